What follows belongs to an exercise in optimizing a design on an open flow for small area, a short achievable clock period and few clock cycles per item; a production flow would make more cautious choices. Where RTL was checked, it was by simulation tests only, not by an equivalence proof against the original. Runs are listed by start time; runs that overlapped did not see each other's results, and the first one shown may already differ from the original design. Not every run is shown, and edits may drop behaviour that the tests do not exercise. For runs 2 and 4 to 10, only the layout was checked, not whether the RTL still works.

--- design/flow/constraint.sdc ---
create_clock -name core_clock -period 6.0 [get_ports {clk}]
set_input_delay 1.2000 -clock core_clock [delete_from_list [all_inputs] [get_ports {clk}]]
set_output_delay 1.2000 -clock core_clock [all_outputs]
set_load 0.01 [all_outputs]
--- design/flow/design.v ---
module lzdec (
    input  wire        clk,
    input  wire        rst,             
    input  wire        cmd_valid,
    output wire        cmd_ready,
    input  wire        cmd_kind,        
    input  wire        cmd_len_known,
    input  wire        cmd_cap_en,
    input  wire [15:0] cmd_src_len,
    input  wire [31:0] cmd_skip,
    input  wire [31:0] cmd_take,
    input  wire [31:0] cmd_max_out,
    input  wire [7:0]  cmd_fill,
    input  wire        in_valid,
    input  wire [7:0]  in_data,
    output wire        in_ready,
    output wire        out_valid,
    output wire [7:0]  out_data,
    input  wire        out_ready,
    output wire        done,
    output wire [2:0]  err,
    output wire        win_we,
    output wire [11:0] win_waddr,
    output wire [7:0]  win_wdata,
    output wire [11:0] win_raddr,
    input  wire [7:0]  win_rdata
);
    localparam [11:0] CUR_INIT = 12'd4078;
    localparam [2:0] E_NONE  = 3'd0,
                     E_TRUNC = 3'd1,
                     E_RANGE = 3'd3,
                     E_OVF   = 3'd4;
    localparam [4:0] S_IDLE    = 5'd0,
                     S_FIN     = 5'd1,
                     S_L_FLAG  = 5'd2,
                     S_L_NEXT  = 5'd3,
                     S_L_LIT   = 5'd4,
                     S_L_M0    = 5'd5,
                     S_L_M1    = 5'd6,
                     S_G_FIRST = 5'd7,
                     S_G_TOK   = 5'd8,
                     S_G_P1    = 5'd9,
                     S_G_P2    = 5'd10,
                     S_G_LIT   = 5'd11,
                     S_G_SHORT = 5'd12,
                     S_G_NEAR  = 5'd13,
                     S_G_GD    = 5'd14,
                     S_G_GC    = 5'd15,
                     S_G_FARLO = 5'd16,
                     S_CHECK   = 5'd17,
                     S_C_RD    = 5'd18,
                     S_C_WT    = 5'd19,
                     S_C_NX    = 5'd20,
                     S_PROD    = 5'd21;
    localparam [1:0] G_SEL   = 2'd0,    
                     G_REPN  = 2'd1,    
                     G_FARN  = 2'd2;    
    reg  [4:0]  state;
    reg  [4:0]  ret;           
    reg  [4:0]  tok_ret;       
    reg         kind;
    reg         len_known;
    reg         cap_en;
    reg  [15:0] src_len;
    reg  [31:0] max_out;
    reg  [7:0]  fill;
    reg  [15:0] pos;
    reg  [31:0] out_count;
    reg  [31:0] skip_rem;
    reg  [31:0] take_rem;
    reg  [11:0] cur;
    reg  [12:0] wcount;        
    reg  [2:0]  err_r;
    reg  [7:0]  flags;
    reg  [3:0]  fcnt;
    reg  [7:0]  acc;
    reg  [3:0]  bcnt;
    reg         lwm;
    reg  [12:0] last_off;
    reg  [31:0] g;
    reg  [1:0]  gsel;
    reg  [31:0] h;
    reg  [7:0]  b;
    reg  [7:0]  byte0;
    reg  [12:0] d;
    reg         d_big;         
    reg  [33:0] n;
    reg  [1:0]  sbits;
    reg  [3:0]  sd;
    reg         set_last;
    wire src_empty = (pos == src_len);
    wire want_byte = (state == S_L_FLAG) || (state == S_L_LIT) ||
                     (state == S_L_M0)   || (state == S_L_M1)  ||
                     (state == S_G_FIRST) || (state == S_G_LIT) ||
                     (state == S_G_NEAR) || (state == S_G_FARLO);
    wire want_bit  = (state == S_G_TOK) || (state == S_G_P1) ||
                     (state == S_G_P2)  || (state == S_G_SHORT) ||
                     (state == S_G_GD)  || (state == S_G_GC);
    wire refill    = want_bit && (bcnt == 4'd0);
    assign in_ready = (want_byte || refill) && !src_empty;
    wire   byte_take = in_ready && in_valid;
    wire bit_ok  = want_bit && ((bcnt != 4'd0) || byte_take);
    wire bit_val = (bcnt != 4'd0) ? acc[7] : in_data[7];
    wire eoi = (want_byte || refill) && src_empty;
    wire cap_hit   = cap_en && (out_count == max_out);
    wire skipping  = (skip_rem != 32'd0);
    wire prod_go   = (state == S_PROD) && !cap_hit && (skipping || out_ready);
    assign out_valid = (state == S_PROD) && !cap_hit && !skipping;
    assign out_data  = b;
    assign win_we    = prod_go;
    assign win_waddr = cur;
    assign win_wdata = b;
    assign win_raddr = cur - d[11:0];
    assign cmd_ready = (state == S_IDLE);
    assign done      = (state == S_FIN);
    assign err       = err_r;
    wire [31:0] g_next  = {g[30:0], bit_val};
    wire [31:0] h_sel   = lwm ? (g - 32'd2) : (g - 32'd3);
    wire [12:0] d_far   = {h[4:0], in_data};
    wire        big_far = (h > 32'd16);
    wire [33:0] far_n   = {2'b00, g} + ((d >= 13'd1280 || d_big) ? 34'd1 : 34'd0)
                                     + ((d < 13'd128 && !d_big) ? 34'd2 : 34'd0);
    always @(posedge clk) begin
        if (rst) begin
            state <= S_IDLE;
            err_r <= E_NONE;
            cur   <= CUR_INIT;
            d     <= 13'd0;
        end else begin
            if (byte_take)
                pos <= pos + 16'd1;
            if (bit_ok) begin
                if (bcnt != 4'd0) begin
                    acc  <= {acc[6:0], 1'b0};
                    bcnt <= bcnt - 4'd1;
                end else begin
                    acc  <= {in_data[6:0], 1'b0};
                    bcnt <= 4'd7;
                end
            end
            if (eoi) begin
                err_r <= len_known ? E_TRUNC : E_NONE;
                state <= S_FIN;
            end
            case (state)
            S_IDLE: begin
                if (cmd_valid) begin
                    kind      <= cmd_kind;
                    len_known <= cmd_len_known;
                    cap_en    <= cmd_cap_en;
                    src_len   <= cmd_src_len;
                    max_out   <= cmd_max_out;
                    fill      <= cmd_fill;
                    skip_rem  <= cmd_skip;
                    take_rem  <= cmd_take;
                    pos       <= 16'd0;
                    out_count <= 32'd0;
                    cur       <= CUR_INIT;
                    wcount    <= 13'd0;
                    flags     <= 8'd0;
                    fcnt      <= 4'd0;
                    acc       <= 8'd0;
                    bcnt      <= 4'd0;
                    lwm       <= 1'b0;
                    last_off  <= 13'd0;
                    tok_ret   <= cmd_kind ? S_G_TOK : S_L_NEXT;
                    err_r     <= E_NONE;
                    if (cmd_len_known && cmd_take == 32'd0)
                        state <= S_FIN;
                    else
                        state <= cmd_kind ? S_G_FIRST : S_L_FLAG;
                end
            end
            S_FIN: state <= S_IDLE;
            S_L_FLAG: if (byte_take) begin
                flags <= in_data;
                fcnt  <= 4'd8;
                state <= S_L_NEXT;
            end
            S_L_NEXT: begin
                if (fcnt == 4'd0) begin
                    state <= S_L_FLAG;
                end else begin
                    flags <= {1'b0, flags[7:1]};
                    fcnt  <= fcnt - 4'd1;
                    state <= flags[0] ? S_L_LIT : S_L_M0;
                end
            end
            S_L_LIT: if (byte_take) begin
                b     <= in_data;
                ret   <= S_L_NEXT;
                state <= S_PROD;
            end
            S_L_M0: if (byte_take) begin
                byte0 <= in_data;
                state <= S_L_M1;
            end
            S_L_M1: if (byte_take) begin
                d        <= {1'b0, in_data[7:4], byte0};
                d_big    <= 1'b0;
                n        <= {30'd0, in_data[3:0]} + 34'd3;
                set_last <= 1'b0;
                state    <= S_CHECK;
            end
            S_G_FIRST: if (byte_take) begin
                b     <= in_data;
                lwm   <= 1'b0;
                ret   <= S_G_TOK;
                state <= S_PROD;
            end
            S_G_TOK: if (bit_ok) begin
                state <= bit_val ? S_G_P1 : S_G_LIT;
            end
            S_G_P1: if (bit_ok) begin
                if (bit_val) begin
                    state <= S_G_P2;
                end else begin
                    g     <= 32'd1;
                    gsel  <= G_SEL;
                    state <= S_G_GD;
                end
            end
            S_G_P2: if (bit_ok) begin
                if (bit_val) begin
                    sbits <= 2'd0;
                    sd    <= 4'd0;
                    state <= S_G_SHORT;
                end else begin
                    state <= S_G_NEAR;
                end
            end
            S_G_LIT: if (byte_take) begin
                b     <= in_data;
                lwm   <= 1'b0;
                ret   <= S_G_TOK;
                state <= S_PROD;
            end
            S_G_SHORT: if (bit_ok) begin
                sd    <= {sd[2:0], bit_val};
                sbits <= sbits + 2'd1;
                if (sbits == 2'd3) begin
                    lwm <= 1'b0;
                    if ({sd[2:0], bit_val} == 4'd0) begin
                        b     <= 8'h00;
                        ret   <= S_G_TOK;
                        state <= S_PROD;
                    end else begin
                        d        <= {9'd0, sd[2:0], bit_val};
                        d_big    <= 1'b0;
                        n        <= 34'd1;
                        set_last <= 1'b0;
                        state    <= S_CHECK;
                    end
                end
            end
            S_G_NEAR: if (byte_take) begin
                if (in_data[7:1] == 7'd0) begin
                    err_r <= len_known ? E_TRUNC : E_NONE;
                    state <= S_FIN;
                end else begin
                    d        <= {6'd0, in_data[7:1]};
                    d_big    <= 1'b0;
                    n        <= in_data[0] ? 34'd3 : 34'd2;
                    lwm      <= 1'b1;
                    set_last <= 1'b1;
                    state    <= S_CHECK;
                end
            end
            S_G_GD: if (bit_ok) begin
                g     <= g_next;
                state <= S_G_GC;
            end
            S_G_GC: if (bit_ok) begin
                if (bit_val) begin
                    if (g[31]) begin
                        err_r <= E_RANGE;
                        state <= S_FIN;
                    end else begin
                        state <= S_G_GD;
                    end
                end else begin
                    case (gsel)
                    G_SEL: begin
                        if (!lwm && g == 32'd2) begin
                            g     <= 32'd1;
                            gsel  <= G_REPN;
                            state <= S_G_GD;
                        end else begin
                            h     <= h_sel;
                            state <= S_G_FARLO;
                        end
                    end
                    G_REPN: begin
                        d        <= last_off;
                        d_big    <= 1'b0;
                        n        <= {2'b00, g};
                        lwm      <= 1'b1;
                        set_last <= 1'b0;
                        state    <= S_CHECK;
                    end
                    default: begin
                        n        <= far_n;
                        lwm      <= 1'b1;
                        set_last <= 1'b1;
                        state    <= S_CHECK;
                    end
                    endcase
                end
            end
            S_G_FARLO: if (byte_take) begin
                d     <= d_far;
                d_big <= big_far;
                g     <= 32'd1;
                gsel  <= G_FARN;
                state <= S_G_GD;
            end
            S_CHECK: begin
                if (d == 13'd0 || d_big || d > 13'd4096) begin
                    err_r <= E_RANGE;
                    state <= S_FIN;
                end else begin
                    if (set_last)
                        last_off <= d;
                    state <= S_C_RD;
                end
            end
            S_C_RD: state <= S_C_WT;
            S_C_WT: begin
                b     <= (d > wcount) ? fill : win_rdata;
                ret   <= S_C_NX;
                state <= S_PROD;
            end
            S_C_NX: begin
                if (n == 34'd1) begin
                    state <= tok_ret;
                end else begin
                    n     <= n - 34'd1;
                    state <= S_C_RD;
                end
            end
            S_PROD: begin
                if (cap_hit) begin
                    err_r <= E_OVF;
                    state <= S_FIN;
                end else if (prod_go) begin
                    cur       <= cur + 12'd1;
                    out_count <= out_count + 32'd1;
                    if (wcount != 13'd4096)
                        wcount <= wcount + 13'd1;
                    if (skipping) begin
                        skip_rem <= skip_rem - 32'd1;
                        state    <= ret;
                    end else if (len_known) begin
                        take_rem <= take_rem - 32'd1;
                        if (take_rem == 32'd1)
                            state <= S_FIN;
                        else
                            state <= ret;
                    end else begin
                        state <= ret;
                    end
                end
            end
            default: state <= S_IDLE;
            endcase
        end
    end
endmodule
--- design/flow/config.mk ---
export PLATFORM = sky130hd
export DESIGN_NAME = lzdec
export DESIGN_NICKNAME = lzdec
export VERILOG_FILES = /design/flow/design.v
export SDC_FILE = /design/flow/constraint.sdc
export NUM_CORES = 4
export LEC_CHECK = 0
export CAP_MARGIN = 20
export CORE_MARGIN = 2
export CORE_UTILIZATION = 40
export SLEW_MARGIN = 20
--- design/flow/run.sh ---
#!/bin/bash
# synth_recipe.tcl (not shown) runs the flow's synth.tcl, then flattens the netlist and writes it again
# the make line also repeats each setting of config.mk as NAME=value (left out here)
make -C /OpenROAD-flow-scripts/flow DESIGN_CONFIG=/design/flow/config.mk WORK_HOME=/design/flow/orfs CLKGATE_MAP_FILE= SYNTH_SCRIPT=/design/flow/synth_recipe.tcl finish
==> impl_results.rst, run 1 <==
.. list-table::
   :header-rows: 1

   * - Metric
     - Value
   * - Status
     - no timing/DRC/antenna violations
   * - Total of max-cap violations
     - 0
   * - Core Footprint
     - 0.0527 mm^2
   * - Sequential cell area fraction in the yosys report
     - 52.2%
   * - Top post-synthesis cells by area
     - edfxtp_1, xnor2_1, xor2_1, nor2_1, nand2_1
   * - Estimated wirelength of the detail-placed design
     - 43,600 um
   * - Most numerous cell on the critical path
     - nor2_1
   * - Utilization after layout
     - 48.9%
   * - Yosys top cell area share
     - 49.1%
   * - Clock latency of the later-clocked register in the worst-skew pair
     - 580 ps
   * - Required arrival time at the worst endpoint
     - 4800 ps
   * - Post-synthesis cell type count
     - 82
   * - Placer congestion estimate
     - 0.940
   * - Final worst path period share
     - 85.9%
   * - First-pass GRT wire length
     - 96,200 um
   * - Share of final-layout standard cells stronger than drive strength 1
     - 6.64%
   * - Netlist Area Pre-Place
     - 0.0214 mm^2
   * - Worst path setup slack after routing
     - 844 ps
   * - Gate count after technology mapping
     - 2,078
   * - Critical Setup Path Class
     - register to primary output
   * - Setup repair after global routing missed its margin
     - no
   * - Number of synthesized flops with an enable pin
     - 349
   * - Cell taking the most area after synthesis
     - edfxtp_1
   * - Die X
     - 235 um
   * - Vias per Instance
     - 5.67
   * - Overall fraction of global-route tracks in use
     - 21.8%
   * - Worst hold path type
     - register to register
   * - Element type at the critical path start
     - register
   * - Die extent in y
     - 235 um
   * - # resized after CTS
     - 0
   * - Count of boundary I/O pins
     - 192
   * - Kind of capture point of the worst setup path
     - primary output
   * - Filler cell count
     - 4,812
   * - Placement-stage worst setup slack
     - 1530 ps
   * - Number of antenna repair diodes
     - 0
   * - Slew Limit Fails
     - 0
   * - Count of H-tree levels built during CTS
     - 2
   * - CP max FO
     - 23
   * - Setup Viol. Count Final
     - 0
   * - Number of sinks handled by clock tree synthesis
     - 382
   * - Final Net Count
     - 2,446
   * - Largest net degree at the start of global routing
     - 119
   * - Overall via count from detail_route
     - 16,900
   * - Total CTS buffers
     - 44
   * - Post-route clock skew
     - 28.6 ps
   * - Time the final worst path needs with I/O delays and setup
     - 5160 ps
   * - Mean instance size in the synthesized netlist
     - 10.3 um^2
   * - Transition time at the pin with the least slew margin
     - 1030 ps
   * - Port Buffer Count
     - 191
   * - Clock tree from TritonCTS
     - built
   * - Final number of hold-violating endpoints
     - 0
   * - Setup TNS
     - 0 ps
   * - Most frequently used cell type in the post-synthesis netlist
     - edfxtp_1
   * - Number of instances on the worst hold path
     - 2
   * - Die outline area
     - 0.0553 mm^2
   * - Number of placement rows
     - 84
   * - Clock transition at the register clock pins on the worst setup and hold paths after CTS
     - 60 ps
   * - Total of flip-flops plus latches after synthesis
     - 382
   * - Detailed-route wire length per cell
     - 20.4 um
   * - Number of warning messages in the yosys log
     - 1
   * - Root buf cell
     - clkbuf_16
   * - Number of nets with antenna violations after detailed routing
     - 0
   * - Max Buffers Root-to-Sink
     - 3
   * - Normalized max-slew margin
     - 31.0%
   * - Relative area change from synthesis to final layout
     - 20.4%
   * - Worst EP arrival
     - 3960 ps
   * - Via count of the first global-routing pass
     - 16,800
   * - Total DRC errors in the routed layout
     - 0
   * - Number of search-and-repair iterations in the first detailed-routing pass
     - 5
   * - Slowest stage cell, crit path
     - dfxtp_1
   * - Synth Flop Type
     - edfxtp_1
   * - Cells traversed along the worst timing path
     - clkinv_1 > nor2_1 > nand3_4 > nor2_1 > inv_1 > nor2_1 > clkdlybuf4s50_1
   * - Synth cell count leaders
     - edfxtp_1, nor2_1, nand2_1
   * - Largest stage delay on the critical path
     - 880 ps
   * - Number of cells traversed by the worst register-to-register path
     - 13
   * - Antenna violations before repair
     - 0
   * - Synth Net Count
     - 2,268
   * - Hold buffer count at cts
     - 0
   * - Total overflow reported by the global router
     - 0
   * - Starting density of the core
     - 40.6%
   * - DRC violation total after the first TritonRoute iteration
     - 1,594
   * - Total wire length after detailed routing
     - 60,900 um
   * - Max Fclk
     - 194 MHz
   * - Proportion of synthesized flip-flops having asynchronous set or reset
     - 0%
   * - Post-CTS repair timing setup buffer count
     - 0
==> worst paths after layout <==
check	startpoint	to	slack, ps
max reg2reg	state[3]$_SDFF_PP0_	n[26]$_DFFE_PP_	1700
max	state[2]$_SDFF_PP0_	win_we	840
min	last_off[7]$_SDFFCE_PN0P_	d[7]$_SDFFE_PP0P_	540
min reg2reg	last_off[7]$_SDFFCE_PN0P_	d[7]$_SDFFE_PP0P_	540
==> layer usage <==
metal / track usage (%) / wire [um] / vias up
met5: 0 / 0 / -
met3: 3.70 / 3930 / 108
met4: 7.86 / 2030 / 0
li1: - / - / 8013
met1: 30.5 / 27600 / 8217
met2: 34.0 / 27300 / 550
==> layout by cell type (no fill, tap or decap), drive strengths merged, types with 12 or more instances in the layout <==
cell type	Yosys	layout
a211oi	18	18
a21oi	64	64
a311oi	13	13
a31oi	12	12
and2	12	12
and3	58	58
buf	17	47
clkbuf	89	57
clkdlybuf4s50	0	191
clkinv	2	14
dfxtp	33	33
edfxtp	349	349
ha	44	44
inv	65	65
nand2	207	207
nand2b	16	16
nand3	68	68
nand4	30	30
nor2	229	229
nor3	64	64
nor4	65	65
o211ai	20	20
o21ai	96	96
o22ai	34	34
or3	29	29
or4	26	26
xnor2	135	135
xor2	126	126
==> worst max-delay path: cells and delay by family, from the launching register on <==
kind,cells,cell delay [ps]
flops,1,880
simple gates,4,1220
buf+inv,3,1260
==> cell type report <==
cell class	instances	area [um^2]	share of cell area (%)
Sequential cell	382	11100	43.3
Multi-Input combinational cell	1523	9650	37.5
Timing Repair Buffer	238	2260	8.80
Clock buffer	57	1230	4.79
Tap cell	688	861	3.35
Clock inverter	23	333	1.29
Inverter	67	251	0.977
==> logic make-up (layout without fill, tap and decap cells) <==
group                      count (synthesis)  in the layout  share of synthesized area, %
buffers and inverters                    173            385                          3.25
adders and majority gates                 47             47                          2.81
and+or+nand+nor                          860            860                          20.0
AOI/OAI and AO/OA                        345            345                          10.6
DFF                                      382            382                          52.2
xor gates and xnor gates                 261            261                          10.7
muxes                                     10             10                         0.474
==> metrics by stage <==
stage	hold slack [ps]	instances	area, um^2
final	536	2978	25700
after floorplan	499	2078	21400
after global placement	526	2898	24200
after CTS	542	2978	25700
after global routing	568	2978	25700
after detailed placement	523	2898	24200
==> state kept, by name (all words and copies together) (netlist names), 12 cells and up <==
register / flops
pos: 16
take_rem: 32
max_out: 32
n: 34
out_count: 32
cur: 12
skip_rem: 32
last_off: 13
h: 32
src_len: 16
d: 13
g: 32
wcount: 13
Testbench counts, summed over its fixed seeds: cycles 2,468,972, bytes 529,560.
Power of run 1 is not shown: the default activity estimate is doubtful for this run.
==> inputs of run 2 (changes only) <==
==> design/flow/design.v (replaced) <==
module lzdec (
    input  wire        clk,
    input  wire        rst,             
    input  wire        cmd_valid,
    output wire        cmd_ready,
    input  wire        cmd_kind,        
    input  wire        cmd_len_known,
    input  wire        cmd_cap_en,
    input  wire [15:0] cmd_src_len,
    input  wire [31:0] cmd_skip,
    input  wire [31:0] cmd_take,
    input  wire [31:0] cmd_max_out,
    input  wire [7:0]  cmd_fill,
    input  wire        in_valid,
    input  wire [7:0]  in_data,
    output wire        in_ready,
    output wire        out_valid,
    output wire [7:0]  out_data,
    input  wire        out_ready,
    output wire        done,
    output wire [2:0]  err,
    output wire        win_we,
    output wire [11:0] win_waddr,
    output wire [7:0]  win_wdata,
    output wire [11:0] win_raddr,
    input  wire [7:0]  win_rdata
);
    localparam [2:0] E_NONE  = 3'd0,
                     E_TRUNC = 3'd1,
                     E_RANGE = 3'd3,
                     E_OVF   = 3'd4;
    localparam [3:0] P_IDLE  = 4'd0,
                     P_FIRST = 4'd1,    
                     P_TOK   = 4'd2,    
                     P_P1    = 4'd3,    
                     P_P2    = 4'd4,    
                     P_LIT   = 4'd5,    
                     P_NEAR  = 4'd6,    
                     P_SHORT = 4'd7,    
                     P_GAM   = 4'd8,    
                     P_GC    = 4'd9,    
                     P_FARLO = 4'd10,   
                     P_LM0   = 4'd11,   
                     P_LM1   = 4'd12,   
                     P_END   = 4'd13;   
    localparam [1:0] G_SEL  = 2'd0,     
                     G_REPN = 2'd1,     
                     G_FARN = 2'd2;     
    localparam [1:0] T_LIT = 2'd0,      
                     T_RAM = 2'd1,      
                     T_BYP = 2'd2;      
    reg         run;
    reg         fin;
    reg  [2:0]  err_r;
    reg         kind;
    reg         len_known;
    reg         cap_en;
    reg  [7:0]  fill;
    reg  [15:0] src_rem;
    reg         src_z;
    reg  [31:0] skip_rem;
    reg         skip_nz;
    reg  [31:0] take_rem;
    reg         take_one;
    reg  [31:0] cap_rem;
    reg         cap_z;
    reg  [3:0]  ps;
    reg  [7:0]  acc;           
    reg  [3:0]  bcnt;          
    reg         lwm;
    reg  [12:0] last_off;
    reg  [31:0] g;
    reg  [1:0]  gsel;
    reg  [12:0] pd;            
    reg         pbig;          
    reg  [3:0]  sd;
    reg  [1:0]  sbits;
    reg         c_act;
    reg         c_last;
    reg         c_byp;
    reg  [32:0] c_n;
    reg  [11:0] rptr;
    reg         rneg;          
    reg         w_valid;
    reg  [1:0]  w_type;
    reg  [7:0]  w_byte;
    reg  [11:0] w_addr;
    reg  [7:0]  lastb;
    reg  [11:0] nidx;          
    reg         nfull;         
    wire       cap_blk = cap_en && cap_z;
    wire       w_prod  = run && w_valid && !cap_blk && (skip_nz || out_ready);
    wire       w_acc   = !w_valid || w_prod;
    wire [7:0] w_val   = (w_type == T_RAM) ? win_rdata :
                         (w_type == T_BYP) ? lastb : w_byte;
    wire       take_end = w_prod && !skip_nz && len_known && take_one;
    wire       ovf      = run && w_valid && cap_blk;
    assign out_valid = run && w_valid && !cap_blk && !skip_nz;
    assign out_data  = w_val;
    assign win_we    = w_prod;
    assign win_waddr = w_addr;
    assign win_wdata = w_val;
    assign win_raddr = rptr;
    assign cmd_ready = !run;
    assign done      = fin;
    assign err       = err_r;
    wire r2w    = c_act && w_acc;
    wire lit_ok = !c_act && w_acc;
    wire cpy_ok = !c_act || (c_last && w_acc);
    wire       have_acc = (bcnt != 4'd0);
    wire [7:0] in_rev   = {in_data[0], in_data[1], in_data[2], in_data[3],
                           in_data[4], in_data[5], in_data[6], in_data[7]};
    wire [7:0] in_bits  = kind ? in_data : in_rev;
    wire [7:0] ew       = have_acc ? acc : in_bits;
    wire [3:0] nb       = have_acc ? bcnt : 4'd8;
    wire [31:0] gv      = {g[30:0], ew[7]};
    reg  [3:0]  ps_n;
    reg  [31:0] g_n;
    reg  [1:0]  gsel_n;
    reg  [12:0] pd_n;
    reg         pbig_n;
    reg  [3:0]  sd_n;
    reg  [1:0]  sbits_n;
    reg         lwm_n;
    reg  [12:0] lo_n;
    reg  [2:0]  k;             
    reg         nbits;         
    reg         brd;           
    reg         bok;           
    reg         e_lit, e_cpy, e_n1, e_end;
    reg  [7:0]  e_litv;
    reg  [12:0] e_d;
    reg  [32:0] e_n;
    reg  [2:0]  e_err;
    reg         cbit;
    reg  [31:0] gval;
    reg  [3:0]  dd;
    reg         sdone;
    always @(*) begin
        ps_n    = ps;
        g_n     = g;
        gsel_n  = gsel;
        pd_n    = pd;
        pbig_n  = pbig;
        sd_n    = sd;
        sbits_n = sbits;
        lwm_n   = lwm;
        lo_n    = last_off;
        k       = 3'd0;
        nbits   = 1'b0;
        brd     = 1'b0;
        bok     = 1'b1;
        e_lit   = 1'b0;
        e_cpy   = 1'b0;
        e_n1    = 1'b0;
        e_end   = 1'b0;
        e_litv  = in_data;
        e_d     = pd;
        e_n     = 33'd0;
        e_err   = len_known ? E_TRUNC : E_NONE;
        cbit    = 1'b0;
        gval    = gv;
        dd      = 4'd0;
        sdone   = 1'b0;
        case (ps)
        P_FIRST, P_LIT: begin
            brd   = 1'b1;
            bok   = lit_ok;
            e_lit = 1'b1;
            lwm_n = 1'b0;
            ps_n  = P_TOK;
        end
        P_TOK: begin
            nbits = 1'b1;
            if (!kind) begin
                k = 3'd1;
                if (ew[7]) begin
                    if (have_acc) begin
                        brd   = 1'b1;
                        bok   = lit_ok;
                        e_lit = 1'b1;
                    end else begin
                        ps_n = P_LIT;
                    end
                end else begin
                    if (have_acc) begin
                        brd        = 1'b1;
                        pd_n[7:0]  = in_data;
                        ps_n       = P_LM1;
                    end else begin
                        ps_n = P_LM0;
                    end
                end
            end else if (!ew[7]) begin
                k     = 3'd1;
                lwm_n = 1'b0;
                if (have_acc) begin
                    brd   = 1'b1;
                    bok   = lit_ok;
                    e_lit = 1'b1;
                end else begin
                    ps_n = P_LIT;
                end
            end else if (nb == 4'd1) begin
                k    = 3'd1;
                ps_n = P_P1;
            end else if (!ew[6]) begin
                k      = 3'd2;
                g_n    = 32'd1;
                gsel_n = G_SEL;
                ps_n   = P_GAM;
            end else if (nb == 4'd2) begin
                k    = 3'd2;
                ps_n = P_P2;
            end else begin
                k       = 3'd3;
                sbits_n = 2'd0;
                ps_n    = ew[5] ? P_SHORT : P_NEAR;
            end
        end
        P_P1: begin
            nbits = 1'b1;
            if (!ew[7]) begin
                k      = 3'd1;
                g_n    = 32'd1;
                gsel_n = G_SEL;
                ps_n   = P_GAM;
            end else if (nb == 4'd1) begin
                k    = 3'd1;
                ps_n = P_P2;
            end else begin
                k       = 3'd2;
                sbits_n = 2'd0;
                ps_n    = ew[6] ? P_SHORT : P_NEAR;
            end
        end
        P_P2: begin
            nbits   = 1'b1;
            k       = 3'd1;
            sbits_n = 2'd0;
            ps_n    = ew[7] ? P_SHORT : P_NEAR;
        end
        P_SHORT: begin
            nbits = 1'b1;
            if (sbits == 2'd0 && nb >= 4'd4) begin
                k     = 3'd4;
                dd    = ew[7:4];
                sdone = 1'b1;
            end else begin
                k       = 3'd1;
                sd_n    = {sd[2:0], ew[7]};
                sbits_n = sbits + 2'd1;
                dd      = {sd[2:0], ew[7]};
                sdone   = (sbits == 2'd3);
            end
            if (sdone) begin
                lwm_n = 1'b0;
                ps_n  = P_TOK;
                if (dd == 4'd0) begin
                    e_lit  = 1'b1;
                    e_litv = 8'h00;
                end else begin
                    e_cpy = 1'b1;
                    e_d   = {9'd0, dd};
                    e_n   = 33'd1;
                    e_n1  = 1'b1;
                end
            end
        end
        P_NEAR: begin
            brd = 1'b1;
            bok = cpy_ok;
            if (in_data[7:1] == 7'd0) begin
                e_end = 1'b1;
            end else begin
                e_cpy = 1'b1;
                e_d   = {6'd0, in_data[7:1]};
                e_n   = in_data[0] ? 33'd3 : 33'd2;
                lo_n  = {6'd0, in_data[7:1]};
                lwm_n = 1'b1;
                ps_n  = P_TOK;
            end
        end
        P_GAM, P_GC: begin
            nbits = 1'b1;
            if (ps == P_GAM && nb == 4'd1) begin
                k    = 3'd1;
                g_n  = gv;
                ps_n = P_GC;
            end else begin
                k    = (ps == P_GAM) ? 3'd2 : 3'd1;
                cbit = (ps == P_GAM) ? ew[6] : ew[7];
                gval = (ps == P_GAM) ? gv : g;
                if (cbit) begin
                    if (gval[31]) begin
                        e_end = 1'b1;
                        e_err = E_RANGE;
                    end else begin
                        g_n  = gval;
                        ps_n = P_GAM;
                    end
                end else begin
                    case (gsel)
                    G_SEL: begin
                        if (!lwm && gval == 32'd2) begin
                            g_n    = 32'd1;
                            gsel_n = G_REPN;
                            ps_n   = P_GAM;
                        end else begin
                            pd_n[12:8] = gval[4:0] - (lwm ? 5'd2 : 5'd3);
                            pbig_n     = lwm ? (gval > 32'd18) : (gval > 32'd19);
                            ps_n       = P_FARLO;
                        end
                    end
                    G_REPN: begin
                        if (last_off == 13'd0) begin
                            e_end = 1'b1;
                            e_err = E_RANGE;
                        end else begin
                            e_cpy = 1'b1;
                            e_d   = last_off;
                            e_n   = {1'b0, gval};
                            lwm_n = 1'b1;
                            ps_n  = P_TOK;
                        end
                    end
                    default: begin
                        if (pd == 13'd0 || pbig || pd > 13'd4096) begin
                            e_end = 1'b1;
                            e_err = E_RANGE;
                        end else begin
                            e_cpy = 1'b1;
                            e_d   = pd;
                            e_n   = {1'b0, gval}
                                  + ((pd >= 13'd1280) ? 33'd1 : 33'd0)
                                  + ((pd < 13'd128) ? 33'd2 : 33'd0);
                            lo_n  = pd;
                            lwm_n = 1'b1;
                            ps_n  = P_TOK;
                        end
                    end
                    endcase
                end
            end
        end
        P_FARLO: begin
            brd       = 1'b1;
            pd_n[7:0] = in_data;
            g_n       = 32'd1;
            gsel_n    = G_FARN;
            ps_n      = P_GAM;
        end
        P_LM0: begin
            brd       = 1'b1;
            pd_n[7:0] = in_data;
            ps_n      = P_LM1;
        end
        P_LM1: begin
            brd = 1'b1;
            bok = cpy_ok;
            if ({in_data[7:4], pd[7:0]} == 12'd0) begin
                e_end = 1'b1;
                e_err = E_RANGE;
            end else begin
                e_cpy = 1'b1;
                e_d   = {1'b0, in_data[7:4], pd[7:0]};
                e_n   = {29'd0, in_data[3:0]} + 33'd3;
                ps_n  = P_TOK;
            end
        end
        default: ;
        endcase
        if (e_end)
            ps_n = P_END;
    end
    wire stepping = run && (ps != P_IDLE) && (ps != P_END);
    wire refill   = nbits && !have_acc;
    wire emit_ok  = e_lit ? lit_ok : (e_cpy ? cpy_ok : 1'b1);
    wire eoi = stepping && (refill || brd) && src_z;
    assign in_ready = stepping && !src_z && (refill || (brd && bok));
    wire byte_take  = in_ready && in_valid;
    wire refill_only = refill && !src_z && in_valid && (e_lit || e_cpy);
    wire commit = stepping &&
                  (brd     ? (!src_z && in_valid && bok) :
                   refill  ? (!src_z && in_valid && !(e_lit || e_cpy)) :
                             emit_ok);
    wire lit_go = commit && e_lit;
    wire cpy_go = commit && e_cpy;
    wire [13:0] s_new = {1'b0, nfull, nidx} + {13'd0, c_act} - {1'b0, e_d};
    always @(posedge clk) begin
        if (rst) begin
            run     <= 1'b0;
            fin     <= 1'b0;
            err_r   <= E_NONE;
            ps      <= P_IDLE;
            c_act   <= 1'b0;
            w_valid <= 1'b0;
        end else if (!run) begin
            fin <= 1'b0;
            if (cmd_valid) begin
                kind      <= cmd_kind;
                len_known <= cmd_len_known;
                cap_en    <= cmd_cap_en;
                fill      <= cmd_fill;
                src_rem   <= cmd_src_len;
                src_z     <= (cmd_src_len == 16'd0);
                skip_rem  <= cmd_skip;
                skip_nz   <= (cmd_skip != 32'd0);
                take_rem  <= cmd_take;
                take_one  <= (cmd_take == 32'd1);
                cap_rem   <= cmd_max_out;
                cap_z     <= (cmd_max_out == 32'd0);
                acc       <= 8'd0;
                bcnt      <= 4'd0;
                lwm       <= 1'b0;
                last_off  <= 13'd0;
                nidx      <= 12'd0;
                nfull     <= 1'b0;
                c_act     <= 1'b0;
                w_valid   <= 1'b0;
                err_r     <= E_NONE;
                if (cmd_len_known && cmd_take == 32'd0) begin
                    fin <= 1'b1;
                    ps  <= P_IDLE;
                end else begin
                    run <= 1'b1;
                    ps  <= cmd_kind ? P_FIRST : P_TOK;
                end
            end
        end else begin
            if (byte_take) begin
                src_rem <= src_rem - 16'd1;
                src_z   <= (src_rem == 16'd1);
            end
            if (eoi) begin
                err_r <= len_known ? E_TRUNC : E_NONE;
                ps    <= P_END;
            end else if (refill_only) begin
                acc  <= in_bits;
                bcnt <= 4'd8;
            end else if (commit) begin
                if (nbits) begin
                    acc  <= ew << k;
                    bcnt <= nb - {1'b0, k};
                end
                ps       <= ps_n;
                g        <= g_n;
                gsel     <= gsel_n;
                pd       <= pd_n;
                pbig     <= pbig_n;
                sd       <= sd_n;
                sbits    <= sbits_n;
                lwm      <= lwm_n;
                last_off <= lo_n;
                if (e_end)
                    err_r <= e_err;
            end
            if (cpy_go) begin
                c_act  <= 1'b1;
                c_n    <= e_n;
                c_last <= e_n1;
                c_byp  <= (e_d == 13'd1);
                rptr   <= s_new[11:0];
                rneg   <= s_new[13];
            end else if (r2w) begin
                c_n    <= c_n - 33'd1;
                c_last <= (c_n == 33'd2);
                rptr   <= rptr + 12'd1;
                if (rptr == 12'hfff)
                    rneg <= 1'b0;
                if (c_last)
                    c_act <= 1'b0;
            end
            if (r2w || lit_go) begin
                w_valid <= 1'b1;
                w_addr  <= nidx;
                nidx    <= nidx + 12'd1;
                if (nidx == 12'hfff)
                    nfull <= 1'b1;
                if (r2w) begin
                    w_type <= rneg ? T_LIT : (c_byp ? T_BYP : T_RAM);
                    w_byte <= fill;
                end else begin
                    w_type <= T_LIT;
                    w_byte <= e_litv;
                end
            end else if (w_prod) begin
                w_valid <= 1'b0;
            end else if (w_valid && w_type == T_RAM) begin
                w_type <= T_LIT;
                w_byte <= win_rdata;
            end
            if (w_prod) begin
                lastb   <= w_val;
                cap_rem <= cap_rem - 32'd1;
                cap_z   <= (cap_rem == 32'd1);
                if (skip_nz) begin
                    skip_rem <= skip_rem - 32'd1;
                    skip_nz  <= (skip_rem != 32'd1);
                end else if (len_known) begin
                    take_rem <= take_rem - 32'd1;
                    take_one <= (take_rem == 32'd2);
                end
            end
            if (take_end) begin
                run   <= 1'b0;
                fin   <= 1'b1;
                err_r <= E_NONE;
            end else if (ovf) begin
                run   <= 1'b0;
                fin   <= 1'b1;
                err_r <= E_OVF;
            end else if (ps == P_END && !c_act && !w_valid) begin
                run <= 1'b0;
                fin <= 1'b1;
            end
        end
    end
endmodule
==> impl_results.rst, run 2 <==
.. list-table::
   :header-rows: 1

   * - Metric
     - Value
   * - Most frequent cells in the layout
     - edfxtp_1, nor2_1, a21oi_1, nand2_1, clkdlybuf4s50_1
   * - Number of search-and-repair iterations in the first detailed-routing pass
     - 7 (+2)
   * - Die outline area
     - 0.0536 mm^2 (-3.1%)
   * - Total of flip-flops plus latches after synthesis
     - 308 (-19%)
   * - First-pass GRT wire length
     - 96,300 um (+0.14%)
   * - Final number of hold-violating endpoints
     - 0 (unchanged)
   * - Worst setup path startpoint
     - in_data[1]
   * - Detailed-route wire length per cell
     - 20.2 um (-1.2%)
   * - Antenna violations before repair
     - 5 (+5)
   * - Relative area change from synthesis to final layout
     - 19.6%
   * - Placer congestion estimate
     - 0.917 (-2.5%)
   * - Most frequently used cell type in the post-synthesis netlist
     - edfxtp_1
   * - Worst EP arrival
     - 5870 ps (+1910 ps)
   * - CP max FO
     - 3 (-87%)
   * - Normalized max-slew margin
     - 33.1% (+2.1 points)
   * - Largest net degree at the start of global routing
     - 99 (-17%)
   * - Netlist Area Pre-Place
     - 0.0207 mm^2 (-3.1%)
   * - Yosys top cell area share
     - 43.1% (-6.0 points)
   * - Starting density of the core
     - 40.4% (-0.15 points)
   * - Clock tree from TritonCTS
     - built
   * - Number of logic stages on the critical path including buffering
     - 20 (+13)
   * - Setup Viol. Count Final
     - 0 (unchanged)
   * - Setup repair after global routing missed its margin
     - no
   * - Vias per Instance
     - 5.82 (+2.7%)
   * - Total of max-cap violations
     - 0 (unchanged)
   * - Total CTS buffers
     - 39 (-11%)
   * - Number of instances on the worst hold path
     - 0 (-2)
   * - Port Buffer Count
     - 191 (unchanged)
   * - Slew Limit Fails
     - 0 (unchanged)
   * - Root buf cell
     - clkbuf_16
   * - Count of boundary I/O pins
     - 192 (unchanged)
   * - Number of placement rows
     - 83 (-1.2%)
   * - Proportion of synthesized flip-flops having asynchronous set or reset
     - 0% (unchanged)
   * - Transition time at the pin with the least slew margin
     - 1000 ps (-28.9 ps)
   * - Count of H-tree levels built during CTS
     - 2 (unchanged)
   * - Via count of the first global-routing pass
     - 17,500 (+3.6%)
   * - Status
     - no timing/DRC/antenna violations
   * - Required arrival time at the worst endpoint
     - 6380 ps (+1580 ps)
   * - Number of nets with antenna violations after detailed routing
     - 0 (unchanged)
   * - Post-CTS repair timing setup buffer count
     - 0 (unchanged)
   * - Number of cells traversed by the worst register-to-register path
     - 20 (+7)
   * - Overall via count from detail_route
     - 18,000 (+6.6%)
   * - Critical Setup Path Class
     - primary input to register
   * - Top post-synthesis cells by area
     - edfxtp_1, a21oi_1, xnor2_1, nor2_1, nand2_1
   * - Startpoint of the worst-slack reg-to-reg timing path
     - bcnt[1]$_SDFFCE_PP0P_
   * - Element type at the critical path start
     - primary input
   * - Synth Net Count
     - 2,416 (+6.5%)
   * - Cell class contributing the biggest share of worst-path delay
     - compound AO/OA/AOI/OAI gates
   * - Number of warning messages in the yosys log
     - 1 (unchanged)
   * - Number of sinks handled by clock tree synthesis
     - 308 (-19%)
   * - Mean instance size in the synthesized netlist
     - 9.32 um^2 (-9.4%)
   * - Final Net Count
     - 2,576 (+5.3%)
   * - Final worst path period share
     - 91.5% (+5.5 points)
   * - Slowest stage cell, crit path
     - clkdlybuf4s50_1
   * - Kind of capture point of the worst setup path
     - register
   * - # resized after CTS
     - 0 (unchanged)
   * - Total overflow reported by the global router
     - 0 (unchanged)
   * - Synth Flop Type
     - edfxtp_1
   * - Clock latency of the later-clocked register in the worst-skew pair
     - 560 ps (-20 ps)
   * - Flip-flop count of the largest register after layout
     - 33 (-2.9%)
   * - Die X
     - 231 um (-1.5%)
   * - Buffers & Inverters on Critical Path
     - 2 (-1)
   * - DRC violation total after the first TritonRoute iteration
     - 1,499 (-6.0%)
   * - Gate count after technology mapping
     - 2,221 (+6.9%)
   * - Hold buffer count at cts
     - 0 (unchanged)
   * - Most common library cell in the layout ignoring fill and taps
     - edfxtp_1
   * - Share of final-layout standard cells stronger than drive strength 1
     - 7.06% (+0.42 points)
   * - Synth cell count leaders
     - edfxtp_1, nor2_1, a21oi_1
   * - Total DRC errors in the routed layout
     - 0 (unchanged)
   * - Total wire length after detailed routing
     - 62,400 um (+2.5%)
   * - Core Footprint
     - 0.0512 mm^2 (-2.8%)
   * - Time the final worst path needs with I/O delays and setup
     - 5490 ps (+332 ps)
   * - Cells traversed along the worst timing path
     - clkdlybuf4s50_1 > mux2_1 > mux2_2 > mux2_2 > o31ai_1 > o211ai_1 > or2_0 > a21boi_0 > ha_1 > ha_1 > a21o_1 > a21o_1 > a21oi_1 > o21ai_0 > nand4_1 > o21ai_0 > o41ai_1 > buf_4 > nor3_1 > nor4_1
   * - Estimated wirelength of the detail-placed design
     - 45,600 um (+4.7%)
   * - Die extent in y
     - 231 um (-1.5%)
   * - Clock transition at the register clock pins on the worst setup and hold paths after CTS
     - 60 ps (about the same)
   * - Overall fraction of global-route tracks in use
     - 22.7% (+0.97 points)
   * - Destination of the critical timing path
     - rneg$_SDFFCE_PP0P_
   * - Number of synthesized flops with an enable pin
     - 297 (-15%)
   * - Max Buffers Root-to-Sink
     - 3 (unchanged)
   * - Capturing point of the worst reg2reg path
     - rneg$_SDFFCE_PP0P_
   * - Worst hold path type
     - register to register
   * - Post-route clock skew
     - 17.1 ps (-11.5 ps)
   * - Largest register by flop count
     - c_n
   * - Post-synthesis cell type count
     - 93 (+13%)
   * - Setup TNS
     - 0 ps (unchanged)
   * - Sequential cell area fraction in the yosys report
     - 44.2% (-8.0 points)
   * - Cell taking the most area after synthesis
     - edfxtp_1
   * - Max Fclk
     - 182 MHz (-6.1%)
   * - Reg-to-reg setup timing slack
     - 570 ps (-1130 ps)
   * - Largest stage delay on the critical path
     - 430 ps (-450 ps)
-- run 2: changes by cell type after synthesis, moves of 18 or more --
cell | previous run | this run
a21oi_1 | 64 | 218
and3_1 | 58 | 30
dfxtp_1 | 33 | 11
edfxtp_1 | 349 | 297
mux2i_1 | 9 | 66
nor2_1 | 229 | 263
nor3_1 | 62 | 85
o21ai_0 | 95 | 66
o21ai_1 | 1 | 19
o22ai_1 | 34 | 15
xnor2_1 | 135 | 117
xor2_1 | 126 | 56
-- run 2: final cells by class --
cell class | count | area [um^2]
fill | 4761 | 26400
multi-input combinational | 1716 | 10800
sequential | 308 | 9140
timing repair buffer | 261 | 2490
clock buffer | 50 | 1040
tap | 680 | 851
clock inverter | 19 | 211
inverter | 55 | 206
antenna | 1 | 2.50
-- run 2: through the flow --
step | instance area (um^2) | setup WS (ps) | std cells | utilization, % | hold slack, ps
4_1_cts | 24700 | 586 | 3087 | 48.2 | 466
3_3_place_gp | 23400 | 91.5 | 3018 | 45.8 | 449
3_5_place_dp | 23400 | 26.0 | 3018 | 45.8 | 453
5_1_grt | 24800 | 189 | 3089 | 48.3 | 478
6_report | 24800 | 512 | 3090 | 48.3 | 470
2_1_floorplan | 20700 | 444 | 2221 | - | 426
-- run 2: worst min-delay path by stage --
| stage | start | endpoint | slack (ps) |
|---|---|---|---|
| after floorplan | sd[0]$_DFFE_PP_ | sd[1]$_DFFE_PP_ | 430 |
| after global placement | sd[1]$_DFFE_PP_ | sd[2]$_DFFE_PP_ | 450 |
| after detailed placement | sd[1]$_DFFE_PP_ | sd[2]$_DFFE_PP_ | 450 |
| after CTS | sd[1]$_DFFE_PP_ | sd[2]$_DFFE_PP_ | 470 |
| after global routing | sd[1]$_DFFE_PP_ | sd[2]$_DFFE_PP_ | 480 |
| final | sd[0]$_DFFE_PP_ | sd[1]$_DFFE_PP_ | 470 |
-- run 2: per-layer routing --
metal  vias to the layer above  track usage, %  wire (um)
li1                       8628               -          -
met1                      8630            29.9      26900
met2                       589            36.6      28900
met3                       143            4.00       4100
met4                         8            10.1       2410
met5                         -               0         51
-- run 2: cells by family after synthesis --
kind of cell,count (synthesis),share of synthesized area [%]
and+or+nand+nor,894,21.4
adders and majority gates,52,3.24
xor gates and xnor gates,173,7.32
buffers and inverters,197,3.89
muxes,88,4.39
DFF,308,44.2
AOI/OAI and AO/OA,509,15.5
Power of run 2 is not shown: the default activity estimate is doubtful for this run.
==> inputs of run 3 (changes only) <==
--- a/design/flow/design.v
+++ b/design/flow/design.v
@@ -48,5 +48,2 @@
                      G_FARN = 2'd2;     
-    localparam [1:0] T_LIT = 2'd0,      
-                     T_RAM = 2'd1,      
-                     T_BYP = 2'd2;      
     reg         run;
@@ -73,6 +70,3 @@
     reg  [1:0]  gsel;
-    reg  [12:0] pd;            
     reg         pbig;          
-    reg  [3:0]  sd;
-    reg  [1:0]  sbits;
     reg         c_act;
@@ -81,11 +75,8 @@
     reg  [32:0] c_n;
-    reg  [11:0] rptr;
-    reg         rneg;          
+    reg  [12:0] c_d;           
     reg         w_valid;
-    reg  [1:0]  w_type;
-    reg  [7:0]  w_byte;
-    reg  [11:0] w_addr;
-    reg  [7:0]  lastb;
-    reg  [11:0] nidx;          
-    reg         nfull;         
+    reg         w_ram;         
+    reg  [7:0]  w_byte;        
+    reg  [11:0] cur;           
+    reg         full;          
     wire       cap_blk = cap_en && cap_z;
@@ -93,4 +84,3 @@
     wire       w_acc   = !w_valid || w_prod;
-    wire [7:0] w_val   = (w_type == T_RAM) ? win_rdata :
-                         (w_type == T_BYP) ? lastb : w_byte;
+    wire [7:0] w_val   = w_ram ? win_rdata : w_byte;
     wire       take_end = w_prod && !skip_nz && len_known && take_one;
@@ -100,5 +90,7 @@
     assign win_we    = w_prod;
-    assign win_waddr = w_addr;
+    assign win_waddr = cur;
     assign win_wdata = w_val;
-    assign win_raddr = rptr;
+    wire [13:0] rsrc = {1'b0, full, cur} + {13'd0, w_valid} - {1'b0, c_d};
+    wire        rneg = rsrc[13];   
+    assign win_raddr = rsrc[11:0];
     assign cmd_ready = !run;
@@ -116,2 +108,4 @@
     wire [31:0] gv      = {g[30:0], ew[7]};
+    wire [31:0] gva     = {g[30:0], acc[7]};
+    wire [31:0] gvala   = (ps == P_GAM) ? gva : g;
     reg  [3:0]  ps_n;
@@ -119,6 +113,3 @@
     reg  [1:0]  gsel_n;
-    reg  [12:0] pd_n;
     reg         pbig_n;
-    reg  [3:0]  sd_n;
-    reg  [1:0]  sbits_n;
     reg         lwm_n;
@@ -138,2 +129,3 @@
     reg         sdone;
+    wire [12:0] pd = last_off;     
     always @(*) begin
@@ -142,6 +134,3 @@
         gsel_n  = gsel;
-        pd_n    = pd;
         pbig_n  = pbig;
-        sd_n    = sd;
-        sbits_n = sbits;
         lwm_n   = lwm;
@@ -187,3 +176,3 @@
                         brd        = 1'b1;
-                        pd_n[7:0]  = in_data;
+                        lo_n[7:0]  = in_data;
                         ps_n       = P_LM1;
@@ -216,3 +205,3 @@
                 k       = 3'd3;
-                sbits_n = 2'd0;
+                g_n     = 32'd1;
                 ps_n    = ew[5] ? P_SHORT : P_NEAR;
@@ -232,3 +221,3 @@
                 k       = 3'd2;
-                sbits_n = 2'd0;
+                g_n     = 32'd1;
                 ps_n    = ew[6] ? P_SHORT : P_NEAR;
@@ -239,3 +228,3 @@
             k       = 3'd1;
-            sbits_n = 2'd0;
+            g_n     = 32'd1;
             ps_n    = ew[7] ? P_SHORT : P_NEAR;
@@ -244,12 +233,11 @@
             nbits = 1'b1;
-            if (sbits == 2'd0 && nb >= 4'd4) begin
+            if (g[3:0] == 4'd1 && nb >= 4'd4) begin
                 k     = 3'd4;
-                dd    = ew[7:4];
+                dd    = acc[7:4];
                 sdone = 1'b1;
             end else begin
-                k       = 3'd1;
-                sd_n    = {sd[2:0], ew[7]};
-                sbits_n = sbits + 2'd1;
-                dd      = {sd[2:0], ew[7]};
-                sdone   = (sbits == 2'd3);
+                k     = 3'd1;
+                g_n   = gv;
+                dd    = gva[3:0];
+                sdone = g[3];
             end
@@ -309,3 +297,3 @@
                         end else begin
-                            pd_n[12:8] = gval[4:0] - (lwm ? 5'd2 : 5'd3);
+                            lo_n[12:8] = gval[4:0] - (lwm ? 5'd2 : 5'd3);
                             pbig_n     = lwm ? (gval > 32'd18) : (gval > 32'd19);
@@ -321,3 +309,3 @@
                             e_d   = last_off;
-                            e_n   = {1'b0, gval};
+                            e_n   = {1'b0, gvala};
                             lwm_n = 1'b1;
@@ -333,6 +321,5 @@
                             e_d   = pd;
-                            e_n   = {1'b0, gval}
+                            e_n   = {1'b0, gvala}
                                   + ((pd >= 13'd1280) ? 33'd1 : 33'd0)
                                   + ((pd < 13'd128) ? 33'd2 : 33'd0);
-                            lo_n  = pd;
                             lwm_n = 1'b1;
@@ -347,3 +334,3 @@
             brd       = 1'b1;
-            pd_n[7:0] = in_data;
+            lo_n[7:0] = in_data;
             g_n       = 32'd1;
@@ -354,3 +341,3 @@
             brd       = 1'b1;
-            pd_n[7:0] = in_data;
+            lo_n[7:0] = in_data;
             ps_n      = P_LM1;
@@ -388,3 +375,2 @@
     wire cpy_go = commit && e_cpy;
-    wire [13:0] s_new = {1'b0, nfull, nidx} + {13'd0, c_act} - {1'b0, e_d};
     always @(posedge clk) begin
@@ -416,4 +402,4 @@
                 last_off  <= 13'd0;
-                nidx      <= 12'd0;
-                nfull     <= 1'b0;
+                cur       <= 12'd0;
+                full      <= 1'b0;
                 c_act     <= 1'b0;
@@ -448,6 +434,3 @@
                 gsel     <= gsel_n;
-                pd       <= pd_n;
                 pbig     <= pbig_n;
-                sd       <= sd_n;
-                sbits    <= sbits_n;
                 lwm      <= lwm_n;
@@ -462,4 +445,3 @@
                 c_byp  <= (e_d == 13'd1);
-                rptr   <= s_new[11:0];
-                rneg   <= s_new[13];
+                c_d    <= e_d;
             end else if (r2w) begin
@@ -467,5 +449,2 @@
                 c_last <= (c_n == 33'd2);
-                rptr   <= rptr + 12'd1;
-                if (rptr == 12'hfff)
-                    rneg <= 1'b0;
                 if (c_last)
@@ -473,23 +452,17 @@
             end
-            if (r2w || lit_go) begin
+            if (r2w || lit_go)
                 w_valid <= 1'b1;
-                w_addr  <= nidx;
-                nidx    <= nidx + 12'd1;
-                if (nidx == 12'hfff)
-                    nfull <= 1'b1;
-                if (r2w) begin
-                    w_type <= rneg ? T_LIT : (c_byp ? T_BYP : T_RAM);
-                    w_byte <= fill;
-                end else begin
-                    w_type <= T_LIT;
-                    w_byte <= e_litv;
-                end
-            end else if (w_prod) begin
+            else if (w_prod)
                 w_valid <= 1'b0;
-            end else if (w_valid && w_type == T_RAM) begin
-                w_type <= T_LIT;
-                w_byte <= win_rdata;
-            end
+            w_ram <= r2w && !rneg && !c_byp;
+            if (lit_go)
+                w_byte <= e_litv;
+            else if (r2w && rneg)
+                w_byte <= fill;
+            else
+                w_byte <= w_val;
             if (w_prod) begin
-                lastb   <= w_val;
+                cur     <= cur + 12'd1;
+                if (cur == 12'hfff)
+                    full <= 1'b1;
                 cap_rem <= cap_rem - 32'd1;
==> impl_results.rst, run 3 <==
.. list-table::
   :header-rows: 1

   * - Metric
     - Value
   * - Proportion of synthesized flip-flops having asynchronous set or reset
     - 0% (unchanged)
   * - Detailed-route wire length per cell
     - 19.1 um (-5.4%)
   * - Number of nets with antenna violations after detailed routing
     - 0 (unchanged)
   * - Sequential cell area fraction in the yosys report
     - 41.4% (-2.8 points)
   * - Placer congestion estimate
     - 0.909 (-0.86%)
   * - Cell taking the most area after synthesis
     - edfxtp_1
   * - Slew Limit Fails
     - 0 (unchanged)
   * - Estimated wirelength of the detail-placed design
     - 40,200 um (-12%)
   * - Netlist Area Pre-Place
     - 0.0192 mm^2 (-7.0%)
   * - Total wire length after detailed routing
     - 55,300 um (-11%)
   * - Synth Net Count
     - 2,314 (-4.2%)
   * - Setup TNS
     - 0 ps (unchanged)
   * - Post-route clock skew
     - 35.1 ps (+18.0 ps)
   * - Flip-flop count of the largest register after layout
     - 33 (unchanged)
   * - Max Buffers Root-to-Sink
     - 3 (unchanged)
   * - Mean instance size in the synthesized netlist
     - 9.07 um^2 (-2.7%)
   * - Clock tree from TritonCTS
     - built
   * - Die X
     - 223 um (-3.5%)
   * - Max Fclk
     - 191 MHz (+5.0%)
   * - Via count of the first global-routing pass
     - 16,500 (-5.6%)
   * - Transition time at the pin with the least slew margin
     - 1080 ps (+81.4 ps)
   * - DRC violation total after the first TritonRoute iteration
     - 1,391 (-7.2%)
   * - Core Footprint
     - 0.0476 mm^2 (-6.9%)
   * - Reg-to-reg setup timing slack
     - 1550 ps (+980 ps)
   * - Worst EP arrival
     - 4030 ps (-1840 ps)
   * - Clock latency of the later-clocked register in the worst-skew pair
     - 560 ps (about the same)
   * - Utilization after layout
     - 47.7% (-0.63 points)
   * - First-pass GRT wire length
     - 87,800 um (-8.9%)
   * - Largest net degree at the start of global routing
     - 101 (+2.0%)
   * - Starting density of the core
     - 40.4% (about the same)
   * - Final Net Count
     - 2,446 (-5.0%)
   * - Root buf cell
     - clkbuf_16
   * - Post-CTS repair timing setup buffer count
     - 0 (unchanged)
   * - Most common library cell in the layout ignoring fill and taps
     - nor2_1
   * - Number of warning messages in the yosys log
     - 1 (unchanged)
   * - Count of H-tree levels built during CTS
     - 2 (unchanged)
   * - Worst hold path type
     - register to register
   * - # resized after CTS
     - 0 (unchanged)
   * - Count of boundary I/O pins
     - 192 (unchanged)
   * - Normalized max-slew margin
     - 27.6% (-5.5 points)
   * - Final number of hold-violating endpoints
     - 0 (unchanged)
   * - Largest register by flop count
     - c_n
   * - Die extent in y
     - 223 um (-3.5%)
   * - Setup repair after global routing missed its margin
     - no
   * - Buffers & Inverters on Critical Path
     - 4 (+2)
   * - Slowest stage cell, crit path
     - clkdlybuf4s50_1
   * - Critical Setup Path Class
     - register to primary output
   * - Antenna violations before repair
     - 3 (-2)
   * - Cells traversed along the worst timing path
     - inv_1 > ha_1 > inv_1 > ha_1 > inv_1 > fa_1 > nor2b_1 > o21ai_0 > a21boi_0 > o21ai_0 > a21boi_0 > o21ai_0 > nand2_1 > o311ai_0 > clkdlybuf4s50_1
   * - Total of max-cap violations
     - 0 (unchanged)
   * - Status
     - no timing/DRC/antenna violations
   * - Number of synthesized flops with an enable pin
     - 258 (-13%)
   * - Vias per Instance
     - 5.80 (-0.45%)
   * - Overall fraction of global-route tracks in use
     - 21.8% (-0.99 points)
   * - Share of final-layout standard cells stronger than drive strength 1
     - 7.07% (+0.011 points)
   * - Number of search-and-repair iterations in the first detailed-routing pass
     - 5 (-2)
   * - Synth Flop Type
     - edfxtp_1
   * - Total overflow reported by the global router
     - 0 (unchanged)
   * - Element type at the critical path start
     - register
   * - Number of placement rows
     - 80 (-3.6%)
   * - Setup Viol. Count Final
     - 0 (unchanged)
   * - CP max FO
     - 5 (+2)
   * - Kind of capture point of the worst setup path
     - primary output
   * - Total DRC errors in the routed layout
     - 0 (unchanged)
   * - Clock transition at the register clock pins on the worst setup and hold paths after CTS
     - 70 ps (about the same)
   * - Most frequent cells in the layout
     - nor2_1, edfxtp_1, nand2_1, clkdlybuf4s50_1, a21oi_1
   * - Post-synthesis cell type count
     - 100 (+7.5%)
   * - Largest stage delay on the critical path
     - 600 ps (+170 ps)
   * - Number of sinks handled by clock tree synthesis
     - 269 (-13%)
   * - Gate count after technology mapping
     - 2,122 (-4.5%)
   * - Placed cell area
     - 0.0216 mm^2 (-7.6%)
   * - Yosys top cell area share
     - 40.3% (-2.8 points)
   * - Top post-synthesis cells by area
     - edfxtp_1, nor2_1, a21oi_1, xnor2_1, nand2_1
   * - Port Buffer Count
     - 191 (unchanged)
   * - Die outline area
     - 0.0499 mm^2 (-6.9%)
   * - Synth cell count leaders
     - nor2_1, edfxtp_1, nand2_1
   * - Required arrival time at the worst endpoint
     - 4800 ps (-1580 ps)
   * - Cell class contributing the biggest share of worst-path delay
     - compound AO/OA/AOI/OAI gates
   * - Time the final worst path needs with I/O delays and setup
     - 5230 ps (-263 ps)
   * - Relative area change from synthesis to final layout
     - 18.1%
   * - Most frequently used cell type in the post-synthesis netlist
     - nor2_1
   * - Final worst path period share
     - 87.1% (-4.4 points)
   * - Overall via count from detail_route
     - 16,800 (-6.7%)
   * - Design area
     - 0.0227 mm^2 (-8.2%)
   * - Total of flip-flops plus latches after synthesis
     - 269 (-13%)
   * - Total CTS buffers
     - 34 (-13%)
   * - Hold buffer count at cts
     - 0 (unchanged)
run 3: worst min-delay path, stage by stage (launching register included):
cell,delay (ps)
dfxtp_1,330
o22ai_1,80
nor2_1,70
run 3: cells by family (layout without fill, tap and decap cells):
family	count (synthesis)	after routing	synth area share, %
AO/OA/AOI/OAI	488	488	16.2
XOR/XNOR	159	159	7.24
adder cells (fa/ha/maj)	48	48	3.24
buffers and inverters	198	354	4.42
flip-flops	269	269	41.4
multiplexers	94	94	5.33
other	0	2	0
AND/OR/NAND/NOR	866	866	22.2
run 3: metal layers:
metal	up-vias	GRT usage [%]	routed length [um]
li1	8157	-	-
met3	85	3.65	3460
met4	2	7.12	1400
met2	525	36.2	26000
met1	8018	28.9	24400
met5	-	0	11
run 3: final timing paths:
path	startpoint	to	cells past startpoint
worst min register to register	fin$_SDFFE_PP0P_	fin$_SDFFE_PP0P_	2
worst min-delay path	fin$_SDFFE_PP0P_	fin$_SDFFE_PP0P_	2
worst max-delay path	cur[0]$_SDFFCE_PN0P_	win_raddr[10]	15
worst max register to register	ps[3]$_SDFFE_PP0P_	g[11]$_DFFE_PP_	9
run 3: area by class of cell:
type                            count  area, um^2
Fill cell                        4543       24900
Clock inverter                     21         169
Clock buffer                       39         870
Sequential cell                   269        7970
Tap cell                          615         769
Multi-Input combinational cell   1655       10500
Timing Repair Buffer              230        2230
Antenna cell                        2        5.00
Inverter                           64         240
run 3: metrics by stage:
step	hold WS, ps	setup slack (ps)	cells
6_report	517	774	2895
5_1_grt	557	412	2893
4_1_cts	523	769	2891
3_5_place_dp	511	913	2831
3_3_place_gp	498	987	2831
2_1_floorplan	509	606	2122
Testbench counts for the RTL of run 3, summed over its fixed seeds: cycles 647,354, bytes 529,560.
Power of run 3 is not shown: the default activity estimate is doubtful for this run.
==> inputs of run 4 (changes only) <==
--- a/design/flow/design.v
+++ b/design/flow/design.v
@@ -109,3 +109,2 @@
     wire [31:0] gva     = {g[30:0], acc[7]};
-    wire [31:0] gvala   = (ps == P_GAM) ? gva : g;
     reg  [3:0]  ps_n;
@@ -129,2 +128,8 @@
     reg         sdone;
+    reg         two;           
+    reg  [31:0] gvala;         
+    reg         to_sn;         
+    reg         sn_bit;
+    reg         near_do;       
+    reg         farlo_do;      
     wire [12:0] pd = last_off;     
@@ -153,2 +158,8 @@
         sdone   = 1'b0;
+        two     = 1'b0;
+        gvala   = g;
+        to_sn   = 1'b0;
+        sn_bit  = 1'b0;
+        near_do = 1'b0;
+        farlo_do = 1'b0;
         case (ps)
@@ -204,5 +215,5 @@
             end else begin
-                k       = 3'd3;
-                g_n     = 32'd1;
-                ps_n    = ew[5] ? P_SHORT : P_NEAR;
+                k      = 3'd3;
+                to_sn  = 1'b1;
+                sn_bit = ew[5];
             end
@@ -220,5 +231,5 @@
             end else begin
-                k       = 3'd2;
-                g_n     = 32'd1;
-                ps_n    = ew[6] ? P_SHORT : P_NEAR;
+                k      = 3'd2;
+                to_sn  = 1'b1;
+                sn_bit = ew[6];
             end
@@ -228,4 +239,4 @@
             k       = 3'd1;
-            g_n     = 32'd1;
-            ps_n    = ew[7] ? P_SHORT : P_NEAR;
+            to_sn   = 1'b1;
+            sn_bit  = ew[7];
         end
@@ -257,16 +268,3 @@
         end
-        P_NEAR: begin
-            brd = 1'b1;
-            bok = cpy_ok;
-            if (in_data[7:1] == 7'd0) begin
-                e_end = 1'b1;
-            end else begin
-                e_cpy = 1'b1;
-                e_d   = {6'd0, in_data[7:1]};
-                e_n   = in_data[0] ? 33'd3 : 33'd2;
-                lo_n  = {6'd0, in_data[7:1]};
-                lwm_n = 1'b1;
-                ps_n  = P_TOK;
-            end
-        end
+        P_NEAR: near_do = 1'b1;
         P_GAM, P_GC: begin
@@ -278,5 +276,14 @@
             end else begin
-                k    = (ps == P_GAM) ? 3'd2 : 3'd1;
-                cbit = (ps == P_GAM) ? ew[6] : ew[7];
-                gval = (ps == P_GAM) ? gv : g;
+                cbit  = (ps == P_GAM) ? ew[6] : ew[7];
+                gval  = (ps == P_GAM) ? gv : g;
+                gvala = (ps == P_GAM) ? gva : g;
+                two   = (ps == P_GAM) && nb >= 4'd4 && ew[6] && !gv[31];
+                if (two) begin
+                    k     = 3'd4;
+                    cbit  = ew[4];
+                    gval  = {gv[30:0], ew[5]};
+                    gvala = {gva[30:0], acc[5]};
+                end else begin
+                    k     = (ps == P_GAM) ? 3'd2 : 3'd1;
+                end
                 if (cbit) begin
@@ -299,3 +306,6 @@
                             pbig_n     = lwm ? (gval > 32'd18) : (gval > 32'd19);
-                            ps_n       = P_FARLO;
+                            if (have_acc)
+                                farlo_do = 1'b1;
+                            else
+                                ps_n = P_FARLO;
                         end
@@ -332,9 +342,3 @@
         end
-        P_FARLO: begin
-            brd       = 1'b1;
-            lo_n[7:0] = in_data;
-            g_n       = 32'd1;
-            gsel_n    = G_FARN;
-            ps_n      = P_GAM;
-        end
+        P_FARLO: farlo_do = 1'b1;
         P_LM0: begin
@@ -359,2 +363,32 @@
         endcase
+        if (to_sn) begin
+            g_n = 32'd1;
+            if (sn_bit)
+                ps_n = P_SHORT;
+            else if (have_acc)
+                near_do = 1'b1;
+            else
+                ps_n = P_NEAR;
+        end
+        if (near_do) begin
+            brd = 1'b1;
+            bok = cpy_ok;
+            if (in_data[7:1] == 7'd0) begin
+                e_end = 1'b1;
+            end else begin
+                e_cpy = 1'b1;
+                e_d   = {6'd0, in_data[7:1]};
+                e_n   = in_data[0] ? 33'd3 : 33'd2;
+                lo_n  = {6'd0, in_data[7:1]};
+                lwm_n = 1'b1;
+                ps_n  = P_TOK;
+            end
+        end
+        if (farlo_do) begin
+            brd       = 1'b1;
+            lo_n[7:0] = in_data;
+            g_n       = 32'd1;
+            gsel_n    = G_FARN;
+            ps_n      = P_GAM;
+        end
         if (e_end)
--- a/design/flow/config.mk
+++ b/design/flow/config.mk
@@ -7,2 +7,3 @@
 export LEC_CHECK = 0
+export ABC_CLOCK_PERIOD_IN_PS = 4000
 export CAP_MARGIN = 20
@@ -10,2 +11,3 @@
 export CORE_UTILIZATION = 40
+export SETUP_SLACK_MARGIN = 1.5
 export SLEW_MARGIN = 20
==> impl_results.rst, run 4 <==
.. list-table::
   :header-rows: 1

   * - Metric
     - Value
   * - Status
     - no timing/DRC/antenna violations
   * - Most used routing layer in global routing
     - met2
   * - Total wire length after detailed routing
     - 65,300 um (+18%)
   * - Startpoint of the worst-slack reg-to-reg timing path
     - bcnt[1]$_SDFFCE_PP0P_
   * - Estimated wirelength of the detail-placed design
     - 46,400 um (+15%)
   * - First-pass GRT wire length
     - 99,400 um (+13%)
   * - Worst EP arrival
     - 3550 ps (-480 ps)
   * - Total DRC errors in the routed layout
     - 0 (unchanged)
   * - Synth cell count leaders
     - nor2_1, edfxtp_1, a21oi_1
   * - Hold EP
     - err_r[0]$_SDFFE_PP0P_
   * - Number of cells traversed by the worst register-to-register path
     - 16 (+7)
   * - Kind of capture point of the worst setup path
     - primary output
   * - Slew Limit Fails
     - 0 (unchanged)
   * - Antenna violations before repair
     - 3 (unchanged)
   * - Die X
     - 224 um (+0.41%)
   * - Number of placement rows
     - 80 (unchanged)
   * - Gate count after technology mapping
     - 2,191 (+3.3%)
   * - Relative area change from synthesis to final layout
     - 26.0%
   * - Max Fclk
     - 211 MHz (+10%)
   * - Detailed-route wire length per cell
     - 21.4 um (+12%)
   * - Time the final worst path needs with I/O delays and setup
     - 4750 ps (-479 ps)
   * - Sequential cell area fraction in the yosys report
     - 41.1% (-0.34 points)
   * - Cell class contributing the biggest share of worst-path delay
     - simple AND/OR/NAND/NOR gates
   * - Number of nets with antenna violations after detailed routing
     - 0 (unchanged)
   * - Final number of hold-violating endpoints
     - 0 (unchanged)
   * - Setup Viol. Count Final
     - 0 (unchanged)
   * - Largest register by flop count
     - c_n
   * - Count of H-tree levels built during CTS
     - 2 (unchanged)
   * - Most frequently used cell type in the post-synthesis netlist
     - nor2_1
   * - Clock tree from TritonCTS
     - built
   * - Worst hold path type
     - register to register
   * - Overall fraction of global-route tracks in use
     - 25.0% (+3.2 points)
   * - Design area
     - 0.0244 mm^2 (+7.5%)
   * - Cell taking the most area after synthesis
     - edfxtp_1
   * - Critical Setup Path Class
     - primary input to primary output
   * - Global Route met1 Usage
     - 33.6% (+4.8 points)
   * - Number of synthesized flops with an enable pin
     - 258 (unchanged)
   * - Total of max-cap violations
     - 0 (unchanged)
   * - Transition time at the pin with the least slew margin
     - 1070 ps (-11.3 ps)
   * - Top post-synthesis cells by area
     - edfxtp_1, nor2_1, a21oi_1, xnor2_1, nand2_1
   * - Netlist Area Pre-Place
     - 0.0194 mm^2 (+0.83%)
   * - Setup TNS
     - 0 ps (unchanged)
   * - Starting density of the core
     - 40.6% (+0.17 points)
   * - CP max FO
     - 6 (+1)
   * - Die outline area
     - 0.0503 mm^2 (+0.82%)
   * - Number of instances on the worst hold path
     - 2 (unchanged)
   * - Largest net degree at the start of global routing
     - 97 (-4.0%)
   * - Final Net Count
     - 2,606 (+6.5%)
   * - Number of warning messages in the yosys log
     - 1 (unchanged)
   * - Hold buffer count at cts
     - 0 (unchanged)
   * - Capturing point of the worst reg2reg path
     - g[1]$_SDFFCE_PN0P_
   * - Flip-flop count of the largest register after layout
     - 33 (unchanged)
   * - Worst path setup slack after routing
     - 1250 ps (+479 ps)
   * - Required arrival time at the worst endpoint
     - 4800 ps (about the same)
   * - Clock transition at the register clock pins on the worst setup and hold paths after CTS
     - 50 ps (-20 ps)
   * - Overall via count from detail_route
     - 18,400 (+9.6%)
   * - Buffers & Inverters on Critical Path
     - 2 (-2)
   * - Core Footprint
     - 0.0478 mm^2 (+0.42%)
   * - Setup repair after global routing missed its margin
     - yes
   * - Cells traversed along the worst timing path
     - dlygate4sd2_1 > mux2_4 > mux2i_2 > a31oi_1 > or4_4 > a21oi_4 > o211ai_1 > nor2_1 > o21ai_2 > nand2_1 > nor2_2 > buf_2
   * - Die extent in y
     - 224 um (+0.41%)
   * - Placer congestion estimate
     - 0.958 (+5.5%)
   * - Placement-stage worst setup slack
     - 219 ps (-694 ps)
   * - Total overflow reported by the global router
     - 0 (unchanged)
   * - Post-synthesis cell type count
     - 92 (-8.0%)
   * - Count of boundary I/O pins
     - 192 (unchanged)
   * - Via count of the first global-routing pass
     - 17,800 (+7.9%)
   * - Yosys top cell area share
     - 39.9% (-0.33 points)
   * - Number of search-and-repair iterations in the first detailed-routing pass
     - 6 (+1)
   * - Number of sinks handled by clock tree synthesis
     - 269 (unchanged)
   * - GR met3 Demand/Resource
     - 5.32% (+1.7 points)
   * - Post-route clock skew
     - 32.8 ps (-2.29 ps)
   * - Share of final-layout standard cells stronger than drive strength 1
     - 13.1% (+6.0 points)
   * - Total of flip-flops plus latches after synthesis
     - 269 (unchanged)
   * - Normalized max-slew margin
     - 28.4% (+0.76 points)
   * - Root buf cell
     - clkbuf_16
   * - Max Buffers Root-to-Sink
     - 3 (unchanged)
   * - Slowest stage cell, crit path
     - or4_4
   * - Most frequent cells in the layout
     - nor2_1, edfxtp_1, nand2_1, a21oi_1, clkdlybuf4s50_1
   * - Reg-to-reg setup timing slack
     - 1560 ps (about the same)
   * - Total CTS buffers
     - 36 (+5.9%)
   * - Source of the worst hold timing path
     - err_r[0]$_SDFFE_PP0P_
   * - Proportion of synthesized flip-flops having asynchronous set or reset
     - 0% (unchanged)
   * - Grt met2 use
     - 39.3% (+3.2 points)
   * - Synth Net Count
     - 2,383 (+3.0%)
   * - Port Buffer Count
     - 191 (unchanged)
   * - Clock latency of the later-clocked register in the worst-skew pair
     - 560 ps (about the same)
   * - DRC violation total after the first TritonRoute iteration
     - 1,922 (+38%)
   * - Final worst path period share
     - 79.1% (-8.0 points)
   * - Synth Flop Type
     - edfxtp_1
   * - Most common library cell in the layout ignoring fill and taps
     - nor2_1
   * - Element type at the critical path start
     - primary input
   * - Mean instance size in the synthesized netlist
     - 8.86 um^2 (-2.3%)
   * - Largest stage delay on the critical path
     - 520 ps (-80 ps)
   * - Placed cell area
     - 0.0222 mm^2 (+2.4%)
   * - Vias per Instance
     - 6.02 (+3.8%)
-- run 4: layout make-up --
| cell class | count | area, um^2 |
|---|---|---|
| antenna | 1 | 2.50 |
| clock buffer | 50 | 1020 |
| clock inverter | 15 | 151 |
| fill | 4451 | 23400 |
| inverter | 61 | 229 |
| multi-input combinational | 1720 | 11100 |
| sequential | 269 | 7980 |
| tap | 615 | 769 |
| timing repair buffer | 326 | 3210 |
-- run 4: tightest hold or removal path, cell delays in order, from the launching register on --
cell	delay, ps
dfxtp_1	310
nand2_1	50
mux2i_1	50
-- run 4: how the worst max path moves through the flow --
stage | startpoint | endpoint | slack (ps) | cells after the start
final | in_data[7] | in_ready | 1250 | 12
after global routing | bcnt[1]$_SDFFCE_PP0P_ | in_ready | 1170 | 13
after CTS | in_data[3] | in_ready | 1270 | 12
after detailed placement | in_data[1] | in_ready | 220 | 12
after global placement | in_data[1] | in_ready | 190 | 12
after floorplan | in_data[1] | c_n[26]$_DFFE_PP_ | 920 | 20
-- run 4: repair_timing --
| action | in CTS | in global routing |
|---|---|---|
| resized for setup | 75 | 55 |
| gates cloned | 2 | 7 |
| endpoints found under the setup margin | 164 | 116 |
| setup buffers | 36 | 24 |
| pin swaps | 25 | 27 |
-- run 4: layer usage --
layer / vias up / routed length (um)
li1: 8636 / -
met1: 8838 / 28000
met2: 760 / 29800
met3: 158 / 5040
met4: 4 / 2400
met5: - / 32
-- run 4: logic make-up after synthesis --
group                    share of synthesized area, %
flip-flops                                       41.1
AO/OA/AOI/OAI                                    18.3
XOR/XNOR                                         7.18
buffers and inverters                            4.37
adder cells (fa/ha/maj)                          3.21
multiplexers                                     3.79
AND/OR/NAND/NOR                                  22.1
-- run 4: per-stage QoR --
| step | util (%) | std cells | hold slack (ps) |
|---|---|---|---|
| after floorplan | - | 2191 | 479 |
| after global placement | 46.3 | 2922 | 450 |
| after detailed placement | 46.3 | 2922 | 447 |
| after CTS | 49.9 | 3025 | 465 |
| after global routing | 51.1 | 3057 | 495 |
| final | 51.1 | 3057 | 467 |
Power of run 4 is not shown: the default activity estimate is doubtful for this run.
==> inputs of run 5 (changes only) <==
--- a/design/flow/design.v
+++ b/design/flow/design.v
@@ -74,2 +74,3 @@
     reg         c_byp;
+    reg         c_off;         
     reg  [32:0] c_n;
@@ -92,4 +93,7 @@
     assign win_wdata = w_val;
-    wire [13:0] rsrc = {1'b0, full, cur} + {13'd0, w_valid} - {1'b0, c_d};
+    wire [12:0] e_fd = (ps == P_SHORT) ? {9'd0, dd} : last_off;
+    wire [12:0] dsel = c_act ? c_d : e_fd;
+    wire [13:0] rsrc = {1'b0, full, cur} + {13'd0, w_valid} - {1'b0, dsel};
     wire        rneg = rsrc[13];   
+    wire        rbyp = c_act ? c_byp : (e_fd == 13'd1);
     assign win_raddr = rsrc[11:0];
@@ -119,3 +123,3 @@
     reg         bok;           
-    reg         e_lit, e_cpy, e_n1, e_end;
+    reg         e_lit, e_cpy, e_n1, e_n2, e_fast, e_end;
     reg  [7:0]  e_litv;
@@ -149,2 +153,4 @@
         e_n1    = 1'b0;
+        e_n2    = 1'b0;
+        e_fast  = 1'b0;
         e_end   = 1'b0;
@@ -261,6 +267,7 @@
                 end else begin
-                    e_cpy = 1'b1;
-                    e_d   = {9'd0, dd};
-                    e_n   = 33'd1;
-                    e_n1  = 1'b1;
+                    e_cpy  = 1'b1;
+                    e_fast = 1'b1;
+                    e_d    = {9'd0, dd};
+                    e_n    = 33'd1;
+                    e_n1   = 1'b1;
                 end
@@ -317,5 +324,7 @@
                         end else begin
-                            e_cpy = 1'b1;
-                            e_d   = last_off;
-                            e_n   = {1'b0, gvala};
+                            e_cpy  = 1'b1;
+                            e_fast = 1'b1;
+                            e_d    = last_off;
+                            e_n    = {1'b0, gvala};
+                            e_n2   = (gvala == 32'd2);
                             lwm_n = 1'b1;
@@ -329,4 +338,6 @@
                         end else begin
-                            e_cpy = 1'b1;
-                            e_d   = pd;
+                            e_cpy  = 1'b1;
+                            e_fast = 1'b1;
+                            e_n2   = (gvala == 32'd2) && pd >= 13'd128 && pd < 13'd1280;
+                            e_d    = pd;
                             e_n   = {1'b0, gvala}
@@ -409,2 +420,4 @@
     wire cpy_go = commit && e_cpy;
+    wire fast_go = cpy_go && e_fast && !c_act && w_acc;
+    wire ent_r   = r2w || fast_go;     
     always @(posedge clk) begin
@@ -475,5 +488,6 @@
             if (cpy_go) begin
-                c_act  <= 1'b1;
+                c_act  <= !(fast_go && e_n1);
                 c_n    <= e_n;
-                c_last <= e_n1;
+                c_last <= fast_go ? e_n2 : e_n1;
+                c_off  <= fast_go;
                 c_byp  <= (e_d == 13'd1);
@@ -482,3 +496,3 @@
                 c_n    <= c_n - 33'd1;
-                c_last <= (c_n == 33'd2);
+                c_last <= (c_n == {31'd0, 1'b1, c_off});
                 if (c_last)
@@ -486,3 +500,3 @@
             end
-            if (r2w || lit_go)
+            if (ent_r || lit_go)
                 w_valid <= 1'b1;
@@ -490,6 +504,6 @@
                 w_valid <= 1'b0;
-            w_ram <= r2w && !rneg && !c_byp;
+            w_ram <= ent_r && !rneg && !rbyp;
             if (lit_go)
                 w_byte <= e_litv;
-            else if (r2w && rneg)
+            else if (ent_r && rneg)
                 w_byte <= fill;
--- a/design/flow/config.mk
+++ b/design/flow/config.mk
@@ -7,3 +7,2 @@
 export LEC_CHECK = 0
-export ABC_CLOCK_PERIOD_IN_PS = 4000
 export CAP_MARGIN = 20
@@ -11,3 +10,2 @@
 export CORE_UTILIZATION = 40
-export SETUP_SLACK_MARGIN = 1.5
 export SLEW_MARGIN = 20
==> impl_results.rst, run 5 <==
.. list-table::
   :header-rows: 1

   * - Metric
     - Value
   * - Number of instances on the worst hold path
     - 2 (unchanged)
   * - Max Buffers Root-to-Sink
     - 3 (unchanged)
   * - Die extent in y
     - 227 um (+1.1%)
   * - Seq. cell area
     - 0.00800 mm^2 (+0.30%)
   * - Estimated wirelength of the detail-placed design
     - 47,600 um (+2.5%)
   * - Synth cell count leaders
     - nor2_1, edfxtp_1, a21oi_1
   * - Relative area change from synthesis to final layout
     - 20.2%
   * - Gate count after technology mapping
     - 2,280 (+4.1%)
   * - Antenna violations before repair
     - 6 (+3)
   * - Share of final-layout standard cells stronger than drive strength 1
     - 8.61% (-4.5 points)
   * - Setup TNS
     - 0 ps (unchanged)
   * - Post-route clock skew
     - 16.7 ps (-16.1 ps)
   * - Final Net Count
     - 2,629 (+0.88%)
   * - Total overflow reported by the global router
     - 0 (unchanged)
   * - Element type at the critical path start
     - register
   * - Proportion of synthesized flip-flops having asynchronous set or reset
     - 0% (unchanged)
   * - Worst hold path type
     - register to register
   * - Total DRC errors in the routed layout
     - 0 (unchanged)
   * - Kind of capture point of the worst setup path
     - primary output
   * - CP max FO
     - 2 (-4)
   * - Cells traversed along the worst timing path
     - or4b_4 > a21oi_4 > mux2i_1 > nor2_1 > a21oi_2 > o21ai_1 > ha_1 > inv_1 > ha_1 > inv_1 > fa_2 > nor2b_1 > o21ai_1 > nand2_1 > a21o_1 > a21o_1 > a21o_1 > a21o_1 > a21o_1 > a21oi_2 > xnor2_1 > buf_2
   * - Number of search-and-repair iterations in the first detailed-routing pass
     - 6 (unchanged)
   * - Placer congestion estimate
     - 0.953 (-0.57%)
   * - Cell taking the most area after synthesis
     - edfxtp_1
   * - DRC violation total after the first TritonRoute iteration
     - 1,636 (-15%)
   * - Number of sinks handled by clock tree synthesis
     - 270 (+0.37%)
   * - GR met3 Demand/Resource
     - 4.17% (-1.1 points)
   * - Netlist Area Pre-Place
     - 0.0198 mm^2 (+2.3%)
   * - Count of boundary I/O pins
     - 192 (unchanged)
   * - Core Footprint
     - 0.0490 mm^2 (+2.3%)
   * - Total wire length after detailed routing
     - 63,500 um (-2.8%)
   * - Multi-input gate area
     - 0.0112 mm^2 (+0.56%)
   * - Die X
     - 227 um (+1.1%)
   * - Total CTS buffers
     - 35 (-2.8%)
   * - Grt met2 use
     - 39.2% (-0.15 points)
   * - Synth Flop Type
     - edfxtp_1
   * - Number of cells traversed by the worst register-to-register path
     - 19 (+3)
   * - Most numerous cell on the critical path
     - a21o_1
   * - Vias per Instance
     - 5.87 (-2.4%)
   * - Yosys top cell area share
     - 39.2% (-0.73 points)
   * - Filler cell count
     - 4,659 (+4.7%)
   * - Number of placement rows
     - 81 (+1.3%)
   * - Time the final worst path needs with I/O delays and setup
     - 5850 ps (+1110 ps)
   * - Clock transition at the register clock pins on the worst setup and hold paths after CTS
     - 60 ps (about the same)
   * - Number of warning messages in the yosys log
     - 1 (unchanged)
   * - Max Fclk
     - 171 MHz (-19%)
   * - Most frequently used cell type in the post-synthesis netlist
     - nor2_1
   * - Synth Net Count
     - 2,471 (+3.7%)
   * - Largest register by flop count
     - c_n
   * - Number of nets with antenna violations after detailed routing
     - 0 (unchanged)
   * - Normalized max-slew margin
     - 30.1% (+1.7 points)
   * - Worst EP arrival
     - 4650 ps (+1100 ps)
   * - Total of max-cap violations
     - 0 (unchanged)
   * - Post-CTS repair timing setup buffer count
     - 0 (-100%)
   * - Slowest stage cell, crit path
     - or4b_4
   * - Required arrival time at the worst endpoint
     - 4800 ps (about the same)
   * - Clock latency of the later-clocked register in the worst-skew pair
     - 550 ps (about the same)
   * - Final worst path period share
     - 97.5% (+18 points)
   * - Setup repair after global routing missed its margin
     - yes
   * - Most frequent cells in the layout
     - nor2_1, edfxtp_1, nand2_1, a21oi_1, clkdlybuf4s50_1
   * - Flip-flop count of the largest register after layout
     - 33 (unchanged)
   * - Most used routing layer in global routing
     - met2
   * - Post-synthesis cell type count
     - 88 (-4.3%)
   * - Hold buffer count at cts
     - 0 (unchanged)
   * - First-pass GRT wire length
     - 99,500 um (+0.17%)
   * - Largest stage delay on the critical path
     - 570 ps (+50 ps)
   * - Die outline area
     - 0.0514 mm^2 (+2.2%)
   * - Mean instance size in the synthesized netlist
     - 8.70 um^2 (-1.7%)
   * - Starting density of the core
     - 40.5% (about the same)
   * - Transition time at the pin with the least slew margin
     - 1050 ps (-23.4 ps)
   * - Global Route met1 Usage
     - 34.0% (+0.37 points)
   * - Setup Viol. Count Final
     - 0 (unchanged)
   * - Overall via count from detail_route
     - 18,400 (-0.060%)
   * - Detailed-route wire length per cell
     - 20.3 um (-5.1%)
   * - Via count of the first global-routing pass
     - 17,800 (-0.023%)
   * - Overall fraction of global-route tracks in use
     - 24.7% (-0.34 points)
   * - Largest net degree at the start of global routing
     - 84 (-13%)
   * - Count of H-tree levels built during CTS
     - 2 (unchanged)
   * - Utilization after layout
     - 48.7% (-2.4 points)
   * - Most common library cell in the layout ignoring fill and taps
     - nor2_1
   * - Sequential cell area fraction in the yosys report
     - 40.3% (-0.75 points)
   * - Root buf cell
     - clkbuf_16
   * - Status
     - no timing/DRC/antenna violations
   * - Number of synthesized flops with an enable pin
     - 259 (+0.39%)
   * - Port Buffer Count
     - 191 (unchanged)
   * - Final number of hold-violating endpoints
     - 0 (unchanged)
   * - Slew Limit Fails
     - 0 (unchanged)
   * - Total of flip-flops plus latches after synthesis
     - 270 (+0.37%)
   * - Critical Setup Path Class
     - register to primary output
   * - Clock tree from TritonCTS
     - built
   * - Top post-synthesis cells by area
     - edfxtp_1, a21oi_1, nor2_1, xnor2_1, nand2_1
-- run 5: cell count changes after synthesis, moves of 9 or more --
cell / previous run / this run
a22o_1: 22 / 10
o21ai_0: 93 / 121
xor2_1: 63 / 54
a21oi_1: 210 / 226
and3_1: 15 / 35
o22ai_1: 26 / 13
nand3_1: 65 / 56
nor4_1: 71 / 85
nand2_1: 203 / 224
a211oi_1: 13 / 23
buf_1: 11 / 20
-- run 5: logic make-up (layout without fill, tap and decap cells) --
logic type / Yosys count / count (layout) / synth area share, %
muxes: 85 / 85 / 4.76
adders and majority gates: 47 / 47 / 3.08
other: 0 / 3 / 0
and+or+nand+nor: 945 / 945 / 22.9
xor gates and xnor gates: 155 / 155 / 6.84
AOI/OAI and AO/OA: 576 / 576 / 18.0
DFF: 270 / 270 / 40.3
buffers and inverters: 202 / 385 / 4.13
-- run 5: path summary, 6_finish.rpt --
kind,startpoint,end,slack (ps)
setup / recovery,g[3]$_SDFFCE_PN0P_,win_raddr[10],150
hold reg to reg,err_r[0]$_SDFFE_PP0P_,err_r[0]$_SDFFE_PP0P_,480
hold / removal,err_r[0]$_SDFFE_PP0P_,err_r[0]$_SDFFE_PP0P_,480
setup reg to reg,g[3]$_SDFFCE_PN0P_,w_byte[5]$_DFFE_PP_,870
-- run 5: layout make-up --
class | instances | area share [%]
tap | 664 | 3.48
clock inverter | 24 | 1.01
inverter | 54 | 0.850
sequential | 270 | 33.5
antenna | 3 | 0.0315
multi-input combinational | 1808 | 46.8
clock buffer | 38 | 3.81
timing repair buffer | 269 | 10.5
-- run 5: per-layer routing --
metal | share of wire, % | vias up
li1 | - | 8821
met1 | 45 | 8765
met2 | 45 | 691
met3 | 6.8 | 104
met4 | 3.0 | 4
met5 | 0.047 | -
-- run 5: metrics by stage --
stage	area (um^2)	hold slack, ps	cells	setup WS [ps]
floorplan	19900	406	2280	359
global placement	22600	451	3064	55.9
detailed placement	22600	476	3064	14.5
CTS	23800	488	3126	7.45
global route	23900	502	3129	-30.2
finish	23900	484	3130	148
-- run 5: timing repair --
item,CTS,global route
pin swaps,1,1
resized for setup,15,4
endpoints found under the setup margin,5,3
-- run 5: worst max-delay path: cells and delay by family, from the launching register on --
family,cells,cell delay [ps]
muxes,1,230
xor gates and xnor gates,1,120
and+or+nand+nor,4,790
AOI/OAI and AO/OA,10,1640
DFF,1,380
adders and majority gates,3,670
buffers and inverters,3,260
Power of run 5 is not shown: the default activity estimate is doubtful for this run.
==> inputs of run 6 (changes only) <==
--- a/design/flow/design.v
+++ b/design/flow/design.v
@@ -36,11 +36,7 @@
                      P_P2    = 4'd4,    
-                     P_LIT   = 4'd5,    
-                     P_NEAR  = 4'd6,    
-                     P_SHORT = 4'd7,    
-                     P_GAM   = 4'd8,    
-                     P_GC    = 4'd9,    
-                     P_FARLO = 4'd10,   
-                     P_LM0   = 4'd11,   
-                     P_LM1   = 4'd12,   
-                     P_END   = 4'd13;   
+                     P_SHORT = 4'd5,    
+                     P_GAM   = 4'd6,    
+                     P_GC    = 4'd7,    
+                     P_LM1   = 4'd8,    
+                     P_END   = 4'd9;    
     localparam [1:0] G_SEL  = 2'd0,     
@@ -67,4 +63,4 @@
     reg         lwm;
-    reg  [12:0] last_off;
-    reg  [31:0] g;
+    reg  [12:0] last_off;      
+    reg  [31:0] g;             
     reg  [1:0]  gsel;
@@ -93,8 +89,2 @@
     assign win_wdata = w_val;
-    wire [12:0] e_fd = (ps == P_SHORT) ? {9'd0, dd} : last_off;
-    wire [12:0] dsel = c_act ? c_d : e_fd;
-    wire [13:0] rsrc = {1'b0, full, cur} + {13'd0, w_valid} - {1'b0, dsel};
-    wire        rneg = rsrc[13];   
-    wire        rbyp = c_act ? c_byp : (e_fd == 13'd1);
-    assign win_raddr = rsrc[11:0];
     assign cmd_ready = !run;
@@ -108,7 +98,3 @@
                            in_data[4], in_data[5], in_data[6], in_data[7]};
-    wire [7:0] in_bits  = kind ? in_data : in_rev;
-    wire [7:0] ew       = have_acc ? acc : in_bits;
-    wire [3:0] nb       = have_acc ? bcnt : 4'd8;
-    wire [31:0] gv      = {g[30:0], ew[7]};
-    wire [31:0] gva     = {g[30:0], acc[7]};
+    wire [31:0] gv      = {g[30:0], acc[7]};
     reg  [3:0]  ps_n;
@@ -123,3 +109,6 @@
     reg         bok;           
-    reg         e_lit, e_cpy, e_n1, e_n2, e_fast, e_end;
+    reg         e_lit;         
+    reg         e_cpy;         
+    reg         e_cpyv;        
+    reg         e_n1, e_n2, e_fast, e_end;
     reg  [7:0]  e_litv;
@@ -133,3 +122,2 @@
     reg         two;           
-    reg  [31:0] gvala;         
     reg         to_sn;         
@@ -137,4 +125,3 @@
     reg         near_do;       
-    reg         farlo_do;      
-    wire [12:0] pd = last_off;     
+    wire [12:0] pd = last_off;
     always @(*) begin
@@ -152,2 +139,3 @@
         e_cpy   = 1'b0;
+        e_cpyv  = 1'b0;
         e_n1    = 1'b0;
@@ -165,3 +153,2 @@
         two     = 1'b0;
-        gvala   = g;
         to_sn   = 1'b0;
@@ -169,5 +156,4 @@
         near_do = 1'b0;
-        farlo_do = 1'b0;
         case (ps)
-        P_FIRST, P_LIT: begin
+        P_FIRST: begin
             brd   = 1'b1;
@@ -181,25 +167,5 @@
             if (!kind) begin
-                k = 3'd1;
-                if (ew[7]) begin
-                    if (have_acc) begin
-                        brd   = 1'b1;
-                        bok   = lit_ok;
-                        e_lit = 1'b1;
-                    end else begin
-                        ps_n = P_LIT;
-                    end
-                end else begin
-                    if (have_acc) begin
-                        brd        = 1'b1;
-                        lo_n[7:0]  = in_data;
-                        ps_n       = P_LM1;
-                    end else begin
-                        ps_n = P_LM0;
-                    end
-                end
-            end else if (!ew[7]) begin
-                k     = 3'd1;
-                lwm_n = 1'b0;
-                if (have_acc) begin
-                    brd   = 1'b1;
+                k   = 3'd1;
+                brd = 1'b1;
+                if (acc[7]) begin
                     bok   = lit_ok;
@@ -207,8 +173,15 @@
                 end else begin
-                    ps_n = P_LIT;
+                    lo_n[7:0] = in_data;
+                    ps_n      = P_LM1;
                 end
-            end else if (nb == 4'd1) begin
+            end else if (!acc[7]) begin
+                k     = 3'd1;
+                brd   = 1'b1;
+                bok   = lit_ok;
+                e_lit = 1'b1;
+                lwm_n = 1'b0;
+            end else if (bcnt == 4'd1) begin
                 k    = 3'd1;
                 ps_n = P_P1;
-            end else if (!ew[6]) begin
+            end else if (!acc[6]) begin
                 k      = 3'd2;
@@ -217,3 +190,3 @@
                 ps_n   = P_GAM;
-            end else if (nb == 4'd2) begin
+            end else if (bcnt == 4'd2) begin
                 k    = 3'd2;
@@ -223,3 +196,3 @@
                 to_sn  = 1'b1;
-                sn_bit = ew[5];
+                sn_bit = acc[5];
             end
@@ -228,3 +201,3 @@
             nbits = 1'b1;
-            if (!ew[7]) begin
+            if (!acc[7]) begin
                 k      = 3'd1;
@@ -233,3 +206,3 @@
                 ps_n   = P_GAM;
-            end else if (nb == 4'd1) begin
+            end else if (bcnt == 4'd1) begin
                 k    = 3'd1;
@@ -239,3 +212,3 @@
                 to_sn  = 1'b1;
-                sn_bit = ew[6];
+                sn_bit = acc[6];
             end
@@ -243,6 +216,6 @@
         P_P2: begin
-            nbits   = 1'b1;
-            k       = 3'd1;
-            to_sn   = 1'b1;
-            sn_bit  = ew[7];
+            nbits  = 1'b1;
+            k      = 3'd1;
+            to_sn  = 1'b1;
+            sn_bit = acc[7];
         end
@@ -250,3 +223,3 @@
             nbits = 1'b1;
-            if (g[3:0] == 4'd1 && nb >= 4'd4) begin
+            if (g[3:0] == 4'd1 && bcnt >= 4'd4) begin
                 k     = 3'd4;
@@ -257,3 +230,3 @@
                 g_n   = gv;
-                dd    = gva[3:0];
+                dd    = gv[3:0];
                 sdone = g[3];
@@ -268,2 +241,3 @@
                     e_cpy  = 1'b1;
+                    e_cpyv = 1'b1;
                     e_fast = 1'b1;
@@ -275,6 +249,5 @@
         end
-        P_NEAR: near_do = 1'b1;
         P_GAM, P_GC: begin
             nbits = 1'b1;
-            if (ps == P_GAM && nb == 4'd1) begin
+            if (ps == P_GAM && bcnt == 4'd1) begin
                 k    = 3'd1;
@@ -283,13 +256,11 @@
             end else begin
-                cbit  = (ps == P_GAM) ? ew[6] : ew[7];
-                gval  = (ps == P_GAM) ? gv : g;
-                gvala = (ps == P_GAM) ? gva : g;
-                two   = (ps == P_GAM) && nb >= 4'd4 && ew[6] && !gv[31];
+                cbit = (ps == P_GAM) ? acc[6] : acc[7];
+                gval = (ps == P_GAM) ? gv : g;
+                two  = (ps == P_GAM) && bcnt >= 4'd4 && acc[6] && !gv[31];
                 if (two) begin
-                    k     = 3'd4;
-                    cbit  = ew[4];
-                    gval  = {gv[30:0], ew[5]};
-                    gvala = {gva[30:0], acc[5]};
+                    k    = 3'd4;
+                    cbit = acc[4];
+                    gval = {gv[30:0], acc[5]};
                 end else begin
-                    k     = (ps == P_GAM) ? 3'd2 : 3'd1;
+                    k    = (ps == P_GAM) ? 3'd2 : 3'd1;
                 end
@@ -311,8 +282,8 @@
                         end else begin
-                            lo_n[12:8] = gval[4:0] - (lwm ? 5'd2 : 5'd3);
+                            brd        = 1'b1;
+                            lo_n       = {gval[4:0] - (lwm ? 5'd2 : 5'd3), in_data};
                             pbig_n     = lwm ? (gval > 32'd18) : (gval > 32'd19);
-                            if (have_acc)
-                                farlo_do = 1'b1;
-                            else
-                                ps_n = P_FARLO;
+                            g_n        = 32'd1;
+                            gsel_n     = G_FARN;
+                            ps_n       = P_GAM;
                         end
@@ -325,8 +296,9 @@
                             e_cpy  = 1'b1;
+                            e_cpyv = 1'b1;
                             e_fast = 1'b1;
                             e_d    = last_off;
-                            e_n    = {1'b0, gvala};
-                            e_n2   = (gvala == 32'd2);
-                            lwm_n = 1'b1;
-                            ps_n  = P_TOK;
+                            e_n    = {1'b0, gval};
+                            e_n2   = (gval == 32'd2);
+                            lwm_n  = 1'b1;
+                            ps_n   = P_TOK;
                         end
@@ -339,10 +311,11 @@
                             e_cpy  = 1'b1;
+                            e_cpyv = 1'b1;
                             e_fast = 1'b1;
-                            e_n2   = (gvala == 32'd2) && pd >= 13'd128 && pd < 13'd1280;
+                            e_n2   = (gval == 32'd2) && pd >= 13'd128 && pd < 13'd1280;
                             e_d    = pd;
-                            e_n   = {1'b0, gvala}
-                                  + ((pd >= 13'd1280) ? 33'd1 : 33'd0)
-                                  + ((pd < 13'd128) ? 33'd2 : 33'd0);
-                            lwm_n = 1'b1;
-                            ps_n  = P_TOK;
+                            e_n    = {1'b0, gval}
+                                   + ((pd >= 13'd1280) ? 33'd1 : 33'd0)
+                                   + ((pd < 13'd128) ? 33'd2 : 33'd0);
+                            lwm_n  = 1'b1;
+                            ps_n   = P_TOK;
                         end
@@ -353,11 +326,9 @@
         end
-        P_FARLO: farlo_do = 1'b1;
-        P_LM0: begin
-            brd       = 1'b1;
-            lo_n[7:0] = in_data;
-            ps_n      = P_LM1;
-        end
         P_LM1: begin
-            brd = 1'b1;
-            bok = cpy_ok;
+            brd   = 1'b1;
+            bok   = cpy_ok;
+            e_cpy = 1'b1;
+            e_d   = {1'b0, in_data[7:4], pd[7:0]};
+            e_n   = {29'd0, in_data[3:0]} + 33'd3;
+            ps_n  = P_TOK;
             if ({in_data[7:4], pd[7:0]} == 12'd0) begin
@@ -366,6 +337,3 @@
             end else begin
-                e_cpy = 1'b1;
-                e_d   = {1'b0, in_data[7:4], pd[7:0]};
-                e_n   = {29'd0, in_data[3:0]} + 33'd3;
-                ps_n  = P_TOK;
+                e_cpyv = 1'b1;
             end
@@ -378,27 +346,18 @@
                 ps_n = P_SHORT;
-            else if (have_acc)
-                near_do = 1'b1;
             else
-                ps_n = P_NEAR;
+                near_do = 1'b1;
         end
         if (near_do) begin
-            brd = 1'b1;
-            bok = cpy_ok;
-            if (in_data[7:1] == 7'd0) begin
+            brd   = 1'b1;
+            bok   = cpy_ok;
+            e_cpy = 1'b1;
+            e_d   = {6'd0, in_data[7:1]};
+            e_n   = in_data[0] ? 33'd3 : 33'd2;
+            lo_n  = {6'd0, in_data[7:1]};
+            lwm_n = 1'b1;
+            ps_n  = P_TOK;
+            if (in_data[7:1] == 7'd0)
                 e_end = 1'b1;
-            end else begin
-                e_cpy = 1'b1;
-                e_d   = {6'd0, in_data[7:1]};
-                e_n   = in_data[0] ? 33'd3 : 33'd2;
-                lo_n  = {6'd0, in_data[7:1]};
-                lwm_n = 1'b1;
-                ps_n  = P_TOK;
-            end
-        end
-        if (farlo_do) begin
-            brd       = 1'b1;
-            lo_n[7:0] = in_data;
-            g_n       = 32'd1;
-            gsel_n    = G_FARN;
-            ps_n      = P_GAM;
+            else
+                e_cpyv = 1'b1;
         end
@@ -413,11 +372,15 @@
     wire byte_take  = in_ready && in_valid;
-    wire refill_only = refill && !src_z && in_valid && (e_lit || e_cpy);
-    wire commit = stepping &&
-                  (brd     ? (!src_z && in_valid && bok) :
-                   refill  ? (!src_z && in_valid && !(e_lit || e_cpy)) :
-                             emit_ok);
-    wire lit_go = commit && e_lit;
-    wire cpy_go = commit && e_cpy;
-    wire fast_go = cpy_go && e_fast && !c_act && w_acc;
+    wire commit = stepping && !refill &&
+                  (brd ? (!src_z && in_valid && bok) : emit_ok);
+    wire lit_go  = commit && e_lit;
+    wire r_load  = commit && e_cpy;    
+    wire cpy_go  = commit && e_cpyv;   
+    wire fast_go = commit && e_fast && !c_act && w_acc;
     wire ent_r   = r2w || fast_go;     
+    wire [12:0] e_fd = (ps == P_SHORT) ? {9'd0, dd} : last_off;
+    wire [12:0] dsel = c_act ? c_d : e_fd;
+    wire [13:0] rsrc = {1'b0, full, cur} + {13'd0, w_valid} - {1'b0, dsel};
+    wire        rneg = rsrc[13];   
+    wire        rbyp = c_act ? c_byp : (e_fd == 13'd1);
+    assign win_raddr = rsrc[11:0];
     always @(posedge clk) begin
@@ -470,9 +433,11 @@
                 ps    <= P_END;
-            end else if (refill_only) begin
-                acc  <= in_bits;
-                bcnt <= 4'd8;
+            end else if (refill) begin
+                if (byte_take) begin
+                    acc  <= kind ? in_data : in_rev;
+                    bcnt <= 4'd8;
+                end
             end else if (commit) begin
                 if (nbits) begin
-                    acc  <= ew << k;
-                    bcnt <= nb - {1'b0, k};
+                    acc  <= acc << k;
+                    bcnt <= bcnt - {1'b0, k};
                 end
@@ -487,4 +452,3 @@
             end
-            if (cpy_go) begin
-                c_act  <= !(fast_go && e_n1);
+            if (r_load) begin
                 c_n    <= e_n;
@@ -497,5 +461,7 @@
                 c_last <= (c_n == {31'd0, 1'b1, c_off});
-                if (c_last)
-                    c_act <= 1'b0;
             end
+            if (cpy_go)
+                c_act <= !(fast_go && e_n1);
+            else if (r2w && c_last)
+                c_act <= 1'b0;
             if (ent_r || lit_go)
--- a/design/flow/config.mk
+++ b/design/flow/config.mk
@@ -7,2 +7,3 @@
 export LEC_CHECK = 0
+export ABC_CLOCK_PERIOD_IN_PS = 4000
 export CAP_MARGIN = 20
@@ -10,2 +11,3 @@
 export CORE_UTILIZATION = 40
+export SETUP_SLACK_MARGIN = 1.5
 export SLEW_MARGIN = 20
==> impl_results.rst, run 6 <==
.. list-table::
   :header-rows: 1

   * - Metric
     - Value
   * - Status
     - no timing/DRC/antenna violations
   * - Number of placement rows
     - 80 (-1.2%)
   * - Gate count after technology mapping
     - 2,188 (-4.0%)
   * - Final number of hold-violating endpoints
     - 0 (unchanged)
   * - Core Footprint
     - 0.0479 mm^2 (-2.1%)
   * - Transition time at the pin with the least slew margin
     - 1040 ps (-10.1 ps)
   * - Number of instances on the worst hold path
     - 2 (unchanged)
   * - Hold buffer count at cts
     - 0 (unchanged)
   * - Largest net degree at the start of global routing
     - 224 (+170%)
   * - Source of the worst hold timing path
     - err_r[2]$_SDFFE_PP0P_
   * - Worst EP arrival
     - 4410 ps (-240 ps)
   * - Adder and majority cell fraction of the synthesized area
     - 3.19% (+0.11 points)
   * - Normalized max-slew margin
     - 30.8% (+0.67 points)
   * - Clock transition at the register clock pins on the worst setup and hold paths after CTS
     - 60 ps (about the same)
   * - Total overflow reported by the global router
     - 0 (unchanged)
   * - Max Buffers Root-to-Sink
     - 3 (unchanged)
   * - Max Fclk
     - 178 MHz (+4.3%)
   * - First-pass GRT wire length
     - 94,100 um (-5.5%)
   * - Post-synthesis cell type count
     - 103 (+17%)
   * - Number of nets with antenna violations after detailed routing
     - 0 (unchanged)
   * - Kind of capture point of the worst setup path
     - primary output
   * - Post-route clock skew
     - 19.8 ps (+3.10 ps)
   * - Post-synthesis simple-gate area fraction
     - 22.5% (-0.41 points)
   * - Die outline area
     - 0.0506 mm^2 (-1.6%)
   * - Capturing point of the worst reg2reg path
     - w_byte[6]$_DFFE_PP_
   * - Combinational family with the most area after synthesis
     - simple AND/OR/NAND/NOR gates
   * - Via count of the first global-routing pass
     - 17,200 (-3.2%)
   * - Netlist Area Pre-Place
     - 0.0195 mm^2 (-1.6%)
   * - Synth Net Count
     - 2,380 (-3.7%)
   * - Total DRC errors in the routed layout
     - 0 (unchanged)
   * - Mean instance size in the synthesized netlist
     - 8.92 um^2 (+2.5%)
   * - Detailed-route wire length per cell
     - 20.0 um (-1.4%)
   * - Required arrival time at the worst endpoint
     - 4800 ps (about the same)
   * - Worst setup path startpoint
     - g[1]$_SDFFCE_PP0P_
   * - Setup repair after global routing missed its margin
     - yes
   * - Overall via count from detail_route
     - 17,800 (-3.1%)
   * - Hold EP
     - err_r[2]$_SDFFE_PP0P_
   * - Total of flip-flops plus latches after synthesis
     - 270 (unchanged)
   * - Final worst path period share
     - 93.6% (-4.0 points)
   * - CP max FO
     - 2 (unchanged)
   * - Top post-synthesis cells by area
     - edfxtp_1, nor2_1, a21oi_1, xnor2_1, nand2_1
   * - Overall fraction of global-route tracks in use
     - 23.3% (-1.3 points)
   * - Count of boundary I/O pins
     - 192 (unchanged)
   * - Critical Setup Path Class
     - register to primary output
   * - Starting density of the core
     - 40.7% (+0.18 points)
   * - Vias per Instance
     - 5.91 (+0.66%)
   * - Yosys top cell area share
     - 39.8% (+0.64 points)
   * - Port Buffer Count
     - 191 (unchanged)
   * - Element type at the critical path start
     - register
   * - Relative area change from synthesis to final layout
     - 22.1%
   * - Number of search-and-repair iterations in the first detailed-routing pass
     - 6 (unchanged)
   * - Total of max-cap violations
     - 0 (unchanged)
   * - Clock latency of the later-clocked register in the worst-skew pair
     - 560 ps (about the same)
   * - Final Net Count
     - 2,569 (-2.3%)
   * - Proportion of synthesized flip-flops having asynchronous set or reset
     - 0% (unchanged)
   * - Number of synthesized flops with an enable pin
     - 259 (unchanged)
   * - Die extent in y
     - 225 um (-0.80%)
   * - Setup Viol. Count Final
     - 0 (unchanged)
   * - Synth Flop Type
     - edfxtp_1
   * - Synth cell count leaders
     - nor2_1, edfxtp_1, a21oi_1
   * - Worst hold path type
     - register to register
   * - Root buf cell
     - clkbuf_16
   * - Number of sinks handled by clock tree synthesis
     - 270 (unchanged)
   * - DRC violation total after the first TritonRoute iteration
     - 1,297 (-21%)
   * - Clock tree from TritonCTS
     - built
   * - Time the final worst path needs with I/O delays and setup
     - 5610 ps (-239 ps)
   * - Total wire length after detailed routing
     - 60,200 um (-5.1%)
   * - Die X
     - 225 um (-0.80%)
   * - Most frequent cells in the layout
     - nor2_1, edfxtp_1, nand2_1, a21oi_1, clkdlybuf4s50_1
   * - Complex-gate fraction of the synthesized area
     - 17.6% (-0.39 points)
   * - Total CTS buffers
     - 35 (unchanged)
   * - Cell taking the most area after synthesis
     - edfxtp_1
   * - Estimated wirelength of the detail-placed design
     - 43,000 um (-9.7%)
   * - Area share of xor/xnor cells in the synthesized design
     - 7.18% (+0.34 points)
   * - Number of cells traversed by the worst register-to-register path
     - 21 (+2)
   * - Share of final-layout standard cells stronger than drive strength 1
     - 11.4% (+2.8 points)
   * - Startpoint of the worst-slack reg-to-reg timing path
     - g[1]$_SDFFCE_PP0P_
   * - Largest register by flop count
     - c_n
   * - Setup TNS
     - 0 ps (unchanged)
   * - Flip-flop count of the largest register after layout
     - 33 (unchanged)
   * - Slew Limit Fails
     - 0 (unchanged)
   * - Count of H-tree levels built during CTS
     - 2 (unchanged)
   * - Reg-to-reg setup timing slack
     - 1410 ps (+540 ps)
   * - Mux share of post-synthesis cell area
     - 4.26% (-0.51 points)
   * - Number of warning messages in the yosys log
     - 1 (unchanged)
   * - Number of antenna repair diodes
     - 0 (-3)
   * - Sequential cell area fraction in the yosys report
     - 41.0% (+0.66 points)
   * - Most frequently used cell type in the post-synthesis netlist
     - nor2_1
   * - Placer congestion estimate
     - 0.933 (-2.1%)
   * - Antenna violations before repair
     - 3 (-3)
   * - Most common library cell in the layout ignoring fill and taps
     - nor2_1
==> run 6: cell types whose count changed in the layout (fill, tap and decap cells not counted), sizes merged, moves of 8 or more <==
cell | before | now
clkbuf | 38 | 52
mux2 | 26 | 16
clkdlybuf4s50 | 187 | 179
mux2i | 55 | 65
nand2 | 224 | 197
nor4 | 86 | 71
a22oi | 16 | 6
a22o | 10 | 29
a21oi | 229 | 201
clkinv | 17 | 7
buf | 79 | 100
and3 | 35 | 14
==> run 6: how the worst max path moves through the flow <==
stage	to	slack [ps]	depth (start not counted)
floorplan	win_raddr[10]	1130	22
global placement	win_raddr[10]	360	22
detailed placement	win_raddr[10]	330	22
CTS	win_raddr[10]	340	21
global route	win_raddr[10]	120	22
finish	win_raddr[10]	390	22
==> run 6: routing by layer <==
metal  share of wire [%]  vias up  GRT usage, %  wire length [um]
li1                    -     8521             -                 -
met1                  42     8508          30.2             25300
met2                  47      644          38.5             28400
met3                 7.2      136          4.33              4350
met4                 3.5        6          9.23              2130
met5               0.058        -             0                35
==> run 6: cell type report <==
type                       count  area (um^2)
clock buffer                  50          972
clock inverter                 8         60.1
fill                        4501        24100
inverter                      62          236
multi-input combinational   1725        11100
sequential                   270         8000
tap                          615          769
timing repair buffer         282         2680
timing repair inverter         1         5.00
==> run 6: metrics by stage <==
step           std cells  setup WS [ps]  utilization, %  instance area, um^2  hold slack, ps
3_5_place_dp        2912            329            46.1                22100             475
4_1_cts             2982            342            48.6                23300             483
2_1_floorplan       2188           1130               -                19600             406
3_3_place_gp        2912            357            46.1                22100             468
5_1_grt             3013            124            49.7                23800             514
6_report            3013            387            49.7                23800             480
==> run 6: repair_timing <==
action / 4_1_cts / 5_1_grt
hold endpoints to repair: 0 / 0
gates cloned: 2 / 1
gates resized for setup: 64 / 68
setup buffers: 10 / 26
endpoints found under the setup margin: 47 / 46
pin swaps: 16 / 22
==> run 6: kinds of logic after synthesis <==
kind of cell | after synthesis
DFF | 270
buffers and inverters | 195
adders and majority gates | 48
muxes | 81
and+or+nand+nor | 898
AOI/OAI and AO/OA | 536
xor gates and xnor gates | 160
==> run 6: critical path, stage by stage (launching register included) <==
cell and delay (ps):
edfxtp_1 380, or2_4 280, nor4b_4 290, mux2i_1 300, nor2_1 90, a21oi_2 180, o21ai_2 100, ha_4 270
inv_2 30, ha_4 160, inv_2 50, fa_2 190, nor2b_1 50, o21ai_1 210, a21boi_1 120, o21ai_1 140
nand2_1 80, a21o_1 160, a21o_1 160, a21o_1 190, a21oi_2 160, xnor2_2 120, buf_2 140
Power of run 6 is not shown: the default activity estimate is doubtful for this run.
==> inputs of run 7 (changes only) <==
--- a/design/flow/design.v
+++ b/design/flow/design.v
@@ -76,3 +76,3 @@
     reg  [7:0]  w_byte;        
-    reg  [11:0] cur;           
+    reg  [11:0] ni;            
     reg         full;          
@@ -87,3 +87,3 @@
     assign win_we    = w_prod;
-    assign win_waddr = cur;
+    assign win_waddr = ni - 12'd1;     
     assign win_wdata = w_val;
@@ -242,3 +242,2 @@
                     e_cpyv = 1'b1;
-                    e_fast = 1'b1;
                     e_d    = {9'd0, dd};
@@ -379,7 +378,6 @@
     wire ent_r   = r2w || fast_go;     
-    wire [12:0] e_fd = (ps == P_SHORT) ? {9'd0, dd} : last_off;
-    wire [12:0] dsel = c_act ? c_d : e_fd;
-    wire [13:0] rsrc = {1'b0, full, cur} + {13'd0, w_valid} - {1'b0, dsel};
+    wire [12:0] dsel = c_act ? c_d : last_off;
+    wire [13:0] rsrc = {1'b0, full, ni} - {1'b0, dsel};
     wire        rneg = rsrc[13];   
-    wire        rbyp = c_act ? c_byp : (e_fd == 13'd1);
+    wire        rbyp = c_act ? c_byp : (last_off == 13'd1);
     assign win_raddr = rsrc[11:0];
@@ -412,3 +410,3 @@
                 last_off  <= 13'd0;
-                cur       <= 12'd0;
+                ni        <= 12'd0;
                 full      <= 1'b0;
@@ -466,6 +464,10 @@
                 c_act <= 1'b0;
-            if (ent_r || lit_go)
+            if (ent_r || lit_go) begin
                 w_valid <= 1'b1;
-            else if (w_prod)
+                ni      <= ni + 12'd1;
+                if (ni == 12'hfff)
+                    full <= 1'b1;
+            end else if (w_prod) begin
                 w_valid <= 1'b0;
+            end
             w_ram <= ent_r && !rneg && !rbyp;
@@ -478,5 +480,2 @@
             if (w_prod) begin
-                cur     <= cur + 12'd1;
-                if (cur == 12'hfff)
-                    full <= 1'b1;
                 cap_rem <= cap_rem - 32'd1;
--- a/design/flow/config.mk
+++ b/design/flow/config.mk
@@ -7,3 +7,2 @@
 export LEC_CHECK = 0
-export ABC_CLOCK_PERIOD_IN_PS = 4000
 export CAP_MARGIN = 20
@@ -11,3 +10,2 @@
 export CORE_UTILIZATION = 40
-export SETUP_SLACK_MARGIN = 1.5
 export SLEW_MARGIN = 20
==> impl_results.rst, run 7 <==
.. list-table::
   :header-rows: 1

   * - Metric
     - Value
   * - # resized after CTS
     - 0 (-100%)
   * - Number of nets with antenna violations after detailed routing
     - 0 (unchanged)
   * - Hold EP
     - err_r[0]$_SDFFE_PP0P_
   * - Utilization after layout
     - 48.4% (-1.3 points)
   * - Max Buffers Root-to-Sink
     - 3 (unchanged)
   * - CP max FO
     - 28 (+26)
   * - Via count of the first global-routing pass
     - 16,200 (-6.0%)
   * - Post-synthesis cell type count
     - 85 (-17%)
   * - Number of warning messages in the yosys log
     - 1 (unchanged)
   * - Cell class contributing the biggest share of worst-path delay
     - buffers and inverters
   * - Max Fclk
     - 179 MHz (+0.31%)
   * - Post-route clock skew
     - 20.9 ps (+1.09 ps)
   * - Startpoint of the worst-slack reg-to-reg timing path
     - ps[0]$_SDFFE_PP0P_
   * - Largest stage delay on the critical path
     - 700 ps (+320 ps)
   * - Die X
     - 221 um (-1.8%)
   * - Antenna violations before repair
     - 2 (-1)
   * - Cells traversed along the worst timing path
     - and4bb_2 > buf_4 > buf_4 > o211ai_1 > o311ai_0 > o211ai_1 > and4bb_2 > o21ai_2 > a21oi_1 > nor3_1 > clkdlybuf4s50_1
   * - Total overflow reported by the global router
     - 0 (unchanged)
   * - Synth Net Count
     - 2,289 (-3.8%)
   * - Die extent in y
     - 221 um (-1.8%)
   * - Number of cells traversed by the worst register-to-register path
     - 11 (-48%)
   * - Worst setup path startpoint
     - ps[0]$_SDFFE_PP0P_
   * - Synth cell count leaders
     - nor2_1, edfxtp_1, nand2_1
   * - Largest net degree at the start of global routing
     - 204 (-8.9%)
   * - Final number of hold-violating endpoints
     - 0 (unchanged)
   * - Clock tree from TritonCTS
     - built
   * - Worst EP arrival
     - 4400 ps (about the same)
   * - Multi-input gate area
     - 0.0102 mm^2 (-8.6%)
   * - Root buf cell
     - clkbuf_16
   * - Setup repair after global routing missed its margin
     - no
   * - Most frequently used cell type in the post-synthesis netlist
     - nor2_1
   * - Core Footprint
     - 0.0465 mm^2 (-3.1%)
   * - Netlist Area Pre-Place
     - 0.0188 mm^2 (-3.6%)
   * - Slew Limit Fails
     - 0 (unchanged)
   * - Worst hold path type
     - register to register
   * - Overall fraction of global-route tracks in use
     - 22.2% (-1.1 points)
   * - Hold buffer count at cts
     - 0 (unchanged)
   * - Number of placement rows
     - 79 (-1.3%)
   * - Status
     - no timing/DRC/antenna violations
   * - Starting density of the core
     - 40.5% (-0.22 points)
   * - Required arrival time at the worst endpoint
     - 4800 ps (about the same)
   * - Overall via count from detail_route
     - 16,900 (-5.2%)
   * - Total of max-cap violations
     - 0 (unchanged)
   * - Yosys top cell area share
     - 41.3% (+1.5 points)
   * - Count of H-tree levels built during CTS
     - 2 (unchanged)
   * - Die outline area
     - 0.0488 mm^2 (-3.6%)
   * - DRC violation total after the first TritonRoute iteration
     - 1,445 (+11%)
   * - Number of search-and-repair iterations in the first detailed-routing pass
     - 6 (unchanged)
   * - Design area
     - 0.0225 mm^2 (-5.6%)
   * - Total DRC errors in the routed layout
     - 0 (unchanged)
   * - Relative area change from synthesis to final layout
     - 19.6%
   * - Total of flip-flops plus latches after synthesis
     - 270 (unchanged)
   * - Post-CTS repair timing setup buffer count
     - 0 (-10)
   * - Mean instance size in the synthesized netlist
     - 8.92 um^2 (about the same)
   * - Placed cell area
     - 0.0213 mm^2 (-3.7%)
   * - Setup Viol. Count Final
     - 0 (unchanged)
   * - Top post-synthesis cells by area
     - edfxtp_1, nor2_1, xnor2_1, a21oi_1, nand2_1
   * - Number of instances on the worst hold path
     - 2 (unchanged)
   * - Detailed-route wire length per cell
     - 19.5 um (-2.5%)
   * - Slowest stage cell, crit path
     - clkdlybuf4s50_1
   * - Final Net Count
     - 2,426 (-5.6%)
   * - Most common library cell in the layout ignoring fill and taps
     - nor2_1
   * - Source of the worst hold timing path
     - err_r[0]$_SDFFE_PP0P_
   * - Port Buffer Count
     - 191 (unchanged)
   * - Number of logic stages on the critical path including buffering
     - 11 (-50%)
   * - Reg-to-reg setup timing slack
     - 1200 ps (-210 ps)
   * - Synth Flop Type
     - edfxtp_1
   * - Normalized max-slew margin
     - 31.1% (+0.33 points)
   * - Largest register by flop count
     - c_n
   * - Most frequent cells in the layout
     - nor2_1, edfxtp_1, clkdlybuf4s50_1, nand2_1, a21oi_1
   * - Filler cell count
     - 4,462 (-0.87%)
   * - Seq. cell area
     - 0.00800 mm^2 (about the same)
   * - Number of synthesized flops with an enable pin
     - 259 (unchanged)
   * - Buffers & Inverters on Critical Path
     - 3 (unchanged)
   * - Element type at the critical path start
     - register
   * - Clock transition at the register clock pins on the worst setup and hold paths after CTS
     - 60 ps (about the same)
   * - Clock latency of the later-clocked register in the worst-skew pair
     - 560 ps (about the same)
   * - Vias per Instance
     - 5.86 (-0.87%)
   * - Gate count after technology mapping
     - 2,109 (-3.6%)
   * - Capturing point of the worst reg2reg path
     - last_off[4]$_SDFFCE_PN0P_
   * - Time the final worst path needs with I/O delays and setup
     - 5600 ps (-17.2 ps)
   * - Total CTS buffers
     - 36 (+2.9%)
   * - Kind of capture point of the worst setup path
     - primary output
   * - Setup TNS
     - 0 ps (unchanged)
   * - Transition time at the pin with the least slew margin
     - 1030 ps (-8.79 ps)
   * - Placer congestion estimate
     - 0.971 (+4.1%)
   * - Sequential cell area fraction in the yosys report
     - 42.5% (+1.5 points)
   * - Share of final-layout standard cells stronger than drive strength 1
     - 6.34% (-5.0 points)
   * - Total wire length after detailed routing
     - 56,200 um (-6.8%)
   * - Final worst path period share
     - 93.3% (-0.29 points)
   * - Number of sinks handled by clock tree synthesis
     - 270 (unchanged)
   * - Proportion of synthesized flip-flops having asynchronous set or reset
     - 0% (unchanged)
   * - Estimated wirelength of the detail-placed design
     - 41,500 um (-3.4%)
   * - Critical Setup Path Class
     - register to primary output
   * - Count of boundary I/O pins
     - 192 (unchanged)
   * - First-pass GRT wire length
     - 88,600 um (-5.8%)
   * - Flip-flop count of the largest register after layout
     - 33 (unchanged)
   * - Cell taking the most area after synthesis
     - edfxtp_1
-- run 7: changes by cell type after synthesis, moves of 12 or more --
cell	delta
a21oi_1	-21
ha_1	-12
mux2i_1	-14
nand2_1	-15
nand3_1	+25
nor3_1	-19
xor2_1	+12
-- run 7: worst min-delay path: stages (launching register included) --
cell     delay (ps)
dfxtp_1         310
nand2_1          50
a21oi_1          50
-- run 7: how the worst max path moves through the flow --
stage	to	slack (ps)
floorplan	c_last$_DFFE_PP_	950
global placement	in_ready	950
CTS	in_ready	320
global route	in_ready	170
finish	in_ready	400
detailed placement	ni[7]$_SDFFCE_PN0P_	820
-- run 7: metrics by stage --
| step | instances | hold WS, ps | setup slack (ps) |
|---|---|---|---|
| floorplan | 2109 | 406 | 947 |
| finish | 2881 | 454 | 404 |
| global route | 2880 | 478 | 166 |
| CTS | 2878 | 459 | 319 |
| global placement | 2813 | 454 | 945 |
| detailed placement | 2813 | 449 | 818 |
-- run 7: kinds of logic (layout without fill, tap and decap cells) --
family | after synthesis | count (layout) | synth area share (%)
and+or+nand+nor | 875 | 875 | 22.4
other | 0 | 1 | 0
DFF | 270 | 270 | 42.5
muxes | 66 | 66 | 3.69
buffers and inverters | 177 | 341 | 3.88
AOI/OAI and AO/OA | 513 | 513 | 17.0
adders and majority gates | 36 | 36 | 2.51
xor gates and xnor gates | 172 | 172 | 8.01
-- run 7: final cells by class --
cell class,count,area share [%]
multi-input combinational,1662,45.2
sequential,270,35.6
timing repair buffer,228,9.91
clock buffer,43,4.12
tap,607,3.38
clock inverter,22,1.04
inverter,48,0.801
antenna,1,0.0111
-- run 7: per-layer routing --
metal	part of all wire, %	GRT usage [%]	vias to the layer above
li1	-	-	8140
met2	47	35.8	575
met3	6.1	3.51	112
met4	3.2	8.01	2
met1	44	30.1	8058
met5	0.028	0	-
Power of run 7 is not shown: the default activity estimate is doubtful for this run.
==> inputs of run 8 (changes only) <==
--- a/design/flow/config.mk
+++ b/design/flow/config.mk
@@ -7,5 +7,7 @@
 export LEC_CHECK = 0
-export CAP_MARGIN = 20
+export ABC_CLOCK_PERIOD_IN_PS = 3500
+export CAP_MARGIN = 0
 export CORE_MARGIN = 2
-export CORE_UTILIZATION = 40
-export SLEW_MARGIN = 20
+export CORE_UTILIZATION = 60
+export SETUP_SLACK_MARGIN = 1.5
+export SLEW_MARGIN = 0
==> impl_results.rst, run 8 <==
.. list-table::
   :header-rows: 1

   * - Metric
     - Value
   * - Overall via count from detail_route
     - 17,400 (+3.0%)
   * - Transition time at the pin with the least slew margin
     - 1230 ps (+205 ps)
   * - Post-synthesis simple-gate area fraction
     - 22.4% (unchanged)
   * - Layout Cells excl Fill
     - 2,677 (-7.1%)
   * - Largest net degree at the start of global routing
     - 96 (-53%)
   * - Number of warning messages in the yosys log
     - 1 (unchanged)
   * - Setup TNS
     - 0 ps (unchanged)
   * - Most frequently used cell type in the post-synthesis netlist
     - nor2_1
   * - Number of antenna repair diodes
     - 0 (-1)
   * - Critical Setup Path Class
     - register to primary output
   * - Number of placed instances, taps included
     - 2,598 (-7.6%)
   * - Normalized max-slew margin
     - 17.5% (-14 points)
   * - DRC violation total after the first TritonRoute iteration
     - 1,821 (+26%)
   * - Die outline area
     - 0.0328 mm^2 (-33%)
   * - Die X
     - 181 um (-18%)
   * - Placer congestion estimate
     - 0.955 (-1.6%)
   * - Synth Flop Type
     - edfxtp_1
   * - Top post-synthesis cells by area
     - edfxtp_1, nor2_1, xnor2_1, a21oi_1, nand2_1
   * - Status
     - no timing/DRC/antenna violations
   * - Number of search-and-repair iterations in the first detailed-routing pass
     - 6 (unchanged)
   * - Max Fclk
     - 216 MHz (+21%)
   * - Relative area change from synthesis to final layout
     - 19.3%
   * - Sequential cell area fraction in the yosys report
     - 42.5% (unchanged)
   * - Element type at the critical path start
     - register
   * - Proportion of synthesized flip-flops having asynchronous set or reset
     - 0% (unchanged)
   * - Final number of hold-violating endpoints
     - 0 (unchanged)
   * - Total wire length after detailed routing
     - 53,600 um (-4.5%)
   * - Post-synthesis cell type count
     - 85 (unchanged)
   * - Setup Viol. Count Final
     - 0 (unchanged)
   * - Total of flip-flops plus latches after synthesis
     - 270 (unchanged)
   * - Post-route clock skew
     - 22.2 ps (+1.29 ps)
   * - Synth Net Count
     - 2,289 (unchanged)
   * - Number of synthesized flops with an enable pin
     - 259 (unchanged)
   * - Root buf cell
     - clkbuf_16
   * - Adder and majority cell fraction of the synthesized area
     - 2.51% (unchanged)
   * - Setup repair after global routing missed its margin
     - yes
   * - Required arrival time at the worst endpoint
     - 4800 ps (about the same)
   * - Count of H-tree levels built during CTS
     - 1 (-1)
   * - Mux share of post-synthesis cell area
     - 3.69% (unchanged)
   * - Final worst path period share
     - 77.0% (-16 points)
   * - Slew Limit Fails
     - 0 (unchanged)
   * - Worst hold path type
     - register to register
   * - Worst setup path startpoint
     - g[29]$_SDFFCE_PP0P_
   * - Area share of xor/xnor cells in the synthesized design
     - 8.01% (unchanged)
   * - Max Buffers Root-to-Sink
     - 3 (unchanged)
   * - Most common library cell in the layout ignoring fill and taps
     - nor2_1
   * - Complex-gate fraction of the synthesized area
     - 17.0% (unchanged)
   * - Largest register by flop count
     - c_n
   * - Source of the worst hold timing path
     - err_r[0]$_SDFFE_PP0P_
   * - Cell taking the most area after synthesis
     - edfxtp_1
   * - Antenna violations before repair
     - 0 (-2)
   * - Clock tree from TritonCTS
     - built
   * - Final Net Count
     - 2,437 (+0.45%)
   * - Worst EP arrival
     - 3420 ps (-980 ps)
   * - Worst Hold Margin
     - 466 ps (+12.0 ps)
   * - Detailed-route wire length per cell
     - 20.0 um (+2.8%)
   * - Netlist Area Pre-Place
     - 0.0188 mm^2 (unchanged)
   * - Flip-flop count of the largest register after layout
     - 33 (unchanged)
   * - Number of nets with antenna violations after detailed routing
     - 0 (unchanged)
   * - Number of sinks handled by clock tree synthesis
     - 270 (unchanged)
   * - Mean instance size in the synthesized netlist
     - 8.92 um^2 (unchanged)
   * - Count of boundary I/O pins
     - 192 (unchanged)
   * - Vias per Instance
     - 6.50 (+11%)
   * - Clock transition at the register clock pins on the worst setup and hold paths after CTS
     - 70 ps (about the same)
   * - Die extent in y
     - 181 um (-18%)
   * - Yosys top cell area share
     - 41.3% (unchanged)
   * - First-pass GRT wire length
     - 85,800 um (-3.1%)
   * - Via count of the first global-routing pass
     - 16,700 (+3.3%)
   * - Kind of capture point of the worst setup path
     - primary output
   * - Combinational family with the most area after synthesis
     - simple AND/OR/NAND/NOR gates
   * - Total overflow reported by the global router
     - 0 (unchanged)
   * - Overall fraction of global-route tracks in use
     - 31.8% (+9.6 points)
   * - Time the final worst path needs with I/O delays and setup
     - 4620 ps (-977 ps)
   * - Starting density of the core
     - 61.2% (+21 points)
   * - Share of final-layout standard cells stronger than drive strength 1
     - 8.46% (+2.1 points)
   * - Synth cell count leaders
     - nor2_1, edfxtp_1, nand2_1
   * - Estimated wirelength of the detail-placed design
     - 38,000 um (-8.5%)
   * - Clock latency of the later-clocked register in the worst-skew pair
     - 580 ps (+20 ps)
   * - Total DRC errors in the routed layout
     - 0 (unchanged)
   * - Core Footprint
     - 0.0307 mm^2 (-34%)
   * - CP max FO
     - 5 (-82%)
   * - Startpoint of the worst-slack reg-to-reg timing path
     - last_off[0]$_SDFFCE_PN0P_
   * - Number of placement rows
     - 64 (-19%)
   * - Total CTS buffers
     - 30 (-17%)
   * - Port Buffer Count
     - 191 (unchanged)
   * - Gate count after technology mapping
     - 2,109 (unchanged)
   * - Filler cell count
     - 2,343 (-47%)
   * - Most frequent cells in the layout
     - nor2_1, edfxtp_1, clkdlybuf4s50_1, nand2_1, a21oi_1
   * - Total of max-cap violations
     - 0 (unchanged)
[run 8: cell counts after synthesis]
No cell type changed its count.
[run 8: path summary, 6_finish.rpt]
kind / endpoint / slack (ps) / depth (start not counted)
setup / recovery: in_ready / 1380 / 9
setup reg to reg: g[4]$_SDFFCE_PP0P_ / 1700 / 13
hold / removal: err_r[0]$_SDFFE_PP0P_ / 470 / 2
hold reg to reg: err_r[0]$_SDFFE_PP0P_ / 470 / 2
[run 8: metrics by stage]
step	worst slack [ps]	area (um^2)	utilization [%]
finish	1380	22400	73.0
global route	1310	22400	73.0
CTS	1250	22200	72.2
detailed placement	757	21000	68.2
global placement	921	21000	68.2
floorplan	1610	18800	-
[run 8: final cells by class]
type / instances / area (um^2) / share of cell area [%]
sequential: 270 / 8010 / 35.7
clock inverter: 19 / 238 / 1.06
tap: 396 / 495 / 2.21
inverter: 48 / 180 / 0.803
clock buffer: 37 / 798 / 3.56
timing repair buffer: 243 / 2330 / 10.4
multi-input combinational: 1664 / 10400 / 46.3
[run 8: critical path, cell delays in order, from the launching register on]
cell and delay (ps):
edfxtp_1 400, or4_1 560, or4_4 450, a2111oi_4 340, o211ai_1 160, and4bb_4 420
o21ai_2 110, a21oi_2 150, nor3_1 80, clkbuf_2 180
[run 8: what timing repair did]
item | CTS | global route
setup buffers | 12 | 8
hold buffers | 0 | 0
cloned | 2 | 1
pin swaps | 6 | 12
endpoints found under the setup margin | 166 | 138
resized for setup | 35 | 36
[run 8: logic make-up (layout without fill, tap and decap cells)]
kind of cell	count (synthesis)	in the layout
and+or+nand+nor	875	877
AOI/OAI and AO/OA	513	513
DFF	270	270
buffers and inverters	177	347
xor gates and xnor gates	172	172
muxes	66	66
adders and majority gates	36	36
[run 8: routing by layer]
layer	share of wire [%]	vias up	track usage, %	routed length [um]
li1	-	8169	-	-
met1	41	8266	43.4	22000
met2	48	819	52.9	25500
met3	8.3	143	4.41	4430
met4	3.2	0	9.95	1710
met5	0	-	0	0
Power of run 8 is not shown: the default activity estimate is doubtful for this run.
==> inputs of run 9 (changes only) <==
==> design/flow/flow/run.sh (new file) <==
#!/bin/bash
# The standard layout, with the port buffers that buffer_ports inserts made of
# plain buffers (buf_2) instead of the delay-buffer cell it picks by default.
set -euo pipefail
export BUFFER_PORTS_ARGS="-buffer_cell sky130_fd_sc_hd__buf_2"
bash standard.sh > standard_flow.log 2>&1
==> design/flow/standard.sh (new file) <==
#!/bin/bash
# synth_recipe.tcl (not shown) runs the flow's synth.tcl, then flattens the netlist and writes it again
# the make line also repeats each setting of config.mk as NAME=value (left out here)
make -C /OpenROAD-flow-scripts/flow DESIGN_CONFIG=/design/flow/config.mk WORK_HOME=/design/flow/orfs CLKGATE_MAP_FILE= SYNTH_SCRIPT=/design/flow/synth_recipe.tcl "${@:-finish}"
==> design/flow/config.mk (replaced) <==
export PLATFORM = sky130hd
export DESIGN_NAME = lzdec
export DESIGN_NICKNAME = lzdec
export VERILOG_FILES = /design/flow/design.v
export SDC_FILE = /design/flow/constraint.sdc
export NUM_CORES = 4
export LEC_CHECK = 0
export CAP_MARGIN = 20
export CORE_MARGIN = 2
export CORE_UTILIZATION = 40
export SLEW_MARGIN = 20
removed: design/flow/run.sh
==> impl_results.rst, run 9 <==
.. list-table::
   :header-rows: 1

   * - Metric
     - Value
   * - # resized after CTS
     - 0 (-100%)
   * - Estimated wirelength of the detail-placed design
     - 40,200 um (+5.8%)
   * - Detailed-routing wirelength on met1
     - 24,600 um (+12%)
   * - Top post-synthesis cells by area
     - edfxtp_1, nor2_1, xnor2_1, a21oi_1, nand2_1
   * - Starting density of the core
     - 40.5% (-21 points)
   * - Yosys top cell area share
     - 41.3% (unchanged)
   * - Required arrival time at the worst endpoint
     - 4800 ps (about the same)
   * - Status
     - no timing/DRC/antenna violations
   * - Gate count after technology mapping
     - 2,109 (unchanged)
   * - Number of synthesized flops with an enable pin
     - 259 (unchanged)
   * - Proportion of synthesized flip-flops having asynchronous set or reset
     - 0% (unchanged)
   * - Worst hold path type
     - register to register
   * - Number of search-and-repair iterations in the first detailed-routing pass
     - 5 (-1)
   * - Total of max-cap violations
     - 0 (unchanged)
   * - Source of the worst hold timing path
     - err_r[0]$_SDFFE_PP0P_
   * - Worst setup path startpoint
     - ps[2]$_SDFFE_PP0P_
   * - Cells traversed along the worst timing path
     - and4bb_2 > nor2_1 > a31oi_1 > inv_1 > nor4_1 > and4bb_2 > o21ai_2 > a21oi_1 > nor3_1 > buf_2
   * - Number of placement rows
     - 79 (+23%)
   * - Max Fclk
     - 186 MHz (-14%)
   * - DRC violation total after the first TritonRoute iteration
     - 1,506 (-17%)
   * - Top sig layer
     - met5
   * - Routed wire length on met3
     - 4200 um (-5.2%)
   * - Total DRC errors in the routed layout
     - 0 (unchanged)
   * - Largest stage delay on the critical path
     - 760 ps (+200 ps)
   * - Cell taking the most area after synthesis
     - edfxtp_1
   * - Post-route clock skew
     - 15.3 ps (-6.86 ps)
   * - Largest register by flop count
     - c_n
   * - Clock latency of the later-clocked register in the worst-skew pair
     - 550 ps (-30 ps)
   * - Setup repair after global routing missed its margin
     - no
   * - Worst EP arrival
     - 4170 ps (+750 ps)
   * - Count of boundary I/O pins
     - 192 (unchanged)
   * - Normalized max-slew margin
     - 26.1% (+8.6 points)
   * - Element type at the critical path start
     - register
   * - Total CTS buffers
     - 36 (+20%)
   * - CP max FO
     - 21 (+16)
   * - Largest net degree at the start of global routing
     - 97 (+1.0%)
   * - Detailed-route wire length per cell
     - 19.0 um (-5.1%)
   * - Synth Flop Type
     - edfxtp_1
   * - Die X
     - 221 um (+22%)
   * - Most common library cell in the layout ignoring fill and taps
     - nor2_1
   * - Sequential cell area fraction in the yosys report
     - 42.5% (unchanged)
   * - Setup TNS
     - 0 ps (unchanged)
   * - Setup Viol. Count Final
     - 0 (unchanged)
   * - Slowest stage cell, crit path
     - dfxtp_1
   * - Total overflow reported by the global router
     - 0 (unchanged)
   * - Post-synthesis cell type count
     - 85 (unchanged)
   * - Clock tree from TritonCTS
     - built
   * - Antenna violations before repair
     - 5 (+5)
   * - Netlist Area Pre-Place
     - 0.0188 mm^2 (unchanged)
   * - Met2 wire length
     - 24,800 um (-2.8%)
   * - Startpoint of the worst-slack reg-to-reg timing path
     - ps[2]$_SDFFE_PP0P_
   * - First-pass GRT wire length
     - 87,300 um (+1.7%)
   * - Total wire length after detailed routing
     - 54,800 um (+2.2%)
   * - Root buf cell
     - clkbuf_16
   * - Count of H-tree levels built during CTS
     - 2 (+1)
   * - Total of flip-flops plus latches after synthesis
     - 270 (unchanged)
   * - Placer congestion estimate
     - 0.908 (-4.9%)
   * - Buffers & Inverters on Critical Path
     - 2 (+1)
   * - Kind of capture point of the worst setup path
     - primary output
   * - Critical Setup Path Class
     - register to primary output
   * - Port Buffer Count
     - 191 (unchanged)
   * - Number of nets with antenna violations after detailed routing
     - 0 (unchanged)
   * - Final worst path period share
     - 89.5% (+12 points)
   * - Flip-flop count of the largest register after layout
     - 33 (unchanged)
   * - Time the final worst path needs with I/O delays and setup
     - 5370 ps (+749 ps)
   * - Most numerous cell on the critical path
     - and4bb_2
   * - Synth Net Count
     - 2,289 (unchanged)
   * - Core Footprint
     - 0.0465 mm^2 (+51%)
   * - Clock transition at the register clock pins on the worst setup and hold paths after CTS
     - 50 ps (-20 ps)
   * - Most frequently used cell type in the post-synthesis netlist
     - nor2_1
   * - Final number of hold-violating endpoints
     - 0 (unchanged)
   * - Overall via count from detail_route
     - 16,800 (-3.5%)
   * - Relative area change from synthesis to final layout
     - 14.6%
   * - Synth cell count leaders
     - nor2_1, edfxtp_1, nand2_1
   * - Via count of the first global-routing pass
     - 16,100 (-3.3%)
   * - Most frequent cells in the layout
     - nor2_1, edfxtp_1, buf_2, nand2_1, a21oi_1
   * - Final Net Count
     - 2,425 (-0.49%)
   * - Slew Limit Fails
     - 0 (unchanged)
   * - Mean instance size in the synthesized netlist
     - 8.92 um^2 (unchanged)
   * - Transition time at the pin with the least slew margin
     - 1110 ps (-128 ps)
   * - Number of sinks handled by clock tree synthesis
     - 270 (unchanged)
   * - Vias per Instance
     - 5.83 (-10%)
   * - Hold buffer count at cts
     - 0 (unchanged)
   * - Max Buffers Root-to-Sink
     - 3 (unchanged)
   * - Die outline area
     - 0.0488 mm^2 (+49%)
   * - Die extent in y
     - 221 um (+22%)
   * - Post-CTS repair timing setup buffer count
     - 0 (-12)
   * - Number of warning messages in the yosys log
     - 1 (unchanged)
   * - Share of final-layout standard cells stronger than drive strength 1
     - 14.7% (+6.2 points)
   * - Cell class contributing the biggest share of worst-path delay
     - simple AND/OR/NAND/NOR gates
   * - Overall fraction of global-route tracks in use
     - 21.7% (-10 points)
run 9: cell type report:
cell class | instances | area (um^2)
multi-input combinational | 1662 | 10100
tap | 607 | 759
sequential | 270 | 8000
antenna | 3 | 7.51
clock buffer | 49 | 990
fill | 4513 | 24900
timing repair buffer | 227 | 1270
clock inverter | 15 | 209
inverter | 48 | 180
run 9: metrics by stage:
stage	worst slack [ps]	hold WS [ps]	util [%]	instances	cell area (um^2)
6_report	632	462	46.4	2881	21600
3_3_place_gp	1260	447	43.7	2812	20300
3_5_place_dp	1060	456	43.7	2812	20300
2_1_floorplan	947	406	-	2109	18800
4_1_cts	664	465	46.3	2876	21500
5_1_grt	334	484	46.4	2878	21600
run 9: path summary, 6_finish.rpt:
check / endpoint / slack (ps) / depth (start not counted)
worst max-delay path: in_ready / 630 / 10
worst min-delay path: err_r[0]$_SDFFE_PP0P_ / 460 / 2
worst max register to register: c_n[12]$_DFFE_PP_ / 940 / 12
worst min register to register: err_r[0]$_SDFFE_PP0P_ / 460 / 2
run 9: worst reg2reg max path, delay by kind of cell (launching register included):
family | cells | cell delay [ps]
mux | 1 | 200
compound gates | 3 | 710
buf+inv | 2 | 450
simple gates | 6 | 2800
flops | 1 | 760
run 9: cells by family (layout without fill, tap and decap cells):
group	after synthesis	in the layout	share of synthesized area, %
multiplexers	66	66	3.69
buffers and inverters	177	339	3.88
AND/OR/NAND/NOR	875	875	22.4
adder cells (fa/ha/maj)	36	36	2.51
flip-flops	270	270	42.5
AO/OA/AOI/OAI	513	513	17.0
other	0	3	0
XOR/XNOR	172	172	8.01
run 9: layer usage:
metal | global-route usage (%) | up-vias
li1 | - | 8134
met1 | 30.6 | 7985
met2 | 33.9 | 575
met3 | 4.51 | 94
met4 | 6.21 | 4
met5 | 0 | -
Power of run 9 is not shown: the default activity estimate is doubtful for this run.
==> inputs of run 10 (changes only) <==
--- a/design/flow/config.mk
+++ b/design/flow/config.mk
@@ -7,5 +7,7 @@
 export LEC_CHECK = 0
-export CAP_MARGIN = 20
+export ABC_CLOCK_PERIOD_IN_PS = 3000
+export CAP_MARGIN = 0
 export CORE_MARGIN = 2
-export CORE_UTILIZATION = 40
-export SLEW_MARGIN = 20
+export CORE_UTILIZATION = 65
+export SETUP_SLACK_MARGIN = 2.2
+export SLEW_MARGIN = 0
==> impl_results.rst, run 10 <==
.. list-table::
   :header-rows: 1

   * - Metric
     - Value
   * - Status
     - no timing/DRC/antenna violations
   * - Most frequent cells in the layout
     - nor2_1, edfxtp_1, buf_2, nand2_1, a21oi_1
   * - Number of instances on the worst hold path
     - 2 (unchanged)
   * - Count of boundary I/O pins
     - 192 (unchanged)
   * - Yosys top cell area share
     - 41.3% (unchanged)
   * - Worst Hold Margin
     - 467 ps (+5.07 ps)
   * - Clock latency of the later-clocked register in the worst-skew pair
     - 580 ps (+30 ps)
   * - First-pass GRT wire length
     - 84,900 um (-2.7%)
   * - Synth Net Count
     - 2,289 (unchanged)
   * - Transition time at the pin with the least slew margin
     - 1180 ps (+70.9 ps)
   * - Die X
     - 174 um (-21%)
   * - Final Net Count
     - 2,507 (+3.4%)
   * - Placer congestion estimate
     - 1.02 (+13%)
   * - Number of nets with antenna violations after detailed routing
     - 0 (unchanged)
   * - Relative area change from synthesis to final layout
     - 19.8%
   * - Die extent in y
     - 174 um (-21%)
   * - Total overflow reported by the global router
     - 0 (unchanged)
   * - Number of synthesized flops with an enable pin
     - 259 (unchanged)
   * - Total of max-cap violations
     - 0 (unchanged)
   * - Kind of capture point of the worst setup path
     - primary output
   * - Max Buffers Root-to-Sink
     - 3 (unchanged)
   * - Number of search-and-repair iterations in the first detailed-routing pass
     - 9 (+4)
   * - Estimated wirelength of the detail-placed design
     - 36,600 um (-9.0%)
   * - Critical Setup Path Class
     - register to primary output
   * - Post-route clock skew
     - 13.3 ps (-2.01 ps)
   * - Max Fclk
     - 219 MHz (+17%)
   * - Setup TNS
     - 0 ps (unchanged)
   * - Time the final worst path needs with I/O delays and setup
     - 4580 ps (-792 ps)
   * - Flip-flop count of the largest register after layout
     - 33 (unchanged)
   * - Normalized max-slew margin
     - 21.3% (-4.7 points)
   * - Proportion of synthesized flip-flops having asynchronous set or reset
     - 0% (unchanged)
   * - Slew Limit Fails
     - 0 (unchanged)
   * - Largest register by flop count
     - c_n
   * - Most common library cell in the layout ignoring fill and taps
     - nor2_1
   * - Number of warning messages in the yosys log
     - 1 (unchanged)
   * - Number of placement rows
     - 62 (-22%)
   * - Element type at the critical path start
     - register
   * - Mean instance size in the synthesized netlist
     - 8.92 um^2 (unchanged)
   * - Clock tree from TritonCTS
     - built
   * - Sequential cell area fraction in the yosys report
     - 42.5% (unchanged)
   * - Setup Viol. Count Final
     - 0 (unchanged)
   * - Gate count after technology mapping
     - 2,109 (unchanged)
   * - Total DRC errors in the routed layout
     - 0 (unchanged)
   * - Netlist Area Pre-Place
     - 0.0188 mm^2 (unchanged)
   * - Clock transition at the register clock pins on the worst setup and hold paths after CTS
     - 70 ps (+20 ps)
   * - Via count of the first global-routing pass
     - 16,600 (+3.1%)
   * - Total of flip-flops plus latches after synthesis
     - 270 (unchanged)
   * - Total CTS buffers
     - 30 (-17%)
   * - Worst hold path type
     - register to register
   * - Overall fraction of global-route tracks in use
     - 34.1% (+12 points)
   * - Final number of hold-violating endpoints
     - 0 (unchanged)
   * - Total wire length after detailed routing
     - 56,100 um (+2.4%)
   * - Share of final-layout standard cells stronger than drive strength 1
     - 21.5% (+6.8 points)
   * - Vias per Instance
     - 6.70 (+15%)
   * - Count of H-tree levels built during CTS
     - 1 (-1)
   * - Hold buffer count at cts
     - 0 (unchanged)
   * - Core Footprint
     - 0.0286 mm^2 (-38%)
   * - Largest net degree at the start of global routing
     - 229 (+140%)
   * - Die outline area
     - 0.0303 mm^2 (-38%)
   * - Root buf cell
     - clkbuf_16
   * - Number of cells traversed by the worst register-to-register path
     - 16 (+4)
   * - Starting density of the core
     - 65.7% (+25 points)
   * - Detailed-route wire length per cell
     - 20.5 um (+7.9%)
   * - Final worst path period share
     - 76.3% (-13 points)
   * - Most frequently used cell type in the post-synthesis netlist
     - nor2_1
   * - Antenna violations before repair
     - 2 (-3)
   * - Top post-synthesis cells by area
     - edfxtp_1, nor2_1, xnor2_1, a21oi_1, nand2_1
   * - Port Buffer Count
     - 191 (unchanged)
   * - Overall via count from detail_route
     - 18,300 (+9.2%)
   * - Post-synthesis cell type count
     - 85 (unchanged)
   * - CP max FO
     - 20 (-4.8%)
   * - Synth cell count leaders
     - nor2_1, edfxtp_1, nand2_1
   * - Synth Flop Type
     - edfxtp_1
   * - DRC violation total after the first TritonRoute iteration
     - 2,525 (+68%)
   * - Required arrival time at the worst endpoint
     - 4800 ps (about the same)
   * - Setup repair after global routing missed its margin
     - yes
   * - Cell taking the most area after synthesis
     - edfxtp_1
   * - Number of sinks handled by clock tree synthesis
     - 270 (unchanged)
   * - Worst EP arrival
     - 3380 ps (-790 ps)
-- run 10: through the flow --
step | cells | setup WS (ps) | instance area (um^2) | utilization, %
3_3_place_gp | 2574 | 1060 | 19900 | 69.7
3_5_place_dp | 2574 | 877 | 19900 | 69.7
6_report | 2735 | 1420 | 22500 | 78.8
2_1_floorplan | 2109 | 2180 | 18900 | -
5_1_grt | 2734 | 1360 | 22500 | 78.7
4_1_cts | 2679 | 1420 | 21600 | 75.6
-- run 10: cells by family after synthesis --
kind of cell / count (synthesis) / share of synthesized area [%]
AND/OR/NAND/NOR: 875 / 22.4
AO/OA/AOI/OAI: 513 / 17.0
XOR/XNOR: 172 / 8.01
flip-flops: 270 / 42.5
buffers and inverters: 177 / 3.88
adder cells (fa/ha/maj): 36 / 2.51
multiplexers: 66 / 3.69
-- run 10: worst max-delay path: stages, from the launching register on --
cell and delay [ps]:
dfxtp_2 620, and4bb_2 350, a31oi_2 370, inv_1 210, nor4_4 370, and4bb_2 340
o21ai_4 100, a21oi_2 150, nor3_1 70, buf_2 200
-- run 10: routing by layer --
layer	vias to the layer above	routed length [um]	global-route usage, %
met4	0	2540	13.0
li1	8301	-	-
met2	1214	25900	55.5
met1	8585	21700	46.4
met3	229	5990	4.92
met5	-	0	0
-- run 10: layout make-up --
class,instances,area (um^2)
Inverter,48,184
Clock buffer,33,783
Fill cell,1875,6080
Tap cell,384,480
Multi-Input combinational cell,1666,10800
Timing Repair inverter,1,5.00
Timing Repair Buffer,310,2030
Clock inverter,21,219
Antenna cell,2,5.00
Sequential cell,270,8010
-- run 10: timing repair --
item	4_1_cts	5_1_grt
setup endpoints to repair	206	194
gates cloned	3	6
pin swaps	27	31
setup buffers	48	48
resized for setup	64	89
-- run 10: path summary, 6_finish.rpt --
kind | start | end | slack (ps)
max | ps[3]$_SDFFE_PP0P_ | in_ready | 1420
min | err_r[0]$_SDFFE_PP0P_ | err_r[0]$_SDFFE_PP0P_ | 470
max reg2reg | bcnt[3]$_SDFFCE_PN0P_ | c_n[24]$_DFFE_PP_ | 1950
min reg2reg | err_r[0]$_SDFFE_PP0P_ | err_r[0]$_SDFFE_PP0P_ | 470
Power of run 10 is not shown: the default activity estimate is doubtful for this run.
==> inputs of run 11 (changes only) <==
--- a/design/flow/design.v
+++ b/design/flow/design.v
@@ -61,2 +61,4 @@
     reg  [7:0]  acc;           
+    reg  [7:0]  pf;            
+    reg         pf_v;
     reg  [3:0]  bcnt;          
@@ -66,3 +68,7 @@
     reg  [1:0]  gsel;
-    reg         pbig;          
+    reg         gbig;          
+    reg         lo_set;        
+    reg         far_bad;       
+    reg         far_a1;        
+    reg         far_a2;        
     reg         c_act;
@@ -96,5 +102,11 @@
     wire       have_acc = (bcnt != 4'd0);
-    wire [7:0] in_rev   = {in_data[0], in_data[1], in_data[2], in_data[3],
-                           in_data[4], in_data[5], in_data[6], in_data[7]};
-    wire [31:0] gv      = {g[30:0], acc[7]};
+    wire [7:0] pf_rev   = {pf[0], pf[1], pf[2], pf[3], pf[4], pf[5], pf[6], pf[7]};
+    wire [7:0] ca       = have_acc ? acc : (kind ? pf : pf_rev);
+    wire [3:0] cn       = have_acc ? bcnt : 4'd8;
+    wire       st_bits  = (ps == P_TOK) || (ps == P_P1) || (ps == P_P2) ||
+                          (ps == P_SHORT) || (ps == P_GAM) || (ps == P_GC);
+    wire       db_pf    = pf_v && (have_acc || !st_bits);    
+    wire [7:0] db       = db_pf ? pf : in_data;
+    wire       port_av  = !src_z && in_valid;
+    wire [31:0] gv      = {g[30:0], ca[7]};
     reg  [3:0]  ps_n;
@@ -102,3 +114,11 @@
     reg  [1:0]  gsel_n;
-    reg         pbig_n;
+    reg         gbig_n;
+    reg         lo_set_n;
+    reg         far_bad_n;
+    reg         far_a1_n;
+    reg         far_a2_n;
+    reg         gvbig;         
+    reg         gv2;           
+    reg  [4:0]  fh;            
+    reg  [12:0] fdist;
     reg         lwm_n;
@@ -125,2 +145,3 @@
     reg         near_do;       
+    reg         dbl;           
     wire [12:0] pd = last_off;
@@ -130,3 +151,11 @@
         gsel_n  = gsel;
-        pbig_n  = pbig;
+        gbig_n  = gbig;
+        lo_set_n = lo_set;
+        far_bad_n = far_bad;
+        far_a1_n = far_a1;
+        far_a2_n = far_a2;
+        gvbig   = gbig || g[4];
+        gv2     = 1'b0;
+        fh      = 5'd0;
+        fdist   = 13'd0;
         lwm_n   = lwm;
@@ -144,3 +173,3 @@
         e_end   = 1'b0;
-        e_litv  = in_data;
+        e_litv  = db;
         e_d     = pd;
@@ -156,2 +185,3 @@
         near_do = 1'b0;
+        dbl     = 1'b0;
         case (ps)
@@ -169,3 +199,3 @@
                 brd = 1'b1;
-                if (acc[7]) begin
+                if (ca[7]) begin
                     bok   = lit_ok;
@@ -173,6 +203,19 @@
                 end else begin
-                    lo_n[7:0] = in_data;
+                    lo_n[7:0] = db;
                     ps_n      = P_LM1;
+                    if (db_pf && port_av && cpy_ok) begin
+                        dbl   = 1'b1;
+                        e_cpy = 1'b1;
+                        e_d   = {1'b0, in_data[7:4], pf};
+                        e_n   = {29'd0, in_data[3:0]} + 33'd3;
+                        ps_n  = P_TOK;
+                        if ({in_data[7:4], pf} == 12'd0) begin
+                            e_end = 1'b1;
+                            e_err = E_RANGE;
+                        end else begin
+                            e_cpyv = 1'b1;
+                        end
+                    end
                 end
-            end else if (!acc[7]) begin
+            end else if (!ca[7]) begin
                 k     = 3'd1;
@@ -182,11 +225,12 @@
                 lwm_n = 1'b0;
-            end else if (bcnt == 4'd1) begin
+            end else if (cn == 4'd1) begin
                 k    = 3'd1;
                 ps_n = P_P1;
-            end else if (!acc[6]) begin
+            end else if (!ca[6]) begin
                 k      = 3'd2;
                 g_n    = 32'd1;
+                gbig_n = 1'b0;
                 gsel_n = G_SEL;
                 ps_n   = P_GAM;
-            end else if (bcnt == 4'd2) begin
+            end else if (cn == 4'd2) begin
                 k    = 3'd2;
@@ -196,3 +240,3 @@
                 to_sn  = 1'b1;
-                sn_bit = acc[5];
+                sn_bit = ca[5];
             end
@@ -201,8 +245,9 @@
             nbits = 1'b1;
-            if (!acc[7]) begin
+            if (!ca[7]) begin
                 k      = 3'd1;
                 g_n    = 32'd1;
+                gbig_n = 1'b0;
                 gsel_n = G_SEL;
                 ps_n   = P_GAM;
-            end else if (bcnt == 4'd1) begin
+            end else if (cn == 4'd1) begin
                 k    = 3'd1;
@@ -212,3 +257,3 @@
                 to_sn  = 1'b1;
-                sn_bit = acc[6];
+                sn_bit = ca[6];
             end
@@ -219,3 +264,3 @@
             to_sn  = 1'b1;
-            sn_bit = acc[7];
+            sn_bit = ca[7];
         end
@@ -223,5 +268,5 @@
             nbits = 1'b1;
-            if (g[3:0] == 4'd1 && bcnt >= 4'd4) begin
+            if (g[3:0] == 4'd1 && cn >= 4'd4) begin
                 k     = 3'd4;
-                dd    = acc[7:4];
+                dd    = ca[7:4];
                 sdone = 1'b1;
@@ -230,2 +275,3 @@
                 g_n   = gv;
+                gbig_n = gbig || g[4];
                 dd    = gv[3:0];
@@ -250,14 +296,17 @@
             nbits = 1'b1;
-            if (ps == P_GAM && bcnt == 4'd1) begin
+            if (ps == P_GAM && cn == 4'd1) begin
                 k    = 3'd1;
                 g_n  = gv;
+                gbig_n = gbig || g[4];
                 ps_n = P_GC;
             end else begin
-                cbit = (ps == P_GAM) ? acc[6] : acc[7];
+                cbit = (ps == P_GAM) ? ca[6] : ca[7];
                 gval = (ps == P_GAM) ? gv : g;
-                two  = (ps == P_GAM) && bcnt >= 4'd4 && acc[6] && !gv[31];
+                gvbig = (ps == P_GAM) ? (gbig || g[4]) : gbig;
+                two  = (ps == P_GAM) && cn >= 4'd4 && ca[6] && !gv[31];
                 if (two) begin
                     k    = 3'd4;
-                    cbit = acc[4];
-                    gval = {gv[30:0], acc[5]};
+                    cbit = ca[4];
+                    gval = {gv[30:0], ca[5]};
+                    gvbig = gbig || g[4] || g[3];
                 end else begin
@@ -265,2 +314,3 @@
                 end
+                gv2 = !gvbig && gval[4:0] == 5'd2;
                 if (cbit) begin
@@ -271,2 +321,3 @@
                         g_n  = gval;
+                        gbig_n = gvbig;
                         ps_n = P_GAM;
@@ -276,4 +327,5 @@
                     G_SEL: begin
-                        if (!lwm && gval == 32'd2) begin
+                        if (!lwm && gv2) begin
                             g_n    = 32'd1;
+                            gbig_n = 1'b0;
                             gsel_n = G_REPN;
@@ -282,5 +334,12 @@
                             brd        = 1'b1;
-                            lo_n       = {gval[4:0] - (lwm ? 5'd2 : 5'd3), in_data};
-                            pbig_n     = lwm ? (gval > 32'd18) : (gval > 32'd19);
+                            fh         = gval[4:0] - (lwm ? 5'd2 : 5'd3);
+                            fdist      = {fh, db};
+                            lo_n       = fdist;
+                            lo_set_n   = 1'b1;
+                            far_bad_n  = gvbig || gval[4:0] > (lwm ? 5'd18 : 5'd19) ||
+                                         fdist == 13'd0 || fdist > 13'd4096;
+                            far_a1_n   = fdist >= 13'd1280;
+                            far_a2_n   = fdist < 13'd128;
                             g_n        = 32'd1;
+                            gbig_n     = 1'b0;
                             gsel_n     = G_FARN;
@@ -290,3 +349,3 @@
                     G_REPN: begin
-                        if (last_off == 13'd0) begin
+                        if (!lo_set) begin
                             e_end = 1'b1;
@@ -299,3 +358,3 @@
                             e_n    = {1'b0, gval};
-                            e_n2   = (gval == 32'd2);
+                            e_n2   = gv2;
                             lwm_n  = 1'b1;
@@ -305,3 +364,3 @@
                     default: begin
-                        if (pd == 13'd0 || pbig || pd > 13'd4096) begin
+                        if (far_bad) begin
                             e_end = 1'b1;
@@ -312,7 +371,5 @@
                             e_fast = 1'b1;
-                            e_n2   = (gval == 32'd2) && pd >= 13'd128 && pd < 13'd1280;
+                            e_n2   = gv2 && !far_a1 && !far_a2;
                             e_d    = pd;
-                            e_n    = {1'b0, gval}
-                                   + ((pd >= 13'd1280) ? 33'd1 : 33'd0)
-                                   + ((pd < 13'd128) ? 33'd2 : 33'd0);
+                            e_n    = {1'b0, gval} + {31'd0, far_a2, far_a1};
                             lwm_n  = 1'b1;
@@ -329,6 +386,6 @@
             e_cpy = 1'b1;
-            e_d   = {1'b0, in_data[7:4], pd[7:0]};
-            e_n   = {29'd0, in_data[3:0]} + 33'd3;
+            e_d   = {1'b0, db[7:4], pd[7:0]};
+            e_n   = {29'd0, db[3:0]} + 33'd3;
             ps_n  = P_TOK;
-            if ({in_data[7:4], pd[7:0]} == 12'd0) begin
+            if ({db[7:4], pd[7:0]} == 12'd0) begin
                 e_end = 1'b1;
@@ -343,2 +400,3 @@
             g_n = 32'd1;
+            gbig_n = 1'b0;
             if (sn_bit)
@@ -352,8 +410,9 @@
             e_cpy = 1'b1;
-            e_d   = {6'd0, in_data[7:1]};
-            e_n   = in_data[0] ? 33'd3 : 33'd2;
-            lo_n  = {6'd0, in_data[7:1]};
+            e_d   = {6'd0, db[7:1]};
+            e_n   = db[0] ? 33'd3 : 33'd2;
+            lo_n  = {6'd0, db[7:1]};
+            lo_set_n = 1'b1;
             lwm_n = 1'b1;
             ps_n  = P_TOK;
-            if (in_data[7:1] == 7'd0)
+            if (db[7:1] == 7'd0)
                 e_end = 1'b1;
@@ -366,9 +425,14 @@
     wire stepping = run && (ps != P_IDLE) && (ps != P_END);
-    wire refill   = nbits && !have_acc;
+    wire bits_ok  = !nbits || have_acc || pf_v;
+    wire vref     = nbits && !have_acc && pf_v;      
     wire emit_ok  = e_lit ? lit_ok : (e_cpy ? cpy_ok : 1'b1);
-    wire eoi = stepping && (refill || brd) && src_z;
-    assign in_ready = stepping && !src_z && (refill || (brd && bok));
+    wire ok_emit  = brd ? bok : emit_ok;
+    wire eoi = stepping && src_z &&
+               ((nbits && !have_acc && !pf_v) || (brd && !db_pf));
+    wire commit = stepping && bits_ok && ok_emit && (!brd || db_pf || port_av);
+    wire c_pf = stepping && pf_v &&
+                (vref || (brd && db_pf && ok_emit && bits_ok));
+    assign in_ready = stepping && !src_z && (!pf_v || c_pf);
     wire byte_take  = in_ready && in_valid;
-    wire commit = stepping && !refill &&
-                  (brd ? (!src_z && in_valid && bok) : emit_ok);
+    wire c_port = commit && ((brd && !db_pf) || dbl);
     wire lit_go  = commit && e_lit;
@@ -408,4 +472,6 @@
                 bcnt      <= 4'd0;
+                pf_v      <= 1'b0;
                 lwm       <= 1'b0;
                 last_off  <= 13'd0;
+                lo_set    <= 1'b0;
                 ni        <= 12'd0;
@@ -428,2 +494,8 @@
             end
+            if (byte_take && !c_port) begin
+                pf   <= in_data;
+                pf_v <= 1'b1;
+            end else if (c_pf) begin
+                pf_v <= 1'b0;
+            end
             if (eoi) begin
@@ -431,11 +503,9 @@
                 ps    <= P_END;
-            end else if (refill) begin
-                if (byte_take) begin
-                    acc  <= kind ? in_data : in_rev;
-                    bcnt <= 4'd8;
-                end
+            end else if (vref && !commit) begin
+                acc  <= ca;
+                bcnt <= 4'd8;
             end else if (commit) begin
                 if (nbits) begin
-                    acc  <= acc << k;
-                    bcnt <= bcnt - {1'b0, k};
+                    acc  <= ca << k;
+                    bcnt <= cn - {1'b0, k};
                 end
@@ -444,3 +514,7 @@
                 gsel     <= gsel_n;
-                pbig     <= pbig_n;
+                gbig     <= gbig_n;
+                lo_set   <= lo_set_n;
+                far_bad  <= far_bad_n;
+                far_a1   <= far_a1_n;
+                far_a2   <= far_a2_n;
                 lwm      <= lwm_n;
--- a/design/flow/config.mk
+++ b/design/flow/config.mk
@@ -7,7 +7,7 @@
 export LEC_CHECK = 0
-export ABC_CLOCK_PERIOD_IN_PS = 3000
+export ABC_CLOCK_PERIOD_IN_PS = 3500
 export CAP_MARGIN = 0
 export CORE_MARGIN = 2
-export CORE_UTILIZATION = 65
-export SETUP_SLACK_MARGIN = 2.2
+export CORE_UTILIZATION = 60
+export SETUP_SLACK_MARGIN = 1.5
 export SLEW_MARGIN = 0
==> impl_results.rst, run 11 <==
.. list-table::
   :header-rows: 1

   * - Metric
     - Value
   * - Status
     - no timing/DRC/antenna violations
   * - Number of sinks handled by clock tree synthesis
     - 283 (+4.8%)
   * - Clock transition at the register clock pins on the worst setup and hold paths after CTS
     - 60 ps (about the same)
   * - Clock tree from TritonCTS
     - built
   * - Netlist Area Pre-Place
     - 0.0200 mm^2 (+6.1%)
   * - Max Buffers Root-to-Sink
     - 3 (unchanged)
   * - Post-synthesis cell type count
     - 103 (+21%)
   * - Critical Setup Path Class
     - register to primary output
   * - Time the final worst path needs with I/O delays and setup
     - 4600 ps (+20.0 ps)
   * - Placement-stage worst setup slack
     - 887 ps (+9.39 ps)
   * - Starting density of the core
     - 61.2% (-4.5 points)
   * - Number of placed instances, taps included
     - 2,706 (+5.1%)
   * - Number of search-and-repair iterations in the first detailed-routing pass
     - 8 (-1)
   * - Sequential cell area fraction in the yosys report
     - 42.0% (-0.49 points)
   * - Final Net Count
     - 2,540 (+1.3%)
   * - Port Buffer Count
     - 191 (unchanged)
   * - Setup Viol. Count Final
     - 0 (unchanged)
   * - Post-route clock skew
     - 21.4 ps (+8.09 ps)
   * - Relative area change from synthesis to final layout
     - 15.9%
   * - Synth cell count leaders
     - nor2_1, edfxtp_1, a21oi_1
   * - Share of final-layout standard cells stronger than drive strength 1
     - 19.4% (-2.2 points)
   * - Die outline area
     - 0.0347 mm^2 (+15%)
   * - Total of flip-flops plus latches after synthesis
     - 283 (+4.8%)
   * - Clock latency of the later-clocked register in the worst-skew pair
     - 530 ps (-50 ps)
   * - Worst path setup slack after routing
     - 1400 ps (-20.0 ps)
   * - First-pass GRT wire length
     - 92,100 um (+8.5%)
   * - Total CTS buffers
     - 34 (+13%)
   * - Required arrival time at the worst endpoint
     - 4800 ps (about the same)
   * - Worst EP arrival
     - 3400 ps (+20 ps)
   * - Overall fraction of global-route tracks in use
     - 32.4% (-1.7 points)
   * - Via count of the first global-routing pass
     - 17,400 (+4.7%)
   * - Utilization after layout
     - 70.9% (-7.8 points)
   * - Vias per Instance
     - 6.43 (-4.1%)
   * - Slew Limit Fails
     - 0 (unchanged)
   * - Total overflow reported by the global router
     - 0 (unchanged)
   * - Yosys top cell area share
     - 40.9% (-0.42 points)
   * - Most frequently used cell type in the post-synthesis netlist
     - nor2_1
   * - Worst hold path type
     - register to register
   * - Mean instance size in the synthesized netlist
     - 9.25 um^2 (+3.7%)
   * - Detailed-route wire length per cell
     - 20.5 um (about the same)
   * - Gate count after technology mapping
     - 2,158 (+2.3%)
   * - Layout Cells excl Fill
     - 2,827 (+3.4%)
   * - Number of warning messages in the yosys log
     - 1 (unchanged)
   * - Most frequent cells in the layout
     - nor2_1, edfxtp_1, buf_2, a21oi_1, nand2_1
   * - Final worst path period share
     - 76.6% (+0.33 points)
   * - Die extent in y
     - 186 um (+7.0%)
   * - Cells traversed along the worst timing path
     - nor4_4 > mux2_4 > or4_4 > o221a_4 > and2_4 > o22ai_4 > a21oi_2 > nor2b_1 > nor2b_2 > buf_2
   * - Count of boundary I/O pins
     - 192 (unchanged)
   * - Overall via count from detail_route
     - 18,200 (-0.90%)
   * - Flip-flop count of the largest register after layout
     - 33 (unchanged)
   * - Setup repair after global routing missed its margin
     - yes
   * - Number of synthesized flops with an enable pin
     - 272 (+5.0%)
   * - Number of nets with antenna violations after detailed routing
     - 0 (unchanged)
   * - Total DRC errors in the routed layout
     - 0 (unchanged)
   * - Total of max-cap violations
     - 0 (unchanged)
   * - CP max FO
     - 4 (-80%)
   * - Normalized max-slew margin
     - 17.4% (-3.9 points)
   * - Die X
     - 186 um (+7.0%)
   * - Synth Flop Type
     - edfxtp_1
   * - Element type at the critical path start
     - register
   * - Cell class contributing the biggest share of worst-path delay
     - simple AND/OR/NAND/NOR gates
   * - Number of placement rows
     - 66 (+6.5%)
   * - Largest register by flop count
     - c_n
   * - Max Fclk
     - 218 MHz (-0.44%)
   * - Setup TNS
     - 0 ps (unchanged)
   * - Largest net degree at the start of global routing
     - 206 (-10%)
   * - DRC violation total after the first TritonRoute iteration
     - 1,912 (-24%)
   * - Root buf cell
     - clkbuf_16
   * - Kind of capture point of the worst setup path
     - primary output
   * - Cell taking the most area after synthesis
     - edfxtp_1
   * - Proportion of synthesized flip-flops having asynchronous set or reset
     - 0% (unchanged)
   * - Final number of hold-violating endpoints
     - 0 (unchanged)
   * - Most common library cell in the layout ignoring fill and taps
     - nor2_1
   * - Slowest stage cell, crit path
     - or4_4
   * - Buffers & Inverters on Critical Path
     - 1 (-1)
   * - Top post-synthesis cells by area
     - edfxtp_1, nor2_1, xnor2_1, a21oi_1, nand2_1
   * - Antenna violations before repair
     - 4 (+2)
   * - Placer congestion estimate
     - 0.926 (-9.5%)
   * - Largest stage delay on the critical path
     - 560 ps (-60 ps)
   * - Total wire length after detailed routing
     - 58,100 um (+3.4%)
   * - Synth Net Count
     - 2,340 (+2.2%)
   * - Core Footprint
     - 0.0326 mm^2 (+14%)
   * - Transition time at the pin with the least slew margin
     - 1200 ps (+27.3 ps)
   * - Estimated wirelength of the detail-placed design
     - 41,000 um (+12%)
   * - Count of H-tree levels built during CTS
     - 2 (+1)
-- run 11: cell count changes after synthesis, moves of 10 or more --
cell,delta
a22oi_1,+17
edfxtp_1,+13
mux2i_1,+10
nand3_1,-23
nand2_1,-16
clkbuf_1,-16
inv_1,+11
o21ai_0,-12
-- run 11: final cells by class --
type                    count  area, um^2
diodes                      3        7.51
clock buffers              45         933
clock inverters            15         125
fillers                  2511        9490
inverters                  60         225
multi-input cells        1688       11100
flip-flops and latches    283        8400
well taps                 442         553
repair buffers            291        1780
-- run 11: stage by stage --
step	hold WS (ps)	area [um^2]
after floorplan	479	20000
after global placement	452	21300
after detailed placement	457	21300
after CTS	465	22800
after global routing	489	23100
final	466	23100
-- run 11: metal layers --
metal	routed length (um)	track usage [%]
met5	0	0
met1	24300	44.2
met4	1820	10.6
met3	4570	5.12
met2	27400	53.0
-- run 11: final timing paths --
kind,slack (ps),start,end,depth (start not counted)
setup / recovery,1400,bcnt[0]$_SDFFCE_PP0P_,in_ready,10
hold / removal,470,err_r[0]$_SDFFE_PP0P_,err_r[0]$_SDFFE_PP0P_,2
setup reg to reg,1590,bcnt[1]$_SDFFCE_PP0P_,c_n[30]$_DFFE_PP_,16
hold reg to reg,470,err_r[0]$_SDFFE_PP0P_,err_r[0]$_SDFFE_PP0P_,2
-- run 11: kinds of logic after synthesis --
logic type	after synthesis	share of synthesized area [%]
muxes	84	4.38
adders and majority gates	38	2.49
buffers and inverters	187	4.22
DFF	283	42.0
xor gates and xnor gates	173	7.59
and+or+nand+nor	827	20.2
AOI/OAI and AO/OA	566	19.1
-- run 11: worst reg2reg max path, cell delays in order, from the launching register on --
cell       delay, ps
edfxtp_1         460
buf_4            210
or2_2            310
a21o_4           310
nor3_4           230
a211oi_1         110
a21oi_2          240
ha_2             240
inv_2             40
fa_2             420
a311oi_4         360
o2111ai_4        240
nor4_4           410
nand4_1          190
xnor2_1          180
a22oi_1          160
o21ai_1           70
-- run 11: what timing repair did --
item | in CTS | in global routing
gates cloned | 1 | 0
setup buffers | 36 | 21
setup endpoints to repair | 151 | 92
hold buffers | 0 | 0
gates resized for setup | 40 | 39
pin swaps | 10 | 22
Testbench counts for the RTL of run 11, summed over its fixed seeds: cycles 593,582, bytes 529,560.
Power of run 11 is not shown: the default activity estimate is doubtful for this run.
==> inputs of run 12 (changes only) <==
--- a/design/flow/design.v
+++ b/design/flow/design.v
@@ -61,4 +61,4 @@
     reg  [7:0]  acc;           
-    reg  [7:0]  pf;            
-    reg         pf_v;
+    reg  [7:0]  q0, q1, q2;    
+    reg  [1:0]  qn;            
     reg  [3:0]  bcnt;          
@@ -102,4 +102,4 @@
     wire       have_acc = (bcnt != 4'd0);
-    wire [7:0] pf_rev   = {pf[0], pf[1], pf[2], pf[3], pf[4], pf[5], pf[6], pf[7]};
-    wire [7:0] ca       = have_acc ? acc : (kind ? pf : pf_rev);
+    wire [7:0] q0_rev   = {q0[0], q0[1], q0[2], q0[3], q0[4], q0[5], q0[6], q0[7]};
+    wire [7:0] ca       = have_acc ? acc : (kind ? q0 : q0_rev);
     wire [3:0] cn       = have_acc ? bcnt : 4'd8;
@@ -107,5 +107,5 @@
                           (ps == P_SHORT) || (ps == P_GAM) || (ps == P_GC);
-    wire       db_pf    = pf_v && (have_acc || !st_bits);    
-    wire [7:0] db       = db_pf ? pf : in_data;
-    wire       port_av  = !src_z && in_valid;
+    wire       cq       = st_bits && !have_acc;       
+    wire [7:0] db       = cq ? q1 : q0;
+    wire       db_av    = cq ? (qn >= 2'd2) : (qn != 2'd0);
     wire [31:0] gv      = {g[30:0], ca[7]};
@@ -205,9 +205,10 @@
                     ps_n      = P_LM1;
-                    if (db_pf && port_av && cpy_ok) begin
+                    if (have_acc && qn >= 2'd2 && cpy_ok) begin
                         dbl   = 1'b1;
                         e_cpy = 1'b1;
-                        e_d   = {1'b0, in_data[7:4], pf};
-                        e_n   = {29'd0, in_data[3:0]} + 33'd3;
+                        e_fast = 1'b1;
+                        e_d   = {1'b0, q1[7:4], q0};
+                        e_n   = {29'd0, q1[3:0]} + 33'd3;
                         ps_n  = P_TOK;
-                        if ({in_data[7:4], pf} == 12'd0) begin
+                        if ({q1[7:4], q0} == 12'd0) begin
                             e_end = 1'b1;
@@ -386,2 +387,3 @@
             e_cpy = 1'b1;
+            e_fast = 1'b1;
             e_d   = {1'b0, db[7:4], pd[7:0]};
@@ -425,4 +427,4 @@
     wire stepping = run && (ps != P_IDLE) && (ps != P_END);
-    wire bits_ok  = !nbits || have_acc || pf_v;
-    wire vref     = nbits && !have_acc && pf_v;      
+    wire bits_ok  = !nbits || have_acc || (qn != 2'd0);
+    wire vref     = stepping && nbits && !have_acc && (qn != 2'd0);   
     wire emit_ok  = e_lit ? lit_ok : (e_cpy ? cpy_ok : 1'b1);
@@ -430,9 +432,8 @@
     wire eoi = stepping && src_z &&
-               ((nbits && !have_acc && !pf_v) || (brd && !db_pf));
-    wire commit = stepping && bits_ok && ok_emit && (!brd || db_pf || port_av);
-    wire c_pf = stepping && pf_v &&
-                (vref || (brd && db_pf && ok_emit && bits_ok));
-    assign in_ready = stepping && !src_z && (!pf_v || c_pf);
+               ((nbits && !have_acc && qn == 2'd0) || (brd && bits_ok && !db_av));
+    wire commit = stepping && bits_ok && ok_emit && (!brd || db_av);
+    assign in_ready = stepping && !src_z && (qn != 2'd3);
     wire byte_take  = in_ready && in_valid;
-    wire c_port = commit && ((brd && !db_pf) || dbl);
+    wire [1:0] q_used = {1'b0, vref} + {1'b0, commit && brd} + {1'b0, commit && dbl};
+    wire [1:0] q_rem  = qn - q_used;
     wire lit_go  = commit && e_lit;
@@ -440,9 +441,13 @@
     wire cpy_go  = commit && e_cpyv;   
-    wire fast_go = commit && e_fast && !c_act && w_acc;
+    wire fast_go = commit && e_fast && e_cpyv && !c_act && w_acc;
     wire ent_r   = r2w || fast_go;     
-    wire [12:0] dsel = c_act ? c_d : last_off;
-    wire [13:0] rsrc = {1'b0, full, ni} - {1'b0, dsel};
-    wire        rneg = rsrc[13];   
-    wire        rbyp = c_act ? c_byp : (last_off == 13'd1);
-    assign win_raddr = rsrc[11:0];
+    wire [12:0] dsel  = c_act ? c_d : last_off;
+    wire [13:0] rsrc  = {1'b0, full, ni} - {1'b0, dsel};
+    wire [11:0] ld    = (ps == P_LM1) ? {q0[7:4], last_off[7:0]} : {q1[7:4], q0};
+    wire [13:0] lx    = {1'b0, full, ni} - {2'd0, ld};
+    wire        lzf   = !c_act && !kind;
+    wire        rneg  = lzf ? lx[13] : rsrc[13];   
+    wire        rbyp  = c_act ? c_byp :
+                        (kind ? (last_off == 13'd1) : (ld == 12'd1));
+    assign win_raddr = lzf ? lx[11:0] : rsrc[11:0];
     always @(posedge clk) begin
@@ -472,3 +477,3 @@
                 bcnt      <= 4'd0;
-                pf_v      <= 1'b0;
+                qn        <= 2'd0;
                 lwm       <= 1'b0;
@@ -494,7 +499,14 @@
             end
-            if (byte_take && !c_port) begin
-                pf   <= in_data;
-                pf_v <= 1'b1;
-            end else if (c_pf) begin
-                pf_v <= 1'b0;
+            qn <= q_rem + {1'b0, byte_take};
+            case (q_used)
+            2'd0: ;
+            2'd1: begin q0 <= q1; q1 <= q2; end
+            default: q0 <= q2;
+            endcase
+            if (byte_take) begin
+                case (q_rem)
+                2'd0: q0 <= in_data;
+                2'd1: q1 <= in_data;
+                default: q2 <= in_data;
+                endcase
             end
--- a/design/flow/config.mk
+++ b/design/flow/config.mk
@@ -7,7 +7,7 @@
 export LEC_CHECK = 0
-export ABC_CLOCK_PERIOD_IN_PS = 3500
+export ABC_CLOCK_PERIOD_IN_PS = 3000
 export CAP_MARGIN = 0
 export CORE_MARGIN = 2
-export CORE_UTILIZATION = 60
-export SETUP_SLACK_MARGIN = 1.5
+export CORE_UTILIZATION = 50
+export SETUP_SLACK_MARGIN = 2.0
 export SLEW_MARGIN = 0
==> impl_results.rst, run 12 <==
.. list-table::
   :header-rows: 1

   * - Metric
     - Value
   * - Count of boundary I/O pins
     - 192 (unchanged)
   * - Estimated wirelength of the detail-placed design
     - 46,500 um (+13%)
   * - Proportion of synthesized flip-flops having asynchronous set or reset
     - 0% (unchanged)
   * - Via count of the first global-routing pass
     - 19,100 (+9.9%)
   * - Worst hold path type
     - register to register
   * - Top post-synthesis cells by area
     - edfxtp_1, nor2_1, xnor2_1, a21oi_1, nand2_1
   * - Status
     - no timing/DRC/antenna violations
   * - Number of synthesized flops with an enable pin
     - 289 (+6.3%)
   * - Worst Hold Margin
     - 482 ps (+16.0 ps)
   * - Starting density of the core
     - 50.7% (-11 points)
   * - Final worst path period share
     - 84.2% (+7.6 points)
   * - Post-synthesis cell type count
     - 93 (-9.7%)
   * - Sequential cell area fraction in the yosys report
     - 41.8% (-0.27 points)
   * - Final Net Count
     - 2,880 (+13%)
   * - Number of placement rows
     - 75 (+14%)
   * - Transition time at the pin with the least slew margin
     - 1170 ps (-33.8 ps)
   * - Detailed-route wire length per cell
     - 21.3 um (+3.8%)
   * - Root buf cell
     - clkbuf_16
   * - Worst EP arrival
     - 5330 ps (+1930 ps)
   * - Total of max-cap violations
     - 0 (unchanged)
   * - Placed cell area
     - 0.0230 mm^2 (+8.4%)
   * - Netlist Area Pre-Place
     - 0.0213 mm^2 (+6.8%)
   * - Share of final-layout standard cells stronger than drive strength 1
     - 25.8% (+6.4 points)
   * - Total overflow reported by the global router
     - 0 (unchanged)
   * - Clock transition at the register clock pins on the worst setup and hold paths after CTS
     - 60 ps (about the same)
   * - Gate count after technology mapping
     - 2,366 (+9.6%)
   * - Total DRC errors in the routed layout
     - 0 (unchanged)
   * - Total of flip-flops plus latches after synthesis
     - 300 (+6.0%)
   * - Overall fraction of global-route tracks in use
     - 29.8% (-2.5 points)
   * - Synth Flop Type
     - edfxtp_1
   * - Cell taking the most area after synthesis
     - edfxtp_1
   * - Die outline area
     - 0.0443 mm^2 (+27%)
   * - Port Buffer Count
     - 191 (unchanged)
   * - Antenna violations before repair
     - 3 (-1)
   * - Core Footprint
     - 0.0420 mm^2 (+29%)
   * - Layout Cells excl Fill
     - 3,250 (+15%)
   * - Required arrival time at the worst endpoint
     - 6280 ps (+1480 ps)
   * - Yosys top cell area share
     - 40.7% (-0.20 points)
   * - Critical Setup Path Class
     - register to register
   * - Overall via count from detail_route
     - 20,300 (+12%)
   * - Post-route clock skew
     - 19.5 ps (-1.92 ps)
   * - Total wire length after detailed routing
     - 69,300 um (+19%)
   * - Largest net degree at the start of global routing
     - 100 (-51%)
   * - Synth cell count leaders
     - nor2_1, edfxtp_1, nand2_1
   * - Setup TNS
     - 0 ps (unchanged)
   * - Most frequently used cell type in the post-synthesis netlist
     - nor2_1
   * - Slew Limit Fails
     - 0 (unchanged)
   * - First-pass GRT wire length
     - 105,000 um (+14%)
   * - Normalized max-slew margin
     - 22.0% (+4.5 points)
   * - DRC violation total after the first TritonRoute iteration
     - 2,203 (+15%)
   * - Number of search-and-repair iterations in the first detailed-routing pass
     - 5 (-3)
   * - Number of placed instances, taps included
     - 3,015 (+11%)
   * - Most common library cell in the layout ignoring fill and taps
     - edfxtp_1
   * - Clock tree from TritonCTS
     - built
   * - Time the final worst path needs with I/O delays and setup
     - 5050 ps (+455 ps)
   * - Number of sinks handled by clock tree synthesis
     - 300 (+6.0%)
   * - Relative area change from synthesis to final layout
     - 27.9%
   * - Vias per Instance
     - 6.23 (-3.0%)
   * - Number of warning messages in the yosys log
     - 1 (unchanged)
   * - Clock latency of the later-clocked register in the worst-skew pair
     - 560 ps (+30 ps)
   * - CP max FO
     - 7 (+3)
   * - Flip-flop count of the largest register after layout
     - 33 (unchanged)
   * - Placer congestion estimate
     - 0.955 (+3.1%)
   * - Max Fclk
     - 198 MHz (-9.0%)
   * - Largest register by flop count
     - c_n
   * - Element type at the critical path start
     - register
   * - Number of nets with antenna violations after detailed routing
     - 0 (unchanged)
   * - Die extent in y
     - 210 um (+13%)
   * - Total CTS buffers
     - 37 (+8.8%)
   * - Setup repair after global routing missed its margin
     - yes
   * - Kind of capture point of the worst setup path
     - register
   * - Synth Net Count
     - 2,564 (+9.6%)
   * - Final number of hold-violating endpoints
     - 0 (unchanged)
   * - Die X
     - 210 um (+13%)
   * - Mean instance size in the synthesized netlist
     - 9.01 um^2 (-2.6%)
   * - Hold buffer count at cts
     - 0 (unchanged)
   * - Design area
     - 0.0272 mm^2 (+18%)
   * - Setup Viol. Count Final
     - 0 (unchanged)
   * - Count of H-tree levels built during CTS
     - 2 (unchanged)
   * - Max Buffers Root-to-Sink
     - 3 (unchanged)
   * - Most frequent cells in the layout
     - edfxtp_1, nor2_1, nand2_1, buf_2, a21oi_1
==> run 12: changes by cell type after synthesis, moves of 10 or more <==
cell / delta
nand2_1: +56
a21oi_1: +33
nor3_1: +27
o21ai_0: +23
clkbuf_1: +22
a22o_1: -17
edfxtp_1: +17
ha_1: +14
nand4_1: +14
o22ai_1: +12
a22oi_1: -11
nand2b_1: +10
==> run 12: per-layer routing <==
metal	GRT usage, %	vias up	share of wire, %
met2	48.2	815	47
met3	4.95	172	7.0
li1	-	9516	-
met5	0	-	0
met1	40.3	9752	43
met4	11.5	0	3.8
==> run 12: critical path, stage by stage (launching register included) <==
cell	delay, ps
edfxtp_1	420
buf_6	150
o41ai_4	350
a21boi_4	360
buf_6	160
nor3_4	40
or3_1	380
buf_6	140
a221o_1	310
a311o_1	410
a32oi_4	220
and2_4	180
fa_1	390
buf_6	150
ha_4	170
xor2_4	160
xnor2_4	280
buf_4	160
buf_6	80
xor2_1	190
nor2_1	70
==> run 12: metrics by stage <==
| stage | util, % | setup slack, ps |
|---|---|---|
| floorplan | - | 1020 |
| CTS | 61.8 | 1000 |
| global route | 64.8 | 823 |
| finish | 64.8 | 950 |
| global placement | 54.8 | 560 |
| detailed placement | 54.8 | 383 |
==> run 12: repair_timing <==
item                                    4_1_cts  5_1_grt
setup buffers                                94       58
cloned                                        9        6
resized for setup                           153      149
endpoints found under the setup margin      294      227
pin swaps                                    63       65
==> run 12: path summary, 6_finish.rpt <==
kind / startpoint / end / slack, ps / cells after the start
min: err_r[2]$_SDFFE_PP0P_ / err_r[2]$_SDFFE_PP0P_ / 480 / 2
max: bcnt[0]$_SDFFCE_PP0P_ / qn[1]$_SDFFCE_PN0P_ / 950 / 20
max reg2reg: bcnt[0]$_SDFFCE_PP0P_ / qn[1]$_SDFFCE_PN0P_ / 950 / 20
min reg2reg: err_r[2]$_SDFFE_PP0P_ / err_r[2]$_SDFFE_PP0P_ / 480 / 2
==> run 12: cell families after synthesis <==
family	after synthesis	synth area share [%]
AO/OA/AOI/OAI	588	17.3
multiplexers	100	4.89
XOR/XNOR	184	7.56
flip-flops	300	41.8
adder cells (fa/ha/maj)	54	3.35
buffers and inverters	190	3.65
AND/OR/NAND/NOR	950	21.5
==> run 12: final cells by class <==
class                   instances  area, um^2
flip-flops and latches        300        8910
well taps                     539         674
multi-input cells            1880       13000
clock inverters                23         221
fillers                      3518       14800
repair buffers                405        3260
diodes                          1        2.50
inverters                      58         223
clock buffers                  44         995
Testbench counts for the RTL of run 12, summed over its fixed seeds: cycles 579,693, bytes 529,560.
Power of run 12 is not shown: the default activity estimate is doubtful for this run.
==> inputs of run 13 (changes only) <==
--- a/design/flow/config.mk
+++ b/design/flow/config.mk
@@ -7,7 +7,7 @@
 export LEC_CHECK = 0
-export ABC_CLOCK_PERIOD_IN_PS = 3000
+export ABC_CLOCK_PERIOD_IN_PS = 3500
 export CAP_MARGIN = 0
 export CORE_MARGIN = 2
-export CORE_UTILIZATION = 50
-export SETUP_SLACK_MARGIN = 2.0
+export CORE_UTILIZATION = 60
+export SETUP_SLACK_MARGIN = 1.5
 export SLEW_MARGIN = 0
==> impl_results.rst, run 13 <==
.. list-table::
   :header-rows: 1

   * - Metric
     - Value
   * - Clock tree from TritonCTS
     - built
   * - Worst setup path startpoint
     - ps[0]$_SDFFE_PP0P_
   * - Post-synthesis simple-gate area fraction
     - 21.5% (unchanged)
   * - Clock latency of the later-clocked register in the worst-skew pair
     - 530 ps (-30 ps)
   * - Time the final worst path needs with I/O delays and setup
     - 4990 ps (-63.4 ps)
   * - First-pass GRT wire length
     - 99,200 um (-5.3%)
   * - Total of max-cap violations
     - 0 (unchanged)
   * - Number of warning messages in the yosys log
     - 1 (unchanged)
   * - Combinational family with the most area after synthesis
     - simple AND/OR/NAND/NOR gates
   * - Worst hold path type
     - register to register
   * - Synth Flop Type
     - edfxtp_1
   * - Netlist Area Pre-Place
     - 0.0213 mm^2 (unchanged)
   * - Total DRC errors in the routed layout
     - 0 (unchanged)
   * - Normalized max-slew margin
     - 24.7% (+2.8 points)
   * - Slowest stage cell, crit path
     - dfxtp_4
   * - Most common library cell in the layout ignoring fill and taps
     - edfxtp_1
   * - Yosys top cell area share
     - 40.7% (unchanged)
   * - Final worst path period share
     - 83.1% (-1.1 points)
   * - Count of H-tree levels built during CTS
     - 2 (unchanged)
   * - Total CTS buffers
     - 35 (-5.4%)
   * - DRC violation total after the first TritonRoute iteration
     - 2,106 (-4.4%)
   * - Source of the worst hold timing path
     - err_r[2]$_SDFFE_PP0P_
   * - Synth Net Count
     - 2,564 (unchanged)
   * - Max Buffers Root-to-Sink
     - 3 (unchanged)
   * - Number of placement rows
     - 69 (-8.0%)
   * - Sequential cell area fraction in the yosys report
     - 41.8% (unchanged)
   * - Placed cell area
     - 0.0228 mm^2 (-0.87%)
   * - Clock transition at the register clock pins on the worst setup and hold paths after CTS
     - 60 ps (about the same)
   * - Critical Setup Path Class
     - register to primary output
   * - Number of nets with antenna violations after detailed routing
     - 0 (unchanged)
   * - Worst EP arrival
     - 3790 ps (-1540 ps)
   * - Starting density of the core
     - 60.3% (+9.7 points)
   * - Number of sinks handled by clock tree synthesis
     - 300 (unchanged)
   * - Max Fclk
     - 201 MHz (+1.3%)
   * - Largest register by flop count
     - c_n
   * - Hold buffer count at cts
     - 0 (unchanged)
   * - Port Buffer Count
     - 191 (unchanged)
   * - Cell taking the most area after synthesis
     - edfxtp_1
   * - Total overflow reported by the global router
     - 0 (unchanged)
   * - Final number of hold-violating endpoints
     - 0 (unchanged)
   * - Transition time at the pin with the least slew margin
     - 1130 ps (-41.5 ps)
   * - Die extent in y
     - 192 um (-8.5%)
   * - Synth cell count leaders
     - nor2_1, edfxtp_1, nand2_1
   * - Setup Viol. Count Final
     - 0 (unchanged)
   * - Mean instance size in the synthesized netlist
     - 9.01 um^2 (unchanged)
   * - Placer congestion estimate
     - 0.981 (+2.7%)
   * - Most frequent cells in the layout
     - edfxtp_1, nor2_1, nand2_1, buf_2, a21oi_1
   * - Required arrival time at the worst endpoint
     - 4800 ps (-1480 ps)
   * - Complex-gate fraction of the synthesized area
     - 17.3% (unchanged)
   * - Startpoint of the worst-slack reg-to-reg timing path
     - ps[0]$_SDFFE_PP0P_
   * - Flip-flop count of the largest register after layout
     - 33 (unchanged)
   * - Status
     - no timing/DRC/antenna violations
   * - Root buf cell
     - clkbuf_16
   * - Overall via count from detail_route
     - 20,000 (-1.2%)
   * - Kind of capture point of the worst setup path
     - primary output
   * - Mux share of post-synthesis cell area
     - 4.89% (unchanged)
   * - Adder and majority cell fraction of the synthesized area
     - 3.35% (unchanged)
   * - Slew Limit Fails
     - 0 (unchanged)
   * - Design area
     - 0.0255 mm^2 (-6.4%)
   * - Vias per Instance
     - 6.47 (+3.8%)
   * - Estimated wirelength of the detail-placed design
     - 44,400 um (-4.5%)
   * - Final Net Count
     - 2,802 (-2.7%)
   * - Most frequently used cell type in the post-synthesis netlist
     - nor2_1
   * - CP max FO
     - 3 (-4)
   * - Share of final-layout standard cells stronger than drive strength 1
     - 21.6% (-4.1 points)
   * - Setup repair after global routing missed its margin
     - yes
   * - Largest net degree at the start of global routing
     - 237 (+140%)
   * - Via count of the first global-routing pass
     - 18,700 (-2.4%)
   * - Die X
     - 192 um (-8.5%)
   * - Count of boundary I/O pins
     - 192 (unchanged)
   * - Largest stage delay on the critical path
     - 350 ps (-70 ps)
   * - Total of flip-flops plus latches after synthesis
     - 300 (unchanged)
   * - Total wire length after detailed routing
     - 64,500 um (-6.9%)
   * - Antenna violations before repair
     - 3 (unchanged)
   * - Number of synthesized flops with an enable pin
     - 289 (unchanged)
   * - Detailed-route wire length per cell
     - 20.9 um (-2.2%)
   * - Area share of xor/xnor cells in the synthesized design
     - 7.56% (unchanged)
   * - Number of search-and-repair iterations in the first detailed-routing pass
     - 6 (+1)
   * - Proportion of synthesized flip-flops having asynchronous set or reset
     - 0% (unchanged)
   * - Die outline area
     - 0.0370 mm^2 (-16%)
   * - Gate count after technology mapping
     - 2,366 (unchanged)
   * - Core Footprint
     - 0.0353 mm^2 (-16%)
   * - Relative area change from synthesis to final layout
     - 19.7%
   * - Post-synthesis cell type count
     - 93 (unchanged)
   * - Overall fraction of global-route tracks in use
     - 33.9% (+4.1 points)
   * - Top post-synthesis cells by area
     - edfxtp_1, nor2_1, xnor2_1, a21oi_1, nand2_1
   * - Most numerous cell on the critical path
     - a21oi_2
   * - Setup TNS
     - 0 ps (unchanged)
   * - Element type at the critical path start
     - register
   * - Post-route clock skew
     - 12.1 ps (-7.39 ps)
   * - Cells traversed along the worst timing path
     - buf_12 > nand2b_4 > nor3_4 > buf_6 > nand2_2 > nand2_4 > ha_4 > inv_2 > fa_2 > a21o_1 > a21oi_2 > o21ai_2 > a21oi_2 > o21bai_1 > a21oi_2 > o21bai_1 > a21oi_2 > mux2i_1 > nor3_2 > buf_2
==> run 13: per-stage QoR <==
step	hold slack, ps	setup WS (ps)	instances	util (%)
final	477	1010	3093	72.2
after global routing	515	869	3092	72.2
after CTS	483	1010	3067	71.0
after detailed placement	475	417	2935	64.7
after global placement	474	584	2935	64.7
after floorplan	463	1020	2366	-
==> run 13: path summary, 6_finish.rpt <==
| check | to | slack [ps] | depth (start not counted) |
|---|---|---|---|
| max | win_raddr[10] | 1010 | 20 |
| min | err_r[2]$_SDFFE_PP0P_ | 480 | 2 |
| max reg2reg | q0[6]$_DFFE_PP_ | 1050 | 18 |
| min reg2reg | err_r[2]$_SDFFE_PP0P_ | 480 | 2 |
==> run 13: critical path, delay by kind of cell (launching register included) <==
| kind | cells | cell delay [ps] |
|---|---|---|
| simple gates | 5 | 560 |
| fa+ha+maj | 2 | 490 |
| mux | 1 | 270 |
| flops | 1 | 350 |
| compound gates | 8 | 1130 |
| buf+inv | 4 | 460 |
==> run 13: what timing repair did <==
action | 4_1_cts | 5_1_grt
pin swaps | 40 | 31
setup buffers | 66 | 24
endpoints found under the setup margin | 180 | 107
gates resized for setup | 111 | 59
cloned | 3 | 0
==> run 13: logic make-up (layout without fill, tap and decap cells) <==
family / count (synthesis) / in the layout
AND/OR/NAND/NOR: 950 / 951
AO/OA/AOI/OAI: 588 / 588
flip-flops: 300 / 300
XOR/XNOR: 184 / 184
adder cells (fa/ha/maj): 54 / 54
other: 0 / 2
buffers and inverters: 190 / 453
multiplexers: 100 / 100
==> run 13: layout make-up <==
cell class / count / area (um^2)
antenna: 2 / 5.00
sequential: 300 / 8910
tap: 461 / 577
clock buffer: 45 / 986
clock inverter: 18 / 176
inverter: 58 / 224
timing repair buffer: 332 / 2210
fill: 2674 / 9800
multi-input combinational: 1877 / 12400
==> run 13: metal layers <==
layer / part of all wire, % / wire length (um) / global-route usage [%]
met5: 0 / 0 / 0
met4: 3.6 / 2340 / 12.6
met3: 9.0 / 5830 / 6.75
met2: 47 / 30000 / 55.4
met1: 41 / 26300 / 44.8
Power of run 13 is not shown: the default activity estimate is doubtful for this run.
==> inputs of run 14 (changes only) <==
--- a/design/flow/design.v
+++ b/design/flow/design.v
@@ -61,4 +61,4 @@
     reg  [7:0]  acc;           
-    reg  [7:0]  q0, q1, q2;    
-    reg  [1:0]  qn;            
+    reg  [7:0]  pf;            
+    reg         pf_v;
     reg  [3:0]  bcnt;          
@@ -102,4 +102,4 @@
     wire       have_acc = (bcnt != 4'd0);
-    wire [7:0] q0_rev   = {q0[0], q0[1], q0[2], q0[3], q0[4], q0[5], q0[6], q0[7]};
-    wire [7:0] ca       = have_acc ? acc : (kind ? q0 : q0_rev);
+    wire [7:0] pf_rev   = {pf[0], pf[1], pf[2], pf[3], pf[4], pf[5], pf[6], pf[7]};
+    wire [7:0] ca       = have_acc ? acc : (kind ? pf : pf_rev);
     wire [3:0] cn       = have_acc ? bcnt : 4'd8;
@@ -107,5 +107,5 @@
                           (ps == P_SHORT) || (ps == P_GAM) || (ps == P_GC);
-    wire       cq       = st_bits && !have_acc;       
-    wire [7:0] db       = cq ? q1 : q0;
-    wire       db_av    = cq ? (qn >= 2'd2) : (qn != 2'd0);
+    wire       db_pf    = pf_v && (have_acc || !st_bits);    
+    wire [7:0] db       = db_pf ? pf : in_data;
+    wire       port_av  = !src_z && in_valid;
     wire [31:0] gv      = {g[30:0], ca[7]};
@@ -205,3 +205,3 @@
                     ps_n      = P_LM1;
-                    if (have_acc && qn >= 2'd2 && cpy_ok) begin
+                    if (db_pf && port_av && cpy_ok) begin
                         dbl   = 1'b1;
@@ -209,6 +209,6 @@
                         e_fast = 1'b1;
-                        e_d   = {1'b0, q1[7:4], q0};
-                        e_n   = {29'd0, q1[3:0]} + 33'd3;
+                        e_d   = {1'b0, in_data[7:4], pf};
+                        e_n   = {29'd0, in_data[3:0]} + 33'd3;
                         ps_n  = P_TOK;
-                        if ({q1[7:4], q0} == 12'd0) begin
+                        if ({in_data[7:4], pf} == 12'd0) begin
                             e_end = 1'b1;
@@ -427,4 +427,4 @@
     wire stepping = run && (ps != P_IDLE) && (ps != P_END);
-    wire bits_ok  = !nbits || have_acc || (qn != 2'd0);
-    wire vref     = stepping && nbits && !have_acc && (qn != 2'd0);   
+    wire bits_ok  = !nbits || have_acc || pf_v;
+    wire vref     = nbits && !have_acc && pf_v;      
     wire emit_ok  = e_lit ? lit_ok : (e_cpy ? cpy_ok : 1'b1);
@@ -432,10 +432,10 @@
     wire eoi = stepping && src_z &&
-               ((nbits && !have_acc && qn == 2'd0) || (brd && bits_ok && !db_av));
-    wire commit = stepping && bits_ok && ok_emit && (!brd || db_av);
-    assign in_ready = stepping && !src_z && (qn != 2'd3);
+               ((nbits && !have_acc && !pf_v) || (brd && !db_pf));
+    wire commit = stepping && bits_ok && ok_emit && (!brd || db_pf || port_av);
+    wire c_pf = stepping && pf_v &&
+                (vref || (brd && db_pf && ok_emit && bits_ok));
+    assign in_ready = stepping && !src_z && (!pf_v || c_pf);
     wire byte_take  = in_ready && in_valid;
-    wire [1:0] q_used = {1'b0, vref} + {1'b0, commit && brd} + {1'b0, commit && dbl};
-    wire [1:0] q_rem  = qn - q_used;
+    wire c_port = commit && ((brd && !db_pf) || dbl);
     wire lit_go  = commit && e_lit;
-    wire r_load  = commit && e_cpy;    
     wire cpy_go  = commit && e_cpyv;   
@@ -445,9 +445,10 @@
     wire [13:0] rsrc  = {1'b0, full, ni} - {1'b0, dsel};
-    wire [11:0] ld    = (ps == P_LM1) ? {q0[7:4], last_off[7:0]} : {q1[7:4], q0};
-    wire [13:0] lx    = {1'b0, full, ni} - {2'd0, ld};
+    wire [7:0]  lb0   = (ps == P_LM1) ? last_off[7:0] : pf;
+    wire [13:0] lx    = {1'b0, full, ni} - {6'd0, lb0};
+    wire [5:0]  lhi   = lx[13:8] - {2'b00, in_data[7:4]};
     wire        lzf   = !c_act && !kind;
-    wire        rneg  = lzf ? lx[13] : rsrc[13];   
+    wire        rneg  = lzf ? lhi[5] : rsrc[13];   
     wire        rbyp  = c_act ? c_byp :
-                        (kind ? (last_off == 13'd1) : (ld == 12'd1));
-    assign win_raddr = lzf ? lx[11:0] : rsrc[11:0];
+                        (kind ? (last_off == 13'd1) : ({in_data[7:4], lb0} == 12'd1));
+    assign win_raddr = lzf ? {lhi[3:0], lx[7:0]} : rsrc[11:0];
     always @(posedge clk) begin
@@ -477,3 +478,3 @@
                 bcnt      <= 4'd0;
-                qn        <= 2'd0;
+                pf_v      <= 1'b0;
                 lwm       <= 1'b0;
@@ -499,14 +500,7 @@
             end
-            qn <= q_rem + {1'b0, byte_take};
-            case (q_used)
-            2'd0: ;
-            2'd1: begin q0 <= q1; q1 <= q2; end
-            default: q0 <= q2;
-            endcase
-            if (byte_take) begin
-                case (q_rem)
-                2'd0: q0 <= in_data;
-                2'd1: q1 <= in_data;
-                default: q2 <= in_data;
-                endcase
+            if (byte_take && !c_port) begin
+                pf   <= in_data;
+                pf_v <= 1'b1;
+            end else if (c_pf) begin
+                pf_v <= 1'b0;
             end
@@ -536,3 +530,3 @@
             end
-            if (r_load) begin
+            if (!c_act || (c_last && r2w)) begin
                 c_n    <= e_n;
==> impl_results.rst, run 14 <==
.. list-table::
   :header-rows: 1

   * - Metric
     - Value
   * - Transition time at the pin with the least slew margin
     - 1250 ps (+119 ps)
   * - Proportion of synthesized flip-flops having asynchronous set or reset
     - 0% (unchanged)
   * - Clock tree from TritonCTS
     - built
   * - Design area
     - 0.0239 mm^2 (-6.5%)
   * - Gate count after technology mapping
     - 2,289 (-3.3%)
   * - Required arrival time at the worst endpoint
     - 4800 ps (about the same)
   * - First-pass GRT wire length
     - 95,300 um (-4.0%)
   * - Multi-input gate area
     - 0.0118 mm^2 (-4.6%)
   * - Number of sinks handled by clock tree synthesis
     - 283 (-5.7%)
   * - Status
     - no timing/DRC/antenna violations
   * - Netlist Area Pre-Place
     - 0.0205 mm^2 (-4.0%)
   * - Reg-to-reg setup timing slack
     - 810 ps (-240 ps)
   * - Detailed-route wire length per cell
     - 20.4 um (-2.0%)
   * - Die extent in y
     - 189 um (-2.0%)
   * - Most numerous cell on the critical path
     - nand2b_1
   * - Critical Setup Path Class
     - register to primary output
   * - Total DRC errors in the routed layout
     - 0 (unchanged)
   * - Capturing point of the worst reg2reg path
     - w_byte[6]$_DFFE_PP_
   * - Number of warning messages in the yosys log
     - 1 (unchanged)
   * - Most frequent cells in the layout
     - nor2_1, edfxtp_1, nand2_1, a21oi_1, buf_2
   * - Post-synthesis cell type count
     - 94 (+1.1%)
   * - Normalized max-slew margin
     - 14.6% (-10 points)
   * - Root buf cell
     - clkbuf_16
   * - Element type at the critical path start
     - register
   * - Buffers & Inverters on Critical Path
     - 1 (-3)
   * - Mean instance size in the synthesized netlist
     - 8.93 um^2 (-0.80%)
   * - Kind of capture point of the worst setup path
     - primary output
   * - Starting density of the core
     - 61.0% (+0.64 points)
   * - Max Buffers Root-to-Sink
     - 3 (unchanged)
   * - Estimated wirelength of the detail-placed design
     - 43,500 um (-2.1%)
   * - Number of instances on the worst hold path
     - 2 (unchanged)
   * - Total of flip-flops plus latches after synthesis
     - 283 (-5.7%)
   * - Final number of hold-violating endpoints
     - 0 (unchanged)
   * - Total wire length after detailed routing
     - 60,600 um (-6.1%)
   * - Clock latency of the later-clocked register in the worst-skew pair
     - 510 ps (-20 ps)
   * - Number of synthesized flops with an enable pin
     - 272 (-5.9%)
   * - Largest net degree at the start of global routing
     - 95 (-60%)
   * - Number of search-and-repair iterations in the first detailed-routing pass
     - 6 (unchanged)
   * - Cells traversed along the worst timing path
     - nand2b_4 > or3_4 > mux2i_2 > ha_2 > o2111ai_2 > and3b_2 > nor2_4 > a21oi_4 > xor2_2 > ha_1 > nand2b_1 > nand2b_1 > a211oi_1 > or4_1 > o21ai_2 > buf_2
   * - Synth Flop Type
     - edfxtp_1
   * - Final worst path period share
     - 88.2% (+5.1 points)
   * - Largest stage delay on the critical path
     - 500 ps (+150 ps)
   * - Filler cell count
     - 2,683 (+0.34%)
   * - Most frequently used cell type in the post-synthesis netlist
     - nor2_1
   * - Destination of the critical timing path
     - win_raddr[11]
   * - Setup Viol. Count Final
     - 0 (unchanged)
   * - Total overflow reported by the global router
     - 0 (unchanged)
   * - Cell class contributing the biggest share of worst-path delay
     - simple AND/OR/NAND/NOR gates
   * - Synth cell count leaders
     - nor2_1, edfxtp_1, nand2_1
   * - Share of final-layout standard cells stronger than drive strength 1
     - 19.0% (-2.6 points)
   * - Number of cells traversed by the worst register-to-register path
     - 24 (+6)
   * - Die X
     - 189 um (-2.0%)
   * - Via count of the first global-routing pass
     - 18,000 (-4.0%)
   * - Max Fclk
     - 189 MHz (-5.8%)
   * - Largest register by flop count
     - c_n
   * - Worst EP arrival
     - 4090 ps (+300 ps)
   * - Setup TNS
     - 0 ps (unchanged)
   * - Overall via count from detail_route
     - 19,100 (-4.8%)
   * - Final Net Count
     - 2,688 (-4.1%)
   * - CP max FO
     - 9 (+6)
   * - Cell taking the most area after synthesis
     - edfxtp_1
   * - Slowest stage cell, crit path
     - or4_1
   * - Vias per Instance
     - 6.43 (-0.67%)
   * - Setup repair after global routing missed its margin
     - yes
   * - Core Footprint
     - 0.0335 mm^2 (-5.0%)
   * - Die outline area
     - 0.0356 mm^2 (-3.9%)
   * - Overall fraction of global-route tracks in use
     - 33.1% (-0.88 points)
   * - Number of nets with antenna violations after detailed routing
     - 0 (unchanged)
   * - Flip-flop count of the largest register after layout
     - 33 (unchanged)
   * - Yosys top cell area share
     - 39.9% (-0.79 points)
   * - Number of logic stages on the critical path including buffering
     - 16 (-20%)
   * - Worst setup path startpoint
     - ps[2]$_SDFFE_PP0P_
   * - Top post-synthesis cells by area
     - edfxtp_1, nor2_1, a21oi_1, xnor2_1, nand2_1
   * - Placer congestion estimate
     - 0.969 (-1.2%)
   * - Time the final worst path needs with I/O delays and setup
     - 5290 ps (+307 ps)
   * - Worst hold path type
     - register to register
   * - Number of placement rows
     - 67 (-2.9%)
   * - Slew Limit Fails
     - 0 (unchanged)
   * - Total CTS buffers
     - 34 (-2.9%)
   * - Post-route clock skew
     - 8.38 ps (-3.70 ps)
   * - Antenna violations before repair
     - 2 (-1)
   * - Placed cell area
     - 0.0220 mm^2 (-3.8%)
   * - DRC violation total after the first TritonRoute iteration
     - 1,860 (-12%)
   * - Most common library cell in the layout ignoring fill and taps
     - nor2_1
   * - Count of boundary I/O pins
     - 192 (unchanged)
   * - Seq. cell area
     - 0.00840 mm^2 (-5.7%)
   * - Total of max-cap violations
     - 0 (unchanged)
   * - Relative area change from synthesis to final layout
     - 16.7%
   * - Clock transition at the register clock pins on the worst setup and hold paths after CTS
     - 60 ps (about the same)
   * - Sequential cell area fraction in the yosys report
     - 41.0% (-0.74 points)
   * - Port Buffer Count
     - 191 (unchanged)
   * - Count of H-tree levels built during CTS
     - 2 (unchanged)
   * - Synth Net Count
     - 2,485 (-3.1%)
   * - Startpoint of the worst-slack reg-to-reg timing path
     - ps[2]$_SDFFE_PP0P_
run 14: cell count changes after synthesis, moves of 9 or more:
cell | previous run | this run
nand3_1 | 66 | 46
nor4_1 | 78 | 58
o21ai_0 | 120 | 102
edfxtp_1 | 289 | 272
mux2i_1 | 69 | 52
nor2_1 | 293 | 309
clkbuf_1 | 91 | 77
o22ai_1 | 35 | 22
xor2_1 | 64 | 77
and2_1 | 19 | 9
o211ai_1 | 9 | 19
o221ai_1 | 2 | 12
xnor2_1 | 120 | 111
run 14: tightest hold or removal path, cell delays in order (launching register included):
cell,delay [ps]
dfxtp_1,310
nand2_1,50
mux2i_1,60
run 14: worst min path at each step:
stage	from	endpoint	slack (ps)
after detailed placement	err_r[0]$_SDFFE_PP0P_	err_r[0]$_SDFFE_PP0P_	460
final	err_r[0]$_SDFFE_PP0P_	err_r[0]$_SDFFE_PP0P_	460
after CTS	err_r[0]$_SDFFE_PP0P_	err_r[0]$_SDFFE_PP0P_	470
after global routing	err_r[0]$_SDFFE_PP0P_	err_r[0]$_SDFFE_PP0P_	490
after floorplan	run$_SDFF_PP0_	full$_DFFE_PP_	420
after global placement	err_r[0]$_SDFFE_PP0P_	err_r[0]$_SDFFE_PP0P_	450
run 14: what timing repair did:
item / in CTS / in global routing
resized for setup: 49 / 55
endpoints found under the setup margin: 146 / 113
hold buffers: 0 / 0
setup buffers: 30 / 18
pin swaps: 30 / 21
gates cloned: 0 / 3
run 14: per-stage QoR:
step	std cells	utilization [%]	hold WS, ps	setup slack, ps
4_1_cts	2941	69.8	466	739
6_report	2965	71.1	463	706
3_3_place_gp	2853	65.6	448	548
2_1_floorplan	2289	-	420	946
5_1_grt	2962	71.1	489	546
3_5_place_dp	2853	65.6	458	384
run 14: cell families (layout without fill, tap and decap cells):
family,Yosys count,in the layout,share of synthesized area [%]
multiplexers,80,80,4.22
adder cells (fa/ha/maj),52,52,3.36
AND/OR/NAND/NOR,924,924,21.6
XOR/XNOR,188,188,8.05
flip-flops,283,283,41.0
AO/OA/AOI/OAI,575,576,18.0
other,0,3,0
buffers and inverters,187,411,3.77
run 14: final cells by class:
type,count,share of cell area [%]
multi-input cells,1820,49.7
flip-flops and latches,283,35.2
repair buffers,291,7.57
clock buffers,48,3.88
well taps,448,2.35
inverters,62,0.996
clock inverters,10,0.309
diodes,3,0.0315
run 14: metal layers:
layer  global-route usage [%]  vias to the layer above  share of wire, %
met5                        0                        -                 0
met4                     10.4                        0               3.1
met3                     5.89                      154               9.0
met2                     52.2                      959                46
met1                     46.5                     9016                42
li1                         -                     8930                 -
Testbench counts for the RTL of run 14, summed over its fixed seeds: cycles 579,604, bytes 529,560.
Power of run 14 is not shown: the default activity estimate is doubtful for this run.
==> inputs of run 15 (changes only) <==
--- a/design/flow/config.mk
+++ b/design/flow/config.mk
@@ -7,2 +7,3 @@
 export LEC_CHECK = 0
+export ABC_AREA = 1
 export ABC_CLOCK_PERIOD_IN_PS = 3500
==> impl_results.rst, run 15 <==
.. list-table::
   :header-rows: 1

   * - Metric
     - Value
   * - Status
     - no timing/DRC/antenna violations
   * - Post-route clock skew
     - 15.8 ps (+7.42 ps)
   * - Placer congestion estimate
     - 0.977 (+0.90%)
   * - Number of synthesized flops with an enable pin
     - 272 (unchanged)
   * - Relative area change from synthesis to final layout
     - 14.7%
   * - Slew Limit Fails
     - 0 (unchanged)
   * - Number of placement rows
     - 68 (+1.5%)
   * - Root buf cell
     - clkbuf_16
   * - Setup TNS
     - 0 ps (unchanged)
   * - Layout Cells excl Fill
     - 3,520 (+19%)
   * - Clock latency of the later-clocked register in the worst-skew pair
     - 540 ps (+30 ps)
   * - Largest net degree at the start of global routing
     - 101 (+6.3%)
   * - Setup repair after global routing missed its margin
     - yes
   * - Worst Hold Margin
     - 457 ps (-6.11 ps)
   * - Required arrival time at the worst endpoint
     - 4800 ps (about the same)
   * - DRC violation total after the first TritonRoute iteration
     - 2,225 (+20%)
   * - Sequential cell area fraction in the yosys report
     - 39.4% (-1.6 points)
   * - Total overflow reported by the global router
     - 0 (unchanged)
   * - Number of sinks handled by clock tree synthesis
     - 283 (unchanged)
   * - Largest stage delay on the critical path
     - 400 ps (-100 ps)
   * - CP max FO
     - 13 (+4)
   * - Cells traversed along the worst timing path
     - nor2_4 > buf_4 > buf_4 > nand2_2 > mux2i_1 > ha_1 > a21oi_1 > nand2_2 > nor3_4 > xor2_1 > ha_1 > nand2_1 > nor2_1 > a211oi_2 > xor2_1 > o22ai_2 > buf_2
   * - Cell class contributing the biggest share of worst-path delay
     - simple AND/OR/NAND/NOR gates
   * - Overall via count from detail_route
     - 21,100 (+11%)
   * - Multi-input gate area
     - 0.0113 mm^2 (-4.9%)
   * - Synth Net Count
     - 3,022 (+22%)
   * - Cell taking the most area after synthesis
     - edfxtp_1
   * - Count of H-tree levels built during CTS
     - 2 (unchanged)
   * - Vias per Instance
     - 6.01 (-6.5%)
   * - Number of placed instances, taps included
     - 3,394 (+19%)
   * - Final Net Count
     - 3,237 (+20%)
   * - Time the final worst path needs with I/O delays and setup
     - 5120 ps (-175 ps)
   * - Seq. cell area
     - 0.00841 mm^2 (+0.10%)
   * - Number of nets with antenna violations after detailed routing
     - 0 (unchanged)
   * - Worst hold path type
     - register to register
   * - Count of boundary I/O pins
     - 192 (unchanged)
   * - Clock transition at the register clock pins on the worst setup and hold paths after CTS
     - 60 ps (about the same)
   * - Slowest stage cell, crit path
     - dfxtp_4
   * - Yosys top cell area share
     - 38.4% (-1.6 points)
   * - Via count of the first global-routing pass
     - 19,400 (+8.2%)
   * - Die extent in y
     - 192 um (+2.0%)
   * - Netlist Area Pre-Place
     - 0.0213 mm^2 (+4.1%)
   * - Max Fclk
     - 195 MHz (+3.4%)
   * - Final number of hold-violating endpoints
     - 0 (unchanged)
   * - Normalized max-slew margin
     - 28.6% (+14 points)
   * - Die X
     - 192 um (+2.0%)
   * - Critical Setup Path Class
     - register to primary output
   * - Starting density of the core
     - 61.3% (+0.33 points)
   * - Most common library cell in the layout ignoring fill and taps
     - nand2_1
   * - Mean instance size in the synthesized netlist
     - 7.53 um^2 (-16%)
   * - Gate count after technology mapping
     - 2,826 (+23%)
   * - Port Buffer Count
     - 191 (unchanged)
   * - Clock tree from TritonCTS
     - built
   * - Total of flip-flops plus latches after synthesis
     - 283 (unchanged)
   * - Transition time at the pin with the least slew margin
     - 1070 ps (-178 ps)
   * - Antenna violations before repair
     - 3 (+1)
   * - Total DRC errors in the routed layout
     - 0 (unchanged)
   * - Post-synthesis cell type count
     - 68 (-28%)
   * - Synth Flop Type
     - edfxtp_1
   * - Total wire length after detailed routing
     - 65,000 um (+7.2%)
   * - Number of search-and-repair iterations in the first detailed-routing pass
     - 6 (unchanged)
   * - Flip-flop count of the largest register after layout
     - 33 (unchanged)
   * - Total CTS buffers
     - 34 (unchanged)
   * - Worst EP arrival
     - 3920 ps (-170 ps)
   * - Most frequently used cell type in the post-synthesis netlist
     - nand2_1
   * - Die outline area
     - 0.0370 mm^2 (+4.0%)
   * - Buffers & Inverters on Critical Path
     - 3 (+2)
   * - Top post-synthesis cells by area
     - edfxtp_1, nand2_1, inv_1, nor2_1, o21ai_0
   * - Max Buffers Root-to-Sink
     - 3 (unchanged)
   * - Element type at the critical path start
     - register
   * - Setup Viol. Count Final
     - 0 (unchanged)
   * - Share of final-layout standard cells stronger than drive strength 1
     - 16.2% (-2.9 points)
   * - Final worst path period share
     - 85.3% (-2.9 points)
   * - Most frequent cells in the layout
     - nand2_1, inv_1, nor2_1, edfxtp_1, o21ai_0
   * - Total of max-cap violations
     - 0 (unchanged)
   * - Detailed-route wire length per cell
     - 18.5 um (-9.7%)
   * - Utilization after layout
     - 70.3% (-0.81 points)
   * - Number of warning messages in the yosys log
     - 1 (unchanged)
   * - Filler cell count
     - 2,915 (+8.6%)
   * - Synth cell count leaders
     - nand2_1, inv_1, nor2_1
   * - Overall fraction of global-route tracks in use
     - 34.2% (+1.1 points)
   * - Core Footprint
     - 0.0347 mm^2 (+3.5%)
   * - Largest register by flop count
     - c_n
   * - First-pass GRT wire length
     - 100,000 um (+5.4%)
   * - Kind of capture point of the worst setup path
     - primary output
   * - Proportion of synthesized flip-flops having asynchronous set or reset
     - 0% (unchanged)
   * - Estimated wirelength of the detail-placed design
     - 46,500 um (+6.9%)
## run 15: changes by cell type after synthesis, moves of 24 or more
| cell | change |
|---|---|
| nand3_1 | +81 |
| inv_1 | +298 |
| nor3_1 | -44 |
| nand2_1 | +360 |
| o21ai_1 | +45 |
| nor2_1 | +46 |
| xnor2_1 | -75 |
| mux2_2 | -24 |
| a21oi_1 | -111 |
| o22ai_1 | +30 |
| mux2i_1 | -47 |
| o21ai_0 | +122 |
## run 15: logic make-up (layout without fill, tap and decap cells)
group,Yosys count,in the layout,synth area share (%)
adders and majority gates,52,52,3.23
buffers and inverters,480,713,9.04
AOI/OAI and AO/OA,586,586,16.1
other,0,1,0
xor gates and xnor gates,95,95,3.91
muxes,6,6,0.288
and+or+nand+nor,1324,1329,28.0
DFF,283,283,39.4
## run 15: final timing paths
check / from / to / slack, ps / cells past startpoint
worst max-delay path: ps[1]$_SDFFE_PP0P_ / win_raddr[11] / 880 / 17
worst min-delay path: err_r[0]$_SDFFE_PP0P_ / err_r[0]$_SDFFE_PP0P_ / 460 / 2
worst max register to register: ps[3]$_SDFFE_PP0P_ / w_byte[0]$_DFFE_PP_ / 1080 / 39
worst min register to register: err_r[0]$_SDFFE_PP0P_ / err_r[0]$_SDFFE_PP0P_ / 460 / 2
## run 15: metal layers
layer  up-vias  wire length, um  part of all wire, %  track usage (%)
li1      10100                -                    -                -
met1      9814            27100                   42             47.7
met2      1117            29700                   46             54.9
met3       126             6290                  9.7             5.09
met4         2             1910                  2.9             10.9
met5         -               13                0.020                0
## run 15: metrics by stage
stage	setup WS, ps	cell area, um^2
after floorplan	1540	21300
after global placement	985	22500
after detailed placement	853	22500
after CTS	846	24000
after global routing	695	24400
final	881	24400
## run 15: worst reg2reg max path, delay by kind of cell, from the launching register on
kind / cells / cell delay [ps]
xor gates and xnor gates: 1 / 130
AOI/OAI and AO/OA: 5 / 470
DFF: 1 / 360
and+or+nand+nor: 15 / 1340
buffers and inverters: 17 / 2030
adders and majority gates: 1 / 360
## run 15: timing repair
item,4_1_cts,5_1_grt
setup buffers,30,30
cloned,3,3
setup endpoints to repair,77,65
resized for setup,39,40
pin swaps,13,22
hold buffers,0,0
## run 15: cell type report
type / count / share of cell area (%)
repair inverters: 1 / 0.0205
multi-input cells: 2068 / 46.2
diodes: 1 / 0.0102
well taps: 455 / 2.33
clock buffers: 44 / 3.77
flip-flops and latches: 283 / 34.4
inverters: 383 / 6.00
clock inverters: 15 / 0.846
repair buffers: 270 / 6.45
Power of run 15 is not shown: the default activity estimate is doubtful for this run.
==> inputs of run 16 (changes only) <==
--- a/design/flow/design.v
+++ b/design/flow/design.v
@@ -208,3 +208,2 @@
                         e_cpy = 1'b1;
-                        e_fast = 1'b1;
                         e_d   = {1'b0, in_data[7:4], pf};
@@ -387,3 +386,2 @@
             e_cpy = 1'b1;
-            e_fast = 1'b1;
             e_d   = {1'b0, db[7:4], pd[7:0]};
@@ -441,14 +439,31 @@
     wire cpy_go  = commit && e_cpyv;   
-    wire fast_go = commit && e_fast && e_cpyv && !c_act && w_acc;
+    wire fast_go = commit && e_fast && !c_act && w_acc;
     wire ent_r   = r2w || fast_go;     
-    wire [12:0] dsel  = c_act ? c_d : last_off;
-    wire [13:0] rsrc  = {1'b0, full, ni} - {1'b0, dsel};
-    wire [7:0]  lb0   = (ps == P_LM1) ? last_off[7:0] : pf;
-    wire [13:0] lx    = {1'b0, full, ni} - {6'd0, lb0};
-    wire [5:0]  lhi   = lx[13:8] - {2'b00, in_data[7:4]};
-    wire        lzf   = !c_act && !kind;
-    wire        rneg  = lzf ? lhi[5] : rsrc[13];   
-    wire        rbyp  = c_act ? c_byp :
-                        (kind ? (last_off == 13'd1) : ({in_data[7:4], lb0} == 12'd1));
-    assign win_raddr = lzf ? {lhi[3:0], lx[7:0]} : rsrc[11:0];
+    function [13:0] sub14(input [13:0] a, input [13:0] b);
+        reg [13:0] gen, pro, gg, pp, tg, tp;
+        integer i, d;
+        begin
+            gen = a & ~b;
+            pro = a ^ ~b;
+            gg  = gen;
+            pp  = pro;
+            gg[0] = gen[0] | pro[0];         
+            for (d = 1; d < 14; d = d * 2) begin
+                tg = gg;
+                tp = pp;
+                for (i = d; i < 14; i = i + 1) begin
+                    gg[i] = tg[i] | (tp[i] & tg[i - d]);
+                    pp[i] = tp[i] & tp[i - d];
+                end
+            end
+            sub14[0] = ~pro[0];
+            for (i = 1; i < 14; i = i + 1)
+                sub14[i] = pro[i] ^ gg[i - 1];
+        end
+    endfunction
+    wire [12:0] dsel = c_act ? c_d : last_off;
+    wire [13:0] rsrc = sub14({1'b0, full, ni}, {1'b0, dsel});
+    wire        rneg = rsrc[13];   
+    wire        rbyp = c_act ? c_byp : (last_off == 13'd1);
+    assign win_raddr = rsrc[11:0];
     always @(posedge clk) begin
--- a/design/flow/config.mk
+++ b/design/flow/config.mk
@@ -7,3 +7,2 @@
 export LEC_CHECK = 0
-export ABC_AREA = 1
 export ABC_CLOCK_PERIOD_IN_PS = 3500
==> impl_results.rst, run 16 <==
.. list-table::
   :header-rows: 1

   * - Metric
     - Value
   * - Status
     - no timing/DRC/antenna violations
   * - Vias per Instance
     - 6.36 (+5.8%)
   * - Kind of capture point of the worst setup path
     - primary output
   * - Total of max-cap violations
     - 0 (unchanged)
   * - Number of sinks handled by clock tree synthesis
     - 283 (unchanged)
   * - Setup TNS
     - 0 ps (unchanged)
   * - Share of final-layout standard cells stronger than drive strength 1
     - 17.0% (+0.85 points)
   * - Core Footprint
     - 0.0324 mm^2 (-6.7%)
   * - Relative area change from synthesis to final layout
     - 14.7% (about the same)
   * - Critical Setup Path Class
     - register to primary output
   * - Synth Net Count
     - 2,363 (-22%)
   * - Root buf cell
     - clkbuf_16
   * - Total overflow reported by the global router
     - 0 (unchanged)
   * - Estimated wirelength of the detail-placed design
     - 40,400 um (-13%)
   * - Synth Flop Type
     - edfxtp_1
   * - Max Buffers Root-to-Sink
     - 3 (unchanged)
   * - Layout Cells excl Fill
     - 2,847 (-19%)
   * - Final number of hold-violating endpoints
     - 0 (unchanged)
   * - Gate count after technology mapping
     - 2,181 (-23%)
   * - Reg-to-reg setup timing slack
     - 1670 ps (+590 ps)
   * - Number of warning messages in the yosys log
     - 1 (unchanged)
   * - Element type at the critical path start
     - register
   * - Largest net degree at the start of global routing
     - 102 (+0.99%)
   * - First-pass GRT wire length
     - 88,200 um (-12%)
   * - Most frequently used cell type in the post-synthesis netlist
     - nor2_1
   * - Buffers & Inverters on Critical Path
     - 5 (+2)
   * - Most frequent cells in the layout
     - nor2_1, edfxtp_1, nand2_1, a21oi_1, buf_2
   * - Final Net Count
     - 2,565 (-21%)
   * - Required arrival time at the worst endpoint
     - 4800 ps (about the same)
   * - Largest stage delay on the critical path
     - 560 ps (+160 ps)
   * - Via count of the first global-routing pass
     - 16,600 (-15%)
   * - Placer congestion estimate
     - 0.980 (+0.32%)
   * - DRC violation total after the first TritonRoute iteration
     - 1,844 (-17%)
   * - Mean instance size in the synthesized netlist
     - 9.00 um^2 (+20%)
   * - Proportion of synthesized flip-flops having asynchronous set or reset
     - 0% (unchanged)
   * - Detailed-route wire length per cell
     - 20.0 um (+8.3%)
   * - Total of flip-flops plus latches after synthesis
     - 283 (unchanged)
   * - Yosys top cell area share
     - 41.6% (+3.2 points)
   * - Synth cell count leaders
     - nor2_1, edfxtp_1, nand2_1
   * - Number of nets with antenna violations after detailed routing
     - 0 (unchanged)
   * - Flip-flop count of the largest register after layout
     - 33 (unchanged)
   * - Max Fclk
     - 214 MHz (+9.4%)
   * - Number of placed instances, taps included
     - 2,738 (-19%)
   * - Number of placement rows
     - 66 (-2.9%)
   * - Count of H-tree levels built during CTS
     - 1 (-1)
   * - Overall via count from detail_route
     - 18,100 (-14%)
   * - Die outline area
     - 0.0342 mm^2 (-7.6%)
   * - Total wire length after detailed routing
     - 56,900 um (-12%)
   * - Clock tree from TritonCTS
     - built
   * - Cells traversed along the worst timing path
     - buf_6 > nor4_4 > buf_6 > buf_4 > mux2i_1 > buf_4 > or4_4 > o2111ai_4 > a21oi_2 > a41o_1 > o21a_1 > nor2b_2 > buf_2
   * - Number of antenna repair diodes
     - 0 (-1)
   * - Total DRC errors in the routed layout
     - 0 (unchanged)
   * - Post-route clock skew
     - 20.8 ps (+5.03 ps)
   * - Most common library cell in the layout ignoring fill and taps
     - nor2_1
   * - Largest register by flop count
     - c_n
   * - Die X
     - 185 um (-3.9%)
   * - Setup repair after global routing missed its margin
     - yes
   * - Clock transition at the register clock pins on the worst setup and hold paths after CTS
     - 60 ps (about the same)
   * - Cell class contributing the biggest share of worst-path delay
     - simple AND/OR/NAND/NOR gates
   * - Time the final worst path needs with I/O delays and setup
     - 4680 ps (-442 ps)
   * - Sequential cell area fraction in the yosys report
     - 42.7% (+3.3 points)
   * - Number of search-and-repair iterations in the first detailed-routing pass
     - 6 (unchanged)
   * - Overall fraction of global-route tracks in use
     - 32.4% (-1.8 points)
   * - Setup Viol. Count Final
     - 0 (unchanged)
   * - CP max FO
     - 6 (-7)
   * - Top post-synthesis cells by area
     - edfxtp_1, a21oi_1, nor2_1, xnor2_1, nand2_1
   * - Number of logic stages on the critical path including buffering
     - 13 (-4)
   * - Total CTS buffers
     - 31 (-8.8%)
   * - Slowest stage cell, crit path
     - or4_4
   * - Starting density of the core
     - 60.6% (-0.67 points)
   * - Die extent in y
     - 185 um (-3.9%)
   * - Transition time at the pin with the least slew margin
     - 1070 ps (+2.13 ps)
   * - Slew Limit Fails
     - 0 (unchanged)
   * - Startpoint of the worst-slack reg-to-reg timing path
     - kind$_DFFE_PP_
   * - Worst hold path type
     - register to register
   * - Count of boundary I/O pins
     - 192 (unchanged)
   * - Number of cells traversed by the worst register-to-register path
     - 12 (-69%)
   * - Clock latency of the later-clocked register in the worst-skew pair
     - 590 ps (+50 ps)
   * - Final worst path period share
     - 78.0% (-7.4 points)
   * - Cell taking the most area after synthesis
     - edfxtp_1
   * - Destination of the critical timing path
     - in_ready
   * - Netlist Area Pre-Place
     - 0.0196 mm^2 (-7.8%)
   * - Capturing point of the worst reg2reg path
     - w_byte[0]$_DFFE_PP_
   * - Normalized max-slew margin
     - 26.5% (-2.2 points)
   * - Post-synthesis cell type count
     - 101 (+49%)
   * - Number of synthesized flops with an enable pin
     - 272 (unchanged)
   * - Hold buffer count at cts
     - 0 (unchanged)
   * - Port Buffer Count
     - 191 (unchanged)
   * - Worst EP arrival
     - 3480 ps (-440 ps)
   * - Worst setup path startpoint
     - bcnt[3]$_SDFFCE_PN0P_
   * - Antenna violations before repair
     - 1 (-2)
run 16: kinds of logic after synthesis:
family,synth area share [%]
AO/OA/AOI/OAI,18.5
XOR/XNOR,7.58
adder cells (fa/ha/maj),2.54
buffers and inverters,3.67
flip-flops,42.7
multiplexers,3.70
AND/OR/NAND/NOR,21.3
run 16: cell type report:
cell class	count	area, um^2
repair buffers	286	1750
well taps	442	553
fillers	2640	9850
clock buffers	40	810
multi-input cells	1727	10700
clock inverters	15	97.6
flip-flops and latches	283	8400
inverters	54	205
run 16: how the worst min path moves through the flow:
stage | from | endpoint | slack (ps) | cells after the start
floorplan | run$_SDFF_PP0_ | full$_DFFE_PP_ | 420 | 0
global placement | err_r[0]$_SDFFE_PP0P_ | err_r[0]$_SDFFE_PP0P_ | 470 | 2
detailed placement | err_r[2]$_SDFFE_PP0P_ | err_r[2]$_SDFFE_PP0P_ | 470 | 2
CTS | err_r[2]$_SDFFE_PP0P_ | err_r[2]$_SDFFE_PP0P_ | 480 | 2
global route | fin$_SDFFE_PP0P_ | fin$_SDFFE_PP0P_ | 510 | 2
finish | err_r[2]$_SDFFE_PP0P_ | err_r[2]$_SDFFE_PP0P_ | 480 | 2
run 16: stage by stage:
step	instance area [um^2]	utilization (%)	setup WS, ps	hold slack, ps
after global placement	21000	64.9	1190	467
after CTS	22300	69.0	1380	483
after floorplan	19700	-	1510	424
final	22500	69.6	1320	482
after global routing	22500	69.6	1220	511
after detailed placement	21000	64.9	1090	473
run 16: routing by layer:
layer | share of wire, % | track usage [%]
met5 | 0.023 | 0
met2 | 46 | 52.3
met1 | 42 | 45.1
met4 | 2.8 | 9.33
met3 | 8.8 | 5.49
run 16: worst min-delay path, stage by stage, from the launching register on:
cell      delay (ps)
dfxtp_1          310
o221ai_1          60
a21oi_1           70
run 16: what timing repair did:
| action | in CTS | in global routing |
|---|---|---|
| pin swaps | 15 | 12 |
| setup buffers | 36 | 16 |
| gates cloned | 2 | 0 |
| setup endpoints to repair | 110 | 73 |
| gates resized for setup | 33 | 11 |
Testbench counts for the RTL of run 16, summed over its fixed seeds: cycles 593,582, bytes 529,560.
Power of run 16 is not shown: the default activity estimate is doubtful for this run.
==> inputs of run 17 (changes only) <==
--- a/design/flow/config.mk
+++ b/design/flow/config.mk
@@ -11,2 +11,5 @@
 export CORE_UTILIZATION = 60
+export CTS_BUF_LIST = sky130_fd_sc_hd__clkbuf_4 sky130_fd_sc_hd__clkbuf_8
+export CTS_CLUSTER_DIAMETER = 60
+export CTS_CLUSTER_SIZE = 30
 export SETUP_SLACK_MARGIN = 1.5
==> impl_results.rst, run 17 <==
.. list-table::
   :header-rows: 1

   * - Metric
     - Value
   * - Total of flip-flops plus latches after synthesis
     - 283 (unchanged)
   * - Max Fclk
     - 213 MHz (-0.50%)
   * - Filler cell count
     - 2,618 (-0.83%)
   * - Clock tree from TritonCTS
     - built
   * - Source of the worst hold timing path
     - err_r[2]$_SDFFE_PP0P_
   * - Multi-input gate area
     - 0.0108 mm^2 (+0.47%)
   * - Post-synthesis cell type count
     - 101 (unchanged)
   * - Sequential cell area fraction in the yosys report
     - 42.7% (unchanged)
   * - Port Buffer Count
     - 191 (unchanged)
   * - Yosys top cell area share
     - 41.6% (unchanged)
   * - Netlist Area Pre-Place
     - 0.0196 mm^2 (unchanged)
   * - Time the final worst path needs with I/O delays and setup
     - 4700 ps (+23.5 ps)
   * - Starting density of the core
     - 60.6% (unchanged)
   * - Largest register by flop count
     - c_n
   * - Share of final-layout standard cells stronger than drive strength 1
     - 18.5% (+1.5 points)
   * - Startpoint of the worst-slack reg-to-reg timing path
     - bcnt[1]$_SDFFCE_PP0P_
   * - Setup TNS
     - 0 ps (unchanged)
   * - Overall fraction of global-route tracks in use
     - 32.3% (-0.084 points)
   * - Synth Net Count
     - 2,363 (unchanged)
   * - Max Buffers Root-to-Sink
     - 3 (unchanged)
   * - Total wire length after detailed routing
     - 57,200 um (+0.36%)
   * - Relative area change from synthesis to final layout
     - 14.7% (about the same)
   * - Synth Flop Type
     - edfxtp_1
   * - Worst hold path type
     - register to register
   * - Buffers & Inverters on Critical Path
     - 3 (-2)
   * - Die extent in y
     - 185 um (unchanged)
   * - Flip-flop count of the largest register after layout
     - 33 (unchanged)
   * - Normalized max-slew margin
     - 26.7% (+0.22 points)
   * - Estimated wirelength of the detail-placed design
     - 40,400 um (unchanged)
   * - Gate count after technology mapping
     - 2,181 (unchanged)
   * - Die outline area
     - 0.0342 mm^2 (unchanged)
   * - Transition time at the pin with the least slew margin
     - 1090 ps (+18.9 ps)
   * - Mean instance size in the synthesized netlist
     - 9.00 um^2 (unchanged)
   * - Via count of the first global-routing pass
     - 16,700 (+0.60%)
   * - Count of boundary I/O pins
     - 192 (unchanged)
   * - Cell class contributing the biggest share of worst-path delay
     - simple AND/OR/NAND/NOR gates
   * - Clock latency of the later-clocked register in the worst-skew pair
     - 630 ps (+40 ps)
   * - Worst Hold Margin
     - 482 ps (-0.497 ps)
   * - Final worst path period share
     - 78.3% (+0.39 points)
   * - Hold buffer count at cts
     - 0 (unchanged)
   * - Overall via count from detail_route
     - 18,200 (+0.34%)
   * - Final number of hold-violating endpoints
     - 0 (unchanged)
   * - Top post-synthesis cells by area
     - edfxtp_1, a21oi_1, nor2_1, xnor2_1, nand2_1
   * - Number of placement rows
     - 66 (unchanged)
   * - Most frequent cells in the layout
     - nor2_1, edfxtp_1, nand2_1, a21oi_1, buf_2
   * - Vias per Instance
     - 6.34 (-0.26%)
   * - Setup Viol. Count Final
     - 0 (unchanged)
   * - Total DRC errors in the routed layout
     - 0 (unchanged)
   * - Most frequently used cell type in the post-synthesis netlist
     - nor2_1
   * - Worst setup path startpoint
     - bcnt[1]$_SDFFCE_PP0P_
   * - Post-route clock skew
     - 25.4 ps (+4.55 ps)
   * - Cells traversed along the worst timing path
     - buf_4 > buf_4 > or4_4 > a21oi_2 > o2111ai_1 > mux2i_2 > nand3_2 > a41o_1 > o21a_1 > nor2b_2 > buf_6
   * - Number of synthesized flops with an enable pin
     - 272 (unchanged)
   * - Count of H-tree levels built during CTS
     - 1 (unchanged)
   * - Clock transition at the register clock pins on the worst setup and hold paths after CTS
     - 100 ps (+40 ps)
   * - Final Net Count
     - 2,580 (+0.58%)
   * - Number of search-and-repair iterations in the first detailed-routing pass
     - 6 (unchanged)
   * - Number of sinks handled by clock tree synthesis
     - 283 (unchanged)
   * - Largest stage delay on the critical path
     - 550 ps (about the same)
   * - Total overflow reported by the global router
     - 0 (unchanged)
   * - Placer congestion estimate
     - 0.980 (unchanged)
   * - Core Footprint
     - 0.0324 mm^2 (unchanged)
   * - First-pass GRT wire length
     - 88,600 um (+0.45%)
   * - Setup repair after global routing missed its margin
     - yes
   * - Required arrival time at the worst endpoint
     - 4800 ps (about the same)
   * - Most numerous cell on the critical path
     - buf_4
   * - Element type at the critical path start
     - register
   * - DRC violation total after the first TritonRoute iteration
     - 1,821 (-1.2%)
   * - Number of antenna repair diodes
     - 0 (unchanged)
   * - Slew Limit Fails
     - 0 (unchanged)
   * - Proportion of synthesized flip-flops having asynchronous set or reset
     - 0% (unchanged)
   * - CP max FO
     - 6 (unchanged)
   * - Worst EP arrival
     - 3500 ps (+20 ps)
   * - Seq. cell area
     - 0.00840 mm^2 (about the same)
   * - Number of nets with antenna violations after detailed routing
     - 0 (unchanged)
   * - Total CTS buffers
     - 30 (-3.2%)
   * - Critical Setup Path Class
     - register to primary output
   * - Antenna violations before repair
     - 1 (unchanged)
   * - Kind of capture point of the worst setup path
     - primary output
   * - Largest net degree at the start of global routing
     - 102 (unchanged)
   * - Most common library cell in the layout ignoring fill and taps
     - nor2_1
   * - Slowest stage cell, crit path
     - or4_4
   * - Cell taking the most area after synthesis
     - edfxtp_1
   * - Detailed-route wire length per cell
     - 20.0 um (-0.23%)
   * - Synth cell count leaders
     - nor2_1, edfxtp_1, nand2_1
   * - Number of warning messages in the yosys log
     - 1 (unchanged)
   * - Root buf cell
     - clkbuf_8
   * - Die X
     - 185 um (unchanged)
   * - Total of max-cap violations
     - 0 (unchanged)
   * - Status
     - no timing/DRC/antenna violations
## run 17: final cells by class
class | instances | area share [%]
clock buffer | 33 | 1.99
timing repair buffer | 302 | 8.48
sequential | 283 | 37.3
multi-input combinational | 1727 | 47.8
inverter | 54 | 0.900
tap | 442 | 2.46
clock inverter | 23 | 1.06
## run 17: path summary, 6_finish.rpt
kind                                 to  slack (ps)  depth (start not counted)
setup / recovery               in_ready        1300                         11
hold / removal    err_r[2]$_SDFFE_PP0P_         480                          2
setup reg to reg  bcnt[2]$_SDFFCE_PP0P_        1620                         16
hold reg to reg   err_r[2]$_SDFFE_PP0P_         480                          2
## run 17: routing by layer
metal	part of all wire (%)	track usage, %
met1	43	45.8
met5	0.023	0
met4	2.7	8.89
met2	47	52.7
met3	8.1	3.85
## run 17: worst reg2reg max path, stage by stage (launching register included)
cell and delay [ps]:
edfxtp_1 450, buf_6 160, nor4_4 230, buf_6 160, buf_4 110, buf_4 110, mux2_4 320, buf_4 150
a21o_1 200, or4_1 580, a21boi_4 190, o2111a_1 290, a22oi_4 320, nand3_4 240, o211a_1 200, nor3_1 130
buf_4 240
## run 17: cell families after synthesis
group | count (synthesis) | synth area share [%]
simple gates | 876 | 21.3
xor+xnor | 170 | 7.58
mux | 69 | 3.70
fa+ha+maj | 38 | 2.54
buf+inv | 172 | 3.67
flops | 283 | 42.7
compound gates | 573 | 18.5
## run 17: timing repair
| action | 4_1_cts | 5_1_grt |
|---|---|---|
| gates cloned | 2 | 1 |
| pin swaps | 18 | 17 |
| setup buffers | 41 | 26 |
| resized for setup | 46 | 15 |
| endpoints found under the setup margin | 111 | 80 |
## run 17: through the flow
stage | instances | util (%) | setup slack, ps | cell area [um^2]
2_1_floorplan | 2181 | - | 1510 | 19700
3_3_place_gp | 2738 | 64.9 | 1190 | 21000
3_5_place_dp | 2738 | 64.9 | 1090 | 21000
4_1_cts | 2837 | 68.7 | 1360 | 22200
5_1_grt | 2864 | 69.6 | 1210 | 22500
6_report | 2864 | 69.6 | 1300 | 22500
Power of run 17 is not shown: the default activity estimate is doubtful for this run.
==> inputs of run 18 (changes only) <==
--- a/design/flow/design.v
+++ b/design/flow/design.v
@@ -64,2 +64,3 @@
     reg  [3:0]  bcnt;          
+    reg         have_acc;      
     reg         lwm;
@@ -101,3 +102,2 @@
     wire cpy_ok = !c_act || (c_last && w_acc);
-    wire       have_acc = (bcnt != 4'd0);
     wire [7:0] pf_rev   = {pf[0], pf[1], pf[2], pf[3], pf[4], pf[5], pf[6], pf[7]};
@@ -434,3 +434,13 @@
                 (vref || (brd && db_pf && ok_emit && bits_ok));
-    assign in_ready = stepping && !src_z && (!pf_v || c_pf);
+    reg in_pf;
+    always @(*) begin
+        case (ps)
+        P_FIRST: in_pf = lit_ok;
+        P_LM1:   in_pf = cpy_ok;
+        P_TOK:   in_pf = have_acc && (kind ? (!acc[7] && lit_ok) : (!acc[7] || lit_ok));
+        default: in_pf = 1'b0;
+        endcase
+    end
+    wire c_pf_in = stepping && pf_v && (vref || in_pf);
+    assign in_ready = stepping && !src_z && (!pf_v || c_pf_in);
     wire byte_take  = in_ready && in_valid;
@@ -493,2 +503,3 @@
                 bcnt      <= 4'd0;
+                have_acc  <= 1'b0;
                 pf_v      <= 1'b0;
@@ -527,2 +538,3 @@
                 bcnt <= 4'd8;
+                have_acc <= 1'b1;
             end else if (commit) begin
@@ -531,2 +543,3 @@
                     bcnt <= cn - {1'b0, k};
+                    have_acc <= (cn != {1'b0, k});
                 end
--- a/design/flow/config.mk
+++ b/design/flow/config.mk
@@ -11,5 +11,2 @@
 export CORE_UTILIZATION = 60
-export CTS_BUF_LIST = sky130_fd_sc_hd__clkbuf_4 sky130_fd_sc_hd__clkbuf_8
-export CTS_CLUSTER_DIAMETER = 60
-export CTS_CLUSTER_SIZE = 30
 export SETUP_SLACK_MARGIN = 1.5
==> impl_results.rst, run 18 <==
.. list-table::
   :header-rows: 1

   * - Metric
     - Value
   * - Synth Net Count
     - 2,368 (+0.21%)
   * - Total of flip-flops plus latches after synthesis
     - 284 (+0.35%)
   * - Synth cell count leaders
     - nor2_1, edfxtp_1, a21oi_1
   * - Number of search-and-repair iterations in the first detailed-routing pass
     - 7 (+1)
   * - Status
     - no timing/DRC/antenna violations
   * - Die extent in y
     - 186 um (+0.50%)
   * - Kind of capture point of the worst setup path
     - register
   * - Number of cells traversed by the worst register-to-register path
     - 12 (-4)
   * - Final worst path period share
     - 72.4% (-5.9 points)
   * - Post-route clock skew
     - 18.4 ps (-6.96 ps)
   * - Clock transition at the register clock pins on the worst setup and hold paths after CTS
     - 60 ps (-40 ps)
   * - Worst hold path type
     - register to register
   * - Number of warning messages in the yosys log
     - 1 (unchanged)
   * - Critical Setup Path Class
     - register to register
   * - Number of instances on the worst hold path
     - 2 (unchanged)
   * - Multi-input gate area
     - 0.0108 mm^2 (+0.46%)
   * - Largest net degree at the start of global routing
     - 108 (+5.9%)
   * - DRC violation total after the first TritonRoute iteration
     - 1,971 (+8.2%)
   * - Time the final worst path needs with I/O delays and setup
     - 4350 ps (-354 ps)
   * - Max Buffers Root-to-Sink
     - 3 (unchanged)
   * - Worst Hold Margin
     - 467 ps (-14.8 ps)
   * - Mean instance size in the synthesized netlist
     - 9.07 um^2 (+0.79%)
   * - Synth Flop Type
     - edfxtp_1
   * - Reg-to-reg setup timing slack
     - 1650 ps (+30 ps)
   * - Yosys top cell area share
     - 41.3% (-0.27 points)
   * - Clock latency of the later-clocked register in the worst-skew pair
     - 530 ps (-100 ps)
   * - Root buf cell
     - clkbuf_16
   * - Clock tree from TritonCTS
     - built
   * - Estimated wirelength of the detail-placed design
     - 41,200 um (+1.9%)
   * - Total wire length after detailed routing
     - 56,800 um (-0.59%)
   * - Filler cell count
     - 2,671 (+2.0%)
   * - Final number of hold-violating endpoints
     - 0 (unchanged)
   * - Vias per Instance
     - 6.47 (+2.1%)
   * - Core Footprint
     - 0.0325 mm^2 (+0.51%)
   * - Flip-flop count of the largest register after layout
     - 33 (unchanged)
   * - Sequential cell area fraction in the yosys report
     - 42.4% (-0.28 points)
   * - Count of H-tree levels built during CTS
     - 2 (+1)
   * - CP max FO
     - 14 (+8)
   * - Normalized max-slew margin
     - 21.9% (-4.8 points)
   * - Total CTS buffers
     - 34 (+13%)
   * - Most frequent cells in the layout
     - nor2_1, edfxtp_1, buf_2, a21oi_1, nand2_1
   * - Overall fraction of global-route tracks in use
     - 32.5% (+0.18 points)
   * - Worst EP arrival
     - 4580 ps (+1080 ps)
   * - Number of nets with antenna violations after detailed routing
     - 0 (unchanged)
   * - Post-synthesis cell type count
     - 102 (+0.99%)
   * - Setup TNS
     - 0 ps (unchanged)
   * - Detailed-route wire length per cell
     - 20.2 um (+1.5%)
   * - Transition time at the pin with the least slew margin
     - 1170 ps (+75.4 ps)
   * - Count of boundary I/O pins
     - 192 (unchanged)
   * - Total of max-cap violations
     - 0 (unchanged)
   * - Netlist Area Pre-Place
     - 0.0198 mm^2 (+1.0%)
   * - Largest register by flop count
     - c_n
   * - Via count of the first global-routing pass
     - 16,900 (+1.3%)
   * - Die outline area
     - 0.0345 mm^2 (+1.0%)
   * - Total overflow reported by the global router
     - 0 (unchanged)
   * - Port Buffer Count
     - 191 (unchanged)
   * - Number of sinks handled by clock tree synthesis
     - 284 (+0.35%)
   * - Setup Viol. Count Final
     - 0 (unchanged)
   * - Gate count after technology mapping
     - 2,186 (+0.23%)
   * - Placement-stage worst setup slack
     - 1130 ps (+39.8 ps)
   * - Slew Limit Fails
     - 0 (unchanged)
   * - Cell taking the most area after synthesis
     - edfxtp_1
   * - Required arrival time at the worst endpoint
     - 6230 ps (+1430 ps)
   * - Top post-synthesis cells by area
     - edfxtp_1, nor2_1, a21oi_1, xnor2_1, nand2_1
   * - Proportion of synthesized flip-flops having asynchronous set or reset
     - 0% (unchanged)
   * - Hold buffer count at cts
     - 0 (unchanged)
   * - Setup repair after global routing missed its margin
     - no
   * - Placer congestion estimate
     - 0.954 (-2.7%)
   * - Number of placement rows
     - 66 (unchanged)
   * - Seq. cell area
     - 0.00843 mm^2 (+0.27%)
   * - Most frequently used cell type in the post-synthesis netlist
     - nor2_1
   * - Die X
     - 186 um (+0.50%)
   * - Number of synthesized flops with an enable pin
     - 273 (+0.37%)
   * - Worst path setup slack after routing
     - 1650 ps (+354 ps)
   * - Relative area change from synthesis to final layout
     - 13.3%
   * - Most common library cell in the layout ignoring fill and taps
     - nor2_1
   * - First-pass GRT wire length
     - 89,100 um (+0.57%)
   * - Share of final-layout standard cells stronger than drive strength 1
     - 16.0% (-2.5 points)
   * - Total DRC errors in the routed layout
     - 0 (unchanged)
   * - Antenna violations before repair
     - 3 (+2)
   * - Max Fclk
     - 230 MHz (+8.2%)
   * - Element type at the critical path start
     - register
   * - Final Net Count
     - 2,520 (-2.3%)
   * - Overall via count from detail_route
     - 18,200 (+0.039%)
   * - Starting density of the core
     - 61.0% (+0.31 points)
-- run 18: changes by cell type after synthesis, moves of 10 or more --
cell,before,now
nand3_1,48,68
a21oi_1,224,196
nor3_1,74,87
a22o_1,7,29
buf_2,5,19
a31oi_1,38,51
o221ai_1,17,2
nand2_1,231,176
buf_1,21,11
xnor2_1,100,84
-- run 18: kinds of logic (layout without fill, tap and decap cells) --
| group | after synthesis | after routing | synth area share [%] |
|---|---|---|---|
| and+or+nand+nor | 873 | 873 | 21.5 |
| AOI/OAI and AO/OA | 593 | 593 | 19.5 |
| DFF | 284 | 284 | 42.4 |
| buffers and inverters | 177 | 354 | 3.73 |
| xor gates and xnor gates | 154 | 154 | 6.80 |
| muxes | 67 | 67 | 3.50 |
| adders and majority gates | 38 | 38 | 2.51 |
| other | 0 | 1 | 0 |
-- run 18: worst paths after layout --
| check | endpoint | start |
|---|---|---|
| max | acc[4]$_SDFFCE_PN0P_ | kind$_DFFE_PP_ |
| min | err_r[2]$_SDFFE_PP0P_ | err_r[2]$_SDFFE_PP0P_ |
| max reg2reg | acc[4]$_SDFFCE_PN0P_ | kind$_DFFE_PP_ |
| min reg2reg | err_r[2]$_SDFFE_PP0P_ | err_r[2]$_SDFFE_PP0P_ |
-- run 18: routing by layer --
| metal | up-vias | GRT usage (%) | wire length, um |
|---|---|---|---|
| met5 | - | 0 | 27 |
| met4 | 4 | 10.6 | 1820 |
| met3 | 135 | 5.85 | 4920 |
| met2 | 888 | 51.6 | 26000 |
| met1 | 8566 | 45.1 | 24100 |
| li1 | 8573 | - | - |
-- run 18: final cells by class --
type                       instances  share of cell area (%)
inverter                          54                   0.902
clock inverter                    19                   0.774
tap                              442                    2.46
antenna                            1                  0.0111
clock buffer                      42                    4.34
multi-input combinational       1725                    48.1
sequential                       284                    37.5
timing repair buffer             239                    5.91
-- run 18: critical path, stage by stage, from the launching register on --
cell	delay (ps)
edfxtp_1	510
mux2i_1	160
o21a_2	320
inv_1	430
nand3_1	210
a31oi_4	260
inv_2	140
or4_4	610
a31oi_4	300
a21o_2	390
nand2_1	220
a31oi_1	260
buf_4	210
-- run 18: metrics by stage --
stage,util [%],cell area [um^2],instances
6_report,69.1,22500,2806
5_1_grt,69.1,22500,2805
4_1_cts,68.8,22400,2803
3_5_place_dp,65.0,21200,2733
3_3_place_gp,65.0,21200,2733
2_1_floorplan,-,19800,2186
-- run 18: what timing repair did --
item | in CTS | in global routing
endpoints found under the hold margin | 0 | 0
resized for setup | 8 | 19
pin swaps | 2 | 4
setup buffers | 9 | 2
endpoints found under the setup margin | 101 | 95
Testbench counts for the RTL of run 18, summed over its fixed seeds: cycles 594,718, bytes 529,560.
Power of run 18 is not shown: the default activity estimate is doubtful for this run.
==> inputs of run 19 (changes only) <==
--- a/design/flow/config.mk
+++ b/design/flow/config.mk
@@ -10,4 +10,4 @@
 export CORE_MARGIN = 2
-export CORE_UTILIZATION = 60
-export SETUP_SLACK_MARGIN = 1.5
+export CORE_UTILIZATION = 55
+export SETUP_SLACK_MARGIN = 2.0
 export SLEW_MARGIN = 0
==> impl_results.rst, run 19 <==
.. list-table::
   :header-rows: 1

   * - Metric
     - Value
   * - Status
     - no timing/DRC/antenna violations
   * - Starting density of the core
     - 55.8% (-5.2 points)
   * - Antenna violations before repair
     - 3 (unchanged)
   * - Cells traversed along the worst timing path
     - buf_12 > mux2_4 > ha_4 > fa_2 > nor2b_2 > o21ai_2 > a21boi_2 > o21ai_2 > a21boi_2 > o21ai_2 > a21boi_2 > or4_4 > nand3_2 > buf_6
   * - Total of max-cap violations
     - 0 (unchanged)
   * - Worst EP arrival
     - 3060 ps (-1520 ps)
   * - Yosys top cell area share
     - 41.3% (unchanged)
   * - DRC violation total after the first TritonRoute iteration
     - 1,626 (-18%)
   * - Setup Viol. Count Final
     - 0 (unchanged)
   * - Via count of the first global-routing pass
     - 17,100 (+1.4%)
   * - Post-route clock skew
     - 14.6 ps (-3.80 ps)
   * - First-pass GRT wire length
     - 92,900 um (+4.2%)
   * - Die X
     - 194 um (+4.4%)
   * - Setup repair after global routing missed its margin
     - yes
   * - Synth Net Count
     - 2,368 (unchanged)
   * - Placed cell area
     - 0.0212 mm^2 (+0.10%)
   * - Total DRC errors in the routed layout
     - 0 (unchanged)
   * - Relative area change from synthesis to final layout
     - 16.6%
   * - Number of sinks handled by clock tree synthesis
     - 284 (unchanged)
   * - Number of placement rows
     - 69 (+4.5%)
   * - Die extent in y
     - 194 um (+4.4%)
   * - Max Fclk
     - 235 MHz (+2.1%)
   * - Sequential cell area fraction in the yosys report
     - 42.4% (unchanged)
   * - Most frequently used cell type in the post-synthesis netlist
     - nor2_1
   * - Netlist Area Pre-Place
     - 0.0198 mm^2 (unchanged)
   * - Most frequent cells in the layout
     - nor2_1, edfxtp_1, a21oi_1, buf_2, nand2_1
   * - Largest stage delay on the critical path
     - 350 ps (-260 ps)
   * - Top post-synthesis cells by area
     - edfxtp_1, nor2_1, a21oi_1, xnor2_1, nand2_1
   * - Total of flip-flops plus latches after synthesis
     - 284 (unchanged)
   * - Max Buffers Root-to-Sink
     - 3 (unchanged)
   * - Slew Limit Fails
     - 0 (unchanged)
   * - Vias per Instance
     - 6.38 (-1.4%)
   * - Number of nets with antenna violations after detailed routing
     - 0 (unchanged)
   * - Normalized max-slew margin
     - 18.9% (-3.0 points)
   * - Element type at the critical path start
     - register
   * - Proportion of synthesized flip-flops having asynchronous set or reset
     - 0% (unchanged)
   * - Slowest stage cell, crit path
     - dfxtp_4
   * - Synth Flop Type
     - edfxtp_1
   * - Kind of capture point of the worst setup path
     - primary output
   * - Flip-flop count of the largest register after layout
     - 33 (unchanged)
   * - Detailed-route wire length per cell
     - 20.6 um (+1.8%)
   * - Setup TNS
     - 0 ps (unchanged)
   * - Estimated wirelength of the detail-placed design
     - 41,700 um (+1.4%)
   * - Clock tree from TritonCTS
     - built
   * - Root buf cell
     - clkbuf_16
   * - Overall via count from detail_route
     - 18,300 (+0.67%)
   * - Placement-stage worst setup slack
     - 1290 ps (+166 ps)
   * - Hold buffer count at cts
     - 0 (unchanged)
   * - Number of search-and-repair iterations in the first detailed-routing pass
     - 5 (-2)
   * - Number of warning messages in the yosys log
     - 1 (unchanged)
   * - Number of synthesized flops with an enable pin
     - 273 (unchanged)
   * - Post-synthesis cell type count
     - 102 (unchanged)
   * - Most common library cell in the layout ignoring fill and taps
     - nor2_1
   * - Critical Setup Path Class
     - register to primary output
   * - Placer congestion estimate
     - 0.951 (-0.30%)
   * - Die outline area
     - 0.0376 mm^2 (+8.9%)
   * - CP max FO
     - 5 (-9)
   * - Worst path setup slack after routing
     - 1740 ps (+89.3 ps)
   * - Final worst path period share
     - 71.0% (-1.5 points)
   * - Count of boundary I/O pins
     - 192 (unchanged)
   * - Largest register by flop count
     - c_n
   * - Clock latency of the later-clocked register in the worst-skew pair
     - 520 ps (about the same)
   * - Count of H-tree levels built during CTS
     - 2 (unchanged)
   * - Mean instance size in the synthesized netlist
     - 9.07 um^2 (unchanged)
   * - Total overflow reported by the global router
     - 0 (unchanged)
   * - Core Footprint
     - 0.0356 mm^2 (+9.3%)
   * - Gate count after technology mapping
     - 2,186 (unchanged)
   * - Cell taking the most area after synthesis
     - edfxtp_1
   * - Largest net degree at the start of global routing
     - 100 (-7.4%)
   * - Clock transition at the register clock pins on the worst setup and hold paths after CTS
     - 60 ps (about the same)
   * - Worst hold path type
     - register to register
   * - Transition time at the pin with the least slew margin
     - 1210 ps (+44.6 ps)
   * - Total wire length after detailed routing
     - 59,100 um (+4.0%)
   * - Share of final-layout standard cells stronger than drive strength 1
     - 18.7% (+2.7 points)
   * - Final Net Count
     - 2,559 (+1.5%)
   * - Final number of hold-violating endpoints
     - 0 (unchanged)
   * - Design area
     - 0.0231 mm^2 (+2.9%)
   * - Synth cell count leaders
     - nor2_1, edfxtp_1, a21oi_1
   * - Required arrival time at the worst endpoint
     - 4800 ps (-1430 ps)
   * - Port Buffer Count
     - 191 (unchanged)
   * - Total CTS buffers
     - 34 (unchanged)
   * - Worst Hold Margin
     - 469 ps (+2.07 ps)
   * - Time the final worst path needs with I/O delays and setup
     - 4260 ps (-89.3 ps)
   * - Overall fraction of global-route tracks in use
     - 30.2% (-2.3 points)
run 19: kinds of logic after synthesis:
group	after synthesis	share of synthesized area, %
and+or+nand+nor	873	21.5
xor gates and xnor gates	154	6.80
DFF	284	42.4
buffers and inverters	177	3.73
adders and majority gates	38	2.51
AOI/OAI and AO/OA	593	19.5
muxes	67	3.50
run 19: worst max-delay path: cells and delay by family, from the launching register on:
family,cells,cell delay [ps]
buffers and inverters,2,260
adder cells (fa/ha/maj),2,510
AND/OR/NAND/NOR,3,350
multiplexers,1,310
AO/OA/AOI/OAI,6,760
flip-flops,1,350
run 19: per-stage QoR:
step / std cells / utilization (%)
6_report: 2865 / 65.0
3_5_place_dp: 2747 / 59.5
2_1_floorplan: 2186 / -
4_1_cts: 2835 / 63.7
3_3_place_gp: 2747 / 59.5
5_1_grt: 2864 / 65.0
run 19: path summary, 6_finish.rpt:
check,startpoint,end,slack [ps],cells after the start
hold / removal,err_r[2]$_SDFFE_PP0P_,err_r[2]$_SDFFE_PP0P_,470,2
setup / recovery,c_act$_SDFFE_PP0P_,win_raddr[10],1740,14
setup reg to reg,ps[3]$_SDFFE_PP0P_,ni[3]$_SDFFCE_PN0P_,2050,12
hold reg to reg,err_r[2]$_SDFFE_PP0P_,err_r[2]$_SDFFE_PP0P_,470,2
run 19: final cells by class:
cell class                      instances  area (um^2)
Fill cell                            3078        12400
Clock buffer                           49          971
Inverter                               54          206
Antenna cell                            2         5.00
Multi-Input combinational cell       1730        11100
Tap cell                              461          577
Clock inverter                         12          103
Sequential cell                       284         8430
Timing Repair Buffer                  273         1710
run 19: metal layers:
layer	GRT usage [%]	part of all wire (%)
met1	43.0	43
met2	48.0	46
met3	5.27	8.5
met4	7.88	2.4
met5	0	0.041
run 19: what timing repair did:
action | CTS | global route
hold endpoints to repair | 0 | 0
setup buffers | 23 | 26
gates cloned | 4 | 2
resized for setup | 49 | 51
endpoints found under the setup margin | 136 | 115
pin swaps | 21 | 23
Power of run 19 is not shown: the default activity estimate is doubtful for this run.
==> inputs of run 20 (changes only) <==
--- a/design/flow/design.v
+++ b/design/flow/design.v
@@ -76,3 +76,2 @@
     reg         c_last;
-    reg         c_byp;
     reg         c_off;         
@@ -473,6 +472,7 @@
     endfunction
-    wire [12:0] dsel = c_act ? c_d : last_off;
-    wire [13:0] rsrc = sub14({1'b0, full, ni}, {1'b0, dsel});
-    wire        rneg = rsrc[13];   
-    wire        rbyp = c_act ? c_byp : (last_off == 13'd1);
+    wire [13:0] rsrc_c = sub14({1'b0, full, ni}, {1'b0, c_d});
+    wire [13:0] rsrc_l = sub14({1'b0, full, ni}, {1'b0, last_off});
+    wire [13:0] rsrc   = c_act ? rsrc_c : rsrc_l;
+    wire        rneg   = rsrc[13];   
+    wire        rbyp   = c_act ? (c_d == 13'd1) : (last_off == 13'd1);   
     assign win_raddr = rsrc[11:0];
@@ -562,3 +562,2 @@
                 c_off  <= fast_go;
-                c_byp  <= (e_d == 13'd1);
                 c_d    <= e_d;
==> impl_results.rst, run 20 <==
.. list-table::
   :header-rows: 1

   * - Metric
     - Value
   * - Required arrival time at the worst endpoint
     - 4800 ps (about the same)
   * - Worst EP arrival
     - 2950 ps (-110 ps)
   * - First-pass GRT wire length
     - 94,500 um (+1.7%)
   * - Clock latency of the later-clocked register in the worst-skew pair
     - 550 ps (+30 ps)
   * - Overall fraction of global-route tracks in use
     - 30.9% (+0.73 points)
   * - Largest net degree at the start of global routing
     - 87 (-13%)
   * - Most numerous cell on the critical path
     - o21ai_1
   * - Gate count after technology mapping
     - 2,243 (+2.6%)
   * - Number of sinks handled by clock tree synthesis
     - 283 (-0.35%)
   * - Synth cell count leaders
     - nor2_1, edfxtp_1, a21oi_1
   * - Clock transition at the register clock pins on the worst setup and hold paths after CTS
     - 60 ps (about the same)
   * - Worst setup path startpoint
     - ni[1]$_SDFFCE_PN0P_
   * - Estimated wirelength of the detail-placed design
     - 42,400 um (+1.5%)
   * - Cell class contributing the biggest share of worst-path delay
     - compound AO/OA/AOI/OAI gates
   * - Time the final worst path needs with I/O delays and setup
     - 4150 ps (-111 ps)
   * - Total DRC errors in the routed layout
     - 0 (unchanged)
   * - Mean instance size in the synthesized netlist
     - 8.95 um^2 (-1.4%)
   * - Cell taking the most area after synthesis
     - edfxtp_1
   * - Clock tree from TritonCTS
     - built
   * - Number of warning messages in the yosys log
     - 1 (unchanged)
   * - Total of flip-flops plus latches after synthesis
     - 283 (-0.35%)
   * - Number of placement rows
     - 69 (unchanged)
   * - Via count of the first global-routing pass
     - 17,400 (+1.9%)
   * - Startpoint of the worst-slack reg-to-reg timing path
     - pf[0]$_DFFE_PP_
   * - Top post-synthesis cells by area
     - edfxtp_1, nor2_1, xnor2_1, a21oi_1, nand2_1
   * - Kind of capture point of the worst setup path
     - primary output
   * - Core Footprint
     - 0.0357 mm^2 (+0.49%)
   * - Final worst path period share
     - 69.1% (-1.8 points)
   * - Number of nets with antenna violations after detailed routing
     - 0 (unchanged)
   * - DRC violation total after the first TritonRoute iteration
     - 2,118 (+30%)
   * - Final Net Count
     - 2,713 (+6.0%)
   * - Vias per Instance
     - 6.38 (about the same)
   * - Element type at the critical path start
     - register
   * - Largest stage delay on the critical path
     - 460 ps (+110 ps)
   * - Reg-to-reg setup timing slack
     - 1890 ps (-160 ps)
   * - Relative area change from synthesis to final layout
     - 21.3%
   * - Flip-flop count of the largest register after layout
     - 33 (unchanged)
   * - Setup repair after global routing missed its margin
     - yes
   * - Worst hold path type
     - register to register
   * - Max Buffers Root-to-Sink
     - 3 (unchanged)
   * - Die X
     - 195 um (+0.57%)
   * - Number of synthesized flops with an enable pin
     - 272 (-0.37%)
   * - Most frequent cells in the layout
     - nor2_1, edfxtp_1, buf_2, nand2_1, a21oi_1
   * - Post-route clock skew
     - 17.5 ps (+2.86 ps)
   * - Number of cells traversed by the worst register-to-register path
     - 14 (+2)
   * - Starting density of the core
     - 56.1% (+0.38 points)
   * - Synth Flop Type
     - edfxtp_1
   * - Antenna violations before repair
     - 3 (unchanged)
   * - Yosys top cell area share
     - 40.7% (-0.63 points)
   * - Max Fclk
     - 241 MHz (+2.7%)
   * - Final number of hold-violating endpoints
     - 0 (unchanged)
   * - Most frequently used cell type in the post-synthesis netlist
     - nor2_1
   * - Share of final-layout standard cells stronger than drive strength 1
     - 21.8% (+3.2 points)
   * - Sequential cell area fraction in the yosys report
     - 41.8% (-0.64 points)
   * - Buffers & Inverters on Critical Path
     - 3 (+1)
   * - Synth Net Count
     - 2,439 (+3.0%)
   * - Utilization after layout
     - 68.1% (+3.0 points)
   * - Total overflow reported by the global router
     - 0 (unchanged)
   * - Netlist Area Pre-Place
     - 0.0201 mm^2 (+1.2%)
   * - Die extent in y
     - 195 um (+0.57%)
   * - Overall via count from detail_route
     - 19,200 (+4.8%)
   * - Number of instances on the worst hold path
     - 2 (unchanged)
   * - Count of H-tree levels built during CTS
     - 2 (unchanged)
   * - Placer congestion estimate
     - 0.937 (-1.4%)
   * - Normalized max-slew margin
     - 23.0% (+4.1 points)
   * - Number of logic stages on the critical path including buffering
     - 14 (unchanged)
   * - Setup Viol. Count Final
     - 0 (unchanged)
   * - Largest register by flop count
     - c_n
   * - Setup TNS
     - 0 ps (unchanged)
   * - Status
     - no timing/DRC/antenna violations
   * - Total of max-cap violations
     - 0 (unchanged)
   * - Critical Setup Path Class
     - register to primary output
   * - Port Buffer Count
     - 191 (unchanged)
   * - Slowest stage cell, crit path
     - edfxtp_1
   * - Detailed-route wire length per cell
     - 20.7 um (+0.18%)
   * - Count of boundary I/O pins
     - 192 (unchanged)
   * - Total wire length after detailed routing
     - 62,000 um (+5.0%)
   * - Proportion of synthesized flip-flops having asynchronous set or reset
     - 0% (unchanged)
   * - Slew Limit Fails
     - 0 (unchanged)
   * - Capturing point of the worst reg2reg path
     - gsel[0]$_SDFFCE_PP0P_
   * - Root buf cell
     - clkbuf_16
   * - Most common library cell in the layout ignoring fill and taps
     - nor2_1
   * - Transition time at the pin with the least slew margin
     - 1150 ps (-60.8 ps)
   * - Worst Hold Margin
     - 459 ps (-10.1 ps)
   * - Destination of the critical timing path
     - win_raddr[10]
   * - Die outline area
     - 0.0380 mm^2 (+1.1%)
   * - Number of search-and-repair iterations in the first detailed-routing pass
     - 6 (+1)
   * - Placement-stage worst setup slack
     - 868 ps (-427 ps)
   * - Cells traversed along the worst timing path
     - buf_4 > inv_2 > fa_2 > nor2b_1 > o21ai_1 > a21boi_1 > o21ai_1 > nand2b_1 > a21oi_1 > o21bai_1 > a31oi_1 > xor2_1 > mux2i_1 > buf_2
   * - Post-synthesis cell type count
     - 91 (-11%)
   * - Worst path setup slack after routing
     - 1850 ps (+111 ps)
   * - Total CTS buffers
     - 34 (unchanged)
   * - CP max FO
     - 4 (-1)
[run 20: cell count changes in the layout (fill, tap and decap cells not counted), sizes merged, moves of 11 or more]
cell	change
buf	+80
ha	+13
mux2i	-14
a22oi	+15
inv	+21
a21oi	-11
o21ai	-14
xnor2	+29
[run 20: cell type report]
type	instances	area [um^2]
multi-input cells	1769	11600
fillers	2831	11400
flip-flops and latches	283	8400
repair buffers	356	2430
clock buffers	48	977
well taps	461	577
inverters	72	282
clock inverters	12	80.1
repair inverters	1	5.00
diodes	1	2.50
[run 20: stage by stage]
| step | instance area, um^2 | cells |
|---|---|---|
| floorplan | 20100 | 2243 |
| global placement | 21500 | 2817 |
| detailed placement | 21500 | 2817 |
| CTS | 23300 | 2930 |
| global route | 24300 | 3002 |
| finish | 24300 | 3003 |
[run 20: repair_timing]
action | CTS | global route
setup endpoints to repair | 154 | 135
gates resized for setup | 66 | 111
gates cloned | 4 | 8
setup buffers | 49 | 64
hold endpoints to repair | 0 | 0
hold buffers | 0 | 0
pin swaps | 27 | 51
[run 20: worst reg2reg max path, cell delays in order (launching register included)]
cell and delay (ps):
edfxtp_1 500, mux2_4 350, o21ai_4 170, buf_6 150, clkinvlp_4 170, buf_6 170
nor2_1 110, a21oi_1 120, nor4_4 410, a22oi_2 160, or4_4 610, nand2_4 140
o211ai_1 200, buf_4 240, a2111oi_4 290
[run 20: routing by layer]
layer  vias up  GRT usage, %  part of all wire, %
li1       8954             -                    -
met1      9092          44.4                   42
met2       959          48.5                   46
met3       156          4.80                  9.1
met4         4          9.39                  3.0
met5         -             0                0.040
[run 20: how the worst min path moves through the flow]
stage          slack (ps)        startpoint          endpoint
2_1_floorplan         420    run$_SDFF_PP0_    full$_DFFE_PP_
3_3_place_gp          450  fin$_SDFFE_PP0P_  fin$_SDFFE_PP0P_
3_5_place_dp          450  fin$_SDFFE_PP0P_  fin$_SDFFE_PP0P_
4_1_cts               460  fin$_SDFFE_PP0P_  fin$_SDFFE_PP0P_
5_1_grt               480  fin$_SDFFE_PP0P_  fin$_SDFFE_PP0P_
6_report              460  fin$_SDFFE_PP0P_  fin$_SDFFE_PP0P_
[run 20: cells by family after synthesis]
logic type / after synthesis / share of synthesized area (%)
and+or+nand+nor: 906 / 21.7
AOI/OAI and AO/OA: 572 / 18.4
DFF: 283 / 41.8
buffers and inverters: 193 / 3.92
xor gates and xnor gates: 182 / 7.94
muxes: 54 / 2.86
adders and majority gates: 53 / 3.44
Testbench counts for the RTL of run 20, summed over its fixed seeds: cycles 594,718, bytes 529,560.
Power of run 20 is not shown: the default activity estimate is doubtful for this run.
==> inputs of run 21 (changes only) <==
--- a/design/flow/config.mk
+++ b/design/flow/config.mk
@@ -7,3 +7,3 @@
 export LEC_CHECK = 0
-export ABC_CLOCK_PERIOD_IN_PS = 3500
+export ABC_CLOCK_PERIOD_IN_PS = 3000
 export CAP_MARGIN = 0
@@ -11,3 +11,3 @@
 export CORE_UTILIZATION = 55
-export SETUP_SLACK_MARGIN = 2.0
+export SETUP_SLACK_MARGIN = 2.5
 export SLEW_MARGIN = 0
==> impl_results.rst, run 21 <==
.. list-table::
   :header-rows: 1

   * - Metric
     - Value
   * - Clock tree from TritonCTS
     - built
   * - Placer congestion estimate
     - 0.968 (+3.3%)
   * - Die extent in y
     - 195 um (unchanged)
   * - Flip-flop count of the largest register after layout
     - 33 (unchanged)
   * - Max Fclk
     - 241 MHz (about the same)
   * - Max Buffers Root-to-Sink
     - 3 (unchanged)
   * - CP max FO
     - 33 (+29)
   * - Most common library cell in the layout ignoring fill and taps
     - nor2_1
   * - Setup TNS
     - 0 ps (unchanged)
   * - Total of max-cap violations
     - 0 (unchanged)
   * - Overall fraction of global-route tracks in use
     - 32.4% (+1.5 points)
   * - Sequential cell area fraction in the yosys report
     - 41.8% (unchanged)
   * - Setup Viol. Count Final
     - 0 (unchanged)
   * - Slew Limit Fails
     - 0 (unchanged)
   * - Largest net degree at the start of global routing
     - 201 (+130%)
   * - Number of instances on the worst hold path
     - 2 (unchanged)
   * - Hold EP
     - fin$_SDFFE_PP0P_
   * - Estimated wirelength of the detail-placed design
     - 41,900 um (-1.1%)
   * - Port Buffer Count
     - 191 (unchanged)
   * - Hold buffer count at cts
     - 0 (unchanged)
   * - Number of nets with antenna violations after detailed routing
     - 0 (unchanged)
   * - Starting density of the core
     - 56.1% (unchanged)
   * - Post-synthesis cell type count
     - 91 (unchanged)
   * - Final number of hold-violating endpoints
     - 0 (unchanged)
   * - Root buf cell
     - clkbuf_16
   * - Number of sinks handled by clock tree synthesis
     - 283 (unchanged)
   * - Required arrival time at the worst endpoint
     - 4800 ps (about the same)
   * - Most frequent cells in the layout
     - nor2_1, edfxtp_1, buf_2, buf_4, nand2_1
   * - Worst hold path type
     - register to register
   * - DRC violation total after the first TritonRoute iteration
     - 2,526 (+19%)
   * - Die outline area
     - 0.0380 mm^2 (unchanged)
   * - Die X
     - 195 um (unchanged)
   * - Yosys top cell area share
     - 40.7% (unchanged)
   * - Status
     - no timing/DRC/antenna violations
   * - Top post-synthesis cells by area
     - edfxtp_1, nor2_1, xnor2_1, a21oi_1, nand2_1
   * - Netlist Area Pre-Place
     - 0.0201 mm^2 (unchanged)
   * - Via count of the first global-routing pass
     - 18,300 (+5.1%)
   * - Total CTS buffers
     - 35 (+2.9%)
   * - Kind of capture point of the worst setup path
     - primary output
   * - Final Net Count
     - 2,815 (+3.8%)
   * - Proportion of synthesized flip-flops having asynchronous set or reset
     - 0% (unchanged)
   * - Post-route clock skew
     - 24.1 ps (+6.63 ps)
   * - Count of H-tree levels built during CTS
     - 2 (unchanged)
   * - Number of placement rows
     - 69 (unchanged)
   * - Clock latency of the later-clocked register in the worst-skew pair
     - 560 ps (about the same)
   * - Number of search-and-repair iterations in the first detailed-routing pass
     - 9 (+3)
   * - Worst setup path startpoint
     - c_act$_SDFFE_PP0P_
   * - Synth Net Count
     - 2,439 (unchanged)
   * - Overall via count from detail_route
     - 20,400 (+6.4%)
   * - Reg-to-reg setup timing slack
     - 1880 ps (about the same)
   * - Capturing point of the worst reg2reg path
     - g[24]$_SDFFCE_PP0P_
   * - Total overflow reported by the global router
     - 0 (unchanged)
   * - Transition time at the pin with the least slew margin
     - 1360 ps (+213 ps)
   * - Setup repair after global routing missed its margin
     - yes
   * - Gate count after technology mapping
     - 2,243 (unchanged)
   * - Normalized max-slew margin
     - 8.92% (-14 points)
   * - Relative area change from synthesis to final layout
     - 31.5%
   * - Layout Cells excl Fill
     - 3,107 (+3.5%)
   * - Number of placed instances, taps included
     - 2,814 (-0.11%)
   * - Clock transition at the register clock pins on the worst setup and hold paths after CTS
     - 60 ps (about the same)
   * - Number of cells traversed by the worst register-to-register path
     - 16 (+2)
   * - Share of final-layout standard cells stronger than drive strength 1
     - 29.5% (+7.6 points)
   * - Worst EP arrival
     - 2950 ps (about the same)
   * - Startpoint of the worst-slack reg-to-reg timing path
     - kind$_DFFE_PP_
   * - Source of the worst hold timing path
     - fin$_SDFFE_PP0P_
   * - Total DRC errors in the routed layout
     - 0 (unchanged)
   * - Largest register by flop count
     - c_n
   * - Final worst path period share
     - 69.1% (about the same)
   * - Total of flip-flops plus latches after synthesis
     - 283 (unchanged)
   * - Number of synthesized flops with an enable pin
     - 272 (unchanged)
   * - Cell taking the most area after synthesis
     - edfxtp_1
   * - Synth Flop Type
     - edfxtp_1
   * - Total wire length after detailed routing
     - 69,000 um (+11%)
   * - Number of warning messages in the yosys log
     - 1 (unchanged)
   * - Critical Setup Path Class
     - register to primary output
   * - Vias per Instance
     - 6.56 (+2.8%)
   * - Antenna violations before repair
     - 3 (unchanged)
   * - Synth cell count leaders
     - nor2_1, edfxtp_1, a21oi_1
   * - Core Footprint
     - 0.0357 mm^2 (unchanged)
   * - Element type at the critical path start
     - register
   * - Time the final worst path needs with I/O delays and setup
     - 4150 ps (+2.14 ps)
   * - Mean instance size in the synthesized netlist
     - 8.95 um^2 (unchanged)
   * - Most frequently used cell type in the post-synthesis netlist
     - nor2_1
   * - Detailed-route wire length per cell
     - 22.2 um (+7.5%)
   * - Count of boundary I/O pins
     - 192 (unchanged)
   * - First-pass GRT wire length
     - 99,000 um (+4.8%)
run 21: through the flow:
stage / setup WS (ps) / utilization (%) / hold slack, ps / instance area (um^2)
final: 1850 / 73.8 / 457 / 26400
after detailed placement: 1180 / 60.7 / 445 / 21700
after floorplan: 2210 / - / 424 / 20400
after CTS: 1870 / 68.7 / 458 / 24600
after global routing: 1720 / 73.8 / 480 / 26400
after global placement: 1280 / 60.7 / 442 / 21700
run 21: timing repair:
action | in CTS | in global routing
gates cloned | 11 | 6
resized for setup | 149 | 236
pin swaps | 55 | 79
setup endpoints to repair | 190 | 189
setup buffers | 128 | 84
hold endpoints to repair | 0 | 0
run 21: worst max-delay path, stage by stage, from the launching register on:
cell	delay, ps
dfxtp_1	380
clkinvlp_4	540
a21oi_4	380
buf_12	250
o22ai_1	130
a21oi_1	210
o31ai_2	100
and3b_2	250
buf_2	140
run 21: routing by layer:
layer / routed length, um / GRT usage (%)
met1: 27500 / 45.6
met3: 7650 / 5.72
met4: 3720 / 12.0
met2: 30000 / 50.3
met5: 118 / 0
run 21: logic make-up after synthesis:
logic type	synth area share, %
xor+xnor	7.94
mux	2.86
fa+ha+maj	3.44
flops	41.8
buf+inv	3.92
compound gates	18.4
simple gates	21.7
run 21: worst max-delay path by stage:
stage | slack (ps) | end | cells after the start
6_report | 1850 | in_ready | 8
5_1_grt | 1720 | in_ready | 8
4_1_cts | 1870 | win_raddr[10] | 14
3_5_place_dp | 1180 | c_n[24]$_DFFE_PP_ | 16
3_3_place_gp | 1280 | c_n[24]$_DFFE_PP_ | 16
2_1_floorplan | 2210 | g[0]$_SDFFCE_PP1P_ | 11
run 21: layout make-up:
class | instances | area [um^2]
Multi-Input combinational cell | 1773 | 12500
Fill cell | 2561 | 9360
Sequential cell | 283 | 8400
Timing Repair Buffer | 454 | 3490
Clock buffer | 48 | 988
Tap cell | 461 | 577
Inverter | 72 | 289
Clock inverter | 15 | 91.3
Antenna cell | 1 | 2.50
Power of run 21 is not shown: the default activity estimate is doubtful for this run.
==> inputs of run 22 (changes only) <==
--- a/design/flow/design.v
+++ b/design/flow/design.v
@@ -77,3 +77,4 @@
     reg         c_off;         
-    reg  [32:0] c_n;
+    reg  [31:0] c_n;
+    reg  [1:0]  c_x;           
     reg  [12:0] c_d;           
@@ -134,3 +135,4 @@
     reg  [12:0] e_d;
-    reg  [32:0] e_n;
+    reg  [31:0] e_n;
+    reg  [1:0]  e_x;
     reg  [2:0]  e_err;
@@ -174,3 +176,4 @@
         e_d     = pd;
-        e_n     = 33'd0;
+        e_n     = 32'd0;
+        e_x     = 2'd0;
         e_err   = len_known ? E_TRUNC : E_NONE;
@@ -208,3 +211,3 @@
                         e_d   = {1'b0, in_data[7:4], pf};
-                        e_n   = {29'd0, in_data[3:0]} + 33'd3;
+                        e_n   = {28'd0, in_data[3:0]} + 32'd3;
                         ps_n  = P_TOK;
@@ -288,3 +291,3 @@
                     e_d    = {9'd0, dd};
-                    e_n    = 33'd1;
+                    e_n    = 32'd1;
                     e_n1   = 1'b1;
@@ -356,3 +359,3 @@
                             e_d    = last_off;
-                            e_n    = {1'b0, gval};
+                            e_n    = gval;
                             e_n2   = gv2;
@@ -372,3 +375,4 @@
                             e_d    = pd;
-                            e_n    = {1'b0, gval} + {31'd0, far_a2, far_a1};
+                            e_n    = gval;
+                            e_x    = {far_a2, far_a1};
                             lwm_n  = 1'b1;
@@ -386,3 +390,3 @@
             e_d   = {1'b0, db[7:4], pd[7:0]};
-            e_n   = {29'd0, db[3:0]} + 33'd3;
+            e_n   = {28'd0, db[3:0]} + 32'd3;
             ps_n  = P_TOK;
@@ -410,3 +414,3 @@
             e_d   = {6'd0, db[7:1]};
-            e_n   = db[0] ? 33'd3 : 33'd2;
+            e_n   = db[0] ? 32'd3 : 32'd2;
             lo_n  = {6'd0, db[7:1]};
@@ -472,7 +476,6 @@
     endfunction
-    wire [13:0] rsrc_c = sub14({1'b0, full, ni}, {1'b0, c_d});
-    wire [13:0] rsrc_l = sub14({1'b0, full, ni}, {1'b0, last_off});
-    wire [13:0] rsrc   = c_act ? rsrc_c : rsrc_l;
-    wire        rneg   = rsrc[13];   
-    wire        rbyp   = c_act ? (c_d == 13'd1) : (last_off == 13'd1);   
+    wire [12:0] dsel = c_act ? c_d : last_off;
+    wire [13:0] rsrc = sub14({1'b0, full, ni}, {1'b0, dsel});
+    wire        rneg = rsrc[13];   
+    wire        rbyp = (dsel == 13'd1);    
     assign win_raddr = rsrc[11:0];
@@ -560,2 +563,3 @@
                 c_n    <= e_n;
+                c_x    <= e_x;
                 c_last <= fast_go ? e_n2 : e_n1;
@@ -564,4 +568,7 @@
             end else if (r2w) begin
-                c_n    <= c_n - 33'd1;
-                c_last <= (c_n == {31'd0, 1'b1, c_off});
+                if (c_x != 2'd0)
+                    c_x <= c_x - 2'd1;
+                else
+                    c_n <= c_n - 32'd1;
+                c_last <= (c_n == {30'd0, 2'd2 + {1'b0, c_off} - c_x});
             end
--- a/design/flow/config.mk
+++ b/design/flow/config.mk
@@ -7,7 +7,7 @@
 export LEC_CHECK = 0
-export ABC_CLOCK_PERIOD_IN_PS = 3000
+export ABC_CLOCK_PERIOD_IN_PS = 3500
 export CAP_MARGIN = 0
 export CORE_MARGIN = 2
-export CORE_UTILIZATION = 55
-export SETUP_SLACK_MARGIN = 2.5
+export CORE_UTILIZATION = 60
+export SETUP_SLACK_MARGIN = 1.5
 export SLEW_MARGIN = 0
==> impl_results.rst, run 22 <==
.. list-table::
   :header-rows: 1

   * - Metric
     - Value
   * - Status
     - no timing/DRC/antenna violations
   * - Number of nets with antenna violations after detailed routing
     - 0 (unchanged)
   * - Root buf cell
     - clkbuf_16
   * - Port Buffer Count
     - 191 (unchanged)
   * - Clock transition at the register clock pins on the worst setup and hold paths after CTS
     - 60 ps (about the same)
   * - Count of H-tree levels built during CTS
     - 2 (unchanged)
   * - DRC violation total after the first TritonRoute iteration
     - 1,576 (-38%)
   * - Final worst path period share
     - 75.3% (+6.1 points)
   * - Mean instance size in the synthesized netlist
     - 9.25 um^2 (+3.4%)
   * - Kind of capture point of the worst setup path
     - primary output
   * - Count of boundary I/O pins
     - 192 (unchanged)
   * - Required arrival time at the worst endpoint
     - 4800 ps (about the same)
   * - Number of instances on the worst hold path
     - 2 (unchanged)
   * - Total overflow reported by the global router
     - 0 (unchanged)
   * - Total wire length after detailed routing
     - 52,200 um (-24%)
   * - Most frequently used cell type in the post-synthesis netlist
     - nor2_1
   * - Yosys top cell area share
     - 44.1% (+3.4 points)
   * - Total CTS buffers
     - 34 (-2.9%)
   * - Estimated wirelength of the detail-placed design
     - 37,400 um (-11%)
   * - Setup TNS
     - 0 ps (unchanged)
   * - Synth Net Count
     - 2,190 (-10%)
   * - Relative area change from synthesis to final layout
     - 13.7%
   * - Total of max-cap violations
     - 0 (unchanged)
   * - Setup Viol. Count Final
     - 0 (unchanged)
   * - Core Footprint
     - 0.0305 mm^2 (-15%)
   * - Time the final worst path needs with I/O delays and setup
     - 4520 ps (+367 ps)
   * - Post-route clock skew
     - 14.2 ps (-9.89 ps)
   * - Max Buffers Root-to-Sink
     - 3 (unchanged)
   * - Overall via count from detail_route
     - 16,500 (-19%)
   * - Starting density of the core
     - 60.9% (+4.8 points)
   * - Placer congestion estimate
     - 0.968 (about the same)
   * - Capturing point of the worst reg2reg path
     - err_r[0]$_SDFFE_PP0P_
   * - Final Net Count
     - 2,356 (-16%)
   * - Final number of hold-violating endpoints
     - 0 (unchanged)
   * - Detailed-route wire length per cell
     - 20.1 um (-9.5%)
   * - Startpoint of the worst-slack reg-to-reg timing path
     - have_acc$_SDFFCE_PN0P_
   * - First-pass GRT wire length
     - 82,600 um (-17%)
   * - Via count of the first global-routing pass
     - 15,500 (-15%)
   * - Total DRC errors in the routed layout
     - 0 (unchanged)
   * - Die extent in y
     - 180 um (-7.7%)
   * - Clock latency of the later-clocked register in the worst-skew pair
     - 510 ps (-50 ps)
   * - Synth cell count leaders
     - nor2_1, edfxtp_1, nand2_1
   * - Proportion of synthesized flip-flops having asynchronous set or reset
     - 0% (unchanged)
   * - Post-synthesis cell type count
     - 91 (unchanged)
   * - Most common library cell in the layout ignoring fill and taps
     - nor2_1
   * - Die X
     - 180 um (-7.7%)
   * - Overall fraction of global-route tracks in use
     - 31.3% (-1.1 points)
   * - Largest net degree at the start of global routing
     - 116 (-42%)
   * - Max Fclk
     - 221 MHz (-8.1%)
   * - Share of final-layout standard cells stronger than drive strength 1
     - 16.4% (-13 points)
   * - Element type at the critical path start
     - primary input
   * - Critical Setup Path Class
     - primary input to primary output
   * - Slew Limit Fails
     - 0 (unchanged)
   * - Setup repair after global routing missed its margin
     - yes
   * - Worst hold path type
     - register to register
   * - Reg-to-reg setup timing slack
     - 1670 ps (-210 ps)
   * - Design area
     - 0.0211 mm^2 (-20%)
   * - Antenna violations before repair
     - 3 (unchanged)
   * - Worst EP arrival
     - 3320 ps (+370 ps)
   * - Number of synthesized flops with an enable pin
     - 273 (+0.37%)
   * - Most frequent cells in the layout
     - nor2_1, edfxtp_1, nand2_1, buf_2, a21oi_1
   * - Placed cell area
     - 0.0199 mm^2 (-8.5%)
   * - Hold buffer count at cts
     - 0 (unchanged)
   * - Number of warning messages in the yosys log
     - 1 (unchanged)
   * - Number of cells traversed by the worst register-to-register path
     - 12 (-4)
   * - Clock tree from TritonCTS
     - built
   * - Die outline area
     - 0.0324 mm^2 (-15%)
   * - Number of placement rows
     - 64 (-7.2%)
   * - CP max FO
     - 6 (-82%)
   * - Filler cell count
     - 2,477 (-3.3%)
   * - Source of the worst hold timing path
     - err_r[2]$_SDFFE_PP0P_
   * - Top post-synthesis cells by area
     - edfxtp_1, nor2_1, xnor2_1, nand2_1, a21oi_1
   * - Gate count after technology mapping
     - 2,009 (-10%)
   * - Synth Flop Type
     - edfxtp_1
   * - Total of flip-flops plus latches after synthesis
     - 284 (+0.35%)
   * - Vias per Instance
     - 6.34 (-3.4%)
   * - Hold EP
     - err_r[2]$_SDFFE_PP0P_
   * - Normalized max-slew margin
     - 24.7% (+16 points)
   * - Number of sinks handled by clock tree synthesis
     - 284 (+0.35%)
   * - Transition time at the pin with the least slew margin
     - 1130 ps (-237 ps)
   * - Cell taking the most area after synthesis
     - edfxtp_1
   * - Netlist Area Pre-Place
     - 0.0186 mm^2 (-7.4%)
   * - Sequential cell area fraction in the yosys report
     - 45.3% (+3.5 points)
   * - Number of search-and-repair iterations in the first detailed-routing pass
     - 6 (-3)
[run 22: changes by cell type after synthesis, sizes merged, moves of 17 or more]
cell / change
nand2: +47
inv: -21
nand3: -29
nor3: -21
o21ai: -17
a21oi: -26
a22oi: -20
[run 22: logic make-up after synthesis]
logic type / Yosys count / synth area share (%)
buf+inv: 158 / 3.58
fa+ha+maj: 38 / 2.63
mux: 65 / 3.76
simple gates: 840 / 21.0
compound gates: 466 / 16.2
xor+xnor: 158 / 7.45
flops: 284 / 45.3
[run 22: layout make-up]
type / count / area (um^2) / area share, %
sequential: 284 / 8430 / 39.9
clock buffer: 45 / 956 / 4.52
antenna: 1 / 2.50 / 0.0118
tap: 396 / 495 / 2.35
multi-input combinational: 1567 / 9630 / 45.6
inverter: 52 / 199 / 0.942
timing repair buffer: 236 / 1320 / 6.25
clock inverter: 17 / 98.8 / 0.468
[run 22: how the worst max path moves through the flow]
stage	slack [ps]	endpoint	startpoint
4_1_cts	1470	in_ready	run$_SDFF_PP0_
2_1_floorplan	1540	g[0]$_SDFFCE_PP1P_	kind$_DFFE_PP_
5_1_grt	1330	win_raddr[10]	c_act$_SDFFE_PP0P_
3_3_place_gp	1270	last_off[2]$_SDFFCE_PN0P_	out_ready
3_5_place_dp	1190	last_off[2]$_SDFFCE_PN0P_	out_ready
6_report	1480	in_ready	out_ready
[run 22: metal layers]
| layer | vias up | GRT usage, % | share of wire (%) |
|---|---|---|---|
| li1 | 7792 | - | - |
| met2 | 708 | 51.5 | 47 |
| met4 | 4 | 9.50 | 3.2 |
| met5 | - | 0 | 0.052 |
| met3 | 137 | 5.11 | 7.8 |
| met1 | 7827 | 42.9 | 42 |
[run 22: critical path, cell delays in order]
cell,delay [ps]
buf_2,90
o2bb2ai_1,150
o21ai_1,520
nand2_1,120
maj3_1,360
inv_1,60
a31oi_1,70
a211oi_1,510
buf_2,230
[run 22: stage by stage]
| step | utilization [%] | cells | worst slack (ps) | hold slack (ps) |
|---|---|---|---|---|
| floorplan | - | 2009 | 1540 | 476 |
| global placement | 65.1 | 2521 | 1270 | 439 |
| detailed placement | 65.1 | 2521 | 1190 | 442 |
| CTS | 68.8 | 2591 | 1470 | 454 |
| global route | 69.2 | 2598 | 1330 | 460 |
| finish | 69.2 | 2598 | 1480 | 458 |
[run 22: what timing repair did]
item                       CTS  global route
pin swaps                    2             6
setup endpoints to repair   14            89
setup buffers                8             6
gates resized for setup     10            16
Testbench counts for the RTL of run 22, summed over its fixed seeds: cycles 594,718, bytes 529,560.
Power of run 22 is not shown: the default activity estimate is doubtful for this run.
==> inputs of run 23 (changes only) <==
--- a/design/flow/design.v
+++ b/design/flow/design.v
@@ -77,4 +77,3 @@
     reg         c_off;         
-    reg  [31:0] c_n;
-    reg  [1:0]  c_x;           
+    reg  [32:0] c_n;
     reg  [12:0] c_d;           
@@ -135,4 +134,3 @@
     reg  [12:0] e_d;
-    reg  [31:0] e_n;
-    reg  [1:0]  e_x;
+    reg  [32:0] e_n;
     reg  [2:0]  e_err;
@@ -176,4 +174,3 @@
         e_d     = pd;
-        e_n     = 32'd0;
-        e_x     = 2'd0;
+        e_n     = 33'd0;
         e_err   = len_known ? E_TRUNC : E_NONE;
@@ -211,3 +208,3 @@
                         e_d   = {1'b0, in_data[7:4], pf};
-                        e_n   = {28'd0, in_data[3:0]} + 32'd3;
+                        e_n   = {29'd0, in_data[3:0]} + 33'd3;
                         ps_n  = P_TOK;
@@ -291,3 +288,3 @@
                     e_d    = {9'd0, dd};
-                    e_n    = 32'd1;
+                    e_n    = 33'd1;
                     e_n1   = 1'b1;
@@ -359,3 +356,3 @@
                             e_d    = last_off;
-                            e_n    = gval;
+                            e_n    = {1'b0, gval};
                             e_n2   = gv2;
@@ -375,4 +372,3 @@
                             e_d    = pd;
-                            e_n    = gval;
-                            e_x    = {far_a2, far_a1};
+                            e_n    = {1'b0, gval} + {31'd0, far_a2, far_a1};
                             lwm_n  = 1'b1;
@@ -390,3 +386,3 @@
             e_d   = {1'b0, db[7:4], pd[7:0]};
-            e_n   = {28'd0, db[3:0]} + 32'd3;
+            e_n   = {29'd0, db[3:0]} + 33'd3;
             ps_n  = P_TOK;
@@ -414,3 +410,3 @@
             e_d   = {6'd0, db[7:1]};
-            e_n   = db[0] ? 32'd3 : 32'd2;
+            e_n   = db[0] ? 33'd3 : 33'd2;
             lo_n  = {6'd0, db[7:1]};
@@ -563,3 +559,2 @@
                 c_n    <= e_n;
-                c_x    <= e_x;
                 c_last <= fast_go ? e_n2 : e_n1;
@@ -568,7 +563,4 @@
             end else if (r2w) begin
-                if (c_x != 2'd0)
-                    c_x <= c_x - 2'd1;
-                else
-                    c_n <= c_n - 32'd1;
-                c_last <= (c_n == {30'd0, 2'd2 + {1'b0, c_off} - c_x});
+                c_n    <= c_n - 33'd1;
+                c_last <= (c_n == {31'd0, 1'b1, c_off});
             end
==> impl_results.rst, run 23 <==
.. list-table::
   :header-rows: 1

   * - Metric
     - Value
   * - Relative area change from synthesis to final layout
     - 13.5%
   * - Gate count after technology mapping
     - 2,133 (+6.2%)
   * - Cells traversed along the worst timing path
     - buf_12 > mux2i_2 > ha_1 > nor2b_1 > o21ai_1 > nand2_1 > a21oi_2 > o21ai_2 > a21o_1 > a21oi_2 > o21bai_1 > a21oi_1 > xnor2_1 > buf_2
   * - Estimated wirelength of the detail-placed design
     - 39,900 um (+6.5%)
   * - Synth cell count leaders
     - nor2_1, edfxtp_1, nand2_1
   * - Slew Limit Fails
     - 0 (unchanged)
   * - Final number of hold-violating endpoints
     - 0 (unchanged)
   * - Source of the worst hold timing path
     - err_r[2]$_SDFFE_PP0P_
   * - Total overflow reported by the global router
     - 0 (unchanged)
   * - CP max FO
     - 20 (+14)
   * - Cell class contributing the biggest share of worst-path delay
     - compound AO/OA/AOI/OAI gates
   * - Setup repair after global routing missed its margin
     - yes
   * - Antenna violations before repair
     - 3 (unchanged)
   * - Layout Cells excl Fill
     - 2,759 (+6.2%)
   * - Number of synthesized flops with an enable pin
     - 272 (-0.37%)
   * - Netlist Area Pre-Place
     - 0.0196 mm^2 (+5.3%)
   * - Number of placement rows
     - 66 (+3.1%)
   * - Number of placed instances, taps included
     - 2,688 (+6.6%)
   * - Most numerous cell on the critical path
     - a21oi_2
   * - Vias per Instance
     - 6.35 (+0.19%)
   * - Port Buffer Count
     - 191 (unchanged)
   * - Most frequently used cell type in the post-synthesis netlist
     - nor2_1
   * - Seq. cell area
     - 0.00840 mm^2 (-0.34%)
   * - Required arrival time at the worst endpoint
     - 4800 ps (about the same)
   * - DRC violation total after the first TritonRoute iteration
     - 1,678 (+6.5%)
   * - Hold buffer count at cts
     - 0 (unchanged)
   * - Overall fraction of global-route tracks in use
     - 31.8% (+0.43 points)
   * - Kind of capture point of the worst setup path
     - primary output
   * - Mean instance size in the synthesized netlist
     - 9.18 um^2 (-0.78%)
   * - Cell taking the most area after synthesis
     - edfxtp_1
   * - Number of nets with antenna violations after detailed routing
     - 0 (unchanged)
   * - Detailed-route wire length per cell
     - 20.0 um (-0.65%)
   * - Critical Setup Path Class
     - register to primary output
   * - Clock tree from TritonCTS
     - built
   * - Die X
     - 185 um (+2.6%)
   * - Total of max-cap violations
     - 0 (unchanged)
   * - Setup Viol. Count Final
     - 0 (unchanged)
   * - Top post-synthesis cells by area
     - edfxtp_1, nor2_1, xnor2_1, a21oi_1, xor2_1
   * - Total CTS buffers
     - 34 (unchanged)
   * - Number of sinks handled by clock tree synthesis
     - 283 (-0.35%)
   * - Largest net degree at the start of global routing
     - 237 (+100%)
   * - Largest register by flop count
     - c_n
   * - Die extent in y
     - 185 um (+2.6%)
   * - Clock transition at the register clock pins on the worst setup and hold paths after CTS
     - 60 ps (about the same)
   * - Element type at the critical path start
     - register
   * - First-pass GRT wire length
     - 86,200 um (+4.3%)
   * - Via count of the first global-routing pass
     - 16,400 (+5.5%)
   * - Slowest stage cell, crit path
     - dfxtp_2
   * - Final worst path period share
     - 74.5% (-0.81 points)
   * - Root buf cell
     - clkbuf_16
   * - Synth Flop Type
     - edfxtp_1
   * - Time the final worst path needs with I/O delays and setup
     - 4470 ps (-48.8 ps)
   * - Most frequent cells in the layout
     - nor2_1, edfxtp_1, buf_2, nand2_1, a21oi_1
   * - Post-route clock skew
     - 19.2 ps (+4.95 ps)
   * - Buffers & Inverters on Critical Path
     - 2 (-1)
   * - Number of search-and-repair iterations in the first detailed-routing pass
     - 6 (unchanged)
   * - Worst setup path startpoint
     - c_act$_SDFFE_PP0P_
   * - Filler cell count
     - 2,665 (+7.6%)
   * - Synth Net Count
     - 2,315 (+5.7%)
   * - Flip-flop count of the largest register after layout
     - 33
   * - Startpoint of the worst-slack reg-to-reg timing path
     - ps[2]$_SDFFE_PP0P_
   * - Core Footprint
     - 0.0323 mm^2 (+5.8%)
   * - Worst EP arrival
     - 3270 ps (-50 ps)
   * - Total DRC errors in the routed layout
     - 0 (unchanged)
   * - Max Buffers Root-to-Sink
     - 3 (unchanged)
   * - Sequential cell area fraction in the yosys report
     - 42.9% (-2.5 points)
   * - Count of H-tree levels built during CTS
     - 2 (unchanged)
   * - Post-synthesis cell type count
     - 97 (+6.6%)
   * - Count of boundary I/O pins
     - 192 (unchanged)
   * - Total wire length after detailed routing
     - 55,100 um (+5.5%)
   * - Max Fclk
     - 224 MHz (+1.1%)
   * - Largest stage delay on the critical path
     - 400 ps (-120 ps)
   * - Normalized max-slew margin
     - 14.2% (-11 points)
   * - Proportion of synthesized flip-flops having asynchronous set or reset
     - 0% (unchanged)
   * - Number of warning messages in the yosys log
     - 1 (unchanged)
   * - Total of flip-flops plus latches after synthesis
     - 283 (-0.35%)
   * - Yosys top cell area share
     - 41.7% (-2.4 points)
   * - Starting density of the core
     - 60.6% (-0.28 points)
   * - Final Net Count
     - 2,473 (+5.0%)
   * - Multi-input gate area
     - 0.0106 mm^2 (+10%)
   * - Transition time at the pin with the least slew margin
     - 1280 ps (+156 ps)
   * - Status
     - no timing/DRC/antenna violations
   * - Setup TNS
     - 0 ps (unchanged)
   * - Overall via count from detail_route
     - 17,500 (+6.4%)
   * - Worst hold path type
     - register to register
   * - Die outline area
     - 0.0341 mm^2 (+5.2%)
   * - Clock latency of the later-clocked register in the worst-skew pair
     - 520 ps (about the same)
   * - Share of final-layout standard cells stronger than drive strength 1
     - 15.9% (-0.51 points)
   * - Placer congestion estimate
     - 0.941 (-2.8%)
   * - Most common library cell in the layout ignoring fill and taps
     - nor2_1
==> run 23: worst paths after layout <==
path                           end  slack [ps]  depth (start not counted)
min reg2reg  err_r[2]$_SDFFE_PP0P_         480                          2
max reg2reg  bcnt[2]$_SDFFCE_PP0P_        1730                         14
min          err_r[2]$_SDFFE_PP0P_         480                          2
max                  win_raddr[10]        1530                         14
==> run 23: cell families after synthesis <==
group / after synthesis / synth area share (%)
compound gates: 550 / 18.3
xor+xnor: 180 / 8.05
fa+ha+maj: 38 / 2.54
buf+inv: 168 / 3.61
flops: 283 / 42.9
mux: 65 / 3.45
simple gates: 849 / 21.2
==> run 23: routing by layer <==
layer  routed length, um  up-vias  track usage (%)  share of wire (%)
met1               23500     8294             43.9                 43
li1                    -     8353                -                  -
met5                  10        -                0              0.018
met2               25500      763             51.2                 46
met4                1810        2             11.2                3.3
met3                4210      110             4.54                7.6
==> run 23: per-stage QoR <==
stage,instance area [um^2],setup WS (ps),hold slack (ps),util [%]
final,22200,1530,480,68.8
after global routing,22200,1370,515,68.8
after CTS,22100,1420,478,68.6
after detailed placement,20900,1180,470,64.8
after global placement,20900,1330,467,64.8
after floorplan,19600,1710,424,-
==> run 23: final cells by class <==
class	instances	share of cell area [%]
diodes	2	0.0225
clock buffers	43	4.27
clock inverters	17	0.704
inverters	48	0.828
multi-input cells	1682	47.7
flip-flops and latches	283	37.8
well taps	442	2.49
repair buffers	242	6.16
==> run 23: tightest hold or removal path: stages, from the launching register on <==
cell and delay (ps):
dfxtp_1 310, o21ai_0 60, a21oi_1 60
==> run 23: timing repair <==
action,4_1_cts,5_1_grt
endpoints found under the setup margin,108,91
gates resized for setup,14,15
setup buffers,6,3
pin swaps,0,1
Testbench counts for the RTL of run 23, summed over its fixed seeds: cycles 594,718, bytes 529,560.
Power of run 23 is not shown: the default activity estimate is doubtful for this run.
==> inputs of run 24 (changes only) <==
--- a/design/flow/design.v
+++ b/design/flow/design.v
@@ -77,3 +77,4 @@
     reg         c_off;         
-    reg  [32:0] c_n;
+    reg  [31:0] c_n;
+    reg  [1:0]  c_x;           
     reg  [12:0] c_d;           
@@ -134,3 +135,4 @@
     reg  [12:0] e_d;
-    reg  [32:0] e_n;
+    reg  [31:0] e_n;
+    reg  [1:0]  e_x;
     reg  [2:0]  e_err;
@@ -174,3 +176,4 @@
         e_d     = pd;
-        e_n     = 33'd0;
+        e_n     = 32'd0;
+        e_x     = 2'd0;
         e_err   = len_known ? E_TRUNC : E_NONE;
@@ -208,3 +211,3 @@
                         e_d   = {1'b0, in_data[7:4], pf};
-                        e_n   = {29'd0, in_data[3:0]} + 33'd3;
+                        e_n   = {28'd0, in_data[3:0]} + 32'd3;
                         ps_n  = P_TOK;
@@ -288,3 +291,3 @@
                     e_d    = {9'd0, dd};
-                    e_n    = 33'd1;
+                    e_n    = 32'd1;
                     e_n1   = 1'b1;
@@ -356,3 +359,3 @@
                             e_d    = last_off;
-                            e_n    = {1'b0, gval};
+                            e_n    = gval;
                             e_n2   = gv2;
@@ -372,3 +375,4 @@
                             e_d    = pd;
-                            e_n    = {1'b0, gval} + {31'd0, far_a2, far_a1};
+                            e_n    = gval;
+                            e_x    = {far_a2, far_a1};
                             lwm_n  = 1'b1;
@@ -386,3 +390,3 @@
             e_d   = {1'b0, db[7:4], pd[7:0]};
-            e_n   = {29'd0, db[3:0]} + 33'd3;
+            e_n   = {28'd0, db[3:0]} + 32'd3;
             ps_n  = P_TOK;
@@ -410,3 +414,3 @@
             e_d   = {6'd0, db[7:1]};
-            e_n   = db[0] ? 33'd3 : 33'd2;
+            e_n   = db[0] ? 32'd3 : 32'd2;
             lo_n  = {6'd0, db[7:1]};
@@ -559,2 +563,3 @@
                 c_n    <= e_n;
+                c_x    <= e_x;
                 c_last <= fast_go ? e_n2 : e_n1;
@@ -563,4 +568,7 @@
             end else if (r2w) begin
-                c_n    <= c_n - 33'd1;
-                c_last <= (c_n == {31'd0, 1'b1, c_off});
+                if (c_x != 2'd0)
+                    c_x <= c_x - 2'd1;
+                else
+                    c_n <= c_n - 32'd1;
+                c_last <= (c_n == {30'd0, 2'd2 + {1'b0, c_off} - c_x});
             end
--- a/design/flow/config.mk
+++ b/design/flow/config.mk
@@ -11,3 +11,3 @@
 export CORE_UTILIZATION = 60
-export SETUP_SLACK_MARGIN = 1.5
+export SETUP_SLACK_MARGIN = 1.8
 export SLEW_MARGIN = 0
==> impl_results.rst, run 24 <==
.. list-table::
   :header-rows: 1

   * - Metric
     - Value
   * - Total wire length after detailed routing
     - 53,600 um (-2.7%)
   * - Clock latency of the later-clocked register in the worst-skew pair
     - 570 ps (+50 ps)
   * - Filler cell count
     - 2,387 (-10%)
   * - Design area
     - 0.0215 mm^2 (-3.0%)
   * - Worst hold path type
     - register to register
   * - Total CTS buffers
     - 31 (-8.8%)
   * - Setup Viol. Count Final
     - 0 (unchanged)
   * - Final Net Count
     - 2,380 (-3.8%)
   * - Startpoint of the worst-slack reg-to-reg timing path
     - c_act$_SDFFE_PP0P_
   * - Synth cell count leaders
     - nor2_1, edfxtp_1, nand2_1
   * - First-pass GRT wire length
     - 84,400 um (-2.0%)
   * - Cells traversed along the worst timing path
     - buf_12 > buf_12 > mux2i_4 > ha_4 > o21a_1 > o31ai_2 > nand2_1 > o31a_1 > a41o_1 > or4_4 > nand2_4 > xnor2_2 > buf_2
   * - Element type at the critical path start
     - register
   * - Synth Flop Type
     - edfxtp_1
   * - Via count of the first global-routing pass
     - 15,900 (-3.3%)
   * - Number of placement rows
     - 64 (-3.0%)
   * - Placer congestion estimate
     - 0.985 (+4.7%)
   * - Count of H-tree levels built during CTS
     - 1 (-1)
   * - Number of instances on the worst hold path
     - 2 (unchanged)
   * - Kind of capture point of the worst setup path
     - primary output
   * - Number of nets with antenna violations after detailed routing
     - 0 (unchanged)
   * - Number of warning messages in the yosys log
     - 1 (unchanged)
   * - Status
     - no timing/DRC/antenna violations
   * - Proportion of synthesized flip-flops having asynchronous set or reset
     - 0% (unchanged)
   * - Root buf cell
     - clkbuf_16
   * - Die X
     - 180 um (-2.5%)
   * - Synth Net Count
     - 2,190 (-5.4%)
   * - Port Buffer Count
     - 191 (unchanged)
   * - Count of boundary I/O pins
     - 192 (unchanged)
   * - Netlist Area Pre-Place
     - 0.0186 mm^2 (-5.1%)
   * - Total of flip-flops plus latches after synthesis
     - 284 (+0.35%)
   * - Top post-synthesis cells by area
     - edfxtp_1, nor2_1, xnor2_1, nand2_1, a21oi_1
   * - Setup repair after global routing missed its margin
     - yes
   * - Cell taking the most area after synthesis
     - edfxtp_1
   * - Total DRC errors in the routed layout
     - 0 (unchanged)
   * - Post-route clock skew
     - 16.4 ps (-2.73 ps)
   * - Time the final worst path needs with I/O delays and setup
     - 4590 ps (+122 ps)
   * - Starting density of the core
     - 60.9% (+0.28 points)
   * - Most frequent cells in the layout
     - nor2_1, edfxtp_1, nand2_1, buf_2, a21oi_1
   * - Final worst path period share
     - 76.5% (+2.0 points)
   * - Reg-to-reg setup timing slack
     - 1860 ps (+130 ps)
   * - Die outline area
     - 0.0324 mm^2 (-5.0%)
   * - Most common library cell in the layout ignoring fill and taps
     - nor2_1
   * - Relative area change from synthesis to final layout
     - 15.9%
   * - Required arrival time at the worst endpoint
     - 4800 ps (about the same)
   * - Slowest stage cell, crit path
     - or4_4
   * - Clock tree from TritonCTS
     - built
   * - Number of synthesized flops with an enable pin
     - 273 (+0.37%)
   * - Total of max-cap violations
     - 0 (unchanged)
   * - Most frequently used cell type in the post-synthesis netlist
     - nor2_1
   * - Normalized max-slew margin
     - 24.7% (+10 points)
   * - CP max FO
     - 5 (-75%)
   * - Die extent in y
     - 180 um (-2.5%)
   * - Clock transition at the register clock pins on the worst setup and hold paths after CTS
     - 60 ps (about the same)
   * - Share of final-layout standard cells stronger than drive strength 1
     - 18.1% (+2.2 points)
   * - Transition time at the pin with the least slew margin
     - 1130 ps (-155 ps)
   * - Mean instance size in the synthesized netlist
     - 9.25 um^2 (+0.78%)
   * - Largest stage delay on the critical path
     - 510 ps (+110 ps)
   * - Worst EP arrival
     - 3390 ps (+120 ps)
   * - Sequential cell area fraction in the yosys report
     - 45.3% (+2.5 points)
   * - Number of sinks handled by clock tree synthesis
     - 284 (+0.35%)
   * - Most numerous cell on the critical path
     - buf_12
   * - Largest net degree at the start of global routing
     - 100 (-58%)
   * - Number of search-and-repair iterations in the first detailed-routing pass
     - 6 (unchanged)
   * - Number of cells traversed by the worst register-to-register path
     - 15 (+1)
   * - Overall via count from detail_route
     - 16,500 (-5.6%)
   * - Slew Limit Fails
     - 0 (unchanged)
   * - Capturing point of the worst reg2reg path
     - w_byte[5]$_DFFE_PP_
   * - Antenna violations before repair
     - 2 (-1)
   * - Setup TNS
     - 0 ps (unchanged)
   * - Max Fclk
     - 218 MHz (-2.7%)
   * - Max Buffers Root-to-Sink
     - 3 (unchanged)
   * - Final number of hold-violating endpoints
     - 0 (unchanged)
   * - Core Footprint
     - 0.0305 mm^2 (-5.5%)
   * - Source of the worst hold timing path
     - err_r[2]$_SDFFE_PP0P_
   * - Placed cell area
     - 0.0199 mm^2 (-5.0%)
   * - Detailed-route wire length per cell
     - 20.4 um (+2.4%)
   * - Overall fraction of global-route tracks in use
     - 31.9% (+0.16 points)
   * - Worst setup path startpoint
     - c_act$_SDFFE_PP0P_
   * - Total overflow reported by the global router
     - 0 (unchanged)
   * - Critical Setup Path Class
     - register to primary output
   * - Estimated wirelength of the detail-placed design
     - 37,700 um (-5.3%)
   * - Vias per Instance
     - 6.31 (-0.59%)
   * - Yosys top cell area share
     - 44.1% (+2.4 points)
   * - Gate count after technology mapping
     - 2,009 (-5.8%)
   * - DRC violation total after the first TritonRoute iteration
     - 1,419 (-15%)
   * - Post-synthesis cell type count
     - 91 (-6.2%)
   * - Hold EP
     - err_r[2]$_SDFFE_PP0P_
run 24: cell types whose count changed after synthesis, sizes merged, moves of 8 or more:
cell    delta
nand2     +53
nand3     -15
a21oi     -12
buf        -8
xor2      -24
a22oi     -18
nor3      -21
nor2      +12
o211ai    -15
o21ai     -12
o22ai     -11
run 24: layout make-up:
type                       count  area (um^2)  area share, %
antenna                        1         2.50         0.0116
sequential                   284         8420           39.1
timing repair inverter         1         5.00         0.0232
timing repair buffer         262         1600           7.43
clock inverter                 7         60.1          0.279
tap                          396          495           2.30
clock buffer                  50          897           4.17
inverter                      52          199          0.924
multi-input combinational   1567         9860           45.8
run 24: how the worst max path moves through the flow:
stage | end | cells past startpoint
CTS | win_raddr[11] | 12
floorplan | g[0]$_SDFFCE_PP1P_ | 9
detailed placement | ni[1]$_SDFFCE_PN0P_ | 14
global placement | last_off[6]$_SDFFCE_PN0P_ | 12
global route | win_raddr[10] | 16
finish | win_raddr[11] | 13
run 24: stage by stage:
stage	std cells	hold WS [ps]	utilization (%)	setup WS, ps
CTS	2601	466	69.4	1460
finish	2620	469	70.6	1410
global placement	2518	444	65.2	1600
global route	2619	495	70.6	1340
detailed placement	2518	457	65.2	1430
floorplan	2009	476	-	1760
run 24: cells by family after synthesis:
kind of cell    Yosys count  synth area share (%)
simple gates            840                  21.0
fa+ha+maj                38                  2.63
mux                      65                  3.76
xor+xnor                158                  7.45
compound gates          466                  16.2
buf+inv                 158                  3.58
flops                   284                  45.3
run 24: worst max-delay path: cells and delay by family (launching register included):
family	cells	cell delay, ps
AOI/OAI and AO/OA	4	760
and+or+nand+nor	3	710
buffers and inverters	3	380
DFF	1	350
muxes	1	250
adders and majority gates	1	250
xor gates and xnor gates	1	110
run 24: repair_timing:
action                                  in CTS  in global routing
cloned                                       2                  0
endpoints found under the setup margin     104                110
hold buffers                                 0                  0
pin swaps                                    8                 17
setup buffers                               24                 18
gates resized for setup                     25                 40
run 24: layer usage:
| layer | routed length (um) | vias to the layer above | part of all wire (%) | GRT usage (%) |
|---|---|---|---|---|
| met5 | 13 | - | 0.024 | 0 |
| met4 | 1530 | 2 | 2.8 | 9.17 |
| met1 | 22200 | 7826 | 42 | 43.9 |
| li1 | - | 7827 | - | - |
| met3 | 4350 | 112 | 8.1 | 4.70 |
| met2 | 25400 | 774 | 47 | 52.8 |
Testbench counts for the RTL of run 24, summed over its fixed seeds: cycles 594,718, bytes 529,560.
Power of run 24 is not shown: the default activity estimate is doubtful for this run.
==> inputs of run 25 (changes only) <==
--- a/design/flow/config.mk
+++ b/design/flow/config.mk
@@ -7,3 +7,3 @@
 export LEC_CHECK = 0
-export ABC_CLOCK_PERIOD_IN_PS = 3500
+export ABC_CLOCK_PERIOD_IN_PS = 4000
 export CAP_MARGIN = 0
@@ -11,3 +11,3 @@
 export CORE_UTILIZATION = 60
-export SETUP_SLACK_MARGIN = 1.8
+export SETUP_SLACK_MARGIN = 1.6
 export SLEW_MARGIN = 0
==> impl_results.rst, run 25 <==
.. list-table::
   :header-rows: 1

   * - Metric
     - Value
   * - Status
     - no timing/DRC/antenna violations
   * - Mean instance size in the synthesized netlist
     - 9.25 um^2 (unchanged)
   * - Count of boundary I/O pins
     - 192 (unchanged)
   * - Setup Viol. Count Final
     - 0 (unchanged)
   * - CP max FO
     - 5 (unchanged)
   * - Startpoint of the worst-slack reg-to-reg timing path
     - pf[7]$_DFFE_PP_
   * - Final worst path period share
     - 73.0% (-3.5 points)
   * - Clock transition at the register clock pins on the worst setup and hold paths after CTS
     - 60 ps (about the same)
   * - Number of placement rows
     - 64 (unchanged)
   * - Top post-synthesis cells by area
     - edfxtp_1, nor2_1, xnor2_1, nand2_1, a21oi_1
   * - Number of search-and-repair iterations in the first detailed-routing pass
     - 5 (-1)
   * - Total of flip-flops plus latches after synthesis
     - 284 (unchanged)
   * - Multi-input gate area
     - 0.00968 mm^2 (-1.8%)
   * - Total wire length after detailed routing
     - 51,700 um (-3.4%)
   * - Total DRC errors in the routed layout
     - 0 (unchanged)
   * - Via count of the first global-routing pass
     - 15,600 (-1.6%)
   * - Clock tree from TritonCTS
     - built
   * - Relative area change from synthesis to final layout
     - 15.1%
   * - Most common library cell in the layout ignoring fill and taps
     - nor2_1
   * - Final Net Count
     - 2,361 (-0.80%)
   * - Detailed-route wire length per cell
     - 19.9 um (-2.7%)
   * - Total CTS buffers
     - 34 (+9.7%)
   * - Number of antenna repair diodes
     - 0 (-1)
   * - Estimated wirelength of the detail-placed design
     - 36,800 um (-2.4%)
   * - Sequential cell area fraction in the yosys report
     - 45.3% (unchanged)
   * - Number of instances on the worst hold path
     - 2 (unchanged)
   * - Layout Cells excl Fill
     - 2,600 (-0.76%)
   * - Root buf cell
     - clkbuf_16
   * - Share of final-layout standard cells stronger than drive strength 1
     - 17.2% (-0.89 points)
   * - Proportion of synthesized flip-flops having asynchronous set or reset
     - 0% (unchanged)
   * - Number of sinks handled by clock tree synthesis
     - 284 (unchanged)
   * - Hold EP
     - err_r[2]$_SDFFE_PP0P_
   * - Core Footprint
     - 0.0305 mm^2 (unchanged)
   * - Gate count after technology mapping
     - 2,009 (unchanged)
   * - Worst hold path type
     - register to register
   * - Number of placed instances, taps included
     - 2,521 (+0.12%)
   * - Normalized max-slew margin
     - 21.7% (-3.0 points)
   * - Total overflow reported by the global router
     - 0 (unchanged)
   * - Port Buffer Count
     - 191 (unchanged)
   * - Number of warning messages in the yosys log
     - 1 (unchanged)
   * - First-pass GRT wire length
     - 82,300 um (-2.6%)
   * - Most frequently used cell type in the post-synthesis netlist
     - nor2_1
   * - Yosys top cell area share
     - 44.1% (unchanged)
   * - Transition time at the pin with the least slew margin
     - 1170 ps (+44.0 ps)
   * - Antenna violations before repair
     - 2 (unchanged)
   * - Critical Setup Path Class
     - register to primary output
   * - Netlist Area Pre-Place
     - 0.0186 mm^2 (unchanged)
   * - Setup repair after global routing missed its margin
     - yes
   * - Die extent in y
     - 180 um (unchanged)
   * - Source of the worst hold timing path
     - err_r[2]$_SDFFE_PP0P_
   * - Number of synthesized flops with an enable pin
     - 273 (unchanged)
   * - Slew Limit Fails
     - 0 (unchanged)
   * - Max Buffers Root-to-Sink
     - 3 (unchanged)
   * - Placer congestion estimate
     - 0.989 (+0.39%)
   * - Vias per Instance
     - 6.30 (-0.21%)
   * - Design area
     - 0.0214 mm^2 (-0.71%)
   * - Capturing point of the worst reg2reg path
     - ni[7]$_SDFFCE_PN0P_
   * - Synth Net Count
     - 2,190 (unchanged)
   * - Number of nets with antenna violations after detailed routing
     - 0 (unchanged)
   * - Max Fclk
     - 228 MHz (+4.8%)
   * - Element type at the critical path start
     - register
   * - Required arrival time at the worst endpoint
     - 4800 ps (about the same)
   * - Setup TNS
     - 0 ps (unchanged)
   * - Overall via count from detail_route
     - 16,400 (-0.97%)
   * - Time the final worst path needs with I/O delays and setup
     - 4380 ps (-211 ps)
   * - Post-synthesis cell type count
     - 91 (unchanged)
   * - Count of H-tree levels built during CTS
     - 2 (+1)
   * - Cell taking the most area after synthesis
     - edfxtp_1
   * - Utilization after layout
     - 70.1% (-0.50 points)
   * - Overall fraction of global-route tracks in use
     - 31.1% (-0.78 points)
   * - Starting density of the core
     - 60.9% (unchanged)
   * - Filler cell count
     - 2,435 (+2.0%)
   * - DRC violation total after the first TritonRoute iteration
     - 1,472 (+3.7%)
   * - Placed cell area
     - 0.0199 mm^2 (-0.13%)
   * - Reg-to-reg setup timing slack
     - 1780 ps (-80 ps)
   * - Most frequent cells in the layout
     - nor2_1, edfxtp_1, nand2_1, buf_2, a21oi_1
   * - Kind of capture point of the worst setup path
     - primary output
   * - Number of cells traversed by the worst register-to-register path
     - 14 (-1)
   * - Largest net degree at the start of global routing
     - 115 (+15%)
   * - Post-route clock skew
     - 10.3 ps (-6.13 ps)
   * - Clock latency of the later-clocked register in the worst-skew pair
     - 510 ps (-60 ps)
   * - Seq. cell area
     - 0.00843 mm^2 (about the same)
   * - Synth Flop Type
     - edfxtp_1
   * - Die X
     - 180 um (unchanged)
   * - Worst EP arrival
     - 3180 ps (-210 ps)
   * - Final number of hold-violating endpoints
     - 0 (unchanged)
   * - Synth cell count leaders
     - nor2_1, edfxtp_1, nand2_1
   * - Total of max-cap violations
     - 0 (unchanged)
   * - Die outline area
     - 0.0324 mm^2 (unchanged)
## run 25: cell counts after synthesis
No cell type changed its count.
## run 25: cell families (layout without fill, tap and decap cells)
family          Yosys count  after routing  share of synthesized area (%)
simple gates            840            840                           21.0
compound gates          466            466                           16.2
flops                   284            284                           45.3
xor+xnor                158            158                           7.45
buf+inv                 158            353                           3.58
mux                      65             65                           3.76
fa+ha+maj                38             38                           2.63
## run 25: stage by stage
step / hold slack (ps) / worst slack [ps]
after floorplan: 476 / 1640
after global placement: 439 / 1280
after detailed placement: 447 / 1240
after CTS: 457 / 1530
after global routing: 479 / 1480
final: 457 / 1620
## run 25: worst max path at each step
| stage | from | endpoint | slack (ps) |
|---|---|---|---|
| finish | c_act$_SDFFE_PP0P_ | win_raddr[11] | 1620 |
| global route | c_act$_SDFFE_PP0P_ | win_raddr[11] | 1480 |
| CTS | c_act$_SDFFE_PP0P_ | win_raddr[11] | 1530 |
| detailed placement | out_ready | last_off[4]$_SDFFCE_PN0P_ | 1240 |
| global placement | out_ready | last_off[1]$_SDFFCE_PN0P_ | 1280 |
| floorplan | kind$_DFFE_PP_ | g[0]$_SDFFCE_PP1P_ | 1640 |
## run 25: area by class of cell
| class | instances | share of cell area (%) |
|---|---|---|
| Multi-Input combinational cell | 1567 | 45.3 |
| Sequential cell | 284 | 39.4 |
| Timing Repair Buffer | 240 | 6.28 |
| Clock buffer | 45 | 4.75 |
| Tap cell | 396 | 2.32 |
| Clock inverter | 15 | 1.04 |
| Inverter | 52 | 0.930 |
| Timing Repair inverter | 1 | 0.0234 |
## run 25: routing by layer
metal / GRT usage, % / up-vias / part of all wire, %
met1: 43.1 / 7774 / 43
met3: 5.25 / 117 / 7.7
li1: - / 7795 / -
met5: 0 / - / 0.052
met4: 10.3 / 4 / 3.2
met2: 50.1 / 690 / 46
## run 25: critical path: stages (launching register included)
cell and delay, ps:
dfxtp_4 420, mux2i_4 260, ha_1 250, nor2b_1 150, o31ai_2 190, nand2_1 110
o31a_1 260, a41o_1 200, or4_4 460, nand2_4 80, xnor2_2 120, buf_2 160
## run 25: repair_timing
action	4_1_cts	5_1_grt
pin swaps	5	7
gates cloned	0	1
setup buffers	11	7
hold buffers	0	0
setup endpoints to repair	84	103
resized for setup	17	20
Power of run 25 is not shown: the default activity estimate is doubtful for this run.
==> inputs of run 26 (changes only) <==
--- a/design/flow/config.mk
+++ b/design/flow/config.mk
@@ -10,4 +10,4 @@
 export CORE_MARGIN = 2
-export CORE_UTILIZATION = 60
-export SETUP_SLACK_MARGIN = 1.6
+export CORE_UTILIZATION = 65
+export SETUP_SLACK_MARGIN = 1.7
 export SLEW_MARGIN = 0
==> impl_results.rst, run 26 <==
.. list-table::
   :header-rows: 1

   * - Metric
     - Value
   * - Status
     - no timing/DRC/antenna violations
   * - Vias per Instance
     - 6.47 (+2.7%)
   * - Number of search-and-repair iterations in the first detailed-routing pass
     - 5 (unchanged)
   * - Clock transition at the register clock pins on the worst setup and hold paths after CTS
     - 60 ps (about the same)
   * - Final Net Count
     - 2,363 (+0.085%)
   * - Sequential cell area fraction in the yosys report
     - 45.3% (unchanged)
   * - Multi-input gate area
     - 0.00974 mm^2 (+0.66%)
   * - Starting density of the core
     - 66.5% (+5.6 points)
   * - Clock latency of the later-clocked register in the worst-skew pair
     - 570 ps (+60 ps)
   * - Total CTS buffers
     - 30 (-12%)
   * - Count of boundary I/O pins
     - 192 (unchanged)
   * - Setup Viol. Count Final
     - 0 (unchanged)
   * - Count of H-tree levels built during CTS
     - 1 (-1)
   * - Top post-synthesis cells by area
     - edfxtp_1, nor2_1, xnor2_1, nand2_1, a21oi_1
   * - Largest net degree at the start of global routing
     - 111 (-3.5%)
   * - Number of placement rows
     - 61 (-4.7%)
   * - Kind of capture point of the worst setup path
     - primary output
   * - GR met3 Demand/Resource
     - 5.23% (-0.014 points)
   * - Setup repair after global routing missed its margin
     - yes
   * - Total of flip-flops plus latches after synthesis
     - 284 (unchanged)
   * - Largest stage delay on the critical path
     - 440 ps (-20 ps)
   * - Clock tree from TritonCTS
     - built
   * - Most frequently used cell type in the post-synthesis netlist
     - nor2_1
   * - Seq. cell area
     - 0.00843 mm^2 (unchanged)
   * - Gate count after technology mapping
     - 2,009 (unchanged)
   * - Yosys top cell area share
     - 44.1% (unchanged)
   * - Final worst path period share
     - 74.5% (+1.6 points)
   * - Mean instance size in the synthesized netlist
     - 9.25 um^2 (unchanged)
   * - Required arrival time at the worst endpoint
     - 4800 ps (about the same)
   * - Element type at the critical path start
     - register
   * - Port Buffer Count
     - 191 (unchanged)
   * - Total overflow reported by the global router
     - 0 (unchanged)
   * - Most frequent cells in the layout
     - nor2_1, edfxtp_1, nand2_1, buf_2, a21oi_1
   * - Filler cell count
     - 1,993 (-18%)
   * - Layout Cells excl Fill
     - 2,584 (-0.62%)
   * - Worst Hold Margin
     - 478 ps (+20.4 ps)
   * - Critical Setup Path Class
     - register to primary output
   * - Worst path setup slack after routing
     - 1530 ps (-93.2 ps)
   * - Number of cells traversed by the worst register-to-register path
     - 10 (-4)
   * - Final number of hold-violating endpoints
     - 0 (unchanged)
   * - Number of logic stages on the critical path including buffering
     - 11 (unchanged)
   * - Buffers & Inverters on Critical Path
     - 1 (unchanged)
   * - Synth Flop Type
     - edfxtp_1
   * - DRC violation total after the first TritonRoute iteration
     - 1,721 (+17%)
   * - Netlist Area Pre-Place
     - 0.0186 mm^2 (unchanged)
   * - Post-synthesis cell type count
     - 91 (unchanged)
   * - Overall via count from detail_route
     - 16,700 (+2.0%)
   * - Share of final-layout standard cells stronger than drive strength 1
     - 17.4% (+0.14 points)
   * - Proportion of synthesized flip-flops having asynchronous set or reset
     - 0% (unchanged)
   * - Number of nets with antenna violations after detailed routing
     - 0 (unchanged)
   * - Placer congestion estimate
     - 0.995 (+0.60%)
   * - Slew Limit Fails
     - 0 (unchanged)
   * - Root buf cell
     - clkbuf_16
   * - Cell class contributing the biggest share of worst-path delay
     - simple AND/OR/NAND/NOR gates
   * - Total wire length after detailed routing
     - 52,100 um (+0.81%)
   * - Overall fraction of global-route tracks in use
     - 33.7% (+2.6 points)
   * - Antenna violations before repair
     - 3 (+1)
   * - Transition time at the pin with the least slew margin
     - 1140 ps (-33.8 ps)
   * - Cell taking the most area after synthesis
     - edfxtp_1
   * - Synth Net Count
     - 2,190 (unchanged)
   * - Post-route clock skew
     - 14.2 ps (+3.90 ps)
   * - Total of max-cap violations
     - 0 (unchanged)
   * - Grt met2 use
     - 55.0% (+4.9 points)
   * - First-pass GRT wire length
     - 83,000 um (+0.90%)
   * - Most used routing layer in global routing
     - met2
   * - CP max FO
     - 6 (+1)
   * - Number of instances on the worst hold path
     - 2 (unchanged)
   * - Die extent in y
     - 173 um (-3.8%)
   * - Most common library cell in the layout ignoring fill and taps
     - nor2_1
   * - Total DRC errors in the routed layout
     - 0 (unchanged)
   * - Number of sinks handled by clock tree synthesis
     - 284 (unchanged)
   * - Number of warning messages in the yosys log
     - 1 (unchanged)
   * - Placement-stage worst setup slack
     - 1420 ps (+185 ps)
   * - Global Route met1 Usage
     - 46.0% (+2.9 points)
   * - Via count of the first global-routing pass
     - 16,100 (+3.0%)
   * - Time the final worst path needs with I/O delays and setup
     - 4470 ps (+93.2 ps)
   * - Slowest stage cell, crit path
     - or4_4
   * - Relative area change from synthesis to final layout
     - 14.5%
   * - Hold buffer count at cts
     - 0 (unchanged)
   * - Max Buffers Root-to-Sink
     - 3 (unchanged)
   * - Number of synthesized flops with an enable pin
     - 273 (unchanged)
   * - Core Footprint
     - 0.0279 mm^2 (-8.4%)
   * - Cells traversed along the worst timing path
     - mux2i_4 > ha_1 > nor2b_2 > o31ai_2 > nand2_1 > o31a_1 > a41o_1 > or4_4 > nand2_4 > xnor2_2 > buf_2
   * - Synth cell count leaders
     - nor2_1, edfxtp_1, nand2_1
   * - Worst hold path type
     - register to register
   * - Setup TNS
     - 0 ps (unchanged)
   * - Estimated wirelength of the detail-placed design
     - 36,800 um (-0.19%)
   * - Max Fclk
     - 224 MHz (-2.1%)
   * - Worst EP arrival
     - 3270 ps (+90 ps)
   * - Detailed-route wire length per cell
     - 20.2 um (+1.4%)
   * - Die outline area
     - 0.0300 mm^2 (-7.5%)
   * - Number of placed instances, taps included
     - 2,499 (-0.87%)
   * - Die X
     - 173 um (-3.8%)
   * - Normalized max-slew margin
     - 24.0% (+2.3 points)
-- run 26: cell count changes in the layout (fill, tap and decap cells not counted), moves of 3 or more --
cell / before / now
buf_4: 47 / 53
clkbuf_16: 37 / 31
clkbuf_8: 7 / 2
o21ai_1: 6 / 2
a21oi_2: 7 / 4
clkbuf_1: 2 / 5
o21ai_2: 3 / 6
-- run 26: final cells by class --
type | instances | share of cell area (%)
Timing Repair inverter | 1 | 0.0235
Tap cell | 378 | 2.22
Clock inverter | 16 | 0.988
Sequential cell | 284 | 39.6
Clock buffer | 38 | 3.87
Multi-Input combinational cell | 1567 | 45.8
Antenna cell | 2 | 0.0235
Timing Repair Buffer | 246 | 6.51
Inverter | 52 | 0.935
-- run 26: path summary, 6_finish.rpt --
kind	from	end	slack, ps
max	c_act$_SDFFE_PP0P_	win_raddr[11]	1530
max reg2reg	ps[1]$_SDFFE_PP0P_	ni[5]$_SDFFCE_PN0P_	1790
min	err_r[2]$_SDFFE_PP0P_	err_r[2]$_SDFFE_PP0P_	480
min reg2reg	err_r[2]$_SDFFE_PP0P_	err_r[2]$_SDFFE_PP0P_	480
-- run 26: stage by stage --
| stage | util, % | cell area (um^2) |
|---|---|---|
| 2_1_floorplan | - | 18600 |
| 3_3_place_gp | 71.0 | 19800 |
| 3_5_place_dp | 71.0 | 19800 |
| 4_1_cts | 75.3 | 21000 |
| 5_1_grt | 76.1 | 21300 |
| 6_report | 76.1 | 21300 |
-- run 26: kinds of logic after synthesis --
| group | Yosys count | synth area share, % |
|---|---|---|
| AND/OR/NAND/NOR | 840 | 21.0 |
| XOR/XNOR | 158 | 7.45 |
| flip-flops | 284 | 45.3 |
| multiplexers | 65 | 3.76 |
| AO/OA/AOI/OAI | 466 | 16.2 |
| buffers and inverters | 158 | 3.58 |
| adder cells (fa/ha/maj) | 38 | 2.63 |
-- run 26: worst min-delay path: stages, from the launching register on --
cell	delay, ps
dfxtp_1	320
nand2_1	50
a21oi_1	60
-- run 26: repair_timing --
item	CTS	global route
setup buffers	11	17
gates resized for setup	21	19
gates cloned	1	0
setup endpoints to repair	90	109
pin swaps	7	5
-- run 26: metal layers --
layer | share of wire [%] | vias to the layer above
met3 | 8.6 | 157
li1 | - | 7781
met2 | 47 | 872
met4 | 3.9 | 2
met5 | 0.021 | -
met1 | 41 | 7900
Power of run 26 is not shown: the default activity estimate is doubtful for this run.
==> inputs of run 27 (changes only) <==
--- a/design/flow/config.mk
+++ b/design/flow/config.mk
@@ -7,7 +7,7 @@
 export LEC_CHECK = 0
-export ABC_CLOCK_PERIOD_IN_PS = 4000
+export ABC_CLOCK_PERIOD_IN_PS = 4500
 export CAP_MARGIN = 0
 export CORE_MARGIN = 2
-export CORE_UTILIZATION = 65
-export SETUP_SLACK_MARGIN = 1.7
+export CORE_UTILIZATION = 60
+export SETUP_SLACK_MARGIN = 1.6
 export SLEW_MARGIN = 0
==> impl_results.rst, run 27 <==
.. list-table::
   :header-rows: 1

   * - Metric
     - Value
   * - Top post-synthesis cells by area
     - edfxtp_1, nor2_1, xnor2_1, nand2_1, a21oi_1
   * - Estimated wirelength of the detail-placed design
     - 36,800 um (+0.19%)
   * - Worst setup path startpoint
     - c_act$_SDFFE_PP0P_
   * - Setup TNS
     - 0 ps (unchanged)
   * - Port Buffer Count
     - 191 (unchanged)
   * - Netlist Area Pre-Place
     - 0.0186 mm^2 (unchanged)
   * - Top sig layer
     - met5
   * - Startpoint of the worst-slack reg-to-reg timing path
     - pf[7]$_DFFE_PP_
   * - Normalized max-slew margin
     - 21.7% (-2.3 points)
   * - Antenna violations before repair
     - 2 (-1)
   * - Met2 wire length
     - 23,900 um (-1.8%)
   * - Root buf cell
     - clkbuf_16
   * - Source of the worst hold timing path
     - err_r[2]$_SDFFE_PP0P_
   * - Core Footprint
     - 0.0305 mm^2 (+9.2%)
   * - Kind of capture point of the worst setup path
     - primary output
   * - Transition time at the pin with the least slew margin
     - 1170 ps (+33.8 ps)
   * - Slew Limit Fails
     - 0 (unchanged)
   * - Post-synthesis cell type count
     - 91 (unchanged)
   * - Number of nets with antenna violations after detailed routing
     - 0 (unchanged)
   * - DRC violation total after the first TritonRoute iteration
     - 1,472 (-14%)
   * - Die extent in y
     - 180 um (+4.0%)
   * - Number of search-and-repair iterations in the first detailed-routing pass
     - 5 (unchanged)
   * - Total overflow reported by the global router
     - 0 (unchanged)
   * - Via count of the first global-routing pass
     - 15,600 (-2.9%)
   * - Cell taking the most area after synthesis
     - edfxtp_1
   * - Number of warning messages in the yosys log
     - 1 (unchanged)
   * - Relative area change from synthesis to final layout
     - 15.1%
   * - Placed cell area
     - 0.0199 mm^2 (+0.15%)
   * - Setup Viol. Count Final
     - 0 (unchanged)
   * - Multi-input gate area
     - 0.00968 mm^2 (-0.65%)
   * - Vias per Instance
     - 6.30 (-2.6%)
   * - Yosys top cell area share
     - 44.1% (unchanged)
   * - Number of placed instances, taps included
     - 2,521 (+0.88%)
   * - Synth Flop Type
     - edfxtp_1
   * - Max Fclk
     - 228 MHz (+2.1%)
   * - Clock transition at the register clock pins on the worst setup and hold paths after CTS
     - 60 ps (about the same)
   * - Share of final-layout standard cells stronger than drive strength 1
     - 17.2% (-0.14 points)
   * - Number of antenna repair diodes
     - 0 (-2)
   * - Max Buffers Root-to-Sink
     - 3 (unchanged)
   * - Most common library cell in the layout ignoring fill and taps
     - nor2_1
   * - Starting density of the core
     - 60.9% (-5.6 points)
   * - Mean instance size in the synthesized netlist
     - 9.25 um^2 (unchanged)
   * - Routed wire length on met3
     - 3970 um (-12%)
   * - Final number of hold-violating endpoints
     - 0 (unchanged)
   * - Final Net Count
     - 2,361 (-0.085%)
   * - Placer congestion estimate
     - 0.989 (-0.59%)
   * - Design area
     - 0.0214 mm^2 (+0.55%)
   * - Most frequently used cell type in the post-synthesis netlist
     - nor2_1
   * - Number of synthesized flops with an enable pin
     - 273 (unchanged)
   * - Total DRC errors in the routed layout
     - 0 (unchanged)
   * - Die X
     - 180 um (+4.0%)
   * - Proportion of synthesized flip-flops having asynchronous set or reset
     - 0% (unchanged)
   * - Synth Net Count
     - 2,190 (unchanged)
   * - Status
     - no timing/DRC/antenna violations
   * - Die outline area
     - 0.0324 mm^2 (+8.1%)
   * - Critical Setup Path Class
     - register to primary output
   * - Clock latency of the later-clocked register in the worst-skew pair
     - 510 ps (-60 ps)
   * - Clock tree from TritonCTS
     - built
   * - Overall via count from detail_route
     - 16,400 (-2.0%)
   * - Hold buffer count at cts
     - 0 (unchanged)
   * - First-pass GRT wire length
     - 82,300 um (-0.89%)
   * - Gate count after technology mapping
     - 2,009 (unchanged)
   * - Seq. cell area
     - 0.00843 mm^2 (unchanged)
   * - Total CTS buffers
     - 34 (+13%)
   * - Element type at the critical path start
     - register
   * - Count of boundary I/O pins
     - 192 (unchanged)
   * - Detailed-routing wirelength on met1
     - 22,200 um (+4.5%)
   * - Time the final worst path needs with I/O delays and setup
     - 4380 ps (-93.2 ps)
   * - Total of max-cap violations
     - 0 (unchanged)
   * - Filler cell count
     - 2,435 (+22%)
   * - Number of placement rows
     - 64 (+4.9%)
   * - Largest net degree at the start of global routing
     - 115 (+3.6%)
   * - Setup repair after global routing missed its margin
     - yes
   * - Post-route clock skew
     - 10.3 ps (-3.90 ps)
   * - Layout Cells excl Fill
     - 2,600 (+0.62%)
   * - Sequential cell area fraction in the yosys report
     - 45.3% (unchanged)
   * - Number of sinks handled by clock tree synthesis
     - 284 (unchanged)
   * - Synth cell count leaders
     - nor2_1, edfxtp_1, nand2_1
   * - Detailed-route wire length per cell
     - 19.9 um (-1.4%)
   * - Count of H-tree levels built during CTS
     - 2 (+1)
   * - Worst EP arrival
     - 3180 ps (-90 ps)
   * - Total wire length after detailed routing
     - 51,700 um (-0.80%)
   * - CP max FO
     - 5 (-1)
   * - Worst hold path type
     - register to register
   * - Total of flip-flops plus latches after synthesis
     - 284 (unchanged)
   * - Required arrival time at the worst endpoint
     - 4800 ps (about the same)
   * - Final worst path period share
     - 73.0% (-1.6 points)
   * - Overall fraction of global-route tracks in use
     - 31.1% (-2.6 points)
   * - Most frequent cells in the layout
     - nor2_1, edfxtp_1, nand2_1, buf_2, a21oi_1
==> run 27: cell counts after synthesis <==
Identical to the previous run, type by type.
==> run 27: cell families (layout without fill, tap and decap cells) <==
group                      Yosys count  count (layout)  share of synthesized area [%]
buffers and inverters              158             353                           3.58
and+or+nand+nor                    840             840                           21.0
xor gates and xnor gates           158             158                           7.45
muxes                               65              65                           3.76
AOI/OAI and AO/OA                  466             466                           16.2
DFF                                284             284                           45.3
adders and majority gates           38              38                           2.63
==> run 27: layout make-up <==
| type | count | area share [%] |
|---|---|---|
| Clock inverter | 15 | 1.04 |
| Multi-Input combinational cell | 1567 | 45.3 |
| Timing Repair inverter | 1 | 0.0234 |
| Sequential cell | 284 | 39.4 |
| Timing Repair Buffer | 240 | 6.28 |
| Tap cell | 396 | 2.32 |
| Inverter | 52 | 0.930 |
| Clock buffer | 45 | 4.75 |
==> run 27: worst max-delay path, stage by stage, from the launching register on <==
cell and delay (ps):
dfxtp_4 420, mux2i_4 260, ha_1 250, nor2b_1 150, o31ai_2 190, nand2_1 110, o31a_1 260, a41o_1 200
or4_4 460, nand2_4 80, xnor2_2 120, buf_2 160
==> run 27: worst paths after layout <==
path	to	slack, ps	depth (start not counted)
setup / recovery	win_raddr[11]	1620	11
hold / removal	err_r[2]$_SDFFE_PP0P_	460	2
setup reg to reg	ni[7]$_SDFFCE_PN0P_	1780	14
hold reg to reg	err_r[2]$_SDFFE_PP0P_	460	2
==> run 27: timing repair <==
| action | in CTS | in global routing |
|---|---|---|
| gates resized for setup | 17 | 20 |
| endpoints found under the setup margin | 84 | 103 |
| gates cloned | 0 | 1 |
| pin swaps | 5 | 7 |
| setup buffers | 11 | 7 |
==> run 27: per-layer routing <==
layer,global-route usage (%),vias up
li1,-,7795
met1,43.1,7774
met2,50.1,690
met3,5.25,117
met4,10.3,4
met5,0,-
==> run 27: stage by stage <==
step | hold slack (ps) | worst slack, ps | util [%]
floorplan | 476 | 1640 | -
global placement | 439 | 1280 | 65.1
detailed placement | 447 | 1240 | 65.1
CTS | 457 | 1530 | 69.6
global route | 479 | 1480 | 70.1
finish | 457 | 1620 | 70.1
Power of run 27 is not shown: the default activity estimate is doubtful for this run.

## port drivers added, routing unchanged
How much do the figures lean on ideal ports? The routed layouts below were timed once more, with nothing changed but the port constraints.
Step 1 sets driving cells, clkbuf_16 on the clock port and buf_2 on the other inputs (assumed; they add their load-dependent delay and slew).
Step 2, shift: input delay + t, output delay - t, t = (earliest + latest rising clock arrival at the registers) / 2. This alone moves slack from input paths to output paths.
Slacks: ideal ports / drivers / drivers and shift; pairs: ideal ports / drivers.
run | t, ns | setup WS [ns] | clock arrival spread, ns | worst data-port slew with drivers (ns)
run 1 | 0.623 | 0.844 / 0.787 / 1.411 | 0.028 / 0.029 | 0.06
run 2 | 0.616 | 0.512 / 0.543 / -0.073 | 0.018 / 0.018 | 0.08
run 3 | 0.595 | 0.774 / 0.718 / 0.872 | 0.036 / 0.035 | 0.07
run 4 | 0.603 | 1.254 / 1.218 / 0.820 | 0.033 / 0.033 | 0.09
run 5 | 0.595 | 0.148 / 0.095 / 0.339 | 0.017 / 0.016 | 0.09
run 6 | 0.605 | 0.387 / 0.328 / 0.933 | 0.023 / 0.024 | 0.09
run 7 | 0.603 | 0.404 / 0.349 / 0.728 | 0.021 / 0.021 | 0.09
run 8 | 0.617 | 1.381 / 1.330 / 1.519 | 0.022 / 0.023 | 0.06
run 9 | 0.591 | 0.632 / 0.581 / 0.940 | 0.016 / 0.016 | 0.07
run 10 | 0.622 | 1.424 / 1.372 / 1.824 | 0.015 / 0.016 | 0.06
run 11 | 0.569 | 1.404 / 1.352 / 1.495 | 0.022 / 0.022 | 0.06
run 12 | 0.613 | 0.950 / 0.949 / 0.678 | 0.020 / 0.020 | 0.06
run 13 | 0.577 | 1.013 / 0.957 / 0.782 | 0.012 / 0.013 | 0.07
run 14 | 0.559 | 0.706 / 0.654 / 0.807 | 0.010 / 0.009 | 0.06
run 15 | 0.591 | 0.881 / 0.822 / 1.083 | 0.016 / 0.015 | 0.07
run 16 | 0.631 | 1.323 / 1.266 / 1.186 | 0.023 / 0.023 | 0.05
run 17 | 0.673 | 1.299 / 1.248 / 1.281 | 0.026 / 0.026 | 0.05
run 18 | 0.579 | 1.653 / 1.629 / 1.348 | 0.018 / 0.018 | 0.06
run 19 | 0.566 | 1.743 / 1.688 / 1.598 | 0.015 / 0.015 | 0.06
run 20 | 0.595 | 1.853 / 1.796 / 1.615 | 0.018 / 0.019 | 0.06
run 21 | 0.605 | 1.851 / 1.793 / 1.629 | 0.024 / 0.025 | 0.07
run 22 | 0.562 | 1.484 / 1.420 / 1.325 | 0.015 / 0.014 | 0.07
run 23 | 0.568 | 1.533 / 1.475 / 1.318 | 0.019 / 0.019 | 0.07
run 24 | 0.621 | 1.410 / 1.356 / 1.505 | 0.018 / 0.019 | 0.06
run 25 | 0.558 | 1.622 / 1.571 / 1.251 | 0.011 / 0.011 | 0.07
run 26 | 0.614 | 1.529 / 1.476 / 1.409 | 0.016 / 0.016 | 0.06
run 27 | 0.558 | 1.622 / 1.571 / 1.251 | 0.011 / 0.011 | 0.07
With both steps, setup timing fails in run 2, where it was met with ideal ports. For run 2, which loses most, drivers alone change the setup slack by +0.031 ns; drivers and shift together by -0.585 ns.
